What follows belongs to an exercise in optimizing a design on an open flow for small area, a short achievable clock period and few clock cycles; a production flow would make more cautious choices. Where RTL was checked, it was by simulation tests only, not by an equivalence proof against the original. Runs are listed by start time; runs that overlapped did not see each other's results, and the first one shown may already differ from the original design. The series may have gaps, and a smaller design here may also do less where the tests do not look. The RTL of runs 4 to 15, 17, 18, 22, 23, 25, 27, 28, 35 and 36 was laid out without a check of its function. Power is estimated from default activity; no workload was simulated.

--- design/flow/config.mk ---
export PLATFORM = sky130hd
export DESIGN_NAME = ppe_codec
export DESIGN_NICKNAME = ppe_codec
export VERILOG_FILES = /design/flow/design.v
export SDC_FILE = /design/flow/constraint.sdc
export NUM_CORES = 4
export LEC_CHECK = 0
export CAP_MARGIN = 20
export CORE_MARGIN = 2
export CORE_UTILIZATION = 40
export SLEW_MARGIN = 20
--- design/flow/constraint.sdc ---
create_clock -name core_clock -period 4.5 [get_ports {clk}]
set_input_delay 0.9000 -clock core_clock [delete_from_list [all_inputs] [get_ports {clk}]]
set_output_delay 0.9000 -clock core_clock [all_outputs]
set_load 0.01 [all_outputs]
--- design/flow/design.v ---
module ppe_codec (
    input  wire        clk,
    input  wire        rst,
    input  wire        cmd_valid,
    output reg         cmd_ready,
    input  wire [3:0]  cmd_op,
    input  wire [7:0]  cmd_seqaddr,
    input  wire [7:0]  cmd_cmd,
    input  wire [10:0] cmd_len,
    input  wire        in_valid,
    output reg         in_ready,
    input  wire [7:0]  in_data,
    output reg         out_valid,
    input  wire        out_ready,
    output reg  [7:0]  out_data,
    output reg         res_valid,
    input  wire        res_ready,
    output reg  [3:0]  res_err,
    output reg  [15:0] res_crc,
    output reg  [7:0]  res_start,
    output reg  [7:0]  res_seqaddr,
    output reg  [7:0]  res_flen
);
    localparam [3:0] OP_CRC16  = 4'h1;
    localparam [3:0] OP_ENCODE = 4'h2;
    localparam [3:0] OP_DECODE = 4'h3;
    localparam [3:0] ERR_NONE      = 4'h0;
    localparam [3:0] ERR_TRUNCATED = 4'h5;
    localparam [3:0] ERR_CHECKSUM  = 4'h6;
    localparam [3:0] ERR_TOO_LARGE = 4'h8;
    localparam [3:0] ERR_ILLEGAL   = 4'hF;
    localparam [7:0]  STX      = 8'h7F;
    localparam [15:0] CRC_INIT = 16'hFFFF;
    localparam [15:0] CRC_POLY = 16'h8005;
    localparam [4:0] S_IDLE   = 5'd0,
                     S_CRCIN  = 5'd1,    
                     S_CRCLO  = 5'd2,    
                     S_CRCHI  = 5'd3,    
                     S_EH0    = 5'd4,    
                     S_EH1    = 5'd5,    
                     S_EH2    = 5'd6,    
                     S_EH3    = 5'd7,    
                     S_EDATA  = 5'd8,    
                     S_D0     = 5'd9,    
                     S_D1     = 5'd10,   
                     S_D2     = 5'd11,   
                     S_DPAY   = 5'd12,   
                     S_DCK0   = 5'd13,   
                     S_DCK1   = 5'd14,   
                     S_SKIP   = 5'd15,   
                     S_RES    = 5'd16;   
    reg [4:0]  state;
    reg [3:0]  op;
    reg [7:0]  seqaddr;
    reg [7:0]  cmdb;
    reg [10:0] len;
    reg [10:0] cnt;        
    reg [15:0] crc;
    reg [7:0]  flen;
    reg [7:0]  start_b;
    reg [7:0]  rx_lo;
    reg [7:0]  rx_hi;
    reg [3:0]  err;
    reg [7:0]  crc_byte;
    reg [15:0] crc_next;
    integer    i;
    always @* begin
        crc_next = crc ^ {crc_byte, 8'h00};
        for (i = 0; i < 8; i = i + 1)
            crc_next = crc_next[15] ? ((crc_next << 1) ^ CRC_POLY) : (crc_next << 1);
    end
    wire last_in = (cnt == len - 11'd1);
    always @* begin
        cmd_ready = 1'b0;
        in_ready  = 1'b0;
        out_valid = 1'b0;
        out_data  = 8'h00;
        res_valid = 1'b0;
        crc_byte  = in_data;
        case (state)
            S_IDLE:  cmd_ready = 1'b1;
            S_CRCIN, S_D0, S_D1, S_D2, S_DCK0, S_DCK1, S_SKIP:
                     in_ready = 1'b1;
            S_CRCLO: begin out_valid = 1'b1; out_data = crc[7:0];  end
            S_CRCHI: begin out_valid = 1'b1; out_data = crc[15:8]; end
            S_EH0:   begin out_valid = 1'b1; out_data = STX; end
            S_EH1:   begin out_valid = 1'b1; out_data = seqaddr;
                           crc_byte = seqaddr; end
            S_EH2:   begin out_valid = 1'b1; out_data = len[7:0] + 8'd1;
                           crc_byte = len[7:0] + 8'd1; end
            S_EH3:   begin out_valid = 1'b1; out_data = cmdb;
                           crc_byte = cmdb; end
            S_EDATA, S_DPAY: begin
                     out_valid = in_valid;
                     in_ready  = out_ready;
                     out_data  = in_data;
            end
            S_RES:   res_valid = 1'b1;
            default: ;
        endcase
    end
    wire in_fire  = in_valid & in_ready;
    wire out_fire = out_valid & out_ready;
    always @(posedge clk) begin
        if (rst) begin
            state <= S_IDLE;
        end else begin
            case (state)
                S_IDLE: if (cmd_valid) begin
                    op      <= cmd_op;
                    seqaddr <= cmd_seqaddr;
                    cmdb    <= cmd_cmd;
                    len     <= cmd_len;
                    cnt     <= 11'd0;
                    crc     <= CRC_INIT;
                    case (cmd_op)
                        OP_CRC16: begin
                            err   <= ERR_NONE;
                            state <= (cmd_len == 11'd0) ? S_CRCLO : S_CRCIN;
                        end
                        OP_ENCODE: begin
                            if (cmd_len > 11'd254) begin
                                err   <= ERR_TOO_LARGE;
                                state <= S_SKIP;
                            end else begin
                                err   <= ERR_NONE;
                                state <= S_EH0;
                            end
                        end
                        OP_DECODE: begin
                            if (cmd_len == 11'd0) begin
                                err   <= ERR_TRUNCATED;
                                state <= S_RES;
                            end else begin
                                state <= S_D0;
                            end
                        end
                        default: begin
                            err   <= ERR_ILLEGAL;
                            state <= (cmd_len == 11'd0) ? S_RES : S_SKIP;
                        end
                    endcase
                end
                S_CRCIN: if (in_fire) begin
                    crc <= crc_next;
                    cnt <= cnt + 11'd1;
                    if (last_in) state <= S_CRCLO;
                end
                S_CRCLO: if (out_fire) state <= S_CRCHI;
                S_CRCHI: if (out_fire) state <= S_RES;
                S_EH0: if (out_fire) state <= S_EH1;
                S_EH1: if (out_fire) begin
                    crc   <= crc_next;
                    state <= S_EH2;
                end
                S_EH2: if (out_fire) begin
                    crc   <= crc_next;
                    state <= S_EH3;
                end
                S_EH3: if (out_fire) begin
                    crc   <= crc_next;
                    state <= (len == 11'd0) ? S_CRCLO : S_EDATA;
                end
                S_EDATA: if (in_fire) begin
                    crc <= crc_next;
                    cnt <= cnt + 11'd1;
                    if (last_in) state <= S_CRCLO;
                end
                S_D0: if (in_fire) begin
                    start_b <= in_data;
                    cnt     <= cnt + 11'd1;
                    if (last_in) begin
                        err   <= ERR_TRUNCATED;
                        state <= S_RES;
                    end else begin
                        state <= S_D1;
                    end
                end
                S_D1: if (in_fire) begin
                    seqaddr <= in_data;
                    crc     <= crc_next;
                    cnt     <= cnt + 11'd1;
                    if (last_in) begin
                        err   <= ERR_TRUNCATED;
                        state <= S_RES;
                    end else begin
                        state <= S_D2;
                    end
                end
                S_D2: if (in_fire) begin
                    flen <= in_data;
                    crc  <= crc_next;
                    cnt  <= cnt + 11'd1;
                    if (len < {3'b000, in_data} + 11'd5) begin
                        err   <= ERR_TRUNCATED;
                        state <= last_in ? S_RES : S_SKIP;
                    end else begin
                        state <= (in_data == 8'd0) ? S_DCK0 : S_DPAY;
                    end
                end
                S_DPAY: if (in_fire) begin
                    crc <= crc_next;
                    cnt <= cnt + 11'd1;
                    if (cnt == {3'b000, flen} + 11'd2) state <= S_DCK0;
                end
                S_DCK0: if (in_fire) begin
                    rx_lo <= in_data;
                    cnt   <= cnt + 11'd1;
                    state <= S_DCK1;
                end
                S_DCK1: if (in_fire) begin
                    rx_hi <= in_data;
                    cnt   <= cnt + 11'd1;
                    err   <= ({in_data, rx_lo} == crc) ? ERR_NONE : ERR_CHECKSUM;
                    state <= last_in ? S_RES : S_SKIP;
                end
                S_SKIP: if (in_fire) begin
                    cnt <= cnt + 11'd1;
                    if (last_in) state <= S_RES;
                end
                S_RES: if (res_ready) state <= S_IDLE;
                default: state <= S_IDLE;
            endcase
        end
    end
    always @* begin
        res_err     = err;
        res_crc     = (op == OP_DECODE) ? {rx_hi, rx_lo} : crc;
        res_start   = start_b;
        res_seqaddr = seqaddr;
        res_flen    = flen;
    end
endmodule
--- design/flow/run.sh ---
#!/bin/bash
# synth_recipe.tcl (not shown) runs the flow's synth.tcl, then flattens the netlist and writes it again
# the make line also repeats each setting of config.mk as NAME=value (left out here)
make -C /OpenROAD-flow-scripts/flow DESIGN_CONFIG=/design/flow/config.mk WORK_HOME=/design/flow/orfs CLKGATE_MAP_FILE= SYNTH_SCRIPT=/design/flow/synth_recipe.tcl finish
==> flow_summary.yaml, run 1 <==
power:
  seqPwrFrac_pct: 35.6
  p_int_mw: 2.537
  peakVddDrop_mv: 0.4466
  p_leak_nw: 2.717
  net-switching-power_mw: 1.538
  combPwrFrac_pct: 46.6
  p_total_mw: 4.075
  pwr-share-clk_pct: 17.8
  swShare_pct: 37.74
  powerDensity_mw_per_mm2: 509.5
grt:
  grt.total_usage_pct: 23.63
  antenna_found_initial: 0
  grt_max_degree: 29
  grt_pass1_vias: 5279
  grt_overflow: 0
  grt_pass1_wl_um: 30250
floorplanning:
  fp.dieW_um: 130.7
  dieHeight_um: 130.7
  design.die.area_mm2: 0.01709
  fp-row-count: 46
  design.core.area_mm2: 0.01577
  start_util_pct: 40.73
  num_io_pins: 101
worst_setup_path:
  cp-end-kind: "flip-flop"
  critPathKind: "input port to flip-flop"
  critPathRequiredTime_ps: 4780
  cp-start-kind: "input port"
  max_stage_delay_ps: 500
  slowest_stage: "clkdlybuf4s50_1"
  crit_fanout: 10
  worstPathCellList: "clkdlybuf4s50_1 > buf_4 > a21oi_1 > nor2_1 > nand3_1 > xor2_1 > ha_1 > a211oi_1 > o21ai_0 > o221ai_1 > nand2_1 > a221o_1 > o31ai_1 > or3b_1 > a21oi_2"
  arrival_ps: 4320
synth:
  syn_avg_cell_area_um2: 10.23
  synth_nets: 687
  yosysSeqAreaShare_pct: 45.50
  async_flop_share_pct: 0
  ys_types: 66
  synthCells: 628
  synth_edf_count: 94
  syn_area_mm2: 0.006424
  ys.flop_type: "edfxtp_1"
  yosysWarnings: 1
  ys_ff_latch: 99
final_layout:
  diodes: 0
  multi_input_area_mm2: 0.003298
  final_cells: 944
  final_util_pct: 50.71
  n_fill_cell: 1437
  regArea_mm2: 0.002923
  layout-drive-gt1-share_pct: 11.26
  nets: 783
  syn_to_final_growth_pct: 24.50
  stdcell_area_mm2: 0.007998
clock_network:
  cts_resized: 0
  cts-buffers-inserted: 9
  cts_buffer_depth: 2
  post_cts_buffers: 0
  clkLatencyLatePin_ps: 350
  cts-root-buf: "clkbuf_16"
  tritoncts: "done"
  ctsHoldBuffers: 0
  clk_pin_slew_ps: 70
  numClockSinks: 99
  h-tree-depth: 3
drt:
  route.met2.wl_um: 9416
  drtPass1Iterations: 5
  wl_met1_um: 8611
  drc: 0
  detail_route.vias_per_cell: 5.721
  dr.first_iter.drc_count: 570
  num_vias: 5401
  routed_wl_um: 19600
  ant_nets: 0
  wl_met3_um: 1142
  highest_layer: "met4"
  routedWlPerCell_um: 20.76
timing:
  clock_skew_ps: 9.318
  worst_pin_slew_ps: 882.7
  post-route-min-period_ps: 4047
  holdWs_ps: 631.1
  worst_slack_ps: 453.2
  setup_viol: 0
  rsz0062_at_grt: "false"
  fin_crit_sh_pct: 89.93
  tns_ps: 0
  drv_slew: 0
  slew_headroom_pct: 40.65
  max_freq_mhz: 247.1
  hold_viol: 0
placed_design:
  dpl-instance-area_mm2: 0.007732
  pre_cts_slack_ps: 166.7
  dpl.hpwl_um: 15020
  io_buffers: 100
  globalplace.congestion: 0.9083
  dp_cells: 929
min_path:
  min_path_type: "flip-flop to flip-flop"
run:
  maxCapViolCount: 0
status:
  outcome: "no timing/DRC/antenna violations"
[final timing paths]
path / from / end / slack, ps / cells past startpoint
hold reg to reg: crc[4] / crc[12] / 630 / 1
hold / removal: crc[4] / crc[12] / 630 / 1
setup / recovery: in_data[0] / state[4] / 450 / 15
setup reg to reg: flen[1] / state[3] / 940 / 9
[sequential cells by signal, summed over array words and instances, names as in the netlist]
register  flops
rx_hi         8
rx_lo         8
err           4
len          11
start_b       8
cmdb          8
crc          16
state         5
seqaddr       8
flen          8
op            4
cnt          11
[routing by layer]
| layer | track usage, % | up-vias |
|---|---|---|
| met5 | 0 | - |
| met4 | 7.384 | 0 |
| met3 | 3.094 | 39 |
| met2 | 38.88 | 221 |
| met1 | 32.64 | 2631 |
| li1 | - | 2510 |
[cell type report]
cell class	instances	area share [%]
Multi-Input combinational cell	475	41.24
Clock inverter	6	0.5006
Clock buffer	9	2.816
Timing Repair Buffer	125	14.86
Sequential cell	99	36.55
Inverter	14	0.6571
Tap cell	216	3.379
[critical path: cells and delay by family]
kind            cells  cell delay, ps
buf+inv             2             690
simple gates        4             900
xor+xnor            1             160
fa+ha+maj           1             200
compound gates      7            1470
[synthesized netlist by cell type, types with 14 or more instances]
master	number	area (um^2)
nand3_1	27	135.1
xor2_1	29	254.0
inv_1	14	52.55
nor2_1	58	217.7
o21ai_0	28	140.1
nor3_1	14	70.07
a21oi_1	24	120.1
clkbuf_1	33	123.9
mux2_2	29	326.6
edfxtp_1	94	2823
nand2_1	57	214.0
xnor2_1	51	446.7
ha_1	14	175.2
[cells in the final DEF (no fill, tap or decap), drive strengths merged, types with 6 or more instances in the layout]
master and instances:
o211ai 6, inv 16, edfxtp 94, nor3 14
mux2 29, nand2b 6, nand2 57, clkdlybuf4s50 100
or3 10, clkbuf 9, buf 25, a221o 7
a21oi 25, nor2 58, ha 14, nor4 10
nand3 28, a22oi 7, xnor2 51, xor2 29
a31oi 7, o21ai 28, a211oi 8, nand4 10
[power by group through the flow]
stage | Clock, mW | Combinational [mW] | Sequential (mW)
final | 0.725 | 1.90 | 1.45
after global routing | 0.767 | 2.06 | 1.47
after CTS | 0.735 | 1.90 | 1.45
after detailed placement | 0 | 1.89 | 1.47
after global placement | 0 | 1.87 | 1.46
after floorplan | 0 | 1.31 | 1.34
[logic make-up (layout without fill, tap and decap cells)]
family	after synthesis	in the layout	synth area share (%)
and+or+nand+nor	219	219	16.89
AOI/OAI and AO/OA	125	125	13.19
adders and majority gates	14	14	2.727
muxes	32	32	5.551
xor gates and xnor gates	85	85	12.68
DFF	99	99	45.50
buffers and inverters	54	154	3.467
Testbench counts, summed over its fixed seeds: cycles 52,813.
==> run 2: changes to the inputs <==
==> design/flow/design.v (replaced) <==
module ppe_codec (
    input  wire        clk,
    input  wire        rst,
    input  wire        cmd_valid,
    output reg         cmd_ready,
    input  wire [3:0]  cmd_op,
    input  wire [7:0]  cmd_seqaddr,
    input  wire [7:0]  cmd_cmd,
    input  wire [10:0] cmd_len,
    input  wire        in_valid,
    output reg         in_ready,
    input  wire [7:0]  in_data,
    output reg         out_valid,
    input  wire        out_ready,
    output wire [7:0]  out_data,
    output reg         res_valid,
    input  wire        res_ready,
    output reg  [3:0]  res_err,
    output wire [15:0] res_crc,
    output wire [7:0]  res_start,
    output wire [7:0]  res_seqaddr,
    output wire [7:0]  res_flen
);
    localparam [3:0] ERR_NONE      = 4'h0;
    localparam [3:0] ERR_TRUNCATED = 4'h5;
    localparam [3:0] ERR_CHECKSUM  = 4'h6;
    localparam [3:0] ERR_TOO_LARGE = 4'h8;
    localparam [3:0] ERR_ILLEGAL   = 4'hF;
    localparam [3:0] F_IDLE  = 4'd0,
                     F_CIN   = 4'd1,    
                     F_CT    = 4'd2,    
                     F_EH0   = 4'd3,    
                     F_EH1   = 4'd4,    
                     F_EH2   = 4'd5,    
                     F_EH3   = 4'd6,    
                     F_EDATA = 4'd7,    
                     F_D0    = 4'd8,    
                     F_D1    = 4'd9,    
                     F_D2    = 4'd10,   
                     F_PAY   = 4'd11,   
                     F_CK0   = 4'd12,   
                     F_CK1   = 4'd13,   
                     F_SKIP  = 4'd14,   
                     F_DONE  = 4'd15;   
    localparam [1:0] T_IDLE = 2'd0, T_LO = 2'd1, T_HI = 2'd2, T_WAIT = 2'd3;
    reg [3:0]  fs;
    reg [1:0]  ts;
    reg        tcrc;       
    reg [10:0] rem;        
    reg [7:0]  pcnt;       
    reg [15:0] crc;
    reg        first;      
    reg [7:0]  start_b;
    reg [7:0]  seqaddr;
    reg [7:0]  flen;
    reg [7:0]  ob;         
    reg        obv;
    reg [7:0]  sk;         
    reg        skv;
    reg [3:0]  werr;
    reg        mlo;        
    reg        rkc;        
    reg        rkd;        
    assign out_data    = ob;
    assign res_crc     = crc;
    assign res_start   = start_b;
    assign res_seqaddr = seqaddr;
    assign res_flen    = flen;
    wire cmd_fire = cmd_valid & cmd_ready;
    wire in_fire  = in_valid & in_ready;
    wire out_fire = out_valid & out_ready;
    wire res_fire = res_valid & res_ready;
    wire [15:0] base   = first ? 16'hFFFF : crc;
    wire        hdr    = (fs == F_EH1) | (fs == F_EH2) | (fs == F_EH3);
    wire [7:0]  cbyte  = hdr ? sk : in_data;
    reg  [15:0] crc_next;
    integer     i;
    always @* begin
        crc_next = base ^ {cbyte, 8'h00};
        for (i = 0; i < 8; i = i + 1)
            crc_next = crc_next[15] ? ((crc_next << 1) ^ 16'h8005) : (crc_next << 1);
    end
    wire last   = (rem == 11'd1);
    wire obfree = ~obv | out_fire;
    wire tfree  = (ts == T_IDLE) | ((ts == T_WAIT) & out_fire);
    wire slot   = ~res_valid | res_ready;
    wire drained = ~skv & obfree;
    wire fe_can_raise = slot & (ts == T_IDLE) & drained;
    wire [10:0] rm3   = rem - 11'd3;
    wire        trunc = (rem < 11'd3) | (rm3 < {3'b000, in_data});
    wire        mhi   = (in_data == crc[15:8]);
    wire        ok    = mlo & mhi;
    wire cmd_zero = (cmd_len == 11'd0);
    wire cmd_big  = (|cmd_len[10:8]) | (&cmd_len[7:0]);
    reg [3:0]  fs_n;
    reg [1:0]  ts_n;
    reg        raise, raise_rkd, raise_rkc;
    reg [3:0]  raise_err;
    reg        ob_ld, ob_clr;
    reg [7:0]  ob_d;
    reg        sk_ld, sk_set, sk_clr;
    reg [7:0]  sk_d;
    reg        crc_step, crc_init;
    reg        fe_done;
    reg        tail_new;
    reg [3:0]  done_err;
    always @* begin
        fs_n      = fs;
        ts_n      = ts;
        raise     = 1'b0;
        raise_rkd = 1'b0;
        raise_rkc = 1'b0;
        raise_err = ERR_NONE;
        ob_ld     = 1'b0;
        ob_d      = 8'h00;
        ob_clr    = out_fire;
        sk_ld     = 1'b0;
        sk_set    = 1'b0;
        sk_clr    = 1'b0;
        sk_d      = in_data;
        crc_step  = 1'b0;
        crc_init  = 1'b0;
        fe_done   = 1'b0;
        done_err  = werr;
        tail_new  = 1'b0;
        if (skv & obfree) begin
            ob_ld  = 1'b1;
            ob_d   = sk;
            sk_clr = 1'b1;
        end
        case (ts)
            T_LO: if (~skv & obfree) begin
                ob_ld = 1'b1; ob_d = crc[7:0]; ts_n = T_HI;
            end
            T_HI: if (obfree) begin
                ob_ld = 1'b1; ob_d = crc[15:8]; ts_n = T_WAIT;
            end
            T_WAIT: if (out_fire) begin
                raise = 1'b1; raise_rkc = tcrc; ts_n = T_IDLE;
            end
            default: ;
        endcase
        case (fs)
            F_IDLE: if (cmd_fire) begin
                case (cmd_op)
                    4'h1: fs_n = cmd_zero ? F_CT : F_CIN;
                    4'h2: begin
                        if (cmd_big) fs_n = F_SKIP;
                        else if (obfree & tfree) begin
                            ob_ld = 1'b1; ob_d = 8'h7F; fs_n = F_EH1;
                        end else fs_n = F_EH0;
                    end
                    4'h3: fs_n = cmd_zero ? F_DONE : F_D0;
                    default: fs_n = cmd_zero ? F_DONE : F_SKIP;
                endcase
            end
            F_CIN: if (in_fire) begin
                crc_step = 1'b1;
                if (last) begin
                    if (obfree & tfree) begin
                        ob_ld = 1'b1; ob_d = crc_next[7:0]; ts_n = T_HI; tail_new = 1'b1;
                        fs_n = F_IDLE;
                    end else fs_n = F_CT;
                end
            end
            F_CT: if (ts == T_IDLE & ~(res_valid & (rkc | rkd))) begin
                crc_init = first;
                ts_n = T_LO; tail_new = 1'b1;
                fs_n = F_IDLE;
            end
            F_EH0: if (obfree & tfree) begin
                ob_ld = 1'b1; ob_d = 8'h7F; fs_n = F_EH1;
            end
            F_EH1, F_EH2, F_EH3: if (obfree) begin
                ob_ld = 1'b1; ob_d = sk; crc_step = 1'b1;
                sk_ld = 1'b1;
                sk_d  = (fs == F_EH1) ? (rem[7:0] + 8'd1) : pcnt;
                if (fs == F_EH1) fs_n = F_EH2;
                else if (fs == F_EH2) fs_n = F_EH3;
                else if (rem == 11'd0) begin
                    ts_n = T_LO; tail_new = 1'b1; fs_n = F_IDLE;
                end else fs_n = F_EDATA;
            end
            F_EDATA: if (in_fire) begin
                crc_step = 1'b1;
                if (obfree & ~skv) begin
                    ob_ld = 1'b1; ob_d = in_data;
                end else begin
                    sk_ld = 1'b1; sk_set = 1'b1;
                end
                if (last) begin
                    ts_n = T_LO; tail_new = 1'b1; fs_n = F_IDLE;
                end
            end
            F_D0: if (in_fire) begin
                if (last) begin fe_done = 1'b1; done_err = ERR_TRUNCATED; end
                else fs_n = F_D1;
            end
            F_D1: if (in_fire) begin
                crc_step = 1'b1;
                if (last) begin fe_done = 1'b1; done_err = ERR_TRUNCATED; end
                else fs_n = F_D2;
            end
            F_D2: if (in_fire) begin
                crc_step = 1'b1;
                if (last) begin fe_done = 1'b1; done_err = ERR_TRUNCATED; end
                else if (trunc) fs_n = F_SKIP;
                else if (in_data == 8'd0) fs_n = F_CK0;
                else fs_n = F_PAY;
            end
            F_PAY: if (in_fire) begin
                crc_step = 1'b1;
                if (obfree & ~skv) begin
                    ob_ld = 1'b1; ob_d = in_data;
                end else begin
                    sk_ld = 1'b1; sk_set = 1'b1;
                end
                if (pcnt == 8'd1) fs_n = F_CK0;
            end
            F_CK0: if (in_fire) fs_n = F_CK1;
            F_CK1: if (in_fire) begin
                if (last) begin fe_done = 1'b1; done_err = ok ? ERR_NONE : ERR_CHECKSUM; end
                else fs_n = F_SKIP;
            end
            F_SKIP: if (in_fire & last) fe_done = 1'b1;
            F_DONE: fe_done = 1'b1;
            default: ;
        endcase
        if (fe_done) begin
            if (fe_can_raise) begin
                raise = 1'b1; raise_err = done_err; raise_rkd = (done_err == ERR_NONE);
                fs_n = F_IDLE;
            end else fs_n = F_DONE;
        end
    end
    wire skv_n = sk_set | (skv & ~sk_clr);
    wire obv_n = ob_ld | (obv & ~ob_clr);
    wire rv_n  = raise | (res_valid & ~res_ready);
    wire rkc_n = raise ? raise_rkc : rkc;
    wire rkd_n = raise ? raise_rkd : rkd;
    wire tcrc_n = tail_new ? ((fs == F_CIN) | (fs == F_CT)) : tcrc;
    wire hold_crc_n = (ts_n == T_LO) | (ts_n == T_HI) | ((ts_n == T_WAIT) & tcrc_n) |
                      (rv_n & (rkc_n | rkd_n));
    wire hold_dec_n = rv_n & rkd_n;
    reg ir_n;
    always @* begin
        case (fs_n)
            F_CIN, F_D1, F_D2, F_CK0, F_CK1: ir_n = ~hold_crc_n;
            F_D0:                            ir_n = ~hold_dec_n;
            F_PAY, F_EDATA:                  ir_n = ~hold_crc_n & ~skv_n &
                                                    ((ts_n == T_IDLE) | (ts_n == T_WAIT));
            F_SKIP:                          ir_n = 1'b1;
            default:                         ir_n = 1'b0;
        endcase
    end
    always @(posedge clk) begin
        if (rst) begin
            fs        <= F_IDLE;
            ts        <= T_IDLE;
            obv       <= 1'b0;
            skv       <= 1'b0;
            res_valid <= 1'b0;
            out_valid <= 1'b0;
            in_ready  <= 1'b0;
            cmd_ready <= 1'b1;
            rkc       <= 1'b0;
            rkd       <= 1'b0;
        end else begin
            fs        <= fs_n;
            ts        <= ts_n;
            obv       <= obv_n;
            skv       <= skv_n;
            res_valid <= rv_n;
            out_valid <= obv_n & ~rv_n;
            in_ready  <= ir_n;
            cmd_ready <= (fs_n == F_IDLE) & ~skv_n;
            rkc       <= rkc_n;
            rkd       <= rkd_n;
        end
    end
    always @(posedge clk) begin
        tcrc <= tcrc_n;
        if (ob_ld) ob <= ob_d;
        if (sk_ld) sk <= sk_d;
        if (raise) res_err <= raise_err;
        if (crc_step) crc <= crc_next;
        else if (crc_init) crc <= 16'hFFFF;
        if (cmd_fire) first <= 1'b1;
        else if (crc_step) first <= 1'b0;
        if (cmd_fire) begin
            rem <= cmd_len;
            werr <= (cmd_op == 4'h2) ? ERR_TOO_LARGE :
                    (cmd_op == 4'h1) ? ERR_NONE :
                    (cmd_op == 4'h3) ? (cmd_zero ? ERR_TRUNCATED : ERR_NONE) : ERR_ILLEGAL;
            if (cmd_op == 4'h2) begin
                sk   <= cmd_seqaddr;
                pcnt <= cmd_cmd;
            end
        end else if (in_fire) begin
            rem <= rem - 11'd1;
        end
        if (fe_done) werr <= done_err;
        if (in_fire) begin
            case (fs)
                F_D0: start_b <= in_data;
                F_D1: seqaddr <= in_data;
                F_D2: begin flen <= in_data; pcnt <= in_data;
                            if (trunc) werr <= ERR_TRUNCATED; end
                F_PAY: pcnt <= pcnt - 8'd1;
                F_CK0: mlo <= (in_data == crc[7:0]);
                F_CK1: werr <= ok ? ERR_NONE : ERR_CHECKSUM;
                default: ;
            endcase
        end
    end
endmodule
==> flow_summary.yaml, run 2 <==
drt:
  detail_route.vias_per_cell: 5.963
  drc: 0
  num_vias: 6792
  routed_wl_um: 23000
  ant_nets: 0
  drtPass1Iterations: 6
  dr.first_iter.drc_count: 768
  routedWlPerCell_um: 20.19
synth:
  synth_edf_count: 64
  synth_top_area_share_pct: 27.06
  syn_area_mm2: 0.007102
  syn_avg_cell_area_um2: 8.682
  synth_most_common_cell: "nor2_1"
  ys.flop_type: "edfxtp_1"
  synthTopCellsByArea: "edfxtp_1 27%, dfxtp_1 10%, nor2_1 4.7%"
  yosysSeqAreaShare_pct: 37.21
  ys_types: 89
  synth_nets: 882
  ys_ff_latch: 100
  synth_top_area_cell: "edfxtp_1"
  yosysWarnings: 1
  async_flop_share_pct: 0
  synth_common_cells: "89 x nor2_1, 77 x nand2_1, 64 x edfxtp_1, 59 x o21ai_0, 51 x a21oi_1"
  synthCells: 818
worst_setup_path:
  reg2reg_depth: 13
  path_buf_inv: 0
  cp-start-kind: "flip-flop"
  arrival_ps: 4050
  r2r-start: "rem[0]"
  crit_fanout: 11
  worstPathCellList: "ha_1 > nor3_1 > xor2_1 > ha_1 > a21oi_1 > o21ai_0 > o21bai_1 > a31oi_1 > nand2_2 > o21ai_0 > o2111a_1 > nor3b_1 > a211o_1"
  max_stage_delay_ps: 580
  critPathKind: "flip-flop to flip-flop"
  r2r-end: "in_ready"
  slowest_stage: "edfxtp_1"
  ff2ff_setup_slack_ps: 700
  crit_family: "compound AO/OA/AOI/OAI gates"
  cp-end-kind: "flip-flop"
  critPathRequiredTime_ps: 4750
timing:
  setup_viol: 0
  hold_viol: 0
  tns_ps: 0
  worst_pin_slew_ps: 810.7
  post-route-min-period_ps: 3802
  drv_slew: 0
  worst_slack_ps: 698.1
  fin_crit_sh_pct: 84.49
  clock_skew_ps: 9.598
  max_freq_mhz: 263.0
  slew_headroom_pct: 45.75
  rsz0062_at_grt: "false"
clock_network:
  numClockSinks: 100
  cts-root-buf: "clkbuf_16"
  clk_pin_slew_ps: 80
  cts-buffers-inserted: 9
  cts_resized: 0
  cts_buffer_depth: 2
  post_cts_buffers: 0
  clkLatencyLatePin_ps: 360
  ctsHoldBuffers: 0
  tritoncts: "done"
  h-tree-depth: 3
final_layout:
  largest_registers: "crc x16, rem x11"
  final_cell_mix: "100 x clkdlybuf4s50_1, 89 x nor2_1, 77 x nand2_1"
  syn_to_final_growth_pct: 22.23
  largest_reg_flops: 16
  stdcell_area_mm2: 0.008681
  regMostFlops: "crc"
  final_common_cell: "clkdlybuf4s50_1"
  diodes: 0
  layout-drive-gt1-share_pct: 7.768
  nets: 973
  final_cells: 1139
floorplanning:
  num_io_pins: 101
  dieHeight_um: 137.2
  start_util_pct: 40.92
  fp.dieW_um: 137.2
  design.core.area_mm2: 0.01736
  fp-row-count: 48
  design.die.area_mm2: 0.01884
power:
  powerDensity_mw_per_mm2: 603.7
  peakVddDrop_mv: 0.2458
  p_leak_nw: 3.103
  p_total_mw: 5.241
min_path:
  worstHoldPathCells: 2
  holdPathEnd: "rkc"
  worstHoldStart: "rkc"
  min_path_type: "flip-flop to flip-flop"
run:
  maxCapViolCount: 0
grt:
  grt.total_usage_pct: 24.75
  grt_pass1_wl_um: 35580
  grt_overflow: 0
  grt_max_degree: 26
  grt_pass1_vias: 6279
  antenna_found_initial: 0
placed_design:
  dpl.hpwl_um: 17260
  globalplace.congestion: 0.9604
  dpl-instance-area_mm2: 0.008389
  pre_cts_slack_ps: 592.3
  dp_cells: 1123
  io_buffers: 100
status:
  outcome: "no timing/DRC/antenna violations"
## run 2: cell types whose count changed in the layout (fill, tap and decap cells not counted), sizes merged, moves of 21 or more
cell	previous run	this run
nand2	57	80
nor2	58	90
a21oi	25	52
mux2	29	1
o21ai	28	64
xnor2	51	30
edfxtp	94	64
dfxtp	5	36
## run 2: through the flow
stage | utilization [%] | hold WS, ps
after floorplan | - | 442.2
after global placement | 48.33 | 457.5
after detailed placement | 48.33 | 461.9
after CTS | 50.01 | 471.4
after global routing | 50.01 | 507.5
final | 50.01 | 469.0
## run 2: layout make-up
| class | count | area (um^2) |
|---|---|---|
| Tap cell | 225 | 281.5 |
| Fill cell | 1686 | 8676 |
| Timing Repair Buffer | 130 | 1226 |
| Clock buffer | 9 | 225.2 |
| Sequential cell | 100 | 2643 |
| Inverter | 24 | 90.09 |
| Multi-Input combinational cell | 644 | 4149 |
| Clock inverter | 7 | 66.31 |
## run 2: cell families (layout without fill, tap and decap cells)
kind of cell,Yosys count,in the layout,share of synthesized area [%]
AO/OA/AOI/OAI,246,246,23.43
XOR/XNOR,65,65,8.527
adder cells (fa/ha/maj),20,20,3.488
buffers and inverters,74,170,4.369
flip-flops,100,100,37.21
multiplexers,13,13,1.850
AND/OR/NAND/NOR,300,300,21.12
## run 2: tightest hold or removal path: stages, from the launching register on
cell and delay [ps]:
dfxtp_1 320, nand2_1 50, a21oi_1 50
## run 2: how the worst max path moves through the flow
stage	from	endpoint	slack, ps	depth (start not counted)
detailed placement	in_valid	in_ready	590	11
global placement	in_data[2]	in_ready	590	12
global route	rem[0]	in_ready	540	13
floorplan	out_ready	in_ready	1140	12
finish	rem[0]	in_ready	700	13
CTS	rem[0]	in_ready	750	13
## run 2: where the power goes
part | switching (mW) | total [mW] | internal [mW]
logic | 1.62 | 2.81 | 1.18
registers | 0.339 | 1.64 | 1.31
clock network | 0.398 | 0.789 | 0.391
## run 2: per-layer routing
layer  part of all wire, %  vias to the layer above  global-route usage (%)
li1                      -                     3216                       -
met1                    45                     3168                   33.88
met2                    44                      353                   38.89
met3                   7.8                       55                   4.673
met4                   3.1                        0                   9.221
met5                     0                        -                       0
Testbench counts for the RTL of run 2, summed over its fixed seeds: cycles 47,425.
==> run 3: changes to the inputs <==
--- a/design/flow/config.mk
+++ b/design/flow/config.mk
@@ -10,2 +10,3 @@
 export CORE_UTILIZATION = 40
+export SETUP_SLACK_MARGIN = 2.5
 export SLEW_MARGIN = 20
==> flow_summary.yaml, run 3 <==
clock_network:
  cts_buffer_depth: 2
  clk_pin_slew_ps: 90
  tritoncts: "done"
  cts-root-buf: "clkbuf_16"
  cts-buffers-inserted: 9
  clkLatencyLatePin_ps: 370
  h-tree-depth: 3
  numClockSinks: 100
worst_setup_path:
  worstPathCellList: "buf_4 > buf_6 > nor4_4 > buf_4 > buf_4 > nand2_2 > or4_4 > o31ai_4 > nand2_2 > buf_4 > o21ai_4 > o2111a_1 > nor3b_1 > a211o_1"
  cp-start-kind: "flip-flop"
  critPathKind: "flip-flop to flip-flop"
  cp-end-kind: "flip-flop"
  max_stage_delay_ps: 570
  slowest_stage: "or4_4"
  critPathRequiredTime_ps: 4750
  path_buf_inv: 5
  crit_family: "simple AND/OR/NAND/NOR gates"
  crit_path_frequent_cell: "buf_4"
  crit_fanout: 7
  arrival_ps: 3650
floorplanning:
  fp.dieW_um: 137.2
  dieHeight_um: 137.2
  design.die.area_mm2: 0.01884
  design.core.area_mm2: 0.01736
  fp-row-count: 48
  start_util_pct: 40.92
  num_io_pins: 101
synth:
  ys_types: 89
  ys_ff_latch: 100
  yosysSeqAreaShare_pct: 37.21
  synthTopCellsByArea: "edfxtp_1 27%, dfxtp_1 10%, nor2_1 4.7%"
  synth_nets: 882
  ys.flop_type: "edfxtp_1"
  synth_most_common_cell: "nor2_1"
  syn_area_mm2: 0.007102
  yosysWarnings: 1
  synth_top_area_cell: "edfxtp_1"
  synth_common_cells: "89 x nor2_1, 77 x nand2_1, 64 x edfxtp_1, 59 x o21ai_0, 51 x a21oi_1"
  synthCells: 818
  synth_edf_count: 64
  syn_avg_cell_area_um2: 8.682
  async_flop_share_pct: 0
  synth_top_area_share_pct: 27.06
grt:
  grt_overflow: 0
  grt_pass1_wl_um: 42030
  antenna_found_initial: 0
  grt_pass1_vias: 7528
  grt_max_degree: 21
  grt.total_usage_pct: 29.48
drt:
  dr.first_iter.drc_count: 777
  ant_nets: 0
  drc: 0
  routed_wl_um: 28390
  route.met2.wl_um: 13560
  num_vias: 7836
  routedWlPerCell_um: 21.94
  drtPass1Iterations: 5
  detail_route.vias_per_cell: 6.056
  wl_met3_um: 2173
  highest_layer: "met4"
  wl_met1_um: 11270
timing:
  clock_skew_ps: 18.93
  setup_viol: 0
  worst_pin_slew_ps: 794.8
  post-route-min-period_ps: 3399
  drv_slew: 0
  worst_slack_ps: 1101
  tns_ps: 0
  slew_headroom_pct: 46.60
  hold_viol: 0
  fin_crit_sh_pct: 75.53
  max_freq_mhz: 294.2
  rsz0062_at_grt: "true"
placed_design:
  globalplace.congestion: 0.9627
  io_buffers: 100
  pre_cts_slack_ps: 507.6
  dpl.hpwl_um: 18510
power:
  p_leak_nw: 4.180
  p_int_mw: 3.691
  pwr-share-clk_pct: 12.2
  seqPwrFrac_pct: 24.8
  peakVddDrop_mv: 0.2988
  swShare_pct: 44.33
  powerDensity_mw_per_mm2: 611.6
  net-switching-power_mw: 2.939
  combPwrFrac_pct: 63.0
final_layout:
  syn_to_final_growth_pct: 52.62
  regMostFlops: "crc"
  final_cell_mix: "143 x buf_4, 79 x nor2_1, 68 x nand2_1"
  final_common_cell: "buf_4"
  n_fill_cell: 1435
  layout-drive-gt1-share_pct: 35.45
  largest_registers: "crc x16, rem x11"
  diodes: 0
  nets: 1128
  largest_reg_flops: 16
status:
  outcome: "no timing/DRC/antenna violations"
run:
  maxCapViolCount: 0
min_path:
  min_path_type: "flip-flop to flip-flop"
-- run 3: final timing paths --
check | startpoint | end | slack [ps] | cells after the start
worst min-delay path | rkc | rkc | 480 | 2
worst max register to register | rem[2] | in_ready | 1100 | 14
worst min register to register | rkc | rkc | 480 | 2
worst max-delay path | rem[2] | in_ready | 1100 | 14
-- run 3: cell families (layout without fill, tap and decap cells) --
kind of cell               count (synthesis)  count (layout)  share of synthesized area, %
and+or+nand+nor                          300             300                         21.12
muxes                                     13              13                         1.850
xor gates and xnor gates                  65              65                         8.527
AOI/OAI and AO/OA                        246             246                         23.43
buffers and inverters                     74             325                         4.369
adders and majority gates                 20              20                         3.488
DFF                                      100             100                         37.21
-- run 3: layer usage --
layer / up-vias / GRT usage, %
li1: 3527 / -
met1: 3700 / 36.78
met2: 485 / 49.45
met3: 124 / 5.482
met4: 0 / 13.52
met5: - / 0
-- run 3: worst min-delay path, delay by kind of cell, from the launching register on --
family / cells / cell delay, ps
AO/OA/AOI/OAI: 1 / 60
flip-flops: 1 / 320
AND/OR/NAND/NOR: 1 / 50
-- run 3: power by group through the flow --
stage	combinational, mW	clock [mW]	sequential (mW)
2_1_floorplan	2.08	0	1.52
3_3_place_gp	2.77	0	1.71
3_5_place_dp	2.80	0	1.72
4_1_cts	3.71	0.812	1.61
5_1_grt	4.41	0.851	1.66
6_report	4.18	0.807	1.64
-- run 3: area by class of cell --
class / count / area (um^2) / share of cell area (%)
multi-input combinational: 644 / 4940 / 45.57
clock inverter: 7 / 83.83 / 0.7734
tap: 225 / 281.5 / 2.597
inverter: 24 / 108.9 / 1.004
timing repair buffer: 285 / 2542 / 23.46
sequential: 100 / 2658 / 24.52
clock buffer: 9 / 225.2 / 2.078
-- run 3: what timing repair did --
action / 4_1_cts / 5_1_grt
endpoints found under the setup margin: 188 / 136
cloned: 3 / 1
pin swaps: 49 / 35
hold buffers: 0 / 0
resized for setup: 300 / 82
setup buffers: 113 / 42
-- run 3: metrics by stage --
stage / utilization [%] / total power, mW / instance area, um^2 / hold WS [ps] / instances
2_1_floorplan: - / 3.608 / 7367 / 442.2 / 818
3_3_place_gp: 49.24 / 4.478 / 8546 / 456.7 / 1119
3_5_place_dp: 49.24 / 4.512 / 8546 / 471.6 / 1119
4_1_cts: 58.94 / 6.133 / 10230 / 481.1 / 1251
5_1_grt: 62.45 / 6.925 / 10840 / 499.5 / 1294
6_report: 62.45 / 6.630 / 10840 / 479.9 / 1294
==> run 4: changes to the inputs <==
--- a/design/flow/design.v
+++ b/design/flow/design.v
@@ -49,3 +49,8 @@
     reg [10:0] rem;        
+    reg        lst;        
+    reg        zr;         
     reg [7:0]  pcnt;       
+    reg        plst;       
+    reg        nneg;       
+    reg        nbig;       
     reg [15:0] crc;
@@ -71,3 +76,2 @@
     wire out_fire = out_valid & out_ready;
-    wire res_fire = res_valid & res_ready;
     wire [15:0] base   = first ? 16'hFFFF : crc;
@@ -82,14 +86,14 @@
     end
-    wire last   = (rem == 11'd1);
-    wire obfree = ~obv | out_fire;
-    wire tfree  = (ts == T_IDLE) | ((ts == T_WAIT) & out_fire);
-    wire slot   = ~res_valid | res_ready;
+    wire obfree  = ~obv | out_fire;
+    wire tfree   = (ts == T_IDLE) | ((ts == T_WAIT) & out_fire);
+    wire slot    = ~res_valid | res_ready;
     wire drained = ~skv & obfree;
     wire fe_can_raise = slot & (ts == T_IDLE) & drained;
-    wire [10:0] rm3   = rem - 11'd3;
-    wire        trunc = (rem < 11'd3) | (rm3 < {3'b000, in_data});
-    wire        mhi   = (in_data == crc[15:8]);
-    wire        ok    = mlo & mhi;
+    wire trunc = nneg | (~nbig & (pcnt < in_data));
+    wire mhi   = (in_data == crc[15:8]);
+    wire ok    = mlo & mhi;
     wire cmd_zero = (cmd_len == 11'd0);
+    wire cmd_one  = (cmd_len == 11'd1);
     wire cmd_big  = (|cmd_len[10:8]) | (&cmd_len[7:0]);
+    wire [10:0] rem_m4 = rem - 11'd4;
     reg [3:0]  fs_n;
@@ -98,3 +102,3 @@
     reg [3:0]  raise_err;
-    reg        ob_ld, ob_clr;
+    reg        ob_ld;
     reg [7:0]  ob_d;
@@ -104,4 +108,5 @@
     reg        fe_done;
-    reg        tail_new;
     reg [3:0]  done_err;
+    reg        tail_new;
+    reg        fl_hi;      
     always @* begin
@@ -115,3 +120,2 @@
         ob_d      = 8'h00;
-        ob_clr    = out_fire;
         sk_ld     = 1'b0;
@@ -125,2 +129,3 @@
         tail_new  = 1'b0;
+        fl_hi     = 1'b0;
         if (skv & obfree) begin
@@ -132,6 +137,6 @@
             T_LO: if (~skv & obfree) begin
-                ob_ld = 1'b1; ob_d = crc[7:0]; ts_n = T_HI;
+                ob_ld = 1'b1; ob_d = crc[7:0]; ts_n = T_HI; fl_hi = 1'b1;
             end
             T_HI: if (obfree) begin
-                ob_ld = 1'b1; ob_d = crc[15:8]; ts_n = T_WAIT;
+                ob_ld = 1'b1; ob_d = flen; ts_n = T_WAIT;
             end
@@ -158,5 +163,6 @@
                 crc_step = 1'b1;
-                if (last) begin
+                if (lst) begin
                     if (obfree & tfree) begin
                         ob_ld = 1'b1; ob_d = crc_next[7:0]; ts_n = T_HI; tail_new = 1'b1;
+                        fl_hi = 1'b1;
                         fs_n = F_IDLE;
@@ -179,3 +185,3 @@
                 else if (fs == F_EH2) fs_n = F_EH3;
-                else if (rem == 11'd0) begin
+                else if (zr) begin
                     ts_n = T_LO; tail_new = 1'b1; fs_n = F_IDLE;
@@ -190,3 +196,3 @@
                 end
-                if (last) begin
+                if (lst) begin
                     ts_n = T_LO; tail_new = 1'b1; fs_n = F_IDLE;
@@ -195,3 +201,3 @@
             F_D0: if (in_fire) begin
-                if (last) begin fe_done = 1'b1; done_err = ERR_TRUNCATED; end
+                if (lst) begin fe_done = 1'b1; done_err = ERR_TRUNCATED; end
                 else fs_n = F_D1;
@@ -200,3 +206,3 @@
                 crc_step = 1'b1;
-                if (last) begin fe_done = 1'b1; done_err = ERR_TRUNCATED; end
+                if (lst) begin fe_done = 1'b1; done_err = ERR_TRUNCATED; end
                 else fs_n = F_D2;
@@ -205,3 +211,3 @@
                 crc_step = 1'b1;
-                if (last) begin fe_done = 1'b1; done_err = ERR_TRUNCATED; end
+                if (lst) begin fe_done = 1'b1; done_err = ERR_TRUNCATED; end
                 else if (trunc) fs_n = F_SKIP;
@@ -217,3 +223,3 @@
                 end
-                if (pcnt == 8'd1) fs_n = F_CK0;
+                if (plst) fs_n = F_CK0;
             end
@@ -221,6 +227,6 @@
             F_CK1: if (in_fire) begin
-                if (last) begin fe_done = 1'b1; done_err = ok ? ERR_NONE : ERR_CHECKSUM; end
+                if (lst) begin fe_done = 1'b1; done_err = ok ? ERR_NONE : ERR_CHECKSUM; end
                 else fs_n = F_SKIP;
             end
-            F_SKIP: if (in_fire & last) fe_done = 1'b1;
+            F_SKIP: if (in_fire & lst) fe_done = 1'b1;
             F_DONE: fe_done = 1'b1;
@@ -235,20 +241,61 @@
     end
-    wire skv_n = sk_set | (skv & ~sk_clr);
-    wire obv_n = ob_ld | (obv & ~ob_clr);
-    wire rv_n  = raise | (res_valid & ~res_ready);
-    wire rkc_n = raise ? raise_rkc : rkc;
-    wire rkd_n = raise ? raise_rkd : rkd;
+    wire skv_n  = sk_set | (skv & ~sk_clr);
+    wire obv_n  = ob_ld | (obv & ~out_fire);
+    wire rv_n   = raise | (res_valid & ~res_ready);
+    wire rkc_n  = raise ? raise_rkc : rkc;
+    wire rkd_n  = raise ? raise_rkd : rkd;
     wire tcrc_n = tail_new ? ((fs == F_CIN) | (fs == F_CT)) : tcrc;
-    wire hold_crc_n = (ts_n == T_LO) | (ts_n == T_HI) | ((ts_n == T_WAIT) & tcrc_n) |
-                      (rv_n & (rkc_n | rkd_n));
-    wire hold_dec_n = rv_n & rkd_n;
-    reg ir_n;
+    wire rhold      = res_valid & ~res_ready;
+    wire hold_crc_n = (ts == T_LO) | ((ts != T_IDLE) & tcrc) | (rhold & (rkc | rkd));
+    wire hold_dec_n = rhold & rkd;
+    wire hold_fl    = (ts == T_LO) | (ts == T_HI);
+    wire fin = in_fire & lst;
+    reg ir_n, cr_n;
     always @* begin
-        case (fs_n)
-            F_CIN, F_D1, F_D2, F_CK0, F_CK1: ir_n = ~hold_crc_n;
-            F_D0:                            ir_n = ~hold_dec_n;
-            F_PAY, F_EDATA:                  ir_n = ~hold_crc_n & ~skv_n &
-                                                    ((ts_n == T_IDLE) | (ts_n == T_WAIT));
-            F_SKIP:                          ir_n = 1'b1;
-            default:                         ir_n = 1'b0;
+        ir_n = 1'b0;
+        cr_n = 1'b0;
+        case (fs)
+            F_IDLE: begin
+                cr_n = ~cmd_fire & ~skv_n;
+                if (cmd_fire & ~cmd_zero)
+                    case (cmd_op)
+                        4'h1: ir_n = ~hold_crc_n;
+                        4'h2: ir_n = cmd_big;
+                        4'h3: ir_n = ~hold_dec_n;
+                        default: ir_n = 1'b1;
+                    endcase
+            end
+            F_CIN: begin
+                ir_n = ~fin & ~hold_crc_n;
+                cr_n = fin & obfree & tfree;
+            end
+            F_CT:  cr_n = (ts == T_IDLE) & ~(res_valid & (rkc | rkd));
+            F_EH3: begin
+                ir_n = obfree & ~zr;
+                cr_n = obfree & zr;
+            end
+            F_EDATA: begin
+                ir_n = ~fin & ~skv_n;
+                cr_n = fin & ~skv_n;
+            end
+            F_D0: begin
+                ir_n = in_fire ? (~lst & ~hold_crc_n) : ~hold_dec_n;
+                cr_n = fin & fe_can_raise;
+            end
+            F_D1: begin
+                ir_n = in_fire ? (~lst & ~hold_crc_n & ~hold_fl) : ~hold_crc_n;
+                cr_n = fin & fe_can_raise;
+            end
+            F_D2: begin
+                ir_n = in_fire ? ~lst : (~hold_crc_n & ~hold_fl);
+                cr_n = fin & fe_can_raise;
+            end
+            F_CK0: ir_n = 1'b1;
+            F_PAY:  ir_n = (in_fire & plst) | ~skv_n;
+            F_CK1, F_SKIP: begin
+                ir_n = ~fin;
+                cr_n = fin & fe_can_raise;
+            end
+            F_DONE: cr_n = fe_can_raise;
+            default: ;
         endcase
@@ -275,3 +322,3 @@
             in_ready  <= ir_n;
-            cmd_ready <= (fs_n == F_IDLE) & ~skv_n;
+            cmd_ready <= cr_n;
             rkc       <= rkc_n;
@@ -290,3 +337,5 @@
         if (cmd_fire) begin
-            rem <= cmd_len;
+            rem  <= cmd_len;
+            lst  <= cmd_one;
+            zr   <= cmd_zero;
             werr <= (cmd_op == 4'h2) ? ERR_TOO_LARGE :
@@ -300,4 +349,7 @@
             rem <= rem - 11'd1;
+            lst <= (rem == 11'd2);
         end
         if (fe_done) werr <= done_err;
+        if (fl_hi) flen <= (ts == T_LO) ? crc[15:8] : crc_next[15:8];
+        else if (in_fire & (fs == F_D2)) flen <= in_data;
         if (in_fire) begin
@@ -305,6 +357,17 @@
                 F_D0: start_b <= in_data;
-                F_D1: seqaddr <= in_data;
-                F_D2: begin flen <= in_data; pcnt <= in_data;
-                            if (trunc) werr <= ERR_TRUNCATED; end
-                F_PAY: pcnt <= pcnt - 8'd1;
+                F_D1: begin
+                    seqaddr <= in_data;
+                    pcnt    <= rem_m4[7:0];
+                    nneg    <= rem_m4[10];
+                    nbig    <= ~rem_m4[10] & (|rem_m4[9:8]);
+                end
+                F_D2: begin
+                    pcnt <= in_data;
+                    plst <= (in_data == 8'd1);
+                    if (trunc) werr <= ERR_TRUNCATED;
+                end
+                F_PAY: begin
+                    pcnt <= pcnt - 8'd1;
+                    plst <= (pcnt == 8'd2);
+                end
                 F_CK0: mlo <= (in_data == crc[7:0]);
--- a/design/flow/config.mk
+++ b/design/flow/config.mk
@@ -10,3 +10,3 @@
 export CORE_UTILIZATION = 40
-export SETUP_SLACK_MARGIN = 2.5
+export SETUP_SLACK_MARGIN = 1.8
 export SLEW_MARGIN = 20
==> flow_summary.yaml, run 4 <==
final_layout:
  final_cell_mix: "97 x nor2_1, 87 x clkdlybuf4s50_1, 84 x nand2_1"
  diodes: 0
  nets: 1054
  regMostFlops: "crc"
  largest_reg_flops: 16
  layout-drive-gt1-share_pct: 16.38
  final_common_cell: "nor2_1"
  n_fill_cell: 1711
  largest_registers: "crc x16, rem x11"
  syn_to_final_growth_pct: 29.88
clock_network:
  h-tree-depth: 3
  cts_buffer_depth: 2
  cts-buffers-inserted: 9
  ctsHoldBuffers: 0
  tritoncts: "done"
  clk_pin_slew_ps: 70
  numClockSinks: 105
  clkLatencyLatePin_ps: 360
  cts-root-buf: "clkbuf_16"
power:
  p_leak_nw: 3.445
  powerDensity_mw_per_mm2: 599.7
  peakVddDrop_mv: 0.3341
synth:
  synth_top_area_share_pct: 28.28
  syn_area_mm2: 0.007433
  synthCells: 872
  synthTopCellsByArea: "edfxtp_1 28%, dfxtp_1 9.4%, xnor2_1 5.2%"
  synth_nets: 936
  yosysSeqAreaShare_pct: 37.70
  ys_types: 76
  yosysWarnings: 1
  ys_ff_latch: 105
  async_flop_share_pct: 0
  synth_edf_count: 70
  synth_common_cells: "99 x nor2_1, 86 x nand2_1, 71 x o21ai_0, 70 x edfxtp_1, 59 x a21oi_1"
  ys.flop_type: "edfxtp_1"
  syn_avg_cell_area_um2: 8.525
  synth_top_area_cell: "edfxtp_1"
  synth_most_common_cell: "nor2_1"
worst_setup_path:
  reg2reg_depth: 11
  arrival_ps: 2880
  cp-start-kind: "input port"
  r2r-start: "fs[2]"
  ff2ff_setup_slack_ps: 1930
  r2r-end: "ob[0]"
  crit_fanout: 9
  cp-end-kind: "flip-flop"
  critPathKind: "input port to flip-flop"
  critPathRequiredTime_ps: 4760
status:
  outcome: "no timing/DRC/antenna violations"
min_path:
  worstHoldStart: "rkc"
  worstHoldPathCells: 2
  min_path_type: "flip-flop to flip-flop"
  holdPathEnd: "rkc"
placed_design:
  globalplace.congestion: 0.9116
  dpl.hpwl_um: 17970
  io_buffers: 100
drt:
  ant_nets: 0
  detail_route.vias_per_cell: 5.895
  routed_wl_um: 25080
  routedWlPerCell_um: 20.49
  dr.first_iter.drc_count: 680
  drc: 0
  num_vias: 7215
  drtPass1Iterations: 6
floorplanning:
  fp-row-count: 49
  dieHeight_um: 140.3
  num_io_pins: 101
  start_util_pct: 41.10
  design.die.area_mm2: 0.01969
  design.core.area_mm2: 0.01809
  fp.dieW_um: 140.3
grt:
  grt.total_usage_pct: 25.36
  grt_pass1_wl_um: 39070
  grt_overflow: 0
  antenna_found_initial: 1
  grt_max_degree: 30
  grt_pass1_vias: 7032
timing:
  setup_viol: 0
  fin_crit_sh_pct: 58.28
  max_freq_mhz: 381.3
  drv_slew: 0
  rsz0062_at_grt: "true"
  worst_pin_slew_ps: 775.4
  hold_viol: 0
  holdWs_ps: 513.7
  slew_headroom_pct: 47.91
  post-route-min-period_ps: 2623
  tns_ps: 0
  clock_skew_ps: 9.021
run:
  maxCapViolCount: 0
==> run 4: changes by cell type after synthesis, moves of 7 or more <==
cell	before	now
a22oi_1	9	18
clkbuf_1	35	42
nand2_1	77	86
o21ai_0	59	71
buf_2	5	13
nor2b_1	4	12
o211ai_1	20	11
nor2_1	89	99
a221oi_1	3	10
xnor2_1	29	44
a21oi_1	51	59
==> run 4: worst max-delay path, stage by stage <==
cell	delay, ps
clkdlybuf4s50_1	560
nand4_1	110
o21ai_1	240
nor2_1	130
a21oi_4	200
inv_1	90
o32a_4	260
o21ba_2	220
and3_1	170
==> run 4: final cells by class <==
| type | instances | area, um^2 | area share, % |
|---|---|---|---|
| clock inverters | 6 | 57.56 | 0.5962 |
| flip-flops and latches | 105 | 2809 | 29.10 |
| clock buffers | 10 | 229.0 | 2.372 |
| multi-input cells | 683 | 4638 | 48.04 |
| well taps | 229 | 286.5 | 2.968 |
| repair buffers | 166 | 1533 | 15.88 |
| inverters | 25 | 101.3 | 1.050 |
==> run 4: worst max-delay path by stage <==
stage,from,end,slack [ps],cells past startpoint
after floorplan,out_ready,ob[0],1810,9
after global placement,in_data[5],ob[0],980,9
after detailed placement,in_data[1],ob[0],920,8
after CTS,cmd_valid,fs[1],1750,10
after global routing,cmd_valid,fs[1],1700,11
final,cmd_len[3],out_valid,1880,9
==> run 4: layer usage <==
| metal | up-vias | track usage [%] | wire, um |
|---|---|---|---|
| met5 | - | 0 | 10 |
| li1 | 3410 | - | - |
| met1 | 3463 | 34.24 | 10810 |
| met3 | 57 | 4.479 | 1587 |
| met2 | 283 | 41.51 | 11980 |
| met4 | 2 | 7.974 | 692 |
==> run 4: cell families after synthesis <==
logic type	count (synthesis)	synth area share [%]
XOR/XNOR	78	9.578
adder cells (fa/ha/maj)	19	3.198
multiplexers	13	1.750
buffers and inverters	84	4.561
flip-flops	105	37.70
AO/OA/AOI/OAI	256	22.56
AND/OR/NAND/NOR	317	20.65
==> run 4: stage by stage <==
stage / instances / setup slack (ps) / util (%) / power, mW / instance area (um^2)
final: 1224 / 1877 / 53.38 / 5.789 / 9654
after floorplan: 872 / 1810 / - / 3.627 / 7478
after CTS: 1208 / 1750 / 51.89 / 5.535 / 9385
after detailed placement: 1167 / 919.9 / 48.11 / 4.529 / 8702
after global placement: 1167 / 980.7 / 48.11 / 4.515 / 8702
after global routing: 1224 / 1705 / 53.38 / 6.157 / 9654
==> run 4: power breakdown <==
part | switching (mW) | internal (mW) | leakage, nW | total, mW
logic | 1.74 | 1.45 | 2.40 | 3.19
clock network | 0.398 | 0.390 | 0.141 | 0.788
registers | 0.415 | 1.40 | 0.902 | 1.81
==> run 4: timing repair <==
| item | in CTS | in global routing |
|---|---|---|
| pin swaps | 17 | 16 |
| setup buffers | 25 | 16 |
| gates resized for setup | 61 | 44 |
| setup endpoints to repair | 82 | 89 |
==> run 5: changes to the inputs <==
--- a/design/flow/config.mk
+++ b/design/flow/config.mk
@@ -10,3 +10,2 @@
 export CORE_UTILIZATION = 40
-export SETUP_SLACK_MARGIN = 1.8
 export SLEW_MARGIN = 20
==> flow_summary.yaml, run 5 <==
worst_setup_path:
  critPathKind: "input port to flip-flop"
  arrival_ps: 3590
  path_buf_inv: 3
  crit_path_frequent_cell: "nand2_1"
  cp-start-kind: "input port"
  critPathRequiredTime_ps: 4760
  crit_fanout: 11
  crit_family: "compound AO/OA/AOI/OAI gates"
  worstPathCellList: "clkdlybuf4s50_1 > nand2_1 > clkinv_1 > nand2_1 > nor3_2 > a21oi_2 > inv_1 > o32a_1 > o21ba_2 > and3_1"
  slowest_stage: "a21oi_2"
  cp-end-kind: "flip-flop"
  max_stage_delay_ps: 430
timing:
  worst_slack_ps: 1173
  fin_crit_sh_pct: 73.94
  slew_headroom_pct: 31.56
  worst_pin_slew_ps: 1023
  tns_ps: 0
  rsz0062_at_grt: "false"
  setup_viol: 0
  max_freq_mhz: 300.5
  drv_slew: 0
  post-route-min-period_ps: 3327
  clock_skew_ps: 10.70
  hold_viol: 0
synth:
  synth_nets: 936
  yosysWarnings: 1
  synthTopCellsByArea: "edfxtp_1 28%, dfxtp_1 9.4%, xnor2_1 5.2%"
  yosysSeqAreaShare_pct: 37.70
  synth_most_common_cell: "nor2_1"
  synthCells: 872
  synth_edf_count: 70
  synth_top_area_share_pct: 28.28
  syn_area_mm2: 0.007433
  syn_avg_cell_area_um2: 8.525
  async_flop_share_pct: 0
  synth_common_cells: "99 x nor2_1, 86 x nand2_1, 71 x o21ai_0, 70 x edfxtp_1, 59 x a21oi_1"
  ys_ff_latch: 105
  ys_types: 76
  ys.flop_type: "edfxtp_1"
  synth_top_area_cell: "edfxtp_1"
clock_network:
  cts_resized: 0
  post_cts_buffers: 0
  ctsHoldBuffers: 0
  cts-buffers-inserted: 9
  clk_pin_slew_ps: 70
  numClockSinks: 105
  cts-root-buf: "clkbuf_16"
  tritoncts: "done"
  clkLatencyLatePin_ps: 370
  cts_buffer_depth: 2
  h-tree-depth: 3
placed_design:
  globalplace.congestion: 0.9334
  io_buffers: 100
  dpl.hpwl_um: 18000
  pre_cts_slack_ps: 842.9
final_layout:
  nets: 1011
  final_common_cell: "clkdlybuf4s50_1"
  diodes: 0
  final_cell_mix: "100 x clkdlybuf4s50_1, 99 x nor2_1, 86 x nand2_1"
  regMostFlops: "crc"
  largest_registers: "crc x16, rem x11"
  layout-drive-gt1-share_pct: 6.933
  largest_reg_flops: 16
  syn_to_final_growth_pct: 20.92
floorplanning:
  fp-row-count: 49
  num_io_pins: 101
  fp.dieW_um: 140.3
  dieHeight_um: 140.3
  design.core.area_mm2: 0.01809
  design.die.area_mm2: 0.01969
  start_util_pct: 41.10
drt:
  ant_nets: 0
  routed_wl_um: 24170
  routedWlPerCell_um: 20.46
  detail_route.vias_per_cell: 5.996
  drtPass1Iterations: 7
  num_vias: 7081
  drc: 0
  dr.first_iter.drc_count: 737
grt:
  antenna_found_initial: 0
  grt_overflow: 0
  grt.total_usage_pct: 24.17
  grt_pass1_wl_um: 37360
  grt_max_degree: 30
  grt_pass1_vias: 6622
status:
  outcome: "no timing/DRC/antenna violations"
power:
  powerDensity_mw_per_mm2: 606.3
  p_leak_nw: 3.131
  peakVddDrop_mv: 0.2805
  p_total_mw: 5.449
min_path:
  min_path_type: "flip-flop to flip-flop"
run:
  maxCapViolCount: 0
run 5: cell counts after synthesis:
No cell type changed its count.
run 5: power by group:
part | switching [mW] | internal, mW
sequential | 0.442 | 1.40
combinational | 1.54 | 1.16
clock | 0.399 | 0.512
run 5: layer usage:
metal,wire length [um],GRT usage [%]
met1,10540,34.26
met2,11530,39.19
met3,1711,3.316
met4,393,5.795
met5,0,0
run 5: path summary, 6_finish.rpt:
check                                from        end  slack [ps]  cells after the start
worst min-delay path                  rkc        rkc         500                      2
worst max-delay path            cmd_valid  out_valid        1170                     10
worst max register to register      fs[0]      ob[0]        1360                      8
worst min register to register        rkc        rkc         500                      2
run 5: logic make-up (layout without fill, tap and decap cells):
group / count (synthesis) / after routing / share of synthesized area, %
muxes: 13 / 13 / 1.750
AOI/OAI and AO/OA: 256 / 256 / 22.56
DFF: 105 / 105 / 37.70
and+or+nand+nor: 317 / 317 / 20.65
adders and majority gates: 19 / 19 / 3.198
xor gates and xnor gates: 78 / 78 / 9.578
buffers and inverters: 84 / 164 / 4.561
run 5: stage by stage:
| stage | area, um^2 | instances | hold slack (ps) | utilization, % |
|---|---|---|---|---|
| after floorplan | 7433 | 872 | 473.4 | - |
| after global placement | 8653 | 1165 | 499.9 | 47.85 |
| after detailed placement | 8653 | 1165 | 487.7 | 47.85 |
| after CTS | 8989 | 1181 | 508.5 | 49.70 |
| after global routing | 8989 | 1181 | 527.7 | 49.70 |
| final | 8989 | 1181 | 504.4 | 49.70 |
run 5: layout make-up:
type,count,area (um^2)
clock inverter,6,96.34
timing repair buffer,123,1174
clock buffer,10,239.0
inverter,25,93.84
fill,1770,9097
sequential,105,2803
tap,229,286.5
multi-input combinational,683,4297
run 5: worst min-delay path: cells and delay by family, from the launching register on:
kind / cells / cell delay [ps]
compound gates: 1 / 60
flops: 1 / 320
simple gates: 1 / 80
==> run 6: changes to the inputs <==
==> design/flow/flow/run.sh (new file) <==
#!/bin/bash
# Standard layout, but the port buffers are plain buf_2 cells instead of the
# resizer's default pick (a 0.5 ns delay buffer).
set -euo pipefail
export BUFFER_PORTS_ARGS="-buffer_cell sky130_fd_sc_hd__buf_2"
bash standard.sh > standard_flow.log 2>&1
==> design/flow/standard.sh (new file) <==
#!/bin/bash
# synth_recipe.tcl (not shown) runs the flow's synth.tcl, then flattens the netlist and writes it again
# the make line also repeats each setting of config.mk as NAME=value (left out here)
make -C /OpenROAD-flow-scripts/flow DESIGN_CONFIG=/design/flow/config.mk WORK_HOME=/design/flow/orfs CLKGATE_MAP_FILE= SYNTH_SCRIPT=/design/flow/synth_recipe.tcl "${@:-finish}"
--- a/design/flow/config.mk
+++ b/design/flow/config.mk
@@ -10,2 +10,3 @@
 export CORE_UTILIZATION = 40
+export SETUP_SLACK_MARGIN = 2.0
 export SLEW_MARGIN = 20
removed: design/flow/run.sh
==> flow_summary.yaml, run 6 <==
status:
  outcome: "no timing/DRC/antenna violations"
synth:
  yosysSeqAreaShare_pct: 37.70
  syn_area_mm2: 0.007433
  ys_types: 76
  synth_comb_area_leader: "compound AO/OA/AOI/OAI gates"
  synth_common_cells: "99 x nor2_1, 86 x nand2_1, 71 x o21ai_0, 70 x edfxtp_1, 59 x a21oi_1"
  yosysWarnings: 1
  synth_top_area_cell: "edfxtp_1"
  yosys.area_share.simple_pct: 20.65
  synth_top_area_share_pct: 28.28
  synthCells: 872
  synth-xor-area-share_pct: 9.578
  synth-adder-area-share_pct: 3.198
  ys_ff_latch: 105
  ys.flop_type: "edfxtp_1"
  async_flop_share_pct: 0
  synth_most_common_cell: "nor2_1"
  syn_avg_cell_area_um2: 8.525
  synthTopCellsByArea: "edfxtp_1 28%, dfxtp_1 9.4%, xnor2_1 5.2%"
  yosys-mux-area-fraction_pct: 1.751
  synth_edf_count: 70
  synth-compound-area-share_pct: 22.56
  synth_nets: 936
drt:
  routedWlPerCell_um: 20.16
  num_vias: 7065
  detail_route.vias_per_cell: 5.927
  routed_wl_um: 24030
  drtPass1Iterations: 8
  ant_nets: 0
  dr.first_iter.drc_count: 697
  drc: 0
worst_setup_path:
  ff2ff_setup_slack_ps: 2010
  reg2reg_depth: 9
  r2r-end: "fs[1]"
  cp-start-kind: "input port"
  arrival_ps: 2760
  critPathKind: "input port to flip-flop"
  critPathRequiredTime_ps: 4770
  r2r-start: "fs[2]"
  crit_fanout: 9
  cp-end-kind: "flip-flop"
floorplanning:
  fp.dieW_um: 140.3
  num_io_pins: 101
  design.core.area_mm2: 0.01809
  design.die.area_mm2: 0.01969
  start_util_pct: 41.10
  dieHeight_um: 140.3
  fp-row-count: 49
grt:
  grt_overflow: 0
  grt_pass1_wl_um: 37020
  grt_pass1_vias: 6550
  grt.total_usage_pct: 24.13
  grt_max_degree: 34
  antenna_found_initial: 0
placed_design:
  io_buffers: 100
  globalplace.congestion: 0.9156
  dp_cells: 1154
  dpl.hpwl_um: 17110
  dpl-instance-area_mm2: 0.008178
timing:
  setup_viol: 0
  holdWs_ps: 524.0
  tns_ps: 0
  worst_pin_slew_ps: 997.7
  hold_viol: 0
  post-route-min-period_ps: 2493
  clock_skew_ps: 12.94
  rsz0062_at_grt: "true"
  slew_headroom_pct: 33.24
  drv_slew: 0
  max_freq_mhz: 401.2
  fin_crit_sh_pct: 55.39
final_layout:
  n_fill_cell: 1721
  layout-drive-gt1-share_pct: 23.57
  syn_to_final_growth_pct: 20.48
  largest_reg_flops: 16
  diodes: 0
  regArea_mm2: 0.002814
  stdcell_area_mm2: 0.008956
  nets: 1022
  final_cells: 1192
  regMostFlops: "crc"
  multi_input_area_mm2: 0.004616
  largest_registers: "crc x16, rem x11"
  final_cell_mix: "93 x nor2_1, 93 x buf_2, 84 x nand2_1"
power:
  p_total_mw: 5.599
  powerDensity_mw_per_mm2: 625.1
  seqPwrFrac_pct: 32.4
  net-switching-power_mw: 2.532
  pwr-share-clk_pct: 14.7
  peakVddDrop_mv: 0.2535
  p_leak_nw: 3.244
  swShare_pct: 45.22
  p_int_mw: 3.067
  combPwrFrac_pct: 52.9
clock_network:
  cts-root-buf: "clkbuf_16"
  tritoncts: "done"
  cts_buffer_depth: 2
  numClockSinks: 105
  clk_pin_slew_ps: 80
  h-tree-depth: 3
  clkLatencyLatePin_ps: 370
  cts-buffers-inserted: 9
min_path:
  holdPathEnd: "rkc"
  worstHoldStart: "rkc"
  min_path_type: "flip-flop to flip-flop"
  worstHoldPathCells: 2
run:
  maxCapViolCount: 0
[run 6: layout make-up]
cell class	count	area share (%)
well taps	229	3.199
multi-input cells	683	51.54
flip-flops and latches	105	31.42
clock inverters	7	0.9500
repair buffers	134	9.304
inverters	25	1.076
clock buffers	9	2.515
[run 6: critical path: stages]
cell and delay [ps]:
buf_2 130, a21bo_4 250, a21oi_4 320, buf_4 190, o31ai_4 120, o32a_4 480
o21ba_4 240, and3_1 130
[run 6: per-layer routing]
metal	routed length (um)	up-vias	global-route usage (%)	part of all wire [%]
met5	0	-	0	0
met3	1499	49	4.308	6.2
met4	697	0	9.357	2.9
met1	10820	3369	33.68	45
li1	-	3355	-	-
met2	11020	292	37.28	46
[run 6: cells by family after synthesis]
family | count (synthesis)
AO/OA/AOI/OAI | 256
XOR/XNOR | 78
adder cells (fa/ha/maj) | 19
buffers and inverters | 84
flip-flops | 105
multiplexers | 13
AND/OR/NAND/NOR | 317
[run 6: worst max-delay path by stage]
| stage | startpoint | to | cells after the start |
|---|---|---|---|
| final | out_ready | out_valid | 8 |
| after global routing | fs[2] | fs[1] | 9 |
| after CTS | fs[2] | flen[7] | 8 |
| after detailed placement | cmd_valid | out_valid | 11 |
| after global placement | out_ready | ob[7] | 7 |
| after floorplan | in_data[4] | fs[2] | 10 |
[run 6: repair_timing]
action | CTS | global route
setup endpoints to repair | 96 | 71
pin swaps | 5 | 10
setup buffers | 3 | 19
resized for setup | 35 | 40
hold buffers | 0 | 0
[run 6: power by group through the flow]
stage | registers [mW] | clock network (mW) | logic, mW
CTS | 1.80 | 0.843 | 2.70
floorplan | 1.66 | 0 | 2.01
finish | 1.81 | 0.823 | 2.96
global placement | 1.82 | 0 | 2.60
detailed placement | 1.81 | 0 | 2.61
global route | 1.85 | 0.875 | 3.24
[run 6: per-stage QoR]
step                      setup slack, ps  util [%]
final                                2007     49.52
after global routing                 1891     49.52
after CTS                            1951     47.83
after detailed placement             1228     45.22
after global placement               1243     45.22
after floorplan                      1883         -
==> run 7: changes to the inputs <==
--- a/design/flow/config.mk
+++ b/design/flow/config.mk
@@ -10,3 +10,2 @@
 export CORE_UTILIZATION = 40
-export SETUP_SLACK_MARGIN = 2.0
 export SLEW_MARGIN = 20
==> flow_summary.yaml, run 7 <==
final_layout:
  nets: 1003
  n_fill_cell: 1776
  final_cells: 1173
  syn_to_final_growth_pct: 13.35
  largest_registers: "crc x16, rem x11"
  layout-drive-gt1-share_pct: 16.84
  regMostFlops: "crc"
  final_common_cell: "buf_2"
  final_cell_mix: "100 x buf_2, 98 x nor2_1, 86 x nand2_1"
  stdcell_area_mm2: 0.008426
  diodes: 0
  largest_reg_flops: 16
run:
  maxCapViolCount: 0
timing:
  slew_headroom_pct: 31.06
  worst_slack_ps: 1302
  setup_viol: 0
  tns_ps: 0
  drv_slew: 0
  worst_pin_slew_ps: 1030
  rsz0062_at_grt: "false"
  fin_crit_sh_pct: 71.07
  hold_viol: 0
  max_freq_mhz: 312.7
  clock_skew_ps: 7.641
  post-route-min-period_ps: 3198
grt:
  grt.total_usage_pct: 24.58
  grt_pass1_vias: 6707
  grt_pass1_wl_um: 37860
  antenna_found_initial: 0
  grt_overflow: 0
  grt_max_degree: 33
synth:
  synth_common_cells: "99 x nor2_1, 86 x nand2_1, 71 x o21ai_0, 70 x edfxtp_1, 59 x a21oi_1"
  synth_top_area_share_pct: 28.28
  yosysSeqAreaShare_pct: 37.70
  syn_avg_cell_area_um2: 8.525
  synth_edf_count: 70
  synth_most_common_cell: "nor2_1"
  synth_top_area_cell: "edfxtp_1"
  ys_ff_latch: 105
  async_flop_share_pct: 0
  synthCells: 872
  synthTopCellsByArea: "edfxtp_1 28%, dfxtp_1 9.4%, xnor2_1 5.2%"
  yosysWarnings: 1
  syn_area_mm2: 0.007433
  ys_types: 76
  synth_nets: 936
  ys.flop_type: "edfxtp_1"
power:
  pwr-share-clk_pct: 16.6
  peakVddDrop_mv: 0.2480
  p_int_mw: 2.894
  powerDensity_mw_per_mm2: 630.8
  seqPwrFrac_pct: 33.9
  p_leak_nw: 3.071
  combPwrFrac_pct: 49.5
  net-switching-power_mw: 2.420
  swShare_pct: 45.54
clock_network:
  cts-buffers-inserted: 9
  ctsHoldBuffers: 0
  numClockSinks: 105
  h-tree-depth: 3
  clk_pin_slew_ps: 80
  post_cts_buffers: 0
  clkLatencyLatePin_ps: 360
  tritoncts: "done"
  cts_buffer_depth: 2
  cts-root-buf: "clkbuf_16"
  cts_resized: 0
floorplanning:
  fp-row-count: 49
  start_util_pct: 41.10
  design.core.area_mm2: 0.01809
  fp.dieW_um: 140.3
  design.die.area_mm2: 0.01969
  dieHeight_um: 140.3
  num_io_pins: 101
drt:
  drc: 0
  ant_nets: 0
  routed_wl_um: 24170
  wl_met1_um: 10700
  wl_met3_um: 1726
  num_vias: 7008
  drtPass1Iterations: 5
  routedWlPerCell_um: 20.61
  detail_route.vias_per_cell: 5.974
  dr.first_iter.drc_count: 720
  highest_layer: "met4"
  route.met2.wl_um: 11090
min_path:
  worstHoldPathCells: 2
  worstHoldStart: "rkc"
  min_path_type: "flip-flop to flip-flop"
  holdPathEnd: "rkc"
placed_design:
  pre_cts_slack_ps: 1219
  globalplace.congestion: 0.9492
  dpl-instance-area_mm2: 0.008093
  dpl.hpwl_um: 17560
  io_buffers: 100
  dp_cells: 1157
worst_setup_path:
  critPathRequiredTime_ps: 4630
  reg2reg_depth: 6
  r2r-start: "fs[1]"
  crit_fanout: 20
  cp-end-kind: "flip-flop"
  r2r-end: "flen[4]"
  critPathKind: "flip-flop to flip-flop"
  cp-start-kind: "flip-flop"
  arrival_ps: 3330
  ff2ff_setup_slack_ps: 1300
status:
  outcome: "no timing/DRC/antenna violations"
[run 7: power by group through the flow]
stage / Clock (mW) / Combinational [mW] / Sequential (mW)
2_1_floorplan: 0 / 1.94 / 1.66
3_3_place_gp: 0 / 2.55 / 1.81
3_5_place_dp: 0 / 2.57 / 1.81
4_1_cts: 0.893 / 2.58 / 1.79
5_1_grt: 0.922 / 2.90 / 1.84
6_report: 0.884 / 2.63 / 1.80
[run 7: layout make-up]
| class | instances | area (um^2) | area share [%] |
|---|---|---|---|
| Clock buffer | 9 | 225.2 | 2.673 |
| Tap cell | 229 | 286.5 | 3.401 |
| Timing Repair Buffer | 115 | 613.1 | 7.277 |
| Multi-Input combinational cell | 683 | 4299 | 51.02 |
| Inverter | 25 | 93.84 | 1.114 |
| Sequential cell | 105 | 2803 | 33.26 |
| Clock inverter | 7 | 105.1 | 1.247 |
[run 7: how the worst max path moves through the flow]
stage	slack [ps]	startpoint	to	depth (start not counted)
finish	1300	fs[1]	flen[4]	6
global route	1170	fs[1]	flen[4]	6
CTS	1450	fs[1]	flen[4]	6
detailed placement	1220	out_ready	out_valid	9
global placement	1300	in_data[5]	fs[2]	10
floorplan	1580	out_ready	crc[0]	6
[run 7: worst max-delay path, cell delays in order, from the launching register on]
cell and delay (ps):
dfxtp_1 660, buf_4 350, or2_0 580, nor3_2 220, nor2_1 730, o21ai_0 190
buf_4 230
[run 7: cell families (layout without fill, tap and decap cells)]
family	after synthesis	after routing	synth area share, %
flops	105	105	37.70
mux	13	13	1.750
xor+xnor	78	78	9.578
fa+ha+maj	19	19	3.198
compound gates	256	256	22.56
simple gates	317	317	20.65
buf+inv	84	156	4.561
[run 7: metrics by stage]
| stage | hold slack, ps | utilization, % | total power, mW |
|---|---|---|---|
| floorplan | 473.4 | - | 3.603 |
| global placement | 500.7 | 44.75 | 4.364 |
| detailed placement | 495.4 | 44.75 | 4.381 |
| CTS | 512.3 | 46.57 | 5.265 |
| global route | 538.1 | 46.59 | 5.663 |
| finish | 509.0 | 46.59 | 5.314 |
[run 7: metal layers]
metal / global-route usage [%] / vias to the layer above
met4: 9.463 / 0
met5: 0 / -
met3: 3.487 / 46
met1: 34.41 / 3337
met2: 38.54 / 307
li1: - / 3318
==> run 8: changes to the inputs <==
==> design/flow/design.v (replaced) <==
module ppe_codec (
    input  wire        clk,
    input  wire        rst,
    input  wire        cmd_valid,
    output wire        cmd_ready,
    input  wire [3:0]  cmd_op,
    input  wire [7:0]  cmd_seqaddr,
    input  wire [7:0]  cmd_cmd,
    input  wire [10:0] cmd_len,
    input  wire        in_valid,
    output wire        in_ready,
    input  wire [7:0]  in_data,
    output wire        out_valid,
    input  wire        out_ready,
    output wire [7:0]  out_data,
    output wire        res_valid,
    input  wire        res_ready,
    output wire [3:0]  res_err,
    output wire [15:0] res_crc,
    output wire [7:0]  res_start,
    output wire [7:0]  res_seqaddr,
    output wire [7:0]  res_flen
);
    localparam [3:0] ERR_NONE      = 4'h0;
    localparam [3:0] ERR_TRUNCATED = 4'h5;
    localparam [3:0] ERR_CHECKSUM  = 4'h6;
    localparam [3:0] ERR_TOO_LARGE = 4'h8;
    localparam [3:0] ERR_ILLEGAL   = 4'hF;
    localparam [3:0] S_IDLE  = 4'd0,
                     S_CIN   = 4'd1,    
                     S_CLO   = 4'd2,    
                     S_CHI   = 4'd3,    
                     S_EH0   = 4'd4,    
                     S_EH1   = 4'd5,    
                     S_EH2   = 4'd6,    
                     S_EH3   = 4'd7,    
                     S_EDATA = 4'd8,    
                     S_D0    = 4'd9,    
                     S_D1    = 4'd10,   
                     S_D2    = 4'd11,   
                     S_PAY   = 4'd12,   
                     S_CK0   = 4'd13,   
                     S_CK1   = 4'd14,   
                     S_SKIP  = 4'd15;   
    reg [3:0]  state;
    reg [10:0] rem;        
    reg        lst;        
    reg [7:0]  pcnt;       
    reg        plst;       
    reg        nneg;       
    reg        nbig;       
    reg [15:0] crc;
    reg [7:0]  start_b;
    reg [7:0]  seqaddr;    
    reg [7:0]  flen;       
    reg        mlo;        
    reg        tcrc;       
    reg [3:0]  werr;       
    reg        fp;         
    reg        rv;
    reg [3:0]  err;
    assign res_valid   = rv;
    assign res_err     = err;
    assign res_crc     = crc;
    assign res_start   = start_b;
    assign res_seqaddr = seqaddr;
    assign res_flen    = flen;
    function [10:0] dec11(input [10:0] x);    
        integer k;
        reg     z;
        begin
            z = 1'b1;
            for (k = 0; k < 11; k = k + 1) begin
                dec11[k] = x[k] ^ z;
                z = z & ~x[k];
            end
        end
    endfunction
    function [7:0] dec8(input [7:0] x);       
        integer k;
        reg     z;
        begin
            z = 1'b1;
            for (k = 0; k < 8; k = k + 1) begin
                dec8[k] = x[k] ^ z;
                z = z & ~x[k];
            end
        end
    endfunction
    function [7:0] inc8(input [7:0] x);       
        integer k;
        reg     c;
        begin
            c = 1'b1;
            for (k = 0; k < 8; k = k + 1) begin
                inc8[k] = x[k] ^ c;
                c = c & x[k];
            end
        end
    endfunction
    function lt8(input [7:0] a, input [7:0] b);    
        integer k;
        reg     r;
        begin
            r = 1'b0;
            for (k = 0; k < 8; k = k + 1)
                r = (~a[k] & b[k]) | (~(a[k] ^ b[k]) & r);
            lt8 = r;
        end
    endfunction
    wire slot = ~rv | res_ready;
    wire st_pt   = (state == S_EDATA) | (state == S_PAY);
    wire st_in   = (state == S_CIN) | (state == S_D0) | (state == S_D1) | (state == S_D2) |
                   (state == S_CK0) | (state == S_CK1) | (state == S_SKIP);
    wire st_hdr  = (state == S_EH1) | (state == S_EH2) | (state == S_EH3);
    wire st_gen  = (state == S_EH0) | st_hdr | (state == S_CLO) | (state == S_CHI);
    reg [7:0] gbyte;
    always @* begin
        case (state)
            S_EH1:   gbyte = seqaddr;
            S_EH2:   gbyte = flen;
            S_EH3:   gbyte = pcnt;
            S_CLO:   gbyte = crc[7:0];
            S_CHI:   gbyte = crc[15:8];
            default: gbyte = 8'h7F;
        endcase
    end
    assign cmd_ready = slot & ~fp & ((state == S_IDLE) | ((state == S_CHI) & out_ready & ~tcrc));
    assign in_ready  = st_in | (st_pt & out_ready & slot);
    assign out_valid = slot & (st_gen | (st_pt & in_valid));
    assign out_data  = st_pt ? in_data : gbyte;
    wire cmd_fire = cmd_valid & cmd_ready;
    wire in_fire  = in_valid & in_ready;
    wire out_fire = out_valid & out_ready;
    wire [7:0] cbyte = st_hdr ? gbyte : in_data;
    reg  [15:0] crc_next;
    integer     i;
    always @* begin
        crc_next = crc ^ {cbyte, 8'h00};
        for (i = 0; i < 8; i = i + 1)
            crc_next = crc_next[15] ? ((crc_next << 1) ^ 16'h8005) : (crc_next << 1);
    end
    wire trunc = nneg | (~nbig & lt8(pcnt, in_data));
    wire ok    = mlo & (in_data == crc[15:8]);
    wire cmd_zero = (cmd_len == 11'd0);
    wire cmd_big  = (|cmd_len[10:8]) | (&cmd_len[7:0]);
    wire [10:0] rem_m1 = dec11(rem);
    wire [10:0] rem_m4 = {rem[10:2] - 9'd1, rem[1:0]};
    reg [3:0] state_n;
    reg       fin;         
    reg [3:0] fin_err;
    reg       crc_step;
    reg       fin2;        
    always @* begin
        state_n  = state;
        fin      = 1'b0;
        fin_err  = werr;
        crc_step = 1'b0;
        fin2     = 1'b0;
        case (state)
            S_IDLE: if (cmd_fire) begin
                case (cmd_op)
                    4'h1: state_n = cmd_zero ? S_CLO : S_CIN;
                    4'h2: state_n = cmd_big ? S_SKIP : S_EH0;
                    4'h3: if (cmd_zero) begin fin = 1'b1; fin_err = ERR_TRUNCATED; end
                          else state_n = S_D0;
                    default: if (cmd_zero) begin fin = 1'b1; fin_err = ERR_ILLEGAL; end
                             else state_n = S_SKIP;
                endcase
            end
            S_CIN: if (in_fire) begin
                crc_step = 1'b1;
                if (lst) state_n = S_CLO;
            end
            S_CLO: if (out_fire) state_n = S_CHI;
            S_CHI: if (out_fire) begin
                fin = 1'b1; fin_err = ERR_NONE;
                state_n = S_IDLE;
                if (cmd_fire) begin
                    case (cmd_op)
                        4'h1: state_n = cmd_zero ? S_CLO : S_CIN;
                        4'h2: state_n = cmd_big ? S_SKIP : S_EH0;
                        4'h3: begin state_n = cmd_zero ? S_IDLE : S_D0; fin2 = cmd_zero; end
                        default: begin state_n = cmd_zero ? S_IDLE : S_SKIP; fin2 = cmd_zero; end
                    endcase
                end
            end
            S_EH0: if (out_fire) state_n = S_EH1;
            S_EH1: if (out_fire) begin crc_step = 1'b1; state_n = S_EH2; end
            S_EH2: if (out_fire) begin crc_step = 1'b1; state_n = S_EH3; end
            S_EH3: if (out_fire) begin
                crc_step = 1'b1;
                state_n = (rem == 11'd0) ? S_CLO : S_EDATA;
            end
            S_EDATA: if (in_fire) begin
                crc_step = 1'b1;
                if (lst) state_n = S_CLO;
            end
            S_D0: if (in_fire) begin
                if (lst) begin fin = 1'b1; fin_err = ERR_TRUNCATED; state_n = S_IDLE; end
                else state_n = S_D1;
            end
            S_D1: if (in_fire) begin
                crc_step = 1'b1;
                if (lst) begin fin = 1'b1; fin_err = ERR_TRUNCATED; state_n = S_IDLE; end
                else state_n = S_D2;
            end
            S_D2: if (in_fire) begin
                crc_step = 1'b1;
                if (lst) begin fin = 1'b1; fin_err = ERR_TRUNCATED; state_n = S_IDLE; end
                else if (trunc) state_n = S_SKIP;
                else if (in_data == 8'd0) state_n = S_CK0;
                else state_n = S_PAY;
            end
            S_PAY: if (in_fire) begin
                crc_step = 1'b1;
                if (plst) state_n = S_CK0;
            end
            S_CK0: if (in_fire) state_n = S_CK1;
            S_CK1: if (in_fire) begin
                if (lst) begin fin = 1'b1; fin_err = ok ? ERR_NONE : ERR_CHECKSUM; state_n = S_IDLE; end
                else state_n = S_SKIP;
            end
            S_SKIP: if (in_fire & lst) begin fin = 1'b1; state_n = S_IDLE; end
            default: ;
        endcase
    end
    wire raise = (fin | fp) & slot;
    always @(posedge clk) begin
        if (rst) begin
            state <= S_IDLE;
            rv    <= 1'b0;
            fp    <= 1'b0;
        end else begin
            state <= state_n;
            rv    <= raise | (rv & ~res_ready);
            fp    <= fin2 | ((fin | fp) & ~slot);
        end
    end
    always @(posedge clk) begin
        if (raise) err <= fin ? fin_err : werr;
        if (fin & ~cmd_fire) werr <= fin_err;
        if (crc_step) crc <= crc_next;
        else if (cmd_fire) crc <= 16'hFFFF;
        if (cmd_fire) begin
            rem  <= cmd_len;
            lst  <= (cmd_len == 11'd1);
            tcrc <= (cmd_op == 4'h1);
            werr <= (cmd_op == 4'h2) ? ERR_TOO_LARGE :
                    (cmd_op == 4'h3) ? ERR_TRUNCATED : ERR_ILLEGAL;
            if (cmd_op == 4'h2) begin
                seqaddr <= cmd_seqaddr;
                pcnt    <= cmd_cmd;
                flen    <= inc8(cmd_len[7:0]);
            end
        end else if (in_fire) begin
            rem <= rem_m1;
            lst <= (rem == 11'd2);
        end
        if (in_fire) begin
            case (state)
                S_D0: start_b <= in_data;
                S_D1: begin
                    seqaddr <= in_data;
                    pcnt    <= rem_m4[7:0];
                    nneg    <= rem_m4[10];
                    nbig    <= ~rem_m4[10] & (|rem_m4[9:8]);
                end
                S_D2: begin
                    flen <= in_data;
                    pcnt <= in_data;
                    plst <= (in_data == 8'd1);
                    if (trunc) werr <= ERR_TRUNCATED;
                end
                S_PAY: begin
                    pcnt <= dec8(pcnt);
                    plst <= (pcnt == 8'd2);
                end
                S_CK0: mlo <= (in_data == crc[7:0]);
                S_CK1: werr <= ok ? ERR_NONE : ERR_CHECKSUM;
                default: ;
            endcase
        end
    end
endmodule
==> flow_summary.yaml, run 8 <==
final_layout:
  syn_to_final_growth_pct: 15.31
  layout-drive-gt1-share_pct: 19.71
  nets: 820
  regMostFlops: "crc"
  final_cells: 926
  final_cell_mix: "100 x buf_2, 69 x nand2_1, 65 x nor2_1"
  largest_registers: "crc x16, rem x11"
  final_util_pct: 47.42
  stdcell_area_mm2: 0.006634
  diodes: 0
  final_common_cell: "buf_2"
  largest_reg_flops: 16
timing:
  rsz0062_at_grt: "false"
  fin_crit_sh_pct: 79.01
  worst_slack_ps: 944.6
  hold_viol: 0
  setup_viol: 0
  holdWs_ps: 549.4
  max_freq_mhz: 281.3
  worst_pin_slew_ps: 1001
  tns_ps: 0
  drv_slew: 0
  slew_headroom_pct: 33.29
  post-route-min-period_ps: 3555
  clock_skew_ps: 9.872
grt:
  antenna_found_initial: 0
  grt_pass1_wl_um: 28690
  grt_overflow: 0
  grt_pass1_vias: 5055
  grt_max_degree: 37
  grt.total_usage_pct: 25.18
clock_network:
  cts_resized: 0
  post_cts_buffers: 0
  cts-buffers-inserted: 9
  h-tree-depth: 3
  clk_pin_slew_ps: 70
  cts-root-buf: "clkbuf_16"
  ctsHoldBuffers: 0
  clkLatencyLatePin_ps: 350
  cts_buffer_depth: 2
  numClockSinks: 79
  tritoncts: "done"
worst_setup_path:
  worstPathCellList: "inv_1 > nor4_1 > o32ai_1 > xor2_1 > xnor2_1 > xnor3_2 > xnor2_1 > mux2_1"
  critPathKind: "flip-flop to flip-flop"
  slowest_stage: "dfxtp_1"
  crit_family: "XOR/XNOR gates"
  crit_cells: 8
  reg2reg_depth: 8
  crit_fanout: 17
  critPathRequiredTime_ps: 4600
  cp-endpoint: "crc[0]"
  path_buf_inv: 1
  cp-start-kind: "flip-flop"
  r2r-end: "crc[0]"
  r2r-start: "state[1]"
  ff2ff_setup_slack_ps: 940
  cp-end-kind: "flip-flop"
  max_stage_delay_ps: 750
  crit_path_frequent_cell: "xnor2_1"
  critPathLaunch: "state[1]"
  arrival_ps: 3650
synth:
  ys_ff_latch: 79
  async_flop_share_pct: 0
  synthCells: 662
  ys.flop_type: "edfxtp_1"
  synth_nets: 741
  synth_top_area_cell: "edfxtp_1"
  syn_avg_cell_area_um2: 8.690
  synth_edf_count: 45
  yosysSeqAreaShare_pct: 35.32
  synth_most_common_cell: "nand2_1"
  syn_area_mm2: 0.005753
  yosysWarnings: 1
  ys_types: 73
  synth_common_cells: "69 x nand2_1, 65 x nor2_1, 52 x a21oi_1, 45 x edfxtp_1, 44 x o21ai_0"
  synthTopCellsByArea: "edfxtp_1 23%, dfxtp_1 12%, ha_1 7.4%"
  synth_top_area_share_pct: 23.49
power:
  powerDensity_mw_per_mm2: 641.1
  p_total_mw: 4.253
  peakVddDrop_mv: 0.2820
  p_leak_nw: 2.662
drt:
  num_vias: 5347
  drc: 0
  routedWlPerCell_um: 20.21
  routed_wl_um: 18720
  detail_route.vias_per_cell: 5.774
  drtPass1Iterations: 5
  dr.first_iter.drc_count: 421
  ant_nets: 0
floorplanning:
  num_io_pins: 101
  start_util_pct: 41.13
  dieHeight_um: 123.9
  design.core.area_mm2: 0.01399
  fp.dieW_um: 123.9
  fp-row-count: 43
  design.die.area_mm2: 0.01536
placed_design:
  io_buffers: 100
  globalplace.congestion: 0.9051
  dp_cells: 910
  dpl.hpwl_um: 14280
  pre_cts_slack_ps: 1022
  dpl-instance-area_mm2: 0.006345
run:
  maxCapViolCount: 0
min_path:
  min_path_type: "flip-flop to flip-flop"
status:
  outcome: "no timing/DRC/antenna violations"
run 8: cell count changes in the layout (fill, tap and decap cells not counted), sizes merged, moves of 17 or more:
cell | before | now
mux2i | 13 | 30
o21ai | 76 | 47
nand2 | 87 | 70
nor2 | 99 | 66
edfxtp | 70 | 45
xor2 | 32 | 5
run 8: power by group:
part / switching, mW / total (mW) / internal, mW
sequential: 0.313 / 1.40 / 1.08
combinational: 1.24 / 2.11 / 0.877
clock: 0.315 / 0.744 / 0.428
total: 1.86 / 4.25 / 2.39
run 8: cells by family after synthesis:
kind of cell | after synthesis | share of synthesized area, %
flops | 79 | 35.32
xor+xnor | 46 | 7.742
fa+ha+maj | 34 | 7.395
compound gates | 170 | 18.44
mux | 40 | 7.177
buf+inv | 71 | 5.655
simple gates | 222 | 18.27
run 8: worst min path at each step:
stage | start | to | slack [ps] | depth (start not counted)
global placement | werr[0] | err[0] | 540 | 1
CTS | werr[3] | err[3] | 550 | 1
finish | werr[3] | err[3] | 550 | 1
floorplan | fp | rv | 510 | 2
global route | werr[0] | err[0] | 590 | 1
detailed placement | werr[3] | err[3] | 540 | 1
run 8: cell type report:
cell class / count / area (um^2)
clock buffers: 10 / 229.0
clock inverters: 6 / 60.06
fillers: 1415 / 7355
inverters: 27 / 101.3
multi-input cells: 512 / 3396
flip-flops and latches: 79 / 2032
well taps: 180 / 225.2
repair buffers: 112 / 590.6
run 8: metal layers:
metal	routed length (um)	global-route usage (%)
met5	0	0
met4	397	9.129
met3	1141	3.846
met1	8681	34.98
met2	8494	39.80
==> run 9: changes to the inputs <==
--- a/design/flow/config.mk
+++ b/design/flow/config.mk
@@ -10,2 +10,3 @@
 export CORE_UTILIZATION = 40
+export SETUP_SLACK_MARGIN = 2.2
 export SLEW_MARGIN = 20
==> flow_summary.yaml, run 9 <==
timing:
  post-route-min-period_ps: 2781
  worst_slack_ps: 1719
  max_freq_mhz: 359.6
  hold_viol: 0
  clock_skew_ps: 10.12
  drv_slew: 0
  worst_pin_slew_ps: 765.4
  setup_viol: 0
  fin_crit_sh_pct: 61.79
  rsz0062_at_grt: "true"
  slew_headroom_pct: 48.79
  tns_ps: 0
floorplanning:
  num_io_pins: 101
  fp.dieW_um: 123.9
  design.die.area_mm2: 0.01536
  design.core.area_mm2: 0.01399
  start_util_pct: 41.13
  dieHeight_um: 123.9
  fp-row-count: 43
placed_design:
  dpl.hpwl_um: 14750
  pre_cts_slack_ps: 1133
  io_buffers: 100
  globalplace.congestion: 0.9230
synth:
  synthCells: 662
  ys_types: 73
  yosysSeqAreaShare_pct: 35.32
  synth_edf_count: 45
  synth_top_area_cell: "edfxtp_1"
  async_flop_share_pct: 0
  synthTopCellsByArea: "edfxtp_1 23%, dfxtp_1 12%, ha_1 7.4%"
  syn_avg_cell_area_um2: 8.690
  ys.flop_type: "edfxtp_1"
  synth_top_area_share_pct: 23.49
  synth_nets: 741
  synth_most_common_cell: "nand2_1"
  syn_area_mm2: 0.005753
  ys_ff_latch: 79
  yosysWarnings: 1
  synth_common_cells: "69 x nand2_1, 65 x nor2_1, 52 x a21oi_1, 45 x edfxtp_1, 44 x o21ai_0"
worst_setup_path:
  crit_fanout: 7
  cp-endpoint: "crc[0]"
  r2r-start: "state[2]"
  r2r-end: "crc[0]"
  arrival_ps: 2890
  ff2ff_setup_slack_ps: 1720
  critPathKind: "flip-flop to flip-flop"
  cp-end-kind: "flip-flop"
  critPathRequiredTime_ps: 4610
  reg2reg_depth: 9
  critPathLaunch: "state[2]"
  cp-start-kind: "flip-flop"
power:
  p_int_mw: 3.132
  combPwrFrac_pct: 59.5
  net-switching-power_mw: 2.287
  seqPwrFrac_pct: 25.8
  powerDensity_mw_per_mm2: 654.0
  p_leak_nw: 3.279
  pwr-share-clk_pct: 14.6
  peakVddDrop_mv: 0.3157
  swShare_pct: 42.21
final_layout:
  final_cell_mix: "94 x buf_2, 64 x nand2_1, 57 x nor2_1"
  largest_registers: "crc x16, rem x11"
  regMostFlops: "crc"
  final_common_cell: "buf_2"
  diodes: 0
  final_util_pct: 59.23
  largest_reg_flops: 16
  nets: 887
  syn_to_final_growth_pct: 44.02
  layout-drive-gt1-share_pct: 40.71
clock_network:
  clkLatencyLatePin_ps: 360
  cts_buffer_depth: 2
  tritoncts: "done"
  clk_pin_slew_ps: 60
  cts-root-buf: "clkbuf_16"
  h-tree-depth: 3
  ctsHoldBuffers: 0
  numClockSinks: 79
  cts-buffers-inserted: 9
drt:
  drtPass1Iterations: 5
  drc: 0
  ant_nets: 0
  routed_wl_um: 21720
  routedWlPerCell_um: 21.87
  num_vias: 5864
  dr.first_iter.drc_count: 527
  detail_route.vias_per_cell: 5.905
grt:
  grt_pass1_vias: 5591
  grt_max_degree: 22
  antenna_found_initial: 0
  grt.total_usage_pct: 28.83
  grt_pass1_wl_um: 32500
  grt_overflow: 0
run:
  maxCapViolCount: 0
min_path:
  min_path_type: "flip-flop to flip-flop"
status:
  outcome: "no timing/DRC/antenna violations"
-- run 9: cell counts after synthesis --
No cell type changed its count.
-- run 9: layer usage --
| metal | wire [um] | vias to the layer above | share of wire, % | global-route usage [%] |
|---|---|---|---|---|
| met5 | 0 | - | 0 | 0 |
| met4 | 645 | 0 | 3.0 | 10.60 |
| met3 | 1560 | 41 | 7.2 | 4.853 |
| met2 | 9867 | 280 | 45 | 45.81 |
| met1 | 9646 | 2867 | 44 | 39.48 |
| li1 | - | 2676 | - | - |
-- run 9: power groups by stage --
| stage | logic (mW) | clock network, mW | registers, mW |
|---|---|---|---|
| 3_5_place_dp | 2.19 | 0 | 1.41 |
| 6_report | 3.23 | 0.794 | 1.40 |
| 4_1_cts | 2.92 | 0.799 | 1.38 |
| 5_1_grt | 3.47 | 0.826 | 1.42 |
| 2_1_floorplan | 1.69 | 0 | 1.28 |
| 3_3_place_gp | 2.15 | 0 | 1.42 |
-- run 9: worst min path at each step --
stage,startpoint,to,cells past startpoint
after floorplan,nneg,werr[0],2
after global placement,rv,rv,2
after detailed placement,rv,rv,2
after CTS,rv,rv,2
after global routing,rv,rv,2
final,rv,rv,2
-- run 9: cells by family after synthesis --
kind of cell / synth area share, %
AO/OA/AOI/OAI: 18.44
XOR/XNOR: 7.742
adder cells (fa/ha/maj): 7.395
buffers and inverters: 5.655
flip-flops: 35.32
multiplexers: 7.177
AND/OR/NAND/NOR: 18.27
-- run 9: critical path, cell delays in order (launching register included) --
cell and delay, ps:
dfxtp_4 370, buf_8 140, nor2b_4 120, a222oi_1 430, a21oi_2 90, a21oi_2 210
xnor2_2 180, xnor3_2 430, xnor2_2 210, mux2_1 330
-- run 9: area by class of cell --
class                           instances  area [um^2]
Multi-Input combinational cell        513         4179
Timing Repair Buffer                  178         1393
Tap cell                              180        225.2
Sequential cell                        79         2047
Clock inverter                          1        5.005
Clock buffer                           15        320.3
Fill cell                            1243         5703
Inverter                               27        116.4
-- run 9: repair_timing --
action	4_1_cts	5_1_grt
cloned	4	2
resized for setup	121	46
setup endpoints to repair	107	77
setup buffers	49	17
pin swaps	39	27
-- run 9: through the flow --
| step | total power, mW | std cells | hold WS [ps] | area, um^2 |
|---|---|---|---|---|
| floorplan | 2.976 | 662 | 493.8 | 6108 |
| global placement | 3.569 | 905 | 525.3 | 6563 |
| detailed placement | 3.604 | 905 | 539.6 | 6563 |
| CTS | 5.107 | 974 | 546.7 | 7889 |
| global route | 5.715 | 993 | 597.2 | 8285 |
| finish | 5.419 | 993 | 545.1 | 8285 |
==> run 10: changes to the inputs <==
--- a/design/flow/design.v
+++ b/design/flow/design.v
@@ -134,10 +134,13 @@
     wire out_fire = out_valid & out_ready;
-    wire [7:0] cbyte = st_hdr ? gbyte : in_data;
-    reg  [15:0] crc_next;
-    integer     i;
-    always @* begin
-        crc_next = crc ^ {cbyte, 8'h00};
-        for (i = 0; i < 8; i = i + 1)
-            crc_next = crc_next[15] ? ((crc_next << 1) ^ 16'h8005) : (crc_next << 1);
-    end
+    wire [7:0]  cbyte = st_hdr ? gbyte : in_data;
+    wire [7:0]  t     = crc[15:8] ^ cbyte;
+    wire        p     = (^crc[15:8]) ^ (^cbyte);
+    wire [15:0] crc_next = {
+        crc[7] ^ p,
+        crc[6:2],
+        crc[1] ^ t[7],
+        crc[0] ^ t[6] ^ t[7],
+        t[5] ^ t[6], t[4] ^ t[5], t[3] ^ t[4], t[2] ^ t[3], t[1] ^ t[2], t[0] ^ t[1],
+        p ^ t[0],
+        p };
     wire trunc = nneg | (~nbig & lt8(pcnt, in_data));
==> flow_summary.yaml, run 10 <==
worst_setup_path:
  arrival_ps: 2940
  worstPathCellList: "buf_4 > buf_4 > and2b_2 > buf_6 > buf_4 > a21oi_1 > a31oi_1 > xor2_1 > xnor2_1 > xnor3_2 > xnor3_1 > nand2_1"
  critPathKind: "flip-flop to flip-flop"
  max_stage_delay_ps: 510
  crit_fanout: 5
  cp-start-kind: "flip-flop"
  cp-end-kind: "flip-flop"
  slowest_stage: "xnor3_2"
  critPathRequiredTime_ps: 4600
  ff2ff_setup_slack_ps: 1660
  crit_cells: 12
  reg2reg_depth: 12
  crit_path_frequent_cell: "buf_4"
  path_buf_inv: 4
  crit_family: "XOR/XNOR gates"
final_layout:
  largest_reg_flops: 16
  diodes: 0
  largest_registers: "crc x16, rem x11"
  final_common_cell: "buf_2"
  syn_to_final_growth_pct: 43.37
  regMostFlops: "crc"
  layout-drive-gt1-share_pct: 41.33
  nets: 899
  n_fill_cell: 1222
  final_cell_mix: "94 x buf_2, 70 x buf_4, 55 x nand2_1"
drt:
  dr.first_iter.drc_count: 615
  drc: 0
  detail_route.vias_per_cell: 6.005
  routedWlPerCell_um: 22.52
  num_vias: 6059
  ant_nets: 0
  routed_wl_um: 22730
  drtPass1Iterations: 5
placed_design:
  globalplace.congestion: 0.9309
  dpl.hpwl_um: 14430
  io_buffers: 100
clock_network:
  cts_buffer_depth: 2
  clk_pin_slew_ps: 70
  cts-buffers-inserted: 9
  numClockSinks: 79
  ctsHoldBuffers: 0
  h-tree-depth: 3
  cts-root-buf: "clkbuf_16"
  clkLatencyLatePin_ps: 360
  tritoncts: "done"
grt:
  grt.total_usage_pct: 28.54
  grt_pass1_vias: 5870
  grt_overflow: 0
  antenna_found_initial: 0
  grt_pass1_wl_um: 33890
  grt_max_degree: 19
synth:
  syn_area_mm2: 0.005824
  synth_common_cells: "62 x nand2_1, 58 x nor2_1, 49 x a21oi_1, 45 x edfxtp_1, 41 x o21ai_0"
  ys.flop_type: "edfxtp_1"
  ys_ff_latch: 79
  yosysSeqAreaShare_pct: 34.89
  synth_edf_count: 45
  ys_types: 83
  synthCells: 654
  synth_top_area_share_pct: 23.20
  syn_avg_cell_area_um2: 8.906
  async_flop_share_pct: 0
  synth_nets: 733
  synth_top_area_cell: "edfxtp_1"
  yosysWarnings: 1
  synth_most_common_cell: "nand2_1"
  synthTopCellsByArea: "edfxtp_1 23%, dfxtp_1 12%, ha_1 7.3%"
power:
  combPwrFrac_pct: 60.6
  peakVddDrop_mv: 0.2759
  powerDensity_mw_per_mm2: 656.0
  net-switching-power_mw: 2.404
  swShare_pct: 43.89
  seqPwrFrac_pct: 26.6
  p_int_mw: 3.074
  pwr-share-clk_pct: 12.8
  p_leak_nw: 3.409
  p_total_mw: 5.478
floorplanning:
  num_io_pins: 101
  design.die.area_mm2: 0.01554
  fp.dieW_um: 124.7
  fp-row-count: 44
  design.core.area_mm2: 0.01437
  dieHeight_um: 124.7
  start_util_pct: 40.53
run:
  maxCapViolCount: 0
status:
  outcome: "no timing/DRC/antenna violations"
timing:
  tns_ps: 0
  clock_skew_ps: 15.75
  rsz0062_at_grt: "true"
  holdWs_ps: 540.3
  fin_crit_sh_pct: 63.01
  slew_headroom_pct: 47.47
  setup_viol: 0
  drv_slew: 0
  post-route-min-period_ps: 2835
  worst_pin_slew_ps: 785.0
  hold_viol: 0
  max_freq_mhz: 352.7
min_path:
  worstHoldPathCells: 2
  min_path_type: "flip-flop to flip-flop"
-- run 10: area by class of cell --
cell class              count  area [um^2]  share of cell area (%)
well taps                 184        230.2                   2.757
flip-flops and latches     79         2047                   24.51
clock buffers              11        232.7                   2.787
repair buffers            192         1396                   16.72
clock inverters             5        33.78                  0.4046
inverters                  30        142.6                   1.708
multi-input cells         508         4268                   51.11
-- run 10: final timing paths --
kind | end | from
worst min-delay path | werr[3] | werr[3]
worst min register to register | werr[3] | werr[3]
worst max-delay path | crc[15] | state[2]
worst max register to register | crc[15] | state[2]
-- run 10: worst reg2reg max path, cell delays in order (launching register included) --
cell     delay, ps
dfxtp_4        370
buf_4          140
buf_4          130
and2b_2        200
buf_6          130
buf_4          130
a21oi_1        140
a31oi_1         70
xor2_1         280
xnor2_1        180
xnor3_2        510
xnor3_1        230
nand2_1         60
-- run 10: cells by family after synthesis --
kind of cell / count (synthesis) / share of synthesized area, %
flip-flops: 79 / 34.89
AO/OA/AOI/OAI: 169 / 19.25
multiplexers: 34 / 5.972
XOR/XNOR: 46 / 7.669
buffers and inverters: 73 / 5.757
AND/OR/NAND/NOR: 219 / 19.16
adder cells (fa/ha/maj): 34 / 7.304
-- run 10: metrics by stage --
step | area [um^2] | worst slack [ps] | utilization [%] | cells
after CTS | 7970 | 1687 | 55.47 | 989
after global routing | 8351 | 1624 | 58.12 | 1009
after global placement | 6564 | 1194 | 45.68 | 901
after floorplan | 6086 | 1850 | - | 654
final | 8351 | 1665 | 58.12 | 1009
after detailed placement | 6564 | 1133 | 45.68 | 901
-- run 10: per-layer routing --
layer / wire length (um) / vias to the layer above / GRT usage, %
met5: 0 / - / 0
met4: 1129 / 0 / 16.39
met3: 1863 / 80 / 6.229
met2: 10690 / 308 / 45.52
met1: 9048 / 2959 / 35.65
li1: - / 2712 / -
-- run 10: repair_timing --
| item | in CTS | in global routing |
|---|---|---|
| pin swaps | 52 | 29 |
| resized for setup | 135 | 45 |
| gates cloned | 8 | 0 |
| setup endpoints to repair | 113 | 91 |
| setup buffers | 64 | 20 |
-- run 10: power by group through the flow --
stage	sequential, mW	clock [mW]	combinational (mW)
finish	1.46	0.700	3.32
global route	1.48	0.730	3.54
CTS	1.44	0.700	2.99
detailed placement	1.49	0	2.15
global placement	1.48	0	2.11
floorplan	1.35	0	1.64
==> run 11: changes to the inputs <==
--- a/design/flow/config.mk
+++ b/design/flow/config.mk
@@ -10,3 +10,6 @@
 export CORE_UTILIZATION = 40
-export SETUP_SLACK_MARGIN = 2.2
+export CTS_BUF_LIST = sky130_fd_sc_hd__clkbuf_8
+export CTS_CLUSTER_DIAMETER = 100
+export CTS_CLUSTER_SIZE = 40
+export SETUP_SLACK_MARGIN = 1.6
 export SLEW_MARGIN = 20
==> flow_summary.yaml, run 11 <==
timing:
  worst_pin_slew_ps: 824.2
  tns_ps: 0
  rsz0062_at_grt: "true"
  hold_viol: 0
  setup_viol: 0
  post-route-min-period_ps: 2863
  worst_slack_ps: 1637
  slew_headroom_pct: 44.63
  holdWs_ps: 527.2
  clock_skew_ps: 13.09
  drv_slew: 0
  max_freq_mhz: 349.2
  fin_crit_sh_pct: 63.63
final_layout:
  regArea_mm2: 0.002047
  final_common_cell: "buf_2"
  largest_registers: "crc x16, rem x11"
  regMostFlops: "crc"
  stdcell_area_mm2: 0.006853
  multi_input_area_mm2: 0.003502
  final_cell_mix: "101 x buf_2, 60 x nand2_1, 56 x nor2_1"
  final_cells: 946
  diodes: 0
  syn_to_final_growth_pct: 17.66
  largest_reg_flops: 16
  n_fill_cell: 1424
  nets: 836
  final_util_pct: 47.69
  layout-drive-gt1-share_pct: 25.33
synth:
  synth_top_area_cell: "edfxtp_1"
  syn_avg_cell_area_um2: 8.906
  async_flop_share_pct: 0
  yosysWarnings: 1
  synth_edf_count: 45
  synth_most_common_cell: "nand2_1"
  ys_ff_latch: 79
  synth_top_area_share_pct: 23.20
  ys_types: 83
  syn_area_mm2: 0.005824
  ys.flop_type: "edfxtp_1"
  yosysSeqAreaShare_pct: 34.89
  synth_common_cells: "62 x nand2_1, 58 x nor2_1, 49 x a21oi_1, 45 x edfxtp_1, 41 x o21ai_0"
  synthTopCellsByArea: "edfxtp_1 23%, dfxtp_1 12%, ha_1 7.3%"
  synthCells: 654
  synth_nets: 733
clock_network:
  tritoncts: "done"
  clkLatencyLatePin_ps: 380
  cts_buffer_depth: 2
  numClockSinks: 79
  clk_pin_slew_ps: 80
  h-tree-depth: 3
  cts-buffers-inserted: 9
  cts-root-buf: "clkbuf_8"
  ctsHoldBuffers: 0
worst_setup_path:
  crit_family: "XOR/XNOR gates"
  cp-start-kind: "flip-flop"
  cp-end-kind: "flip-flop"
  max_stage_delay_ps: 560
  critPathRequiredTime_ps: 4630
  crit_fanout: 25
  critPathKind: "flip-flop to flip-flop"
  slowest_stage: "dfxtp_4"
  arrival_ps: 2990
  path_buf_inv: 0
  worstPathCellList: "nor2b_1 > a221oi_2 > a31oi_1 > xor2_1 > xnor2_1 > xnor3_2 > xnor3_1 > nand2_1"
  ff2ff_setup_slack_ps: 1640
drt:
  ant_nets: 0
  detail_route.vias_per_cell: 5.916
  drtPass1Iterations: 5
  num_vias: 5597
  routedWlPerCell_um: 21.26
  routed_wl_um: 20110
  drc: 0
  dr.first_iter.drc_count: 520
floorplanning:
  fp-row-count: 44
  design.die.area_mm2: 0.01554
  num_io_pins: 101
  dieHeight_um: 124.7
  start_util_pct: 40.53
  design.core.area_mm2: 0.01437
  fp.dieW_um: 124.7
power:
  p_total_mw: 4.314
  powerDensity_mw_per_mm2: 629.5
  p_leak_nw: 2.927
  peakVddDrop_mv: 0.2502
placed_design:
  pre_cts_slack_ps: 1047
  io_buffers: 100
  globalplace.congestion: 0.9605
  dpl-instance-area_mm2: 0.006385
  dpl.hpwl_um: 14440
  dp_cells: 902
grt:
  antenna_found_initial: 0
  grt_max_degree: 36
  grt_pass1_vias: 5371
  grt_overflow: 0
  grt_pass1_wl_um: 30100
  grt.total_usage_pct: 24.91
run:
  maxCapViolCount: 0
status:
  outcome: "no timing/DRC/antenna violations"
min_path:
  min_path_type: "flip-flop to flip-flop"
-- run 11: logic make-up (layout without fill, tap and decap cells) --
family                   count (synthesis)  in the layout  synth area share [%]
AO/OA/AOI/OAI                          169            170                 19.25
adder cells (fa/ha/maj)                 34             34                 7.304
flip-flops                              79             79                 34.89
AND/OR/NAND/NOR                        219            219                 19.16
buffers and inverters                   73            180                 5.757
XOR/XNOR                                46             46                 7.669
multiplexers                            34             34                 5.972
-- run 11: path summary, 6_finish.rpt --
kind,from,to,depth (start not counted)
worst min register to register,werr[3],werr[3],2
worst min-delay path,werr[3],werr[3],2
worst max register to register,state[0],crc[15],8
worst max-delay path,state[0],crc[15],8
-- run 11: cell type report --
| class | instances | share of cell area, % |
|---|---|---|
| clock buffers | 10 | 2.008 |
| clock inverters | 6 | 0.4199 |
| inverters | 30 | 1.698 |
| multi-input cells | 503 | 51.10 |
| flip-flops and latches | 79 | 29.87 |
| well taps | 184 | 3.360 |
| repair buffers | 134 | 11.54 |
-- run 11: worst min-delay path: stages, from the launching register on --
cell and delay (ps):
dfxtp_1 330, a31oi_1 70, nor2b_1 90
-- run 11: timing repair --
| action | CTS | global route |
|---|---|---|
| pin swaps | 3 | 10 |
| cloned | 0 | 1 |
| endpoints found under the setup margin | 85 | 38 |
| setup buffers | 16 | 11 |
| resized for setup | 17 | 6 |
-- run 11: per-layer routing --
metal  vias up  wire (um)  track usage [%]
li1       2576          -                -
met1      2665       8513            32.58
met2       289       9194            39.47
met3        67       1586            5.155
met4         0        819            11.70
met5         -          0                0
-- run 11: power breakdown --
group / internal (mW) / total (mW) / switching (mW) / leakage (nW)
sequential: 1.12 / 1.47 / 0.352 / 0.670
combinational: 1.02 / 2.35 / 1.33 / 2.16
clock: 0.209 / 0.488 / 0.279 / 0.0987
total: 2.35 / 4.31 / 1.96 / 2.93
==> run 12: changes to the inputs <==
--- a/design/flow/design.v
+++ b/design/flow/design.v
@@ -57,2 +57,5 @@
     reg        tcrc;       
+    reg        rcrc;       
+    reg        hdr;        
+    reg        first;      
     reg [3:0]  werr;       
@@ -119,6 +122,4 @@
         case (state)
-            S_EH1:   gbyte = seqaddr;
-            S_EH2:   gbyte = flen;
-            S_EH3:   gbyte = pcnt;
-            S_CLO:   gbyte = crc[7:0];
+            S_EH1, S_EH2, S_EH3: gbyte = seqaddr;
+            S_CLO:   gbyte = crc[7:0] | {8{first}};
             S_CHI:   gbyte = crc[15:8];
@@ -127,4 +128,6 @@
     end
-    assign cmd_ready = slot & ~fp & ((state == S_IDLE) | ((state == S_CHI) & out_ready & ~tcrc));
-    assign in_ready  = st_in | (st_pt & out_ready & slot);
+    wire st_inc  = (state == S_CIN) | (state == S_D1) | (state == S_D2);
+    assign cmd_ready = slot & ~fp & ((state == S_IDLE) | ((state == S_CHI) & out_ready));
+    assign in_ready  = (st_in & ~st_inc) | (st_inc & (~rv | ~rcrc | res_ready)) |
+                       (st_pt & out_ready & slot);
     assign out_valid = slot & (st_gen | (st_pt & in_valid));
@@ -134,10 +137,11 @@
     wire out_fire = out_valid & out_ready;
-    wire [7:0]  cbyte = st_hdr ? gbyte : in_data;
-    wire [7:0]  t     = crc[15:8] ^ cbyte;
-    wire        p     = (^crc[15:8]) ^ (^cbyte);
+    wire [7:0]  cbyte = hdr ? seqaddr : in_data;
+    wire [15:0] base  = crc | {16{first}};
+    wire [7:0]  t     = base[15:8] ^ cbyte;
+    wire        p     = (^base[15:8]) ^ (^cbyte);
     wire [15:0] crc_next = {
-        crc[7] ^ p,
-        crc[6:2],
-        crc[1] ^ t[7],
-        crc[0] ^ t[6] ^ t[7],
+        base[7] ^ p,
+        base[6:2],
+        base[1] ^ t[7],
+        base[0] ^ t[6] ^ t[7],
         t[5] ^ t[6], t[4] ^ t[5], t[3] ^ t[4], t[2] ^ t[3], t[1] ^ t[2], t[0] ^ t[1],
@@ -234,2 +238,3 @@
             state <= S_IDLE;
+            hdr   <= 1'b0;
             rv    <= 1'b0;
@@ -238,2 +243,3 @@
             state <= state_n;
+            hdr   <= (state_n == S_EH1) | (state_n == S_EH2) | (state_n == S_EH3);
             rv    <= raise | (rv & ~res_ready);
@@ -246,3 +252,10 @@
         if (crc_step) crc <= crc_next;
-        else if (cmd_fire) crc <= 16'hFFFF;
+        else if ((state == S_CLO) & first & out_fire) crc <= 16'hFFFF;
+        if (hdr & out_fire) begin
+            seqaddr <= flen;
+            flen    <= pcnt;
+        end
+        if (cmd_fire) first <= 1'b1;
+        else if (crc_step) first <= 1'b0;
+        if (raise) rcrc <= fin ? tcrc : 1'b0;
         if (cmd_fire) begin
==> flow_summary.yaml, run 12 <==
synth:
  synth-xor-area-share_pct: 9.646
  ys.flop_type: "edfxtp_1"
  ys_ff_latch: 82
  syn_avg_cell_area_um2: 8.407
  yosys.area_share.simple_pct: 18.66
  synth_edf_count: 46
  synthTopCellsByArea: "edfxtp_1 23%, dfxtp_1 12%, ha_1 7.2%"
  ys_types: 54
  syn_area_mm2: 0.005902
  yosysWarnings: 1
  synth_nets: 781
  synthCells: 702
  synth_comb_area_leader: "compound AO/OA/AOI/OAI gates"
  synth_top_area_cell: "edfxtp_1"
  synth_top_area_share_pct: 23.40
  synth-adder-area-share_pct: 7.208
  synth_common_cells: "96 x nand2_1, 64 x nor2_1, 60 x o21ai_0, 46 x edfxtp_1, 43 x a21oi_1"
  synth-compound-area-share_pct: 19.42
  yosys-mux-area-fraction_pct: 4.770
  async_flop_share_pct: 0
  yosysSeqAreaShare_pct: 35.62
  synth_most_common_cell: "nand2_1"
drt:
  drc: 0
  routed_wl_um: 18260
  ant_nets: 0
  num_vias: 5696
  routedWlPerCell_um: 18.52
  detail_route.vias_per_cell: 5.777
  drtPass1Iterations: 5
  dr.first_iter.drc_count: 498
worst_setup_path:
  r2r-end: "lst"
  critPathRequiredTime_ps: 3600
  cp-end-kind: "output port"
  r2r-start: "state[3]"
  reg2reg_depth: 7
  critPathKind: "flip-flop to output port"
  ff2ff_setup_slack_ps: 1790
  arrival_ps: 1980
  cp-start-kind: "flip-flop"
  crit_fanout: 5
placed_design:
  io_buffers: 100
  pre_cts_slack_ps: 1025
  dp_cells: 949
  dpl.hpwl_um: 13150
  globalplace.congestion: 0.9112
clock_network:
  clkLatencyLatePin_ps: 380
  cts-buffers-inserted: 9
  cts-root-buf: "clkbuf_8"
  numClockSinks: 82
  ctsHoldBuffers: 0
  cts_buffer_depth: 2
  h-tree-depth: 3
  clk_pin_slew_ps: 100
  tritoncts: "done"
grt:
  grt_max_degree: 43
  antenna_found_initial: 0
  top_usage_layer: "met2"
  grt_pass1_vias: 5320
  globalRouteMet1Util_pct: 30.67
  grt_pass1_wl_um: 28230
  gr-usage-met2_pct: 36.98
  grt.total_usage_pct: 22.55
  grt_overflow: 0
  met3_usage_pct: 3.252
final_layout:
  largest_reg_flops: 16
  final_cell_mix: "100 x buf_2, 96 x nand2_1, 59 x o21ai_0"
  syn_to_final_growth_pct: 19.40
  largest_registers: "crc x16, rem x11"
  diodes: 0
  layout-drive-gt1-share_pct: 21.70
  nets: 876
  final_common_cell: "buf_2"
  final_cells: 986
  regMostFlops: "crc"
floorplanning:
  design.die.area_mm2: 0.01574
  start_util_pct: 40.76
  dieHeight_um: 125.5
  fp-row-count: 44
  num_io_pins: 101
  fp.dieW_um: 125.5
  design.core.area_mm2: 0.01448
power:
  p_leak_nw: 2.885
  peakVddDrop_mv: 0.2658
  powerDensity_mw_per_mm2: 668.3
min_path:
  worstHoldStart: "pcnt[5]"
  worstHoldPathCells: 2
  min_path_type: "flip-flop to flip-flop"
  holdPathEnd: "pcnt[5]"
timing:
  fin_crit_sh_pct: 64.03
  worst_slack_ps: 1619
  setup_viol: 0
  tns_ps: 0
  drv_slew: 0
  post-route-min-period_ps: 2882
  worst_pin_slew_ps: 830.2
  hold_viol: 0
  slew_headroom_pct: 44.58
  rsz0062_at_grt: "true"
  max_freq_mhz: 347.0
  clock_skew_ps: 14.94
run:
  maxCapViolCount: 0
status:
  outcome: "no timing/DRC/antenna violations"
[run 12: cell count changes after synthesis, moves of 7 or more]
cell	before	now
a31oi_1	9	2
xnor2_1	30	38
o211ai_1	3	12
o21ai_0	41	60
clkbuf_1	22	29
nor2b_1	13	6
nand2_1	62	96
xor2_1	12	27
a22oi_1	10	1
[run 12: timing repair]
action,CTS,global route
endpoints found under the setup margin,72,30
endpoints found under the hold margin,0,0
setup buffers,5,13
cloned,1,2
pin swaps,4,3
gates resized for setup,21,10
[run 12: cells by family after synthesis]
logic type / after synthesis
xor gates and xnor gates: 65
buffers and inverters: 71
DFF: 82
and+or+nand+nor: 242
adders and majority gates: 34
muxes: 28
AOI/OAI and AO/OA: 180
[run 12: cell type report]
class	instances	area [um^2]
clock buffer	9	123.9
clock inverter	7	103.9
fill	1411	7432
inverter	29	112.6
multi-input combinational	550	3618
sequential	82	2118
tap	184	230.2
timing repair buffer	125	739.5
[run 12: per-stage QoR]
stage / hold WS (ps) / util, % / instance area [um^2] / power [mW]
floorplan: 515.3 / - / 5913 / 3.095
global placement: 544.8 / 45.03 / 6520 / 3.765
detailed placement: 560.0 / 45.03 / 6520 / 3.822
CTS: 583.8 / 47.36 / 6858 / 4.555
global route: 607.4 / 48.67 / 7047 / 5.051
finish: 581.0 / 48.67 / 7047 / 4.710
[run 12: metal layers]
layer  wire [um]  vias to the layer above
met4         320                        0
met5           0                        -
met2        8860                      248
li1            -                     2695
met3        1194                       28
met1        7885                     2725
[run 12: how the worst max path moves through the flow]
stage / startpoint / to / slack, ps / cells past startpoint
4_1_cts: state[3] / in_ready / 1620 / 5
2_1_floorplan: res_ready / start_b[0] / 1670 / 6
5_1_grt: state[3] / in_ready / 1520 / 5
6_report: state[3] / in_ready / 1620 / 5
3_5_place_dp: res_ready / err[1] / 1030 / 9
3_3_place_gp: res_ready / err[1] / 1130 / 9
[run 12: critical path, stage by stage, from the launching register on]
cell and delay, ps:
dfxtp_4 360, buf_12 120, or3b_4 370, a2111oi_4 470
nor2_2 110, buf_2 160
[run 12: where the power goes]
group          switching, mW  internal, mW  leakage (nW)
Combinational           1.44          1.07          2.07
Sequential             0.384          1.17         0.701
Clock                  0.322         0.323         0.116
==> run 13: changes to the inputs <==
--- a/design/flow/config.mk
+++ b/design/flow/config.mk
@@ -13,3 +13,3 @@
 export CTS_CLUSTER_SIZE = 40
-export SETUP_SLACK_MARGIN = 1.6
+export SETUP_SLACK_MARGIN = 1.9
 export SLEW_MARGIN = 20
==> flow_summary.yaml, run 13 <==
worst_setup_path:
  max_stage_delay_ps: 380
  critPathKind: "flip-flop to output port"
  critPathRequiredTime_ps: 3600
  cp-end-kind: "output port"
  arrival_ps: 1830
  slowest_stage: "dfxtp_4"
  cp-start-kind: "flip-flop"
  ff2ff_setup_slack_ps: 1930
  worstPathCellList: "or2_4 > buf_4 > nor2_4 > a21oi_1 > a21oi_2 > buf_2"
  crit_fanout: 7
timing:
  rsz0062_at_grt: "true"
  max_freq_mhz: 366.9
  post-route-min-period_ps: 2726
  slew_headroom_pct: 42.84
  hold_viol: 0
  setup_viol: 0
  clock_skew_ps: 5.401
  tns_ps: 0
  drv_slew: 0
  worst_pin_slew_ps: 856.3
  fin_crit_sh_pct: 60.57
  holdWs_ps: 558.7
final_layout:
  largest_reg_flops: 16
  syn_to_final_growth_pct: 23.53
  final_util_pct: 50.35
  final_cell_mix: "100 x buf_2, 92 x nand2_1, 55 x nor2_1"
  final_common_cell: "buf_2"
  nets: 891
  regMostFlops: "crc"
  multi_input_area_mm2: 0.003876
  n_fill_cell: 1393
  layout-drive-gt1-share_pct: 27.54
  regArea_mm2: 0.002121
  diodes: 0
  largest_registers: "crc x16, rem x11"
  stdcell_area_mm2: 0.007291
floorplanning:
  fp.dieW_um: 125.5
  start_util_pct: 40.76
  dieHeight_um: 125.5
  fp-row-count: 44
  design.die.area_mm2: 0.01574
  num_io_pins: 101
  design.core.area_mm2: 0.01448
clock_network:
  cts_buffer_depth: 2
  numClockSinks: 82
  h-tree-depth: 3
  clk_pin_slew_ps: 80
  ctsHoldBuffers: 0
  clkLatencyLatePin_ps: 370
  tritoncts: "done"
  cts-root-buf: "clkbuf_8"
  cts-buffers-inserted: 9
power:
  p_total_mw: 4.815
  swShare_pct: 46.77
  net-switching-power_mw: 2.252
  combPwrFrac_pct: 58.4
  pwr-share-clk_pct: 9.9
  peakVddDrop_mv: 0.2909
  p_leak_nw: 2.980
  p_int_mw: 2.563
  seqPwrFrac_pct: 31.7
  powerDensity_mw_per_mm2: 660.5
drt:
  detail_route.vias_per_cell: 5.745
  ant_nets: 0
  routedWlPerCell_um: 18.76
  drtPass1Iterations: 5
  dr.first_iter.drc_count: 474
  num_vias: 5751
  routed_wl_um: 18780
  drc: 0
synth:
  yosysSeqAreaShare_pct: 35.62
  synthCells: 702
  yosysWarnings: 1
  synth_top_area_share_pct: 23.40
  synthTopCellsByArea: "edfxtp_1 23%, dfxtp_1 12%, ha_1 7.2%"
  synth_edf_count: 46
  ys.flop_type: "edfxtp_1"
  synth_most_common_cell: "nand2_1"
  async_flop_share_pct: 0
  ys_ff_latch: 82
  ys_types: 54
  synth_top_area_cell: "edfxtp_1"
  synth_common_cells: "96 x nand2_1, 64 x nor2_1, 60 x o21ai_0, 46 x edfxtp_1, 43 x a21oi_1"
  syn_area_mm2: 0.005902
  syn_avg_cell_area_um2: 8.407
  synth_nets: 781
grt:
  antenna_found_initial: 0
  grt_pass1_vias: 5572
  grt_overflow: 0
  grt_pass1_wl_um: 29620
  grt_max_degree: 31
  grt.total_usage_pct: 23.50
min_path:
  min_path_type: "flip-flop to flip-flop"
run:
  maxCapViolCount: 0
placed_design:
  io_buffers: 100
  dpl-instance-area_mm2: 0.006544
  dpl.hpwl_um: 13150
  globalplace.congestion: 0.9172
status:
  outcome: "no timing/DRC/antenna violations"
==> run 13: cell counts after synthesis <==
No cell type changed its count.
==> run 13: cell type report <==
type,count,share of cell area [%]
clock inverters,7,0.4977
repair buffers,138,10.85
multi-input cells,552,53.17
flip-flops and latches,82,29.09
inverters,29,1.545
well taps,184,3.158
clock buffers,9,1.699
==> run 13: kinds of logic after synthesis <==
group           share of synthesized area (%)
fa+ha+maj                               7.208
mux                                     4.770
flops                                   35.62
compound gates                          19.42
xor+xnor                                9.646
simple gates                            18.66
buf+inv                                 4.685
==> run 13: power groups by stage <==
stage	Sequential, mW	Combinational (mW)	Clock (mW)
after floorplan	1.41	1.71	0
after CTS	1.51	2.57	0.485
after global placement	1.57	2.21	0
after global routing	1.56	3.08	0.517
after detailed placement	1.58	2.25	0
final	1.53	2.81	0.478
==> run 13: path summary, 6_finish.rpt <==
| kind | cells past startpoint | start | to |
|---|---|---|---|
| hold reg to reg | 2 | tcrc | rcrc |
| setup reg to reg | 10 | state[3] | crc[5] |
| setup / recovery | 6 | state[2] | out_data[1] |
| hold / removal | 2 | tcrc | rcrc |
==> run 13: critical path, delay by kind of cell, from the launching register on <==
family,cells,cell delay [ps]
and+or+nand+nor,2,460
DFF,1,380
buffers and inverters,2,320
AOI/OAI and AO/OA,2,300
==> run 13: through the flow <==
stage,std cells,setup WS [ps]
2_1_floorplan,702,1869
3_3_place_gp,947,1210
3_5_place_dp,947,1176
4_1_cts,984,1834
5_1_grt,1001,1747
6_report,1001,1774
==> run 13: what timing repair did <==
action,CTS,global route
hold endpoints to repair,0,0
cloned,2,1
gates resized for setup,48,39
setup buffers,19,16
pin swaps,12,15
endpoints found under the setup margin,114,80
==> run 13: layer usage <==
| layer | global-route usage (%) | vias up | part of all wire, % |
|---|---|---|---|
| li1 | - | 2727 | - |
| met1 | 31.00 | 2730 | 42 |
| met2 | 39.27 | 253 | 49 |
| met3 | 3.509 | 41 | 7.0 |
| met4 | 8.301 | 0 | 2.6 |
| met5 | 0 | - | 0 |
==> run 14: changes to the inputs <==
--- a/design/flow/design.v
+++ b/design/flow/design.v
@@ -30,4 +30,3 @@
                      S_CIN   = 4'd1,    
-                     S_CLO   = 4'd2,    
-                     S_CHI   = 4'd3,    
+                     S_CZ    = 4'd2,    
                      S_EH0   = 4'd4,    
@@ -59,2 +58,5 @@
     reg        hdr;        
+    reg        pt;         
+    reg [1:0]  ts;         
+    reg        ttc;        
     reg        first;      
@@ -114,22 +116,18 @@
     wire slot = ~rv | res_ready;
-    wire st_pt   = (state == S_EDATA) | (state == S_PAY);
-    wire st_in   = (state == S_CIN) | (state == S_D0) | (state == S_D1) | (state == S_D2) |
-                   (state == S_CK0) | (state == S_CK1) | (state == S_SKIP);
-    wire st_hdr  = (state == S_EH1) | (state == S_EH2) | (state == S_EH3);
-    wire st_gen  = (state == S_EH0) | st_hdr | (state == S_CLO) | (state == S_CHI);
+    wire ta   = |ts;       
+    wire st_inc  = (state == S_CIN) | (state == S_D1) | (state == S_D2);
+    wire st_inn  = (state == S_D0) | (state == S_CK0) | (state == S_CK1) | (state == S_SKIP);
+    wire st_gen  = (state == S_EH0) | hdr;
     reg [7:0] gbyte;
     always @* begin
-        case (state)
-            S_EH1, S_EH2, S_EH3: gbyte = seqaddr;
-            S_CLO:   gbyte = crc[7:0] | {8{first}};
-            S_CHI:   gbyte = crc[15:8];
-            default: gbyte = 8'h7F;
-        endcase
+        if (ts[0])      gbyte = crc[7:0];
+        else if (ts[1]) gbyte = crc[15:8];
+        else if (hdr)   gbyte = seqaddr;
+        else            gbyte = 8'h7F;
     end
-    wire st_inc  = (state == S_CIN) | (state == S_D1) | (state == S_D2);
-    assign cmd_ready = slot & ~fp & ((state == S_IDLE) | ((state == S_CHI) & out_ready));
-    assign in_ready  = (st_in & ~st_inc) | (st_inc & (~rv | ~rcrc | res_ready)) |
-                       (st_pt & out_ready & slot);
-    assign out_valid = slot & (st_gen | (st_pt & in_valid));
-    assign out_data  = st_pt ? in_data : gbyte;
+    assign cmd_ready = slot & ~fp & (state == S_IDLE);
+    assign in_ready  = st_inn | (st_inc & ~ta & (~rv | ~rcrc | res_ready)) |
+                       (pt & ~ta & out_ready & slot);
+    assign out_valid = slot & (ta | st_gen | (pt & in_valid));
+    assign out_data  = (pt & ~ta) ? in_data : gbyte;
     wire cmd_fire = cmd_valid & cmd_ready;
@@ -159,3 +157,4 @@
     reg       crc_step;
-    reg       fin2;        
+    reg       crc_ffff;
+    reg       tstart;      
     always @* begin
@@ -165,3 +164,4 @@
         crc_step = 1'b0;
-        fin2     = 1'b0;
+        crc_ffff = 1'b0;
+        tstart   = 1'b0;
         case (state)
@@ -169,3 +169,3 @@
                 case (cmd_op)
-                    4'h1: state_n = cmd_zero ? S_CLO : S_CIN;
+                    4'h1: state_n = cmd_zero ? S_CZ : S_CIN;
                     4'h2: state_n = cmd_big ? S_SKIP : S_EH0;
@@ -179,18 +179,8 @@
                 crc_step = 1'b1;
-                if (lst) state_n = S_CLO;
+                if (lst) begin tstart = 1'b1; state_n = S_IDLE; end
             end
-            S_CLO: if (out_fire) state_n = S_CHI;
-            S_CHI: if (out_fire) begin
-                fin = 1'b1; fin_err = ERR_NONE;
-                state_n = S_IDLE;
-                if (cmd_fire) begin
-                    case (cmd_op)
-                        4'h1: state_n = cmd_zero ? S_CLO : S_CIN;
-                        4'h2: state_n = cmd_big ? S_SKIP : S_EH0;
-                        4'h3: begin state_n = cmd_zero ? S_IDLE : S_D0; fin2 = cmd_zero; end
-                        default: begin state_n = cmd_zero ? S_IDLE : S_SKIP; fin2 = cmd_zero; end
-                    endcase
-                end
+            S_CZ: if (~ta & (~rv | ~rcrc | res_ready)) begin
+                crc_ffff = 1'b1; tstart = 1'b1; state_n = S_IDLE;
             end
-            S_EH0: if (out_fire) state_n = S_EH1;
+            S_EH0: if (out_fire & ~ta) state_n = S_EH1;
             S_EH1: if (out_fire) begin crc_step = 1'b1; state_n = S_EH2; end
@@ -199,3 +189,4 @@
                 crc_step = 1'b1;
-                state_n = (rem == 11'd0) ? S_CLO : S_EDATA;
+                if (rem == 11'd0) begin tstart = 1'b1; state_n = S_IDLE; end
+                else state_n = S_EDATA;
             end
@@ -203,3 +194,3 @@
                 crc_step = 1'b1;
-                if (lst) state_n = S_CLO;
+                if (lst) begin tstart = 1'b1; state_n = S_IDLE; end
             end
@@ -234,3 +225,5 @@
     end
-    wire raise = (fin | fp) & slot;
+    wire traise = ts[1] & out_fire;
+    wire fraise = (fin | fp) & slot & ~ta;
+    wire raise  = traise | fraise;
     always @(posedge clk) begin
@@ -239,2 +232,4 @@
             hdr   <= 1'b0;
+            pt    <= 1'b0;
+            ts    <= 2'd0;
             rv    <= 1'b0;
@@ -244,4 +239,7 @@
             hdr   <= (state_n == S_EH1) | (state_n == S_EH2) | (state_n == S_EH3);
+            pt    <= (state_n == S_EDATA) | (state_n == S_PAY);
+            if (tstart) ts <= 2'd1;
+            else if (out_fire & ta) ts <= {ts[0], 1'b0};
             rv    <= raise | (rv & ~res_ready);
-            fp    <= fin2 | ((fin | fp) & ~slot);
+            fp    <= (fin | fp) & ~fraise;
         end
@@ -249,6 +247,8 @@
     always @(posedge clk) begin
-        if (raise) err <= fin ? fin_err : werr;
-        if (fin & ~cmd_fire) werr <= fin_err;
+        if (raise) err <= traise ? ERR_NONE : fin ? fin_err : werr;
+        if (raise) rcrc <= traise & ttc;
+        if (tstart) ttc <= tcrc;
+        if (fin) werr <= fin_err;
         if (crc_step) crc <= crc_next;
-        else if ((state == S_CLO) & first & out_fire) crc <= 16'hFFFF;
+        else if (crc_ffff) crc <= 16'hFFFF;
         if (hdr & out_fire) begin
@@ -259,3 +259,2 @@
         else if (crc_step) first <= 1'b0;
-        if (raise) rcrc <= fin ? tcrc : 1'b0;
         if (cmd_fire) begin
@@ -264,4 +263,3 @@
             tcrc <= (cmd_op == 4'h1);
-            werr <= (cmd_op == 4'h2) ? ERR_TOO_LARGE :
-                    (cmd_op == 4'h3) ? ERR_TRUNCATED : ERR_ILLEGAL;
+            if (~fin) werr <= (cmd_op == 4'h2) ? ERR_TOO_LARGE : ERR_ILLEGAL;
             if (cmd_op == 4'h2) begin
--- a/design/flow/config.mk
+++ b/design/flow/config.mk
@@ -13,3 +13,3 @@
 export CTS_CLUSTER_SIZE = 40
-export SETUP_SLACK_MARGIN = 1.9
+export SETUP_SLACK_MARGIN = 1.6
 export SLEW_MARGIN = 20
==> flow_summary.yaml, run 14 <==
floorplanning:
  num_io_pins: 101
  fp.dieW_um: 126.6
  dieHeight_um: 126.6
  design.die.area_mm2: 0.01602
  start_util_pct: 41.20
  fp-row-count: 44
  design.core.area_mm2: 0.01459
run:
  maxCapViolCount: 0
power:
  p_leak_nw: 2.850
  peakVddDrop_mv: 0.4201
  powerDensity_mw_per_mm2: 567.1
min_path:
  min_path_type: "flip-flop to flip-flop"
clock_network:
  cts_buffer_depth: 2
  cts-root-buf: "clkbuf_8"
  h-tree-depth: 3
  numClockSinks: 86
  cts-buffers-inserted: 9
  clkLatencyLatePin_ps: 380
  clk_pin_slew_ps: 80
  tritoncts: "done"
  ctsHoldBuffers: 0
synth:
  synthCells: 684
  ys.flop_type: "edfxtp_1"
  synth_top_area_cell: "edfxtp_1"
  yosysSeqAreaShare_pct: 36.47
  ys_ff_latch: 86
  synthTopCellsByArea: "edfxtp_1 23%, dfxtp_1 13%, ha_1 7.1%"
  yosysWarnings: 1
  synth_nets: 763
  synth_edf_count: 47
  async_flop_share_pct: 0
  synth_top_area_share_pct: 23.48
  synth_common_cells: "79 x nor2_1, 64 x nand2_1, 48 x a21oi_1, 47 x edfxtp_1, 46 x xnor2_1"
  syn_avg_cell_area_um2: 8.788
  synth_most_common_cell: "nor2_1"
  ys_types: 68
  syn_area_mm2: 0.006011
final_layout:
  regMostFlops: "crc"
  final_common_cell: "buf_2"
  layout-drive-gt1-share_pct: 22.75
  largest_registers: "crc x16, rem x11"
  largest_reg_flops: 16
  syn_to_final_growth_pct: 17.17
  nets: 852
  diodes: 0
  final_cell_mix: "100 x buf_2, 77 x nor2_1, 62 x nand2_1"
drt:
  num_vias: 5498
  routedWlPerCell_um: 18.82
  detail_route.vias_per_cell: 5.715
  drtPass1Iterations: 5
  routed_wl_um: 18110
  dr.first_iter.drc_count: 417
  ant_nets: 0
  drc: 0
timing:
  hold_viol: 0
  max_freq_mhz: 344.4
  holdWs_ps: 441.4
  tns_ps: 0
  rsz0062_at_grt: "true"
  post-route-min-period_ps: 2904
  clock_skew_ps: 12.10
  drv_slew: 0
  worst_slack_ps: 1596
  setup_viol: 0
  slew_headroom_pct: 59.01
  fin_crit_sh_pct: 64.53
  worst_pin_slew_ps: 614.2
worst_setup_path:
  critPathKind: "flip-flop to output port"
  crit_family: "flip-flops"
  crit_fanout: 6
  arrival_ps: 2000
  worstPathCellList: "buf_8 > mux2_2 > a32o_1 > or2_2 > buf_2"
  cp-end-kind: "output port"
  critPathRequiredTime_ps: 3600
  max_stage_delay_ps: 390
  path_buf_inv: 2
  slowest_stage: "dfxtp_4"
  cp-start-kind: "flip-flop"
placed_design:
  dpl.hpwl_um: 13510
  globalplace.congestion: 0.9042
  io_buffers: 100
  pre_cts_slack_ps: 1091
grt:
  grt_pass1_vias: 5369
  grt.total_usage_pct: 22.63
  grt_max_degree: 43
  met3_usage_pct: 3.880
  gr-usage-met2_pct: 37.59
  grt_pass1_wl_um: 28410
  antenna_found_initial: 0
  globalRouteMet1Util_pct: 30.38
  grt_overflow: 0
  top_usage_layer: "met2"
status:
  outcome: "no timing/DRC/antenna violations"
run 14: power breakdown:
part	total [mW]	internal (mW)	switching, mW
clock	0.553	0.271	0.282
combinational	2.03	0.875	1.16
sequential	1.41	1.12	0.287
total	3.99	2.27	1.72
run 14: final timing paths:
| path | slack, ps | to | cells after the start | start |
|---|---|---|---|---|
| setup / recovery | 1600 | in_ready | 5 | state[1] |
| hold / removal | 440 | ttc | 0 | tcrc |
| setup reg to reg | 1670 | crc[12] | 8 | state[1] |
| hold reg to reg | 440 | ttc | 0 | tcrc |
run 14: final cells by class:
| cell class | count | area [um^2] |
|---|---|---|
| clock buffers | 10 | 137.6 |
| clock inverters | 6 | 62.56 |
| fillers | 1370 | 7546 |
| inverters | 28 | 108.9 |
| multi-input cells | 530 | 3617 |
| flip-flops and latches | 86 | 2201 |
| well taps | 184 | 230.2 |
| repair buffers | 118 | 685.7 |
run 14: logic make-up after synthesis:
family	synth area share [%]
AO/OA/AOI/OAI	17.63
XOR/XNOR	9.471
adder cells (fa/ha/maj)	7.077
buffers and inverters	4.309
flip-flops	36.47
multiplexers	6.953
AND/OR/NAND/NOR	18.09
run 14: what timing repair did:
action | in CTS | in global routing
gates cloned | 1 | 1
pin swaps | 2 | 0
resized for setup | 12 | 10
hold endpoints to repair | 0 | 0
setup buffers | 3 | 3
setup endpoints to repair | 49 | 51
run 14: layer usage:
metal  part of all wire (%)  up-vias
li1                       -     2630
met1                     46     2640
met2                     47      204
met3                    5.7       24
met4                    1.7        0
met5                      0        -
run 14: through the flow:
| stage | power (mW) | instance area [um^2] | cells | util, % |
|---|---|---|---|---|
| after floorplan | 2.728 | 6015 | 684 | - |
| final | 3.994 | 7043 | 962 | 48.28 |
| after global routing | 4.278 | 7043 | 962 | 48.28 |
| after detailed placement | 3.353 | 6666 | 938 | 45.69 |
| after global placement | 3.319 | 6666 | 938 | 45.69 |
| after CTS | 3.958 | 6963 | 958 | 47.73 |
==> run 15: changes to the inputs <==
==> design/flow/flow/run.sh (replaced) <==
#!/bin/bash
# Standard layout, but the port buffers are plain buf_1 cells instead of the
# resizer's default pick (a 0.5 ns delay buffer).
set -euo pipefail
export BUFFER_PORTS_ARGS="-buffer_cell sky130_fd_sc_hd__buf_1"
bash standard.sh > standard_flow.log 2>&1
--- a/design/flow/config.mk
+++ b/design/flow/config.mk
@@ -9,3 +9,3 @@
 export CORE_MARGIN = 2
-export CORE_UTILIZATION = 40
+export CORE_UTILIZATION = 60
 export CTS_BUF_LIST = sky130_fd_sc_hd__clkbuf_8
==> flow_summary.yaml, run 15 <==
status:
  outcome: "no timing/DRC/antenna violations"
final_layout:
  final_common_cell: "buf_1"
  layout-drive-gt1-share_pct: 11.68
  largest_reg_flops: 16
  regMostFlops: "crc"
  final_cell_mix: "97 x buf_1, 76 x nor2_1, 62 x nand2_1"
  syn_to_final_growth_pct: 15.70
  largest_registers: "crc x16, rem x11"
  nets: 862
  final_cells: 921
  diodes: 0
run:
  maxCapViolCount: 0
worst_setup_path:
  arrival_ps: 2000
  reg2reg_depth: 9
  r2r-start: "state[3]"
  critPathKind: "flip-flop to output port"
  critPathRequiredTime_ps: 3600
  ff2ff_setup_slack_ps: 1680
  cp-start-kind: "flip-flop"
  cp-end-kind: "output port"
  r2r-end: "pt"
  crit_fanout: 5
clock_network:
  clk_pin_slew_ps: 80
  cts-root-buf: "clkbuf_8"
  cts_buffer_depth: 2
  cts-buffers-inserted: 9
  h-tree-depth: 3
  ctsHoldBuffers: 0
  numClockSinks: 86
  tritoncts: "done"
  clkLatencyLatePin_ps: 370
synth:
  syn_avg_cell_area_um2: 8.788
  async_flop_share_pct: 0
  synth_most_common_cell: "nor2_1"
  synthCells: 684
  ys.flop_type: "edfxtp_1"
  synth_top_area_cell: "edfxtp_1"
  synth_nets: 763
  ys_types: 68
  synth_common_cells: "79 x nor2_1, 64 x nand2_1, 48 x a21oi_1, 47 x edfxtp_1, 46 x xnor2_1"
  syn_area_mm2: 0.006011
  synth_top_area_share_pct: 23.48
  synthTopCellsByArea: "edfxtp_1 23%, dfxtp_1 13%, ha_1 7.1%"
  ys_ff_latch: 86
  yosysSeqAreaShare_pct: 36.47
  yosysWarnings: 1
  synth_edf_count: 47
power:
  pwr-share-clk_pct: 15.1
  peakVddDrop_mv: 0.3079
  p_int_mw: 2.334
  combPwrFrac_pct: 49.6
  seqPwrFrac_pct: 35.3
  powerDensity_mw_per_mm2: 588.6
  p_leak_nw: 2.652
  net-switching-power_mw: 1.760
  swShare_pct: 42.99
drt:
  detail_route.vias_per_cell: 6.178
  drc: 0
  routed_wl_um: 17530
  dr.first_iter.drc_count: 519
  routedWlPerCell_um: 19.03
  num_vias: 5690
  drtPass1Iterations: 5
  ant_nets: 0
floorplanning:
  dieHeight_um: 104.1
  num_io_pins: 101
  design.core.area_mm2: 0.009729
  design.die.area_mm2: 0.01083
  fp.dieW_um: 104.1
  fp-row-count: 36
  start_util_pct: 61.78
timing:
  hold_viol: 0
  clock_skew_ps: 9.013
  worst_pin_slew_ps: 681.4
  tns_ps: 0
  drv_slew: 0
  rsz0062_at_grt: "true"
  max_freq_mhz: 345.2
  fin_crit_sh_pct: 64.37
  post-route-min-period_ps: 2897
  slew_headroom_pct: 54.40
  setup_viol: 0
min_path:
  min_path_type: "flip-flop to flip-flop"
  worstHoldPathCells: 0
  holdPathEnd: "ttc"
  worstHoldStart: "tcrc"
grt:
  grt_max_degree: 43
  grt_overflow: 0
  grt.total_usage_pct: 32.36
  antenna_found_initial: 0
  grt_pass1_vias: 5424
  grt_pass1_wl_um: 27800
placed_design:
  globalplace.congestion: 1.019
  dpl.hpwl_um: 12720
  io_buffers: 100
  dp_cells: 890
-- run 15: changes by cell type in the layout (fill, tap and decap cells not counted), moves of 2 or more --
cell / previous run / this run
buf_2: 100 / 0
buf_1: 0 / 97
buf_4: 15 / 26
clkbuf_2: 0 / 2
clkinv_4: 2 / 0
dfxtp_4: 1 / 3
nor4_2: 3 / 1
-- run 15: cell families (layout without fill, tap and decap cells) --
family | count (synthesis) | count (layout) | share of synthesized area, %
AO/OA/AOI/OAI | 163 | 163 | 17.63
XOR/XNOR | 65 | 65 | 9.471
adder cells (fa/ha/maj) | 34 | 34 | 7.077
buffers and inverters | 68 | 172 | 4.309
flip-flops | 86 | 86 | 36.47
multiplexers | 40 | 40 | 6.953
AND/OR/NAND/NOR | 228 | 228 | 18.09
-- run 15: final cells by class --
type | count | area, um^2
sequential | 86 | 2207
tap | 133 | 166.4
timing repair buffer | 128 | 625.6
inverter | 28 | 108.9
multi-input combinational | 530 | 3626
fill | 793 | 2775
clock inverter | 6 | 82.58
clock buffer | 10 | 137.6
-- run 15: power groups by stage --
stage               clock [mW]  combinational (mW)  sequential (mW)
floorplan                    0                1.40             1.32
global placement             0                1.81             1.42
detailed placement           0                1.86             1.43
CTS                      0.618                1.88             1.42
global route             0.655                2.23             1.48
finish                   0.618                2.03             1.45
-- run 15: worst max-delay path: stages (launching register included) --
cell and delay [ps]:
dfxtp_4 360, buf_12 130, or3b_4 400, a2111oi_4 440, or2_4 210, buf_6 90
-- run 15: repair_timing --
item	in CTS	in global routing
gates cloned	0	1
setup endpoints to repair	55	62
resized for setup	10	24
hold endpoints to repair	0	0
setup buffers	0	14
pin swaps	1	4
-- run 15: per-stage QoR --
| stage | util (%) | instance area [um^2] | power, mW | setup slack (ps) | hold slack [ps] |
|---|---|---|---|---|---|
| 6_report | 71.48 | 6954 | 4.093 | 1603 | 455.7 |
| 5_1_grt | 71.48 | 6954 | 4.359 | 1541 | 461.3 |
| 4_1_cts | 69.38 | 6750 | 3.919 | 1518 | 458.3 |
| 3_5_place_dp | 66.81 | 6500 | 3.291 | 1154 | 439.7 |
| 3_3_place_gp | 66.81 | 6500 | 3.226 | 1221 | 437.1 |
| 2_1_floorplan | - | 6015 | 2.728 | 1708 | 400.3 |
-- run 15: how the worst max path moves through the flow --
stage                     slack [ps]          to  cells after the start      start
after global routing            1540    in_ready                      5   state[3]
after CTS                       1520    in_ready                      4   state[1]
final                           1600    in_ready                      5   state[3]
after floorplan                 1710  start_b[0]                      5  res_ready
after global placement          1220     crc[11]                      7  res_ready
after detailed placement        1150     crc[11]                      7  res_ready
-- run 15: per-layer routing --
layer	wire [um]	track usage, %
met2	8342	52.82
met4	544	13.80
met3	1539	4.574
met5	0	0
met1	7104	43.08
==> run 16: changes to the inputs <==
--- a/design/flow/design.v
+++ b/design/flow/design.v
@@ -58,5 +58,10 @@
     reg        hdr;        
-    reg        pt;         
     reg [1:0]  ts;         
     reg        ttc;        
+    reg        f_idle;     
+    reg        f_inn;      
+    reg        f_inc;      
+    reg        f_pt;       
+    reg        f_og;       
+    reg        f_nrk;      
     reg        first;      
@@ -117,5 +122,2 @@
     wire ta   = |ts;       
-    wire st_inc  = (state == S_CIN) | (state == S_D1) | (state == S_D2);
-    wire st_inn  = (state == S_D0) | (state == S_CK0) | (state == S_CK1) | (state == S_SKIP);
-    wire st_gen  = (state == S_EH0) | hdr;
     reg [7:0] gbyte;
@@ -127,7 +129,6 @@
     end
-    assign cmd_ready = slot & ~fp & (state == S_IDLE);
-    assign in_ready  = st_inn | (st_inc & ~ta & (~rv | ~rcrc | res_ready)) |
-                       (pt & ~ta & out_ready & slot);
-    assign out_valid = slot & (ta | st_gen | (pt & in_valid));
-    assign out_data  = (pt & ~ta) ? in_data : gbyte;
+    assign cmd_ready = slot & f_idle;
+    assign in_ready  = f_inn | (f_inc & (f_nrk | res_ready)) | (f_pt & out_ready & slot);
+    assign out_valid = slot & (f_og | (f_pt & in_valid));
+    assign out_data  = f_pt ? in_data : gbyte;
     wire cmd_fire = cmd_valid & cmd_ready;
@@ -228,2 +229,6 @@
     wire raise  = traise | fraise;
+    wire [1:0] ts_n = tstart ? 2'd1 : (out_fire & ta) ? {ts[0], 1'b0} : ts;
+    wire rv_n   = raise | (rv & ~res_ready);
+    wire fp_n   = (fin | fp) & ~fraise;
+    wire rcrc_n = raise ? (traise & ttc) : rcrc;
     always @(posedge clk) begin
@@ -232,3 +237,2 @@
             hdr   <= 1'b0;
-            pt    <= 1'b0;
             ts    <= 2'd0;
@@ -236,2 +240,8 @@
             fp    <= 1'b0;
+            f_idle <= 1'b1;
+            f_inn  <= 1'b0;
+            f_inc  <= 1'b0;
+            f_pt   <= 1'b0;
+            f_og   <= 1'b0;
+            f_nrk  <= 1'b1;
         end else begin
@@ -239,7 +249,13 @@
             hdr   <= (state_n == S_EH1) | (state_n == S_EH2) | (state_n == S_EH3);
-            pt    <= (state_n == S_EDATA) | (state_n == S_PAY);
-            if (tstart) ts <= 2'd1;
-            else if (out_fire & ta) ts <= {ts[0], 1'b0};
-            rv    <= raise | (rv & ~res_ready);
-            fp    <= (fin | fp) & ~fraise;
+            ts    <= ts_n;
+            rv    <= rv_n;
+            fp    <= fp_n;
+            f_idle <= (state_n == S_IDLE) & ~fp_n;
+            f_inn  <= (state_n == S_D0) | (state_n == S_CK0) | (state_n == S_CK1) |
+                      (state_n == S_SKIP);
+            f_inc  <= ((state_n == S_CIN) | (state_n == S_D1) | (state_n == S_D2)) & ~(|ts_n);
+            f_pt   <= ((state_n == S_EDATA) | (state_n == S_PAY)) & ~(|ts_n);
+            f_og   <= (|ts_n) | (state_n == S_EH0) | (state_n == S_EH1) |
+                      (state_n == S_EH2) | (state_n == S_EH3);
+            f_nrk  <= ~(rv_n & rcrc_n);
         end
==> design/flow/flow/run.sh (replaced) <==
#!/bin/bash
# Standard layout, but the port buffers are plain buf_2 cells instead of the
# resizer's default pick (a 0.5 ns delay buffer).
set -euo pipefail
export BUFFER_PORTS_ARGS="-buffer_cell sky130_fd_sc_hd__buf_2"
bash standard.sh > standard_flow.log 2>&1
--- a/design/flow/config.mk
+++ b/design/flow/config.mk
@@ -9,3 +9,3 @@
 export CORE_MARGIN = 2
-export CORE_UTILIZATION = 60
+export CORE_UTILIZATION = 40
 export CTS_BUF_LIST = sky130_fd_sc_hd__clkbuf_8
@@ -13,3 +13,3 @@
 export CTS_CLUSTER_SIZE = 40
-export SETUP_SLACK_MARGIN = 1.6
+export SETUP_SLACK_MARGIN = 2.0
 export SLEW_MARGIN = 20
==> flow_summary.yaml, run 16 <==
clock_network:
  cts-root-buf: "clkbuf_8"
  cts_buffer_depth: 2
  clkLatencyLatePin_ps: 380
  h-tree-depth: 3
  clk_pin_slew_ps: 90
  cts-buffers-inserted: 9
  ctsHoldBuffers: 0
  tritoncts: "done"
  numClockSinks: 91
synth:
  syn_avg_cell_area_um2: 8.556
  synth_top_area_cell: "edfxtp_1"
  synthTopCellsByArea: "edfxtp_1 22%, dfxtp_1 14%, ha_1 6.8%"
  synth_nets: 810
  yosysWarnings: 1
  synth_top_area_share_pct: 22.08
  ys.flop_type: "edfxtp_1"
  async_flop_share_pct: 0
  yosysSeqAreaShare_pct: 36.49
  synth_edf_count: 46
  syn_area_mm2: 0.006255
  synth_most_common_cell: "nand2_1"
  ys_ff_latch: 91
  synthCells: 731
  ys_types: 75
  synth_common_cells: "95 x nand2_1, 66 x nor2_1, 60 x a21oi_1, 50 x o21ai_0, 46 x edfxtp_1"
final_layout:
  nets: 929
  syn_to_final_growth_pct: 27.43
  n_fill_cell: 1439
  largest_registers: "crc x16, rem x11"
  final_cell_mix: "93 x nand2_1, 88 x buf_2, 59 x nor2_1"
  final_common_cell: "nand2_1"
  final_cells: 1066
  largest_reg_flops: 16
  layout-drive-gt1-share_pct: 29.12
  regMostFlops: "crc"
  diodes: 0
timing:
  tns_ps: 0
  max_freq_mhz: 376.3
  slew_headroom_pct: 55.52
  worst_pin_slew_ps: 666.6
  holdWs_ps: 446.0
  drv_slew: 0
  worst_slack_ps: 1842
  post-route-min-period_ps: 2658
  setup_viol: 0
  fin_crit_sh_pct: 59.06
  hold_viol: 0
  clock_skew_ps: 9.922
  rsz0062_at_grt: "true"
placed_design:
  globalplace.congestion: 0.8926
  io_buffers: 100
  pre_cts_slack_ps: 1283
  dp_cells: 1005
  dpl.hpwl_um: 14330
worst_setup_path:
  critPathKind: "input port to output port"
  path_buf_inv: 3
  crit_fanout: 4
  max_stage_delay_ps: 410
  worstPathCellList: "buf_8 > nand2b_4 > a311oi_4 > inv_4 > buf_6"
  crit_family: "compound AO/OA/AOI/OAI gates"
  critPathRequiredTime_ps: 3600
  cp-end-kind: "output port"
  arrival_ps: 1760
  slowest_stage: "a311oi_4"
  cp-start-kind: "input port"
min_path:
  min_path_type: "flip-flop to flip-flop"
floorplanning:
  fp-row-count: 45
  num_io_pins: 101
  design.core.area_mm2: 0.01526
  start_util_pct: 40.99
  dieHeight_um: 129.0
  fp.dieW_um: 129.0
  design.die.area_mm2: 0.01665
grt:
  grt.total_usage_pct: 24.38
  antenna_found_initial: 1
  grt_pass1_vias: 5575
  grt_max_degree: 42
  grt_pass1_wl_um: 31000
  grt_overflow: 0
power:
  peakVddDrop_mv: 0.2391
  powerDensity_mw_per_mm2: 543.2
  p_leak_nw: 2.954
  p_total_mw: 4.329
run:
  maxCapViolCount: 0
drt:
  routed_wl_um: 21000
  dr.first_iter.drc_count: 634
  drtPass1Iterations: 5
  detail_route.vias_per_cell: 5.705
  drc: 0
  ant_nets: 0
  num_vias: 6082
  routedWlPerCell_um: 19.70
status:
  outcome: "no timing/DRC/antenna violations"
## run 16: changes by cell type after synthesis, moves of 5 or more
cell,before,now
nand3_1,12,30
a21oi_1,48,60
and2_1,7,2
dfxtp_1,39,45
nand2_1,64,95
mux2i_1,26,20
inv_1,28,34
o21a_1,10,4
nor2_1,79,66
mux2_2,14,7
o21ai_0,41,50
## run 16: final timing paths
check | start | end | slack, ps | depth (start not counted)
worst max-delay path | res_ready | in_ready | 1840 | 5
worst min-delay path | tcrc | ttc | 450 | 0
worst max register to register | rem[0] | rem[10] | 2080 | 12
worst min register to register | tcrc | ttc | 450 | 0
## run 16: layout make-up
type | instances | area (um^2) | share of cell area (%)
tap | 211 | 264.0 | 3.312
timing repair inverter | 1 | 7.507 | 0.09419
timing repair buffer | 147 | 1012 | 12.70
clock buffer | 9 | 123.9 | 1.554
multi-input combinational | 565 | 4063 | 50.97
inverter | 35 | 141.4 | 1.774
sequential | 91 | 2297 | 28.82
clock inverter | 7 | 61.31 | 0.7692
## run 16: cell families after synthesis
kind of cell    Yosys count  synth area share [%]
simple gates            260                 20.12
buf+inv                  76                 4.721
flops                    91                 36.49
xor+xnor                 64                 8.962
compound gates          179                 18.44
mux                      27                 4.461
fa+ha+maj                34                 6.801
## run 16: power breakdown
part           switching [mW]  internal, mW  leakage, nW  total [mW]
Clock                   0.302         0.250       0.0953       0.553
Combinational            1.21          1.03         2.11        2.25
Sequential              0.376          1.15        0.753        1.53
## run 16: through the flow
step / instance area (um^2) / utilization (%)
after global placement: 6948 / 45.54
after CTS: 7486 / 49.06
after detailed placement: 6948 / 45.54
after global routing: 7970 / 52.23
final: 7970 / 52.23
after floorplan: 6320 / -
## run 16: timing repair
item                       CTS  global route
gates resized for setup     57            60
cloned                       2             4
setup endpoints to repair   95            90
setup buffers               17            22
pin swaps                   14            32
## run 16: metal layers
| metal | global-route usage (%) | vias up | share of wire [%] |
|---|---|---|---|
| li1 | - | 2854 | - |
| met1 | 33.89 | 2930 | 45 |
| met2 | 38.66 | 261 | 46 |
| met3 | 4.211 | 35 | 7.4 |
| met4 | 8.120 | 2 | 1.6 |
| met5 | 0 | - | 0.033 |
Testbench counts for the RTL of run 16, summed over its fixed seeds: cycles 47,088.
==> run 17: changes to the inputs <==
--- a/design/flow/design.v
+++ b/design/flow/design.v
@@ -66,2 +66,6 @@
     reg        f_nrk;      
+    reg        f_ind;      
+    reg        f_nrd;      
+    reg        f_dl;       
+    reg        rkd;        
     reg        first;      
@@ -129,4 +133,5 @@
     end
-    assign cmd_ready = slot & f_idle;
-    assign in_ready  = f_inn | (f_inc & (f_nrk | res_ready)) | (f_pt & out_ready & slot);
+    assign cmd_ready = slot & (f_idle | (f_dl & in_valid & (cmd_op != 4'h2)));
+    assign in_ready  = f_inn | (f_ind & (f_nrd | res_ready)) | (f_inc & (f_nrk | res_ready)) |
+                       (f_pt & out_ready & slot);
     assign out_valid = slot & (f_og | (f_pt & in_valid));
@@ -154,2 +159,15 @@
     wire [10:0] rem_m4 = {rem[10:2] - 9'd1, rem[1:0]};
+    reg [3:0] acc_state;
+    always @* begin
+        case (cmd_op)
+            4'h1:    acc_state = cmd_zero ? S_CZ : S_CIN;
+            4'h2:    acc_state = cmd_big ? S_SKIP : S_EH0;
+            4'h3:    acc_state = cmd_zero ? S_IDLE : S_D0;
+            default: acc_state = cmd_zero ? S_IDLE : S_SKIP;
+        endcase
+    end
+    wire       acc_zero = cmd_zero & (cmd_op != 4'h1) & (cmd_op != 4'h2);
+    wire [3:0] werr_acc = (cmd_op == 4'h2) ? ERR_TOO_LARGE :
+                          (cmd_op == 4'h3) ? ERR_TRUNCATED : ERR_ILLEGAL;
+    wire acc_dl = cmd_fire & (state != S_IDLE);
     reg [3:0] state_n;
@@ -169,10 +187,4 @@
             S_IDLE: if (cmd_fire) begin
-                case (cmd_op)
-                    4'h1: state_n = cmd_zero ? S_CZ : S_CIN;
-                    4'h2: state_n = cmd_big ? S_SKIP : S_EH0;
-                    4'h3: if (cmd_zero) begin fin = 1'b1; fin_err = ERR_TRUNCATED; end
-                          else state_n = S_D0;
-                    default: if (cmd_zero) begin fin = 1'b1; fin_err = ERR_ILLEGAL; end
-                             else state_n = S_SKIP;
-                endcase
+                state_n = acc_state;
+                if (acc_zero) begin fin = 1'b1; fin_err = werr_acc; end
             end
@@ -182,3 +194,3 @@
             end
-            S_CZ: if (~ta & (~rv | ~rcrc | res_ready)) begin
+            S_CZ: if (~ta & (~rv | ~(rcrc | rkd) | res_ready)) begin
                 crc_ffff = 1'b1; tstart = 1'b1; state_n = S_IDLE;
@@ -225,2 +237,3 @@
         endcase
+        if (acc_dl) state_n = acc_state;
     end
@@ -229,5 +242,8 @@
     wire raise  = traise | fraise;
+    wire lst_n = cmd_fire ? (cmd_len == 11'd1) : in_fire ? (rem == 11'd2) : lst;
     wire [1:0] ts_n = tstart ? 2'd1 : (out_fire & ta) ? {ts[0], 1'b0} : ts;
     wire rv_n   = raise | (rv & ~res_ready);
-    wire fp_n   = (fin | fp) & ~fraise;
+    wire fp_n   = ((fin | fp) & ~fraise) | (acc_dl & acc_zero);
+    wire [3:0] rerr = traise ? ERR_NONE : fin ? fin_err : werr;
+    wire rkd_n  = raise ? (fraise & (rerr == ERR_NONE)) : rkd;
     wire rcrc_n = raise ? (traise & ttc) : rcrc;
@@ -246,2 +262,6 @@
             f_nrk  <= 1'b1;
+            f_ind  <= 1'b0;
+            f_nrd  <= 1'b1;
+            f_dl   <= 1'b0;
+            rkd    <= 1'b0;
         end else begin
@@ -253,3 +273,7 @@
             f_idle <= (state_n == S_IDLE) & ~fp_n;
-            f_inn  <= (state_n == S_D0) | (state_n == S_CK0) | (state_n == S_CK1) |
+            f_ind  <= (state_n == S_D0);
+            f_dl   <= ((state_n == S_CK1) | (state_n == S_SKIP)) & lst_n & ~(|ts_n) & ~fp_n;
+            rkd    <= rkd_n;
+            f_nrd  <= ~(rv_n & rkd_n);
+            f_inn  <= (state_n == S_CK0) | (state_n == S_CK1) |
                       (state_n == S_SKIP);
@@ -259,3 +283,3 @@
                       (state_n == S_EH2) | (state_n == S_EH3);
-            f_nrk  <= ~(rv_n & rcrc_n);
+            f_nrk  <= ~(rv_n & (rcrc_n | rkd_n));
         end
@@ -263,6 +287,6 @@
     always @(posedge clk) begin
-        if (raise) err <= traise ? ERR_NONE : fin ? fin_err : werr;
+        if (raise) err <= rerr;
         if (raise) rcrc <= traise & ttc;
         if (tstart) ttc <= tcrc;
-        if (fin) werr <= fin_err;
+        if (fin & ~cmd_fire) werr <= fin_err;
         if (crc_step) crc <= crc_next;
@@ -279,3 +303,3 @@
             tcrc <= (cmd_op == 4'h1);
-            if (~fin) werr <= (cmd_op == 4'h2) ? ERR_TOO_LARGE : ERR_ILLEGAL;
+            werr <= werr_acc;
             if (cmd_op == 4'h2) begin
@@ -309,3 +333,3 @@
                 S_CK0: mlo <= (in_data == crc[7:0]);
-                S_CK1: werr <= ok ? ERR_NONE : ERR_CHECKSUM;
+                S_CK1: if (~cmd_fire) werr <= ok ? ERR_NONE : ERR_CHECKSUM;
                 default: ;
--- a/design/flow/config.mk
+++ b/design/flow/config.mk
@@ -13,3 +13,3 @@
 export CTS_CLUSTER_SIZE = 40
-export SETUP_SLACK_MARGIN = 2.0
+export SETUP_SLACK_MARGIN = 1.3
 export SLEW_MARGIN = 20
==> flow_summary.yaml, run 17 <==
power:
  combPwrFrac_pct: 41.5
  powerDensity_mw_per_mm2: 467.0
  p_leak_nw: 2.856
  p_int_mw: 2.014
  seqPwrFrac_pct: 41.7
  net-switching-power_mw: 1.445
  peakVddDrop_mv: 0.2008
  swShare_pct: 41.77
  pwr-share-clk_pct: 16.8
timing:
  clock_skew_ps: 11.43
  post-route-min-period_ps: 3078
  worst_pin_slew_ps: 826.1
  hold_viol: 0
  rsz0062_at_grt: "false"
  drv_slew: 0
  max_freq_mhz: 324.8
  fin_crit_sh_pct: 68.41
  worst_slack_ps: 1422
  tns_ps: 0
  setup_viol: 0
  holdWs_ps: 427.5
  slew_headroom_pct: 44.72
clock_network:
  h-tree-depth: 3
  cts_buffer_depth: 2
  numClockSinks: 95
  tritoncts: "done"
  ctsHoldBuffers: 0
  cts-buffers-inserted: 9
  clkLatencyLatePin_ps: 380
  cts-root-buf: "clkbuf_8"
  clk_pin_slew_ps: 90
grt:
  antenna_found_initial: 0
  grt_pass1_vias: 5926
  grt_pass1_wl_um: 32750
  grt_overflow: 0
  globalRouteMet1Util_pct: 32.33
  met3_usage_pct: 3.511
  grt.total_usage_pct: 23.96
  grt_max_degree: 50
  gr-usage-met2_pct: 39.99
  top_usage_layer: "met2"
final_layout:
  final_cell_mix: "101 x buf_2, 91 x nand2_1, 79 x nor2_1"
  stdcell_area_mm2: 0.007407
  final_common_cell: "buf_2"
  diodes: 0
  layout-drive-gt1-share_pct: 17.99
  n_fill_cell: 1645
  nets: 941
  largest_reg_flops: 16
  regMostFlops: "crc"
  final_cells: 1083
  largest_registers: "crc x16, rem x11"
  syn_to_final_growth_pct: 14.00
drt:
  drtPass1Iterations: 6
  detail_route.vias_per_cell: 5.643
  drc: 0
  routedWlPerCell_um: 19.00
  ant_nets: 0
  routed_wl_um: 20580
  dr.first_iter.drc_count: 510
  num_vias: 6111
synth:
  synthCells: 785
  synth_common_cells: "91 x nand2_1, 82 x nor2_1, 78 x a21oi_1, 50 x dfxtp_1, 45 x edfxtp_1"
  ys_types: 68
  syn_area_mm2: 0.006497
  yosysSeqAreaShare_pct: 36.20
  synth_most_common_cell: "nand2_1"
  synth_nets: 864
  async_flop_share_pct: 0
  yosysWarnings: 1
  ys.flop_type: "dfxtp_1"
  synth_top_area_cell: "edfxtp_1"
  syn_avg_cell_area_um2: 8.277
  synth_top_area_share_pct: 20.80
  synth_edf_count: 45
  synthTopCellsByArea: "edfxtp_1 21%, dfxtp_1 15%, ha_1 6.5%"
  ys_ff_latch: 95
status:
  outcome: "no timing/DRC/antenna violations"
placed_design:
  dpl.hpwl_um: 15440
  dpl-instance-area_mm2: 0.007147
  pre_cts_slack_ps: 867.9
  io_buffers: 100
  globalplace.congestion: 0.9595
  dp_cells: 1063
min_path:
  min_path_type: "flip-flop to flip-flop"
worst_setup_path:
  cp-end-kind: "flip-flop"
  cp-start-kind: "input port"
  critPathKind: "input port to flip-flop"
  critPathRequiredTime_ps: 4780
  arrival_ps: 3360
  crit_fanout: 37
run:
  maxCapViolCount: 0
floorplanning:
  design.core.area_mm2: 0.01589
  start_util_pct: 40.90
  fp-row-count: 46
  fp.dieW_um: 131.5
  num_io_pins: 101
  design.die.area_mm2: 0.01728
  dieHeight_um: 131.5
run 17: layer usage:
metal | share of wire (%) | routed length, um
met5 | 0 | 0
met4 | 1.8 | 364
met3 | 5.0 | 1026
met2 | 47 | 9674
met1 | 46 | 9509
run 17: layout make-up:
| class | instances | area (um^2) | area share [%] |
|---|---|---|---|
| Clock buffer | 10 | 137.6 | 1.858 |
| Inverter | 34 | 131.4 | 1.774 |
| Timing Repair Buffer | 110 | 573.1 | 7.736 |
| Sequential cell | 95 | 2354 | 31.77 |
| Tap cell | 216 | 270.3 | 3.649 |
| Multi-Input combinational cell | 612 | 3881 | 52.40 |
| Clock inverter | 6 | 60.06 | 0.8108 |
run 17: stage by stage:
| stage | util (%) | power [mW] |
|---|---|---|
| after CTS | 46.24 | 3.449 |
| after global placement | 44.92 | 2.854 |
| final | 46.63 | 3.459 |
| after floorplan | - | 2.375 |
| after detailed placement | 44.99 | 2.868 |
| after global routing | 46.63 | 3.712 |
run 17: logic make-up (layout without fill, tap and decap cells):
logic type	Yosys count	count (layout)	synth area share (%)
AO/OA/AOI/OAI	206	206	19.91
XOR/XNOR	61	61	8.223
adder cells (fa/ha/maj)	34	34	6.547
buffers and inverters	78	160	4.699
flip-flops	95	95	36.20
multiplexers	24	24	3.851
AND/OR/NAND/NOR	287	287	20.57
run 17: timing repair:
item                       4_1_cts  5_1_grt
gates resized for setup          1        7
setup buffers                    0        3
setup endpoints to repair       16       37
pin swaps                        0        1
hold endpoints to repair         0        0
run 17: critical path, stage by stage:
cell	delay (ps)
buf_2	120
or4b_4	610
o2111ai_4	290
buf_4	430
nor2_1	130
a32oi_1	430
nand2_1	100
o31ai_1	320
run 17: worst paths after layout:
check	startpoint	to	slack (ps)	cells after the start
worst max-delay path	cmd_op[0]	f_inc	1420	8
worst min-delay path	tcrc	ttc	430	0
worst max register to register	f_pt	f_inc	1700	7
worst min register to register	tcrc	ttc	430	0
run 17: power by group through the flow:
stage / logic, mW / registers [mW] / clock network, mW
finish: 1.44 / 1.44 / 0.581
global route: 1.62 / 1.47 / 0.626
CTS: 1.42 / 1.43 / 0.595
detailed placement: 1.41 / 1.46 / 0
global placement: 1.40 / 1.46 / 0
floorplan: 1.01 / 1.36 / 0
==> run 18: changes to the inputs <==
--- a/design/flow/config.mk
+++ b/design/flow/config.mk
@@ -13,3 +13,3 @@
 export CTS_CLUSTER_SIZE = 40
-export SETUP_SLACK_MARGIN = 1.3
+export SETUP_SLACK_MARGIN = 1.75
 export SLEW_MARGIN = 20
==> flow_summary.yaml, run 18 <==
final_layout:
  stdcell_area_mm2: 0.007958
  final_cell_mix: "92 x buf_2, 88 x nand2_1, 75 x nor2_1"
  largest_registers: "crc x16, rem x11"
  layout-drive-gt1-share_pct: 24.75
  n_fill_cell: 1590
  final_common_cell: "buf_2"
  nets: 967
  multi_input_area_mm2: 0.004125
  diodes: 0
  syn_to_final_growth_pct: 22.47
  largest_reg_flops: 16
  regMostFlops: "crc"
  regArea_mm2: 0.002361
timing:
  rsz0062_at_grt: "true"
  max_freq_mhz: 346.2
  post-route-min-period_ps: 2889
  drv_slew: 0
  worst_pin_slew_ps: 697.3
  worst_slack_ps: 1611
  setup_viol: 0
  slew_headroom_pct: 53.46
  fin_crit_sh_pct: 64.19
  hold_viol: 0
  tns_ps: 0
  clock_skew_ps: 14.51
worst_setup_path:
  crit_path_frequent_cell: "buf_6"
  path_buf_inv: 4
  critPathKind: "input port to flip-flop"
  critPathRequiredTime_ps: 4810
  arrival_ps: 3200
  crit_fanout: 4
  cp-start-kind: "input port"
  worstPathCellList: "buf_8 > or4b_4 > buf_4 > buf_6 > o2111ai_4 > buf_6 > o21ai_4 > nand2_2 > a41oi_2 > or2_1 > nor4b_2"
  crit_family: "simple AND/OR/NAND/NOR gates"
  cp-end-kind: "flip-flop"
  slowest_stage: "or4b_4"
  max_stage_delay_ps: 560
synth:
  ys_types: 68
  synth_nets: 864
  synth_common_cells: "91 x nand2_1, 82 x nor2_1, 78 x a21oi_1, 50 x dfxtp_1, 45 x edfxtp_1"
  synth_edf_count: 45
  synth-compound-area-share_pct: 19.91
  synthTopCellsByArea: "edfxtp_1 21%, dfxtp_1 15%, ha_1 6.5%"
  synth_top_area_cell: "edfxtp_1"
  synth-adder-area-share_pct: 6.547
  yosys-mux-area-fraction_pct: 3.851
  syn_avg_cell_area_um2: 8.277
  synth_top_area_share_pct: 20.80
  ys_ff_latch: 95
  synthCells: 785
  synth_comb_area_leader: "simple AND/OR/NAND/NOR gates"
  async_flop_share_pct: 0
  synth_most_common_cell: "nand2_1"
  synth-xor-area-share_pct: 8.223
  yosysSeqAreaShare_pct: 36.20
  syn_area_mm2: 0.006497
  yosysWarnings: 1
  yosys.area_share.simple_pct: 20.57
  ys.flop_type: "dfxtp_1"
drt:
  num_vias: 6272
  routed_wl_um: 21040
  detail_route.vias_per_cell: 5.656
  drc: 0
  routedWlPerCell_um: 18.97
  dr.first_iter.drc_count: 597
  drtPass1Iterations: 6
  ant_nets: 0
power:
  p_leak_nw: 3.038
  powerDensity_mw_per_mm2: 456.1
  peakVddDrop_mv: 0.2478
  p_total_mw: 3.630
grt:
  grt.total_usage_pct: 23.54
  grt_overflow: 0
  grt_pass1_wl_um: 32010
  grt_pass1_vias: 5802
  grt_max_degree: 32
  antenna_found_initial: 0
clock_network:
  cts-buffers-inserted: 9
  clkLatencyLatePin_ps: 390
  cts_buffer_depth: 2
  tritoncts: "done"
  h-tree-depth: 3
  clk_pin_slew_ps: 100
  numClockSinks: 95
  ctsHoldBuffers: 0
  cts-root-buf: "clkbuf_8"
status:
  outcome: "no timing/DRC/antenna violations"
min_path:
  min_path_type: "flip-flop to flip-flop"
placed_design:
  globalplace.congestion: 0.9607
  dpl-instance-area_mm2: 0.007163
  io_buffers: 100
  pre_cts_slack_ps: 940.6
  dpl.hpwl_um: 15060
floorplanning:
  fp-row-count: 46
  fp.dieW_um: 131.5
  design.core.area_mm2: 0.01589
  num_io_pins: 101
  dieHeight_um: 131.5
  start_util_pct: 40.90
  design.die.area_mm2: 0.01728
run:
  maxCapViolCount: 0
==> run 18: layout make-up <==
class	instances	share of cell area, %
clock inverter	7	0.8805
tap	216	3.396
sequential	95	29.67
multi-input combinational	613	51.84
timing repair buffer	135	10.99
clock buffer	9	1.557
inverter	34	1.667
==> run 18: path summary, 6_finish.rpt <==
kind | to | cells past startpoint | slack, ps | from
hold reg to reg | ttc | 0 | 480 | tcrc
setup reg to reg | f_dl | 7 | 1730 | state[2]
hold / removal | ttc | 0 | 480 | tcrc
setup / recovery | f_ind | 11 | 1610 | cmd_op[2]
==> run 18: stage by stage <==
step,util [%],instances,hold slack [ps]
2_1_floorplan,-,785,400.3
3_3_place_gp,45.05,1062,453.5
3_5_place_dp,45.09,1062,447.9
4_1_cts,47.79,1090,472.6
5_1_grt,50.09,1109,477.6
6_report,50.09,1109,481.6
==> run 18: timing repair <==
| item | CTS | global route |
|---|---|---|
| gates cloned | 0 | 2 |
| setup buffers | 12 | 17 |
| gates resized for setup | 34 | 44 |
| setup endpoints to repair | 54 | 53 |
| pin swaps | 12 | 13 |
==> run 18: cell families (layout without fill, tap and decap cells) <==
logic type                 Yosys count  count (layout)
AOI/OAI and AO/OA                  206             206
xor gates and xnor gates            61              61
adders and majority gates           34              34
buffers and inverters               78             185
DFF                                 95              95
muxes                               24              24
and+or+nand+nor                    287             288
==> run 18: where the power goes <==
part	switching, mW	leakage [nW]	total, mW	internal [mW]
combinational	0.899	2.14	1.60	0.704
clock	0.320	0.101	0.578	0.258
sequential	0.300	0.795	1.45	1.15
==> run 18: routing by layer <==
layer	vias to the layer above	share of wire (%)	routed length (um)	GRT usage, %
met5	-	0	0	0
met4	0	1.9	400	6.401
met3	43	6.7	1408	3.897
met2	270	48	10020	38.57
met1	2922	44	9214	32.16
li1	3037	-	-	-
==> run 19: changes to the inputs <==
==> design/flow/design.v: back to that of run 16 <==
--- a/design/flow/config.mk
+++ b/design/flow/config.mk
@@ -13,3 +13,3 @@
 export CTS_CLUSTER_SIZE = 40
-export SETUP_SLACK_MARGIN = 1.75
+export SETUP_SLACK_MARGIN = 1.6
 export SLEW_MARGIN = 20
==> flow_summary.yaml, run 19 <==
timing:
  holdWs_ps: 481.3
  post-route-min-period_ps: 2772
  hold_viol: 0
  clock_skew_ps: 11.18
  worst_slack_ps: 1728
  max_freq_mhz: 360.7
  worst_pin_slew_ps: 786.4
  drv_slew: 0
  rsz0062_at_grt: "false"
  slew_headroom_pct: 47.50
  fin_crit_sh_pct: 61.61
  setup_viol: 0
  tns_ps: 0
worst_setup_path:
  ff2ff_setup_slack_ps: 1870
  worstPathCellList: "clkbuf_4 > ha_1 > o21ai_0 > a21oi_1 > a2111oi_2 > o21a_1 > a21oi_1 > nor3b_4 > a41o_1"
  cp-end-kind: "flip-flop"
  max_stage_delay_ps: 480
  r2r-start: "rem[0]"
  arrival_ps: 3110
  crit_fanout: 11
  slowest_stage: "a2111oi_2"
  critPathRequiredTime_ps: 4840
  crit_path_frequent_cell: "a21oi_1"
  reg2reg_depth: 12
  r2r-end: "rem[10]"
  cp-start-kind: "input port"
  critPathKind: "input port to flip-flop"
final_layout:
  largest_registers: "crc x16, rem x11"
  final_util_pct: 47.26
  layout-drive-gt1-share_pct: 20.66
  nets: 897
  largest_reg_flops: 16
  regMostFlops: "crc"
  n_fill_cell: 1490
  syn_to_final_growth_pct: 15.28
  diodes: 0
  final_cell_mix: "99 x buf_2, 93 x nand2_1, 64 x nor2_1"
  final_common_cell: "buf_2"
floorplanning:
  fp.dieW_um: 129.0
  dieHeight_um: 129.0
  design.core.area_mm2: 0.01526
  design.die.area_mm2: 0.01665
  fp-row-count: 45
  num_io_pins: 101
  start_util_pct: 40.99
drt:
  ant_nets: 0
  detail_route.vias_per_cell: 5.637
  drc: 0
  routed_wl_um: 19910
  dr.first_iter.drc_count: 654
  routedWlPerCell_um: 19.25
  drtPass1Iterations: 7
  num_vias: 5829
synth:
  ys_types: 75
  yosysSeqAreaShare_pct: 36.49
  synth_top_area_share_pct: 22.08
  synth_most_common_cell: "nand2_1"
  ys.flop_type: "edfxtp_1"
  ys_ff_latch: 91
  synthTopCellsByArea: "edfxtp_1 22%, dfxtp_1 14%, ha_1 6.8%"
  synth_top_area_cell: "edfxtp_1"
  synth_common_cells: "95 x nand2_1, 66 x nor2_1, 60 x a21oi_1, 50 x o21ai_0, 46 x edfxtp_1"
  synthCells: 731
  yosysWarnings: 1
  syn_area_mm2: 0.006255
  synth_nets: 810
  async_flop_share_pct: 0
  synth_edf_count: 46
  syn_avg_cell_area_um2: 8.556
clock_network:
  cts_buffer_depth: 2
  cts-root-buf: "clkbuf_8"
  clkLatencyLatePin_ps: 390
  tritoncts: "done"
  cts-buffers-inserted: 9
  clk_pin_slew_ps: 90
  numClockSinks: 91
  ctsHoldBuffers: 0
  h-tree-depth: 3
grt:
  grt_pass1_vias: 5547
  grt_max_degree: 42
  grt_overflow: 0
  grt.total_usage_pct: 24.11
  grt_pass1_wl_um: 30730
  antenna_found_initial: 0
power:
  powerDensity_mw_per_mm2: 541.0
  peakVddDrop_mv: 0.2997
  p_leak_nw: 2.692
min_path:
  worstHoldStart: "rcrc"
  worstHoldPathCells: 2
  holdPathEnd: "rcrc"
  min_path_type: "flip-flop to flip-flop"
placed_design:
  pre_cts_slack_ps: 1016
  dpl.hpwl_um: 14870
  globalplace.congestion: 0.9152
  io_buffers: 100
status:
  outcome: "no timing/DRC/antenna violations"
run:
  maxCapViolCount: 0
run 19: cell type report:
class | instances | area, um^2 | area share (%)
Clock inverter | 7 | 45.04 | 0.6247
Clock buffer | 9 | 123.9 | 1.718
Inverter | 35 | 137.6 | 1.909
Timing Repair Buffer | 117 | 643.1 | 8.919
Tap cell | 211 | 264.0 | 3.661
Multi-Input combinational cell | 564 | 3711 | 51.47
Sequential cell | 91 | 2286 | 31.70
run 19: through the flow:
step,cells,total power [mW],instance area [um^2]
after floorplan,731,2.693,6255
after global placement,1010,3.276,6932
after detailed placement,1010,3.322,6932
after CTS,1031,3.846,7154
after global routing,1034,4.158,7211
final,1034,3.901,7211
run 19: worst max path at each step:
stage                    start       to  slack (ps)  depth (start not counted)
finish              in_data[2]   f_idle        1730                          9
CTS                 in_data[2]   f_idle        1610                          9
detailed placement   res_ready   crc[3]        1020                          9
global route         res_ready  crc[11]        1610                         10
floorplan            res_ready   crc[0]        1650                          7
global placement     res_ready   crc[1]        1080                          9
run 19: cells by family after synthesis:
| logic type | count (synthesis) | share of synthesized area (%) |
|---|---|---|
| mux | 27 | 4.461 |
| fa+ha+maj | 34 | 6.801 |
| buf+inv | 76 | 4.721 |
| simple gates | 260 | 20.12 |
| xor+xnor | 64 | 8.962 |
| compound gates | 179 | 18.44 |
| flops | 91 | 36.49 |
run 19: where the power goes:
group / switching [mW] / internal [mW]
Sequential: 0.337 / 1.15
Clock: 0.318 / 0.198
Combinational: 1.11 / 0.789
run 19: timing repair:
item	4_1_cts	5_1_grt
setup buffers	5	3
setup endpoints to repair	32	34
resized for setup	6	9
pin swaps	1	1
run 19: critical path: cells and delay by family:
family          cells  cell delay, ps
compound gates      6            1350
fa+ha+maj           1             320
buf+inv             1             210
simple gates        1             310
run 19: routing by layer:
| metal | track usage (%) | wire length (um) | up-vias |
|---|---|---|---|
| met1 | 33.32 | 8929 | 2760 |
| met4 | 9.591 | 461 | 0 |
| met3 | 3.964 | 1360 | 30 |
| met2 | 37.85 | 9155 | 257 |
| met5 | 0 | 0 | - |
| li1 | - | - | 2782 |
Testbench counts for the RTL of run 19, summed over its fixed seeds: cycles 47,088.
==> run 20: changes to the inputs <==
--- a/design/flow/config.mk
+++ b/design/flow/config.mk
@@ -9,3 +9,3 @@
 export CORE_MARGIN = 2
-export CORE_UTILIZATION = 40
+export CORE_UTILIZATION = 60
 export CTS_BUF_LIST = sky130_fd_sc_hd__clkbuf_8
@@ -15 +15,2 @@
 export SLEW_MARGIN = 20
+export TNS_END_PERCENT = 5
==> flow_summary.yaml, run 20 <==
final_layout:
  final_common_cell: "buf_2"
  final_cell_mix: "100 x buf_2, 94 x nand2_1, 65 x nor2_1"
  diodes: 0
  syn_to_final_growth_pct: 13.20
  layout-drive-gt1-share_pct: 19.34
  stdcell_area_mm2: 0.007081
  largest_reg_flops: 16
  nets: 891
  largest_registers: "crc x16, rem x11"
  regMostFlops: "crc"
synth:
  ys_types: 75
  synth_nets: 810
  synthCells: 731
  yosysWarnings: 1
  synth_top_area_cell: "edfxtp_1"
  syn_area_mm2: 0.006255
  yosysSeqAreaShare_pct: 36.49
  ys.flop_type: "edfxtp_1"
  synth_edf_count: 46
  synthTopCellsByArea: "edfxtp_1 22%, dfxtp_1 14%, ha_1 6.8%"
  synth_common_cells: "95 x nand2_1, 66 x nor2_1, 60 x a21oi_1, 50 x o21ai_0, 46 x edfxtp_1"
  syn_avg_cell_area_um2: 8.556
  async_flop_share_pct: 0
  synth_top_area_share_pct: 22.08
  ys_ff_latch: 91
  synth_most_common_cell: "nand2_1"
timing:
  setup_viol: 0
  rsz0062_at_grt: "true"
  worst_pin_slew_ps: 991.9
  tns_ps: 0
  max_freq_mhz: 344.6
  clock_skew_ps: 14.53
  drv_slew: 0
  post-route-min-period_ps: 2902
  fin_crit_sh_pct: 64.48
  hold_viol: 0
  slew_headroom_pct: 33.63
placed_design:
  io_buffers: 100
  dpl-instance-area_mm2: 0.006809
  dpl.hpwl_um: 13550
  globalplace.congestion: 0.9861
worst_setup_path:
  max_stage_delay_ps: 350
  crit_fanout: 31
  worstPathCellList: "buf_6 > nand2_1 > o22ai_1 > o21ai_0 > mux2_2 > buf_2"
  critPathLaunch: "hdr"
  r2r-start: "state[1]"
  critPathKind: "flip-flop to output port"
  ff2ff_setup_slack_ps: 1750
  slowest_stage: "dfxtp_1"
  cp-end-kind: "output port"
  critPathRequiredTime_ps: 3600
  arrival_ps: 2000
  cp-start-kind: "flip-flop"
floorplanning:
  design.core.area_mm2: 0.01023
  fp.dieW_um: 106.1
  design.die.area_mm2: 0.01126
  fp-row-count: 37
  num_io_pins: 101
  dieHeight_um: 106.1
  start_util_pct: 61.13
grt:
  grt_overflow: 0
  grt.total_usage_pct: 32.37
  globalRouteMet1Util_pct: 44.15
  gr-usage-met2_pct: 53.02
  grt_pass1_vias: 5364
  grt_pass1_wl_um: 28290
  top_usage_layer: "met2"
  grt_max_degree: 42
  met3_usage_pct: 4.047
  antenna_found_initial: 0
min_path:
  worstHoldStart: "tcrc"
  min_path_type: "flip-flop to flip-flop"
power:
  powerDensity_mw_per_mm2: 555.0
  p_leak_nw: 2.698
  peakVddDrop_mv: 0.2607
run:
  maxCapViolCount: 0
drt:
  detail_route.vias_per_cell: 6.095
  drtPass1Iterations: 5
  routedWlPerCell_um: 19.05
  routed_wl_um: 18160
  num_vias: 5809
  dr.first_iter.drc_count: 458
  drc: 0
  ant_nets: 0
clock_network:
  h-tree-depth: 3
  cts-root-buf: "clkbuf_8"
  clkLatencyLatePin_ps: 370
  cts-buffers-inserted: 9
  cts_buffer_depth: 2
  clk_pin_slew_ps: 90
  ctsHoldBuffers: 0
  tritoncts: "done"
  numClockSinks: 91
status:
  outcome: "no timing/DRC/antenna violations"
-- run 20: cell counts after synthesis --
No cell type changed its count.
-- run 20: worst max-delay path, delay by kind of cell, from the launching register on --
kind | cells | cell delay (ps)
buffers and inverters | 2 | 430
flip-flops | 1 | 350
multiplexers | 1 | 320
AO/OA/AOI/OAI | 2 | 260
AND/OR/NAND/NOR | 1 | 250
-- run 20: area by class of cell --
| class | count | area (um^2) |
|---|---|---|
| clock buffers | 10 | 137.6 |
| repair buffers | 111 | 586.8 |
| clock inverters | 6 | 76.32 |
| inverters | 35 | 137.6 |
| fillers | 856 | 3151 |
| flip-flops and latches | 91 | 2282 |
| multi-input cells | 564 | 3690 |
| well taps | 136 | 170.2 |
-- run 20: routing by layer --
metal	share of wire, %	wire length [um]
met5	0	0
met4	2.9	518
met3	8.2	1480
met2	47	8508
met1	42	7648
-- run 20: power by group --
| group | total, mW | internal, mW | switching (mW) |
|---|---|---|---|
| combinational | 1.82 | 0.752 | 1.07 |
| clock | 0.619 | 0.322 | 0.297 |
| sequential | 1.49 | 1.15 | 0.345 |
| total | 3.93 | 2.22 | 1.71 |
-- run 20: path summary, 6_finish.rpt --
kind	to	cells past startpoint
max	out_data[4]	6
min	ttc	0
min reg2reg	ttc	0
max reg2reg	nneg	4
-- run 20: logic make-up after synthesis --
logic type	share of synthesized area [%]
AOI/OAI and AO/OA	18.44
xor gates and xnor gates	8.962
adders and majority gates	6.801
buffers and inverters	4.721
DFF	36.49
muxes	4.461
and+or+nand+nor	20.12
-- run 20: stage by stage --
step	setup WS (ps)	std cells	util, %	hold slack, ps	power, mW
6_report	1598	953	69.21	487.5	3.930
2_1_floorplan	1646	731	-	400.3	2.693
5_1_grt	1518	953	69.21	509.2	4.188
4_1_cts	1574	948	68.75	507.3	3.886
3_3_place_gp	1187	932	66.55	469.8	3.213
3_5_place_dp	1079	932	66.55	489.8	3.269
-- run 20: what timing repair did --
action | CTS | global route
setup buffers | 0 | 4
cloned | 0 | 0
setup endpoints to repair | 36 | 47
hold endpoints to repair | 0 | 0
resized for setup | 4 | 3
==> run 21: changes to the inputs <==
--- a/design/flow/config.mk
+++ b/design/flow/config.mk
@@ -7,5 +7,6 @@
 export LEC_CHECK = 0
+export ABC_AREA = 1
 export CAP_MARGIN = 20
 export CORE_MARGIN = 2
-export CORE_UTILIZATION = 60
+export CORE_UTILIZATION = 40
 export CTS_BUF_LIST = sky130_fd_sc_hd__clkbuf_8
@@ -15,2 +16 @@
 export SLEW_MARGIN = 20
-export TNS_END_PERCENT = 5
==> flow_summary.yaml, run 21 <==
status:
  outcome: "no timing/DRC/antenna violations"
synth:
  yosysWarnings: 1
  syn_avg_cell_area_um2: 7.474
  synthCells: 826
  ys_types: 47
  synthTopCellsByArea: "edfxtp_1 22%, dfxtp_1 15%, nand2_1 10%"
  synth_nets: 905
  synth_top_area_share_pct: 22.38
  synth_common_cells: "165 x nand2_1, 107 x inv_1, 81 x o21ai_0, 79 x nor2_1, 46 x edfxtp_1"
  async_flop_share_pct: 0
  yosysSeqAreaShare_pct: 36.97
  synth-xor-area-share_pct: 6.364
  synth_comb_area_leader: "simple AND/OR/NAND/NOR gates"
  ys_ff_latch: 91
  synth_most_common_cell: "nand2_1"
  synth-adder-area-share_pct: 6.891
  syn_area_mm2: 0.006173
  yosys-mux-area-fraction_pct: 0
  synth_edf_count: 46
  yosys.area_share.simple_pct: 22.01
  synth-compound-area-share_pct: 18.65
  ys.flop_type: "edfxtp_1"
  synth_top_area_cell: "edfxtp_1"
final_layout:
  final_util_pct: 46.72
  final_common_cell: "nand2_1"
  layout-drive-gt1-share_pct: 18.38
  largest_registers: "crc x16, rem x11"
  syn_to_final_growth_pct: 14.61
  largest_reg_flops: 16
  final_cell_mix: "162 x nand2_1, 107 x inv_1, 100 x buf_2"
  stdcell_area_mm2: 0.007076
  regMostFlops: "crc"
  nets: 999
  n_fill_cell: 1570
  diodes: 0
clock_network:
  tritoncts: "done"
  clkLatencyLatePin_ps: 390
  numClockSinks: 91
  cts-root-buf: "clkbuf_8"
  h-tree-depth: 3
  clk_pin_slew_ps: 90
  cts_buffer_depth: 2
  cts-buffers-inserted: 9
  ctsHoldBuffers: 0
power:
  net-switching-power_mw: 1.906
  p_leak_nw: 3.246
  seqPwrFrac_pct: 35.2
  combPwrFrac_pct: 50.9
  swShare_pct: 46.10
  peakVddDrop_mv: 0.2447
  p_int_mw: 2.229
  pwr-share-clk_pct: 13.9
  powerDensity_mw_per_mm2: 584.4
grt:
  grt.total_usage_pct: 23.11
  grt_pass1_wl_um: 29250
  grt_max_degree: 34
  grt_pass1_vias: 5529
  grt_overflow: 0
  antenna_found_initial: 0
worst_setup_path:
  critPathRequiredTime_ps: 3600
  critPathKind: "flip-flop to output port"
  max_stage_delay_ps: 540
  worstPathCellList: "clkinvlp_4 > nor2_1 > a21oi_1 > nor2_1 > a21oi_1 > buf_2"
  crit_family: "flip-flops"
  path_buf_inv: 2
  cp-start-kind: "flip-flop"
  crit_cells: 6
  crit_fanout: 13
  arrival_ps: 1880
  reg2reg_depth: 12
  cp-end-kind: "output port"
  slowest_stage: "dfxtp_2"
timing:
  rsz0062_at_grt: "false"
  worst_slack_ps: 1723
  max_freq_mhz: 360.1
  worst_pin_slew_ps: 809.8
  setup_viol: 0
  tns_ps: 0
  slew_headroom_pct: 44.61
  hold_viol: 0
  post-route-min-period_ps: 2777
  drv_slew: 0
  fin_crit_sh_pct: 61.72
  holdWs_ps: 485.1
  clock_skew_ps: 9.494
drt:
  routedWlPerCell_um: 16.67
  routed_wl_um: 18560
  drc: 0
  dr.first_iter.drc_count: 461
  drtPass1Iterations: 5
  detail_route.vias_per_cell: 5.282
  num_vias: 5879
  ant_nets: 0
min_path:
  min_path_type: "flip-flop to flip-flop"
  worstHoldPathCells: 0
floorplanning:
  fp-row-count: 45
  dieHeight_um: 128.2
  fp.dieW_um: 128.2
  design.core.area_mm2: 0.01515
  start_util_pct: 40.76
  num_io_pins: 101
  design.die.area_mm2: 0.01644
placed_design:
  globalplace.congestion: 0.9106
  pre_cts_slack_ps: 1266
  dpl.hpwl_um: 14500
  io_buffers: 100
  dpl-instance-area_mm2: 0.006829
run:
  maxCapViolCount: 0
[run 21: changes by cell type after synthesis, moves of 16 or more]
cell      delta
a21oi_1     -30
inv_1       +73
mux2i_1     -20
nand2_1     +70
o211ai_1    +16
o21ai_0     +31
xnor2_1     -34
[run 21: final cells by class]
cell class | instances | area [um^2] | share of cell area, %
Multi-Input combinational cell | 589 | 3338 | 47.18
Timing Repair Buffer | 107 | 553.0 | 7.816
Tap cell | 188 | 235.2 | 3.324
Clock inverter | 6 | 56.30 | 0.7958
Inverter | 122 | 470.5 | 6.649
Sequential cell | 91 | 2285 | 32.29
Clock buffer | 10 | 137.6 | 1.945
[run 21: power by group through the flow]
stage	Sequential, mW	Clock, mW	Combinational [mW]
final	1.46	0.573	2.10
after global routing	1.48	0.611	2.42
after CTS	1.45	0.587	2.09
after detailed placement	1.46	0	2.07
after global placement	1.46	0	2.07
after floorplan	1.38	0	1.54
[run 21: timing repair]
action / 4_1_cts / 5_1_grt
cloned: 0 / 0
gates resized for setup: 2 / 8
pin swaps: 0 / 0
endpoints found under the setup margin: 2 / 35
setup buffers: 2 / 2
[run 21: cell families (layout without fill, tap and decap cells)]
family,count (synthesis),in the layout
AND/OR/NAND/NOR,317,317
XOR/XNOR,44,44
adder cells (fa/ha/maj),34,34
AO/OA/AOI/OAI,194,194
buffers and inverters,146,245
flip-flops,91,91
[run 21: final timing paths]
check	from	end	slack [ps]
setup / recovery	hdr	out_data[5]	1720
hold / removal	tcrc	ttc	490
setup reg to reg	rem[1]	rem[10]	1850
hold reg to reg	tcrc	ttc	490
[run 21: per-layer routing]
layer	up-vias	GRT usage [%]	part of all wire, %
met3	25	2.588	5.4
met2	203	37.05	45
met4	0	8.145	1.9
met5	-	0	0
li1	2953	-	-
met1	2698	32.27	48
[run 21: metrics by stage]
stage                     cells  power, mW
after floorplan             826      2.917
after global placement     1093      3.528
after detailed placement   1093      3.533
after CTS                  1111      4.126
after global routing       1113      4.519
final                      1113      4.135
==> run 22: changes to the inputs <==
--- a/design/flow/design.v
+++ b/design/flow/design.v
@@ -70,5 +70,5 @@
     reg        rv;
-    reg [3:0]  err;
+    reg        rz;         
     assign res_valid   = rv;
-    assign res_err     = err;
+    assign res_err     = werr & {4{~rz}};
     assign res_crc     = crc;
@@ -263,3 +263,3 @@
     always @(posedge clk) begin
-        if (raise) err <= traise ? ERR_NONE : fin ? fin_err : werr;
+        if (raise) rz <= traise;
         if (raise) rcrc <= traise & ttc;
--- a/design/flow/config.mk
+++ b/design/flow/config.mk
@@ -7,3 +7,2 @@
 export LEC_CHECK = 0
-export ABC_AREA = 1
 export CAP_MARGIN = 20
==> flow_summary.yaml, run 22 <==
status:
  outcome: "no timing/DRC/antenna violations"
clock_network:
  clk_pin_slew_ps: 90
  h-tree-depth: 3
  cts-root-buf: "clkbuf_8"
  numClockSinks: 88
  cts-buffers-inserted: 9
  tritoncts: "done"
  clkLatencyLatePin_ps: 380
  cts_buffer_depth: 2
worst_setup_path:
  slowest_stage: "a311o_1"
  max_stage_delay_ps: 480
  cp-end-kind: "flip-flop"
  arrival_ps: 3150
  crit_cells: 9
  critPathRequiredTime_ps: 4770
  crit_family: "compound AO/OA/AOI/OAI gates"
  path_buf_inv: 2
  cp-start-kind: "input port"
  critPathKind: "input port to flip-flop"
  reg2reg_depth: 7
  crit_fanout: 7
  worstPathCellList: "buf_2 > o211a_1 > a311o_1 > and2_1 > o311a_1 > nand4_1 > buf_4 > nor2_2 > a2111oi_2"
final_layout:
  nets: 880
  diodes: 0
  regArea_mm2: 0.002195
  n_fill_cell: 1494
  regMostFlops: "crc"
  final_common_cell: "buf_2"
  largest_reg_flops: 16
  largest_registers: "crc x16, rem x11"
  final_util_pct: 46.45
  syn_to_final_growth_pct: 14.72
  multi_input_area_mm2: 0.003649
  final_cell_mix: "99 x buf_2, 97 x nand2_1, 62 x a21oi_1"
  layout-drive-gt1-share_pct: 18.61
timing:
  hold_viol: 0
  max_freq_mhz: 346.8
  tns_ps: 0
  post-route-min-period_ps: 2884
  worst_pin_slew_ps: 960.0
  drv_slew: 0
  clock_skew_ps: 14.49
  rsz0062_at_grt: "true"
  slew_headroom_pct: 35.77
  fin_crit_sh_pct: 64.08
  setup_viol: 0
synth:
  synth_top_area_share_pct: 21.21
  async_flop_share_pct: 0
  yosysSeqAreaShare_pct: 36.01
  synthCells: 725
  synth_common_cells: "99 x nand2_1, 63 x a21oi_1, 51 x nor2_1, 45 x dfxtp_1, 43 x edfxtp_1"
  synth_top_area_cell: "edfxtp_1"
  yosysWarnings: 1
  synthTopCellsByArea: "edfxtp_1 21%, dfxtp_1 15%, ha_1 7.0%"
  syn_avg_cell_area_um2: 8.396
  ys_ff_latch: 88
  synth_nets: 804
  syn_area_mm2: 0.006087
  ys.flop_type: "dfxtp_1"
  ys_types: 69
  synth_most_common_cell: "nand2_1"
  synth_edf_count: 43
power:
  peakVddDrop_mv: 0.2127
  p_leak_nw: 2.620
  powerDensity_mw_per_mm2: 529.5
drt:
  routed_wl_um: 18550
  dr.first_iter.drc_count: 501
  num_vias: 5721
  drtPass1Iterations: 5
  detail_route.vias_per_cell: 5.756
  routedWlPerCell_um: 18.67
  ant_nets: 0
  drc: 0
placed_design:
  globalplace.congestion: 0.9026
  io_buffers: 100
  dpl.hpwl_um: 13980
floorplanning:
  fp.dieW_um: 127.4
  design.die.area_mm2: 0.01622
  start_util_pct: 40.49
  dieHeight_um: 127.4
  fp-row-count: 45
  num_io_pins: 101
  design.core.area_mm2: 0.01503
grt:
  grt.total_usage_pct: 22.71
  grt_max_degree: 42
  antenna_found_initial: 0
  grt_pass1_wl_um: 28620
  grt_pass1_vias: 5311
  grt_overflow: 0
min_path:
  worstHoldPathCells: 0
  min_path_type: "flip-flop to flip-flop"
run:
  maxCapViolCount: 0
==> run 22: final timing paths <==
| path | startpoint | to | slack, ps |
|---|---|---|---|
| max | res_ready | f_inn | 1620 |
| min | tcrc | ttc | 450 |
| max reg2reg | f_pt | f_inc | 1730 |
| min reg2reg | tcrc | ttc | 450 |
==> run 22: layout make-up <==
cell class	instances	area share (%)
timing repair buffer	106	8.027
sequential	88	31.43
inverter	33	1.792
tap	188	3.369
multi-input combinational	563	52.25
clock inverter	6	1.165
clock buffer	10	1.971
==> run 22: logic make-up after synthesis <==
kind of cell	after synthesis	share of synthesized area, %
AOI/OAI and AO/OA	170	17.02
xor gates and xnor gates	63	9.291
adders and majority gates	34	6.989
buffers and inverters	74	4.851
DFF	88	36.01
muxes	25	4.275
and+or+nand+nor	271	21.56
==> run 22: timing repair <==
item | 4_1_cts | 5_1_grt
endpoints found under the setup margin | 25 | 30
pin swaps | 0 | 1
hold buffers | 0 | 0
resized for setup | 3 | 15
setup buffers | 0 | 1
==> run 22: stage by stage <==
step / instance area [um^2] / instances / setup slack, ps / hold slack, ps / power [mW]
6_report: 6983 / 994 / 1616 / 451.9 / 3.698
5_1_grt: 6983 / 994 / 1550 / 447.8 / 3.966
4_1_cts: 6932 / 993 / 1593 / 447.6 / 3.664
3_5_place_dp: 6696 / 977 / 1146 / 427.6 / 3.038
3_3_place_gp: 6694 / 977 / 1263 / 425.2 / 3.007
2_1_floorplan: 6087 / 725 / 1677 / 400.3 / 2.498
==> run 22: report_power, final <==
part	switching, mW	internal (mW)	leakage [nW]
Sequential	0.333	1.10	0.727
Clock	0.288	0.326	0.118
Combinational	0.942	0.705	1.77
==> run 22: layer usage <==
metal	global-route usage, %	vias up	wire length [um]
li1	-	2728	-
met1	31.98	2746	8424
met2	35.48	213	8530
met3	2.513	34	1077
met4	9.696	0	523
met5	0	-	0
==> run 23: changes to the inputs <==
--- a/design/flow/design.v
+++ b/design/flow/design.v
@@ -58,10 +58,5 @@
     reg        hdr;        
+    reg        pt;         
     reg [1:0]  ts;         
     reg        ttc;        
-    reg        f_idle;     
-    reg        f_inn;      
-    reg        f_inc;      
-    reg        f_pt;       
-    reg        f_og;       
-    reg        f_nrk;      
     reg        first;      
@@ -122,2 +117,5 @@
     wire ta   = |ts;       
+    wire st_inc  = (state == S_CIN) | (state == S_D1) | (state == S_D2);
+    wire st_inn  = (state == S_D0) | (state == S_CK0) | (state == S_CK1) | (state == S_SKIP);
+    wire st_gen  = (state == S_EH0) | hdr;
     reg [7:0] gbyte;
@@ -129,6 +127,7 @@
     end
-    assign cmd_ready = slot & f_idle;
-    assign in_ready  = f_inn | (f_inc & (f_nrk | res_ready)) | (f_pt & out_ready & slot);
-    assign out_valid = slot & (f_og | (f_pt & in_valid));
-    assign out_data  = f_pt ? in_data : gbyte;
+    assign cmd_ready = slot & ~fp & (state == S_IDLE);
+    assign in_ready  = st_inn | (st_inc & ~ta & (~rv | ~rcrc | res_ready)) |
+                       (pt & ~ta & out_ready & slot);
+    assign out_valid = slot & (ta | st_gen | (pt & in_valid));
+    assign out_data  = (pt & ~ta) ? in_data : gbyte;
     wire cmd_fire = cmd_valid & cmd_ready;
@@ -229,6 +228,2 @@
     wire raise  = traise | fraise;
-    wire [1:0] ts_n = tstart ? 2'd1 : (out_fire & ta) ? {ts[0], 1'b0} : ts;
-    wire rv_n   = raise | (rv & ~res_ready);
-    wire fp_n   = (fin | fp) & ~fraise;
-    wire rcrc_n = raise ? (traise & ttc) : rcrc;
     always @(posedge clk) begin
@@ -237,2 +232,3 @@
             hdr   <= 1'b0;
+            pt    <= 1'b0;
             ts    <= 2'd0;
@@ -240,8 +236,2 @@
             fp    <= 1'b0;
-            f_idle <= 1'b1;
-            f_inn  <= 1'b0;
-            f_inc  <= 1'b0;
-            f_pt   <= 1'b0;
-            f_og   <= 1'b0;
-            f_nrk  <= 1'b1;
         end else begin
@@ -249,13 +239,7 @@
             hdr   <= (state_n == S_EH1) | (state_n == S_EH2) | (state_n == S_EH3);
-            ts    <= ts_n;
-            rv    <= rv_n;
-            fp    <= fp_n;
-            f_idle <= (state_n == S_IDLE) & ~fp_n;
-            f_inn  <= (state_n == S_D0) | (state_n == S_CK0) | (state_n == S_CK1) |
-                      (state_n == S_SKIP);
-            f_inc  <= ((state_n == S_CIN) | (state_n == S_D1) | (state_n == S_D2)) & ~(|ts_n);
-            f_pt   <= ((state_n == S_EDATA) | (state_n == S_PAY)) & ~(|ts_n);
-            f_og   <= (|ts_n) | (state_n == S_EH0) | (state_n == S_EH1) |
-                      (state_n == S_EH2) | (state_n == S_EH3);
-            f_nrk  <= ~(rv_n & rcrc_n);
+            pt    <= (state_n == S_EDATA) | (state_n == S_PAY);
+            if (tstart) ts <= 2'd1;
+            else if (out_fire & ta) ts <= {ts[0], 1'b0};
+            rv    <= raise | (rv & ~res_ready);
+            fp    <= (fin | fp) & ~fraise;
         end
--- a/design/flow/config.mk
+++ b/design/flow/config.mk
@@ -7,2 +7,3 @@
 export LEC_CHECK = 0
+export ABC_AREA = 1
 export CAP_MARGIN = 20
==> flow_summary.yaml, run 23 <==
grt:
  grt_pass1_vias: 5301
  grt_max_degree: 35
  antenna_found_initial: 0
  grt.total_usage_pct: 22.99
  grt_pass1_wl_um: 28250
  grt_overflow: 0
placed_design:
  dp_cells: 1055
  dpl-instance-area_mm2: 0.006480
  dpl.hpwl_um: 13420
  globalplace.congestion: 0.9538
  pre_cts_slack_ps: 906.4
  io_buffers: 100
final_layout:
  final_cells: 1075
  final_cell_mix: "165 x nand2_1, 113 x inv_1, 100 x buf_2"
  diodes: 0
  regMostFlops: "crc"
  final_common_cell: "nand2_1"
  syn_to_final_growth_pct: 15.68
  nets: 965
  final_util_pct: 46.89
  largest_reg_flops: 16
  n_fill_cell: 1488
  layout-drive-gt1-share_pct: 17.28
  largest_registers: "crc x16, rem x11"
  stdcell_area_mm2: 0.006738
worst_setup_path:
  critPathRequiredTime_ps: 3600
  cp-start-kind: "input port"
  critPathKind: "input port to output port"
  crit_fanout: 11
  critPathLaunch: "res_ready"
  arrival_ps: 1900
  r2r-start: "ts[0]"
  ff2ff_setup_slack_ps: 1830
  reg2reg_depth: 12
  cp-end-kind: "output port"
  r2r-end: "crc[5]"
synth:
  syn_area_mm2: 0.005824
  synth_common_cells: "166 x nand2_1, 113 x inv_1, 77 x nor2_1, 68 x o21ai_0, 48 x nand3_1"
  yosysWarnings: 1
  syn_avg_cell_area_um2: 7.363
  synthTopCellsByArea: "edfxtp_1 23%, dfxtp_1 13%, nand2_1 11%"
  synth_nets: 870
  async_flop_share_pct: 0
  synth_edf_count: 44
  synth_top_area_share_pct: 22.69
  synthCells: 791
  synth_most_common_cell: "nand2_1"
  ys_types: 45
  ys.flop_type: "edfxtp_1"
  yosysSeqAreaShare_pct: 36.09
  synth_top_area_cell: "edfxtp_1"
  ys_ff_latch: 83
floorplanning:
  num_io_pins: 101
  design.die.area_mm2: 0.01554
  fp-row-count: 44
  design.core.area_mm2: 0.01437
  start_util_pct: 40.53
  dieHeight_um: 124.7
  fp.dieW_um: 124.7
timing:
  slew_headroom_pct: 42.97
  rsz0062_at_grt: "false"
  clock_skew_ps: 15.46
  drv_slew: 0
  holdWs_ps: 435.5
  tns_ps: 0
  post-route-min-period_ps: 2804
  worst_pin_slew_ps: 852.3
  setup_viol: 0
  max_freq_mhz: 356.7
  fin_crit_sh_pct: 62.31
  worst_slack_ps: 1696
  hold_viol: 0
drt:
  drc: 0
  ant_nets: 0
  drtPass1Iterations: 6
  routed_wl_um: 17540
  routedWlPerCell_um: 16.31
  detail_route.vias_per_cell: 5.250
  dr.first_iter.drc_count: 464
  num_vias: 5644
run:
  maxCapViolCount: 0
power:
  p_total_mw: 3.896
  powerDensity_mw_per_mm2: 578.2
  peakVddDrop_mv: 0.1784
  p_leak_nw: 3.084
clock_network:
  cts-root-buf: "clkbuf_8"
  clkLatencyLatePin_ps: 380
  cts-buffers-inserted: 9
  h-tree-depth: 3
  cts_buffer_depth: 2
  numClockSinks: 83
  ctsHoldBuffers: 0
  tritoncts: "done"
  clk_pin_slew_ps: 80
min_path:
  worstHoldPathCells: 0
  worstHoldStart: "tcrc"
  holdPathEnd: "ttc"
  min_path_type: "flip-flop to flip-flop"
status:
  outcome: "no timing/DRC/antenna violations"
-- run 23: how the worst max path moves through the flow --
| stage | slack [ps] | to |
|---|---|---|
| global route | 1620 | out_data[2] |
| detailed placement | 910 | crc[5] |
| CTS | 1610 | in_ready |
| global placement | 990 | crc[13] |
| finish | 1700 | in_ready |
| floorplan | 1640 | crc[0] |
-- run 23: where the power goes --
| part | leakage (nW) | total, mW | internal, mW | switching (mW) |
|---|---|---|---|---|
| sequential | 0.686 | 1.31 | 1.08 | 0.232 |
| clock | 0.0992 | 0.543 | 0.251 | 0.292 |
| combinational | 2.30 | 2.04 | 0.781 | 1.26 |
| total | 3.08 | 3.90 | 2.11 | 1.78 |
-- run 23: what timing repair did --
action / 4_1_cts / 5_1_grt
pin swaps: 1 / 0
setup buffers: 2 / 1
cloned: 0 / 1
endpoints found under the setup margin: 28 / 18
gates resized for setup: 8 / 9
-- run 23: cell families (layout without fill, tap and decap cells) --
group	after synthesis	count (layout)	share of synthesized area [%]
DFF	83	83	36.09
adders and majority gates	34	34	7.304
buffers and inverters	144	244	9.495
and+or+nand+nor	325	325	23.48
AOI/OAI and AO/OA	158	158	16.56
xor gates and xnor gates	47	47	7.068
-- run 23: cell type report --
type	instances	area, um^2	share of cell area, %
clock buffer	9	123.9	1.838
multi-input combinational	564	3194	47.41
clock inverter	7	62.56	0.9285
inverter	121	467.9	6.945
timing repair inverter	1	7.507	0.1114
tap	184	230.2	3.417
timing repair buffer	106	545.5	8.097
sequential	83	2106	31.25
-- run 23: per-layer routing --
metal / vias to the layer above / GRT usage, % / routed length [um]
met3: 34 / 3.952 / 989
met1: 2596 / 32.34 / 8412
met4: 0 / 9.518 / 538
li1: 2821 / - / -
met5: - / 0 / 0
met2: 193 / 34.97 / 7596
-- run 23: critical path: stages --
cell and delay [ps]:
buf_2 110, nor2_4 180, nor2_1 60, buf_4 180, a21oi_2 220, nand2_1 110
buf_2 150
==> run 24: changes to the inputs <==
--- a/design/flow/design.v
+++ b/design/flow/design.v
@@ -120,9 +120,2 @@
     wire st_gen  = (state == S_EH0) | hdr;
-    reg [7:0] gbyte;
-    always @* begin
-        if (ts[0])      gbyte = crc[7:0];
-        else if (ts[1]) gbyte = crc[15:8];
-        else if (hdr)   gbyte = seqaddr;
-        else            gbyte = 8'h7F;
-    end
     assign cmd_ready = slot & ~fp & (state == S_IDLE);
@@ -131,3 +124,6 @@
     assign out_valid = slot & (ta | st_gen | (pt & in_valid));
-    assign out_data  = (pt & ~ta) ? in_data : gbyte;
+    wire pto = pt & ~ta;
+    wire s7f = ~pt & ~ta & ~hdr;
+    assign out_data  = ({8{pto}} & in_data) | ({8{ts[0]}} & crc[7:0]) | ({8{ts[1]}} & crc[15:8]) |
+                       ({8{hdr}} & seqaddr) | {1'b0, {7{s7f}}};
     wire cmd_fire = cmd_valid & cmd_ready;
==> flow_summary.yaml, run 24 <==
timing:
  clock_skew_ps: 18.78
  worst_pin_slew_ps: 694.1
  hold_viol: 0
  max_freq_mhz: 363.6
  post-route-min-period_ps: 2750
  fin_crit_sh_pct: 61.11
  rsz0062_at_grt: "false"
  slew_headroom_pct: 53.55
  drv_slew: 0
  tns_ps: 0
  setup_viol: 0
synth:
  synth_most_common_cell: "nand2_1"
  synthCells: 775
  synthTopCellsByArea: "edfxtp_1 23%, dfxtp_1 14%, nand2_1 10%"
  syn_avg_cell_area_um2: 7.457
  ys.flop_type: "edfxtp_1"
  syn_area_mm2: 0.005779
  synth_nets: 854
  synth_top_area_share_pct: 22.86
  synth_edf_count: 44
  ys_types: 46
  async_flop_share_pct: 0
  yosysWarnings: 1
  yosysSeqAreaShare_pct: 36.37
  synth_top_area_cell: "edfxtp_1"
  synth_common_cells: "157 x nand2_1, 100 x inv_1, 68 x o21ai_0, 66 x nor2_1, 45 x nand3_1"
  ys_ff_latch: 83
clock_network:
  cts-buffers-inserted: 9
  post_cts_buffers: 0
  numClockSinks: 83
  ctsHoldBuffers: 0
  cts-root-buf: "clkbuf_8"
  clk_pin_slew_ps: 90
  h-tree-depth: 3
  tritoncts: "done"
  clkLatencyLatePin_ps: 380
  cts_buffer_depth: 2
worst_setup_path:
  crit_path_frequent_cell: "nand3_1"
  cp-start-kind: "flip-flop"
  arrival_ps: 1850
  slowest_stage: "dfxtp_1"
  cp-end-kind: "output port"
  critPathRequiredTime_ps: 3600
  critPathKind: "flip-flop to output port"
  worstPathCellList: "inv_2 > nand2_2 > inv_1 > nand3_1 > nand3_1 > buf_2"
  max_stage_delay_ps: 510
  crit_fanout: 8
floorplanning:
  start_util_pct: 41.31
  num_io_pins: 101
  dieHeight_um: 124.2
  design.die.area_mm2: 0.01543
  design.core.area_mm2: 0.01399
  fp-row-count: 43
  fp.dieW_um: 124.2
status:
  outcome: "no timing/DRC/antenna violations"
drt:
  drtPass1Iterations: 5
  routed_wl_um: 17040
  num_vias: 5566
  ant_nets: 0
  detail_route.vias_per_cell: 5.291
  drc: 0
  routedWlPerCell_um: 16.20
  dr.first_iter.drc_count: 512
grt:
  grt_overflow: 0
  grt_pass1_vias: 5212
  grt_max_degree: 37
  antenna_found_initial: 0
  grt.total_usage_pct: 22.05
  grt_pass1_wl_um: 27300
power:
  powerDensity_mw_per_mm2: 596.8
  peakVddDrop_mv: 0.2340
  p_leak_nw: 2.932
  p_total_mw: 3.969
placed_design:
  globalplace.congestion: 0.8888
  io_buffers: 100
  dpl.hpwl_um: 13230
  dp_cells: 1036
final_layout:
  largest_reg_flops: 16
  regArea_mm2: 0.002102
  nets: 946
  largest_registers: "crc x16, rem x11"
  final_cells: 1052
  final_cell_mix: "154 x nand2_1, 101 x inv_1, 100 x buf_2"
  final_common_cell: "nand2_1"
  syn_to_final_growth_pct: 15.07
  multi_input_area_mm2: 0.003188
  regMostFlops: "crc"
  layout-drive-gt1-share_pct: 18.46
  n_fill_cell: 1469
  diodes: 0
min_path:
  min_path_type: "flip-flop to flip-flop"
run:
  maxCapViolCount: 0
## run 24: changes by cell type in the layout (fill, tap and decap cells not counted), moves of 4 or more
cell | previous run | this run
o2111ai_1 | 0 | 4
o21ai_1 | 2 | 17
inv_2 | 6 | 10
a21oi_1 | 23 | 31
nor2_1 | 75 | 64
inv_1 | 113 | 101
a31oi_1 | 14 | 8
nand2_1 | 165 | 154
o211ai_1 | 23 | 12
nand2_2 | 4 | 9
buf_4 | 6 | 2
xor2_1 | 24 | 18
## run 24: metrics by stage
step                      hold slack (ps)  util [%]  worst slack [ps]  instance area, um^2
after CTS                           477.1     47.37              1644                 6626
final                               469.9     47.54              1750                 6650
after detailed placement            452.7     45.96             974.3                 6429
after global placement              463.3     45.96             995.7                 6429
after global routing                475.8     47.54              1622                 6650
after floorplan                     400.3         -              1823                 5779
## run 24: final timing paths
| kind | start | endpoint | slack, ps | cells after the start |
|---|---|---|---|---|
| min reg2reg | tcrc | ttc | 470 | 0 |
| max reg2reg | rem[0] | rem[10] | 1870 | 12 |
| min | tcrc | ttc | 470 | 0 |
| max | ts[1] | out_data[0] | 1750 | 6 |
## run 24: cell type report
| type | instances | share of cell area, % |
|---|---|---|
| clock buffer | 9 | 1.863 |
| sequential | 83 | 31.61 |
| clock inverter | 7 | 1.035 |
| timing repair buffer | 102 | 7.752 |
| multi-input combinational | 559 | 47.94 |
| inverter | 112 | 6.416 |
| tap | 180 | 3.387 |
## run 24: repair_timing
action,CTS,global route
cloned,0,0
setup endpoints to repair,17,42
gates resized for setup,2,8
## run 24: worst max-delay path: cells and delay by family (launching register included)
kind | cells | cell delay [ps]
buffers and inverters | 3 | 410
AND/OR/NAND/NOR | 3 | 580
flip-flops | 1 | 510
## run 24: routing by layer
layer	routed length (um)	part of all wire [%]	GRT usage, %
met3	1206	7.1	4.604
met4	324	1.9	7.072
met5	0	0	0
met2	7399	43	33.82
met1	8113	48	31.08
## run 24: cell families (layout without fill, tap and decap cells)
group / after synthesis / count (layout) / synth area share [%]
xor gates and xnor gates: 42 / 42 / 6.365
and+or+nand+nor: 314 / 314 / 23.92
DFF: 83 / 83 / 36.37
AOI/OAI and AO/OA: 169 / 169 / 17.13
adders and majority gates: 34 / 34 / 7.361
buffers and inverters: 133 / 230 / 8.855
## run 24: power breakdown
part / switching [mW] / internal, mW
combinational: 1.34 / 0.743
clock: 0.299 / 0.256
sequential: 0.225 / 1.10
total: 1.87 / 2.10
Testbench counts for the RTL of run 24, summed over its fixed seeds: cycles 47,088.
==> run 25: changes to the inputs <==
--- a/design/flow/design.v
+++ b/design/flow/design.v
@@ -120,2 +120,9 @@
     wire st_gen  = (state == S_EH0) | hdr;
+    reg [7:0] gbyte;
+    always @* begin
+        if (ts[0])      gbyte = crc[7:0];
+        else if (ts[1]) gbyte = crc[15:8];
+        else if (hdr)   gbyte = seqaddr;
+        else            gbyte = 8'h7F;
+    end
     assign cmd_ready = slot & ~fp & (state == S_IDLE);
@@ -124,6 +131,3 @@
     assign out_valid = slot & (ta | st_gen | (pt & in_valid));
-    wire pto = pt & ~ta;
-    wire s7f = ~pt & ~ta & ~hdr;
-    assign out_data  = ({8{pto}} & in_data) | ({8{ts[0]}} & crc[7:0]) | ({8{ts[1]}} & crc[15:8]) |
-                       ({8{hdr}} & seqaddr) | {1'b0, {7{s7f}}};
+    assign out_data  = (pt & ~ta) ? in_data : gbyte;
     wire cmd_fire = cmd_valid & cmd_ready;
==> design/flow/flow/run.sh (replaced) <==
#!/bin/bash
# Standard layout, but the port buffers are plain buf_1 cells instead of the
# resizer's default pick (a 0.5 ns delay buffer).
set -euo pipefail
export BUFFER_PORTS_ARGS="-buffer_cell sky130_fd_sc_hd__buf_1"
bash standard.sh > standard_flow.log 2>&1
--- a/design/flow/config.mk
+++ b/design/flow/config.mk
@@ -10,3 +10,3 @@
 export CORE_MARGIN = 2
-export CORE_UTILIZATION = 40
+export CORE_UTILIZATION = 60
 export CTS_BUF_LIST = sky130_fd_sc_hd__clkbuf_8
==> flow_summary.yaml, run 25 <==
timing:
  post-route-min-period_ps: 2837
  clock_skew_ps: 19.45
  setup_viol: 0
  slew_headroom_pct: 44.43
  max_freq_mhz: 352.5
  rsz0062_at_grt: "true"
  drv_slew: 0
  tns_ps: 0
  fin_crit_sh_pct: 63.05
  worst_pin_slew_ps: 830.4
  hold_viol: 0
clock_network:
  numClockSinks: 83
  tritoncts: "done"
  h-tree-depth: 3
  clkLatencyLatePin_ps: 370
  ctsHoldBuffers: 0
  cts-root-buf: "clkbuf_8"
  cts_buffer_depth: 2
  clk_pin_slew_ps: 90
  cts-buffers-inserted: 9
final_layout:
  syn_to_final_growth_pct: 12.74
  final_common_cell: "nand2_1"
  largest_registers: "crc x16, rem x11"
  regMostFlops: "crc"
  layout-drive-gt1-share_pct: 6.719
  diodes: 0
  largest_reg_flops: 16
  final_cell_mix: "165 x nand2_1, 111 x inv_1, 98 x buf_1"
  nets: 967
placed_design:
  io_buffers: 100
  dpl.hpwl_um: 12670
  globalplace.congestion: 0.9451
worst_setup_path:
  cp-end-kind: "output port"
  r2r-end: "rem[10]"
  r2r-start: "rem[1]"
  critPathKind: "input port to output port"
  crit_fanout: 8
  ff2ff_setup_slack_ps: 1790
  reg2reg_depth: 12
  cp-start-kind: "input port"
  critPathRequiredTime_ps: 3600
  critPathLaunch: "in_data[6]"
  arrival_ps: 1940
min_path:
  holdPathEnd: "ttc"
  worstHoldStart: "tcrc"
  worstHoldPathCells: 0
  min_path_type: "flip-flop to flip-flop"
grt:
  grt_pass1_vias: 5313
  antenna_found_initial: 0
  grt_overflow: 0
  grt_pass1_wl_um: 26140
  grt_max_degree: 35
  grt.total_usage_pct: 32.20
floorplanning:
  dieHeight_um: 102.5
  design.core.area_mm2: 0.009328
  start_util_pct: 62.44
  fp-row-count: 35
  num_io_pins: 101
  fp.dieW_um: 102.5
  design.die.area_mm2: 0.01051
drt:
  drtPass1Iterations: 7
  num_vias: 5823
  ant_nets: 0
  drc: 0
  dr.first_iter.drc_count: 426
  routed_wl_um: 16640
  routedWlPerCell_um: 16.29
  detail_route.vias_per_cell: 5.698
synth:
  yosysWarnings: 1
  synthTopCellsByArea: "edfxtp_1 23%, dfxtp_1 13%, nand2_1 11%"
  ys.flop_type: "edfxtp_1"
  synth_top_area_share_pct: 22.69
  yosysSeqAreaShare_pct: 36.09
  synth_top_area_cell: "edfxtp_1"
  syn_area_mm2: 0.005824
  ys_types: 45
  synth_most_common_cell: "nand2_1"
  synthCells: 791
  synth_common_cells: "166 x nand2_1, 113 x inv_1, 77 x nor2_1, 68 x o21ai_0, 48 x nand3_1"
  synth_nets: 870
  async_flop_share_pct: 0
  ys_ff_latch: 83
  synth_edf_count: 44
  syn_avg_cell_area_um2: 7.363
power:
  peakVddDrop_mv: 0.2994
  p_leak_nw: 2.851
  p_total_mw: 3.867
  powerDensity_mw_per_mm2: 588.9
run:
  maxCapViolCount: 0
status:
  outcome: "no timing/DRC/antenna violations"
## run 25: how the worst max path moves through the flow
stage                  end  cells after the start
2_1_floorplan       crc[0]                     10
3_3_place_gp       crc[14]                     12
3_5_place_dp        crc[6]                     12
4_1_cts        out_data[5]                      6
5_1_grt        out_data[7]                      7
6_report       out_data[6]                      4
## run 25: final cells by class
| class | instances | area, um^2 |
|---|---|---|
| multi-input cells | 565 | 3207 |
| fillers | 831 | 2761 |
| flip-flops and latches | 83 | 2106 |
| inverters | 121 | 464.2 |
| repair buffers | 108 | 437.9 |
| well taps | 129 | 161.4 |
| clock buffers | 9 | 123.9 |
| clock inverters | 7 | 66.31 |
## run 25: critical path: stages
cell and delay, ps:
buf_1 370, inv_1 210, o21ai_0 260, buf_1 190
## run 25: cell families after synthesis
logic type / Yosys count / synth area share (%)
AO/OA/AOI/OAI: 158 / 16.56
XOR/XNOR: 47 / 7.068
adder cells (fa/ha/maj): 34 / 7.304
buffers and inverters: 144 / 9.495
flip-flops: 83 / 36.09
AND/OR/NAND/NOR: 325 / 23.48
## run 25: metal layers
layer	up-vias	track usage, %	share of wire [%]
li1	2831	-	-
met4	0	11.08	3.1
met5	-	0	0
met3	49	6.237	8.9
met2	310	52.74	46
met1	2633	42.88	42
## run 25: what timing repair did
item	CTS	global route
setup endpoints to repair	27	36
gates resized for setup	6	11
pin swaps	0	1
setup buffers	0	3
gates cloned	0	1
## run 25: where the power goes
group | switching (mW) | internal, mW | total, mW
clock | 0.324 | 0.218 | 0.541
sequential | 0.229 | 1.08 | 1.31
combinational | 1.28 | 0.736 | 2.01
## run 25: metrics by stage
step           instance area (um^2)  setup slack (ps)  std cells  hold WS (ps)  util, %
2_1_floorplan                  5824              1637        791         400.3        -
3_3_place_gp                   6301             925.2       1002         421.8    67.55
3_5_place_dp                   6301             735.7       1002         408.2    67.55
4_1_cts                        6510              1626       1018         436.7    69.79
5_1_grt                        6566              1568       1022         451.6    70.40
6_report                       6566              1663       1022         431.8    70.40
==> run 26: changes to the inputs <==
--- a/design/flow/design.v
+++ b/design/flow/design.v
@@ -120,9 +120,2 @@
     wire st_gen  = (state == S_EH0) | hdr;
-    reg [7:0] gbyte;
-    always @* begin
-        if (ts[0])      gbyte = crc[7:0];
-        else if (ts[1]) gbyte = crc[15:8];
-        else if (hdr)   gbyte = seqaddr;
-        else            gbyte = 8'h7F;
-    end
     assign cmd_ready = slot & ~fp & (state == S_IDLE);
@@ -131,3 +124,6 @@
     assign out_valid = slot & (ta | st_gen | (pt & in_valid));
-    assign out_data  = (pt & ~ta) ? in_data : gbyte;
+    wire pto = pt & ~ta;
+    wire s7f = ~pt & ~ta & ~hdr;
+    assign out_data  = ({8{pto}} & in_data) | ({8{ts[0]}} & crc[7:0]) | ({8{ts[1]}} & crc[15:8]) |
+                       ({8{hdr}} & seqaddr) | {1'b0, {7{s7f}}};
     wire cmd_fire = cmd_valid & cmd_ready;
==> flow_summary.yaml, run 26 <==
status:
  outcome: "no timing/DRC/antenna violations"
min_path:
  holdPathEnd: "pcnt[2]"
  min_path_type: "flip-flop to flip-flop"
  worstHoldPathCells: 2
  worstHoldStart: "pcnt[2]"
final_layout:
  regMostFlops: "crc"
  diodes: 0
  largest_reg_flops: 16
  syn_to_final_growth_pct: 12.71
  final_cells: 1004
  nets: 949
  final_cell_mix: "154 x nand2_1, 101 x inv_1, 100 x buf_1"
  largest_registers: "crc x16, rem x11"
  layout-drive-gt1-share_pct: 7.314
  final_common_cell: "nand2_1"
synth:
  ys_types: 46
  yosysWarnings: 1
  synth_common_cells: "157 x nand2_1, 100 x inv_1, 68 x o21ai_0, 66 x nor2_1, 45 x nand3_1"
  synthTopCellsByArea: "edfxtp_1 23%, dfxtp_1 14%, nand2_1 10%"
  syn_area_mm2: 0.005779
  ys_ff_latch: 83
  synth_edf_count: 44
  yosysSeqAreaShare_pct: 36.37
  synth_top_area_cell: "edfxtp_1"
  async_flop_share_pct: 0
  synth_nets: 854
  synth_top_area_share_pct: 22.86
  synth_most_common_cell: "nand2_1"
  ys.flop_type: "edfxtp_1"
  synthCells: 775
  syn_avg_cell_area_um2: 7.457
clock_network:
  clk_pin_slew_ps: 80
  cts_buffer_depth: 2
  cts-buffers-inserted: 9
  clkLatencyLatePin_ps: 380
  cts-root-buf: "clkbuf_8"
  ctsHoldBuffers: 0
  numClockSinks: 83
  h-tree-depth: 3
  tritoncts: "done"
grt:
  grt_pass1_vias: 5450
  grt_pass1_wl_um: 27200
  grt.total_usage_pct: 33.83
  antenna_found_initial: 0
  grt_overflow: 0
  grt_max_degree: 37
timing:
  holdWs_ps: 497.0
  hold_viol: 0
  worst_pin_slew_ps: 721.9
  clock_skew_ps: 13.25
  drv_slew: 0
  setup_viol: 0
  fin_crit_sh_pct: 61.99
  worst_slack_ps: 1710
  max_freq_mhz: 358.5
  tns_ps: 0
  post-route-min-period_ps: 2790
  rsz0062_at_grt: "false"
  slew_headroom_pct: 51.69
worst_setup_path:
  ff2ff_setup_slack_ps: 1810
  cp-end-kind: "output port"
  r2r-start: "rem[1]"
  critPathRequiredTime_ps: 3600
  r2r-end: "rem[10]"
  critPathKind: "flip-flop to output port"
  cp-start-kind: "flip-flop"
  crit_fanout: 9
  reg2reg_depth: 12
  arrival_ps: 1890
placed_design:
  globalplace.congestion: 1.005
  pre_cts_slack_ps: 968.4
  io_buffers: 100
  dp_cells: 988
  dpl.hpwl_um: 13100
drt:
  ant_nets: 0
  routedWlPerCell_um: 16.83
  routed_wl_um: 16900
  num_vias: 5770
  dr.first_iter.drc_count: 444
  drtPass1Iterations: 7
  drc: 0
  detail_route.vias_per_cell: 5.747
power:
  p_total_mw: 4.032
  powerDensity_mw_per_mm2: 619.0
  peakVddDrop_mv: 0.3884
  p_leak_nw: 2.705
floorplanning:
  dieHeight_um: 102.1
  num_io_pins: 101
  fp.dieW_um: 102.1
  fp-row-count: 35
  design.core.area_mm2: 0.009284
  start_util_pct: 62.25
  design.die.area_mm2: 0.01043
run:
  maxCapViolCount: 0
run 26: cell types whose count changed after synthesis, sizes merged, moves of 3 or more:
cell	change
nand2	-5
a211oi	-3
nand3	-4
o211ai	-12
o21ai	+15
nor2	-6
o2111ai	+4
xor2	-6
a21oi	+7
nor3b	+3
a31oi	-6
inv	-9
run 26: worst max-delay path by stage:
stage	from	end	slack (ps)	depth (start not counted)
finish	ts[1]	out_data[1]	1710	8
CTS	ts[1]	crc[7]	1660	11
global placement	res_ready	crc[14]	1180	11
detailed placement	res_ready	crc[14]	970	11
global route	ts[1]	out_data[1]	1610	8
floorplan	res_ready	crc[0]	1820	10
run 26: critical path, stage by stage, from the launching register on:
cell	delay, ps
dfxtp_1	400
inv_2	210
nand2_2	150
nor2_4	270
nand2_1	80
o21ai_0	90
a21oi_1	70
nand3_1	90
buf_1	160
run 26: kinds of logic after synthesis:
logic type,after synthesis,share of synthesized area (%)
simple gates,314,23.92
buf+inv,133,8.855
xor+xnor,42,6.365
flops,83,36.37
compound gates,169,17.13
fa+ha+maj,34,7.361
run 26: area by class of cell:
| class | instances | area [um^2] |
|---|---|---|
| Clock buffer | 10 | 137.6 |
| Clock inverter | 6 | 80.08 |
| Fill cell | 826 | 2770 |
| Inverter | 112 | 426.7 |
| Multi-Input combinational cell | 559 | 3193 |
| Sequential cell | 83 | 2102 |
| Tap cell | 129 | 161.4 |
| Timing Repair Buffer | 105 | 412.9 |
run 26: layer usage:
layer | global-route usage (%) | wire length [um] | up-vias
met5 | 0 | 0 | -
met4 | 11.59 | 360 | 0
met3 | 5.540 | 1529 | 30
met2 | 55.21 | 7906 | 296
met1 | 45.82 | 7098 | 2652
li1 | - | - | 2792
run 26: report_power, final:
part | internal (mW) | switching [mW] | leakage [nW] | total, mW
logic | 0.695 | 1.39 | 1.91 | 2.08
registers | 1.10 | 0.223 | 0.684 | 1.33
clock network | 0.323 | 0.300 | 0.111 | 0.623
total | 2.12 | 1.91 | 2.70 | 4.03
run 26: through the flow:
step	util [%]	cell area [um^2]
finish	70.16	6514
global route	70.16	6514
CTS	69.91	6490
detailed placement	67.45	6262
global placement	67.45	6262
floorplan	-	5779
run 26: repair_timing:
action                     4_1_cts  5_1_grt
setup buffers                    0        0
pin swaps                        0        0
gates resized for setup          3        8
setup endpoints to repair       19       34
Testbench counts for the RTL of run 26, summed over its fixed seeds: cycles 47,088.
==> run 27: changes to the inputs <==
--- a/design/flow/design.v
+++ b/design/flow/design.v
@@ -61,2 +61,4 @@
     reg        ttc;        
+    reg        pto;        
+    reg        s7f;        
     reg        first;      
@@ -122,6 +124,4 @@
     assign in_ready  = st_inn | (st_inc & ~ta & (~rv | ~rcrc | res_ready)) |
-                       (pt & ~ta & out_ready & slot);
-    assign out_valid = slot & (ta | st_gen | (pt & in_valid));
-    wire pto = pt & ~ta;
-    wire s7f = ~pt & ~ta & ~hdr;
+                       (pto & out_ready & slot);
+    assign out_valid = slot & (ta | st_gen | (pto & in_valid));
     assign out_data  = ({8{pto}} & in_data) | ({8{ts[0]}} & crc[7:0]) | ({8{ts[1]}} & crc[15:8]) |
@@ -224,2 +224,5 @@
     wire raise  = traise | fraise;
+    wire [1:0] ts_n = tstart ? 2'd1 : (out_fire & ta) ? {ts[0], 1'b0} : ts;
+    wire hdr_n  = (state_n == S_EH1) | (state_n == S_EH2) | (state_n == S_EH3);
+    wire pt_n   = (state_n == S_EDATA) | (state_n == S_PAY);
     always @(posedge clk) begin
@@ -230,2 +233,4 @@
             ts    <= 2'd0;
+            pto   <= 1'b0;
+            s7f   <= 1'b1;
             rv    <= 1'b0;
@@ -234,6 +239,7 @@
             state <= state_n;
-            hdr   <= (state_n == S_EH1) | (state_n == S_EH2) | (state_n == S_EH3);
-            pt    <= (state_n == S_EDATA) | (state_n == S_PAY);
-            if (tstart) ts <= 2'd1;
-            else if (out_fire & ta) ts <= {ts[0], 1'b0};
+            hdr   <= hdr_n;
+            pt    <= pt_n;
+            ts    <= ts_n;
+            pto   <= pt_n & ~(|ts_n);
+            s7f   <= ~pt_n & ~(|ts_n) & ~hdr_n;
             rv    <= raise | (rv & ~res_ready);
==> design/flow/flow/run.sh (replaced) <==
#!/bin/bash
# Standard layout, but the port buffers are plain buf_2 cells instead of the
# resizer's default pick (a 0.5 ns delay buffer).
set -euo pipefail
export BUFFER_PORTS_ARGS="-buffer_cell sky130_fd_sc_hd__buf_2"
bash standard.sh > standard_flow.log 2>&1
--- a/design/flow/config.mk
+++ b/design/flow/config.mk
@@ -10,3 +10,3 @@
 export CORE_MARGIN = 2
-export CORE_UTILIZATION = 60
+export CORE_UTILIZATION = 40
 export CTS_BUF_LIST = sky130_fd_sc_hd__clkbuf_8
@@ -14,3 +14,3 @@
 export CTS_CLUSTER_SIZE = 40
-export SETUP_SLACK_MARGIN = 1.6
+export SETUP_SLACK_MARGIN = 2.2
 export SLEW_MARGIN = 20
==> flow_summary.yaml, run 27 <==
status:
  outcome: "no timing/DRC/antenna violations"
synth:
  synthCells: 752
  synth_most_common_cell: "nand2_1"
  synth_top_area_share_pct: 22.61
  async_flop_share_pct: 0
  synth_top_area_cell: "edfxtp_1"
  ys_ff_latch: 84
  yosysWarnings: 1
  ys.flop_type: "edfxtp_1"
  synth_edf_count: 44
  syn_area_mm2: 0.005843
  synth_common_cells: "136 x nand2_1, 100 x inv_1, 57 x nand3_1, 57 x o21ai_0, 53 x nor2_1"
  ys_types: 51
  yosysSeqAreaShare_pct: 36.32
  synthTopCellsByArea: "edfxtp_1 23%, dfxtp_1 14%, nand2_1 8.7%"
  synth_nets: 831
  syn_avg_cell_area_um2: 7.770
worst_setup_path:
  crit_family: "buffers and inverters"
  crit_path_frequent_cell: "buf_6"
  critPathRequiredTime_ps: 3600
  arrival_ps: 1570
  crit_fanout: 4
  critPathKind: "input port to output port"
  reg2reg_depth: 16
  cp-end-kind: "output port"
  path_buf_inv: 2
  worstPathCellList: "buf_6 > nor2_4 > a21oi_2 > nand2_2 > o2111ai_4 > buf_6"
  slowest_stage: "buf_6"
  cp-start-kind: "input port"
  max_stage_delay_ps: 150
  crit_cells: 6
final_layout:
  final_cells: 1103
  regMostFlops: "crc"
  n_fill_cell: 1345
  final_common_cell: "nand2_1"
  layout-drive-gt1-share_pct: 37.54
  syn_to_final_growth_pct: 40.75
  nets: 993
  largest_registers: "crc x16, rem x11"
  diodes: 0
  final_cell_mix: "120 x nand2_1, 85 x buf_2, 83 x inv_1"
  largest_reg_flops: 16
clock_network:
  cts-root-buf: "clkbuf_8"
  clkLatencyLatePin_ps: 400
  tritoncts: "done"
  clk_pin_slew_ps: 90
  h-tree-depth: 3
  numClockSinks: 84
  cts-buffers-inserted: 9
  cts_buffer_depth: 2
timing:
  clock_skew_ps: 24.38
  drv_slew: 0
  rsz0062_at_grt: "true"
  hold_viol: 0
  slew_headroom_pct: 63.92
  fin_crit_sh_pct: 54.80
  setup_viol: 0
  worst_pin_slew_ps: 536.3
  holdWs_ps: 493.3
  worst_slack_ps: 2034
  max_freq_mhz: 405.5
  post-route-min-period_ps: 2466
  tns_ps: 0
placed_design:
  io_buffers: 100
  globalplace.congestion: 0.9205
  dpl.hpwl_um: 13670
  dp_cells: 1017
  pre_cts_slack_ps: 1389
drt:
  routedWlPerCell_um: 18.27
  ant_nets: 0
  drtPass1Iterations: 5
  num_vias: 6094
  routed_wl_um: 20160
  detail_route.vias_per_cell: 5.525
  drc: 0
  dr.first_iter.drc_count: 686
grt:
  antenna_found_initial: 0
  grt_pass1_wl_um: 30240
  grt_max_degree: 29
  grt.total_usage_pct: 24.59
  grt_overflow: 0
  grt_pass1_vias: 5562
power:
  p_leak_nw: 3.554
  peakVddDrop_mv: 0.2443
  powerDensity_mw_per_mm2: 582.3
  p_total_mw: 4.789
floorplanning:
  dieHeight_um: 124.9
  start_util_pct: 40.51
  num_io_pins: 101
  design.die.area_mm2: 0.01559
  fp-row-count: 44
  design.core.area_mm2: 0.01442
  fp.dieW_um: 124.9
min_path:
  worstHoldPathCells: 2
  min_path_type: "flip-flop to flip-flop"
run:
  maxCapViolCount: 0
[run 27: cell types whose count changed in the layout (fill, tap and decap cells not counted), sizes merged, moves of 14 or more]
cell / before / now
buf: 105 / 167
nand2: 165 / 149
nand3: 45 / 59
nor2: 76 / 61
o21ai: 87 / 68
o22ai: 8 / 22
[run 27: repair_timing]
action / in CTS / in global routing
resized for setup: 95 / 111
pin swaps: 18 / 32
setup buffers: 31 / 34
setup endpoints to repair: 81 / 80
cloned: 1 / 4
hold buffers: 0 / 0
[run 27: metal layers]
metal	GRT usage [%]	share of wire [%]
met5	0	0
met4	8.758	2.4
met3	4.682	7.3
met2	37.64	45
met1	34.72	45
[run 27: cell families after synthesis]
family	after synthesis	share of synthesized area (%)
xor gates and xnor gates	42	6.424
DFF	84	36.32
adders and majority gates	34	7.281
AOI/OAI and AO/OA	161	17.00
and+or+nand+nor	296	23.45
buffers and inverters	135	9.529
[run 27: path summary, 6_finish.rpt]
path / start / to / slack, ps
worst max register to register: state[2] / crc[0] / 2050
worst min-delay path: pcnt[6] / pcnt[6] / 490
worst min register to register: pcnt[6] / pcnt[6] / 490
worst max-delay path: res_ready / in_ready / 2030
[run 27: where the power goes]
part	switching [mW]	leakage [nW]	internal [mW]
Combinational	1.60	2.73	1.15
Clock	0.319	0.119	0.334
Sequential	0.257	0.701	1.13
Total	2.18	3.55	2.61
[run 27: tightest hold or removal path, stage by stage (launching register included)]
cell and delay [ps]:
dfxtp_1 320, nand2_1 60, a31oi_1 70
[run 27: through the flow]
| step | area, um^2 | util [%] |
|---|---|---|
| finish | 8224 | 57.02 |
| global route | 8224 | 57.02 |
| CTS | 7476 | 51.83 |
| detailed placement | 6595 | 45.72 |
| global placement | 6595 | 45.72 |
| floorplan | 5973 | - |
[run 27: final cells by class]
type | instances | area [um^2] | share of cell area (%)
repair buffers | 168 | 1237 | 15.05
clock buffers | 10 | 137.6 | 1.674
multi-input cells | 536 | 3847 | 46.78
flip-flops and latches | 84 | 2153 | 26.18
clock inverters | 6 | 95.09 | 1.156
well taps | 184 | 230.2 | 2.799
inverters | 115 | 523.0 | 6.359
==> run 28: changes to the inputs <==
--- a/design/flow/config.mk
+++ b/design/flow/config.mk
@@ -14,3 +14,3 @@
 export CTS_CLUSTER_SIZE = 40
-export SETUP_SLACK_MARGIN = 2.2
+export SETUP_SLACK_MARGIN = 1.9
 export SLEW_MARGIN = 20
==> flow_summary.yaml, run 28 <==
min_path:
  min_path_type: "flip-flop to flip-flop"
  holdPathEnd: "ttc"
  worstHoldStart: "tcrc"
  worstHoldPathCells: 0
status:
  outcome: "no timing/DRC/antenna violations"
timing:
  hold_viol: 0
  tns_ps: 0
  worst_slack_ps: 1899
  max_freq_mhz: 384.4
  setup_viol: 0
  worst_pin_slew_ps: 536.2
  post-route-min-period_ps: 2601
  fin_crit_sh_pct: 57.81
  rsz0062_at_grt: "true"
  clock_skew_ps: 15.20
  slew_headroom_pct: 64.20
  drv_slew: 0
clock_network:
  cts-buffers-inserted: 9
  clkLatencyLatePin_ps: 390
  clk_pin_slew_ps: 90
  h-tree-depth: 3
  tritoncts: "done"
  cts_buffer_depth: 2
  cts-root-buf: "clkbuf_8"
  numClockSinks: 84
  ctsHoldBuffers: 0
worst_setup_path:
  max_stage_delay_ps: 200
  r2r-end: "rem[10]"
  crit_family: "simple AND/OR/NAND/NOR gates"
  ff2ff_setup_slack_ps: 1970
  crit_path_frequent_cell: "buf_6"
  r2r-start: "rem[1]"
  slowest_stage: "nor2_4"
  cp-end-kind: "output port"
  path_buf_inv: 2
  reg2reg_depth: 12
  crit_cells: 6
  worstPathCellList: "buf_6 > nor2_4 > a21oi_2 > nand2_2 > o2111ai_4 > buf_6"
  arrival_ps: 1700
  critPathKind: "input port to output port"
  cp-start-kind: "input port"
  crit_fanout: 5
  critPathRequiredTime_ps: 3600
final_layout:
  layout-drive-gt1-share_pct: 24.45
  syn_to_final_growth_pct: 19.98
  n_fill_cell: 1494
  regMostFlops: "crc"
  final_cell_mix: "131 x nand2_1, 96 x buf_2, 91 x inv_1"
  largest_reg_flops: 16
  diodes: 0
  final_common_cell: "nand2_1"
  nets: 941
  largest_registers: "crc x16, rem x11"
power:
  pwr-share-clk_pct: 16.3
  p_leak_nw: 3.127
  powerDensity_mw_per_mm2: 590.0
  combPwrFrac_pct: 51.4
  seqPwrFrac_pct: 32.3
  swShare_pct: 44.77
  p_int_mw: 2.284
  net-switching-power_mw: 1.852
  peakVddDrop_mv: 0.2384
synth:
  synth-compound-area-share_pct: 17.00
  yosysSeqAreaShare_pct: 36.32
  synthTopCellsByArea: "edfxtp_1 23%, dfxtp_1 14%, nand2_1 8.7%"
  synth-xor-area-share_pct: 6.424
  yosys-mux-area-fraction_pct: 0
  synth_top_area_share_pct: 22.61
  synthCells: 752
  synth_comb_area_leader: "simple AND/OR/NAND/NOR gates"
  syn_area_mm2: 0.005843
  ys.flop_type: "edfxtp_1"
  ys_ff_latch: 84
  synth_top_area_cell: "edfxtp_1"
  synth_most_common_cell: "nand2_1"
  synth_nets: 831
  synth_edf_count: 44
  ys_types: 51
  yosysWarnings: 1
  async_flop_share_pct: 0
  synth_common_cells: "136 x nand2_1, 100 x inv_1, 57 x nand3_1, 57 x o21ai_0, 53 x nor2_1"
  yosys.area_share.simple_pct: 23.45
  syn_avg_cell_area_um2: 7.770
  synth-adder-area-share_pct: 7.281
grt:
  antenna_found_initial: 0
  grt_pass1_vias: 5185
  grt_max_degree: 38
  grt_pass1_wl_um: 28280
  grt_overflow: 0
  grt.total_usage_pct: 22.98
floorplanning:
  fp-row-count: 44
  design.die.area_mm2: 0.01559
  num_io_pins: 101
  design.core.area_mm2: 0.01442
  fp.dieW_um: 124.9
  dieHeight_um: 124.9
  start_util_pct: 40.51
drt:
  dr.first_iter.drc_count: 544
  ant_nets: 0
  routedWlPerCell_um: 17.20
  drtPass1Iterations: 6
  routed_wl_um: 18070
  drc: 0
  detail_route.vias_per_cell: 5.403
  num_vias: 5679
placed_design:
  dpl.hpwl_um: 13530
  pre_cts_slack_ps: 1341
  io_buffers: 100
  globalplace.congestion: 0.9280
run:
  maxCapViolCount: 0
-- run 28: cell type report --
type,instances,area (um^2),area share (%)
Multi-Input combinational cell,533,3276,46.72
Sequential cell,84,2126,30.32
Timing Repair Buffer,118,653.1,9.316
Inverter,115,480.5,6.853
Tap cell,184,230.2,3.284
Clock buffer,9,123.9,1.767
Clock inverter,7,116.4,1.660
Timing Repair inverter,1,5.005,0.07139
-- run 28: power groups by stage --
stage               clock network [mW]  registers (mW)  logic, mW
finish                           0.674            1.34       2.12
global route                     0.722            1.37       2.38
detailed placement                   0            1.34       1.96
floorplan                            0            1.29       1.45
global placement                     0            1.34       1.96
CTS                              0.684            1.32       2.01
-- run 28: through the flow --
stage | hold slack (ps) | power [mW] | utilization (%) | std cells | area [um^2]
finish | 476.3 | 4.136 | 48.60 | 1051 | 7010
global route | 486.2 | 4.464 | 48.60 | 1051 | 7010
CTS | 488.4 | 4.022 | 47.39 | 1041 | 6835
detailed placement | 462.1 | 3.299 | 44.90 | 1018 | 6476
global placement | 465.7 | 3.301 | 44.90 | 1018 | 6476
floorplan | 400.3 | 2.744 | - | 752 | 5846
-- run 28: how the worst max path moves through the flow --
stage	from	endpoint
floorplan	res_ready	crc[0]
global placement	res_ready	crc[8]
detailed placement	res_ready	s7f
CTS	state[3]	crc[10]
global route	res_ready	in_ready
finish	res_ready	in_ready
-- run 28: logic make-up after synthesis --
group / count (synthesis)
flip-flops: 84
AO/OA/AOI/OAI: 161
XOR/XNOR: 42
buffers and inverters: 135
AND/OR/NAND/NOR: 296
adder cells (fa/ha/maj): 34
-- run 28: routing by layer --
metal	track usage, %	vias up	part of all wire (%)
met3	4.467	29	7.7
met2	34.84	286	44
met4	7.843	0	2.2
met1	32.81	2588	46
li1	-	2776	-
met5	0	-	0
-- run 28: what timing repair did --
| item | 4_1_cts | 5_1_grt |
|---|---|---|
| gates resized for setup | 15 | 34 |
| setup endpoints to repair | 31 | 54 |
| pin swaps | 4 | 8 |
| gates cloned | 0 | 1 |
| setup buffers | 7 | 9 |
==> run 29: changes to the inputs <==
--- a/design/flow/design.v
+++ b/design/flow/design.v
@@ -61,4 +61,2 @@
     reg        ttc;        
-    reg        pto;        
-    reg        s7f;        
     reg        first;      
@@ -124,4 +122,6 @@
     assign in_ready  = st_inn | (st_inc & ~ta & (~rv | ~rcrc | res_ready)) |
-                       (pto & out_ready & slot);
-    assign out_valid = slot & (ta | st_gen | (pto & in_valid));
+                       (pt & ~ta & out_ready & slot);
+    assign out_valid = slot & (ta | st_gen | (pt & in_valid));
+    wire pto = pt & ~ta;
+    wire s7f = ~pt & ~ta & ~hdr;
     assign out_data  = ({8{pto}} & in_data) | ({8{ts[0]}} & crc[7:0]) | ({8{ts[1]}} & crc[15:8]) |
@@ -224,5 +224,2 @@
     wire raise  = traise | fraise;
-    wire [1:0] ts_n = tstart ? 2'd1 : (out_fire & ta) ? {ts[0], 1'b0} : ts;
-    wire hdr_n  = (state_n == S_EH1) | (state_n == S_EH2) | (state_n == S_EH3);
-    wire pt_n   = (state_n == S_EDATA) | (state_n == S_PAY);
     always @(posedge clk) begin
@@ -233,4 +230,2 @@
             ts    <= 2'd0;
-            pto   <= 1'b0;
-            s7f   <= 1'b1;
             rv    <= 1'b0;
@@ -239,7 +234,6 @@
             state <= state_n;
-            hdr   <= hdr_n;
-            pt    <= pt_n;
-            ts    <= ts_n;
-            pto   <= pt_n & ~(|ts_n);
-            s7f   <= ~pt_n & ~(|ts_n) & ~hdr_n;
+            hdr   <= (state_n == S_EH1) | (state_n == S_EH2) | (state_n == S_EH3);
+            pt    <= (state_n == S_EDATA) | (state_n == S_PAY);
+            if (tstart) ts <= 2'd1;
+            else if (out_fire & ta) ts <= {ts[0], 1'b0};
             rv    <= raise | (rv & ~res_ready);
==> flow_summary.yaml, run 29 <==
synth:
  synth_top_area_cell: "edfxtp_1"
  synthCells: 775
  synthTopCellsByArea: "edfxtp_1 23%, dfxtp_1 14%, nand2_1 10%"
  ys_types: 46
  synth_nets: 854
  async_flop_share_pct: 0
  ys_ff_latch: 83
  yosysSeqAreaShare_pct: 36.37
  ys.flop_type: "edfxtp_1"
  synth_top_area_share_pct: 22.86
  yosysWarnings: 1
  synth_most_common_cell: "nand2_1"
  syn_area_mm2: 0.005779
  synth_common_cells: "157 x nand2_1, 100 x inv_1, 68 x o21ai_0, 66 x nor2_1, 45 x nand3_1"
  synth_edf_count: 44
  syn_avg_cell_area_um2: 7.457
worst_setup_path:
  r2r-start: "rem[1]"
  max_stage_delay_ps: 160
  worstPathCellList: "buf_6 > nor2_4 > buf_12 > nor2_4 > a21oi_2 > nand2_2 > buf_6"
  cp-start-kind: "input port"
  critPathKind: "input port to output port"
  cp-end-kind: "output port"
  slowest_stage: "nor2_4"
  arrival_ps: 1720
  crit_fanout: 4
  ff2ff_setup_slack_ps: 2010
  critPathRequiredTime_ps: 3600
  crit_family: "buffers and inverters"
  path_buf_inv: 3
  critPathLaunch: "res_ready"
floorplanning:
  fp-row-count: 43
  dieHeight_um: 124.2
  num_io_pins: 101
  start_util_pct: 41.31
  design.die.area_mm2: 0.01543
  design.core.area_mm2: 0.01399
  fp.dieW_um: 124.2
final_layout:
  syn_to_final_growth_pct: 18.51
  final_common_cell: "nand2_1"
  layout-drive-gt1-share_pct: 21.54
  final_cells: 1062
  n_fill_cell: 1497
  regMostFlops: "crc"
  stdcell_area_mm2: 0.006849
  final_util_pct: 48.96
  final_cell_mix: "154 x nand2_1, 98 x buf_2, 97 x inv_1"
  nets: 956
  diodes: 0
  largest_registers: "crc x16, rem x11"
  largest_reg_flops: 16
timing:
  hold_viol: 0
  clock_skew_ps: 21.61
  rsz0062_at_grt: "true"
  worst_pin_slew_ps: 701.9
  slew_headroom_pct: 53.03
  drv_slew: 0
  holdWs_ps: 487.3
  tns_ps: 0
  setup_viol: 0
  post-route-min-period_ps: 2621
  fin_crit_sh_pct: 58.25
  max_freq_mhz: 381.5
  worst_slack_ps: 1879
power:
  p_leak_nw: 2.992
  peakVddDrop_mv: 0.2792
  powerDensity_mw_per_mm2: 597.7
  p_total_mw: 4.094
drt:
  routedWlPerCell_um: 16.45
  dr.first_iter.drc_count: 538
  wl_met1_um: 8361
  detail_route.vias_per_cell: 5.239
  drtPass1Iterations: 5
  num_vias: 5564
  route.met2.wl_um: 7649
  drc: 0
  wl_met3_um: 1157
  highest_layer: "met4"
  ant_nets: 0
  routed_wl_um: 17470
placed_design:
  globalplace.congestion: 0.8891
  dp_cells: 1035
  io_buffers: 100
  dpl-instance-area_mm2: 0.006424
  pre_cts_slack_ps: 1123
  dpl.hpwl_um: 13310
status:
  outcome: "no timing/DRC/antenna violations"
clock_network:
  cts-root-buf: "clkbuf_8"
  cts_buffer_depth: 2
  cts-buffers-inserted: 9
  clkLatencyLatePin_ps: 380
  h-tree-depth: 3
  numClockSinks: 83
  clk_pin_slew_ps: 90
  tritoncts: "done"
grt:
  grt_pass1_vias: 5284
  antenna_found_initial: 0
  grt_overflow: 0
  grt_max_degree: 37
  grt_pass1_wl_um: 27740
  grt.total_usage_pct: 22.49
min_path:
  worstHoldStart: "pcnt[3]"
  min_path_type: "flip-flop to flip-flop"
run:
  maxCapViolCount: 0
==> run 29: cell count changes after synthesis, moves of 3 or more <==
cell	change
o221ai_1	+4
nand2_1	+21
o21ai_0	+11
nand3_1	-12
o21ai_1	+9
o211ai_2	-3
o22ai_1	-14
clkbuf_1	+4
buf_6	-4
nor2_1	+13
==> run 29: routing by layer <==
metal | track usage, % | vias to the layer above
met5 | 0 | -
met4 | 6.477 | 0
met3 | 4.045 | 22
met2 | 34.65 | 199
met1 | 32.28 | 2525
li1 | - | 2818
==> run 29: repair_timing <==
| action | 4_1_cts | 5_1_grt |
|---|---|---|
| endpoints found under the setup margin | 59 | 56 |
| gates cloned | 1 | 0 |
| pin swaps | 2 | 6 |
| hold buffers | 0 | 0 |
| gates resized for setup | 20 | 26 |
| setup buffers | 4 | 6 |
==> run 29: final cells by class <==
cell class / count / area (um^2) / area share (%)
clock buffers: 9 / 123.9 / 1.809
multi-input cells: 560 / 3269 / 47.73
well taps: 180 / 225.2 / 3.288
repair buffers: 111 / 608.1 / 8.878
inverters: 112 / 437.9 / 6.394
clock inverters: 7 / 66.31 / 0.9682
flip-flops and latches: 83 / 2118 / 30.93
==> run 29: logic make-up (layout without fill, tap and decap cells) <==
logic type | Yosys count | in the layout | share of synthesized area, %
buffers and inverters | 133 | 239 | 8.855
flip-flops | 83 | 83 | 36.37
XOR/XNOR | 42 | 42 | 6.365
AND/OR/NAND/NOR | 314 | 315 | 23.92
AO/OA/AOI/OAI | 169 | 169 | 17.13
adder cells (fa/ha/maj) | 34 | 34 | 7.361
==> run 29: power breakdown <==
group          internal, mW  leakage, nW  switching, mW  total, mW
registers              1.11        0.687          0.256       1.37
logic                 0.799         2.20           1.37       2.17
clock network         0.255        0.101          0.300      0.555
total                  2.17         2.99           1.93       4.09
==> run 29: path summary, 6_finish.rpt <==
check | end | cells after the start
min reg2reg | pcnt[3] | 2
max | in_ready | 7
min | pcnt[3] | 2
max reg2reg | rem[10] | 12
==> run 29: worst min-delay path, stage by stage, from the launching register on <==
cell and delay [ps]:
dfxtp_1 320, nand2_1 60, a31oi_1 70
Testbench counts for the RTL of run 29, summed over its fixed seeds: cycles 47,088.
==> run 30: changes to the inputs <==
--- a/design/flow/config.mk
+++ b/design/flow/config.mk
@@ -14,3 +14,3 @@
 export CTS_CLUSTER_SIZE = 40
-export SETUP_SLACK_MARGIN = 1.9
+export SETUP_SLACK_MARGIN = 2.05
 export SLEW_MARGIN = 20
==> flow_summary.yaml, run 30 <==
placed_design:
  dp_cells: 1036
  dpl-instance-area_mm2: 0.006439
  io_buffers: 100
  globalplace.congestion: 0.8926
  dpl.hpwl_um: 13370
drt:
  dr.first_iter.drc_count: 624
  routed_wl_um: 18130
  routedWlPerCell_um: 16.83
  ant_nets: 0
  drc: 0
  num_vias: 5752
  drtPass1Iterations: 5
  detail_route.vias_per_cell: 5.341
timing:
  worst_pin_slew_ps: 741.2
  hold_viol: 0
  fin_crit_sh_pct: 56.30
  max_freq_mhz: 394.7
  setup_viol: 0
  tns_ps: 0
  slew_headroom_pct: 50.40
  post-route-min-period_ps: 2534
  drv_slew: 0
  clock_skew_ps: 13.10
  rsz0062_at_grt: "true"
final_layout:
  final_cells: 1077
  final_cell_mix: "151 x nand2_1, 96 x inv_1, 94 x buf_2"
  largest_reg_flops: 16
  final_util_pct: 51.36
  nets: 971
  layout-drive-gt1-share_pct: 24.75
  regMostFlops: "crc"
  diodes: 0
  syn_to_final_growth_pct: 24.31
  largest_registers: "crc x16, rem x11"
  final_common_cell: "nand2_1"
  stdcell_area_mm2: 0.007184
floorplanning:
  dieHeight_um: 124.2
  design.die.area_mm2: 0.01543
  fp.dieW_um: 124.2
  fp-row-count: 43
  design.core.area_mm2: 0.01399
  start_util_pct: 41.31
  num_io_pins: 101
synth:
  synth_top_area_share_pct: 22.86
  ys_types: 46
  synthTopCellsByArea: "edfxtp_1 23%, dfxtp_1 14%, nand2_1 10%"
  yosysSeqAreaShare_pct: 36.37
  synth_nets: 854
  synth_top_area_cell: "edfxtp_1"
  synth_common_cells: "157 x nand2_1, 100 x inv_1, 68 x o21ai_0, 66 x nor2_1, 45 x nand3_1"
  ys.flop_type: "edfxtp_1"
  yosysWarnings: 1
  ys_ff_latch: 83
  syn_avg_cell_area_um2: 7.457
  syn_area_mm2: 0.005779
  synth_most_common_cell: "nand2_1"
  synth_edf_count: 44
  async_flop_share_pct: 0
  synthCells: 775
clock_network:
  clk_pin_slew_ps: 90
  cts-buffers-inserted: 9
  clkLatencyLatePin_ps: 380
  ctsHoldBuffers: 0
  numClockSinks: 83
  cts-root-buf: "clkbuf_8"
  cts_buffer_depth: 2
  tritoncts: "done"
  h-tree-depth: 3
worst_setup_path:
  ff2ff_setup_slack_ps: 2140
  cp-end-kind: "output port"
  r2r-start: "state[1]"
  reg2reg_depth: 10
  critPathKind: "input port to output port"
  crit_fanout: 4
  cp-start-kind: "input port"
  critPathRequiredTime_ps: 3600
  r2r-end: "crc[8]"
  arrival_ps: 1630
min_path:
  worstHoldStart: "tcrc"
  min_path_type: "flip-flop to flip-flop"
  holdPathEnd: "ttc"
  worstHoldPathCells: 0
grt:
  grt_pass1_vias: 5357
  antenna_found_initial: 0
  grt_overflow: 0
  grt_max_degree: 37
  grt.total_usage_pct: 23.36
  grt_pass1_wl_um: 28740
power:
  p_total_mw: 4.414
  peakVddDrop_mv: 0.2578
  p_leak_nw: 3.110
  powerDensity_mw_per_mm2: 614.4
run:
  maxCapViolCount: 0
status:
  outcome: "no timing/DRC/antenna violations"
[run 30: metal layers]
| metal | vias to the layer above | GRT usage, % | share of wire (%) |
|---|---|---|---|
| li1 | 2849 | - | - |
| met1 | 2649 | 33.98 | 48 |
| met2 | 227 | 35.39 | 44 |
| met3 | 27 | 3.916 | 6.9 |
| met4 | 0 | 7.270 | 1.9 |
| met5 | - | 0 | 0 |
[run 30: worst max path at each step]
stage	start	to	slack (ps)	cells past startpoint
final	res_ready	in_ready	1970	6
after global routing	state[1]	out_valid	1920	6
after CTS	state[2]	out_valid	1890	7
after detailed placement	cmd_op[3]	hdr	1250	14
after global placement	cmd_op[3]	hdr	1280	14
after floorplan	res_ready	rv	2050	15
[run 30: critical path, cell delays in order]
cell and delay [ps]:
buf_6 90, nor2_4 180, nor2_4 60, a21oi_2 130, nand2_2 120, buf_6 140
[run 30: cell type report]
cell class                      count  area, um^2
Clock inverter                      7       117.6
Inverter                          112       446.7
Timing Repair Buffer              125       754.5
Clock buffer                        9       123.9
Sequential cell                    83        2122
Tap cell                          180       225.2
Multi-Input combinational cell    561        3395
Fill cell                        1411        6804
[run 30: through the flow]
step | hold slack [ps] | worst slack [ps]
after CTS | 486.6 | 1887
final | 492.7 | 1966
after floorplan | 400.3 | 2050
after global routing | 490.2 | 1917
after global placement | 471.8 | 1280
after detailed placement | 458.9 | 1246
[run 30: where the power goes]
part           internal, mW  total (mW)  leakage, nW  switching, mW
Sequential             1.11        1.35        0.688          0.235
Combinational         0.918        2.39         2.31           1.47
Clock                 0.368       0.674        0.117          0.307
[run 30: cell families after synthesis]
| family | count (synthesis) | share of synthesized area [%] |
|---|---|---|
| XOR/XNOR | 42 | 6.365 |
| adder cells (fa/ha/maj) | 34 | 7.361 |
| buffers and inverters | 133 | 8.855 |
| flip-flops | 83 | 36.37 |
| AND/OR/NAND/NOR | 314 | 23.92 |
| AO/OA/AOI/OAI | 169 | 17.13 |
[run 30: what timing repair did]
| item | in CTS | in global routing |
|---|---|---|
| hold endpoints to repair | 0 | 0 |
| cloned | 1 | 1 |
| pin swaps | 10 | 11 |
| setup buffers | 7 | 16 |
| endpoints found under the setup margin | 80 | 63 |
| resized for setup | 54 | 36 |
==> run 31: changes to the inputs <==
==> design/flow/flow/run.sh (replaced) <==
#!/bin/bash
# Standard layout, but the port buffers are plain buf_1 cells instead of the
# resizer's default pick (a 0.5 ns delay buffer).
set -euo pipefail
export BUFFER_PORTS_ARGS="-buffer_cell sky130_fd_sc_hd__buf_1"
bash standard.sh > standard_flow.log 2>&1
--- a/design/flow/config.mk
+++ b/design/flow/config.mk
@@ -10,3 +10,3 @@
 export CORE_MARGIN = 2
-export CORE_UTILIZATION = 40
+export CORE_UTILIZATION = 60
 export CTS_BUF_LIST = sky130_fd_sc_hd__clkbuf_8
@@ -14,3 +14,3 @@
 export CTS_CLUSTER_SIZE = 40
-export SETUP_SLACK_MARGIN = 2.05
+export SETUP_SLACK_MARGIN = 1.9
 export SLEW_MARGIN = 20
==> flow_summary.yaml, run 31 <==
status:
  outcome: "no timing/DRC/antenna violations"
timing:
  drv_slew: 0
  setup_viol: 0
  hold_viol: 0
  post-route-min-period_ps: 2539
  slew_headroom_pct: 54.27
  max_freq_mhz: 393.9
  fin_crit_sh_pct: 56.41
  tns_ps: 0
  worst_pin_slew_ps: 683.4
  worst_slack_ps: 1961
  clock_skew_ps: 12.35
  rsz0062_at_grt: "true"
power:
  p_total_mw: 4.031
  p_leak_nw: 2.762
  powerDensity_mw_per_mm2: 608.0
  peakVddDrop_mv: 0.3189
worst_setup_path:
  critPathRequiredTime_ps: 3600
  cp-start-kind: "flip-flop"
  cp-end-kind: "output port"
  critPathKind: "flip-flop to output port"
  arrival_ps: 1640
  crit_fanout: 8
synth:
  synth_top_area_cell: "edfxtp_1"
  synth_nets: 854
  synthCells: 775
  yosysSeqAreaShare_pct: 36.37
  synth_common_cells: "157 x nand2_1, 100 x inv_1, 68 x o21ai_0, 66 x nor2_1, 45 x nand3_1"
  ys_types: 46
  synthTopCellsByArea: "edfxtp_1 23%, dfxtp_1 14%, nand2_1 10%"
  yosysWarnings: 1
  async_flop_share_pct: 0
  synth_most_common_cell: "nand2_1"
  synth_top_area_share_pct: 22.86
  ys.flop_type: "edfxtp_1"
  synth_edf_count: 44
  syn_area_mm2: 0.005779
  ys_ff_latch: 83
  syn_avg_cell_area_um2: 7.457
final_layout:
  nets: 958
  largest_reg_flops: 16
  final_cell_mix: "153 x nand2_1, 98 x inv_1, 92 x buf_1"
  final_cells: 1013
  layout-drive-gt1-share_pct: 11.43
  final_common_cell: "nand2_1"
  largest_registers: "crc x16, rem x11"
  diodes: 0
  n_fill_cell: 817
  regMostFlops: "crc"
  syn_to_final_growth_pct: 14.70
  stdcell_area_mm2: 0.006629
min_path:
  min_path_type: "flip-flop to flip-flop"
drt:
  ant_nets: 0
  detail_route.vias_per_cell: 5.819
  dr.first_iter.drc_count: 490
  routedWlPerCell_um: 16.81
  drtPass1Iterations: 6
  routed_wl_um: 17030
  drc: 0
  num_vias: 5895
grt:
  antenna_found_initial: 0
  grt_pass1_vias: 5401
  grt.total_usage_pct: 33.36
  grt_max_degree: 37
  grt_pass1_wl_um: 26960
  grt_overflow: 0
floorplanning:
  dieHeight_um: 102.1
  fp.dieW_um: 102.1
  num_io_pins: 101
  fp-row-count: 35
  design.die.area_mm2: 0.01043
  start_util_pct: 62.25
  design.core.area_mm2: 0.009284
clock_network:
  cts-buffers-inserted: 9
  tritoncts: "done"
  numClockSinks: 83
  ctsHoldBuffers: 0
  h-tree-depth: 3
  cts_buffer_depth: 2
  clkLatencyLatePin_ps: 370
  cts-root-buf: "clkbuf_8"
  clk_pin_slew_ps: 100
placed_design:
  io_buffers: 100
  dp_cells: 987
  dpl-instance-area_mm2: 0.006257
  globalplace.congestion: 1.027
  pre_cts_slack_ps: 1246
  dpl.hpwl_um: 13010
run:
  maxCapViolCount: 0
[run 31: what timing repair did]
action / CTS / global route
setup buffers: 1 / 8
setup endpoints to repair: 41 / 57
cloned: 1 / 0
pin swaps: 1 / 6
resized for setup: 19 / 31
[run 31: area by class of cell]
cell class,count,area (um^2),share of cell area [%]
clock buffers,9,123.9,1.869
clock inverters,7,57.56,0.8683
inverters,112,434.2,6.550
multi-input cells,560,3251,49.04
flip-flops and latches,83,2115,31.90
well taps,129,161.4,2.435
repair buffers,113,486.7,7.342
[run 31: worst paths after layout]
path	depth (start not counted)	start	slack [ps]	endpoint
worst max-delay path	7	ts[1]	1960	out_data[7]
worst min-delay path	2	pcnt[3]	500	pcnt[3]
worst max register to register	12	rem[1]	1980	rem[10]
worst min register to register	2	pcnt[3]	500	pcnt[3]
[run 31: report_power, final]
group	internal [mW]	switching (mW)	leakage (nW)
logic	0.747	1.41	1.98
registers	1.11	0.235	0.687
clock network	0.210	0.319	0.0950
total	2.07	1.96	2.76
[run 31: per-stage QoR]
step | hold WS [ps] | utilization (%)
final | 496.5 | 71.40
after global routing | 510.5 | 71.40
after CTS | 494.7 | 70.11
after detailed placement | 479.2 | 67.40
after global placement | 475.2 | 67.40
after floorplan | 400.3 | -
[run 31: logic make-up (layout without fill, tap and decap cells)]
logic type,after synthesis,count (layout),share of synthesized area (%)
adders and majority gates,34,34,7.361
DFF,83,83,36.37
AOI/OAI and AO/OA,169,169,17.13
buffers and inverters,133,241,8.855
xor gates and xnor gates,42,42,6.365
and+or+nand+nor,314,315,23.92
[run 31: metal layers]
layer | share of wire (%) | track usage [%] | vias up
met5 | 0 | 0 | -
met4 | 2.6 | 12.31 | 0
met3 | 9.2 | 5.198 | 44
met2 | 45 | 52.07 | 346
met1 | 43 | 47.02 | 2680
li1 | - | - | 2825
[run 31: critical path: stages (launching register included)]
cell and delay, ps:
dfxtp_4 400, inv_6 110, nand2_4 100, nor2_4 180, buf_4 140, nand2_1 40
o2111ai_1 110, buf_1 180
==> run 32: changes to the inputs <==
--- a/design/flow/config.mk
+++ b/design/flow/config.mk
@@ -10,3 +10,3 @@
 export CORE_MARGIN = 2
-export CORE_UTILIZATION = 60
+export CORE_UTILIZATION = 75
 export CTS_BUF_LIST = sky130_fd_sc_hd__clkbuf_8
==> flow_summary.yaml, run 32 <==
final_layout:
  largest_registers: "crc x16, rem x11"
  final_cell_mix: "150 x nand2_1, 102 x inv_1, 90 x buf_1"
  syn_to_final_growth_pct: 15.05
  nets: 955
  final_common_cell: "nand2_1"
  final_util_pct: 87.40
  layout-drive-gt1-share_pct: 11.69
  largest_reg_flops: 16
  regMostFlops: "crc"
  final_cells: 983
  n_fill_cell: 428
  diodes: 0
grt:
  met3_usage_pct: 9.696
  globalRouteMet1Util_pct: 54.22
  grt_pass1_vias: 5699
  grt_overflow: 0
  grt_pass1_wl_um: 28060
  gr-usage-met2_pct: 68.63
  grt.total_usage_pct: 42.26
  grt_max_degree: 37
  top_usage_layer: "met2"
  antenna_found_initial: 0
min_path:
  min_path_type: "flip-flop to flip-flop"
  worstHoldPathCells: 2
floorplanning:
  dieHeight_um: 91.78
  start_util_pct: 75.97
  fp.dieW_um: 91.78
  num_io_pins: 101
  design.core.area_mm2: 0.007607
  design.die.area_mm2: 0.008424
  fp-row-count: 32
synth:
  synth_top_area_cell: "edfxtp_1"
  synth_common_cells: "157 x nand2_1, 100 x inv_1, 68 x o21ai_0, 66 x nor2_1, 45 x nand3_1"
  yosysWarnings: 1
  async_flop_share_pct: 0
  synth-adder-area-share_pct: 7.361
  synth_edf_count: 44
  synth-xor-area-share_pct: 6.365
  yosys.area_share.simple_pct: 23.92
  synthTopCellsByArea: "edfxtp_1 23%, dfxtp_1 14%, nand2_1 10%"
  ys_types: 46
  synth-compound-area-share_pct: 17.12
  synth_nets: 854
  ys_ff_latch: 83
  yosys-mux-area-fraction_pct: 0
  syn_area_mm2: 0.005779
  synth_top_area_share_pct: 22.86
  yosysSeqAreaShare_pct: 36.37
  syn_avg_cell_area_um2: 7.457
  ys.flop_type: "edfxtp_1"
  synthCells: 775
  synth_comb_area_leader: "simple AND/OR/NAND/NOR gates"
  synth_most_common_cell: "nand2_1"
worst_setup_path:
  ff2ff_setup_slack_ps: 1980
  cp-end-kind: "flip-flop"
  critPathRequiredTime_ps: 4620
  cp-start-kind: "input port"
  critPathKind: "input port to flip-flop"
  crit_fanout: 7
  reg2reg_depth: 12
  arrival_ps: 2680
timing:
  max_freq_mhz: 391.1
  slew_headroom_pct: 49.03
  rsz0062_at_grt: "false"
  clock_skew_ps: 14.27
  worst_slack_ps: 1943
  post-route-min-period_ps: 2557
  hold_viol: 0
  setup_viol: 0
  tns_ps: 0
  fin_crit_sh_pct: 56.81
  holdWs_ps: 513.0
  drv_slew: 0
  worst_pin_slew_ps: 761.8
clock_network:
  cts_buffer_depth: 2
  cts-buffers-inserted: 9
  numClockSinks: 83
  clkLatencyLatePin_ps: 370
  ctsHoldBuffers: 0
  clk_pin_slew_ps: 80
  h-tree-depth: 3
  cts-root-buf: "clkbuf_8"
  tritoncts: "done"
power:
  powerDensity_mw_per_mm2: 637.3
  p_leak_nw: 2.792
  peakVddDrop_mv: 0.5773
drt:
  num_vias: 6322
  drtPass1Iterations: 8
  detail_route.vias_per_cell: 6.431
  dr.first_iter.drc_count: 937
  ant_nets: 0
  drc: 0
  routedWlPerCell_um: 18.59
  routed_wl_um: 18280
placed_design:
  globalplace.congestion: 1.013
  pre_cts_slack_ps: 1172
  io_buffers: 100
  dpl.hpwl_um: 12810
  dp_cells: 957
status:
  outcome: "no timing/DRC/antenna violations"
run:
  maxCapViolCount: 0
==> run 32: cell types whose count changed in the layout (fill, tap and decap cells not counted), sizes merged <==
cell    delta
bufinv     +3
clkbuf     -3
buf        +1
clkinv     -3
nor2       -1
==> run 32: logic make-up after synthesis <==
group,count (synthesis)
fa+ha+maj,34
compound gates,169
flops,83
xor+xnor,42
buf+inv,133
simple gates,314
==> run 32: area by class of cell <==
| class | instances | area, um^2 | share of cell area [%] |
|---|---|---|---|
| clock buffers | 9 | 123.9 | 1.863 |
| clock inverters | 7 | 105.1 | 1.581 |
| inverters | 112 | 434.2 | 6.530 |
| multi-input cells | 559 | 3268 | 49.15 |
| flip-flops and latches | 83 | 2116 | 31.82 |
| well taps | 102 | 127.6 | 1.919 |
| repair buffers | 111 | 474.2 | 7.132 |
==> run 32: stage by stage <==
step           area (um^2)  power [mW]
5_1_grt               6649       4.470
6_report              6649       4.238
4_1_cts               6539       4.039
3_3_place_gp          6201       3.250
3_5_place_dp          6201       3.342
2_1_floorplan         5782       2.757
==> run 32: per-layer routing <==
layer / up-vias / wire (um)
met5: - / 0
met4: 0 / 1023
met3: 128 / 2329
met2: 600 / 8321
met1: 2789 / 6601
li1: 2805 / -
==> run 32: power by group <==
| part | switching [mW] | internal [mW] | total [mW] |
|---|---|---|---|
| sequential | 0.272 | 1.11 | 1.38 |
| combinational | 1.45 | 0.755 | 2.21 |
| clock | 0.283 | 0.362 | 0.644 |
==> run 32: worst max-delay path, stage by stage <==
cell and delay (ps):
buf_2 190, inv_1 150, o21ai_1 350, xnor2_1 160, xnor2_1 240, xnor2_1 190, xnor2_2 130, inv_1 120
o21ai_1 80, a21o_1 160
==> run 32: what timing repair did <==
item	4_1_cts	5_1_grt
pin swaps	5	5
setup buffers	7	3
gates resized for setup	24	38
cloned	0	0
setup endpoints to repair	61	48
==> run 32: final timing paths <==
| path | to | start |
|---|---|---|
| worst max-delay path | crc[1] | in_data[6] |
| worst min-delay path | pcnt[3] | pcnt[3] |
| worst max register to register | rem[10] | rem[1] |
| worst min register to register | pcnt[3] | pcnt[3] |
==> run 33: changes to the inputs <==
--- a/design/flow/config.mk
+++ b/design/flow/config.mk
@@ -10,3 +10,3 @@
 export CORE_MARGIN = 2
-export CORE_UTILIZATION = 75
+export CORE_UTILIZATION = 60
 export CTS_BUF_LIST = sky130_fd_sc_hd__clkbuf_8
@@ -14,3 +14,3 @@
 export CTS_CLUSTER_SIZE = 40
-export SETUP_SLACK_MARGIN = 1.9
+export SETUP_SLACK_MARGIN = 2.05
 export SLEW_MARGIN = 20
==> flow_summary.yaml, run 33 <==
clock_network:
  tritoncts: "done"
  clk_pin_slew_ps: 90
  h-tree-depth: 3
  cts-buffers-inserted: 9
  clkLatencyLatePin_ps: 370
  cts_buffer_depth: 2
  cts-root-buf: "clkbuf_8"
  numClockSinks: 83
final_layout:
  final_util_pct: 78.33
  final_common_cell: "nand2_1"
  largest_registers: "crc x16, rem x11"
  final_cell_mix: "142 x nand2_1, 95 x inv_1, 86 x buf_1"
  multi_input_area_mm2: 0.003573
  diodes: 0
  layout-drive-gt1-share_pct: 19.47
  regArea_mm2: 0.002127
  syn_to_final_growth_pct: 25.83
  regMostFlops: "crc"
  stdcell_area_mm2: 0.007272
  largest_reg_flops: 16
  n_fill_cell: 677
  nets: 983
placed_design:
  dpl.hpwl_um: 13020
  io_buffers: 100
  dpl-instance-area_mm2: 0.006257
  globalplace.congestion: 0.9898
min_path:
  min_path_type: "flip-flop to flip-flop"
  worstHoldPathCells: 2
grt:
  grt_overflow: 0
  grt_max_degree: 37
  grt.total_usage_pct: 35.11
  antenna_found_initial: 0
  grt_pass1_wl_um: 28200
  grt_pass1_vias: 5667
status:
  outcome: "no timing/DRC/antenna violations"
timing:
  post-route-min-period_ps: 2505
  rsz0062_at_grt: "true"
  drv_slew: 0
  max_freq_mhz: 399.2
  setup_viol: 0
  slew_headroom_pct: 48.92
  clock_skew_ps: 15.87
  worst_pin_slew_ps: 763.4
  hold_viol: 0
  tns_ps: 0
  fin_crit_sh_pct: 55.67
synth:
  synth_most_common_cell: "nand2_1"
  yosysSeqAreaShare_pct: 36.37
  synthCells: 775
  ys_ff_latch: 83
  yosysWarnings: 1
  async_flop_share_pct: 0
  synth_common_cells: "157 x nand2_1, 100 x inv_1, 68 x o21ai_0, 66 x nor2_1, 45 x nand3_1"
  syn_area_mm2: 0.005779
  synth_top_area_cell: "edfxtp_1"
  ys_types: 46
  synth_edf_count: 44
  synth_nets: 854
  ys.flop_type: "edfxtp_1"
  synth_top_area_share_pct: 22.86
  syn_avg_cell_area_um2: 7.457
  synthTopCellsByArea: "edfxtp_1 23%, dfxtp_1 14%, nand2_1 10%"
drt:
  num_vias: 6213
  ant_nets: 0
  routed_wl_um: 18890
  drc: 0
  detail_route.vias_per_cell: 5.986
  drtPass1Iterations: 8
  routedWlPerCell_um: 18.20
  dr.first_iter.drc_count: 557
power:
  powerDensity_mw_per_mm2: 618.6
  p_leak_nw: 2.989
  peakVddDrop_mv: 0.3859
floorplanning:
  design.die.area_mm2: 0.01043
  num_io_pins: 101
  dieHeight_um: 102.1
  start_util_pct: 62.25
  design.core.area_mm2: 0.009284
  fp-row-count: 35
  fp.dieW_um: 102.1
run:
  maxCapViolCount: 0
worst_setup_path:
  arrival_ps: 2760
  cp-start-kind: "input port"
  critPathRequiredTime_ps: 4760
  crit_fanout: 11
  ff2ff_setup_slack_ps: 2070
  reg2reg_depth: 16
  cp-end-kind: "flip-flop"
  critPathKind: "input port to flip-flop"
## run 33: cell counts after synthesis
No cell type changed its count.
## run 33: repair_timing
action,CTS,global route
setup endpoints to repair,84,77
cloned,1,0
setup buffers,17,18
pin swaps,11,31
resized for setup,67,76
hold buffers,0,0
## run 33: worst paths after layout
path	to	start
max reg2reg	hdr	state[0]
min	pcnt[2]	pcnt[2]
max	hdr	res_ready
min reg2reg	pcnt[2]	pcnt[2]
## run 33: worst max-delay path, cell delays in order
cell	delay (ps)
buf_6	100
nor2_4	200
nor2_4	60
a21oi_2	130
nand2_2	80
buf_4	150
nand2_8	100
clkinvlp_4	170
o21ai_0	180
o21ai_0	180
nor2_1	250
nand3_2	140
nand2_1	80
inv_1	40
## run 33: metal layers
metal	track usage (%)	vias to the layer above	wire length (um)
li1	-	2869	-
met5	0	-	0
met3	5.198	43	1848
met4	10.77	0	406
met2	56.98	381	8957
met1	48.73	2920	7674
## run 33: stage by stage
step / hold slack (ps) / power, mW / setup slack [ps] / instances
6_report: 489.9 / 4.498 / 1995 / 1038
5_1_grt: 500.7 / 4.803 / 1950 / 1038
4_1_cts: 489.8 / 4.102 / 2002 / 1020
3_5_place_dp: 475.4 / 3.351 / 1260 / 986
3_3_place_gp: 476.0 / 3.297 / 1359 / 986
2_1_floorplan: 400.3 / 2.760 / 2050 / 775
## run 33: cells by family after synthesis
group | share of synthesized area, %
AO/OA/AOI/OAI | 17.13
flip-flops | 36.37
XOR/XNOR | 6.365
AND/OR/NAND/NOR | 23.92
adder cells (fa/ha/maj) | 7.361
buffers and inverters | 8.855
## run 33: power breakdown
| group | switching [mW] | internal (mW) | total [mW] |
|---|---|---|---|
| combinational | 1.57 | 0.960 | 2.53 |
| clock | 0.302 | 0.289 | 0.592 |
| sequential | 0.256 | 1.12 | 1.37 |
| total | 2.13 | 2.37 | 4.50 |
## run 33: area by class of cell
| class | count | share of cell area, % |
|---|---|---|
| timing repair buffer | 138 | 10.41 |
| multi-input combinational | 560 | 49.14 |
| clock buffer | 11 | 2.082 |
| inverter | 112 | 6.056 |
| clock inverter | 5 | 0.8431 |
| sequential | 83 | 29.25 |
| tap | 129 | 2.220 |
==> run 34: changes to the inputs <==
--- a/design/flow/config.mk
+++ b/design/flow/config.mk
@@ -14,3 +14,3 @@
 export CTS_CLUSTER_SIZE = 40
-export SETUP_SLACK_MARGIN = 2.05
+export SETUP_SLACK_MARGIN = 1.8
 export SLEW_MARGIN = 20
==> flow_summary.yaml, run 34 <==
status:
  outcome: "no timing/DRC/antenna violations"
timing:
  tns_ps: 0
  slew_headroom_pct: 50.77
  holdWs_ps: 495.1
  rsz0062_at_grt: "false"
  max_freq_mhz: 379.6
  clock_skew_ps: 11.81
  hold_viol: 0
  worst_slack_ps: 1866
  post-route-min-period_ps: 2634
  drv_slew: 0
  setup_viol: 0
  worst_pin_slew_ps: 735.8
  fin_crit_sh_pct: 58.54
floorplanning:
  dieHeight_um: 102.1
  design.core.area_mm2: 0.009284
  start_util_pct: 62.25
  fp-row-count: 35
  fp.dieW_um: 102.1
  num_io_pins: 101
  design.die.area_mm2: 0.01043
grt:
  grt_max_degree: 37
  grt_pass1_wl_um: 27410
  grt_pass1_vias: 5462
  grt_overflow: 0
  antenna_found_initial: 0
  grt.total_usage_pct: 34.09
clock_network:
  cts_buffer_depth: 2
  cts-buffers-inserted: 9
  cts-root-buf: "clkbuf_8"
  tritoncts: "done"
  clk_pin_slew_ps: 80
  clkLatencyLatePin_ps: 370
  ctsHoldBuffers: 0
  numClockSinks: 83
  h-tree-depth: 3
synth:
  synth_common_cells: "157 x nand2_1, 100 x inv_1, 68 x o21ai_0, 66 x nor2_1, 45 x nand3_1"
  synth_top_area_share_pct: 22.86
  ys.flop_type: "edfxtp_1"
  ys_ff_latch: 83
  synthTopCellsByArea: "edfxtp_1 23%, dfxtp_1 14%, nand2_1 10%"
  async_flop_share_pct: 0
  synth_edf_count: 44
  yosysWarnings: 1
  synth_most_common_cell: "nand2_1"
  ys_types: 46
  synthCells: 775
  yosysSeqAreaShare_pct: 36.37
  synth_nets: 854
  syn_avg_cell_area_um2: 7.457
  syn_area_mm2: 0.005779
  synth_top_area_cell: "edfxtp_1"
placed_design:
  globalplace.congestion: 1.005
  io_buffers: 100
  pre_cts_slack_ps: 968.4
  dpl.hpwl_um: 13100
power:
  peakVddDrop_mv: 0.3989
  powerDensity_mw_per_mm2: 620.4
  p_leak_nw: 2.732
final_layout:
  largest_reg_flops: 16
  syn_to_final_growth_pct: 13.99
  nets: 952
  final_common_cell: "nand2_1"
  final_cell_mix: "153 x nand2_1, 99 x inv_1, 97 x buf_1"
  regMostFlops: "crc"
  layout-drive-gt1-share_pct: 9.453
  diodes: 0
  largest_registers: "crc x16, rem x11"
run:
  maxCapViolCount: 0
worst_setup_path:
  cp-start-kind: "input port"
  critPathKind: "input port to output port"
  worstPathCellList: "buf_1 > nand2_1 > o2111ai_1 > buf_1"
  crit_path_frequent_cell: "buf_1"
  critPathRequiredTime_ps: 3600
  slowest_stage: "buf_1"
  max_stage_delay_ps: 400
  cp-end-kind: "output port"
  arrival_ps: 1730
  path_buf_inv: 2
  crit_fanout: 8
  crit_family: "buffers and inverters"
drt:
  routed_wl_um: 17120
  dr.first_iter.drc_count: 506
  routedWlPerCell_um: 17.00
  drc: 0
  drtPass1Iterations: 5
  detail_route.vias_per_cell: 5.835
  ant_nets: 0
  num_vias: 5876
min_path:
  min_path_type: "flip-flop to flip-flop"
## run 34: logic make-up after synthesis
kind of cell               synth area share (%)
and+or+nand+nor                           23.92
AOI/OAI and AO/OA                         17.13
buffers and inverters                     8.855
DFF                                       36.37
xor gates and xnor gates                  6.365
adders and majority gates                 7.361
## run 34: cell type report
cell class	instances	area, um^2
clock buffers	10	137.6
clock inverters	6	80.08
fillers	814	2696
inverters	112	434.2
multi-input cells	560	3236
flip-flops and latches	83	2107
well taps	129	161.4
repair buffers	107	431.7
## run 34: tightest hold or removal path, cell delays in order, from the launching register on
cell     delay [ps]
dfxtp_1         320
nand2_1          60
a31oi_1          70
## run 34: metal layers
metal  track usage (%)  share of wire, %  vias to the layer above
li1                  -                 -                     2807
met3             5.609               9.1                       50
met2             55.21                46                      330
met1             46.55                42                     2689
met4             11.59               2.9                        0
met5                 0                 0                        -
## run 34: report_power, final
part | leakage [nW] | internal [mW] | switching, mW
Sequential | 0.685 | 1.11 | 0.227
Combinational | 1.94 | 0.713 | 1.42
Clock | 0.111 | 0.323 | 0.296
## run 34: path summary, 6_finish.rpt
check | startpoint | to | slack (ps) | cells after the start
max | in_data[7] | out_data[7] | 1870 | 4
min | pcnt[2] | pcnt[2] | 500 | 2
max reg2reg | rem[1] | rem[10] | 1900 | 12
min reg2reg | pcnt[2] | pcnt[2] | 500 | 2
## run 34: repair_timing
action,CTS,global route
pin swaps,0,3
gates cloned,1,0
setup buffers,1,1
resized for setup,7,28
endpoints found under the setup margin,31,60
## run 34: per-stage QoR
step | util, % | instance area, um^2 | instances | power (mW)
floorplan | - | 5779 | 775 | 2.756
global placement | 67.45 | 6262 | 988 | 3.303
detailed placement | 67.45 | 6262 | 988 | 3.358
CTS | 70.20 | 6518 | 1006 | 4.006
global route | 70.96 | 6588 | 1007 | 4.394
finish | 70.96 | 6588 | 1007 | 4.087
==> run 35: changes to the inputs <==
--- a/design/flow/design.v
+++ b/design/flow/design.v
@@ -120,2 +120,9 @@
     wire st_gen  = (state == S_EH0) | hdr;
+    reg [7:0] gbyte;
+    always @* begin
+        if (ts[0])      gbyte = crc[7:0];
+        else if (ts[1]) gbyte = crc[15:8];
+        else if (hdr)   gbyte = seqaddr;
+        else            gbyte = 8'h7F;
+    end
     assign cmd_ready = slot & ~fp & (state == S_IDLE);
@@ -124,6 +131,3 @@
     assign out_valid = slot & (ta | st_gen | (pt & in_valid));
-    wire pto = pt & ~ta;
-    wire s7f = ~pt & ~ta & ~hdr;
-    assign out_data  = ({8{pto}} & in_data) | ({8{ts[0]}} & crc[7:0]) | ({8{ts[1]}} & crc[15:8]) |
-                       ({8{hdr}} & seqaddr) | {1'b0, {7{s7f}}};
+    assign out_data  = (pt & ~ta) ? in_data : gbyte;
     wire cmd_fire = cmd_valid & cmd_ready;
--- a/design/flow/config.mk
+++ b/design/flow/config.mk
@@ -14,3 +14,3 @@
 export CTS_CLUSTER_SIZE = 40
-export SETUP_SLACK_MARGIN = 1.8
+export SETUP_SLACK_MARGIN = 1.9
 export SLEW_MARGIN = 20
==> flow_summary.yaml, run 35 <==
floorplanning:
  num_io_pins: 101
  design.core.area_mm2: 0.009328
  start_util_pct: 62.44
  fp-row-count: 35
  fp.dieW_um: 102.5
  design.die.area_mm2: 0.01051
  dieHeight_um: 102.5
drt:
  drc: 0
  routed_wl_um: 17040
  dr.first_iter.drc_count: 455
  routedWlPerCell_um: 16.63
  ant_nets: 0
  detail_route.vias_per_cell: 5.703
  num_vias: 5846
  drtPass1Iterations: 6
timing:
  clock_skew_ps: 15.56
  fin_crit_sh_pct: 58.46
  max_freq_mhz: 380.1
  setup_viol: 0
  rsz0062_at_grt: "true"
  drv_slew: 0
  hold_viol: 0
  worst_pin_slew_ps: 820.5
  slew_headroom_pct: 45.10
  post-route-min-period_ps: 2631
  tns_ps: 0
power:
  peakVddDrop_mv: 0.3133
  powerDensity_mw_per_mm2: 599.6
  p_leak_nw: 2.913
synth:
  syn_avg_cell_area_um2: 7.363
  syn_area_mm2: 0.005824
  synthTopCellsByArea: "edfxtp_1 23%, dfxtp_1 13%, nand2_1 11%"
  ys_ff_latch: 83
  synth_common_cells: "166 x nand2_1, 113 x inv_1, 77 x nor2_1, 68 x o21ai_0, 48 x nand3_1"
  ys_types: 45
  yosysWarnings: 1
  synth_most_common_cell: "nand2_1"
  synth_top_area_cell: "edfxtp_1"
  synth_edf_count: 44
  yosysSeqAreaShare_pct: 36.09
  synth_nets: 870
  synthCells: 791
  async_flop_share_pct: 0
  ys.flop_type: "edfxtp_1"
  synth_top_area_share_pct: 22.69
clock_network:
  cts-buffers-inserted: 9
  clk_pin_slew_ps: 90
  cts_buffer_depth: 2
  tritoncts: "done"
  cts-root-buf: "clkbuf_8"
  h-tree-depth: 3
  ctsHoldBuffers: 0
  numClockSinks: 83
  clkLatencyLatePin_ps: 370
min_path:
  min_path_type: "flip-flop to flip-flop"
grt:
  grt.total_usage_pct: 33.23
  grt_pass1_wl_um: 26850
  antenna_found_initial: 0
  grt_max_degree: 35
  grt_pass1_vias: 5430
  grt_overflow: 0
worst_setup_path:
  crit_fanout: 4
  ff2ff_setup_slack_ps: 2020
  critPathKind: "input port to output port"
  r2r-start: "rem[1]"
  arrival_ps: 1730
  critPathLaunch: "res_ready"
  critPathRequiredTime_ps: 3600
  reg2reg_depth: 12
  cp-start-kind: "input port"
  cp-end-kind: "output port"
  cp-endpoint: "in_ready"
  r2r-end: "rem[10]"
final_layout:
  largest_reg_flops: 16
  nets: 970
  layout-drive-gt1-share_pct: 10.04
  diodes: 0
  regMostFlops: "crc"
  final_common_cell: "nand2_1"
  final_util_pct: 72.22
  syn_to_final_growth_pct: 15.66
  final_cell_mix: "164 x nand2_1, 107 x inv_1, 89 x buf_1"
  largest_registers: "crc x16, rem x11"
placed_design:
  dpl.hpwl_um: 12660
  io_buffers: 100
  globalplace.congestion: 0.9357
run:
  maxCapViolCount: 0
status:
  outcome: "no timing/DRC/antenna violations"
[run 35: layer usage]
| metal | vias up | global-route usage [%] | wire (um) |
|---|---|---|---|
| li1 | 2836 | - | - |
| met1 | 2653 | 44.67 | 7013 |
| met2 | 319 | 54.65 | 7820 |
| met3 | 38 | 5.424 | 1749 |
| met4 | 0 | 11.38 | 461 |
| met5 | - | 0 | 0 |
[run 35: worst max-delay path, cell delays in order]
cell and delay, ps:
clkbuf_2 100, nor2_4 160, nor2_2 50, buf_6 120, a21oi_4 170, nand2_1 70
buf_2 140
[run 35: worst min-delay path by stage]
stage,start,to,slack (ps),cells after the start
2_1_floorplan,tcrc,ttc,400,0
3_3_place_gp,tcrc,ttc,430,0
3_5_place_dp,tcrc,ttc,420,0
4_1_cts,tcrc,ttc,440,0
5_1_grt,tcrc,ttc,460,0
6_report,tcrc,ttc,430,0
[run 35: stage by stage]
stage               hold slack [ps]  instance area, um^2  instances  setup slack [ps]  power (mW)
finish                        433.9                 6736       1025              1869       4.039
global route                  463.8                 6736       1025              1816       4.372
CTS                           441.6                 6609       1019              1861       3.949
detailed placement            420.2                 6286        999              1004       3.260
global placement              432.1                 6286        999              1103       3.211
floorplan                     400.3                 5832        791              1910       2.727
[run 35: repair_timing]
item                                    in CTS  in global routing
endpoints found under the hold margin        0                  0
endpoints found under the setup margin      58                 44
setup buffers                                4                  5
gates resized for setup                     28                 35
cloned                                       0                  1
pin swaps                                    3                  5
[run 35: cell type report]
class / instances / area (um^2)
clock buffer: 9 / 123.9
multi-input combinational: 565 / 3267
inverter: 121 / 486.7
clock inverter: 7 / 106.4
timing repair buffer: 111 / 478.0
sequential: 83 / 2113
tap: 129 / 161.4
fill: 781 / 2591
[run 35: cell families (layout without fill, tap and decap cells)]
| kind of cell | count (synthesis) | count (layout) | synth area share, % |
|---|---|---|---|
| xor+xnor | 47 | 47 | 7.068 |
| compound gates | 158 | 158 | 16.56 |
| simple gates | 325 | 326 | 23.48 |
| flops | 83 | 83 | 36.09 |
| buf+inv | 144 | 248 | 9.495 |
| fa+ha+maj | 34 | 34 | 7.304 |
[run 35: where the power goes]
group	internal [mW]	leakage (nW)	switching (mW)	total [mW]
logic	0.765	2.11	1.30	2.06
registers	1.09	0.688	0.251	1.34
clock network	0.324	0.118	0.317	0.641
total	2.18	2.91	1.86	4.04
==> run 36: changes to the inputs <==
--- a/design/flow/design.v
+++ b/design/flow/design.v
@@ -120,14 +120,10 @@
     wire st_gen  = (state == S_EH0) | hdr;
-    reg [7:0] gbyte;
-    always @* begin
-        if (ts[0])      gbyte = crc[7:0];
-        else if (ts[1]) gbyte = crc[15:8];
-        else if (hdr)   gbyte = seqaddr;
-        else            gbyte = 8'h7F;
-    end
     assign cmd_ready = slot & ~fp & (state == S_IDLE);
     assign in_ready  = st_inn | (st_inc & ~ta & (~rv | ~rcrc | res_ready)) |
-                       (pt & ~ta & out_ready & slot);
-    assign out_valid = slot & (ta | st_gen | (pt & in_valid));
-    assign out_data  = (pt & ~ta) ? in_data : gbyte;
+                       (pt & ~ta & out_ready & ~rv);
+    assign out_valid = ~rv & (ta | st_gen | (pt & in_valid));
+    wire pto = pt & ~ta;
+    wire s7f = ~pt & ~ta & ~hdr;
+    assign out_data  = ({8{pto}} & in_data) | ({8{ts[0]}} & crc[7:0]) | ({8{ts[1]}} & crc[15:8]) |
+                       ({8{hdr}} & seqaddr) | {1'b0, {7{s7f}}};
     wire cmd_fire = cmd_valid & cmd_ready;
==> flow_summary.yaml, run 36 <==
status:
  outcome: "no timing/DRC/antenna violations"
floorplanning:
  fp-row-count: 36
  fp.dieW_um: 102.8
  num_io_pins: 101
  design.core.area_mm2: 0.009639
  start_util_pct: 60.73
  design.die.area_mm2: 0.01056
  dieHeight_um: 102.8
synth:
  synth_most_common_cell: "nand2_1"
  syn_avg_cell_area_um2: 7.653
  async_flop_share_pct: 0
  syn_area_mm2: 0.005854
  ys.flop_type: "edfxtp_1"
  synth_edf_count: 44
  yosysSeqAreaShare_pct: 35.91
  synth_top_area_share_pct: 22.57
  synth_top_area_cell: "edfxtp_1"
  synthCells: 765
  ys_ff_latch: 83
  synthTopCellsByArea: "edfxtp_1 23%, dfxtp_1 13%, nand2_1 9.4%"
  synth_common_cells: "147 x nand2_1, 97 x inv_1, 60 x nor2_1, 50 x nand3_1, 44 x edfxtp_1"
  yosysWarnings: 1
  synth_nets: 844
  ys_types: 49
worst_setup_path:
  ff2ff_setup_slack_ps: 2010
  arrival_ps: 1660
  worstPathCellList: "nor2_4 > inv_2 > or3_4 > o211ai_1 > buf_2"
  max_stage_delay_ps: 410
  crit_family: "simple AND/OR/NAND/NOR gates"
  critPathKind: "flip-flop to output port"
  crit_fanout: 10
  cp-end-kind: "output port"
  path_buf_inv: 2
  cp-start-kind: "flip-flop"
  critPathRequiredTime_ps: 3600
  slowest_stage: "dfxtp_4"
clock_network:
  h-tree-depth: 3
  clk_pin_slew_ps: 90
  clkLatencyLatePin_ps: 370
  tritoncts: "done"
  numClockSinks: 83
  cts-buffers-inserted: 9
  cts-root-buf: "clkbuf_8"
  cts_buffer_depth: 2
final_layout:
  final_cell_mix: "145 x nand2_1, 93 x inv_1, 89 x buf_1"
  multi_input_area_mm2: 0.003241
  final_common_cell: "nand2_1"
  layout-drive-gt1-share_pct: 12.27
  largest_registers: "crc x16, rem x11"
  regArea_mm2: 0.002112
  largest_reg_flops: 16
  nets: 938
  n_fill_cell: 879
  diodes: 0
  regMostFlops: "crc"
  syn_to_final_growth_pct: 13.08
drt:
  dr.first_iter.drc_count: 481
  num_vias: 5736
  ant_nets: 0
  drtPass1Iterations: 6
  detail_route.vias_per_cell: 5.753
  routed_wl_um: 16740
  drc: 0
  routedWlPerCell_um: 16.79
timing:
  fin_crit_sh_pct: 56.86
  max_freq_mhz: 390.8
  slew_headroom_pct: 51.92
  rsz0062_at_grt: "true"
  post-route-min-period_ps: 2559
  clock_skew_ps: 6.716
  tns_ps: 0
  hold_viol: 0
  setup_viol: 0
  drv_slew: 0
  worst_pin_slew_ps: 703.0
power:
  peakVddDrop_mv: 0.3503
  powerDensity_mw_per_mm2: 621.6
  p_leak_nw: 2.804
  p_total_mw: 4.115
grt:
  grt_pass1_vias: 5085
  grt_overflow: 0
  grt_max_degree: 39
  antenna_found_initial: 0
  grt_pass1_wl_um: 26050
  grt.total_usage_pct: 32.49
run:
  maxCapViolCount: 0
placed_design:
  dpl.hpwl_um: 13140
  io_buffers: 100
  globalplace.congestion: 0.9851
min_path:
  min_path_type: "flip-flop to flip-flop"
==> run 36: metrics by stage <==
stage / hold WS, ps / instances / setup WS (ps) / area, um^2 / util, %
2_1_floorplan: 400.3 / 765 / 1943 / 5854 / -
3_3_place_gp: 440.7 / 975 / 1388 / 6274 / 65.08
3_5_place_dp: 435.1 / 975 / 1310 / 6274 / 65.08
4_1_cts: 457.1 / 993 / 1864 / 6520 / 67.64
5_1_grt: 466.0 / 997 / 1836 / 6620 / 68.68
6_report: 445.2 / 997 / 1941 / 6620 / 68.68
==> run 36: cell families after synthesis <==
family,Yosys count,synth area share [%]
adder cells (fa/ha/maj),34,7.267
AND/OR/NAND/NOR,306,23.57
flip-flops,83,35.91
buffers and inverters,142,9.788
XOR/XNOR,44,6.583
AO/OA/AOI/OAI,156,16.88
==> run 36: routing by layer <==
metal	up-vias	part of all wire, %	GRT usage, %
li1	2791	-	-
met1	2622	43	45.27
met2	282	46	50.33
met3	41	8.7	5.356
met4	0	2.9	13.56
met5	-	0	0
==> run 36: worst paths after layout <==
| check | end | start | cells after the start |
|---|---|---|---|
| worst min-delay path | ttc | tcrc | 0 |
| worst max register to register | rem[10] | rem[1] | 12 |
| worst max-delay path | out_data[5] | ts[1] | 5 |
| worst min register to register | ttc | tcrc | 0 |
==> run 36: report_power, final <==
group          internal (mW)  switching (mW)  leakage, nW
logic                  0.809            1.41         2.03
clock network          0.253           0.284       0.0873
registers               1.11           0.248        0.687
==> run 36: final cells by class <==
cell class	count	share of cell area [%]
inverter	118	7.012
multi-input combinational	540	48.95
sequential	83	31.90
clock buffer	9	1.871
clock inverter	7	1.040
timing repair buffer	107	6.710
tap	133	2.514
==> run 36: what timing repair did <==
| action | in CTS | in global routing |
|---|---|---|
| gates resized for setup | 19 | 27 |
| setup buffers | 2 | 4 |
| hold buffers | 0 | 0 |
| pin swaps | 0 | 0 |
| setup endpoints to repair | 49 | 58 |

[what the ideal ports hide]
In the flow no input, the clock included, has a driving cell. The finished layouts below were timed again as built, in two steps.
Step 1 (the two cells are an assumption about what drives the block):
set clk [get_ports {clk}]
set_driving_cell -lib_cell sky130_fd_sc_hd__clkbuf_16 $clk
set_driving_cell -lib_cell sky130_fd_sc_hd__buf_2 [delete_from_list [all_inputs] $clk]
Step 2, shift: input delay + t, output delay - t, t = (earliest + latest rising clock arrival at the registers) / 2. This alone moves slack from input paths to output paths.
a / b / c = no drivers / after step 1 / after step 2; a / b = the first two.
| run | t, ns | setup WS [ns] | worst setup path after step 2 | worst register clock-pin slew, ns |
|---|---|---|---|---|
| run 1 | 0.392 | 0.453 / 0.451 / 0.084 | input to register | 0.07 / 0.07 |
| run 2 | 0.404 | 0.698 / 0.698 / 0.521 | input to register | 0.08 / 0.08 |
| run 3 | 0.405 | 1.101 / 1.101 / 1.018 | input to register | 0.09 / 0.09 |
| run 4 | 0.400 | 1.877 / 1.897 / 1.497 | input to register | 0.08 / 0.08 |
| run 5 | 0.405 | 1.173 / 1.192 / 0.787 | input to register | 0.08 / 0.08 |
| run 6 | 0.413 | 2.007 / 2.012 / 1.620 | input to register | 0.09 / 0.09 |
| run 7 | 0.404 | 1.302 / 1.302 / 1.171 | input to register | 0.08 / 0.08 |
| run 8 | 0.393 | 0.945 / 0.944 / 0.944 | register to register | 0.07 / 0.07 |
| run 9 | 0.395 | 1.719 / 1.689 / 1.428 | input to register | 0.07 / 0.07 |
| run 10 | 0.400 | 1.665 / 1.654 / 1.431 | input to register | 0.07 / 0.07 |
| run 11 | 0.410 | 1.637 / 1.600 / 1.280 | input to register | 0.09 / 0.09 |
| run 12 | 0.413 | 1.618 / 1.582 / 1.298 | input to register | 0.10 / 0.10 |
| run 13 | 0.409 | 1.774 / 1.737 / 1.570 | input to register | 0.08 / 0.08 |
| run 14 | 0.411 | 1.596 / 1.558 / 1.293 | input to register | 0.09 / 0.09 |
| run 15 | 0.406 | 1.603 / 1.567 / 1.319 | input to register | 0.09 / 0.09 |
| run 16 | 0.412 | 1.842 / 1.803 / 1.473 | input to register | 0.09 / 0.09 |
| run 17 | 0.419 | 1.422 / 1.443 / 1.024 | input to register | 0.10 / 0.10 |
| run 18 | 0.424 | 1.611 / 1.580 / 1.180 | input to register | 0.10 / 0.10 |
| run 19 | 0.427 | 1.728 / 1.691 / 1.317 | input to register | 0.10 / 0.10 |
| run 20 | 0.398 | 1.598 / 1.565 / 1.271 | input to register | 0.10 / 0.10 |
| run 21 | 0.424 | 1.723 / 1.685 / 1.500 | input to register | 0.09 / 0.09 |
| run 22 | 0.412 | 1.616 / 1.633 / 1.220 | input to register | 0.10 / 0.10 |
| run 23 | 0.411 | 1.696 / 1.663 / 1.438 | input to register | 0.09 / 0.09 |
| run 24 | 0.408 | 1.750 / 1.713 / 1.487 | input to register | 0.10 / 0.10 |
| run 25 | 0.390 | 1.663 / 1.640 / 1.348 | input to register | 0.11 / 0.11 |
| run 26 | 0.406 | 1.710 / 1.673 / 1.502 | input to register | 0.10 / 0.10 |
| run 27 | 0.423 | 2.034 / 2.003 / 1.616 | input to register | 0.11 / 0.11 |
| run 28 | 0.416 | 1.899 / 1.868 / 1.647 | input to register | 0.10 / 0.10 |
| run 29 | 0.406 | 1.879 / 1.848 / 1.648 | input to register | 0.10 / 0.10 |
| run 30 | 0.413 | 1.966 / 1.935 / 1.723 | input to register | 0.10 / 0.10 |
| run 31 | 0.397 | 1.961 / 1.927 / 1.643 | input to register | 0.10 / 0.10 |
| run 32 | 0.391 | 1.943 / 1.935 / 1.560 | input to register | 0.09 / 0.09 |
| run 33 | 0.393 | 1.995 / 1.980 / 1.605 | input to register | 0.10 / 0.10 |
| run 34 | 0.401 | 1.866 / 1.842 / 1.505 | input to register | 0.09 / 0.09 |
| run 35 | 0.402 | 1.869 / 1.840 / 1.629 | input to register | 0.10 / 0.10 |
| run 36 | 0.405 | 1.941 / 1.905 / 1.660 | input to register | 0.09 / 0.09 |
After both steps setup and hold are still met in every run listed. The setup slack of run 18, which loses most, moves by -0.031 ns with the drivers and by -0.431 ns with both steps.
